This is an optimization exercise on Yosys and OpenROAD, whose aim is small area, a short achievable clock period and few clock cycles, not a production implementation.
In this exercise RTL edits were held to simulation tests only and were not proved equivalent to the original.
Order is by start time. A run may have started before the one above it ended, and the first run may already hold edits.
The series may have gaps, and a smaller design here may also do less where the tests do not look.

===== flow/design.v =====
module ark3_gmul (
    input  wire [7:0] a,
    input  wire [7:0] b,
    output reg  [7:0] p
);
    reg [8:0] acc;
    integer i;
    always @* begin
        acc = 9'd0;
        for (i = 7; i >= 0; i = i - 1) begin
            acc = acc << 1;
            if (acc[8]) acc = acc ^ 9'h11D;
            if (b[i])   acc = acc ^ {1'b0, a};
        end
        p = acc[7:0];
    end
endmodule
module ark3_sub (
    input  wire [63:0] x,
    output wire [63:0] y
);
    genvar j;
    generate
        for (j = 0; j < 8; j = j + 1) begin : g_sbox
            wire [7:0] prod;
            ark3_gmul u_mul (
                .a(x[63-8*j -: 8]),
                .b(8'hC0 ^ (j + 1)),
                .p(prod)
            );
            assign y[63-8*j -: 8] = prod ^ 8'h63;
        end
    endgenerate
endmodule
module ark3_perm (
    input  wire [63:0] x,
    output wire [63:0] y
);
    wire [7:0] b0 = x[63:56], b1 = x[55:48], b2 = x[47:40], b3 = x[39:32];
    wire [7:0] b4 = x[31:24], b5 = x[23:16], b6 = x[15:8],  b7 = x[7:0];
    assign y = {b5, b0, b3, b6, b1, b4, b7, b2};
endmodule
module ark3_mix (
    input  wire [63:0] x,
    output wire [63:0] y
);
    genvar m;
    generate
        for (m = 0; m < 4; m = m + 1) begin : g_pair
            wire [7:0] a = x[63-16*m -: 8];
            wire [7:0] b = x[55-16*m -: 8];
            wire [7:0] a2, b3;
            ark3_gmul u_a2 (.a(a), .b(8'h02), .p(a2));
            ark3_gmul u_b3 (.a(b), .b(8'h03), .p(b3));
            assign y[63-16*m -: 8] = a2 ^ b;
            assign y[55-16*m -: 8] = a ^ b3;
        end
    endgenerate
endmodule
module ark3_rt (
    input  wire [63:0] x,
    output wire [63:0] y
);
    wire [63:0] s, p;
    ark3_sub  u_sub  (.x(x), .y(s));
    ark3_perm u_perm (.x(s), .y(p));
    ark3_mix  u_mix  (.x(p), .y(y));
endmodule
module ark3_core (
    input  wire         clk,
    input  wire         rst,         
    input  wire         cmd_valid,
    output wire         cmd_ready,
    input  wire [31:0]  cmd_word,
    input  wire [191:0] cmd_data,
    output reg          done,
    output reg  [63:0]  result,
    output wire [15:0]  status
);
    localparam [7:0] OP_NOP     = 8'h00, OP_GFMUL  = 8'h01, OP_GFADD  = 8'h02,
                     OP_SBOX    = 8'h08, OP_SUB    = 8'h09, OP_PERM   = 8'h0A,
                     OP_MIX     = 8'h0B, OP_RT     = 8'h0C,
                     OP_BSETKEY = 8'h10, OP_BENC   = 8'h11, OP_BDEC   = 8'h12,
                     OP_CSETKEY = 8'h20, OP_CENC   = 8'h21, OP_CDEC   = 8'h22;
    localparam [3:0] E_NONE = 4'd0, E_ILLEGAL_OP = 4'd1, E_RSVD_FIELD = 4'd2,
                     E_BAD_INDEX = 4'd3, E_NO_KEY = 4'd4, E_NO_CFB = 4'd5,
                     E_UNIMPLEMENTED = 4'd6;
    localparam [1:0] S_IDLE = 2'd0, S_EXEC = 2'd1, S_KEYSCHED = 2'd2, S_ENCRYPT = 2'd3;
    reg [63:0] rk [1:27];      
    reg [7:0]  ks [0:7];       
    reg        keyed;
    reg        cfb_rdy;
    reg [3:0]  kpos;
    reg [3:0]  err;
    reg [1:0]   state;
    reg [31:0]  cw;
    reg [191:0] cd;
    reg [63:0]  wu, wl;        
    reg [63:0]  bs;            
    reg [4:0]   rcnt;          
    reg         regen;         
    wire busy = (state != S_IDLE);
    assign cmd_ready = !rst && !busy;
    assign status    = {4'b0000, kpos, err, 1'b0, cfb_rdy, keyed, busy};
    wire [7:0]  op  = cw[7:0];
    wire [3:0]  idx = cw[11:8];
    wire [19:0] rsv = cw[31:12];
    wire [7:0]  opa = cd[7:0];
    wire [7:0]  opb = cd[15:8];
    wire [63:0] opx = cd[63:0];
    reg op_legal;
    always @* begin
        case (op)
            OP_NOP, OP_GFMUL, OP_GFADD, OP_SBOX, OP_SUB, OP_PERM, OP_MIX, OP_RT,
            OP_BSETKEY, OP_BENC, OP_BDEC, OP_CSETKEY, OP_CENC, OP_CDEC: op_legal = 1'b1;
            default: op_legal = 1'b0;
        endcase
    end
    reg [3:0] dec_err;
    always @* begin
        if (!op_legal)                                  dec_err = E_ILLEGAL_OP;
        else if (rsv != 20'd0)                          dec_err = E_RSVD_FIELD;
        else if (op != OP_SBOX && idx != 4'd0)          dec_err = E_RSVD_FIELD;
        else if (op == OP_SBOX && (idx == 4'd0 || idx > 4'd8)) dec_err = E_BAD_INDEX;
        else if (op == OP_BDEC)                         dec_err = E_UNIMPLEMENTED;
        else if (op == OP_BENC && !keyed)               dec_err = E_NO_KEY;
        else if ((op == OP_CENC || op == OP_CDEC) && !cfb_rdy) dec_err = E_NO_CFB;
        else                                            dec_err = E_NONE;
    end
    wire [7:0] mul_b = (op == OP_SBOX) ? (8'hC0 ^ {4'h0, idx}) : opb;
    wire [7:0] mul_p;
    ark3_gmul u_gmul (.a(opa), .b(mul_b), .p(mul_p));
    wire [63:0] sub_y, perm_y, mix_y;
    ark3_sub  u_sub  (.x(opx), .y(sub_y));
    ark3_perm u_perm (.x(opx), .y(perm_y));
    ark3_mix  u_mix  (.x(opx), .y(mix_y));
    wire [63:0] wu_rot = {wl[28:0], wu[63:29]};
    wire [63:0] wl_rot = {wu[28:0], wl[63:29]};
    reg  [63:0] rt_x;
    wire [63:0] rt_y;
    always @* begin
        case (state)
            S_KEYSCHED: rt_x = wu_rot;
            S_ENCRYPT:  rt_x = bs ^ rk[rcnt];
            default:    rt_x = opx;
        endcase
    end
    ark3_rt u_rt (.x(rt_x), .y(rt_y));
    wire [2:0] kp      = kpos[2:0];
    wire [7:0] cfb_out = opa ^ ks[kp];
    wire [7:0] cfb_fb  = (op == OP_CENC) ? cfb_out : opa;
    wire [7:0] rg_out = opa ^ rt_y[63:56];
    wire [7:0] rg_fb  = (op == OP_CENC) ? rg_out : opa;
    integer j;
    always @(posedge clk) begin
        done <= 1'b0;
        if (rst) begin
            state   <= S_IDLE;
            result  <= 64'd0;
            err     <= E_NONE;
            keyed   <= 1'b0;
            cfb_rdy <= 1'b0;
            kpos    <= 4'd8;
        end else begin
            case (state)
                S_IDLE: begin
                    if (cmd_valid) begin
                        cw    <= cmd_word;
                        cd    <= cmd_data;
                        state <= S_EXEC;
                    end
                end
                S_EXEC: begin
                    if (dec_err != E_NONE) begin
                        err    <= dec_err;
                        result <= 64'd0;
                        done   <= 1'b1;
                        state  <= S_IDLE;
                    end else begin
                        case (op)
                            OP_BSETKEY, OP_CSETKEY: begin
                                wu    <= cd[191:128];
                                wl    <= cd[127:64];
                                rcnt  <= 5'd1;
                                state <= S_KEYSCHED;
                            end
                            OP_BENC: begin
                                bs    <= opx;
                                rcnt  <= 5'd1;
                                regen <= 1'b0;
                                state <= S_ENCRYPT;
                            end
                            OP_CENC, OP_CDEC: begin
                                if (kpos == 4'd8) begin
                                    bs    <= {ks[0], ks[1], ks[2], ks[3], ks[4], ks[5], ks[6], ks[7]};
                                    rcnt  <= 5'd1;
                                    regen <= 1'b1;
                                    state <= S_ENCRYPT;
                                end else begin
                                    ks[kp] <= cfb_fb;
                                    kpos   <= kpos + 4'd1;
                                    err    <= E_NONE;
                                    result <= {56'd0, cfb_out};
                                    done   <= 1'b1;
                                    state  <= S_IDLE;
                                end
                            end
                            default: begin
                                err   <= E_NONE;
                                done  <= 1'b1;
                                state <= S_IDLE;
                                case (op)
                                    OP_GFMUL: result <= {56'd0, mul_p};
                                    OP_GFADD: result <= {56'd0, opa ^ opb};
                                    OP_SBOX:  result <= {56'd0, mul_p ^ 8'h63};
                                    OP_SUB:   result <= sub_y;
                                    OP_PERM:  result <= perm_y;
                                    OP_MIX:   result <= mix_y;
                                    OP_RT:    result <= rt_y;
                                    default:  result <= 64'd0;    
                                endcase
                            end
                        endcase
                    end
                end
                S_KEYSCHED: begin
                    rk[rcnt] <= rt_y;
                    wu       <= rt_y;
                    wl       <= wl_rot ^ {59'd0, rcnt};
                    rcnt     <= rcnt + 5'd1;
                    if (rcnt == 5'd27) begin
                        keyed  <= 1'b1;
                        err    <= E_NONE;
                        result <= 64'd0;
                        done   <= 1'b1;
                        state  <= S_IDLE;
                        if (op == OP_CSETKEY) begin
                            for (j = 0; j < 8; j = j + 1)
                                ks[j] <= cd[63-8*j -: 8];
                            kpos    <= 4'd8;
                            cfb_rdy <= 1'b1;
                        end else begin
                            cfb_rdy <= 1'b0;
                        end
                    end
                end
                S_ENCRYPT: begin
                    bs   <= rt_y;
                    rcnt <= rcnt + 5'd1;
                    if (rcnt == 5'd27) begin
                        err   <= E_NONE;
                        done  <= 1'b1;
                        state <= S_IDLE;
                        if (regen) begin
                            ks[0] <= rg_fb;
                            for (j = 1; j < 8; j = j + 1)
                                ks[j] <= rt_y[63-8*j -: 8];
                            kpos   <= 4'd1;
                            result <= {56'd0, rg_out};
                        end else begin
                            result <= rt_y;
                        end
                    end
                end
            endcase
        end
    end
endmodule

===== flow/run.sh =====
#!/bin/bash
# synth_recipe.tcl (not shown) runs the flow's synth.tcl, then flattens the netlist and writes it again
# the make line also repeats each setting of config.mk as NAME=value (left out here)
make -C /OpenROAD-flow-scripts/flow DESIGN_CONFIG=/design/flow/config.mk WORK_HOME=/design/flow/orfs CLKGATE_MAP_FILE= SYNTH_SCRIPT=/design/flow/synth_recipe.tcl finish

===== flow/config.mk =====
export PLATFORM = sky130hd
export DESIGN_NAME = ark3_core
export DESIGN_NICKNAME = ark3_core
export VERILOG_FILES = /design/flow/design.v
export SDC_FILE = /design/flow/constraint.sdc
export NUM_CORES = 4
export LEC_CHECK = 0
export CAP_MARGIN = 20
export CORE_MARGIN = 2
export CORE_UTILIZATION = 40
export PLACE_DENSITY = 0.6
export SLEW_MARGIN = 20

===== flow/constraint.sdc =====
create_clock -name core_clock -period 10.0 [get_ports {clk}]
set_input_delay 2.0000 -clock core_clock [delete_from_list [all_inputs] [get_ports {clk}]]
set_output_delay 2.0000 -clock core_clock [all_outputs]
set_load 0.01 [all_outputs]

==> summary.md, run 1 <==
| Metric | Value |
|---|---|
| Mapped Cells | `6,184` |
| Post-CTS Resized | `0` |
| Crit-path cells | `buf_12 -> mux4_2 -> mux4_2 -> o21ai_1 -> xor2_1 -> a221oi_1 -> xnor2_1 -> xnor2_2 -> xnor3_1 -> inv_1 -> nor2_1 -> a31oi_1` |
| Required @ worst endpoint | `10,710 ps` |
| Crit-path max cell delay | `890 ps` |
| Post-synth design cell area | `99,700 µm²` |
| Cell count of the worst reg-to-reg path | `12` |
| Post-route ant nets | `0` |
| Relative slew slack | `0.0951` |
| Met2 global-route usage | `0.399` |
| CTS tree | `built` |
| Sink Count | `2,299` |
| Commonest non-fill, non-tap cell in the layout | `edfxtp_1` |
| Vias in the first global route | `57,600` |
| CP max FO | `90` |
| Routability Congestion | `0.976` |
| H-tree depth | `4` |
| Most common flop cell mapped by yosys | `edfxtp_1` |
| Crit path capture type | `flop` |
| Initial antenna violation count | `25` |
| RSZ-0062 raised after global routing | `no` |
| Critical R2R Capture | `bs[59]` |
| Clock buffers created by TritonCTS | `223` |
| Initial Utilization | `0.402` |
| DR vias/cell | `6.02` |
| GRT busiest layer | `met2` |
| Ratio of cells with drive above 1 in the final layout | `0.169` |
| Placed Cells | `9,590` |
| Worst path arrival time | `7760 ps` |
| GRT Total Usage | `0.259` |
| Pin slew with the least headroom to its limit | `1350 ps` |
| Non-filler instance count after layout | `10,000` |
| Max-slew violation count | `0` |
| 1st-pass router iterations | `8` |
| Worst Hold Launch | `err[1]` |
| Post-CTS Setup Inserts | `0` |
| Most frequent cells in the layout | `2,214 x edfxtp_1, 705 x nand2_1, 367 x mux4_2` |
| Design area | `114,000 µm²` |
| Worst setup margin | `2950 ps` |
| Reg-to-reg slack, setup | `2950 ps` |
| HP Class | `flop to flop` |
| Min cycle time layout | `7050 ps` |
| Flop and latch count out of synthesis | `2,299` |
| EDFF count, synth | `2,214` |
| Post-synth ARST share | `0` |
| Worst hold endpoint | `err[1]` |
| Layout area overhead | `14.6%` |
| Mean Syn Cell Area | `16.1 µm²` |
| Setup Viol. Count Final | `0` |
| Core area | `248,000 µm²` |
| Num rows | `183` |
| Num ports | `309` |
| Pre-CTS worst setup slack | `3200 ps` |
| Die footprint | `253,000 µm²` |
| Clk slew on worst S/H paths | `60 ps` |
| Fin Clk Skew | `105 ps` |
| Post-synthesis sequential area ratio | `0.684` |
| DRT iter0 DRCs | `8,722` |
| Slowest CP cell | `dfxtp_4` |
| Hold buffer count at cts | `0` |
| Placed cell area | `107,000 µm²` |
| DRT Wirelength | `333,000 µm` |
| GR Util met3 | `0.0483` |
| Synth warn | `2` |
| Max-Cap Viols | `0` |
| Crit Path Class | `flop to flop` |
| Outcome | `complete, no violations` |
| Final hold vios | `0` |
| DR WL/cell | `33.2 µm` |
| Worst skew pair latency | `910 ps` |
| NumNets Final | `6,719` |
| Hold Path Cell Cnt | `2` |
| Period utilization | `0.705` |
| DR vias | `60,300` |
| Global route overflow | `0` |
| IO Port Bufs | `302` |
| CP Launch Type | `flop` |
| Unique masters post-synth | `107` |
| Setup TNS | `0 ps` |
| Die W | `503 µm` |
| Hpwl dp | `202,000 µm` |
| Fillers | `21,400` |
| CTS Buffer Depth | `3` |
| Pin count of the biggest net entering global routing | `130` |
| Worst path bufs/invs | `2` |
| Most used cell, CP | `mux4_2` |
| Maximum clock rate | `142 MHz` |
| Die H | `503 µm` |
| CP top delay family | `XOR/XNOR gates` |
| DRC | `0` |
| Met1 usage | `0.361` |
| CTS root buffer | `clkbuf_16` |
| First-pass GRT wire length | `459,000 µm` |
[metrics by stage]
step	utilization	hold WS, ps
2_1_floorplan	-	466
3_3_place_gp	0.430	472
3_5_place_dp	0.431	465
4_1_cts	0.460	482
5_1_grt	0.460	514
6_report	0.460	486
[registers in the layout (all words and copies together), names as in the netlist, named ones only]
name,flops
bs,64
cd,192
cfb_rdy,1
cw,32
done,1
err,3
keyed,1
kpos,4
ks,64
rcnt,5
regen,1
result,64
rk,1728
state,2
wl,64
wu,64
[metal layers]
metal / part of all wire / vias to the layer above / wire, µm
li1: - / 24500 / -
met1: 0.40 / 31300 / 133000
met2: 0.46 / 3757 / 152000
met3: 0.098 / 678 / 32500
met4: 0.046 / 14 / 15400
met5: 0.00027 / - / 90
[cell usage after synthesis (all sizes together) (16+ instances only)]
cell | number | area [µm²]
buf | 200 | 1590
a31oi | 80 | 507
mux4 | 394 | 8970
and2 | 29 | 181
xnor3 | 19 | 428
edfxtp | 2214 | 66500
clkbuf | 241 | 920
mux2i | 192 | 1930
nand3 | 43 | 215
a211o | 18 | 158
o22ai | 48 | 300
nand2 | 708 | 2660
mux2 | 62 | 698
nor3 | 71 | 360
or3 | 16 | 100
o21ai | 155 | 791
xnor2 | 354 | 3270
nor2 | 348 | 1310
inv | 38 | 143
and3 | 24 | 150
a221oi | 52 | 480
a21oi | 140 | 719
a211oi | 70 | 541
nor2b | 41 | 257
o221ai | 28 | 245
a22oi | 18 | 135
a221o | 75 | 752
a311oi | 18 | 170
dfxtp | 85 | 1700
xor2 | 165 | 1480
[worst max path at each step]
| stage | to | cells after the start | slack [ps] |
|---|---|---|---|
| after floorplan | wl[0] | 10 | 490 |
| final | bs[59] | 12 | 2950 |
| after global routing | bs[59] | 12 | 2800 |
| after global placement | result[59] | 12 | 3220 |
| after detailed placement | result[59] | 12 | 3200 |
| after CTS | bs[59] | 12 | 3190 |
[logic make-up (layout without fill, tap and decap cells)]
family          after synthesis  count (layout)  share of synthesized area
compound gates              822             822                     0.0585
other cells                   1              13                  0.0000376
simple gates               1382            1382                     0.0600
fa+ha+maj                     6               6                   0.000753
xor+xnor                    543             543                     0.0531
mux                         648             648                      0.116
flops                      2299            2299                      0.684
buf+inv                     483             973                     0.0269
[worst min-delay path, stage by stage (launching register included)]
cell,delay [ps]
dfxtp_1,320
nand2_1,60
a21oi_1,50
[layout make-up]
| cell class | instances | area (µm²) | share of cell area |
|---|---|---|---|
| Antenna cell | 7 | 17.5 | 0.000153 |
| Sequential cell | 2299 | 68200 | 0.597 |
| Clock inverter | 132 | 1330 | 0.0116 |
| Timing Repair Buffer | 515 | 4910 | 0.0430 |
| Clock buffer | 286 | 5930 | 0.0519 |
| Tap cell | 3330 | 4170 | 0.0365 |
| Multi-Input combinational cell | 3407 | 29500 | 0.258 |
| Inverter | 40 | 155 | 0.00136 |
Testbench counts, summed over its fixed seeds: cycles 31,490.
Power of run 1 is not shown: the default activity estimate is doubtful for this run.
==> run 2: changes to the inputs <==
==> flow/design.v (replaced) <==
module ark3_gmul (
    input  wire [7:0] a,
    input  wire [7:0] b,
    output reg  [7:0] p
);
    reg [8:0] acc;
    integer i;
    always @* begin
        acc = 9'd0;
        for (i = 7; i >= 0; i = i - 1) begin
            acc = acc << 1;
            if (acc[8]) acc = acc ^ 9'h11D;
            if (b[i])   acc = acc ^ {1'b0, a};
        end
        p = acc[7:0];
    end
endmodule
module ark3_sub (
    input  wire [63:0] x,
    output wire [63:0] y
);
    genvar j;
    generate
        for (j = 0; j < 8; j = j + 1) begin : g_sbox
            wire [7:0] prod;
            ark3_gmul u_mul (
                .a(x[63-8*j -: 8]),
                .b(8'hC0 ^ (j + 1)),
                .p(prod)
            );
            assign y[63-8*j -: 8] = prod ^ 8'h63;
        end
    endgenerate
endmodule
module ark3_perm (
    input  wire [63:0] x,
    output wire [63:0] y
);
    wire [7:0] b0 = x[63:56], b1 = x[55:48], b2 = x[47:40], b3 = x[39:32];
    wire [7:0] b4 = x[31:24], b5 = x[23:16], b6 = x[15:8],  b7 = x[7:0];
    assign y = {b5, b0, b3, b6, b1, b4, b7, b2};
endmodule
module ark3_mix (
    input  wire [63:0] x,
    output wire [63:0] y
);
    genvar m;
    generate
        for (m = 0; m < 4; m = m + 1) begin : g_pair
            wire [7:0] a = x[63-16*m -: 8];
            wire [7:0] b = x[55-16*m -: 8];
            wire [7:0] a2, b3;
            ark3_gmul u_a2 (.a(a), .b(8'h02), .p(a2));
            ark3_gmul u_b3 (.a(b), .b(8'h03), .p(b3));
            assign y[63-16*m -: 8] = a2 ^ b;
            assign y[55-16*m -: 8] = a ^ b3;
        end
    endgenerate
endmodule
module ark3_rt (
    input  wire [63:0] x,
    output wire [63:0] y
);
    wire [63:0] s, p;
    ark3_sub  u_sub  (.x(x), .y(s));
    ark3_perm u_perm (.x(s), .y(p));
    ark3_mix  u_mix  (.x(p), .y(y));
endmodule
module ark3_enc (
    input  wire [63:0]  x,
    input  wire [127:0] k,
    output wire [63:0]  y
);
    wire t192 = k[71] ^ k[85];
    wire t193 = k[45] ^ k[49];
    wire t194 = k[96] ^ k[104];
    wire t195 = k[33] ^ k[75];
    wire t196 = k[10] ^ k[122];
    wire t197 = k[0] ^ k[58];
    wire t198 = k[5] ^ k[37];
    wire t199 = k[1] ^ k[4];
    wire t200 = k[31] ^ k[59];
    wire t201 = k[22] ^ k[99];
    wire t202 = k[39] ^ k[118];
    wire t203 = k[47] ^ k[112];
    wire t204 = k[11] ^ k[48];
    wire t205 = k[6] ^ k[55];
    wire t206 = k[26] ^ k[65];
    wire t207 = k[32] ^ k[54];
    wire t208 = k[72] ^ k[103];
    wire t209 = k[123] ^ k[124];
    wire t210 = k[13] ^ k[67];
    wire t211 = k[86] ^ k[102];
    wire t212 = k[61] ^ k[68];
    wire t213 = k[15] ^ k[24];
    wire t214 = k[43] ^ k[46];
    wire t215 = k[38] ^ k[127];
    wire t216 = k[7] ^ k[18];
    wire t217 = k[62] ^ k[101];
    wire t218 = k[29] ^ k[113];
    wire t219 = k[19] ^ k[83];
    wire t220 = k[66] ^ k[114];
    wire t221 = k[16] ^ k[53];
    wire t222 = k[88] ^ k[115];
    wire t223 = k[44] ^ k[126];
    wire t224 = k[12] ^ k[21];
    wire t225 = k[3] ^ k[91];
    wire t226 = k[93] ^ k[125];
    wire t227 = k[77] ^ k[100];
    wire t228 = k[42] ^ k[74];
    wire t229 = k[36] ^ k[116];
    wire t230 = k[51] ^ k[105];
    wire t231 = k[78] ^ k[79];
    wire t232 = k[23] ^ k[120];
    wire t233 = k[14] ^ k[52];
    wire t234 = k[35] ^ k[109];
    wire t235 = k[27] ^ k[95];
    wire t236 = k[110] ^ t192;
    wire t237 = k[89] ^ t193;
    wire t238 = k[87] ^ k[92];
    wire t239 = k[41] ^ k[60];
    wire t240 = k[28] ^ k[119];
    wire t241 = k[63] ^ t194;
    wire t242 = k[17] ^ k[81];
    wire t243 = k[20] ^ k[25];
    wire t244 = x[27] ^ x[50];
    wire t245 = k[2] ^ k[69];
    wire t246 = k[73] ^ k[107];
    wire t247 = x[32] ^ x[37];
    wire t248 = k[76] ^ k[94];
    wire t249 = k[111] ^ t196;
    wire t250 = k[84] ^ t197;
    wire t251 = k[9] ^ k[82];
    wire t252 = x[34] ^ x[39];
    wire t253 = k[30] ^ k[106];
    wire t254 = k[40] ^ k[97];
    wire t255 = x[36] ^ x[45];
    wire t256 = x[29] ^ x[52];
    wire t257 = k[80] ^ k[121];
    wire t258 = x[18] ^ x[49];
    wire t259 = k[117] ^ t221;
    wire t260 = k[8] ^ t201;
    wire t261 = k[70] ^ k[108];
    wire t262 = x[21] ^ x[48];
    wire t263 = x[33] ^ x[46];
    wire t264 = k[57] ^ k[64];
    wire t265 = x[16] ^ x[22];
    wire t266 = t198 ^ t219;
    wire t267 = t209 ^ t212;
    wire t268 = k[50] ^ t199;
    wire t269 = x[17] ^ x[23];
    wire t270 = x[25] ^ x[57];
    wire t271 = x[19] ^ x[58];
    wire t272 = x[40] ^ x[44];
    wire t273 = t217 ^ t235;
    wire t274 = k[34] ^ t208;
    wire t275 = k[98] ^ t195;
    wire t276 = t206 ^ t223;
    wire t277 = x[59] ^ x[61];
    wire t278 = x[24] ^ x[56];
    wire t279 = x[28] ^ x[51];
    wire t280 = x[3] ^ x[6];
    wire t281 = x[8] ^ x[12];
    wire t282 = t210 ^ t215;
    wire t283 = t203 ^ t211;
    wire t284 = x[1] ^ x[47];
    wire t285 = x[0] ^ x[43];
    wire t286 = x[9] ^ x[13];
    wire t287 = k[56] ^ t214;
    wire t288 = k[90] ^ t222;
    wire t289 = t202 ^ t225;
    wire t290 = x[26] ^ t258;
    wire t291 = x[31] ^ x[54];
    wire t292 = x[35] ^ x[41];
    wire t293 = x[30] ^ x[53];
    wire t294 = t204 ^ t218;
    wire t295 = x[55] ^ t270;
    wire t296 = t227 ^ t247;
    wire t297 = x[20] ^ t269;
    wire t298 = t200 ^ t220;
    wire t299 = t205 ^ t207;
    wire t300 = t213 ^ t250;
    wire t301 = t216 ^ t259;
    wire t302 = x[10] ^ t241;
    wire t303 = x[2] ^ x[42];
    wire t304 = k[100] ^ k[111];
    wire t305 = x[4] ^ x[7];
    wire t306 = x[60] ^ t265;
    wire t307 = t244 ^ t262;
    wire t308 = t226 ^ t233;
    wire t309 = t228 ^ t248;
    wire t310 = t224 ^ t256;
    wire t311 = t252 ^ t255;
    wire t312 = t229 ^ t246;
    wire t313 = x[15] ^ x[38];
    wire t314 = k[36] ^ t231;
    wire t315 = t232 ^ t239;
    wire t316 = k[64] ^ t234;
    wire t317 = x[11] ^ t281;
    wire t318 = x[63] ^ t277;
    wire t319 = k[0] ^ t238;
    wire t320 = t263 ^ t280;
    wire t321 = k[11] ^ t268;
    wire t322 = t230 ^ t267;
    wire t323 = t195 ^ t236;
    wire t324 = t237 ^ t242;
    wire t325 = k[43] ^ k[70];
    wire t326 = k[9] ^ k[105];
    wire t327 = k[8] ^ k[99];
    wire t328 = k[44] ^ k[81];
    wire t329 = k[69] ^ t213;
    wire t330 = k[37] ^ t202;
    wire t331 = t243 ^ t253;
    wire t332 = k[56] ^ t192;
    wire t333 = t204 ^ t245;
    wire t334 = k[66] ^ t284;
    wire t335 = k[7] ^ t231;
    wire t336 = k[106] ^ t257;
    wire t337 = k[94] ^ t240;
    wire t338 = k[126] ^ t249;
    wire t339 = k[97] ^ t260;
    wire t340 = k[61] ^ k[74];
    wire t341 = k[35] ^ k[53];
    wire t342 = x[14] ^ x[36];
    wire t343 = k[58] ^ k[60];
    wire t344 = k[57] ^ k[98];
    wire t345 = k[22] ^ k[34];
    wire t346 = k[20] ^ k[107];
    wire t347 = k[1] ^ k[73];
    wire t348 = k[113] ^ k[125];
    wire t349 = k[15] ^ k[102];
    wire t350 = k[40] ^ k[82];
    wire t351 = x[5] ^ k[54];
    wire t352 = k[2] ^ t242;
    wire t353 = t223 ^ t272;
    wire t354 = k[114] ^ t205;
    wire t355 = k[27] ^ t261;
    wire t356 = k[50] ^ t229;
    wire t357 = x[62] ^ t271;
    wire t358 = k[63] ^ t216;
    wire t359 = t199 ^ t254;
    wire t360 = k[118] ^ t251;
    wire t361 = k[76] ^ t292;
    wire t362 = k[75] ^ t211;
    wire t363 = k[95] ^ t207;
    wire t364 = k[80] ^ t294;
    wire t365 = k[124] ^ t266;
    wire t366 = k[103] ^ t309;
    wire t367 = k[24] ^ t288;
    wire t368 = t279 ^ t297;
    wire t369 = k[41] ^ k[117];
    wire t370 = k[38] ^ k[62];
    wire t371 = k[32] ^ k[95];
    wire t372 = k[28] ^ k[87];
    wire t373 = k[25] ^ k[90];
    wire t374 = k[83] ^ k[108];
    wire t375 = k[74] ^ k[96];
    wire t376 = k[68] ^ k[79];
    wire t377 = x[11] ^ k[115];
    wire t378 = k[16] ^ k[23];
    wire t379 = k[49] ^ k[89];
    wire t380 = k[12] ^ k[67];
    wire t381 = x[55] ^ k[13];
    wire t382 = k[3] ^ k[42];
    wire t383 = k[30] ^ k[104];
    wire t384 = k[84] ^ k[127];
    wire t385 = x[18] ^ k[51];
    wire t386 = k[62] ^ t239;
    wire t387 = k[30] ^ t257;
    wire t388 = k[4] ^ t230;
    wire t389 = t200 ^ t293;
    wire t390 = t272 ^ t286;
    wire t391 = k[91] ^ t238;
    wire t392 = k[5] ^ t203;
    wire t393 = x[38] ^ t286;
    wire t394 = t227 ^ t278;
    wire t395 = k[47] ^ t224;
    wire t396 = k[59] ^ t220;
    wire t397 = t264 ^ t291;
    wire t398 = k[45] ^ t234;
    wire t399 = t206 ^ t327;
    wire t400 = x[42] ^ t285;
    wire t401 = k[10] ^ t215;
    wire t402 = k[48] ^ t196;
    wire t403 = k[110] ^ t303;
    wire t404 = t198 ^ t228;
    wire t405 = t214 ^ t276;
    wire t406 = k[14] ^ t249;
    wire t407 = t236 ^ t274;
    wire t408 = t295 ^ t310;
    wire t409 = t212 ^ t273;
    wire t410 = k[76] ^ t290;
    wire t411 = t307 ^ t357;
    wire t412 = k[55] ^ t296;
    wire t413 = t226 ^ t273;
    wire t414 = t311 ^ t320;
    wire t415 = t193 ^ t275;
    wire t416 = t237 ^ t283;
    wire t417 = k[86] ^ t287;
    wire t418 = x[14] ^ t302;
    wire t419 = k[78] ^ t338;
    wire t420 = k[112] ^ t300;
    wire t421 = x[56] ^ x[62];
    wire t422 = x[12] ^ k[85];
    wire t423 = k[72] ^ k[93];
    wire t424 = k[31] ^ k[92];
    wire t425 = k[121] ^ k[122];
    wire t426 = k[6] ^ k[75];
    wire t427 = k[71] ^ k[120];
    wire t428 = k[39] ^ k[69];
    wire t429 = k[46] ^ k[123];
    wire t430 = x[2] ^ k[125];
    wire t431 = k[82] ^ k[119];
    wire t432 = x[13] ^ x[15];
    wire t433 = k[52] ^ k[116];
    wire t434 = x[26] ^ x[49];
    wire t435 = k[18] ^ k[77];
    wire t436 = t204 ^ t228;
    wire t437 = k[101] ^ t233;
    wire t438 = t209 ^ t271;
    wire t439 = k[48] ^ t218;
    wire t440 = k[33] ^ t197;
    wire t441 = t200 ^ t263;
    wire t442 = x[0] ^ t230;
    wire t443 = k[73] ^ t253;
    wire t444 = t201 ^ t203;
    wire t445 = t220 ^ t304;
    wire t446 = k[92] ^ t222;
    wire t447 = t254 ^ t340;
    wire t448 = k[19] ^ t217;
    wire t449 = x[17] ^ t265;
    wire t450 = k[127] ^ t245;
    wire t451 = k[9] ^ t379;
    wire t452 = t218 ^ t243;
    wire t453 = k[110] ^ t325;
    wire t454 = t210 ^ t313;
    wire t455 = k[113] ^ t225;
    wire t456 = k[89] ^ t305;
    wire t457 = x[25] ^ t232;
    wire t458 = k[118] ^ t350;
    wire t459 = k[21] ^ t264;
    wire t460 = k[28] ^ t208;
    wire t461 = k[65] ^ t328;
    wire t462 = t202 ^ t266;
    wire t463 = x[20] ^ t318;
    wire t464 = t247 ^ t352;
    wire t465 = t313 ^ t332;
    wire t466 = t282 ^ t299;
    wire t467 = t279 ^ t290;
    wire t468 = t244 ^ t276;
    wire t469 = x[46] ^ t403;
    wire t470 = t241 ^ t261;
    wire t471 = x[44] ^ t317;
    wire t472 = k[56] ^ t308;
    wire t473 = k[57] ^ t289;
    wire t474 = t255 ^ t323;
    wire t475 = t251 ^ t321;
    wire t476 = k[102] ^ t301;
    wire t477 = k[45] ^ k[112];
    wire t478 = k[27] ^ k[81];
    wire t479 = k[86] ^ k[106];
    wire t480 = x[19] ^ x[57];
    wire t481 = x[22] ^ k[99];
    wire t482 = x[37] ^ k[84];
    wire t483 = x[16] ^ k[115];
    wire t484 = k[27] ^ k[107];
    wire t485 = x[3] ^ x[47];
    wire t486 = k[6] ^ k[25];
    wire t487 = k[17] ^ k[51];
    wire t488 = k[7] ^ k[80];
    wire t489 = k[31] ^ k[126];
    wire t490 = k[47] ^ k[94];
    wire t491 = k[66] ^ k[103];
    wire t492 = k[54] ^ k[98];
    wire t493 = k[34] ^ k[71];
    wire t494 = k[12] ^ k[59];
    wire t495 = k[20] ^ k[88];
    wire t496 = k[37] ^ k[90];
    wire t497 = x[60] ^ k[28];
    wire t498 = x[43] ^ k[50];
    wire t499 = k[43] ^ k[60];
    wire t500 = k[108] ^ k[122];
    wire t501 = x[34] ^ k[123];
    wire t502 = k[16] ^ k[32];
    wire t503 = x[1] ^ x[9];
    wire t504 = k[83] ^ k[101];
    wire t505 = k[34] ^ k[41];
    wire t506 = x[5] ^ x[33];
    wire t507 = x[59] ^ k[70];
    wire t508 = k[39] ^ k[40];
    wire t509 = k[8] ^ k[109];
    wire t510 = k[3] ^ k[79];
    wire t511 = x[21] ^ x[54];
    wire t512 = k[24] ^ k[67];
    wire t513 = k[4] ^ k[23];
    wire t514 = x[24] ^ k[119];
    wire t515 = x[28] ^ k[29];
    wire t516 = x[29] ^ k[72];
    wire t517 = k[38] ^ k[96];
    wire t518 = x[27] ^ k[19];
    wire t519 = k[35] ^ t227;
    wire t520 = k[120] ^ t248;
    wire t521 = x[35] ^ t252;
    wire t522 = t194 ^ t345;
    wire t523 = x[3] ^ t200;
    wire t524 = x[10] ^ t285;
    wire t525 = t256 ^ t421;
    wire t526 = t224 ^ t373;
    wire t527 = t197 ^ t239;
    wire t528 = k[87] ^ t435;
    wire t529 = k[4] ^ t234;
    wire t530 = k[81] ^ t198;
    wire t531 = k[25] ^ t341;
    wire t532 = k[2] ^ t205;
    wire t533 = k[91] ^ t233;
    wire t534 = k[114] ^ t214;
    wire t535 = t240 ^ t305;
    wire t536 = k[97] ^ t206;
    wire t537 = x[39] ^ t344;
    wire t538 = x[41] ^ t281;
    wire t539 = t478 ^ t481;
    wire t540 = x[58] ^ t213;
    wire t541 = t280 ^ t351;
    wire t542 = t194 ^ t210;
    wire t543 = k[13] ^ t193;
    wire t544 = k[46] ^ t371;
    wire t545 = t201 ^ t219;
    wire t546 = t207 ^ t382;
    wire t547 = k[44] ^ t477;
    wire t548 = k[72] ^ t199;
    wire t549 = t240 ^ t254;
    wire t550 = t221 ^ t293;
    wire t551 = x[48] ^ t375;
    wire t552 = t277 ^ t483;
    wire t553 = k[82] ^ t243;
    wire t554 = t343 ^ t370;
    wire t555 = k[120] ^ t246;
    wire t556 = k[7] ^ t346;
    wire t557 = t260 ^ t283;
    wire t558 = t274 ^ t337;
    wire t559 = t222 ^ t355;
    wire t560 = t289 ^ t334;
    wire t561 = k[65] ^ t353;
    wire t562 = t316 ^ t330;
    wire t563 = t275 ^ t315;
    wire t564 = k[40] ^ t298;
    wire t565 = t314 ^ t372;
    wire t566 = k[10] ^ t282;
    wire t567 = t312 ^ t404;
    wire t568 = k[112] ^ t319;
    wire t569 = t192 ^ t363;
    wire t570 = t258 ^ t295;
    wire t571 = x[4] ^ t276;
    wire t572 = t326 ^ t396;
    wire t573 = t303 ^ t393;
    wire t574 = t267 ^ t512;
    wire t575 = x[45] ^ t361;
    wire t576 = t288 ^ t306;
    wire t577 = t226 ^ t436;
    wire t578 = t401 ^ t489;
    wire t579 = t262 ^ t438;
    wire t580 = k[58] ^ t259;
    wire t581 = k[29] ^ t283;
    wire t582 = k[44] ^ t449;
    wire t583 = t241 ^ t306;
    wire t584 = t232 ^ t360;
    wire t585 = t232 ^ t362;
    wire t586 = k[64] ^ t333;
    wire t587 = t308 ^ t336;
    wire t588 = t246 ^ t400;
    wire t589 = x[32] ^ t314;
    wire t590 = t320 ^ t345;
    wire t591 = x[40] ^ t296;
    wire t592 = k[21] ^ t316;
    wire t593 = k[111] ^ t359;
    wire t594 = t237 ^ t347;
    wire t595 = t299 ^ t356;
    wire t596 = t291 ^ t307;
    wire t597 = k[14] ^ t329;
    wire t598 = t236 ^ t260;
    wire t599 = t300 ^ t354;
    wire t600 = t322 ^ t324;
    wire t601 = t391 ^ t471;
    wire t602 = k[57] ^ t417;
    wire t603 = t301 ^ t444;
    wire t604 = t196 ^ t365;
    wire t605 = t366 ^ t378;
    wire t606 = t349 ^ t465;
    wire t607 = x[43] ^ t412;
    wire t608 = k[117] ^ t405;
    wire t609 = k[0] ^ t367;
    wire t610 = t195 ^ t409;
    wire t611 = t240 ^ t364;
    wire t612 = t464 ^ t486;
    wire t613 = t282 ^ t368;
    wire t614 = t418 ^ t482;
    wire t615 = k[1] ^ k[26];
    wire t616 = k[89] ^ k[111];
    wire t617 = k[37] ^ k[78];
    wire t618 = x[0] ^ k[96];
    wire t619 = k[23] ^ k[105];
    wire t620 = k[35] ^ k[100];
    wire t621 = k[20] ^ k[73];
    wire t622 = k[26] ^ k[97];
    wire t623 = k[3] ^ k[5];
    wire t624 = k[70] ^ k[93];
    wire t625 = k[109] ^ k[116];
    wire t626 = x[30] ^ k[121];
    wire t627 = x[31] ^ k[48];
    wire t628 = k[33] ^ k[42];
    wire t629 = x[26] ^ k[49];
    wire t630 = x[36] ^ k[5];
    wire t631 = k[15] ^ k[41];
    wire t632 = x[10] ^ k[78];
    wire t633 = x[22] ^ x[55];
    wire t634 = k[33] ^ k[63];
    wire t635 = k[12] ^ k[124];
    wire t636 = x[7] ^ x[8];
    wire t637 = k[22] ^ k[91];
    wire t638 = k[9] ^ k[60];
    wire t639 = x[62] ^ k[67];
    wire t640 = x[38] ^ k[94];
    wire t641 = x[28] ^ x[31];
    wire t642 = x[63] ^ k[105];
    wire t643 = x[20] ^ k[17];
    wire t644 = k[71] ^ k[110];
    wire t645 = k[56] ^ k[127];
    wire t646 = x[37] ^ k[83];
    wire t647 = k[109] ^ k[119];
    wire t648 = x[53] ^ x[61];
    wire t649 = x[59] ^ k[117];
    wire t650 = x[40] ^ k[13];
    wire t651 = k[88] ^ k[116];
    wire t652 = x[19] ^ x[52];
    wire t653 = x[41] ^ k[106];
    wire t654 = k[0] ^ k[17];
    wire t655 = k[4] ^ k[103];
    wire t656 = x[14] ^ x[45];
    wire t657 = k[41] ^ k[76];
    wire t658 = k[29] ^ k[102];
    wire t659 = x[60] ^ k[123];
    wire t660 = k[25] ^ k[84];
    wire t661 = x[2] ^ x[4];
    wire t662 = t348 ^ t375;
    wire t663 = k[55] ^ t342;
    wire t664 = k[45] ^ t216;
    wire t665 = t426 ^ t492;
    wire t666 = x[23] ^ t487;
    wire t667 = k[80] ^ t205;
    wire t668 = x[24] ^ t488;
    wire t669 = t225 ^ t423;
    wire t670 = t343 ^ t344;
    wire t671 = t245 ^ t261;
    wire t672 = t278 ^ t516;
    wire t673 = k[53] ^ t193;
    wire t674 = x[51] ^ t212;
    wire t675 = x[8] ^ t348;
    wire t676 = x[16] ^ t381;
    wire t677 = t325 ^ t426;
    wire t678 = k[52] ^ t207;
    wire t679 = t385 ^ t507;
    wire t680 = k[11] ^ t217;
    wire t681 = k[24] ^ t264;
    wire t682 = k[56] ^ t618;
    wire t683 = k[11] ^ t257;
    wire t684 = k[125] ^ t270;
    wire t685 = k[98] ^ t230;
    wire t686 = k[68] ^ t384;
    wire t687 = t208 ^ t380;
    wire t688 = t269 ^ t434;
    wire t689 = t502 ^ t622;
    wire t690 = t292 ^ t433;
    wire t691 = t429 ^ t627;
    wire t692 = t256 ^ t381;
    wire t693 = t501 ^ t630;
    wire t694 = k[77] ^ t278;
    wire t695 = k[52] ^ t209;
    wire t696 = t251 ^ t511;
    wire t697 = t205 ^ t291;
    wire t698 = t195 ^ t619;
    wire t699 = k[90] ^ t385;
    wire t700 = k[85] ^ t615;
    wire t701 = k[31] ^ t432;
    wire t702 = x[44] ^ t246;
    wire t703 = x[21] ^ t244;
    wire t704 = k[32] ^ t515;
    wire t705 = k[18] ^ t484;
    wire t706 = k[80] ^ t383;
    wire t707 = k[92] ^ t210;
    wire t708 = t235 ^ t428;
    wire t709 = x[32] ^ t369;
    wire t710 = k[15] ^ t271;
    wire t711 = k[7] ^ t206;
    wire t712 = t208 ^ t425;
    wire t713 = x[17] ^ t278;
    wire t714 = t496 ^ t648;
    wire t715 = t218 ^ t253;
    wire t716 = k[55] ^ t431;
    wire t717 = k[114] ^ t617;
    wire t718 = k[43] ^ t305;
    wire t719 = k[74] ^ t216;
    wire t720 = t214 ^ t374;
    wire t721 = t207 ^ t657;
    wire t722 = t349 ^ t497;
    wire t723 = k[106] ^ t194;
    wire t724 = t304 ^ t510;
    wire t725 = t229 ^ t509;
    wire t726 = t304 ^ t514;
    wire t727 = t377 ^ t635;
    wire t728 = k[1] ^ t194;
    wire t729 = k[88] ^ t376;
    wire t730 = t248 ^ t494;
    wire t731 = t219 ^ t490;
    wire t732 = x[33] ^ t327;
    wire t733 = x[58] ^ t623;
    wire t734 = k[87] ^ t377;
    wire t735 = t383 ^ t649;
    wire t736 = t221 ^ t430;
    wire t737 = t209 ^ t226;
    wire t738 = t284 ^ t374;
    wire t739 = x[15] ^ t224;
    wire t740 = t342 ^ t427;
    wire t741 = k[48] ^ t500;
    wire t742 = t285 ^ t485;
    wire t743 = x[30] ^ t203;
    wire t744 = k[117] ^ t326;
    wire t745 = k[75] ^ t238;
    wire t746 = t234 ^ t479;
    wire t747 = k[100] ^ t480;
    wire t748 = t227 ^ t506;
    wire t749 = k[101] ^ t208;
    wire t750 = t397 ^ t427;
    wire t751 = t267 ^ t298;
    wire t752 = t297 ^ t629;
    wire t753 = t337 ^ t533;
    wire t754 = t245 ^ t395;
    wire t755 = t317 ^ t361;
    wire t756 = t275 ^ t316;
    wire t757 = t243 ^ t312;
    wire t758 = t238 ^ t312;
    wire t759 = k[118] ^ t359;
    wire t760 = t386 ^ t520;
    wire t761 = t318 ^ t747;
    wire t762 = k[51] ^ t522;
    wire t763 = t445 ^ t457;
    wire t764 = t250 ^ t544;
    wire t765 = t220 ^ t335;
    wire t766 = t255 ^ t399;
    wire t767 = t252 ^ t695;
    wire t768 = t211 ^ t393;
    wire t769 = t531 ^ t723;
    wire t770 = t363 ^ t388;
    wire t771 = t331 ^ t534;
    wire t772 = t202 ^ t453;
    wire t773 = t337 ^ t387;
    wire t774 = t259 ^ t351;
    wire t775 = t266 ^ t440;
    wire t776 = k[30] ^ t333;
    wire t777 = t521 ^ t554;
    wire t778 = t390 ^ t698;
    wire t779 = t335 ^ t624;
    wire t780 = t274 ^ t354;
    wire t781 = t310 ^ t384;
    wire t782 = t356 ^ t505;
    wire t783 = t310 ^ t452;
    wire t784 = t215 ^ t538;
    wire t785 = t268 ^ t389;
    wire t786 = x[46] ^ t331;
    wire t787 = t314 ^ t458;
    wire t788 = t262 ^ t443;
    wire t789 = t231 ^ t455;
    wire t790 = t402 ^ t437;
    wire t791 = t237 ^ t720;
    wire t792 = t439 ^ t637;
    wire t793 = t334 ^ t682;
    wire t794 = t272 ^ t454;
    wire t795 = t315 ^ t548;
    wire t796 = t443 ^ t450;
    wire t797 = x[56] ^ t274;
    wire t798 = k[50] ^ t299;
    wire t799 = t201 ^ t703;
    wire t800 = t330 ^ t341;
    wire t801 = t289 ^ t699;
    wire t802 = t225 ^ t249;
    wire t803 = t287 ^ t550;
    wire t804 = t311 ^ t690;
    wire t805 = t250 ^ t749;
    wire t806 = t204 ^ t677;
    wire t807 = t319 ^ t369;
    wire t808 = t459 ^ t503;
    wire t809 = k[54] ^ t358;
    wire t810 = t260 ^ t644;
    wire t811 = t439 ^ t728;
    wire t812 = t525 ^ t536;
    wire t813 = t422 ^ t530;
    wire t814 = k[115] ^ t526;
    wire t815 = t197 ^ t451;
    wire t816 = t333 ^ t398;
    wire t817 = k[59] ^ t335;
    wire t818 = t346 ^ t392;
    wire t819 = t398 ^ t441;
    wire t820 = t399 ^ t552;
    wire t821 = t217 ^ t390;
    wire t822 = t294 ^ t739;
    wire t823 = t198 ^ t332;
    wire t824 = t360 ^ t743;
    wire t825 = k[75] ^ t527;
    wire t826 = k[121] ^ t330;
    wire t827 = t549 ^ t707;
    wire t828 = t315 ^ t545;
    wire t829 = t329 ^ t392;
    wire t830 = t429 ^ t446;
    wire t831 = t389 ^ t434;
    wire t832 = t235 ^ t268;
    wire t833 = t347 ^ t404;
    wire t834 = t371 ^ t532;
    wire t835 = t542 ^ t679;
    wire t836 = t249 ^ t685;
    wire t837 = k[119] ^ t358;
    wire t838 = t250 ^ t693;
    wire t839 = t239 ^ t268;
    wire t840 = t297 ^ t546;
    wire t841 = t397 ^ t746;
    wire t842 = t524 ^ t634;
    wire t843 = t394 ^ t697;
    wire t844 = t453 ^ t547;
    wire t845 = k[61] ^ t298;
    wire t846 = t402 ^ t632;
    wire t847 = t334 ^ t386;
    wire t848 = t448 ^ t541;
    wire t849 = t539 ^ t744;
    wire t850 = t462 ^ t571;
    wire t851 = t463 ^ t499;
    wire t852 = t556 ^ t562;
    wire t853 = t408 ^ t559;
    wire t854 = t408 ^ t473;
    wire t855 = t576 ^ t812;
    wire t856 = t561 ^ t838;
    wire t857 = t577 ^ t598;
    wire t858 = t407 ^ t715;
    wire t859 = t339 ^ t817;
    wire t860 = t321 ^ t730;
    wire t861 = t416 ^ t567;
    wire t862 = t394 ^ t810;
    wire t863 = t395 ^ t413;
    wire t864 = x[53] ^ t410;
    wire t865 = t311 ^ t778;
    wire t866 = t583 ^ t845;
    wire t867 = t339 ^ t650;
    wire t868 = t366 ^ t467;
    wire t869 = t466 ^ t588;
    wire t870 = t537 ^ t764;
    wire t871 = t372 ^ t564;
    wire t872 = t415 ^ t689;
    wire t873 = t411 ^ t722;
    wire t874 = t416 ^ t593;
    wire t875 = t324 ^ t659;
    wire t876 = t298 ^ t407;
    wire t877 = t582 ^ t665;
    wire t878 = t473 ^ t654;
    wire t879 = t469 ^ t646;
    wire t880 = t406 ^ t669;
    wire t881 = k[22] ^ t803;
    wire t882 = t309 ^ t470;
    wire t883 = t558 ^ t842;
    wire t884 = t196 ^ t557;
    wire t885 = t578 ^ t580;
    wire t886 = t683 ^ t775;
    wire t887 = t468 ^ t841;
    wire t888 = k[38] ^ t563;
    wire t889 = t306 ^ t413;
    wire t890 = k[6] ^ t592;
    wire t891 = t322 ^ t339;
    wire t892 = t322 ^ t573;
    wire t893 = k[93] ^ t468;
    wire t894 = t513 ^ t560;
    wire t895 = x[35] ^ t589;
    wire t896 = k[18] ^ t417;
    wire t897 = t367 ^ t585;
    wire t898 = t414 ^ t456;
    wire t899 = t570 ^ t829;
    wire t900 = t287 ^ t584;
    wire t901 = t569 ^ t694;
    wire t902 = t368 ^ t806;
    wire t903 = t415 ^ t461;
    wire t904 = t424 ^ t590;
    wire t905 = t574 ^ t828;
    wire t906 = x[50] ^ t579;
    wire t907 = t323 ^ t801;
    wire t908 = t245 ^ t301;
    wire t909 = k[63] ^ t596;
    wire t910 = t469 ^ t738;
    wire t911 = t768 ^ t793;
    wire t912 = t302 ^ t794;
    wire t913 = k[2] ^ t587;
    wire t914 = t419 ^ t761;
    wire t915 = t475 ^ t491;
    wire t916 = t594 ^ t862;
    wire t917 = t474 ^ t702;
    wire t918 = t418 ^ t440;
    wire t919 = t222 ^ t874;
    wire t920 = x[11] ^ t600;
    wire t921 = t419 ^ t613;
    wire t922 = t475 ^ t804;
    wire t923 = t606 ^ t647;
    wire t924 = t192 ^ t611;
    wire t925 = t431 ^ t601;
    wire t926 = t519 ^ t603;
    wire t927 = t460 ^ t608;
    wire t928 = t420 ^ t847;
    wire t929 = t470 ^ t877;
    wire t930 = t442 ^ t614;
    wire t931 = x[43] ^ k[5];
    wire t932 = k[61] ^ k[83];
    wire t933 = k[98] ^ k[116];
    wire t934 = t205 ^ t292;
    wire t935 = t342 ^ t425;
    wire t936 = t485 ^ t931;
    wire t937 = t932 ^ t933;
    wire t938 = t296 ^ t362;
    wire t939 = t454 ^ t456;
    wire t940 = t705 ^ t934;
    wire t941 = t935 ^ t936;
    wire t942 = t937 ^ t405;
    wire t943 = t769 ^ t795;
    wire t944 = t938 ^ t939;
    wire t945 = t940 ^ t941;
    wire t946 = t420 ^ t857;
    wire t947 = t942 ^ t943;
    wire t948 = t944 ^ t945;
    wire t949 = t925 ^ t946;
    wire t950 = t947 ^ t948;
    wire t951 = t949 ^ t950;
    wire t952 = x[4] ^ x[12];
    wire t953 = x[42] ^ k[40];
    wire t954 = k[79] ^ k[94];
    wire t955 = t203 ^ t261;
    wire t956 = t379 ^ t506;
    wire t957 = t952 ^ t953;
    wire t958 = t954 ^ t530;
    wire t959 = t955 ^ t956;
    wire t960 = t957 ^ t412;
    wire t961 = t465 ^ t572;
    wire t962 = t574 ^ t758;
    wire t963 = t766 ^ t811;
    wire t964 = t814 ^ t821;
    wire t965 = t958 ^ t959;
    wire t966 = t476 ^ t870;
    wire t967 = t880 ^ t960;
    wire t968 = t961 ^ t962;
    wire t969 = t963 ^ t964;
    wire t970 = t965 ^ t966;
    wire t971 = t967 ^ t968;
    wire t972 = t969 ^ t970;
    wire t973 = t971 ^ t972;
    wire t974 = x[47] ^ k[8];
    wire t975 = k[23] ^ k[91];
    wire t976 = k[121] ^ t202;
    wire t977 = t348 ^ t504;
    wire t978 = t974 ^ t975;
    wire t979 = t317 ^ t447;
    wire t980 = t528 ^ t553;
    wire t981 = t687 ^ t701;
    wire t982 = t976 ^ t977;
    wire t983 = t978 ^ t302;
    wire t984 = t559 ^ t561;
    wire t985 = t586 ^ t774;
    wire t986 = t823 ^ t836;
    wire t987 = t979 ^ t980;
    wire t988 = t981 ^ t982;
    wire t989 = t599 ^ t895;
    wire t990 = t898 ^ t983;
    wire t991 = t984 ^ t985;
    wire t992 = t986 ^ t987;
    wire t993 = t988 ^ t989;
    wire t994 = t990 ^ t991;
    wire t995 = t992 ^ t993;
    wire t996 = t994 ^ t995;
    wire t997 = x[5] ^ x[34];
    wire t998 = x[45] ^ k[62];
    wire t999 = k[72] ^ k[77];
    wire t1000 = k[98] ^ k[122];
    wire t1001 = t206 ^ t209;
    wire t1002 = t378 ^ t498;
    wire t1003 = t997 ^ t998;
    wire t1004 = t999 ^ t1000;
    wire t1005 = t282 ^ t390;
    wire t1006 = t447 ^ t455;
    wire t1007 = t708 ^ t721;
    wire t1008 = t1001 ^ t1002;
    wire t1009 = t1003 ^ t1004;
    wire t1010 = t589 ^ t594;
    wire t1011 = t814 ^ t1005;
    wire t1012 = t1006 ^ t1007;
    wire t1013 = t1008 ^ t1009;
    wire t1014 = t886 ^ t904;
    wire t1015 = t1010 ^ t1011;
    wire t1016 = t1012 ^ t1013;
    wire t1017 = t923 ^ t1014;
    wire t1018 = t1015 ^ t1016;
    wire t1019 = t1017 ^ t1018;
    wire t1020 = x[40] ^ k[53];
    wire t1021 = t491 ^ t1020;
    wire t1022 = t317 ^ t363;
    wire t1023 = t387 ^ t524;
    wire t1024 = t533 ^ t547;
    wire t1025 = t1021 ^ t414;
    wire t1026 = t762 ^ t787;
    wire t1027 = t830 ^ t1022;
    wire t1028 = t1023 ^ t1024;
    wire t1029 = t612 ^ t860;
    wire t1030 = t888 ^ t1025;
    wire t1031 = t1026 ^ t1027;
    wire t1032 = t1028 ^ t923;
    wire t1033 = t1029 ^ t1030;
    wire t1034 = t1031 ^ t1032;
    wire t1035 = t1033 ^ t1034;
    wire t1036 = k[46] ^ k[82];
    wire t1037 = t222 ^ t252;
    wire t1038 = t382 ^ t493;
    wire t1039 = t1036 ^ t353;
    wire t1040 = t535 ^ t1037;
    wire t1041 = t1038 ^ t755;
    wire t1042 = t795 ^ t809;
    wire t1043 = t819 ^ t1039;
    wire t1044 = t1040 ^ t612;
    wire t1045 = t863 ^ t886;
    wire t1046 = t891 ^ t911;
    wire t1047 = t1041 ^ t1042;
    wire t1048 = t1043 ^ t1044;
    wire t1049 = t1045 ^ t1046;
    wire t1050 = t1047 ^ t1048;
    wire t1051 = t1049 ^ t1050;
    wire t1052 = x[12] ^ k[37];
    wire t1053 = k[71] ^ t219;
    wire t1054 = t264 ^ t284;
    wire t1055 = t328 ^ t380;
    wire t1056 = t1052 ^ t283;
    wire t1057 = t288 ^ t391;
    wire t1058 = t452 ^ t536;
    wire t1059 = t748 ^ t1053;
    wire t1060 = t1054 ^ t1055;
    wire t1061 = t765 ^ t834;
    wire t1062 = t1056 ^ t1057;
    wire t1063 = t1058 ^ t1059;
    wire t1064 = t1060 ^ t605;
    wire t1065 = t892 ^ t1061;
    wire t1066 = t1062 ^ t1063;
    wire t1067 = t918 ^ t922;
    wire t1068 = t1064 ^ t1065;
    wire t1069 = t1066 ^ t1067;
    wire t1070 = t1068 ^ t1069;
    wire t1071 = k[26] ^ k[104];
    wire t1072 = t235 ^ t280;
    wire t1073 = t325 ^ t432;
    wire t1074 = t492 ^ t495;
    wire t1075 = t498 ^ t1071;
    wire t1076 = t289 ^ t396;
    wire t1077 = t459 ^ t740;
    wire t1078 = t1072 ^ t1073;
    wire t1079 = t1074 ^ t1075;
    wire t1080 = t472 ^ t777;
    wire t1081 = t833 ^ t846;
    wire t1082 = t1076 ^ t1077;
    wire t1083 = t1078 ^ t1079;
    wire t1084 = t476 ^ t867;
    wire t1085 = t879 ^ t1080;
    wire t1086 = t1081 ^ t1082;
    wire t1087 = t1083 ^ t920;
    wire t1088 = t1084 ^ t1085;
    wire t1089 = t1086 ^ t1087;
    wire t1090 = t1088 ^ t1089;
    wire t1091 = k[1] ^ k[38];
    wire t1092 = k[66] ^ k[104];
    wire t1093 = t242 ^ t263;
    wire t1094 = t281 ^ t1091;
    wire t1095 = t1092 ^ t436;
    wire t1096 = t553 ^ t667;
    wire t1097 = t708 ^ t742;
    wire t1098 = t1093 ^ t1094;
    wire t1099 = t571 ^ t827;
    wire t1100 = t1095 ^ t1096;
    wire t1101 = t1097 ^ t1098;
    wire t1102 = t602 ^ t609;
    wire t1103 = t880 ^ t892;
    wire t1104 = t1099 ^ t1100;
    wire t1105 = t1101 ^ t917;
    wire t1106 = t926 ^ t1102;
    wire t1107 = t1103 ^ t1104;
    wire t1108 = t1105 ^ t1106;
    wire t1109 = t1107 ^ t1108;
    wire t1110 = x[3] ^ k[21];
    wire t1111 = k[36] ^ k[90];
    wire t1112 = k[108] ^ t284;
    wire t1113 = t656 ^ t1110;
    wire t1114 = t1111 ^ t309;
    wire t1115 = t388 ^ t451;
    wire t1116 = t675 ^ t1112;
    wire t1117 = t1113 ^ t563;
    wire t1118 = t568 ^ t767;
    wire t1119 = t774 ^ t786;
    wire t1120 = t821 ^ t846;
    wire t1121 = t1114 ^ t1115;
    wire t1122 = t1116 ^ t607;
    wire t1123 = t850 ^ t876;
    wire t1124 = t896 ^ t1117;
    wire t1125 = t1118 ^ t1119;
    wire t1126 = t1120 ^ t1121;
    wire t1127 = t1122 ^ t1123;
    wire t1128 = t1124 ^ t1125;
    wire t1129 = t1126 ^ t1127;
    wire t1130 = t1128 ^ t1129;
    wire t1131 = k[116] ^ t201;
    wire t1132 = t233 ^ t423;
    wire t1133 = t432 ^ t400;
    wire t1134 = t461 ^ t663;
    wire t1135 = t724 ^ t1131;
    wire t1136 = t1132 ^ t302;
    wire t1137 = t364 ^ t367;
    wire t1138 = t564 ^ t566;
    wire t1139 = t754 ^ t755;
    wire t1140 = t815 ^ t848;
    wire t1141 = t1133 ^ t1134;
    wire t1142 = t1135 ^ t852;
    wire t1143 = t1136 ^ t1137;
    wire t1144 = t1138 ^ t1139;
    wire t1145 = t1140 ^ t1141;
    wire t1146 = t1142 ^ t1143;
    wire t1147 = t1144 ^ t1145;
    wire t1148 = t1146 ^ t1147;
    wire t1149 = x[7] ^ k[43];
    wire t1150 = k[65] ^ k[71];
    wire t1151 = t430 ^ t656;
    wire t1152 = t1149 ^ t1150;
    wire t1153 = t355 ^ t450;
    wire t1154 = t454 ^ t527;
    wire t1155 = t553 ^ t727;
    wire t1156 = t1151 ^ t1152;
    wire t1157 = t364 ^ t591;
    wire t1158 = t756 ^ t798;
    wire t1159 = t1153 ^ t1154;
    wire t1160 = t1155 ^ t1156;
    wire t1161 = t419 ^ t861;
    wire t1162 = t894 ^ t904;
    wire t1163 = t1157 ^ t1158;
    wire t1164 = t1159 ^ t1160;
    wire t1165 = t1161 ^ t1162;
    wire t1166 = t1163 ^ t1164;
    wire t1167 = t1165 ^ t1166;
    wire t1168 = k[20] ^ k[58];
    wire t1169 = k[66] ^ k[76];
    wire t1170 = t328 ^ t636;
    wire t1171 = t653 ^ t1168;
    wire t1172 = t1169 ^ t273;
    wire t1173 = t308 ^ t460;
    wire t1174 = t709 ^ t711;
    wire t1175 = t1170 ^ t1171;
    wire t1176 = t365 ^ t772;
    wire t1177 = t822 ^ t1172;
    wire t1178 = t1173 ^ t1174;
    wire t1179 = t1175 ^ t865;
    wire t1180 = t869 ^ t1176;
    wire t1181 = t1177 ^ t1178;
    wire t1182 = t919 ^ t1179;
    wire t1183 = t1180 ^ t1181;
    wire t1184 = t1182 ^ t1183;
    wire t1185 = k[26] ^ k[33];
    wire t1186 = k[34] ^ k[37];
    wire t1187 = k[113] ^ t234;
    wire t1188 = t263 ^ t504;
    wire t1189 = t1185 ^ t1186;
    wire t1190 = t353 ^ t1187;
    wire t1191 = t1188 ^ t1189;
    wire t1192 = t416 ^ t566;
    wire t1193 = t575 ^ t588;
    wire t1194 = t597 ^ t751;
    wire t1195 = t787 ^ t808;
    wire t1196 = t839 ^ t1190;
    wire t1197 = t1191 ^ t857;
    wire t1198 = t1192 ^ t1193;
    wire t1199 = t1194 ^ t1195;
    wire t1200 = t1196 ^ t614;
    wire t1201 = t1197 ^ t1198;
    wire t1202 = t1199 ^ t1200;
    wire t1203 = t1201 ^ t1202;
    wire t1204 = x[34] ^ k[10];
    wire t1205 = k[126] ^ t285;
    wire t1206 = t326 ^ t376;
    wire t1207 = t653 ^ t655;
    wire t1208 = t1204 ^ t354;
    wire t1209 = t362 ^ t727;
    wire t1210 = t1205 ^ t1206;
    wire t1211 = t1207 ^ t324;
    wire t1212 = t472 ^ t568;
    wire t1213 = t760 ^ t766;
    wire t1214 = t826 ^ t1208;
    wire t1215 = t1209 ^ t1210;
    wire t1216 = t908 ^ t910;
    wire t1217 = t912 ^ t1211;
    wire t1218 = t1212 ^ t1213;
    wire t1219 = t1214 ^ t1215;
    wire t1220 = t1216 ^ t1217;
    wire t1221 = t1218 ^ t1219;
    wire t1222 = t1220 ^ t1221;
    wire t1223 = k[12] ^ k[17];
    wire t1224 = t370 ^ t496;
    wire t1225 = t1223 ^ t399;
    wire t1226 = t523 ^ t537;
    wire t1227 = t556 ^ t1224;
    wire t1228 = t300 ^ t575;
    wire t1229 = t577 ^ t770;
    wire t1230 = t782 ^ t1225;
    wire t1231 = t1226 ^ t1227;
    wire t1232 = t601 ^ t607;
    wire t1233 = t900 ^ t910;
    wire t1234 = t1228 ^ t1229;
    wire t1235 = t1230 ^ t1231;
    wire t1236 = t1232 ^ t1233;
    wire t1237 = t1234 ^ t1235;
    wire t1238 = t1236 ^ t1237;
    wire t1239 = x[31] ^ x[51];
    wire t1240 = x[59] ^ k[42];
    wire t1241 = k[79] ^ k[98];
    wire t1242 = t264 ^ t369;
    wire t1243 = t643 ^ t1239;
    wire t1244 = t1240 ^ t1241;
    wire t1245 = t236 ^ t289;
    wire t1246 = t308 ^ t388;
    wire t1247 = t450 ^ t519;
    wire t1248 = t549 ^ t687;
    wire t1249 = t1242 ^ t1243;
    wire t1250 = t1244 ^ t411;
    wire t1251 = t583 ^ t771;
    wire t1252 = t815 ^ t831;
    wire t1253 = t1245 ^ t1246;
    wire t1254 = t1247 ^ t1248;
    wire t1255 = t1249 ^ t604;
    wire t1256 = t897 ^ t1250;
    wire t1257 = t1251 ^ t1252;
    wire t1258 = t1253 ^ t1254;
    wire t1259 = t1255 ^ t1256;
    wire t1260 = t1257 ^ t1258;
    wire t1261 = t1259 ^ t1260;
    wire t1262 = x[49] ^ x[52];
    wire t1263 = k[16] ^ k[124];
    wire t1264 = t224 ^ t251;
    wire t1265 = t424 ^ t435;
    wire t1266 = t487 ^ t505;
    wire t1267 = t514 ^ t1262;
    wire t1268 = t1263 ^ t318;
    wire t1269 = t329 ^ t401;
    wire t1270 = t543 ^ t662;
    wire t1271 = t678 ^ t717;
    wire t1272 = t1264 ^ t1265;
    wire t1273 = t1266 ^ t1267;
    wire t1274 = t576 ^ t593;
    wire t1275 = t598 ^ t757;
    wire t1276 = t1268 ^ t1269;
    wire t1277 = t1270 ^ t1271;
    wire t1278 = t1272 ^ t1273;
    wire t1279 = t902 ^ t909;
    wire t1280 = t1274 ^ t1275;
    wire t1281 = t1276 ^ t1277;
    wire t1282 = t1278 ^ t1279;
    wire t1283 = t1280 ^ t1281;
    wire t1284 = t1282 ^ t1283;
    wire t1285 = t218 ^ t233;
    wire t1286 = t376 ^ t518;
    wire t1287 = t626 ^ t641;
    wire t1288 = t273 ^ t438;
    wire t1289 = t457 ^ t529;
    wire t1290 = t681 ^ t692;
    wire t1291 = t716 ^ t721;
    wire t1292 = t1285 ^ t1286;
    wire t1293 = t1287 ^ t752;
    wire t1294 = t771 ^ t820;
    wire t1295 = t1288 ^ t1289;
    wire t1296 = t1290 ^ t1291;
    wire t1297 = t1292 ^ t885;
    wire t1298 = t907 ^ t1293;
    wire t1299 = t1294 ^ t1295;
    wire t1300 = t1296 ^ t1297;
    wire t1301 = t1298 ^ t1299;
    wire t1302 = t1300 ^ t1301;
    wire t1303 = x[29] ^ x[50];
    wire t1304 = x[58] ^ k[24];
    wire t1305 = k[107] ^ k[110];
    wire t1306 = t214 ^ t251;
    wire t1307 = t258 ^ t279;
    wire t1308 = t433 ^ t1303;
    wire t1309 = t1304 ^ t1305;
    wire t1310 = t1306 ^ t1307;
    wire t1311 = t1308 ^ t1309;
    wire t1312 = t562 ^ t754;
    wire t1313 = t792 ^ t807;
    wire t1314 = t832 ^ t1310;
    wire t1315 = t1311 ^ t600;
    wire t1316 = t605 ^ t1312;
    wire t1317 = t1313 ^ t1314;
    wire t1318 = t929 ^ t1315;
    wire t1319 = t1316 ^ t1317;
    wire t1320 = t1318 ^ t1319;
    wire t1321 = x[21] ^ x[27];
    wire t1322 = k[9] ^ k[59];
    wire t1323 = t216 ^ t513;
    wire t1324 = t1321 ^ t1322;
    wire t1325 = t459 ^ t540;
    wire t1326 = t542 ^ t545;
    wire t1327 = t691 ^ t1323;
    wire t1328 = t1324 ^ t406;
    wire t1329 = t407 ^ t581;
    wire t1330 = t796 ^ t800;
    wire t1331 = t825 ^ t840;
    wire t1332 = t1325 ^ t1326;
    wire t1333 = t1327 ^ t855;
    wire t1334 = t864 ^ t1328;
    wire t1335 = t1329 ^ t1330;
    wire t1336 = t1331 ^ t1332;
    wire t1337 = t1333 ^ t1334;
    wire t1338 = t1335 ^ t1336;
    wire t1339 = t1337 ^ t1338;
    wire t1340 = x[54] ^ k[97];
    wire t1341 = t238 ^ t248;
    wire t1342 = t265 ^ t269;
    wire t1343 = t278 ^ t515;
    wire t1344 = t645 ^ t1340;
    wire t1345 = t241 ^ t307;
    wire t1346 = t389 ^ t664;
    wire t1347 = t1341 ^ t1342;
    wire t1348 = t1343 ^ t1344;
    wire t1349 = t776 ^ t805;
    wire t1350 = t818 ^ t1345;
    wire t1351 = t1346 ^ t1347;
    wire t1352 = t1348 ^ t890;
    wire t1353 = t905 ^ t907;
    wire t1354 = t1349 ^ t1350;
    wire t1355 = t1351 ^ t914;
    wire t1356 = t1352 ^ t1353;
    wire t1357 = t1354 ^ t1355;
    wire t1358 = t1356 ^ t1357;
    wire t1359 = k[120] ^ t211;
    wire t1360 = t233 ^ t497;
    wire t1361 = t516 ^ t621;
    wire t1362 = t638 ^ t236;
    wire t1363 = t287 ^ t357;
    wire t1364 = t395 ^ t539;
    wire t1365 = t551 ^ t1359;
    wire t1366 = t1360 ^ t1361;
    wire t1367 = t322 ^ t570;
    wire t1368 = t586 ^ t826;
    wire t1369 = t843 ^ t1362;
    wire t1370 = t1363 ^ t1364;
    wire t1371 = t1365 ^ t1366;
    wire t1372 = t609 ^ t872;
    wire t1373 = t1367 ^ t1368;
    wire t1374 = t1369 ^ t1370;
    wire t1375 = t1371 ^ t921;
    wire t1376 = t1372 ^ t1373;
    wire t1377 = t1374 ^ t1375;
    wire t1378 = t1376 ^ t1377;
    wire t1379 = k[54] ^ k[67];
    wire t1380 = k[85] ^ t200;
    wire t1381 = t213 ^ t264;
    wire t1382 = t517 ^ t620;
    wire t1383 = t626 ^ t660;
    wire t1384 = t1379 ^ t290;
    wire t1385 = t402 ^ t448;
    wire t1386 = t532 ^ t666;
    wire t1387 = t1380 ^ t1381;
    wire t1388 = t1382 ^ t1383;
    wire t1389 = t472 ^ t759;
    wire t1390 = t1384 ^ t1385;
    wire t1391 = t1386 ^ t1387;
    wire t1392 = t1388 ^ t851;
    wire t1393 = t853 ^ t861;
    wire t1394 = t906 ^ t1389;
    wire t1395 = t1390 ^ t1391;
    wire t1396 = t1392 ^ t1393;
    wire t1397 = t1394 ^ t1395;
    wire t1398 = t1396 ^ t1397;
    wire t1399 = x[26] ^ x[55];
    wire t1400 = x[59] ^ x[63];
    wire t1401 = k[54] ^ k[115];
    wire t1402 = t215 ^ t271;
    wire t1403 = t344 ^ t621;
    wire t1404 = t641 ^ t1399;
    wire t1405 = t1400 ^ t1401;
    wire t1406 = t332 ^ t391;
    wire t1407 = t392 ^ t398;
    wire t1408 = t458 ^ t667;
    wire t1409 = t726 ^ t1402;
    wire t1410 = t1403 ^ t1404;
    wire t1411 = t1405 ^ t300;
    wire t1412 = t366 ^ t1406;
    wire t1413 = t1407 ^ t1408;
    wire t1414 = t1409 ^ t1410;
    wire t1415 = t866 ^ t893;
    wire t1416 = t1411 ^ t1412;
    wire t1417 = t1413 ^ t1414;
    wire t1418 = t1415 ^ t1416;
    wire t1419 = t1417 ^ t1418;
    wire t1420 = x[27] ^ k[39];
    wire t1421 = k[79] ^ t424;
    wire t1422 = t493 ^ t1420;
    wire t1423 = t359 ^ t672;
    wire t1424 = t1421 ^ t1422;
    wire t1425 = t472 ^ t763;
    wire t1426 = t820 ^ t1423;
    wire t1427 = t1424 ^ t420;
    wire t1428 = t610 ^ t611;
    wire t1429 = t613 ^ t875;
    wire t1430 = t882 ^ t890;
    wire t1431 = t1425 ^ t1426;
    wire t1432 = t1427 ^ t1428;
    wire t1433 = t1429 ^ t1430;
    wire t1434 = t1431 ^ t1432;
    wire t1435 = t1433 ^ t1434;
    wire t1436 = k[10] ^ t385;
    wire t1437 = t631 ^ t266;
    wire t1438 = t276 ^ t318;
    wire t1439 = t449 ^ t691;
    wire t1440 = t1436 ^ t411;
    wire t1441 = t466 ^ t756;
    wire t1442 = t789 ^ t805;
    wire t1443 = t824 ^ t1437;
    wire t1444 = t1438 ^ t1439;
    wire t1445 = t853 ^ t871;
    wire t1446 = t913 ^ t1440;
    wire t1447 = t1441 ^ t1442;
    wire t1448 = t1443 ^ t1444;
    wire t1449 = t916 ^ t1445;
    wire t1450 = t1446 ^ t1447;
    wire t1451 = t1448 ^ t1449;
    wire t1452 = t1450 ^ t1451;
    wire t1453 = k[34] ^ k[100];
    wire t1454 = t226 ^ t231;
    wire t1455 = t244 ^ t293;
    wire t1456 = t508 ^ t517;
    wire t1457 = t639 ^ t1453;
    wire t1458 = t355 ^ t555;
    wire t1459 = t674 ^ t1454;
    wire t1460 = t1455 ^ t1456;
    wire t1461 = t1457 ^ t323;
    wire t1462 = t324 ^ t773;
    wire t1463 = t807 ^ t840;
    wire t1464 = t1458 ^ t1459;
    wire t1465 = t1460 ^ t896;
    wire t1466 = t899 ^ t1461;
    wire t1467 = t1462 ^ t1463;
    wire t1468 = t1464 ^ t915;
    wire t1469 = t1465 ^ t1466;
    wire t1470 = t1467 ^ t1468;
    wire t1471 = t1469 ^ t1470;
    wire t1472 = x[52] ^ k[36];
    wire t1473 = k[84] ^ t378;
    wire t1474 = t518 ^ t633;
    wire t1475 = t1472 ^ t294;
    wire t1476 = t548 ^ t674;
    wire t1477 = t696 ^ t1473;
    wire t1478 = t1474 ^ t405;
    wire t1479 = t835 ^ t1475;
    wire t1480 = t1476 ^ t1477;
    wire t1481 = t852 ^ t871;
    wire t1482 = t875 ^ t884;
    wire t1483 = t901 ^ t1478;
    wire t1484 = t1479 ^ t1480;
    wire t1485 = t1481 ^ t1482;
    wire t1486 = t1483 ^ t1484;
    wire t1487 = t1485 ^ t1486;
    wire t1488 = x[23] ^ k[6];
    wire t1489 = k[19] ^ k[65];
    wire t1490 = k[112] ^ k[124];
    wire t1491 = t210 ^ t652;
    wire t1492 = t1488 ^ t1489;
    wire t1493 = t1490 ^ t295;
    wire t1494 = t362 ^ t686;
    wire t1495 = t704 ^ t706;
    wire t1496 = t714 ^ t1491;
    wire t1497 = t1492 ^ t558;
    wire t1498 = t580 ^ t802;
    wire t1499 = t1493 ^ t1494;
    wire t1500 = t1495 ^ t1496;
    wire t1501 = t889 ^ t1497;
    wire t1502 = t1498 ^ t1499;
    wire t1503 = t1500 ^ t916;
    wire t1504 = t1501 ^ t1502;
    wire t1505 = t1503 ^ t1504;
    wire t1506 = x[54] ^ x[62];
    wire t1507 = k[20] ^ k[46];
    wire t1508 = k[63] ^ t223;
    wire t1509 = t326 ^ t347;
    wire t1510 = t1506 ^ t1507;
    wire t1511 = t540 ^ t551;
    wire t1512 = t671 ^ t672;
    wire t1513 = t684 ^ t714;
    wire t1514 = t1508 ^ t1509;
    wire t1515 = t1510 ^ t595;
    wire t1516 = t751 ^ t752;
    wire t1517 = t773 ^ t790;
    wire t1518 = t1511 ^ t1512;
    wire t1519 = t1513 ^ t1514;
    wire t1520 = t603 ^ t878;
    wire t1521 = t888 ^ t1515;
    wire t1522 = t1516 ^ t1517;
    wire t1523 = t1518 ^ t1519;
    wire t1524 = t1520 ^ t1521;
    wire t1525 = t1522 ^ t1523;
    wire t1526 = t1524 ^ t1525;
    wire t1527 = k[21] ^ t197;
    wire t1528 = t341 ^ t382;
    wire t1529 = t495 ^ t511;
    wire t1530 = t518 ^ t639;
    wire t1531 = t642 ^ t295;
    wire t1532 = t312 ^ t315;
    wire t1533 = t528 ^ t540;
    wire t1534 = t735 ^ t1527;
    wire t1535 = t1528 ^ t1529;
    wire t1536 = t1530 ^ t339;
    wire t1537 = t409 ^ t410;
    wire t1538 = t780 ^ t824;
    wire t1539 = t1531 ^ t1532;
    wire t1540 = t1533 ^ t1534;
    wire t1541 = t1535 ^ t602;
    wire t1542 = t903 ^ t1536;
    wire t1543 = t1537 ^ t1538;
    wire t1544 = t1539 ^ t1540;
    wire t1545 = t924 ^ t1541;
    wire t1546 = t1542 ^ t1543;
    wire t1547 = t1544 ^ t1545;
    wire t1548 = t1546 ^ t1547;
    wire t1549 = x[33] ^ k[45];
    wire t1550 = k[68] ^ t232;
    wire t1551 = t261 ^ t328;
    wire t1552 = t428 ^ t495;
    wire t1553 = t616 ^ t1549;
    wire t1554 = t294 ^ t336;
    wire t1555 = t401 ^ t681;
    wire t1556 = t736 ^ t1550;
    wire t1557 = t1551 ^ t1552;
    wire t1558 = t1553 ^ t848;
    wire t1559 = t1554 ^ t1555;
    wire t1560 = t1556 ^ t1557;
    wire t1561 = t474 ^ t895;
    wire t1562 = t911 ^ t1558;
    wire t1563 = t1559 ^ t1560;
    wire t1564 = t925 ^ t1561;
    wire t1565 = t1562 ^ t1563;
    wire t1566 = t1564 ^ t1565;
    wire t1567 = x[1] ^ k[14];
    wire t1568 = k[47] ^ k[64];
    wire t1569 = t286 ^ t349;
    wire t1570 = t430 ^ t510;
    wire t1571 = t1567 ^ t1568;
    wire t1572 = t331 ^ t445;
    wire t1573 = t535 ^ t680;
    wire t1574 = t745 ^ t1569;
    wire t1575 = t1570 ^ t1571;
    wire t1576 = t414 ^ t782;
    wire t1577 = t791 ^ t813;
    wire t1578 = t834 ^ t1572;
    wire t1579 = t1573 ^ t1574;
    wire t1580 = t1575 ^ t867;
    wire t1581 = t885 ^ t1576;
    wire t1582 = t1577 ^ t1578;
    wire t1583 = t1579 ^ t1580;
    wire t1584 = t1581 ^ t1582;
    wire t1585 = t930 ^ t1583;
    wire t1586 = t1584 ^ t1585;
    wire t1587 = x[6] ^ x[9];
    wire t1588 = x[15] ^ k[21];
    wire t1589 = k[60] ^ t501;
    wire t1590 = t1587 ^ t1588;
    wire t1591 = t319 ^ t336;
    wire t1592 = t437 ^ t456;
    wire t1593 = t538 ^ t717;
    wire t1594 = t731 ^ t741;
    wire t1595 = t1589 ^ t1590;
    wire t1596 = t466 ^ t759;
    wire t1597 = t819 ^ t1591;
    wire t1598 = t1592 ^ t1593;
    wire t1599 = t1594 ^ t1595;
    wire t1600 = t1596 ^ t1597;
    wire t1601 = t1598 ^ t1599;
    wire t1602 = t917 ^ t927;
    wire t1603 = t1600 ^ t1601;
    wire t1604 = t930 ^ t1602;
    wire t1605 = t1603 ^ t1604;
    wire t1606 = x[7] ^ x[10];
    wire t1607 = x[15] ^ t210;
    wire t1608 = t247 ^ t253;
    wire t1609 = t422 ^ t517;
    wire t1610 = t655 ^ t1606;
    wire t1611 = t403 ^ t1607;
    wire t1612 = t1608 ^ t1609;
    wire t1613 = t1610 ^ t590;
    wire t1614 = t595 ^ t753;
    wire t1615 = t779 ^ t816;
    wire t1616 = t1611 ^ t1612;
    wire t1617 = t610 ^ t856;
    wire t1618 = t900 ^ t1613;
    wire t1619 = t1614 ^ t1615;
    wire t1620 = t1616 ^ t1617;
    wire t1621 = t1618 ^ t1619;
    wire t1622 = t1620 ^ t1621;
    wire t1623 = x[2] ^ x[6];
    wire t1624 = k[57] ^ t200;
    wire t1625 = t251 ^ t340;
    wire t1626 = t351 ^ t498;
    wire t1627 = t503 ^ t1623;
    wire t1628 = t388 ^ t718;
    wire t1629 = t1624 ^ t1625;
    wire t1630 = t1626 ^ t1627;
    wire t1631 = t323 ^ t364;
    wire t1632 = t565 ^ t760;
    wire t1633 = t784 ^ t1628;
    wire t1634 = t1629 ^ t1630;
    wire t1635 = t612 ^ t856;
    wire t1636 = t884 ^ t1631;
    wire t1637 = t1632 ^ t1633;
    wire t1638 = t1634 ^ t1635;
    wire t1639 = t1636 ^ t1637;
    wire t1640 = t1638 ^ t1639;
    wire t1641 = x[44] ^ k[5];
    wire t1642 = k[59] ^ k[122];
    wire t1643 = t215 ^ t223;
    wire t1644 = t247 ^ t374;
    wire t1645 = t636 ^ t638;
    wire t1646 = t1641 ^ t1642;
    wire t1647 = t387 ^ t442;
    wire t1648 = t541 ^ t673;
    wire t1649 = t719 ^ t732;
    wire t1650 = t1643 ^ t1644;
    wire t1651 = t1645 ^ t1646;
    wire t1652 = t302 ^ t573;
    wire t1653 = t575 ^ t757;
    wire t1654 = t780 ^ t789;
    wire t1655 = t832 ^ t1647;
    wire t1656 = t1648 ^ t1649;
    wire t1657 = t1650 ^ t1651;
    wire t1658 = t897 ^ t1652;
    wire t1659 = t1653 ^ t1654;
    wire t1660 = t1655 ^ t1656;
    wire t1661 = t1657 ^ t1658;
    wire t1662 = t1659 ^ t1660;
    wire t1663 = t1661 ^ t1662;
    wire t1664 = k[15] ^ k[69];
    wire t1665 = k[105] ^ t377;
    wire t1666 = t640 ^ t1664;
    wire t1667 = t534 ^ t719;
    wire t1668 = t724 ^ t1665;
    wire t1669 = t1666 ^ t321;
    wire t1670 = t413 ^ t557;
    wire t1671 = t800 ^ t808;
    wire t1672 = t1667 ^ t1668;
    wire t1673 = t858 ^ t869;
    wire t1674 = t898 ^ t1669;
    wire t1675 = t1670 ^ t1671;
    wire t1676 = t1672 ^ t918;
    wire t1677 = t1673 ^ t1674;
    wire t1678 = t1675 ^ t1676;
    wire t1679 = t1677 ^ t1678;
    wire t1680 = x[5] ^ k[73];
    wire t1681 = t229 ^ t1680;
    wire t1682 = t521 ^ t529;
    wire t1683 = t546 ^ t718;
    wire t1684 = t736 ^ t1681;
    wire t1685 = t324 ^ t412;
    wire t1686 = t471 ^ t566;
    wire t1687 = t786 ^ t822;
    wire t1688 = t823 ^ t1682;
    wire t1689 = t1683 ^ t1684;
    wire t1690 = t859 ^ t883;
    wire t1691 = t1685 ^ t1686;
    wire t1692 = t1687 ^ t1688;
    wire t1693 = t1689 ^ t928;
    wire t1694 = t1690 ^ t1691;
    wire t1695 = t1692 ^ t1693;
    wire t1696 = t1694 ^ t1695;
    wire t1697 = x[2] ^ x[39];
    wire t1698 = k[13] ^ k[95];
    wire t1699 = t292 ^ t373;
    wire t1700 = t640 ^ t651;
    wire t1701 = t1697 ^ t1698;
    wire t1702 = t353 ^ t523;
    wire t1703 = t662 ^ t709;
    wire t1704 = t748 ^ t1699;
    wire t1705 = t1700 ^ t1701;
    wire t1706 = t796 ^ t802;
    wire t1707 = t837 ^ t1702;
    wire t1708 = t1703 ^ t1704;
    wire t1709 = t1705 ^ t474;
    wire t1710 = t599 ^ t602;
    wire t1711 = t1706 ^ t1707;
    wire t1712 = t1708 ^ t920;
    wire t1713 = t1709 ^ t1710;
    wire t1714 = t1711 ^ t1712;
    wire t1715 = t1713 ^ t1714;
    wire t1716 = x[42] ^ k[102];
    wire t1717 = t212 ^ t240;
    wire t1718 = t242 ^ t350;
    wire t1719 = t373 ^ t383;
    wire t1720 = t499 ^ t628;
    wire t1721 = t1716 ^ t236;
    wire t1722 = t312 ^ t319;
    wire t1723 = t673 ^ t712;
    wire t1724 = t1717 ^ t1718;
    wire t1725 = t1719 ^ t1720;
    wire t1726 = t414 ^ t591;
    wire t1727 = t765 ^ t770;
    wire t1728 = t784 ^ t792;
    wire t1729 = t1721 ^ t1722;
    wire t1730 = t1723 ^ t1724;
    wire t1731 = t1725 ^ t850;
    wire t1732 = t1726 ^ t1727;
    wire t1733 = t1728 ^ t1729;
    wire t1734 = t1730 ^ t1731;
    wire t1735 = t1732 ^ t1733;
    wire t1736 = t1734 ^ t1735;
    wire t1737 = t204 ^ t221;
    wire t1738 = t494 ^ t658;
    wire t1739 = t447 ^ t535;
    wire t1740 = t543 ^ t544;
    wire t1741 = t734 ^ t742;
    wire t1742 = t1737 ^ t1738;
    wire t1743 = t406 ^ t779;
    wire t1744 = t818 ^ t839;
    wire t1745 = t1739 ^ t1740;
    wire t1746 = t1741 ^ t1742;
    wire t1747 = t865 ^ t878;
    wire t1748 = t879 ^ t1743;
    wire t1749 = t1744 ^ t1745;
    wire t1750 = t1746 ^ t1747;
    wire t1751 = t1748 ^ t1749;
    wire t1752 = t1750 ^ t1751;
    wire t1753 = k[68] ^ k[104];
    wire t1754 = t199 ^ t243;
    wire t1755 = t380 ^ t422;
    wire t1756 = t620 ^ t631;
    wire t1757 = t661 ^ t1753;
    wire t1758 = t441 ^ t451;
    wire t1759 = t555 ^ t663;
    wire t1760 = t734 ^ t1754;
    wire t1761 = t1755 ^ t1756;
    wire t1762 = t1757 ^ t464;
    wire t1763 = t560 ^ t581;
    wire t1764 = t1758 ^ t1759;
    wire t1765 = t1760 ^ t1761;
    wire t1766 = t604 ^ t870;
    wire t1767 = t883 ^ t1762;
    wire t1768 = t1763 ^ t1764;
    wire t1769 = t1765 ^ t1766;
    wire t1770 = t1767 ^ t1768;
    wire t1771 = t1769 ^ t1770;
    wire t1772 = k[16] ^ k[42];
    wire t1773 = t254 ^ t509;
    wire t1774 = t1772 ^ t275;
    wire t1775 = t455 ^ t671;
    wire t1776 = t701 ^ t729;
    wire t1777 = t737 ^ t1773;
    wire t1778 = t591 ^ t809;
    wire t1779 = t813 ^ t1774;
    wire t1780 = t1775 ^ t1776;
    wire t1781 = t1777 ^ t1778;
    wire t1782 = t1779 ^ t1780;
    wire t1783 = t922 ^ t927;
    wire t1784 = t928 ^ t1781;
    wire t1785 = t1782 ^ t1783;
    wire t1786 = t1784 ^ t1785;
    wire t1787 = x[13] ^ x[38];
    wire t1788 = k[43] ^ k[121];
    wire t1789 = t254 ^ t303;
    wire t1790 = t346 ^ t479;
    wire t1791 = t1787 ^ t1788;
    wire t1792 = t296 ^ t360;
    wire t1793 = t361 ^ t441;
    wire t1794 = t442 ^ t675;
    wire t1795 = t686 ^ t740;
    wire t1796 = t1789 ^ t1790;
    wire t1797 = t1791 ^ t790;
    wire t1798 = t837 ^ t1792;
    wire t1799 = t1793 ^ t1794;
    wire t1800 = t1795 ^ t1796;
    wire t1801 = t903 ^ t1797;
    wire t1802 = t1798 ^ t1799;
    wire t1803 = t1800 ^ t1801;
    wire t1804 = t1802 ^ t1803;
    wire t1805 = x[9] ^ x[37];
    wire t1806 = k[25] ^ k[35];
    wire t1807 = t342 ^ t350;
    wire t1808 = t1805 ^ t1806;
    wire t1809 = t400 ^ t523;
    wire t1810 = t528 ^ t670;
    wire t1811 = t729 ^ t732;
    wire t1812 = t1807 ^ t1808;
    wire t1813 = t338 ^ t595;
    wire t1814 = t767 ^ t776;
    wire t1815 = t1809 ^ t1810;
    wire t1816 = t1811 ^ t1812;
    wire t1817 = t606 ^ t863;
    wire t1818 = t882 ^ t894;
    wire t1819 = t1813 ^ t1814;
    wire t1820 = t1815 ^ t1816;
    wire t1821 = t1817 ^ t1818;
    wire t1822 = t1819 ^ t1820;
    wire t1823 = t1821 ^ t1822;
    wire t1824 = x[1] ^ k[2];
    wire t1825 = t253 ^ t625;
    wire t1826 = t661 ^ t1824;
    wire t1827 = t335 ^ t355;
    wire t1828 = t444 ^ t446;
    wire t1829 = t1825 ^ t1826;
    wire t1830 = t338 ^ t462;
    wire t1831 = t572 ^ t777;
    wire t1832 = t1827 ^ t1828;
    wire t1833 = t1829 ^ t607;
    wire t1834 = t872 ^ t912;
    wire t1835 = t1830 ^ t1831;
    wire t1836 = t1832 ^ t924;
    wire t1837 = t1833 ^ t1834;
    wire t1838 = t1835 ^ t1836;
    wire t1839 = t1837 ^ t1838;
    wire t1840 = x[57] ^ k[57];
    wire t1841 = t213 ^ t293;
    wire t1842 = t490 ^ t628;
    wire t1843 = t651 ^ t658;
    wire t1844 = t1840 ^ t273;
    wire t1845 = t352 ^ t396;
    wire t1846 = t664 ^ t1841;
    wire t1847 = t1842 ^ t1843;
    wire t1848 = t368 ^ t584;
    wire t1849 = t781 ^ t788;
    wire t1850 = t835 ^ t843;
    wire t1851 = t1844 ^ t1845;
    wire t1852 = t1846 ^ t1847;
    wire t1853 = t604 ^ t608;
    wire t1854 = t1848 ^ t1849;
    wire t1855 = t1850 ^ t1851;
    wire t1856 = t1852 ^ t1853;
    wire t1857 = t1854 ^ t1855;
    wire t1858 = t1856 ^ t1857;
    wire t1859 = k[10] ^ k[72];
    wire t1860 = k[79] ^ k[96];
    wire t1861 = k[107] ^ t195;
    wire t1862 = t219 ^ t242;
    wire t1863 = t256 ^ t1859;
    wire t1864 = t1860 ^ t331;
    wire t1865 = t543 ^ t668;
    wire t1866 = t716 ^ t725;
    wire t1867 = t1861 ^ t1862;
    wire t1868 = t1863 ^ t579;
    wire t1869 = t750 ^ t1864;
    wire t1870 = t1865 ^ t1866;
    wire t1871 = t1867 ^ t860;
    wire t1872 = t881 ^ t889;
    wire t1873 = t899 ^ t1868;
    wire t1874 = t1869 ^ t1870;
    wire t1875 = t1871 ^ t1872;
    wire t1876 = t1873 ^ t1874;
    wire t1877 = t1875 ^ t1876;
    wire t1878 = x[61] ^ k[87];
    wire t1879 = k[106] ^ t500;
    wire t1880 = t645 ^ t1878;
    wire t1881 = t329 ^ t358;
    wire t1882 = t386 ^ t394;
    wire t1883 = t1879 ^ t1880;
    wire t1884 = t408 ^ t462;
    wire t1885 = t467 ^ t753;
    wire t1886 = t849 ^ t1881;
    wire t1887 = t1882 ^ t1883;
    wire t1888 = t876 ^ t906;
    wire t1889 = t1884 ^ t1885;
    wire t1890 = t1886 ^ t1887;
    wire t1891 = t919 ^ t1888;
    wire t1892 = t1889 ^ t1890;
    wire t1893 = t1891 ^ t1892;
    wire t1894 = x[25] ^ k[5];
    wire t1895 = k[39] ^ k[96];
    wire t1896 = t240 ^ t304;
    wire t1897 = t1894 ^ t1895;
    wire t1898 = t290 ^ t336;
    wire t1899 = t397 ^ t526;
    wire t1900 = t704 ^ t711;
    wire t1901 = t713 ^ t737;
    wire t1902 = t745 ^ t1896;
    wire t1903 = t1897 ^ t411;
    wire t1904 = t578 ^ t816;
    wire t1905 = t849 ^ t1898;
    wire t1906 = t1899 ^ t1900;
    wire t1907 = t1901 ^ t1902;
    wire t1908 = t599 ^ t605;
    wire t1909 = t1903 ^ t1904;
    wire t1910 = t1905 ^ t1906;
    wire t1911 = t1907 ^ t1908;
    wire t1912 = t1909 ^ t1910;
    wire t1913 = t1911 ^ t1912;
    wire t1914 = x[24] ^ x[25];
    wire t1915 = k[2] ^ k[8];
    wire t1916 = k[46] ^ k[66];
    wire t1917 = k[85] ^ k[115];
    wire t1918 = t228 ^ t381;
    wire t1919 = t642 ^ t652;
    wire t1920 = t1914 ^ t1915;
    wire t1921 = t1916 ^ t1917;
    wire t1922 = t237 ^ t274;
    wire t1923 = t387 ^ t452;
    wire t1924 = t529 ^ t554;
    wire t1925 = t731 ^ t1918;
    wire t1926 = t1919 ^ t1920;
    wire t1927 = t1921 ^ t406;
    wire t1928 = t565 ^ t596;
    wire t1929 = t831 ^ t1922;
    wire t1930 = t1923 ^ t1924;
    wire t1931 = t1925 ^ t1926;
    wire t1932 = t476 ^ t1927;
    wire t1933 = t1928 ^ t1929;
    wire t1934 = t1930 ^ t1931;
    wire t1935 = t929 ^ t1932;
    wire t1936 = t1933 ^ t1934;
    wire t1937 = t1935 ^ t1936;
    wire t1938 = x[56] ^ k[28];
    wire t1939 = k[85] ^ t231;
    wire t1940 = t370 ^ t380;
    wire t1941 = t423 ^ t633;
    wire t1942 = t1938 ^ t266;
    wire t1943 = t551 ^ t1939;
    wire t1944 = t1940 ^ t1941;
    wire t1945 = t301 ^ t597;
    wire t1946 = t758 ^ t763;
    wire t1947 = t1942 ^ t1943;
    wire t1948 = t1944 ^ t864;
    wire t1949 = t887 ^ t891;
    wire t1950 = t902 ^ t1945;
    wire t1951 = t1946 ^ t1947;
    wire t1952 = t1948 ^ t1949;
    wire t1953 = t1950 ^ t1951;
    wire t1954 = t1952 ^ t1953;
    wire t1955 = k[49] ^ k[119];
    wire t1956 = k[123] ^ t480;
    wire t1957 = t488 ^ t504;
    wire t1958 = t508 ^ t1955;
    wire t1959 = t299 ^ t445;
    wire t1960 = t666 ^ t670;
    wire t1961 = t676 ^ t696;
    wire t1962 = t1956 ^ t1957;
    wire t1963 = t1958 ^ t467;
    wire t1964 = t585 ^ t781;
    wire t1965 = t833 ^ t1959;
    wire t1966 = t1960 ^ t1961;
    wire t1967 = t1962 ^ t858;
    wire t1968 = t893 ^ t1963;
    wire t1969 = t1964 ^ t1965;
    wire t1970 = t1966 ^ t1967;
    wire t1971 = t1968 ^ t1969;
    wire t1972 = t1970 ^ t1971;
    wire t1973 = x[20] ^ k[60];
    wire t1974 = k[65] ^ k[70];
    wire t1975 = t244 ^ t279;
    wire t1976 = t428 ^ t660;
    wire t1977 = t1973 ^ t1974;
    wire t1978 = t288 ^ t358;
    wire t1979 = t447 ^ t520;
    wire t1980 = t680 ^ t692;
    wire t1981 = t710 ^ t1975;
    wire t1982 = t1976 ^ t1977;
    wire t1983 = t415 ^ t565;
    wire t1984 = t569 ^ t572;
    wire t1985 = t581 ^ t582;
    wire t1986 = t587 ^ t592;
    wire t1987 = t797 ^ t1978;
    wire t1988 = t1979 ^ t1980;
    wire t1989 = t1981 ^ t1982;
    wire t1990 = t881 ^ t1983;
    wire t1991 = t1984 ^ t1985;
    wire t1992 = t1986 ^ t1987;
    wire t1993 = t1988 ^ t1989;
    wire t1994 = t1990 ^ t1991;
    wire t1995 = t1992 ^ t1993;
    wire t1996 = t1994 ^ t1995;
    wire t1997 = k[47] ^ k[124];
    wire t1998 = k[126] ^ t425;
    wire t1999 = t1997 ^ t319;
    wire t2000 = t457 ^ t725;
    wire t2001 = t733 ^ t1998;
    wire t2002 = t463 ^ t597;
    wire t2003 = t762 ^ t772;
    wire t2004 = t785 ^ t788;
    wire t2005 = t1999 ^ t2000;
    wire t2006 = t2001 ^ t476;
    wire t2007 = t610 ^ t855;
    wire t2008 = t868 ^ t2002;
    wire t2009 = t2003 ^ t2004;
    wire t2010 = t2005 ^ t2006;
    wire t2011 = t2007 ^ t2008;
    wire t2012 = t2009 ^ t2010;
    wire t2013 = t2011 ^ t2012;
    wire t2014 = k[3] ^ k[103];
    wire t2015 = t198 ^ t421;
    wire t2016 = t484 ^ t2014;
    wire t2017 = t336 ^ t550;
    wire t2018 = t678 ^ t688;
    wire t2019 = t2015 ^ t2016;
    wire t2020 = t321 ^ t750;
    wire t2021 = t783 ^ t791;
    wire t2022 = t799 ^ t827;
    wire t2023 = t2017 ^ t2018;
    wire t2024 = t2019 ^ t420;
    wire t2025 = t866 ^ t2020;
    wire t2026 = t2021 ^ t2022;
    wire t2027 = t2023 ^ t914;
    wire t2028 = t2024 ^ t2025;
    wire t2029 = t2026 ^ t2027;
    wire t2030 = t2028 ^ t2029;
    wire t2031 = k[113] ^ t211;
    wire t2032 = t340 ^ t343;
    wire t2033 = t384 ^ t433;
    wire t2034 = t275 ^ t352;
    wire t2035 = t446 ^ t448;
    wire t2036 = t531 ^ t555;
    wire t2037 = t688 ^ t700;
    wire t2038 = t712 ^ t726;
    wire t2039 = t735 ^ t2031;
    wire t2040 = t2032 ^ t2033;
    wire t2041 = t844 ^ t2034;
    wire t2042 = t2035 ^ t2036;
    wire t2043 = t2037 ^ t2038;
    wire t2044 = t2039 ^ t2040;
    wire t2045 = t854 ^ t859;
    wire t2046 = t909 ^ t2041;
    wire t2047 = t2042 ^ t2043;
    wire t2048 = t2044 ^ t2045;
    wire t2049 = t2046 ^ t2047;
    wire t2050 = t2048 ^ t2049;
    wire t2051 = k[35] ^ k[84];
    wire t2052 = k[86] ^ k[107];
    wire t2053 = t248 ^ t493;
    wire t2054 = t502 ^ t2051;
    wire t2055 = t2052 ^ t298;
    wire t2056 = t356 ^ t525;
    wire t2057 = t676 ^ t2053;
    wire t2058 = t2054 ^ t365;
    wire t2059 = t409 ^ t463;
    wire t2060 = t799 ^ t811;
    wire t2061 = t836 ^ t844;
    wire t2062 = t2055 ^ t2056;
    wire t2063 = t2057 ^ t609;
    wire t2064 = t913 ^ t2058;
    wire t2065 = t2059 ^ t2060;
    wire t2066 = t2061 ^ t2062;
    wire t2067 = t2063 ^ t2064;
    wire t2068 = t2065 ^ t2066;
    wire t2069 = t2067 ^ t2068;
    wire t2070 = x[48] ^ k[64];
    wire t2071 = k[78] ^ t193;
    wire t2072 = t200 ^ t625;
    wire t2073 = t643 ^ t2070;
    wire t2074 = t287 ^ t458;
    wire t2075 = t460 ^ t552;
    wire t2076 = t684 ^ t700;
    wire t2077 = t705 ^ t706;
    wire t2078 = t713 ^ t733;
    wire t2079 = t2071 ^ t2072;
    wire t2080 = t2073 ^ t410;
    wire t2081 = t568 ^ t783;
    wire t2082 = t798 ^ t2074;
    wire t2083 = t2075 ^ t2076;
    wire t2084 = t2077 ^ t2078;
    wire t2085 = t2079 ^ t905;
    wire t2086 = t2080 ^ t2081;
    wire t2087 = t2082 ^ t2083;
    wire t2088 = t2084 ^ t2085;
    wire t2089 = t2086 ^ t2087;
    wire t2090 = t2088 ^ t2089;
    wire t2091 = x[17] ^ k[52];
    wire t2092 = k[58] ^ k[101];
    wire t2093 = t215 ^ t225;
    wire t2094 = t257 ^ t270;
    wire t2095 = t376 ^ t507;
    wire t2096 = t616 ^ t2091;
    wire t2097 = t2092 ^ t331;
    wire t2098 = t461 ^ t2093;
    wire t2099 = t2094 ^ t2095;
    wire t2100 = t2096 ^ t410;
    wire t2101 = t567 ^ t586;
    wire t2102 = t785 ^ t797;
    wire t2103 = t830 ^ t2097;
    wire t2104 = t2098 ^ t2099;
    wire t2105 = t873 ^ t2100;
    wire t2106 = t2101 ^ t2102;
    wire t2107 = t2103 ^ t2104;
    wire t2108 = t926 ^ t2105;
    wire t2109 = t2106 ^ t2107;
    wire t2110 = t2108 ^ t2109;
    wire t2111 = x[57] ^ k[3];
    wire t2112 = k[90] ^ t199;
    wire t2113 = t508 ^ t2111;
    wire t2114 = t275 ^ t282;
    wire t2115 = t306 ^ t522;
    wire t2116 = t710 ^ t741;
    wire t2117 = t2112 ^ t2113;
    wire t2118 = t365 ^ t2114;
    wire t2119 = t2115 ^ t2116;
    wire t2120 = t2117 ^ t851;
    wire t2121 = t868 ^ t887;
    wire t2122 = t901 ^ t908;
    wire t2123 = t2118 ^ t2119;
    wire t2124 = t2120 ^ t2121;
    wire t2125 = t2122 ^ t2123;
    wire t2126 = t2124 ^ t2125;
    wire t2127 = k[19] ^ k[31];
    wire t2128 = k[49] ^ t228;
    wire t2129 = t229 ^ t235;
    wire t2130 = t277 ^ t348;
    wire t2131 = t2127 ^ t267;
    wire t2132 = t437 ^ t668;
    wire t2133 = t2128 ^ t2129;
    wire t2134 = t2130 ^ t769;
    wire t2135 = t825 ^ t2131;
    wire t2136 = t2132 ^ t2133;
    wire t2137 = t854 ^ t873;
    wire t2138 = t2134 ^ t2135;
    wire t2139 = t2136 ^ t915;
    wire t2140 = t921 ^ t2137;
    wire t2141 = t2138 ^ t2139;
    wire t2142 = t2140 ^ t2141;
    assign y[0] = ~t951;
    assign y[1] = ~t973;
    assign y[2] = t996;
    assign y[3] = ~t1019;
    assign y[4] = t1035;
    assign y[5] = ~t1051;
    assign y[6] = ~t1070;
    assign y[7] = t1090;
    assign y[8] = t1109;
    assign y[9] = t1130;
    assign y[10] = ~t1148;
    assign y[11] = t1167;
    assign y[12] = t1184;
    assign y[13] = ~t1203;
    assign y[14] = ~t1222;
    assign y[15] = ~t1238;
    assign y[16] = ~t1261;
    assign y[17] = t1284;
    assign y[18] = ~t1302;
    assign y[19] = ~t1320;
    assign y[20] = ~t1339;
    assign y[21] = ~t1358;
    assign y[22] = ~t1378;
    assign y[23] = t1398;
    assign y[24] = ~t1419;
    assign y[25] = ~t1435;
    assign y[26] = t1452;
    assign y[27] = ~t1471;
    assign y[28] = ~t1487;
    assign y[29] = ~t1505;
    assign y[30] = ~t1526;
    assign y[31] = ~t1548;
    assign y[32] = t1566;
    assign y[33] = t1586;
    assign y[34] = t1605;
    assign y[35] = t1622;
    assign y[36] = t1640;
    assign y[37] = t1663;
    assign y[38] = t1679;
    assign y[39] = ~t1696;
    assign y[40] = ~t1715;
    assign y[41] = t1736;
    assign y[42] = t1752;
    assign y[43] = ~t1771;
    assign y[44] = t1786;
    assign y[45] = t1804;
    assign y[46] = ~t1823;
    assign y[47] = t1839;
    assign y[48] = ~t1858;
    assign y[49] = t1877;
    assign y[50] = ~t1893;
    assign y[51] = t1913;
    assign y[52] = t1937;
    assign y[53] = ~t1954;
    assign y[54] = ~t1972;
    assign y[55] = t1996;
    assign y[56] = ~t2013;
    assign y[57] = t2030;
    assign y[58] = t2050;
    assign y[59] = ~t2069;
    assign y[60] = ~t2090;
    assign y[61] = t2110;
    assign y[62] = ~t2126;
    assign y[63] = t2142;
endmodule
module ark3_core (
    input  wire         clk,
    input  wire         rst,         
    input  wire         cmd_valid,
    output wire         cmd_ready,
    input  wire [31:0]  cmd_word,
    input  wire [191:0] cmd_data,
    output reg          done,
    output reg  [63:0]  result,
    output wire [15:0]  status
);
    localparam [7:0] OP_NOP     = 8'h00, OP_GFMUL  = 8'h01, OP_GFADD  = 8'h02,
                     OP_SBOX    = 8'h08, OP_SUB    = 8'h09, OP_PERM   = 8'h0A,
                     OP_MIX     = 8'h0B, OP_RT     = 8'h0C,
                     OP_BSETKEY = 8'h10, OP_BENC   = 8'h11, OP_BDEC   = 8'h12,
                     OP_CSETKEY = 8'h20, OP_CENC   = 8'h21, OP_CDEC   = 8'h22;
    localparam [3:0] E_NONE = 4'd0, E_ILLEGAL_OP = 4'd1, E_RSVD_FIELD = 4'd2,
                     E_BAD_INDEX = 4'd3, E_NO_KEY = 4'd4, E_NO_CFB = 4'd5,
                     E_UNIMPLEMENTED = 4'd6;
    reg [127:0] key;
    reg [63:0]  ks;            
    reg         keyed;
    reg         cfb_rdy;
    reg [3:0]  kpos;
    reg [3:0]  err;
    reg         busy;
    reg [63:0]  xr;            
    reg [3:0]   perr;          
    reg         c_mul, c_add, c_sbox, c_sub, c_perm, c_mix, c_rt;
    reg         c_bset, c_benc, c_cset, c_cenc, c_cdec;
    assign cmd_ready = !rst && !busy;
    assign status    = {4'b0000, kpos, err, 1'b0, cfb_rdy, keyed, busy};
    wire [7:0]  op  = cmd_word[7:0];
    wire [3:0]  idx = cmd_word[11:8];
    wire [19:0] rsv = cmd_word[31:12];
    reg op_legal;
    always @* begin
        case (op)
            OP_NOP, OP_GFMUL, OP_GFADD, OP_SBOX, OP_SUB, OP_PERM, OP_MIX, OP_RT,
            OP_BSETKEY, OP_BENC, OP_BDEC, OP_CSETKEY, OP_CENC, OP_CDEC: op_legal = 1'b1;
            default: op_legal = 1'b0;
        endcase
    end
    reg [3:0] dec_err;
    always @* begin
        if (!op_legal)                                  dec_err = E_ILLEGAL_OP;
        else if (rsv != 20'd0)                          dec_err = E_RSVD_FIELD;
        else if (op != OP_SBOX && idx != 4'd0)          dec_err = E_RSVD_FIELD;
        else if (op == OP_SBOX && (idx == 4'd0 || idx > 4'd8)) dec_err = E_BAD_INDEX;
        else if (op == OP_BDEC)                         dec_err = E_UNIMPLEMENTED;
        else if (op == OP_BENC && !keyed)               dec_err = E_NO_KEY;
        else if ((op == OP_CENC || op == OP_CDEC) && !cfb_rdy) dec_err = E_NO_CFB;
        else                                            dec_err = E_NONE;
    end
    wire ok = (dec_err == E_NONE);
    wire [7:0] opa = xr[7:0];
    wire [7:0] mul_p;
    ark3_gmul u_gmul (.a(opa), .b(xr[15:8]), .p(mul_p));
    wire [63:0] sub_y, perm_y, mix_y, rt_y;
    ark3_sub  u_sub  (.x(xr), .y(sub_y));
    ark3_perm u_perm (.x(xr), .y(perm_y));
    ark3_mix  u_mix  (.x(xr), .y(mix_y));
    ark3_rt   u_rt   (.x(xr), .y(rt_y));
    wire        cfb   = c_cenc | c_cdec;
    wire        regen = cfb & kpos[3];
    wire [63:0] enc_y;
    ark3_enc u_enc (.x(cfb ? ks : xr), .k(key), .y(enc_y));
    wire [63:0] kbuf    = regen ? enc_y : ks;
    wire [7:0]  cfb_out = opa ^ kbuf[63:56];
    wire [7:0]  cfb_fb  = c_cenc ? cfb_out : opa;
    reg [63:0] res_ok;
    always @* begin
        res_ok = 64'd0;
        if (c_mul)  res_ok = {56'd0, mul_p};
        if (c_add)  res_ok = {56'd0, opa ^ xr[15:8]};
        if (c_sbox) res_ok = {56'd0, mul_p ^ 8'h63};
        if (c_sub)  res_ok = sub_y;
        if (c_perm) res_ok = perm_y;
        if (c_mix)  res_ok = mix_y;
        if (c_rt)   res_ok = rt_y;
        if (c_benc) res_ok = enc_y;
        if (cfb)    res_ok = {56'd0, cfb_out};
    end
    always @(posedge clk) begin
        done <= 1'b0;
        if (rst) begin
            busy    <= 1'b0;
            result  <= 64'd0;
            err     <= E_NONE;
            keyed   <= 1'b0;
            cfb_rdy <= 1'b0;
            kpos    <= 4'd8;
        end else if (!busy) begin
            if (cmd_valid) begin
                busy   <= 1'b1;
                xr     <= {cmd_data[63:16],
                           (op == OP_SBOX) ? (8'hC0 ^ {4'h0, idx}) : cmd_data[15:8],
                           cmd_data[7:0]};
                perr   <= dec_err;
                c_mul  <= ok && op == OP_GFMUL;
                c_add  <= ok && op == OP_GFADD;
                c_sbox <= ok && op == OP_SBOX;
                c_sub  <= ok && op == OP_SUB;
                c_perm <= ok && op == OP_PERM;
                c_mix  <= ok && op == OP_MIX;
                c_rt   <= ok && op == OP_RT;
                c_bset <= ok && op == OP_BSETKEY;
                c_benc <= ok && op == OP_BENC;
                c_cset <= ok && op == OP_CSETKEY;
                c_cenc <= ok && op == OP_CENC;
                c_cdec <= ok && op == OP_CDEC;
                if (ok && (op == OP_BSETKEY || op == OP_CSETKEY))
                    key <= cmd_data[191:64];
                if (ok && op == OP_CSETKEY)
                    ks  <= cmd_data[63:0];
            end
        end else begin
            busy   <= 1'b0;
            done   <= 1'b1;
            err    <= perr;
            result <= res_ok;
            if (c_bset | c_cset) begin
                keyed   <= 1'b1;
                cfb_rdy <= c_cset;
                if (c_cset) kpos <= 4'd8;
            end
            if (cfb) begin
                ks   <= {kbuf[55:0], cfb_fb};
                kpos <= regen ? 4'd1 : kpos + 4'd1;
            end
        end
    end
endmodule
==> run 2 against run 1 <==
- still clean on timing, DRC and antenna
- clock-buffer cell count is 237 lower
- synthesized cell count fell by 36%
- synthesized area down 58%
- final cell count decreased by 45%
- worst hold slack got worse by 43 ps
- routed wire length is 27% lower
- clock skew shrank 25 ps
- final area down 58%
- setup slack improved by 870 ps
- via count shrank 44%
==> summary.md, run 2 <==
| Metric | Value |
|---|---|
| Cell count of the worst reg-to-reg path | `12 (unchanged)` |
| CP Launch Type | `flop` |
| Design area | `48,000 µm² (-58%)` |
| Num ports | `309 (unchanged)` |
| Reg-to-reg slack, setup | `3820 ps (+870 ps)` |
| Die W | `326 µm (-35%)` |
| Clock buffers created by TritonCTS | `43 (-81%)` |
| Commonest non-fill, non-tap cell in the layout | `xnor2_1` |
| Worst path arrival time | `6580 ps (-1180 ps)` |
| Most frequent cells in the layout | `1,375 x xnor2_1, 495 x xor2_1, 302 x clkdlybuf4s50_1` |
| Core area | `103,000 µm² (-58%)` |
| Leading area contributor after synthesis | `xnor2_1` |
| Max reg flops | `128 (-93%)` |
| Pin slew with the least headroom to its limit | `1320 ps (-30.4 ps)` |
| Sink Count | `346 (-85%)` |
| Most common flop cell mapped by yosys | `edfxtp_1` |
| CTS root buffer | `clkbuf_16` |
| Relative slew slack | `0.113 (+0.0184)` |
| Hold buffer count at cts | `0 (unchanged)` |
| Min cycle time layout | `6180 ps (-870 ps)` |
| Top post-synthesis cells by area | `xnor2_1 30%, edfxtp_1 20%, xnor3_1 14%, xor2_1 11%, dfxtp_1 3.6%` |
| Vias in the first global route | `31,500 (-45%)` |
| Hold Path Cell Cnt | `2 (unchanged)` |
| DRC | `0 (unchanged)` |
| Mapped Cells | `3,946 (-36%)` |
| 1st-pass router iterations | `6 (-2)` |
| DR vias | `33,900 (-44%)` |
| Post-synthesis sequential area ratio | `0.232 (-0.452)` |
| Worst skew pair latency | `690 ps (-220 ps)` |
| DRT iter0 DRCs | `5,927 (-32%)` |
| Die H | `326 µm (-35%)` |
| Placed cell area | `46,400 µm² (-57%)` |
| Post-CTS Setup Inserts | `0 (unchanged)` |
| XOR/XNOR Fraction of Synth Area | `0.572 (+0.519)` |
| Initial antenna violation count | `6 (-76%)` |
| Post-synth ARST share | `0 (unchanged)` |
| Setup TNS | `0 ps (unchanged)` |
| Fillers | `9,687 (-55%)` |
| Compound-Gate Fraction of Synth Area | `0.0749 (+0.0164)` |
| Simple-gate share of the synthesized area | `0.0396 (-0.0204)` |
| Top reg by flops | `key` |
| Crit Path Class | `flop to flop` |
| Period utilization | `0.618 (-0.0870)` |
| Synth warn | `2 (unchanged)` |
| GRT Total Usage | `0.445 (+0.186)` |
| Critical R2R Capture | `ks[30]` |
| Cell with the most instances after synthesis | `xnor2_1` |
| Mean Syn Cell Area | `10.5 µm² (-35%)` |
| Required @ worst endpoint | `10,400 ps (-310 ps)` |
| Initial Utilization | `0.402 (+0.000441)` |
| Worst setup margin | `3820 ps (+870 ps)` |
| Largest family of logic cells by synthesized area | `XOR/XNOR gates` |
| IO Port Bufs | `302 (unchanged)` |
| Maximum clock rate | `162 MHz (+14%)` |
| Clk slew on worst S/H paths | `60 ps (about the same)` |
| CTS tree | `built` |
| Final core occ | `0.465 (+0.00512)` |
| Routability Congestion | `1.09 (+12%)` |
| Multiplexer share of the synthesized area | `0.0442 (-0.0722)` |
| Post-route ant nets | `0 (unchanged)` |
| Pin count of the biggest net entering global routing | `122 (-6.2%)` |
| Hpwl dp | `196,000 µm (-3.3%)` |
| NumNets Final | `4,363 (-35%)` |
| H-tree depth | `2 (-2)` |
| Ratio of cells with drive above 1 in the final layout | `0.0914 (-0.0781)` |
| CTS Buffer Depth | `3 (unchanged)` |
| EDFF count, synth | `271 (-88%)` |
| Crit path capture type | `flop` |
| RSZ-0062 raised after global routing | `no` |
| Flop and latch count out of synthesis | `346 (-85%)` |
| CP max FO | `42 (-53%)` |
| Yosys top cell area share | `0.297 (-0.370)` |
| DR vias/cell | `6.10 (+1.4%)` |
| Max-slew violation count | `0 (unchanged)` |
| Fin Clk Skew | `79.6 ps (-25.5 ps)` |
| Post-CTS Resized | `0 (unchanged)` |
| DRT Wirelength | `242,000 µm (-27%)` |
| Post-synth design cell area | `41,500 µm² (-58%)` |
| Max-Cap Viols | `0 (unchanged)` |
| Global route overflow | `0 (unchanged)` |
| Num rows | `118 (-36%)` |
| Synthesized-area fraction occupied by adder cells | `0.000905 (+0.000152)` |
| Outcome | `complete, no violations` |
| Unique masters post-synth | `72 (-33%)` |
| Die footprint | `106,000 µm² (-58%)` |
| R2R Path Start | `c_cenc` |
| Worst Hold Launch | `result[39]` |
| Worst hold endpoint | `result[39]` |
| Setup Viol. Count Final | `0 (unchanged)` |
| Pre-CTS worst setup slack | `3370 ps (+170 ps)` |
| HP Class | `flop to flop` |
| First-pass GRT wire length | `310,000 µm (-32%)` |
| Layout area overhead | `15.7%` |
| Final hold vios | `0 (unchanged)` |
| DR WL/cell | `43.6 µm (+31%)` |
| Top cells by count, synth | `1,409 x xnor2_1, 500 x xor2_1, 271 x edfxtp_1` |
[run 2: how the worst max path moves through the flow]
stage / startpoint / to / slack [ps] / cells after the start
floorplan: rst / key[0] / 1940 / 5
global placement: cmd_word[5] / ks[26] / 3220 / 11
detailed placement: cmd_word[5] / ks[26] / 3370 / 11
CTS: c_cenc / ks[30] / 4010 / 12
global route: cmd_word[5] / ks[24] / 3630 / 11
finish: c_cenc / ks[30] / 3820 / 12
[run 2: area by class of cell]
class / count / area (µm²) / share of cell area
multi-input cells: 3261 / 30800 / 0.641
clock buffers: 49 / 1120 / 0.0233
repair buffers: 464 / 4250 / 0.0885
diodes: 4 / 10.0 / 0.000208
clock inverters: 31 / 407 / 0.00847
inverters: 17 / 63.8 / 0.00133
flip-flops and latches: 346 / 9640 / 0.201
well taps: 1380 / 1730 / 0.0360
[run 2: worst max-delay path: stages (launching register included)]
cell and delay, ps:
edfxtp_1 590, or2_4 720, buf_4 690, buf_4 680
mux2i_4 590, xnor2_1 140, buf_4 200, xnor2_1 550
xnor3_1 580, xnor2_1 190, xor2_1 480, o21ai_0 140
mux2_2 290
[run 2: kinds of logic after synthesis]
kind of cell             after synthesis
buffers and inverters                344
AO/OA/AOI/OAI                        475
flip-flops                           346
adder cells (fa/ha/maj)                3
XOR/XNOR                            2225
multiplexers                         162
other                                  1
AND/OR/NAND/NOR                      390
[run 2: through the flow]
step	std cells	hold slack, ps
global route	5548	455
detailed placement	5468	434
floorplan	3951	436
global placement	5468	429
CTS	5548	442
finish	5552	443
[run 2: layer usage]
metal	global-route usage	routed length, µm	vias to the layer above
met5	0	27	-
met4	0.218	14300	4
met3	0.154	32700	543
met2	0.633	98600	2788
met1	0.597	96300	17000
li1	-	-	13600
Testbench counts for the RTL of run 2, summed over its fixed seeds: cycles 5,624.
Power of run 2 is not shown: the default activity estimate is doubtful for this run.
==> run 3: changes to the inputs <==
==> flow/design.v (replaced) <==
module ark3_gmul (
    input  wire [7:0] a,
    input  wire [7:0] b,
    output reg  [7:0] p
);
    reg [8:0] acc;
    integer i;
    always @* begin
        acc = 9'd0;
        for (i = 7; i >= 0; i = i - 1) begin
            acc = acc << 1;
            if (acc[8]) acc = acc ^ 9'h11D;
            if (b[i])   acc = acc ^ {1'b0, a};
        end
        p = acc[7:0];
    end
endmodule
module ark3_sub (
    input  wire [63:0] x,
    output wire [63:0] y
);
    genvar j;
    generate
        for (j = 0; j < 8; j = j + 1) begin : g_sbox
            wire [7:0] prod;
            ark3_gmul u_mul (
                .a(x[63-8*j -: 8]),
                .b(8'hC0 ^ (j + 1)),
                .p(prod)
            );
            assign y[63-8*j -: 8] = prod ^ 8'h63;
        end
    endgenerate
endmodule
module ark3_perm (
    input  wire [63:0] x,
    output wire [63:0] y
);
    wire [7:0] b0 = x[63:56], b1 = x[55:48], b2 = x[47:40], b3 = x[39:32];
    wire [7:0] b4 = x[31:24], b5 = x[23:16], b6 = x[15:8],  b7 = x[7:0];
    assign y = {b5, b0, b3, b6, b1, b4, b7, b2};
endmodule
module ark3_mix (
    input  wire [63:0] x,
    output wire [63:0] y
);
    genvar m;
    generate
        for (m = 0; m < 4; m = m + 1) begin : g_pair
            wire [7:0] a = x[63-16*m -: 8];
            wire [7:0] b = x[55-16*m -: 8];
            wire [7:0] a2, b3;
            ark3_gmul u_a2 (.a(a), .b(8'h02), .p(a2));
            ark3_gmul u_b3 (.a(b), .b(8'h03), .p(b3));
            assign y[63-16*m -: 8] = a2 ^ b;
            assign y[55-16*m -: 8] = a ^ b3;
        end
    endgenerate
endmodule
module ark3_rt (
    input  wire [63:0] x,
    output wire [63:0] y
);
    wire [63:0] s, p;
    ark3_sub  u_sub  (.x(x), .y(s));
    ark3_perm u_perm (.x(s), .y(p));
    ark3_mix  u_mix  (.x(p), .y(y));
endmodule
module ark3_kc (
    input  wire [127:0] k,
    output wire [63:0]  y
);
    wire t0 = k[71] ^ k[85];
    wire t1 = k[45] ^ k[49];
    wire t2 = k[96] ^ k[104];
    wire t3 = k[33] ^ k[75];
    wire t4 = k[0] ^ k[58];
    wire t5 = k[10] ^ k[122];
    wire t6 = k[31] ^ k[59];
    wire t7 = k[37] ^ k[67];
    wire t8 = k[39] ^ k[118];
    wire t9 = k[1] ^ k[4];
    wire t10 = k[5] ^ k[83];
    wire t11 = k[22] ^ k[99];
    wire t12 = k[47] ^ k[112];
    wire t13 = k[26] ^ k[65];
    wire t14 = k[6] ^ k[55];
    wire t15 = k[11] ^ k[48];
    wire t16 = k[38] ^ k[54];
    wire t17 = k[123] ^ k[124];
    wire t18 = k[72] ^ k[103];
    wire t19 = k[43] ^ k[46];
    wire t20 = k[15] ^ k[24];
    wire t21 = k[102] ^ k[115];
    wire t22 = k[13] ^ k[32];
    wire t23 = k[61] ^ k[68];
    wire t24 = k[44] ^ k[66];
    wire t25 = k[62] ^ k[101];
    wire t26 = k[29] ^ k[113];
    wire t27 = k[7] ^ k[18];
    wire t28 = k[16] ^ k[53];
    wire t29 = k[105] ^ k[114];
    wire t30 = k[100] ^ k[127];
    wire t31 = k[93] ^ k[125];
    wire t32 = k[42] ^ k[74];
    wire t33 = k[12] ^ k[21];
    wire t34 = k[3] ^ k[91];
    wire t35 = k[60] ^ k[126];
    wire t36 = k[23] ^ k[120];
    wire t37 = k[35] ^ k[109];
    wire t38 = k[78] ^ k[79];
    wire t39 = k[14] ^ k[52];
    wire t40 = k[27] ^ k[95];
    wire t41 = k[25] ^ k[36];
    wire t42 = k[86] ^ k[110];
    wire t43 = k[89] ^ t1;
    wire t44 = k[28] ^ k[119];
    wire t45 = k[88] ^ k[97];
    wire t46 = k[87] ^ k[92];
    wire t47 = k[40] ^ t0;
    wire t48 = k[63] ^ t2;
    wire t49 = k[20] ^ k[107];
    wire t50 = k[17] ^ k[81];
    wire t51 = k[64] ^ k[69];
    wire t52 = k[19] ^ t10;
    wire t53 = k[2] ^ k[98];
    wire t54 = k[51] ^ k[82];
    wire t55 = k[30] ^ k[116];
    wire t56 = k[9] ^ k[41];
    wire t57 = k[76] ^ k[94];
    wire t58 = k[57] ^ k[73];
    wire t59 = k[84] ^ t4;
    wire t60 = k[111] ^ t5;
    wire t61 = k[80] ^ k[121];
    wire t62 = k[106] ^ k[117];
    wire t63 = k[8] ^ t11;
    wire t64 = k[70] ^ k[108];
    wire t65 = k[77] ^ t7;
    wire t66 = k[50] ^ t9;
    wire t67 = t17 ^ t23;
    wire t68 = t3 ^ t12;
    wire t69 = t25 ^ t40;
    wire t70 = k[34] ^ t18;
    wire t71 = t13 ^ t24;
    wire t72 = t8 ^ t21;
    wire t73 = k[56] ^ t19;
    wire t74 = t15 ^ t49;
    wire t75 = t27 ^ t28;
    wire t76 = k[90] ^ t29;
    wire t77 = t16 ^ t38;
    wire t78 = t14 ^ t30;
    wire t79 = k[106] ^ t22;
    wire t80 = t20 ^ t59;
    wire t81 = t6 ^ t39;
    wire t82 = t53 ^ t64;
    wire t83 = t32 ^ t57;
    wire t84 = t37 ^ t51;
    wire t85 = t31 ^ t42;
    wire t86 = t34 ^ t60;
    wire t87 = k[66] ^ t44;
    wire t88 = k[0] ^ t46;
    wire t89 = t21 ^ t41;
    wire t90 = t26 ^ t33;
    wire t91 = t50 ^ t54;
    wire t92 = k[11] ^ t66;
    wire t93 = k[37] ^ k[77];
    wire t94 = k[81] ^ k[111];
    wire t95 = k[8] ^ k[99];
    wire t96 = k[59] ^ k[60];
    wire t97 = k[100] ^ k[116];
    wire t98 = k[43] ^ k[70];
    wire t99 = k[7] ^ k[9];
    wire t100 = k[125] ^ t41;
    wire t101 = k[35] ^ t58;
    wire t102 = t8 ^ t35;
    wire t103 = k[126] ^ t62;
    wire t104 = t36 ^ t55;
    wire t105 = k[73] ^ t22;
    wire t106 = t24 ^ t61;
    wire t107 = k[64] ^ t43;
    wire t108 = k[56] ^ t47;
    wire t109 = k[102] ^ t63;
    wire t110 = t45 ^ t72;
    wire t111 = k[79] ^ t48;
    wire t112 = k[76] ^ k[127];
    wire t113 = k[80] ^ k[82];
    wire t114 = k[23] ^ k[54];
    wire t115 = k[44] ^ k[65];
    wire t116 = k[74] ^ k[113];
    wire t117 = k[22] ^ k[34];
    wire t118 = k[32] ^ k[95];
    wire t119 = k[114] ^ k[115];
    wire t120 = k[48] ^ k[107];
    wire t121 = k[1] ^ k[117];
    wire t122 = k[90] ^ t13;
    wire t123 = k[120] ^ t50;
    wire t124 = k[75] ^ t56;
    wire t125 = t0 ^ t42;
    wire t126 = k[96] ^ t20;
    wire t127 = k[13] ^ t32;
    wire t128 = k[19] ^ t26;
    wire t129 = k[38] ^ t15;
    wire t130 = k[119] ^ t3;
    wire t131 = k[20] ^ t28;
    wire t132 = k[30] ^ t36;
    wire t133 = t52 ^ t65;
    wire t134 = t58 ^ t67;
    wire t135 = k[103] ^ t83;
    wire t136 = t68 ^ t74;
    wire t137 = k[41] ^ t43;
    wire t138 = k[94] ^ t70;
    wire t139 = k[28] ^ k[87];
    wire t140 = k[49] ^ k[89];
    wire t141 = k[4] ^ k[62];
    wire t142 = k[3] ^ k[42];
    wire t143 = k[25] ^ k[57];
    wire t144 = k[2] ^ k[5];
    wire t145 = k[44] ^ k[122];
    wire t146 = k[84] ^ k[118];
    wire t147 = k[63] ^ k[69];
    wire t148 = k[51] ^ k[78];
    wire t149 = t17 ^ t33;
    wire t150 = t14 ^ t45;
    wire t151 = k[71] ^ t31;
    wire t152 = k[108] ^ t62;
    wire t153 = t6 ^ t12;
    wire t154 = k[58] ^ t55;
    wire t155 = t46 ^ t97;
    wire t156 = k[2] ^ t27;
    wire t157 = t7 ^ t16;
    wire t158 = k[86] ^ t9;
    wire t159 = k[24] ^ t11;
    wire t160 = k[123] ^ t37;
    wire t161 = k[36] ^ t23;
    wire t162 = k[67] ^ t73;
    wire t163 = k[124] ^ t85;
    wire t164 = k[73] ^ t77;
    wire t165 = k[14] ^ t75;
    wire t166 = k[31] ^ t100;
    wire t167 = k[39] ^ t47;
    wire t168 = k[112] ^ t80;
    wire t169 = k[15] ^ k[88];
    wire t170 = k[52] ^ k[92];
    wire t171 = k[47] ^ k[105];
    wire t172 = k[91] ^ k[118];
    wire t173 = k[72] ^ k[93];
    wire t174 = k[101] ^ k[113];
    wire t175 = k[98] ^ k[119];
    wire t176 = k[45] ^ k[96];
    wire t177 = k[10] ^ k[55];
    wire t178 = k[7] ^ k[57];
    wire t179 = k[27] ^ k[40];
    wire t180 = k[25] ^ k[104];
    wire t181 = k[37] ^ k[50];
    wire t182 = k[21] ^ k[98];
    wire t183 = t5 ^ t56;
    wire t184 = k[61] ^ t38;
    wire t185 = k[95] ^ t22;
    wire t186 = k[97] ^ t30;
    wire t187 = t18 ^ t34;
    wire t188 = k[6] ^ t6;
    wire t189 = k[82] ^ t15;
    wire t190 = k[110] ^ t16;
    wire t191 = k[62] ^ t29;
    wire t192 = t14 ^ t35;
    wire t193 = t1 ^ t49;
    wire t194 = k[89] ^ t51;
    wire t195 = k[53] ^ t2;
    wire t196 = k[103] ^ t39;
    wire t197 = k[12] ^ t118;
    wire t198 = k[33] ^ t4;
    wire t199 = k[16] ^ t99;
    wire t200 = k[75] ^ t10;
    wire t201 = k[107] ^ t85;
    wire t202 = t52 ^ t69;
    wire t203 = t69 ^ t104;
    wire t204 = t71 ^ t91;
    wire t205 = k[51] ^ t103;
    wire t206 = t60 ^ t79;
    wire t207 = t48 ^ t82;
    wire t208 = k[100] ^ t87;
    wire t209 = k[46] ^ t89;
    wire t210 = t44 ^ t76;
    wire t211 = t33 ^ t63;
    wire t212 = k[110] ^ t88;
    wire t213 = k[66] ^ t86;
    wire t214 = k[9] ^ k[59];
    wire t215 = k[8] ^ k[117];
    wire t216 = k[27] ^ k[91];
    wire t217 = k[71] ^ k[86];
    wire t218 = k[18] ^ k[32];
    wire t219 = k[0] ^ k[74];
    wire t220 = k[57] ^ k[127];
    wire t221 = k[60] ^ k[85];
    wire t222 = k[9] ^ k[120];
    wire t223 = k[43] ^ k[121];
    wire t224 = k[28] ^ k[76];
    wire t225 = k[31] ^ k[39];
    wire t226 = k[3] ^ k[15];
    wire t227 = k[50] ^ k[69];
    wire t228 = k[21] ^ k[83];
    wire t229 = k[46] ^ k[48];
    wire t230 = k[40] ^ k[105];
    wire t231 = k[78] ^ k[116];
    wire t232 = k[10] ^ k[34];
    wire t233 = k[45] ^ k[112];
    wire t234 = k[80] ^ k[90];
    wire t235 = k[68] ^ k[79];
    wire t236 = k[13] ^ k[88];
    wire t237 = k[6] ^ k[111];
    wire t238 = k[92] ^ k[109];
    wire t239 = k[29] ^ k[70];
    wire t240 = k[97] ^ t61;
    wire t241 = t4 ^ t113;
    wire t242 = k[34] ^ t36;
    wire t243 = k[83] ^ t141;
    wire t244 = t34 ^ t112;
    wire t245 = t30 ^ t94;
    wire t246 = k[54] ^ t45;
    wire t247 = t3 ^ t148;
    wire t248 = k[17] ^ t54;
    wire t249 = t19 ^ t143;
    wire t250 = k[55] ^ t140;
    wire t251 = k[58] ^ t39;
    wire t252 = t115 ^ t144;
    wire t253 = k[124] ^ t2;
    wire t254 = t46 ^ t94;
    wire t255 = k[41] ^ t0;
    wire t256 = t13 ^ t95;
    wire t257 = t93 ^ t147;
    wire t258 = k[4] ^ t114;
    wire t259 = k[54] ^ t6;
    wire t260 = k[47] ^ t19;
    wire t261 = k[61] ^ t175;
    wire t262 = k[63] ^ t96;
    wire t263 = k[19] ^ t25;
    wire t264 = t53 ^ t233;
    wire t265 = k[56] ^ t64;
    wire t266 = t8 ^ t114;
    wire t267 = t3 ^ t117;
    wire t268 = k[43] ^ t35;
    wire t269 = t5 ^ t146;
    wire t270 = k[101] ^ t18;
    wire t271 = k[80] ^ t26;
    wire t272 = k[27] ^ t78;
    wire t273 = k[28] ^ t105;
    wire t274 = k[115] ^ t159;
    wire t275 = k[12] ^ t72;
    wire t276 = t0 ^ t63;
    wire t277 = t25 ^ t131;
    wire t278 = t67 ^ t171;
    wire t279 = t40 ^ t127;
    wire t280 = k[126] ^ t160;
    wire t281 = k[53] ^ t101;
    wire t282 = t52 ^ t102;
    wire t283 = k[123] ^ t70;
    wire t284 = t77 ^ t106;
    wire t285 = t68 ^ t139;
    wire t286 = t70 ^ t182;
    wire t287 = t31 ^ t149;
    wire t288 = k[72] ^ t151;
    wire t289 = k[51] ^ t81;
    wire t290 = k[111] ^ t78;
    wire t291 = k[112] ^ t88;
    wire t292 = k[52] ^ t71;
    wire t293 = k[5] ^ t65;
    wire t294 = k[4] ^ t132;
    wire t295 = k[3] ^ t90;
    wire t296 = k[45] ^ t48;
    wire t297 = k[125] ^ t130;
    wire t298 = k[110] ^ t59;
    wire t299 = k[30] ^ t43;
    wire t300 = t34 ^ t75;
    wire t301 = t73 ^ t125;
    wire t302 = k[65] ^ t84;
    wire t303 = t145 ^ t192;
    wire t304 = t68 ^ t126;
    wire t305 = k[26] ^ t129;
    wire t306 = t166 ^ t231;
    wire t307 = t121 ^ t134;
    wire t308 = t107 ^ t109;
    wire t309 = t11 ^ t206;
    wire t310 = t107 ^ t179;
    wire t311 = t84 ^ t135;
    wire t312 = t86 ^ t136;
    wire t313 = t69 ^ t111;
    wire t314 = t61 ^ t164;
    wire t315 = t20 ^ t110;
    wire t316 = t165 ^ t173;
    wire t317 = t161 ^ t203;
    wire t318 = t44 ^ t162;
    wire t319 = k[87] ^ t108;
    wire t320 = t120 ^ t212;
    wire t321 = k[2] ^ t111;
    wire t322 = k[35] ^ k[102];
    wire t323 = k[5] ^ k[109];
    wire t324 = k[11] ^ k[41];
    wire t325 = k[29] ^ k[75];
    wire t326 = k[46] ^ k[63];
    wire t327 = k[16] ^ k[90];
    wire t328 = k[18] ^ k[121];
    wire t329 = k[14] ^ k[97];
    wire t330 = k[84] ^ k[114];
    wire t331 = k[33] ^ k[42];
    wire t332 = k[20] ^ k[24];
    wire t333 = k[76] ^ k[98];
    wire t334 = k[85] ^ k[107];
    wire t335 = k[17] ^ k[125];
    wire t336 = k[77] ^ k[81];
    wire t337 = k[68] ^ k[106];
    wire t338 = k[69] ^ k[121];
    wire t339 = k[24] ^ k[91];
    wire t340 = k[71] ^ k[84];
    wire t341 = k[1] ^ k[118];
    wire t342 = k[11] ^ k[15];
    wire t343 = k[74] ^ k[86];
    wire t344 = k[21] ^ k[67];
    wire t345 = k[19] ^ k[127];
    wire t346 = k[50] ^ k[105];
    wire t347 = k[16] ^ k[116];
    wire t348 = k[61] ^ k[120];
    wire t349 = k[67] ^ k[106];
    wire t350 = k[49] ^ k[101];
    wire t351 = k[16] ^ k[62];
    wire t352 = k[25] ^ k[77];
    wire t353 = t119 ^ t237;
    wire t354 = t28 ^ t44;
    wire t355 = t14 ^ t335;
    wire t356 = k[30] ^ t12;
    wire t357 = t98 ^ t181;
    wire t358 = k[93] ^ t58;
    wire t359 = t115 ^ t336;
    wire t360 = k[36] ^ t36;
    wire t361 = k[20] ^ t16;
    wire t362 = t50 ^ t55;
    wire t363 = t4 ^ t140;
    wire t364 = k[94] ^ t64;
    wire t365 = t121 ^ t234;
    wire t366 = t119 ^ t177;
    wire t367 = k[7] ^ t30;
    wire t368 = t6 ^ t95;
    wire t369 = t39 ^ t222;
    wire t370 = t9 ^ t216;
    wire t371 = t1 ^ t219;
    wire t372 = k[113] ^ t17;
    wire t373 = k[114] ^ t20;
    wire t374 = k[56] ^ t57;
    wire t375 = k[23] ^ t225;
    wire t376 = k[82] ^ t35;
    wire t377 = t19 ^ t27;
    wire t378 = t98 ^ t334;
    wire t379 = t116 ^ t170;
    wire t380 = k[26] ^ t180;
    wire t381 = k[12] ^ t51;
    wire t382 = t146 ^ t228;
    wire t383 = t7 ^ t38;
    wire t384 = t14 ^ t227;
    wire t385 = t32 ^ t93;
    wire t386 = k[60] ^ t56;
    wire t387 = t40 ^ t116;
    wire t388 = k[123] ^ t57;
    wire t389 = k[117] ^ t142;
    wire t390 = k[56] ^ t37;
    wire t391 = k[40] ^ t3;
    wire t392 = k[64] ^ t54;
    wire t393 = t7 ^ t49;
    wire t394 = k[94] ^ t147;
    wire t395 = k[10] ^ t176;
    wire t396 = k[14] ^ t112;
    wire t397 = k[23] ^ t230;
    wire t398 = k[102] ^ t331;
    wire t399 = t1 ^ t45;
    wire t400 = t117 ^ t238;
    wire t401 = t15 ^ t141;
    wire t402 = k[35] ^ t62;
    wire t403 = k[104] ^ t1;
    wire t404 = t12 ^ t120;
    wire t405 = t41 ^ t55;
    wire t406 = k[89] ^ t13;
    wire t407 = t10 ^ t96;
    wire t408 = k[24] ^ t214;
    wire t409 = k[126] ^ t10;
    wire t410 = t54 ^ t174;
    wire t411 = k[72] ^ t19;
    wire t412 = k[22] ^ t57;
    wire t413 = t31 ^ t56;
    wire t414 = k[37] ^ t35;
    wire t415 = t9 ^ t98;
    wire t416 = t53 ^ t332;
    wire t417 = k[109] ^ t113;
    wire t418 = k[31] ^ t235;
    wire t419 = t29 ^ t226;
    wire t420 = t8 ^ t251;
    wire t421 = t153 ^ t158;
    wire t422 = t2 ^ t161;
    wire t423 = t81 ^ t410;
    wire t424 = t21 ^ t198;
    wire t425 = t128 ^ t199;
    wire t426 = t101 ^ t180;
    wire t427 = t82 ^ t187;
    wire t428 = t71 ^ t79;
    wire t429 = t48 ^ t76;
    wire t430 = t195 ^ t349;
    wire t431 = t122 ^ t253;
    wire t432 = t59 ^ t250;
    wire t433 = k[13] ^ t123;
    wire t434 = k[84] ^ t184;
    wire t435 = t74 ^ t190;
    wire t436 = t73 ^ t412;
    wire t437 = t52 ^ t224;
    wire t438 = t244 ^ t387;
    wire t439 = t75 ^ t152;
    wire t440 = t142 ^ t156;
    wire t441 = k[81] ^ t155;
    wire t442 = t60 ^ t65;
    wire t443 = t5 ^ t47;
    wire t444 = k[95] ^ t76;
    wire t445 = t82 ^ t258;
    wire t446 = k[94] ^ t260;
    wire t447 = t67 ^ t150;
    wire t448 = t104 ^ t355;
    wire t449 = t154 ^ t169;
    wire t450 = t84 ^ t383;
    wire t451 = t91 ^ t188;
    wire t452 = t29 ^ t270;
    wire t453 = t185 ^ t329;
    wire t454 = k[122] ^ t149;
    wire t455 = t130 ^ t264;
    wire t456 = k[70] ^ t252;
    wire t457 = t96 ^ t195;
    wire t458 = t37 ^ t128;
    wire t459 = t47 ^ t232;
    wire t460 = t78 ^ t156;
    wire t461 = t172 ^ t197;
    wire t462 = t157 ^ t263;
    wire t463 = t9 ^ t160;
    wire t464 = t87 ^ t186;
    wire t465 = k[7] ^ t90;
    wire t466 = t220 ^ t268;
    wire t467 = t254 ^ t395;
    wire t468 = t43 ^ t124;
    wire t469 = t81 ^ t152;
    wire t470 = t79 ^ t262;
    wire t471 = t106 ^ t246;
    wire t472 = k[6] ^ t91;
    wire t473 = t74 ^ t245;
    wire t474 = t193 ^ t417;
    wire t475 = t89 ^ t342;
    wire t476 = t66 ^ t153;
    wire t477 = k[78] ^ t259;
    wire t478 = t223 ^ t269;
    wire t479 = k[108] ^ t200;
    wire t480 = t27 ^ t193;
    wire t481 = t189 ^ t384;
    wire t482 = k[124] ^ t105;
    wire t483 = t102 ^ t322;
    wire t484 = t134 ^ t137;
    wire t485 = t136 ^ t137;
    wire t486 = k[69] ^ t167;
    wire t487 = k[17] ^ t289;
    wire t488 = t292 ^ t372;
    wire t489 = t211 ^ t379;
    wire t490 = k[68] ^ t163;
    wire t491 = t157 ^ t273;
    wire t492 = t108 ^ t400;
    wire t493 = t204 ^ t398;
    wire t494 = k[58] ^ t299;
    wire t495 = t190 ^ t420;
    wire t496 = t207 ^ t215;
    wire t497 = t303 ^ t406;
    wire t498 = t28 ^ t92;
    wire t499 = t92 ^ t377;
    wire t500 = k[38] ^ t279;
    wire t501 = k[0] ^ t274;
    wire t502 = k[27] ^ t208;
    wire t503 = t110 ^ t163;
    wire t504 = t6 ^ t205;
    wire t505 = t247 ^ t301;
    wire t506 = t46 ^ t296;
    wire t507 = t208 ^ t393;
    wire t508 = t144 ^ t287;
    wire t509 = t80 ^ t116;
    wire t510 = t109 ^ t201;
    wire t511 = t297 ^ t337;
    wire t512 = t290 ^ t358;
    wire t513 = t52 ^ t138;
    wire t514 = t295 ^ t477;
    wire t515 = t11 ^ t300;
    wire t516 = t249 ^ t294;
    wire t517 = t92 ^ t196;
    wire t518 = t236 ^ t460;
    wire t519 = t209 ^ t284;
    wire t520 = t267 ^ t431;
    wire t521 = t65 ^ t425;
    wire t522 = t280 ^ t298;
    wire t523 = t248 ^ t435;
    wire t524 = k[18] ^ t286;
    wire t525 = k[32] ^ t210;
    wire t526 = k[99] ^ t272;
    wire t527 = t202 ^ t288;
    wire t528 = t93 ^ t282;
    wire t529 = k[121] ^ t110;
    wire t530 = t138 ^ t276;
    wire t531 = t162 ^ t218;
    wire t532 = t306 ^ t482;
    wire t533 = t168 ^ t464;
    wire t534 = k[22] ^ t320;
    wire t535 = t127 ^ t510;
    wire t536 = t213 ^ t445;
    wire t537 = t83 ^ t313;
    wire t538 = t317 ^ t318;
    wire t539 = t56 ^ t314;
    wire t540 = t138 ^ t494;
    wire t541 = k[35] ^ t36;
    wire t542 = t328 ^ t352;
    wire t543 = t155 ^ t189;
    wire t544 = t200 ^ t255;
    wire t545 = t261 ^ t370;
    wire t546 = t411 ^ t541;
    wire t547 = t542 ^ t430;
    wire t548 = t543 ^ t544;
    wire t549 = t545 ^ t546;
    wire t550 = t168 ^ t497;
    wire t551 = t547 ^ t548;
    wire t552 = t549 ^ t535;
    wire t553 = t550 ^ t551;
    wire t554 = t552 ^ t553;
    wire t555 = k[79] ^ k[98];
    wire t556 = t2 ^ t25;
    wire t557 = t118 ^ t555;
    wire t558 = t76 ^ t90;
    wire t559 = t256 ^ t364;
    wire t560 = t404 ^ t408;
    wire t561 = t556 ^ t557;
    wire t562 = t108 ^ t209;
    wire t563 = t293 ^ t432;
    wire t564 = t441 ^ t558;
    wire t565 = t559 ^ t560;
    wire t566 = t561 ^ t213;
    wire t567 = t307 ^ t316;
    wire t568 = t562 ^ t563;
    wire t569 = t564 ^ t565;
    wire t570 = t566 ^ t567;
    wire t571 = t568 ^ t569;
    wire t572 = t570 ^ t571;
    wire t573 = k[12] ^ k[115];
    wire t574 = t15 ^ t54;
    wire t575 = t115 ^ t216;
    wire t576 = t328 ^ t573;
    wire t577 = t131 ^ t150;
    wire t578 = t184 ^ t194;
    wire t579 = t266 ^ t409;
    wire t580 = t574 ^ t575;
    wire t581 = t576 ^ t166;
    wire t582 = t442 ^ t452;
    wire t583 = t577 ^ t578;
    wire t584 = t579 ^ t580;
    wire t585 = t319 ^ t496;
    wire t586 = t509 ^ t581;
    wire t587 = t582 ^ t583;
    wire t588 = t584 ^ t585;
    wire t589 = t586 ^ t587;
    wire t590 = t588 ^ t589;
    wire t591 = k[1] ^ k[72];
    wire t592 = t227 ^ t351;
    wire t593 = t591 ^ t77;
    wire t594 = t105 ^ t122;
    wire t595 = t198 ^ t240;
    wire t596 = t261 ^ t375;
    wire t597 = t592 ^ t133;
    wire t598 = t137 ^ t438;
    wire t599 = t454 ^ t475;
    wire t600 = t593 ^ t594;
    wire t601 = t595 ^ t596;
    wire t602 = t492 ^ t597;
    wire t603 = t598 ^ t599;
    wire t604 = t600 ^ t601;
    wire t605 = t602 ^ t603;
    wire t606 = t604 ^ t605;
    wire t607 = k[41] ^ t169;
    wire t608 = t132 ^ t388;
    wire t609 = t607 ^ t455;
    wire t610 = t457 ^ t461;
    wire t611 = t472 ^ t608;
    wire t612 = t492 ^ t517;
    wire t613 = t519 ^ t609;
    wire t614 = t610 ^ t611;
    wire t615 = t612 ^ t613;
    wire t616 = t614 ^ t615;
    wire t617 = k[25] ^ k[76];
    wire t618 = t44 ^ t176;
    wire t619 = t324 ^ t326;
    wire t620 = t617 ^ t158;
    wire t621 = t242 ^ t390;
    wire t622 = t414 ^ t618;
    wire t623 = t619 ^ t211;
    wire t624 = t278 ^ t424;
    wire t625 = t440 ^ t451;
    wire t626 = t471 ^ t620;
    wire t627 = t621 ^ t622;
    wire t628 = t527 ^ t623;
    wire t629 = t624 ^ t625;
    wire t630 = t626 ^ t627;
    wire t631 = t628 ^ t629;
    wire t632 = t630 ^ t631;
    wire t633 = k[2] ^ k[20];
    wire t634 = k[23] ^ k[83];
    wire t635 = k[91] ^ t12;
    wire t636 = t38 ^ t143;
    wire t637 = t217 ^ t633;
    wire t638 = t634 ^ t197;
    wire t639 = t392 ^ t635;
    wire t640 = t636 ^ t637;
    wire t641 = t92 ^ t135;
    wire t642 = t292 ^ t424;
    wire t643 = t429 ^ t441;
    wire t644 = t447 ^ t638;
    wire t645 = t639 ^ t640;
    wire t646 = t521 ^ t641;
    wire t647 = t642 ^ t643;
    wire t648 = t644 ^ t645;
    wire t649 = t646 ^ t647;
    wire t650 = t648 ^ t649;
    wire t651 = k[20] ^ k[26];
    wire t652 = k[48] ^ k[56];
    wire t653 = k[66] ^ k[104];
    wire t654 = t5 ^ t45;
    wire t655 = t148 ^ t182;
    wire t656 = t651 ^ t652;
    wire t657 = t653 ^ t123;
    wire t658 = t151 ^ t191;
    wire t659 = t357 ^ t407;
    wire t660 = t654 ^ t655;
    wire t661 = t656 ^ t279;
    wire t662 = t300 ^ t657;
    wire t663 = t658 ^ t659;
    wire t664 = t660 ^ t307;
    wire t665 = t308 ^ t495;
    wire t666 = t661 ^ t662;
    wire t667 = t663 ^ t664;
    wire t668 = t665 ^ t666;
    wire t669 = t667 ^ t668;
    wire t670 = k[77] ^ k[92];
    wire t671 = k[100] ^ k[105];
    wire t672 = k[126] ^ t42;
    wire t673 = t670 ^ t671;
    wire t674 = t365 ^ t672;
    wire t675 = t673 ^ t204;
    wire t676 = t426 ^ t447;
    wire t677 = t674 ^ t312;
    wire t678 = t316 ^ t318;
    wire t679 = t486 ^ t500;
    wire t680 = t501 ^ t675;
    wire t681 = t676 ^ t677;
    wire t682 = t678 ^ t679;
    wire t683 = t680 ^ t681;
    wire t684 = t682 ^ t683;
    wire t685 = k[48] ^ k[100];
    wire t686 = t685 ^ t76;
    wire t687 = t83 ^ t100;
    wire t688 = t152 ^ t183;
    wire t689 = t250 ^ t259;
    wire t690 = t277 ^ t291;
    wire t691 = t294 ^ t686;
    wire t692 = t687 ^ t688;
    wire t693 = t689 ^ t488;
    wire t694 = t505 ^ t524;
    wire t695 = t528 ^ t690;
    wire t696 = t691 ^ t692;
    wire t697 = t693 ^ t694;
    wire t698 = t695 ^ t696;
    wire t699 = t697 ^ t698;
    wire t700 = k[40] ^ k[47];
    wire t701 = k[76] ^ k[116];
    wire t702 = t8 ^ t24;
    wire t703 = t99 ^ t173;
    wire t704 = t234 ^ t236;
    wire t705 = t700 ^ t701;
    wire t706 = t81 ^ t159;
    wire t707 = t363 ^ t366;
    wire t708 = t702 ^ t703;
    wire t709 = t704 ^ t705;
    wire t710 = t295 ^ t302;
    wire t711 = t462 ^ t473;
    wire t712 = t706 ^ t707;
    wire t713 = t708 ^ t709;
    wire t714 = t321 ^ t710;
    wire t715 = t711 ^ t712;
    wire t716 = t713 ^ t714;
    wire t717 = t715 ^ t716;
    wire t718 = k[50] ^ k[92];
    wire t719 = t26 ^ t32;
    wire t720 = t117 ^ t217;
    wire t721 = t718 ^ t241;
    wire t722 = t268 ^ t719;
    wire t723 = t720 ^ t272;
    wire t724 = t275 ^ t293;
    wire t725 = t302 ^ t721;
    wire t726 = t722 ^ t485;
    wire t727 = t723 ^ t724;
    wire t728 = t725 ^ t532;
    wire t729 = t536 ^ t726;
    wire t730 = t727 ^ t728;
    wire t731 = t729 ^ t730;
    wire t732 = t14 ^ t18;
    wire t733 = t62 ^ t94;
    wire t734 = t112 ^ t71;
    wire t735 = t251 ^ t397;
    wire t736 = t415 ^ t732;
    wire t737 = t733 ^ t202;
    wire t738 = t465 ^ t734;
    wire t739 = t735 ^ t736;
    wire t740 = t485 ^ t491;
    wire t741 = t503 ^ t737;
    wire t742 = t738 ^ t739;
    wire t743 = t740 ^ t741;
    wire t744 = t742 ^ t743;
    wire t745 = k[33] ^ k[36];
    wire t746 = t24 ^ t174;
    wire t747 = t745 ^ t48;
    wire t748 = t373 ^ t376;
    wire t749 = t382 ^ t396;
    wire t750 = t746 ^ t305;
    wire t751 = t450 ^ t459;
    wire t752 = t476 ^ t747;
    wire t753 = t748 ^ t749;
    wire t754 = t484 ^ t750;
    wire t755 = t751 ^ t752;
    wire t756 = t753 ^ t535;
    wire t757 = t754 ^ t755;
    wire t758 = t756 ^ t757;
    wire t759 = k[10] ^ t7;
    wire t760 = t29 ^ t338;
    wire t761 = t192 ^ t196;
    wire t762 = t243 ^ t256;
    wire t763 = t374 ^ t759;
    wire t764 = t760 ^ t275;
    wire t765 = t291 ^ t433;
    wire t766 = t439 ^ t468;
    wire t767 = t761 ^ t762;
    wire t768 = t763 ^ t321;
    wire t769 = t490 ^ t764;
    wire t770 = t765 ^ t766;
    wire t771 = t767 ^ t768;
    wire t772 = t769 ^ t770;
    wire t773 = t771 ^ t772;
    wire t774 = k[36] ^ k[55];
    wire t775 = k[108] ^ t178;
    wire t776 = t333 ^ t346;
    wire t777 = t774 ^ t73;
    wire t778 = t122 ^ t155;
    wire t779 = t242 ^ t243;
    wire t780 = t368 ^ t385;
    wire t781 = t413 ^ t775;
    wire t782 = t776 ^ t80;
    wire t783 = t461 ^ t777;
    wire t784 = t778 ^ t779;
    wire t785 = t780 ^ t781;
    wire t786 = t523 ^ t782;
    wire t787 = t783 ^ t784;
    wire t788 = t785 ^ t786;
    wire t789 = t787 ^ t788;
    wire t790 = k[42] ^ t30;
    wire t791 = t124 ^ t187;
    wire t792 = t363 ^ t381;
    wire t793 = t402 ^ t416;
    wire t794 = t790 ^ t111;
    wire t795 = t133 ^ t210;
    wire t796 = t443 ^ t791;
    wire t797 = t792 ^ t793;
    wire t798 = t487 ^ t503;
    wire t799 = t516 ^ t794;
    wire t800 = t795 ^ t796;
    wire t801 = t797 ^ t798;
    wire t802 = t799 ^ t800;
    wire t803 = t801 ^ t802;
    wire t804 = k[18] ^ k[119];
    wire t805 = k[127] ^ t327;
    wire t806 = t804 ^ t124;
    wire t807 = t126 ^ t257;
    wire t808 = t353 ^ t399;
    wire t809 = t415 ^ t805;
    wire t810 = t459 ^ t806;
    wire t811 = t807 ^ t808;
    wire t812 = t809 ^ t489;
    wire t813 = t523 ^ t810;
    wire t814 = t811 ^ t532;
    wire t815 = t812 ^ t813;
    wire t816 = t814 ^ t815;
    wire t817 = k[24] ^ k[49];
    wire t818 = k[121] ^ t17;
    wire t819 = t22 ^ t95;
    wire t820 = t817 ^ t69;
    wire t821 = t103 ^ t122;
    wire t822 = t130 ^ t131;
    wire t823 = t244 ^ t255;
    wire t824 = t366 ^ t392;
    wire t825 = t418 ^ t818;
    wire t826 = t819 ^ t458;
    wire t827 = t820 ^ t821;
    wire t828 = t822 ^ t823;
    wire t829 = t824 ^ t825;
    wire t830 = t495 ^ t516;
    wire t831 = t826 ^ t827;
    wire t832 = t828 ^ t829;
    wire t833 = t830 ^ t831;
    wire t834 = t832 ^ t833;
    wire t835 = k[37] ^ k[44];
    wire t836 = k[52] ^ k[117];
    wire t837 = t19 ^ t40;
    wire t838 = t339 ^ t347;
    wire t839 = t835 ^ t836;
    wire t840 = t66 ^ t90;
    wire t841 = t266 ^ t837;
    wire t842 = t838 ^ t839;
    wire t843 = t207 ^ t278;
    wire t844 = t468 ^ t472;
    wire t845 = t840 ^ t841;
    wire t846 = t842 ^ t311;
    wire t847 = t843 ^ t844;
    wire t848 = t845 ^ t534;
    wire t849 = t846 ^ t847;
    wire t850 = t848 ^ t849;
    wire t851 = k[19] ^ k[29];
    wire t852 = t4 ^ t7;
    wire t853 = t51 ^ t228;
    wire t854 = t229 ^ t851;
    wire t855 = t101 ^ t122;
    wire t856 = t124 ^ t125;
    wire t857 = t258 ^ t356;
    wire t858 = t396 ^ t852;
    wire t859 = t853 ^ t854;
    wire t860 = t283 ^ t440;
    wire t861 = t457 ^ t855;
    wire t862 = t856 ^ t857;
    wire t863 = t858 ^ t859;
    wire t864 = t309 ^ t315;
    wire t865 = t860 ^ t861;
    wire t866 = t862 ^ t863;
    wire t867 = t864 ^ t865;
    wire t868 = t866 ^ t867;
    wire t869 = k[29] ^ k[90];
    wire t870 = t148 ^ t344;
    wire t871 = t869 ^ t67;
    wire t872 = t84 ^ t132;
    wire t873 = t156 ^ t159;
    wire t874 = t186 ^ t188;
    wire t875 = t255 ^ t270;
    wire t876 = t374 ^ t870;
    wire t877 = t282 ^ t298;
    wire t878 = t871 ^ t872;
    wire t879 = t873 ^ t874;
    wire t880 = t875 ^ t876;
    wire t881 = t312 ^ t506;
    wire t882 = t877 ^ t878;
    wire t883 = t879 ^ t880;
    wire t884 = t881 ^ t882;
    wire t885 = t883 ^ t884;
    wire t886 = k[72] ^ k[81];
    wire t887 = k[96] ^ t33;
    wire t888 = t35 ^ t51;
    wire t889 = t327 ^ t886;
    wire t890 = t369 ^ t371;
    wire t891 = t416 ^ t887;
    wire t892 = t888 ^ t889;
    wire t893 = t273 ^ t278;
    wire t894 = t305 ^ t442;
    wire t895 = t890 ^ t891;
    wire t896 = t892 ^ t505;
    wire t897 = t526 ^ t529;
    wire t898 = t893 ^ t894;
    wire t899 = t895 ^ t896;
    wire t900 = t897 ^ t898;
    wire t901 = t899 ^ t900;
    wire t902 = t32 ^ t97;
    wire t903 = t221 ^ t89;
    wire t904 = t101 ^ t126;
    wire t905 = t150 ^ t158;
    wire t906 = t265 ^ t404;
    wire t907 = t902 ^ t462;
    wire t908 = t478 ^ t903;
    wire t909 = t904 ^ t905;
    wire t910 = t906 ^ t310;
    wire t911 = t487 ^ t508;
    wire t912 = t907 ^ t908;
    wire t913 = t909 ^ t910;
    wire t914 = t911 ^ t912;
    wire t915 = t913 ^ t914;
    wire t916 = k[5] ^ k[126];
    wire t917 = t37 ^ t113;
    wire t918 = t119 ^ t172;
    wire t919 = t916 ^ t71;
    wire t920 = t153 ^ t261;
    wire t921 = t361 ^ t917;
    wire t922 = t918 ^ t80;
    wire t923 = t108 ^ t135;
    wire t924 = t919 ^ t920;
    wire t925 = t921 ^ t506;
    wire t926 = t512 ^ t922;
    wire t927 = t923 ^ t924;
    wire t928 = t925 ^ t926;
    wire t929 = t927 ^ t928;
    wire t930 = k[13] ^ k[92];
    wire t931 = t23 ^ t39;
    wire t932 = t50 ^ t225;
    wire t933 = t344 ^ t930;
    wire t934 = t129 ^ t242;
    wire t935 = t256 ^ t265;
    wire t936 = t271 ^ t353;
    wire t937 = t391 ^ t931;
    wire t938 = t932 ^ t933;
    wire t939 = t107 ^ t288;
    wire t940 = t463 ^ t934;
    wire t941 = t935 ^ t936;
    wire t942 = t937 ^ t938;
    wire t943 = t939 ^ t940;
    wire t944 = t941 ^ t942;
    wire t945 = t533 ^ t537;
    wire t946 = t943 ^ t944;
    wire t947 = t945 ^ t946;
    wire t948 = k[10] ^ t119;
    wire t949 = t169 ^ t229;
    wire t950 = t341 ^ t78;
    wire t951 = t151 ^ t948;
    wire t952 = t949 ^ t133;
    wire t953 = t211 ^ t285;
    wire t954 = t423 ^ t427;
    wire t955 = t428 ^ t950;
    wire t956 = t951 ^ t310;
    wire t957 = t522 ^ t952;
    wire t958 = t953 ^ t954;
    wire t959 = t955 ^ t539;
    wire t960 = t956 ^ t957;
    wire t961 = t958 ^ t959;
    wire t962 = t960 ^ t961;
    wire t963 = k[5] ^ k[34];
    wire t964 = k[82] ^ k[103];
    wire t965 = t23 ^ t963;
    wire t966 = t964 ^ t88;
    wire t967 = t123 ^ t364;
    wire t968 = t389 ^ t965;
    wire t969 = t92 ^ t201;
    wire t970 = t299 ^ t304;
    wire t971 = t966 ^ t967;
    wire t972 = t968 ^ t486;
    wire t973 = t502 ^ t531;
    wire t974 = t969 ^ t970;
    wire t975 = t971 ^ t539;
    wire t976 = t972 ^ t973;
    wire t977 = t974 ^ t975;
    wire t978 = t976 ^ t977;
    wire t979 = k[70] ^ t139;
    wire t980 = t330 ^ t74;
    wire t981 = t185 ^ t266;
    wire t982 = t411 ^ t979;
    wire t983 = t204 ^ t280;
    wire t984 = t421 ^ t422;
    wire t985 = t443 ^ t980;
    wire t986 = t981 ^ t982;
    wire t987 = t308 ^ t521;
    wire t988 = t983 ^ t984;
    wire t989 = t985 ^ t986;
    wire t990 = t987 ^ t988;
    wire t991 = t989 ^ t990;
    wire t992 = k[6] ^ k[19];
    wire t993 = k[65] ^ k[104];
    wire t994 = k[112] ^ t30;
    wire t995 = t325 ^ t340;
    wire t996 = t992 ^ t993;
    wire t997 = t65 ^ t69;
    wire t998 = t105 ^ t354;
    wire t999 = t365 ^ t994;
    wire t1000 = t995 ^ t996;
    wire t1001 = t86 ^ t109;
    wire t1002 = t997 ^ t998;
    wire t1003 = t999 ^ t1000;
    wire t1004 = t490 ^ t1001;
    wire t1005 = t1002 ^ t1003;
    wire t1006 = t540 ^ t1004;
    wire t1007 = t1005 ^ t1006;
    wire t1008 = k[36] ^ k[72];
    wire t1009 = t181 ^ t219;
    wire t1010 = t229 ^ t350;
    wire t1011 = t1008 ^ t81;
    wire t1012 = t82 ^ t102;
    wire t1013 = t106 ^ t183;
    wire t1014 = t361 ^ t394;
    wire t1015 = t1009 ^ t1010;
    wire t1016 = t304 ^ t448;
    wire t1017 = t1011 ^ t1012;
    wire t1018 = t1013 ^ t1014;
    wire t1019 = t1015 ^ t307;
    wire t1020 = t515 ^ t525;
    wire t1021 = t1016 ^ t1017;
    wire t1022 = t1018 ^ t1019;
    wire t1023 = t1020 ^ t1021;
    wire t1024 = t1022 ^ t1023;
    wire t1025 = k[76] ^ k[86];
    wire t1026 = k[87] ^ k[118];
    wire t1027 = t20 ^ t29;
    wire t1028 = t1025 ^ t1026;
    wire t1029 = t128 ^ t150;
    wire t1030 = t241 ^ t359;
    wire t1031 = t386 ^ t389;
    wire t1032 = t403 ^ t1027;
    wire t1033 = t1028 ^ t136;
    wire t1034 = t276 ^ t281;
    wire t1035 = t1029 ^ t1030;
    wire t1036 = t1031 ^ t1032;
    wire t1037 = t524 ^ t1033;
    wire t1038 = t1034 ^ t1035;
    wire t1039 = t1036 ^ t538;
    wire t1040 = t1037 ^ t1038;
    wire t1041 = t1039 ^ t1040;
    wire t1042 = k[39] ^ k[88];
    wire t1043 = k[102] ^ t220;
    wire t1044 = t339 ^ t1042;
    wire t1045 = t125 ^ t128;
    wire t1046 = t189 ^ t194;
    wire t1047 = t265 ^ t360;
    wire t1048 = t1043 ^ t1044;
    wire t1049 = t277 ^ t284;
    wire t1050 = t467 ^ t1045;
    wire t1051 = t1046 ^ t1047;
    wire t1052 = t1048 ^ t511;
    wire t1053 = t1049 ^ t1050;
    wire t1054 = t1051 ^ t1052;
    wire t1055 = t1053 ^ t1054;
    wire t1056 = k[38] ^ k[84];
    wire t1057 = k[85] ^ t181;
    wire t1058 = t232 ^ t324;
    wire t1059 = t1056 ^ t78;
    wire t1060 = t87 ^ t154;
    wire t1061 = t254 ^ t260;
    wire t1062 = t419 ^ t1057;
    wire t1063 = t1058 ^ t166;
    wire t1064 = t205 ^ t277;
    wire t1065 = t453 ^ t479;
    wire t1066 = t1059 ^ t1060;
    wire t1067 = t1061 ^ t1062;
    wire t1068 = t308 ^ t321;
    wire t1069 = t1063 ^ t1064;
    wire t1070 = t1065 ^ t1066;
    wire t1071 = t1067 ^ t1068;
    wire t1072 = t1069 ^ t1070;
    wire t1073 = t1071 ^ t1072;
    wire t1074 = t345 ^ t47;
    wire t1075 = t240 ^ t247;
    wire t1076 = t382 ^ t296;
    wire t1077 = t446 ^ t452;
    wire t1078 = t463 ^ t469;
    wire t1079 = t1074 ^ t1075;
    wire t1080 = t320 ^ t491;
    wire t1081 = t497 ^ t1076;
    wire t1082 = t1077 ^ t1078;
    wire t1083 = t1079 ^ t1080;
    wire t1084 = t1081 ^ t1082;
    wire t1085 = t1083 ^ t1084;
    wire t1086 = k[4] ^ k[85];
    wire t1087 = k[93] ^ k[94];
    wire t1088 = t99 ^ t172;
    wire t1089 = t176 ^ t1086;
    wire t1090 = t1087 ^ t77;
    wire t1091 = t79 ^ t196;
    wire t1092 = t267 ^ t1088;
    wire t1093 = t1089 ^ t456;
    wire t1094 = t481 ^ t1090;
    wire t1095 = t1091 ^ t1092;
    wire t1096 = t522 ^ t1093;
    wire t1097 = t1094 ^ t1095;
    wire t1098 = t538 ^ t1096;
    wire t1099 = t1097 ^ t1098;
    wire t1100 = k[74] ^ t41;
    wire t1101 = t346 ^ t348;
    wire t1102 = t59 ^ t77;
    wire t1103 = t125 ^ t183;
    wire t1104 = t252 ^ t271;
    wire t1105 = t388 ^ t401;
    wire t1106 = t1100 ^ t1101;
    wire t1107 = t109 ^ t285;
    wire t1108 = t451 ^ t466;
    wire t1109 = t1102 ^ t1103;
    wire t1110 = t1104 ^ t1105;
    wire t1111 = t1106 ^ t1107;
    wire t1112 = t1108 ^ t1109;
    wire t1113 = t1110 ^ t1111;
    wire t1114 = t1112 ^ t1113;
    wire t1115 = k[51] ^ k[53];
    wire t1116 = k[86] ^ k[88];
    wire t1117 = t95 ^ t1115;
    wire t1118 = t1116 ^ t66;
    wire t1119 = t70 ^ t89;
    wire t1120 = t104 ^ t408;
    wire t1121 = t1117 ^ t303;
    wire t1122 = t429 ^ t438;
    wire t1123 = t479 ^ t480;
    wire t1124 = t1118 ^ t1119;
    wire t1125 = t1120 ^ t314;
    wire t1126 = t1121 ^ t1122;
    wire t1127 = t1123 ^ t1124;
    wire t1128 = t1125 ^ t1126;
    wire t1129 = t1127 ^ t1128;
    wire t1130 = k[21] ^ k[74];
    wire t1131 = t26 ^ t1130;
    wire t1132 = t72 ^ t79;
    wire t1133 = t157 ^ t194;
    wire t1134 = t198 ^ t356;
    wire t1135 = t419 ^ t1131;
    wire t1136 = t201 ^ t281;
    wire t1137 = t290 ^ t1132;
    wire t1138 = t1133 ^ t1134;
    wire t1139 = t1135 ^ t313;
    wire t1140 = t499 ^ t530;
    wire t1141 = t1136 ^ t1137;
    wire t1142 = t1138 ^ t1139;
    wire t1143 = t1140 ^ t1141;
    wire t1144 = t1142 ^ t1143;
    wire t1145 = k[33] ^ k[43];
    wire t1146 = t142 ^ t177;
    wire t1147 = t1145 ^ t100;
    wire t1148 = t131 ^ t362;
    wire t1149 = t390 ^ t401;
    wire t1150 = t1146 ^ t137;
    wire t1151 = t164 ^ t293;
    wire t1152 = t465 ^ t470;
    wire t1153 = t1147 ^ t1148;
    wire t1154 = t1149 ^ t530;
    wire t1155 = t1150 ^ t1151;
    wire t1156 = t1152 ^ t1153;
    wire t1157 = t533 ^ t1154;
    wire t1158 = t1155 ^ t1156;
    wire t1159 = t1157 ^ t1158;
    wire t1160 = k[44] ^ k[96];
    wire t1161 = t352 ^ t1160;
    wire t1162 = t362 ^ t394;
    wire t1163 = t1161 ^ t86;
    wire t1164 = t297 ^ t301;
    wire t1165 = t444 ^ t1162;
    wire t1166 = t484 ^ t504;
    wire t1167 = t509 ^ t518;
    wire t1168 = t1163 ^ t1164;
    wire t1169 = t1165 ^ t1166;
    wire t1170 = t1167 ^ t1168;
    wire t1171 = t1169 ^ t1170;
    wire t1172 = k[4] ^ k[53];
    wire t1173 = k[91] ^ k[122];
    wire t1174 = t18 ^ t23;
    wire t1175 = t26 ^ t118;
    wire t1176 = t223 ^ t1172;
    wire t1177 = t1173 ^ t47;
    wire t1178 = t367 ^ t403;
    wire t1179 = t405 ^ t1174;
    wire t1180 = t1175 ^ t1176;
    wire t1181 = t164 ^ t210;
    wire t1182 = t1177 ^ t1178;
    wire t1183 = t1179 ^ t1180;
    wire t1184 = t493 ^ t528;
    wire t1185 = t1181 ^ t1182;
    wire t1186 = t1183 ^ t534;
    wire t1187 = t1184 ^ t1185;
    wire t1188 = t1186 ^ t1187;
    wire t1189 = k[17] ^ k[41];
    wire t1190 = k[46] ^ k[87];
    wire t1191 = k[93] ^ k[110];
    wire t1192 = t178 ^ t239;
    wire t1193 = t1189 ^ t1190;
    wire t1194 = t1191 ^ t66;
    wire t1195 = t184 ^ t354;
    wire t1196 = t371 ^ t397;
    wire t1197 = t407 ^ t1192;
    wire t1198 = t1193 ^ t275;
    wire t1199 = t453 ^ t1194;
    wire t1200 = t1195 ^ t1196;
    wire t1201 = t1197 ^ t312;
    wire t1202 = t1198 ^ t1199;
    wire t1203 = t1200 ^ t1201;
    wire t1204 = t1202 ^ t1203;
    wire t1205 = k[15] ^ k[29];
    wire t1206 = k[33] ^ k[68];
    wire t1207 = k[85] ^ k[87];
    wire t1208 = k[124] ^ t34;
    wire t1209 = t53 ^ t326;
    wire t1210 = t1205 ^ t1206;
    wire t1211 = t1207 ^ t72;
    wire t1212 = t123 ^ t183;
    wire t1213 = t197 ^ t1208;
    wire t1214 = t1209 ^ t1210;
    wire t1215 = t421 ^ t426;
    wire t1216 = t432 ^ t1211;
    wire t1217 = t1212 ^ t1213;
    wire t1218 = t1214 ^ t507;
    wire t1219 = t513 ^ t1215;
    wire t1220 = t1216 ^ t1217;
    wire t1221 = t1218 ^ t1219;
    wire t1222 = t1220 ^ t1221;
    wire t1223 = k[28] ^ k[42];
    wire t1224 = k[81] ^ k[85];
    wire t1225 = t97 ^ t215;
    wire t1226 = t323 ^ t351;
    wire t1227 = t1223 ^ t1224;
    wire t1228 = t246 ^ t257;
    wire t1229 = t376 ^ t391;
    wire t1230 = t413 ^ t418;
    wire t1231 = t1225 ^ t1226;
    wire t1232 = t1227 ^ t427;
    wire t1233 = t1228 ^ t1229;
    wire t1234 = t1230 ^ t1231;
    wire t1235 = t168 ^ t488;
    wire t1236 = t499 ^ t1232;
    wire t1237 = t1233 ^ t1234;
    wire t1238 = t1235 ^ t1236;
    wire t1239 = t1237 ^ t1238;
    wire t1240 = k[48] ^ k[63];
    wire t1241 = t217 ^ t222;
    wire t1242 = t230 ^ t333;
    wire t1243 = t1240 ^ t186;
    wire t1244 = t359 ^ t1241;
    wire t1245 = t1242 ^ t423;
    wire t1246 = t478 ^ t480;
    wire t1247 = t1243 ^ t1244;
    wire t1248 = t511 ^ t1245;
    wire t1249 = t1246 ^ t1247;
    wire t1250 = t1248 ^ t1249;
    wire t1251 = k[47] ^ k[52];
    wire t1252 = k[57] ^ k[68];
    wire t1253 = k[77] ^ t41;
    wire t1254 = t218 ^ t1251;
    wire t1255 = t1252 ^ t368;
    wire t1256 = t1253 ^ t1254;
    wire t1257 = t287 ^ t449;
    wire t1258 = t481 ^ t483;
    wire t1259 = t1255 ^ t1256;
    wire t1260 = t319 ^ t1257;
    wire t1261 = t1258 ^ t1259;
    wire t1262 = t536 ^ t537;
    wire t1263 = t1260 ^ t1261;
    wire t1264 = t1262 ^ t1263;
    wire t1265 = k[55] ^ k[59];
    wire t1266 = k[115] ^ t0;
    wire t1267 = t38 ^ t238;
    wire t1268 = t1265 ^ t68;
    wire t1269 = t102 ^ t154;
    wire t1270 = t191 ^ t199;
    wire t1271 = t271 ^ t399;
    wire t1272 = t1266 ^ t1267;
    wire t1273 = t133 ^ t207;
    wire t1274 = t305 ^ t1268;
    wire t1275 = t1269 ^ t1270;
    wire t1276 = t1271 ^ t1272;
    wire t1277 = t309 ^ t502;
    wire t1278 = t1273 ^ t1274;
    wire t1279 = t1275 ^ t1276;
    wire t1280 = t1277 ^ t1278;
    wire t1281 = t1279 ^ t1280;
    wire t1282 = k[45] ^ t33;
    wire t1283 = t58 ^ t214;
    wire t1284 = t239 ^ t103;
    wire t1285 = t253 ^ t269;
    wire t1286 = t373 ^ t1282;
    wire t1287 = t1283 ^ t133;
    wire t1288 = t203 ^ t446;
    wire t1289 = t1284 ^ t1285;
    wire t1290 = t1286 ^ t493;
    wire t1291 = t518 ^ t1287;
    wire t1292 = t1288 ^ t1289;
    wire t1293 = t1290 ^ t1291;
    wire t1294 = t1292 ^ t1293;
    wire t1295 = k[8] ^ k[59];
    wire t1296 = k[79] ^ k[106];
    wire t1297 = k[119] ^ t17;
    wire t1298 = t177 ^ t178;
    wire t1299 = t1295 ^ t1296;
    wire t1300 = t381 ^ t405;
    wire t1301 = t1297 ^ t1298;
    wire t1302 = t1299 ^ t304;
    wire t1303 = t433 ^ t436;
    wire t1304 = t474 ^ t1300;
    wire t1305 = t1301 ^ t498;
    wire t1306 = t527 ^ t1302;
    wire t1307 = t1303 ^ t1304;
    wire t1308 = t1305 ^ t1306;
    wire t1309 = t1307 ^ t1308;
    wire t1310 = k[99] ^ t12;
    wire t1311 = t27 ^ t42;
    wire t1312 = t43 ^ t87;
    wire t1313 = t191 ^ t245;
    wire t1314 = t257 ^ t370;
    wire t1315 = t386 ^ t1310;
    wire t1316 = t1311 ^ t454;
    wire t1317 = t469 ^ t1312;
    wire t1318 = t1313 ^ t1314;
    wire t1319 = t1315 ^ t315;
    wire t1320 = t319 ^ t513;
    wire t1321 = t1316 ^ t1317;
    wire t1322 = t1318 ^ t1319;
    wire t1323 = t1320 ^ t1321;
    wire t1324 = t1322 ^ t1323;
    wire t1325 = t13 ^ t61;
    wire t1326 = t143 ^ t325;
    wire t1327 = t103 ^ t129;
    wire t1328 = t199 ^ t375;
    wire t1329 = t1325 ^ t1326;
    wire t1330 = t80 ^ t467;
    wire t1331 = t1327 ^ t1328;
    wire t1332 = t1329 ^ t311;
    wire t1333 = t508 ^ t525;
    wire t1334 = t526 ^ t1330;
    wire t1335 = t1331 ^ t1332;
    wire t1336 = t1333 ^ t1334;
    wire t1337 = t1335 ^ t1336;
    wire t1338 = k[20] ^ k[75];
    wire t1339 = t139 ^ t171;
    wire t1340 = t221 ^ t1338;
    wire t1341 = t60 ^ t127;
    wire t1342 = t188 ^ t243;
    wire t1343 = t1339 ^ t1340;
    wire t1344 = t165 ^ t458;
    wire t1345 = t1341 ^ t1342;
    wire t1346 = t1343 ^ t496;
    wire t1347 = t519 ^ t1344;
    wire t1348 = t1345 ^ t540;
    wire t1349 = t1346 ^ t1347;
    wire t1350 = t1348 ^ t1349;
    wire t1351 = k[12] ^ k[75];
    wire t1352 = k[97] ^ t237;
    wire t1353 = t343 ^ t1351;
    wire t1354 = t63 ^ t71;
    wire t1355 = t126 ^ t129;
    wire t1356 = t155 ^ t191;
    wire t1357 = t360 ^ t378;
    wire t1358 = t1352 ^ t1353;
    wire t1359 = t134 ^ t205;
    wire t1360 = t437 ^ t450;
    wire t1361 = t1354 ^ t1355;
    wire t1362 = t1356 ^ t1357;
    wire t1363 = t1358 ^ t316;
    wire t1364 = t1359 ^ t1360;
    wire t1365 = t1361 ^ t1362;
    wire t1366 = t1363 ^ t1364;
    wire t1367 = t1365 ^ t1366;
    wire t1368 = k[1] ^ k[54];
    wire t1369 = k[58] ^ k[80];
    wire t1370 = k[102] ^ t32;
    wire t1371 = t42 ^ t99;
    wire t1372 = t175 ^ t330;
    wire t1373 = t350 ^ t1368;
    wire t1374 = t1369 ^ t90;
    wire t1375 = t132 ^ t200;
    wire t1376 = t248 ^ t414;
    wire t1377 = t1370 ^ t1371;
    wire t1378 = t1372 ^ t1373;
    wire t1379 = t167 ^ t283;
    wire t1380 = t428 ^ t1374;
    wire t1381 = t1375 ^ t1376;
    wire t1382 = t1377 ^ t1378;
    wire t1383 = t512 ^ t1379;
    wire t1384 = t1380 ^ t1381;
    wire t1385 = t1382 ^ t1383;
    wire t1386 = t1384 ^ t1385;
    wire t1387 = t1 ^ t25;
    wire t1388 = t31 ^ t239;
    wire t1389 = t343 ^ t75;
    wire t1390 = t369 ^ t1387;
    wire t1391 = t1388 ^ t167;
    wire t1392 = t285 ^ t286;
    wire t1393 = t302 ^ t434;
    wire t1394 = t436 ^ t444;
    wire t1395 = t470 ^ t471;
    wire t1396 = t475 ^ t1389;
    wire t1397 = t1390 ^ t1391;
    wire t1398 = t1392 ^ t1393;
    wire t1399 = t1394 ^ t1395;
    wire t1400 = t1396 ^ t1397;
    wire t1401 = t1398 ^ t1399;
    wire t1402 = t1400 ^ t1401;
    wire t1403 = k[3] ^ k[8];
    wire t1404 = k[47] ^ k[73];
    wire t1405 = k[122] ^ t98;
    wire t1406 = t323 ^ t338;
    wire t1407 = t1403 ^ t1404;
    wire t1408 = t66 ^ t1405;
    wire t1409 = t1406 ^ t1407;
    wire t1410 = t135 ^ t165;
    wire t1411 = t212 ^ t1408;
    wire t1412 = t1409 ^ t315;
    wire t1413 = t317 ^ t504;
    wire t1414 = t520 ^ t1410;
    wire t1415 = t1411 ^ t1412;
    wire t1416 = t1413 ^ t1414;
    wire t1417 = t1415 ^ t1416;
    wire t1418 = k[71] ^ k[103];
    wire t1419 = k[108] ^ k[114];
    wire t1420 = t170 ^ t348;
    wire t1421 = t1418 ^ t1419;
    wire t1422 = t48 ^ t240;
    wire t1423 = t249 ^ t409;
    wire t1424 = t1420 ^ t1421;
    wire t1425 = t1422 ^ t1423;
    wire t1426 = t1424 ^ t168;
    wire t1427 = t309 ^ t310;
    wire t1428 = t498 ^ t507;
    wire t1429 = t514 ^ t1425;
    wire t1430 = t1426 ^ t1427;
    wire t1431 = t1428 ^ t1429;
    wire t1432 = t1430 ^ t1431;
    wire t1433 = k[111] ^ t42;
    wire t1434 = t121 ^ t145;
    wire t1435 = t123 ^ t154;
    wire t1436 = t187 ^ t262;
    wire t1437 = t263 ^ t367;
    wire t1438 = t378 ^ t380;
    wire t1439 = t1433 ^ t1434;
    wire t1440 = t281 ^ t434;
    wire t1441 = t455 ^ t1435;
    wire t1442 = t1436 ^ t1437;
    wire t1443 = t1438 ^ t1439;
    wire t1444 = t489 ^ t529;
    wire t1445 = t1440 ^ t1441;
    wire t1446 = t1442 ^ t1443;
    wire t1447 = t1444 ^ t1445;
    wire t1448 = t1446 ^ t1447;
    wire t1449 = k[1] ^ k[34];
    wire t1450 = k[35] ^ k[88];
    wire t1451 = t26 ^ t57;
    wire t1452 = t120 ^ t340;
    wire t1453 = t347 ^ t1449;
    wire t1454 = t1450 ^ t76;
    wire t1455 = t106 ^ t264;
    wire t1456 = t357 ^ t1451;
    wire t1457 = t1452 ^ t1453;
    wire t1458 = t163 ^ t202;
    wire t1459 = t206 ^ t289;
    wire t1460 = t422 ^ t1454;
    wire t1461 = t1455 ^ t1456;
    wire t1462 = t1457 ^ t501;
    wire t1463 = t1458 ^ t1459;
    wire t1464 = t1460 ^ t1461;
    wire t1465 = t1462 ^ t1463;
    wire t1466 = t1464 ^ t1465;
    wire t1467 = k[41] ^ k[50];
    wire t1468 = k[64] ^ t18;
    wire t1469 = t179 ^ t221;
    wire t1470 = t341 ^ t1467;
    wire t1471 = t67 ^ t380;
    wire t1472 = t1468 ^ t1469;
    wire t1473 = t1470 ^ t274;
    wire t1474 = t291 ^ t437;
    wire t1475 = t448 ^ t474;
    wire t1476 = t1471 ^ t1472;
    wire t1477 = t514 ^ t531;
    wire t1478 = t1473 ^ t1474;
    wire t1479 = t1475 ^ t1476;
    wire t1480 = t1477 ^ t1478;
    wire t1481 = t1479 ^ t1480;
    wire t1482 = k[38] ^ k[73];
    wire t1483 = k[101] ^ t61;
    wire t1484 = t170 ^ t224;
    wire t1485 = t235 ^ t1482;
    wire t1486 = t194 ^ t385;
    wire t1487 = t402 ^ t1483;
    wire t1488 = t1484 ^ t1485;
    wire t1489 = t209 ^ t283;
    wire t1490 = t449 ^ t456;
    wire t1491 = t473 ^ t476;
    wire t1492 = t1486 ^ t1487;
    wire t1493 = t1488 ^ t515;
    wire t1494 = t1489 ^ t1490;
    wire t1495 = t1491 ^ t1492;
    wire t1496 = t1493 ^ t1494;
    wire t1497 = t1495 ^ t1496;
    wire t1498 = k[48] ^ t16;
    wire t1499 = t53 ^ t145;
    wire t1500 = t226 ^ t158;
    wire t1501 = t185 ^ t1498;
    wire t1502 = t1499 ^ t133;
    wire t1503 = t167 ^ t439;
    wire t1504 = t466 ^ t1500;
    wire t1505 = t1501 ^ t311;
    wire t1506 = t520 ^ t1502;
    wire t1507 = t1503 ^ t1504;
    wire t1508 = t1505 ^ t1506;
    wire t1509 = t1507 ^ t1508;
    wire t1510 = k[15] ^ k[28];
    wire t1511 = k[49] ^ t33;
    wire t1512 = t174 ^ t178;
    wire t1513 = t345 ^ t1510;
    wire t1514 = t67 ^ t124;
    wire t1515 = t241 ^ t1511;
    wire t1516 = t1512 ^ t1513;
    wire t1517 = t430 ^ t483;
    wire t1518 = t1514 ^ t1515;
    wire t1519 = t1516 ^ t213;
    wire t1520 = t306 ^ t500;
    wire t1521 = t517 ^ t1517;
    wire t1522 = t1518 ^ t1519;
    wire t1523 = t1520 ^ t1521;
    wire t1524 = t1522 ^ t1523;
    assign y[0] = ~t554;
    assign y[1] = ~t572;
    assign y[2] = t590;
    assign y[3] = ~t606;
    assign y[4] = t616;
    assign y[5] = ~t632;
    assign y[6] = ~t650;
    assign y[7] = t669;
    assign y[8] = t684;
    assign y[9] = t699;
    assign y[10] = ~t717;
    assign y[11] = t731;
    assign y[12] = t744;
    assign y[13] = ~t758;
    assign y[14] = ~t773;
    assign y[15] = ~t789;
    assign y[16] = ~t803;
    assign y[17] = t816;
    assign y[18] = ~t834;
    assign y[19] = ~t850;
    assign y[20] = ~t868;
    assign y[21] = ~t885;
    assign y[22] = ~t901;
    assign y[23] = t915;
    assign y[24] = ~t929;
    assign y[25] = ~t947;
    assign y[26] = t962;
    assign y[27] = ~t978;
    assign y[28] = ~t991;
    assign y[29] = ~t1007;
    assign y[30] = ~t1024;
    assign y[31] = ~t1041;
    assign y[32] = t1055;
    assign y[33] = t1073;
    assign y[34] = t1085;
    assign y[35] = t1099;
    assign y[36] = t1114;
    assign y[37] = t1129;
    assign y[38] = t1144;
    assign y[39] = ~t1159;
    assign y[40] = ~t1171;
    assign y[41] = t1188;
    assign y[42] = t1204;
    assign y[43] = ~t1222;
    assign y[44] = t1239;
    assign y[45] = t1250;
    assign y[46] = ~t1264;
    assign y[47] = t1281;
    assign y[48] = ~t1294;
    assign y[49] = t1309;
    assign y[50] = ~t1324;
    assign y[51] = t1337;
    assign y[52] = t1350;
    assign y[53] = ~t1367;
    assign y[54] = ~t1386;
    assign y[55] = t1402;
    assign y[56] = ~t1417;
    assign y[57] = t1432;
    assign y[58] = t1448;
    assign y[59] = ~t1466;
    assign y[60] = ~t1481;
    assign y[61] = t1497;
    assign y[62] = ~t1509;
    assign y[63] = t1524;
endmodule
module ark3_enc (
    input  wire [63:0] x,
    input  wire [63:0] kc,
    output wire [63:0] y
);
    wire t0 = x[27] ^ x[50];
    wire t1 = x[32] ^ x[37];
    wire t2 = x[34] ^ x[40];
    wire t3 = x[33] ^ x[36];
    wire t4 = x[26] ^ x[49];
    wire t5 = x[21] ^ x[52];
    wire t6 = x[16] ^ x[22];
    wire t7 = x[3] ^ x[45];
    wire t8 = x[18] ^ x[58];
    wire t9 = x[25] ^ x[48];
    wire t10 = x[17] ^ x[23];
    wire t11 = x[9] ^ x[44];
    wire t12 = x[39] ^ x[46];
    wire t13 = x[28] ^ x[51];
    wire t14 = x[59] ^ x[61];
    wire t15 = x[24] ^ x[56];
    wire t16 = x[20] ^ x[29];
    wire t17 = x[19] ^ x[57];
    wire t18 = x[8] ^ x[12];
    wire t19 = x[1] ^ x[47];
    wire t20 = x[0] ^ x[43];
    wire t21 = x[31] ^ x[54];
    wire t22 = x[35] ^ x[41];
    wire t23 = x[30] ^ x[53];
    wire t24 = x[55] ^ t5;
    wire t25 = x[13] ^ x[42];
    wire t26 = x[2] ^ x[11];
    wire t27 = x[10] ^ x[15];
    wire t28 = x[4] ^ x[7];
    wire t29 = t4 ^ t8;
    wire t30 = x[6] ^ t7;
    wire t31 = x[60] ^ t6;
    wire t32 = x[38] ^ t3;
    wire t33 = t2 ^ t12;
    wire t34 = x[63] ^ t0;
    wire t35 = x[62] ^ t9;
    wire t36 = t14 ^ t16;
    wire t37 = t1 ^ t19;
    wire t38 = x[10] ^ x[14];
    wire t39 = t18 ^ t28;
    wire t40 = x[5] ^ t11;
    wire t41 = t10 ^ t13;
    wire t42 = t15 ^ t17;
    wire t43 = x[44] ^ t27;
    wire t44 = x[2] ^ t1;
    wire t45 = x[29] ^ t24;
    wire t46 = t14 ^ t34;
    wire t47 = x[25] ^ x[55];
    wire t48 = x[3] ^ x[14];
    wire t49 = x[15] ^ x[39];
    wire t50 = x[33] ^ x[38];
    wire t51 = t0 ^ t4;
    wire t52 = x[42] ^ t20;
    wire t53 = x[36] ^ t25;
    wire t54 = x[17] ^ t6;
    wire t55 = x[24] ^ t21;
    wire t56 = x[56] ^ t23;
    wire t57 = x[13] ^ t30;
    wire t58 = x[16] ^ t36;
    wire t59 = t26 ^ t37;
    wire t60 = t25 ^ t32;
    wire t61 = t5 ^ t31;
    wire t62 = x[21] ^ x[59];
    wire t63 = x[14] ^ x[46];
    wire t64 = x[19] ^ x[31];
    wire t65 = x[41] ^ x[45];
    wire t66 = x[12] ^ x[45];
    wire t67 = x[9] ^ x[34];
    wire t68 = x[18] ^ x[54];
    wire t69 = t18 ^ t20;
    wire t70 = x[49] ^ t8;
    wire t71 = x[62] ^ t10;
    wire t72 = x[12] ^ t3;
    wire t73 = x[43] ^ t2;
    wire t74 = x[57] ^ t15;
    wire t75 = x[22] ^ t21;
    wire t76 = x[44] ^ t22;
    wire t77 = x[37] ^ t11;
    wire t78 = x[6] ^ t27;
    wire t79 = x[1] ^ t38;
    wire t80 = x[48] ^ t23;
    wire t81 = x[0] ^ t22;
    wire t82 = x[11] ^ t39;
    wire t83 = t0 ^ t35;
    wire t84 = t9 ^ t29;
    wire t85 = t9 ^ t55;
    wire t86 = x[35] ^ t43;
    wire t87 = x[13] ^ t37;
    wire t88 = x[60] ^ t41;
    wire t89 = x[32] ^ t57;
    wire t90 = t12 ^ t59;
    wire t91 = t42 ^ t46;
    wire t92 = x[26] ^ x[28];
    wire t93 = x[36] ^ x[38];
    wire t94 = x[53] ^ x[61];
    wire t95 = x[5] ^ x[39];
    wire t96 = x[55] ^ x[58];
    wire t97 = x[21] ^ x[28];
    wire t98 = x[20] ^ x[49];
    wire t99 = x[30] ^ x[63];
    wire t100 = x[53] ^ x[56];
    wire t101 = x[7] ^ x[8];
    wire t102 = x[27] ^ t47;
    wire t103 = x[35] ^ t26;
    wire t104 = t2 ^ t49;
    wire t105 = x[46] ^ t2;
    wire t106 = x[43] ^ t7;
    wire t107 = x[30] ^ t8;
    wire t108 = t7 ^ t26;
    wire t109 = x[37] ^ t48;
    wire t110 = x[23] ^ t17;
    wire t111 = t22 ^ t66;
    wire t112 = x[15] ^ t50;
    wire t113 = x[4] ^ t38;
    wire t114 = x[62] ^ t62;
    wire t115 = x[50] ^ t13;
    wire t116 = x[4] ^ t1;
    wire t117 = x[27] ^ t15;
    wire t118 = t19 ^ t67;
    wire t119 = t64 ^ t92;
    wire t120 = x[42] ^ t18;
    wire t121 = t13 ^ t29;
    wire t122 = t40 ^ t44;
    wire t123 = x[34] ^ t39;
    wire t124 = x[19] ^ t54;
    wire t125 = t32 ^ t52;
    wire t126 = t43 ^ t105;
    wire t127 = x[11] ^ t30;
    wire t128 = x[17] ^ t29;
    wire t129 = t24 ^ t36;
    wire t130 = x[55] ^ t75;
    wire t131 = t20 ^ t53;
    wire t132 = x[20] ^ t31;
    wire t133 = t50 ^ t81;
    wire t134 = t16 ^ t35;
    wire t135 = t53 ^ t78;
    wire t136 = t28 ^ t33;
    wire t137 = t17 ^ t56;
    wire t138 = x[1] ^ t73;
    wire t139 = t24 ^ t34;
    wire t140 = x[18] ^ t41;
    wire t141 = t3 ^ t33;
    wire t142 = t45 ^ t51;
    wire t143 = x[52] ^ t58;
    wire t144 = t83 ^ t128;
    wire t145 = x[5] ^ t86;
    wire t146 = t61 ^ t71;
    wire t147 = x[2] ^ t60;
    wire t148 = t23 ^ t85;
    wire t149 = t33 ^ t87;
    wire t150 = x[47] ^ t82;
    wire t151 = t40 ^ t89;
    wire t152 = t20 ^ t90;
    wire t153 = x[15] ^ x[43];
    wire t154 = kc[0] ^ t1;
    wire t155 = t48 ^ t93;
    wire t156 = t153 ^ t76;
    wire t157 = t154 ^ t155;
    wire t158 = t156 ^ t157;
    wire t159 = t150 ^ t158;
    wire t160 = x[40] ^ kc[1];
    wire t161 = t49 ^ t66;
    wire t162 = t160 ^ t40;
    wire t163 = t116 ^ t161;
    wire t164 = t60 ^ t162;
    wire t165 = t163 ^ t164;
    wire t166 = kc[2] ^ t141;
    wire t167 = t89 ^ t145;
    wire t168 = t150 ^ t166;
    wire t169 = t167 ^ t168;
    wire t170 = x[46] ^ kc[3];
    wire t171 = t170 ^ t73;
    wire t172 = t112 ^ t171;
    wire t173 = t172 ^ t151;
    wire t174 = kc[4] ^ t1;
    wire t175 = t27 ^ t32;
    wire t176 = t33 ^ t69;
    wire t177 = t174 ^ t127;
    wire t178 = t175 ^ t176;
    wire t179 = t177 ^ t178;
    wire t180 = kc[5] ^ t11;
    wire t181 = t180 ^ t82;
    wire t182 = t133 ^ t149;
    wire t183 = t181 ^ t182;
    wire t184 = kc[6] ^ t38;
    wire t185 = t95 ^ t111;
    wire t186 = t118 ^ t184;
    wire t187 = t185 ^ t186;
    wire t188 = t147 ^ t187;
    wire t189 = x[43] ^ kc[7];
    wire t190 = t189 ^ t33;
    wire t191 = t103 ^ t109;
    wire t192 = t135 ^ t190;
    wire t193 = t191 ^ t192;
    wire t194 = x[4] ^ x[46];
    wire t195 = x[47] ^ kc[8];
    wire t196 = t7 ^ t11;
    wire t197 = t194 ^ t195;
    wire t198 = t69 ^ t196;
    wire t199 = t197 ^ t198;
    wire t200 = t147 ^ t199;
    wire t201 = x[8] ^ kc[9];
    wire t202 = t201 ^ t40;
    wire t203 = t106 ^ t113;
    wire t204 = t202 ^ t203;
    wire t205 = t149 ^ t204;
    wire t206 = x[5] ^ x[11];
    wire t207 = kc[10] ^ t22;
    wire t208 = t48 ^ t206;
    wire t209 = t69 ^ t207;
    wire t210 = t208 ^ t135;
    wire t211 = t209 ^ t210;
    wire t212 = x[7] ^ x[40];
    wire t213 = kc[11] ^ t63;
    wire t214 = t212 ^ t30;
    wire t215 = t112 ^ t213;
    wire t216 = t59 ^ t214;
    wire t217 = t215 ^ t216;
    wire t218 = x[32] ^ kc[12];
    wire t219 = t11 ^ t65;
    wire t220 = t101 ^ t218;
    wire t221 = t104 ^ t219;
    wire t222 = t220 ^ t131;
    wire t223 = t221 ^ t222;
    wire t224 = x[33] ^ x[40];
    wire t225 = x[45] ^ x[46];
    wire t226 = kc[13] ^ t22;
    wire t227 = t224 ^ t225;
    wire t228 = t52 ^ t77;
    wire t229 = t79 ^ t226;
    wire t230 = t227 ^ t228;
    wire t231 = t229 ^ t230;
    wire t232 = kc[14] ^ t19;
    wire t233 = t26 ^ t65;
    wire t234 = t93 ^ t52;
    wire t235 = t232 ^ t233;
    wire t236 = t126 ^ t234;
    wire t237 = t235 ^ t236;
    wire t238 = kc[15] ^ t76;
    wire t239 = t106 ^ t120;
    wire t240 = t238 ^ t239;
    wire t241 = t90 ^ t240;
    wire t242 = x[51] ^ x[58];
    wire t243 = kc[16] ^ t64;
    wire t244 = t242 ^ t51;
    wire t245 = t80 ^ t114;
    wire t246 = t243 ^ t132;
    wire t247 = t244 ^ t245;
    wire t248 = t246 ^ t247;
    wire t249 = x[48] ^ kc[17];
    wire t250 = t98 ^ t249;
    wire t251 = t41 ^ t55;
    wire t252 = t250 ^ t46;
    wire t253 = t61 ^ t251;
    wire t254 = t252 ^ t253;
    wire t255 = kc[18] ^ t10;
    wire t256 = t102 ^ t107;
    wire t257 = t119 ^ t255;
    wire t258 = t256 ^ t257;
    wire t259 = t143 ^ t258;
    wire t260 = x[29] ^ kc[19];
    wire t261 = t260 ^ t54;
    wire t262 = t70 ^ t115;
    wire t263 = t261 ^ t262;
    wire t264 = x[27] ^ x[31];
    wire t265 = kc[20] ^ t16;
    wire t266 = t100 ^ t264;
    wire t267 = t29 ^ t265;
    wire t268 = t266 ^ t267;
    wire t269 = t146 ^ t268;
    wire t270 = kc[21] ^ t6;
    wire t271 = t10 ^ t68;
    wire t272 = t97 ^ t80;
    wire t273 = t270 ^ t271;
    wire t274 = t272 ^ t273;
    wire t275 = t91 ^ t274;
    wire t276 = kc[22] ^ t42;
    wire t277 = t70 ^ t88;
    wire t278 = t130 ^ t134;
    wire t279 = t276 ^ t277;
    wire t280 = t278 ^ t279;
    wire t281 = x[50] ^ kc[23];
    wire t282 = t99 ^ t281;
    wire t283 = t110 ^ t282;
    wire t284 = t84 ^ t129;
    wire t285 = t283 ^ t284;
    wire t286 = x[24] ^ x[59];
    wire t287 = kc[24] ^ t96;
    wire t288 = t286 ^ t31;
    wire t289 = t34 ^ t119;
    wire t290 = t287 ^ t288;
    wire t291 = t289 ^ t290;
    wire t292 = x[25] ^ kc[25];
    wire t293 = t292 ^ t117;
    wire t294 = t58 ^ t88;
    wire t295 = t293 ^ t294;
    wire t296 = x[31] ^ kc[26];
    wire t297 = t296 ^ t35;
    wire t298 = t54 ^ t107;
    wire t299 = t45 ^ t297;
    wire t300 = t298 ^ t91;
    wire t301 = t299 ^ t300;
    wire t302 = x[18] ^ x[51];
    wire t303 = x[57] ^ kc[27];
    wire t304 = t0 ^ t23;
    wire t305 = t47 ^ t98;
    wire t306 = t302 ^ t303;
    wire t307 = t71 ^ t304;
    wire t308 = t305 ^ t306;
    wire t309 = t307 ^ t308;
    wire t310 = x[22] ^ x[51];
    wire t311 = x[59] ^ x[60];
    wire t312 = kc[28] ^ t68;
    wire t313 = t310 ^ t311;
    wire t314 = t24 ^ t117;
    wire t315 = t312 ^ t313;
    wire t316 = t314 ^ t315;
    wire t317 = x[23] ^ x[28];
    wire t318 = x[52] ^ kc[29];
    wire t319 = t47 ^ t94;
    wire t320 = t317 ^ t318;
    wire t321 = t31 ^ t42;
    wire t322 = t319 ^ t320;
    wire t323 = t321 ^ t322;
    wire t324 = x[26] ^ x[54];
    wire t325 = x[58] ^ kc[30];
    wire t326 = t10 ^ t94;
    wire t327 = t324 ^ t325;
    wire t328 = t74 ^ t326;
    wire t329 = t327 ^ t134;
    wire t330 = t328 ^ t329;
    wire t331 = x[54] ^ x[57];
    wire t332 = kc[31] ^ t99;
    wire t333 = t331 ^ t29;
    wire t334 = t102 ^ t114;
    wire t335 = t332 ^ t333;
    wire t336 = t334 ^ t335;
    wire t337 = x[0] ^ kc[32];
    wire t338 = t18 ^ t19;
    wire t339 = t337 ^ t32;
    wire t340 = t103 ^ t338;
    wire t341 = t339 ^ t340;
    wire t342 = t341 ^ t151;
    wire t343 = x[0] ^ x[2];
    wire t344 = x[9] ^ x[37];
    wire t345 = kc[33] ^ t343;
    wire t346 = t344 ^ t72;
    wire t347 = t79 ^ t345;
    wire t348 = t57 ^ t136;
    wire t349 = t346 ^ t347;
    wire t350 = t348 ^ t349;
    wire t351 = x[0] ^ kc[34];
    wire t352 = t3 ^ t63;
    wire t353 = t65 ^ t351;
    wire t354 = t77 ^ t78;
    wire t355 = t352 ^ t353;
    wire t356 = t123 ^ t354;
    wire t357 = t355 ^ t356;
    wire t358 = x[3] ^ x[6];
    wire t359 = x[7] ^ x[42];
    wire t360 = kc[35] ^ t358;
    wire t361 = t359 ^ t44;
    wire t362 = t72 ^ t360;
    wire t363 = t126 ^ t361;
    wire t364 = t362 ^ t363;
    wire t365 = x[6] ^ x[36];
    wire t366 = x[41] ^ kc[36];
    wire t367 = t365 ^ t366;
    wire t368 = t39 ^ t367;
    wire t369 = t122 ^ t138;
    wire t370 = t368 ^ t369;
    wire t371 = x[10] ^ kc[37];
    wire t372 = t25 ^ t101;
    wire t373 = t371 ^ t30;
    wire t374 = t372 ^ t122;
    wire t375 = t133 ^ t373;
    wire t376 = t374 ^ t375;
    wire t377 = kc[38] ^ t12;
    wire t378 = t28 ^ t67;
    wire t379 = t79 ^ t377;
    wire t380 = t378 ^ t125;
    wire t381 = t127 ^ t379;
    wire t382 = t380 ^ t381;
    wire t383 = kc[39] ^ t123;
    wire t384 = t145 ^ t383;
    wire t385 = t152 ^ t384;
    wire t386 = x[32] ^ x[40];
    wire t387 = kc[40] ^ t95;
    wire t388 = t386 ^ t32;
    wire t389 = t76 ^ t108;
    wire t390 = t387 ^ t388;
    wire t391 = t389 ^ t390;
    wire t392 = x[41] ^ kc[41];
    wire t393 = t392 ^ t30;
    wire t394 = t116 ^ t120;
    wire t395 = t141 ^ t393;
    wire t396 = t394 ^ t395;
    wire t397 = x[47] ^ kc[42];
    wire t398 = t397 ^ t77;
    wire t399 = t108 ^ t131;
    wire t400 = t136 ^ t398;
    wire t401 = t399 ^ t400;
    wire t402 = kc[43] ^ t72;
    wire t403 = t113 ^ t402;
    wire t404 = t403 ^ t152;
    wire t405 = x[36] ^ kc[44];
    wire t406 = t405 ^ t104;
    wire t407 = t111 ^ t87;
    wire t408 = t406 ^ t407;
    wire t409 = x[8] ^ kc[45];
    wire t410 = t63 ^ t409;
    wire t411 = t44 ^ t81;
    wire t412 = t410 ^ t60;
    wire t413 = t411 ^ t412;
    wire t414 = kc[46] ^ t49;
    wire t415 = t109 ^ t118;
    wire t416 = t414 ^ t125;
    wire t417 = t415 ^ t416;
    wire t418 = x[4] ^ x[38];
    wire t419 = x[39] ^ kc[47];
    wire t420 = t418 ^ t419;
    wire t421 = t44 ^ t420;
    wire t422 = t86 ^ t138;
    wire t423 = t421 ^ t422;
    wire t424 = x[59] ^ kc[48];
    wire t425 = t5 ^ t16;
    wire t426 = t21 ^ t424;
    wire t427 = t74 ^ t80;
    wire t428 = t425 ^ t426;
    wire t429 = t140 ^ t427;
    wire t430 = t428 ^ t429;
    wire t431 = kc[49] ^ t17;
    wire t432 = t31 ^ t70;
    wire t433 = t431 ^ t45;
    wire t434 = t432 ^ t148;
    wire t435 = t433 ^ t434;
    wire t436 = x[22] ^ x[61];
    wire t437 = kc[50] ^ t436;
    wire t438 = t42 ^ t115;
    wire t439 = t437 ^ t45;
    wire t440 = t84 ^ t438;
    wire t441 = t439 ^ t440;
    wire t442 = x[19] ^ kc[51];
    wire t443 = t15 ^ t97;
    wire t444 = t442 ^ t75;
    wire t445 = t443 ^ t444;
    wire t446 = t144 ^ t445;
    wire t447 = kc[52] ^ t4;
    wire t448 = t447 ^ t124;
    wire t449 = t139 ^ t148;
    wire t450 = t448 ^ t449;
    wire t451 = x[20] ^ kc[53];
    wire t452 = t9 ^ t100;
    wire t453 = t451 ^ t51;
    wire t454 = t452 ^ t130;
    wire t455 = t140 ^ t453;
    wire t456 = t454 ^ t455;
    wire t457 = x[16] ^ kc[54];
    wire t458 = t13 ^ t68;
    wire t459 = t457 ^ t110;
    wire t460 = t458 ^ t459;
    wire t461 = t142 ^ t460;
    wire t462 = x[52] ^ kc[55];
    wire t463 = t0 ^ t13;
    wire t464 = t16 ^ t96;
    wire t465 = t462 ^ t56;
    wire t466 = t463 ^ t464;
    wire t467 = t124 ^ t465;
    wire t468 = t466 ^ t467;
    wire t469 = x[63] ^ kc[56];
    wire t470 = t469 ^ t35;
    wire t471 = t36 ^ t56;
    wire t472 = t61 ^ t121;
    wire t473 = t470 ^ t471;
    wire t474 = t472 ^ t473;
    wire t475 = x[29] ^ kc[57];
    wire t476 = t4 ^ t21;
    wire t477 = t475 ^ t476;
    wire t478 = t46 ^ t137;
    wire t479 = t477 ^ t146;
    wire t480 = t478 ^ t479;
    wire t481 = x[57] ^ x[59];
    wire t482 = kc[58] ^ t10;
    wire t483 = t481 ^ t482;
    wire t484 = t85 ^ t483;
    wire t485 = t142 ^ t484;
    wire t486 = x[56] ^ x[62];
    wire t487 = kc[59] ^ t486;
    wire t488 = t487 ^ t58;
    wire t489 = t139 ^ t488;
    wire t490 = x[17] ^ kc[60];
    wire t491 = t490 ^ t74;
    wire t492 = t84 ^ t491;
    wire t493 = t143 ^ t492;
    wire t494 = x[60] ^ kc[61];
    wire t495 = t62 ^ t494;
    wire t496 = t495 ^ t137;
    wire t497 = t144 ^ t496;
    wire t498 = kc[62] ^ t21;
    wire t499 = t498 ^ t121;
    wire t500 = t132 ^ t91;
    wire t501 = t499 ^ t500;
    wire t502 = x[24] ^ x[58];
    wire t503 = kc[63] ^ t17;
    wire t504 = t502 ^ t503;
    wire t505 = t83 ^ t88;
    wire t506 = t129 ^ t504;
    wire t507 = t505 ^ t506;
    assign y[0] = t159;
    assign y[1] = t165;
    assign y[2] = t169;
    assign y[3] = t173;
    assign y[4] = t179;
    assign y[5] = t183;
    assign y[6] = t188;
    assign y[7] = t193;
    assign y[8] = t200;
    assign y[9] = t205;
    assign y[10] = t211;
    assign y[11] = t217;
    assign y[12] = t223;
    assign y[13] = t231;
    assign y[14] = t237;
    assign y[15] = t241;
    assign y[16] = t248;
    assign y[17] = t254;
    assign y[18] = t259;
    assign y[19] = t263;
    assign y[20] = t269;
    assign y[21] = t275;
    assign y[22] = t280;
    assign y[23] = t285;
    assign y[24] = t291;
    assign y[25] = t295;
    assign y[26] = t301;
    assign y[27] = t309;
    assign y[28] = t316;
    assign y[29] = t323;
    assign y[30] = t330;
    assign y[31] = t336;
    assign y[32] = t342;
    assign y[33] = t350;
    assign y[34] = t357;
    assign y[35] = t364;
    assign y[36] = t370;
    assign y[37] = t376;
    assign y[38] = t382;
    assign y[39] = t385;
    assign y[40] = t391;
    assign y[41] = t396;
    assign y[42] = t401;
    assign y[43] = t404;
    assign y[44] = t408;
    assign y[45] = t413;
    assign y[46] = t417;
    assign y[47] = t423;
    assign y[48] = t430;
    assign y[49] = t435;
    assign y[50] = t441;
    assign y[51] = t446;
    assign y[52] = t450;
    assign y[53] = t456;
    assign y[54] = t461;
    assign y[55] = t468;
    assign y[56] = t474;
    assign y[57] = t480;
    assign y[58] = t485;
    assign y[59] = t489;
    assign y[60] = t493;
    assign y[61] = t497;
    assign y[62] = t501;
    assign y[63] = t507;
endmodule
module ark3_core (
    input  wire         clk,
    input  wire         rst,         
    input  wire         cmd_valid,
    output wire         cmd_ready,
    input  wire [31:0]  cmd_word,
    input  wire [191:0] cmd_data,
    output reg          done,
    output reg  [63:0]  result,
    output wire [15:0]  status
);
    localparam [7:0] OP_NOP     = 8'h00, OP_GFMUL  = 8'h01, OP_GFADD  = 8'h02,
                     OP_SBOX    = 8'h08, OP_SUB    = 8'h09, OP_PERM   = 8'h0A,
                     OP_MIX     = 8'h0B, OP_RT     = 8'h0C,
                     OP_BSETKEY = 8'h10, OP_BENC   = 8'h11, OP_BDEC   = 8'h12,
                     OP_CSETKEY = 8'h20, OP_CENC   = 8'h21, OP_CDEC   = 8'h22;
    localparam [3:0] E_NONE = 4'd0, E_ILLEGAL_OP = 4'd1, E_RSVD_FIELD = 4'd2,
                     E_BAD_INDEX = 4'd3, E_NO_KEY = 4'd4, E_NO_CFB = 4'd5,
                     E_UNIMPLEMENTED = 4'd6;
    reg [63:0]  kc;            
    reg [63:0]  ks;            
    reg         keyed;
    reg         cfb_rdy;
    reg [3:0]  kpos;
    reg [3:0]  err;
    reg         busy;
    reg [63:0]  xr;            
    reg [3:0]   perr;          
    reg         c_mul, c_add, c_sbox, c_sub, c_perm, c_mix, c_rt;
    reg         c_bset, c_benc, c_cset, c_cenc, c_cdec;
    reg         cfb, regen;    
    assign cmd_ready = !rst && !busy;
    assign status    = {4'b0000, kpos, err, 1'b0, cfb_rdy, keyed, busy};
    wire [7:0]  op  = cmd_word[7:0];
    wire [3:0]  idx = cmd_word[11:8];
    wire [19:0] rsv = cmd_word[31:12];
    reg op_legal;
    always @* begin
        case (op)
            OP_NOP, OP_GFMUL, OP_GFADD, OP_SBOX, OP_SUB, OP_PERM, OP_MIX, OP_RT,
            OP_BSETKEY, OP_BENC, OP_BDEC, OP_CSETKEY, OP_CENC, OP_CDEC: op_legal = 1'b1;
            default: op_legal = 1'b0;
        endcase
    end
    reg [3:0] dec_err;
    always @* begin
        if (!op_legal)                                  dec_err = E_ILLEGAL_OP;
        else if (rsv != 20'd0)                          dec_err = E_RSVD_FIELD;
        else if (op != OP_SBOX && idx != 4'd0)          dec_err = E_RSVD_FIELD;
        else if (op == OP_SBOX && (idx == 4'd0 || idx > 4'd8)) dec_err = E_BAD_INDEX;
        else if (op == OP_BDEC)                         dec_err = E_UNIMPLEMENTED;
        else if (op == OP_BENC && !keyed)               dec_err = E_NO_KEY;
        else if ((op == OP_CENC || op == OP_CDEC) && !cfb_rdy) dec_err = E_NO_CFB;
        else                                            dec_err = E_NONE;
    end
    wire ok = (dec_err == E_NONE);
    wire [63:0] kc_in;
    ark3_kc u_kc (.k(cmd_data[191:64]), .y(kc_in));
    wire [7:0] opa = xr[7:0];
    wire [7:0] mul_p;
    ark3_gmul u_gmul (.a(opa), .b(xr[15:8]), .p(mul_p));
    wire [63:0] sub_y, perm_y, subperm_y, mix_y;
    ark3_sub  u_sub   (.x(xr), .y(sub_y));
    ark3_perm u_perm  (.x(xr), .y(perm_y));
    ark3_perm u_perm2 (.x(sub_y), .y(subperm_y));
    ark3_mix  u_mix   (.x(c_rt ? subperm_y : xr), .y(mix_y));
    wire [63:0] enc_y;
    ark3_enc u_enc (.x(cfb ? ks : xr), .kc(kc), .y(enc_y));
    wire [63:0] kbuf    = regen ? enc_y : ks;
    wire [7:0]  cfb_out = opa ^ kbuf[63:56];
    wire [7:0]  cfb_fb  = c_cenc ? cfb_out : opa;
    reg [63:0] res_ok;
    always @* begin
        res_ok = 64'd0;
        if (c_mul)  res_ok = {56'd0, mul_p};
        if (c_add)  res_ok = {56'd0, opa ^ xr[15:8]};
        if (c_sbox) res_ok = {56'd0, mul_p ^ 8'h63};
        if (c_sub)  res_ok = sub_y;
        if (c_perm) res_ok = perm_y;
        if (c_mix | c_rt) res_ok = mix_y;
        if (c_benc) res_ok = enc_y;
        if (cfb)    res_ok = {56'd0, cfb_out};
    end
    always @(posedge clk) begin
        done <= 1'b0;
        if (rst) begin
            busy    <= 1'b0;
            result  <= 64'd0;
            err     <= E_NONE;
            keyed   <= 1'b0;
            cfb_rdy <= 1'b0;
            kpos    <= 4'd8;
        end else if (!busy) begin
            if (cmd_valid) begin
                busy   <= 1'b1;
                xr     <= {cmd_data[63:16],
                           (op == OP_SBOX) ? (8'hC0 ^ {4'h0, idx}) : cmd_data[15:8],
                           cmd_data[7:0]};
                perr   <= dec_err;
                c_mul  <= ok && op == OP_GFMUL;
                c_add  <= ok && op == OP_GFADD;
                c_sbox <= ok && op == OP_SBOX;
                c_sub  <= ok && op == OP_SUB;
                c_perm <= ok && op == OP_PERM;
                c_mix  <= ok && op == OP_MIX;
                c_rt   <= ok && op == OP_RT;
                c_bset <= ok && op == OP_BSETKEY;
                c_benc <= ok && op == OP_BENC;
                c_cset <= ok && op == OP_CSETKEY;
                c_cenc <= ok && op == OP_CENC;
                c_cdec <= ok && op == OP_CDEC;
                cfb    <= ok && (op == OP_CENC || op == OP_CDEC);
                regen  <= ok && (op == OP_CENC || op == OP_CDEC) && kpos[3];
                if (ok && (op == OP_BSETKEY || op == OP_CSETKEY))
                    kc  <= kc_in;
                if (ok && op == OP_CSETKEY)
                    ks  <= cmd_data[63:0];
            end
        end else begin
            busy   <= 1'b0;
            done   <= 1'b1;
            err    <= perr;
            result <= res_ok;
            if (c_bset | c_cset) begin
                keyed   <= 1'b1;
                cfb_rdy <= c_cset;
                if (c_cset) kpos <= 4'd8;
            end
            if (cfb) begin
                ks   <= {kbuf[55:0], cfb_fb};
                kpos <= regen ? 4'd1 : kpos + 4'd1;
            end
        end
    end
endmodule
--- a/flow/config.mk
+++ b/flow/config.mk
@@ -9,4 +9,5 @@
 export CORE_MARGIN = 2
 export CORE_UTILIZATION = 40
 export PLACE_DENSITY = 0.6
+export SETUP_SLACK_MARGIN = 5
 export SLEW_MARGIN = 20
==> run 3 against run 2 <==
- critical path depth shrank 4
- highest routed layer unchanged
- clock skew shrank 49 ps
- global-route usage down 2.1 points
- critical path type is now primary input to flop
- sequential cell count decreased by 63
- sequential share of layout area fell by 3.3 points
- clock-buffer cell count fell by 8
- final cell count rose by 1.2%
- die area is 5.5% lower
- final area is 3.8% lower
==> summary.md, run 3 <==
| Metric | Value |
|---|---|
| Num ports | `309 (unchanged)` |
| Core area | `96,900 µm² (-6.2%)` |
| DRC | `0 (unchanged)` |
| Cell with the most instances after synthesis | `xnor2_1` |
| CP max FO | `5 (-88%)` |
| Post-synth ARST share | `0 (unchanged)` |
| Worst path arrival time | `5520 ps (-1060 ps)` |
| Unique masters post-synth | `76 (+5.6%)` |
| Routability Congestion | `1.12 (+2.7%)` |
| Layout area overhead | `17.9%` |
| Final hold vios | `0 (unchanged)` |
| Hold Path Cell Cnt | `2 (unchanged)` |
| Pin count of the biggest net entering global routing | `81 (-34%)` |
| Multiplexer share of the synthesized area | `0.0629 (+0.0186)` |
| Initial antenna violation count | `8 (+2)` |
| Post-synthesis sequential area ratio | `0.198 (-0.0347)` |
| Synthesized-area fraction occupied by adder cells | `0.000639 (-0.000266)` |
| Flop and latch count out of synthesis | `283 (-18%)` |
| Crit Path Class | `primary input to flop` |
| Initial Utilization | `0.405 (+0.00264)` |
| GRT Total Usage | `0.423 (-0.0211)` |
| Cell count of the worst reg-to-reg path | `8 (-4)` |
| CTS Buffer Depth | `3 (unchanged)` |
| Setup TNS | `0 ps (unchanged)` |
| Synth warn | `2 (unchanged)` |
| Placed cell area | `43,600 µm² (-6.0%)` |
| Pin slew with the least headroom to its limit | `1190 ps (-134 ps)` |
| Simple-gate share of the synthesized area | `0.0433 (+0.00369)` |
| Max-Cap Viols | `0 (unchanged)` |
| Critical path origin | `cmd_data[170]` |
| DR WL/cell | `38.5 µm (-12%)` |
| Crit-path cells | `clkdlybuf4s50_1 -> xor2_2 -> xor2_1 -> xnor2_1 -> xnor2_1 -> xnor2_1 -> xnor2_1 -> xnor2_1` |
| Yosys top cell area share | `0.381 (+0.0832)` |
| Relative slew slack | `0.186 (+0.0730)` |
| Top post-synthesis cells by area | `xnor2_1 38%, edfxtp_1 16%, xor2_1 13%, mux2i_1 4.7%, dfxtp_1 3.8%` |
| Clk slew on worst S/H paths | `70 ps (about the same)` |
| 1st-pass router iterations | `6 (unchanged)` |
| Post-route ant nets | `0 (unchanged)` |
| HP Class | `flop to flop` |
| CTS root buffer | `clkbuf_16` |
| Met2 global-route usage | `0.681 (+0.0482)` |
| Hold slack final | `445 ps (+2.59 ps)` |
| RSZ-0062 raised after global routing | `no` |
| Largest family of logic cells by synthesized area | `XOR/XNOR gates` |
| Setup Viol. Count Final | `0 (unchanged)` |
| Crit path capture type | `flop` |
| H-tree depth | `2 (unchanged)` |
| Most common flop cell mapped by yosys | `edfxtp_1` |
| Mean Syn Cell Area | `9.53 µm² (-9.4%)` |
| Design area | `46,200 µm² (-3.8%)` |
| DRT iter0 DRCs | `3,936 (-34%)` |
| Reg-to-reg slack, setup | `5040 ps (+1220 ps)` |
| CTS tree | `built` |
| Slowest CP cell | `xnor2_1` |
| Maximum clock rate | `194 MHz (+20%)` |
| CP Launch Type | `primary input` |
| Required @ worst endpoint | `10,360 ps (-40 ps)` |
| Hold buffer count at cts | `0 (unchanged)` |
| Worst skew pair latency | `580 ps (-110 ps)` |
| Vias in the first global route | `31,000 (-1.8%)` |
| Hpwl dp | `179,000 µm (-8.5%)` |
| Compound-Gate Fraction of Synth Area | `0.0761 (+0.00123)` |
| GRT busiest layer | `met2` |
| NumNets Final | `4,543 (+4.1%)` |
| Most used cell, CP | `xnor2_1` |
| Global route overflow | `0 (unchanged)` |
| Worst hold endpoint | `result[37]` |
| Most frequent cells in the layout | `1,622 x xnor2_1, 533 x xor2_1, 279 x clkdlybuf4s50_1` |
| Commonest non-fill, non-tap cell in the layout | `xnor2_1` |
| Post-synth design cell area | `39,200 µm² (-5.5%)` |
| Die footprint | `100,000 µm² (-5.5%)` |
| Leading area contributor after synthesis | `xnor2_1` |
| Met1 usage | `0.490 (-0.107)` |
| Num rows | `114 (-3.4%)` |
| GR Util met3 | `0.0633 (-0.0909)` |
| Critical R2R Capture | `ks[7]` |
| Max-slew violation count | `0 (unchanged)` |
| Clock buffers created by TritonCTS | `34 (-21%)` |
| Mapped Cells | `4,113 (+4.2%)` |
| Worst Hold Launch | `result[37]` |
| DRT Wirelength | `216,000 µm (-11%)` |
| DR vias/cell | `5.67 (-7.2%)` |
| Outcome | `complete, no violations` |
| Die H | `317 µm (-2.8%)` |
| Crit-path max cell delay | `940 ps (+220 ps)` |
| Ratio of cells with drive above 1 in the final layout | `0.112 (+0.0211)` |
| Sink Count | `283 (-18%)` |
| First-pass GRT wire length | `283,000 µm (-8.7%)` |
| IO Port Bufs | `302 (unchanged)` |
| Die W | `317 µm (-2.8%)` |
| Fin Clk Skew | `30.9 ps (-48.8 ps)` |
| Period utilization | `0.516 (-0.102)` |
| Top cells by count, synth | `1,703 x xnor2_1, 576 x xor2_1, 208 x edfxtp_1` |
| R2R Path Start | `cfb` |
| EDFF count, synth | `208 (-23%)` |
| Min cycle time layout | `5160 ps (-1020 ps)` |
| DR vias | `31,800 (-6.1%)` |
| XOR/XNOR Fraction of Synth Area | `0.576 (+0.00373)` |
-- run 3: changes by cell type in the layout (fill, tap and decap cells not counted), sizes merged, moves of 13 or more --
cell	previous run	this run
xnor2	1431	1732
xnor3	254	64
xor2	504	596
mux2i	129	211
edfxtp	271	208
nand2	210	161
nor2	104	152
buf	162	192
xor3	36	12
clkdlybuf4s50	302	279
a21o	5	27
mux2	33	11
a21oi	136	120
o21ai	104	91
-- run 3: final cells by class --
cell class	instances	area [µm²]
inverters	21	80.1
diodes	3	7.51
clock inverters	20	176
repair buffers	494	4540
flip-flops and latches	283	7750
well taps	1276	1600
multi-input cells	3480	31100
clock buffers	41	940
fillers	9312	50700
-- run 3: worst max path at each step --
stage                   to  slack (ps)  cells after the start
finish              kc[16]        4840                      8
global route        ks[38]        4980                     11
detailed placement  kc[41]        3590                     10
floorplan            kc[0]        4530                      9
CTS                 kc[41]        4850                     10
global placement    kc[41]        3520                     10
-- run 3: cell families (layout without fill, tap and decap cells) --
| logic type | Yosys count | after routing |
|---|---|---|
| xor+xnor | 2404 | 2404 |
| compound gates | 450 | 450 |
| simple gates | 396 | 396 |
| buf+inv | 355 | 576 |
| flops | 283 | 283 |
| mux | 222 | 222 |
| fa+ha+maj | 2 | 2 |
| other cells | 1 | 9 |
-- run 3: timing repair --
item,in CTS,in global routing
resized for setup,129,44
pin swaps,8,11
setup endpoints to repair,189,150
setup buffers,8,23
gates cloned,0,2
-- run 3: per-layer routing --
metal  wire length, µm  up-vias
li1                  -    13800
met1             79100    15500
met2             97700     1962
met3             15600      608
met4             23900        6
met5                40        -
-- run 3: metrics by stage --
stage | cells | utilization | worst slack [ps]
global route | 5615 | 0.477 | 4980
global placement | 5521 | 0.450 | 3520
CTS | 5590 | 0.472 | 4850
detailed placement | 5521 | 0.451 | 3590
finish | 5618 | 0.477 | 4840
floorplan | 4118 | - | 4530
-- run 3: worst max-delay path: cells and delay by family --
family / cells / cell delay [ps]
xor gates and xnor gates: 7 / 2690
buffers and inverters: 1 / 800
Testbench counts for the RTL of run 3, summed over its fixed seeds: cycles 5,624.
Power of run 3 is not shown: the default activity estimate is doubtful for this run.
==> run 4: changes to the inputs <==
--- a/flow/config.mk
+++ b/flow/config.mk
@@ -5,6 +5,7 @@
 export SDC_FILE = /design/flow/constraint.sdc
 export NUM_CORES = 4
 export LEC_CHECK = 0
+export ABC_AREA = 1
 export CAP_MARGIN = 20
 export CORE_MARGIN = 2
 export CORE_UTILIZATION = 40
==> run 4 against run 3 <==
- still clean
- die area up 0.19%
- clock-buffer cell count rose by 1
- register-to-register slack improved by 80 ps
- critical path type unchanged
- critical endpoint is now kc[1]
==> summary.md, run 4 <==
| Metric | Value |
|---|---|
| Mapped Cells | `4,982 (+21%)` |
| Met1 wire length | `83,200 µm (+5.2%)` |
| Initial Utilization | `0.405 (about the same)` |
| Slowest CP cell | `clkdlybuf4s50_1` |
| Num rows | `114 (unchanged)` |
| Commonest non-fill, non-tap cell in the layout | `nand2_1` |
| NumNets Final | `5,421 (+19%)` |
| Clock buffers created by TritonCTS | `34 (unchanged)` |
| CP top delay family | `XOR/XNOR gates` |
| Top post-synthesis cells by area | `xor2_1 25%, xnor2_1 22%, edfxtp_1 16%, nand2_1 11%, dfxtp_1 3.8%` |
| Worst path arrival time | `5560 ps (+40 ps)` |
| CTS Buffer Depth | `3 (unchanged)` |
| Hold buffer count at cts | `0 (unchanged)` |
| Maximum clock rate | `190 MHz (-1.8%)` |
| Fin Clk Skew | `34.6 ps (+3.78 ps)` |
| First-pass GRT wire length | `302,000 µm (+6.5%)` |
| Flop and latch count out of synthesis | `283 (unchanged)` |
| Synthesized-area fraction occupied by adder cells | `0.000637 (-0.00000124)` |
| Crit Path Class | `primary input to flop` |
| DRT iter0 DRCs | `4,720 (+20%)` |
| EDFF count, synth | `208 (unchanged)` |
| Pin slew with the least headroom to its limit | `1350 ps (+166 ps)` |
| Multiplexer share of the synthesized area | `0 (-0.0629)` |
| Ratio of cells with drive above 1 in the final layout | `0.0995 (-0.0130)` |
| Synth warn | `2 (unchanged)` |
| Num ports | `309 (unchanged)` |
| Hold slack final | `450 ps (+4.58 ps)` |
| Worst skew pair latency | `590 ps (about the same)` |
| Hpwl dp | `192,000 µm (+7.4%)` |
| XOR/XNOR Fraction of Synth Area | `0.517 (-0.0592)` |
| Required @ worst endpoint | `10,300 ps (-60 ps)` |
| Min cycle time layout | `5260 ps (+94.1 ps)` |
| DR vias/cell | `5.55 (-2.0%)` |
| Most common flop cell mapped by yosys | `edfxtp_1` |
| Outcome | `complete, no violations` |
| Crit-path max cell delay | `700 ps (-240 ps)` |
| DR vias | `36,100 (+13%)` |
| Max-slew violation count | `0 (unchanged)` |
| Clk slew on worst S/H paths | `60 ps (about the same)` |
| Post-synthesis sequential area ratio | `0.197 (-0.000384)` |
| Pin count of the biggest net entering global routing | `115 (+42%)` |
| Vias in the first global route | `33,900 (+9.4%)` |
| IO Port Bufs | `302 (unchanged)` |
| Setup Viol. Count Final | `0 (unchanged)` |
| Initial antenna violation count | `1 (-7)` |
| Period utilization | `0.526 (+0.00940)` |
| Unique masters post-synth | `55 (-28%)` |
| Post-synth design cell area | `39,300 µm² (+0.19%)` |
| Cell with the most instances after synthesis | `nand2_1` |
| CP Launch Type | `primary input` |
| CTS tree | `built` |
| Routed wl met3 | `17,700 µm (+13%)` |
| Max-Cap Viols | `0 (unchanged)` |
| Fillers | `9,697 (+4.1%)` |
| HP Class | `flop to flop` |
| Die W | `317 µm (about the same)` |
| Top sig layer | `met4` |
| Design area | `46,100 µm² (-0.30%)` |
| Largest family of logic cells by synthesized area | `XOR/XNOR gates` |
| Post-route ant nets | `0 (unchanged)` |
| Yosys top cell area share | `0.248 (-0.133)` |
| Simple-gate share of the synthesized area | `0.152 (+0.109)` |
| Top cells by count, synth | `1,120 x nand2_1, 1,111 x xor2_1, 1,006 x xnor2_1` |
| DRC | `0 (unchanged)` |
| Most frequent cells in the layout | `1,111 x nand2_1, 1,045 x xor2_1, 966 x xnor2_1` |
| Leading area contributor after synthesis | `xor2_1` |
| CP max FO | `6 (+1)` |
| DR WL/cell | `35.3 µm (-8.4%)` |
| Met2 WL | `101,000 µm (+3.9%)` |
| CTS root buffer | `clkbuf_16` |
| GRT Total Usage | `0.449 (+0.0258)` |
| H-tree depth | `2 (unchanged)` |
| Sink Count | `283 (unchanged)` |
| Crit path capture type | `flop` |
| Post-synth ARST share | `0 (unchanged)` |
| Core area | `97,000 µm² (+0.15%)` |
| Global route overflow | `0 (unchanged)` |
| Layout area overhead | `17.3%` |
| Final hold vios | `0 (unchanged)` |
| Relative slew slack | `0.0955 (-0.0909)` |
| Mean Syn Cell Area | `7.88 µm² (-17%)` |
| Compound-Gate Fraction of Synth Area | `0.0730 (-0.00311)` |
| RSZ-0062 raised after global routing | `yes` |
| Worst path bufs/invs | `1 (unchanged)` |
| Most used cell, CP | `xor2_1` |
| 1st-pass router iterations | `6 (unchanged)` |
| Crit-path cells | `clkdlybuf4s50_1 -> or2_2 -> nand2_1 -> xor2_1 -> xor2_2 -> xnor2_1 -> xnor2_1 -> xor2_1 -> xor2_1` |
| Setup TNS | `0 ps (unchanged)` |
| Routability Congestion | `1.13 (+0.29%)` |
| DRT Wirelength | `229,000 µm (+5.9%)` |
| Die H | `317 µm (about the same)` |
| Die footprint | `101,000 µm² (+0.19%)` |
| Placed cell area | `43,700 µm² (about the same)` |
-- run 4: cell count changes in the layout (fill, tap and decap cells not counted), sizes merged, moves of 74 or more --
cell / previous run / this run
buf: 192 / 118
inv: 25 / 308
mux2i: 211 / 0
nand2: 161 / 1150
nand3: 6 / 157
o21ai: 91 / 245
xnor2: 1732 / 1044
xor2: 596 / 1167
-- run 4: worst min-delay path: stages (launching register included) --
cell     delay (ps)
dfxtp_1         310
nand2_1          60
nand2_1          40
-- run 4: area by class of cell --
cell class | count | area (µm²) | area share
clock inverters | 20 | 273 | 0.00592
diodes | 1 | 2.50 | 0.0000543
well taps | 1276 | 1600 | 0.0347
flip-flops and latches | 283 | 7750 | 0.168
multi-input cells | 4142 | 30300 | 0.658
inverters | 310 | 1170 | 0.0254
clock buffers | 42 | 933 | 0.0203
repair buffers | 421 | 4010 | 0.0870
-- run 4: layer usage --
layer  global-route usage  up-vias
li1                     -    15800
met1                0.514    17300
met2                0.712     2309
met3               0.0822      676
met4                0.412        0
met5                    0        -
-- run 4: cells by family (layout without fill, tap and decap cells) --
| logic type | count (synthesis) | count (layout) |
|---|---|---|
| XOR/XNOR | 2213 | 2213 |
| buffers and inverters | 562 | 793 |
| AO/OA/AOI/OAI | 457 | 457 |
| AND/OR/NAND/NOR | 1464 | 1464 |
| other | 1 | 7 |
| flip-flops | 283 | 283 |
| adder cells (fa/ha/maj) | 2 | 2 |
-- run 4: path summary, 6_finish.rpt --
kind | slack, ps | to | cells after the start | start
worst max-delay path | 4740 | kc[1] | 9 | cmd_data[176]
worst max register to register | 5120 | ks[6] | 19 | cfb
worst min register to register | 450 | result[11] | 2 | result[11]
worst min-delay path | 450 | result[11] | 2 | result[11]
-- run 4: through the flow --
stage / setup slack, ps / utilization / cells
2_1_floorplan: 4990 / - / 4987
3_3_place_gp: 2990 / 0.450 / 6420
3_5_place_dp: 3470 / 0.450 / 6420
4_1_cts: 4910 / 0.471 / 6488
5_1_grt: 4840 / 0.475 / 6495
6_report: 4740 / 0.475 / 6495
-- run 4: timing repair --
| action | 4_1_cts | 5_1_grt |
|---|---|---|
| endpoints found under the setup margin | 190 | 173 |
| gates resized for setup | 129 | 38 |
| setup buffers | 6 | 4 |
| pin swaps | 5 | 3 |
| cloned | 0 | 0 |
Power of run 4 is not shown: the default activity estimate is doubtful for this run.
==> run 5: changes to the inputs <==
--- a/flow/design.v
+++ b/flow/design.v
@@ -2265,6 +2265,7 @@
     reg [3:0]  err;
     reg         busy;
     reg [63:0]  xr;            
+    reg [7:0]   abyte;         
     reg [3:0]   perr;          
     reg         c_mul, c_add, c_sbox, c_sub, c_perm, c_mix, c_rt;
     reg         c_bset, c_benc, c_cset, c_cenc, c_cdec;
@@ -2296,7 +2297,7 @@
     wire ok = (dec_err == E_NONE);
     wire [63:0] kc_in;
     ark3_kc u_kc (.k(cmd_data[191:64]), .y(kc_in));
-    wire [7:0] opa = xr[7:0];
+    wire [7:0] opa = abyte;
     wire [7:0] mul_p;
     ark3_gmul u_gmul (.a(opa), .b(xr[15:8]), .p(mul_p));
     wire [63:0] sub_y, perm_y, subperm_y, mix_y;
@@ -2305,8 +2306,8 @@
     ark3_perm u_perm2 (.x(sub_y), .y(subperm_y));
     ark3_mix  u_mix   (.x(c_rt ? subperm_y : xr), .y(mix_y));
     wire [63:0] enc_y;
-    ark3_enc u_enc (.x(cfb ? ks : xr), .kc(kc), .y(enc_y));
-    wire [63:0] kbuf    = regen ? enc_y : ks;
+    ark3_enc u_enc (.x(xr), .kc(kc), .y(enc_y));
+    wire [63:0] kbuf    = regen ? enc_y : xr;
     wire [7:0]  cfb_out = opa ^ kbuf[63:56];
     wire [7:0]  cfb_fb  = c_cenc ? cfb_out : opa;
     reg [63:0] res_ok;
@@ -2333,7 +2334,11 @@
         end else if (!busy) begin
             if (cmd_valid) begin
                 busy   <= 1'b1;
-                xr     <= {cmd_data[63:16],
+                abyte  <= cmd_data[7:0];
+                if (op == OP_CENC || op == OP_CDEC)
+                    xr <= ks;
+                else
+                    xr <= {cmd_data[63:16],
                            (op == OP_SBOX) ? (8'hC0 ^ {4'h0, idx}) : cmd_data[15:8],
                            cmd_data[7:0]};
                 perr   <= dec_err;
--- a/flow/config.mk
+++ b/flow/config.mk
@@ -5,7 +5,6 @@
 export SDC_FILE = /design/flow/constraint.sdc
 export NUM_CORES = 4
 export LEC_CHECK = 0
-export ABC_AREA = 1
 export CAP_MARGIN = 20
 export CORE_MARGIN = 2
 export CORE_UTILIZATION = 40
==> run 5 against run 4 <==
- utilization down 0.35 points
- clock skew decreased by 3.3 ps
- final area shrank 4.2%
- non-clock buffer count grew 33
- sequential cell count increased by 8
- fmax up 1.5%
- die area shrank 3.5%
- synthesized area shrank 3.6%
- register-to-register slack gained 940 ps
- critical path type unchanged
- critical endpoint is now kc[48]
- highest routed layer unchanged
==> summary.md, run 5 <==
| Metric | Value |
|---|---|
| Post-synthesis sequential area ratio | `0.211 (+0.0136)` |
| DR WL/cell | `35.8 µm (+1.4%)` |
| GRT Total Usage | `0.382 (-0.0669)` |
| Reg-to-reg slack, setup | `6060 ps (+940 ps)` |
| Die footprint | `97,100 µm² (-3.5%)` |
| Layout area overhead | `16.5%` |
| Flop and latch count out of synthesis | `291 (+2.8%)` |
| Mean Syn Cell Area | `9.77 µm² (+24%)` |
| CTS Buffer Depth | `3 (unchanged)` |
| Most used cell, CP | `xnor2_1` |
| Core area | `93,600 µm² (-3.5%)` |
| Post-synth ARST share | `0 (unchanged)` |
| Pin count of the biggest net entering global routing | `79 (-31%)` |
| HP Class | `flop to flop` |
| Clk slew on worst S/H paths | `60 ps (about the same)` |
| Max-Cap Viols | `0 (unchanged)` |
| Outcome | `complete, no violations` |
| Setup TNS | `0 ps (unchanged)` |
| Required @ worst endpoint | `10,290 ps (about the same)` |
| Global route overflow | `0 (unchanged)` |
| Post-route ant nets | `0 (unchanged)` |
| Synth warn | `2 (unchanged)` |
| DR vias | `29,300 (-19%)` |
| Top post-synthesis cells by area | `xnor2_1 40%, edfxtp_1 17%, xor2_1 9.9%, dfxtp_1 4.0%, xnor3_1 3.8%` |
| Num rows | `112 (-1.8%)` |
| Yosys top cell area share | `0.396 (+0.148)` |
| Cell with the most instances after synthesis | `xnor2_1` |
| DRT Wirelength | `191,000 µm (-17%)` |
| CTS tree | `built` |
| H-tree depth | `2 (unchanged)` |
| Final core occ | `0.471 (-0.00349)` |
| Pin slew with the least headroom to its limit | `1280 ps (-72.6 ps)` |
| Leading area contributor after synthesis | `xnor2_1` |
| Max-slew violation count | `0 (unchanged)` |
| Die H | `312 µm (-1.8%)` |
| Fillers | `9,071 (-6.5%)` |
| Initial antenna violation count | `1 (unchanged)` |
| 1st-pass router iterations | `6 (unchanged)` |
| Routability Congestion | `1.10 (-2.0%)` |
| CTS root buffer | `clkbuf_16` |
| Min cycle time layout | `5180 ps (-76.9 ps)` |
| Top cells by count, synth | `1,713 x xnor2_1, 426 x xor2_1, 216 x edfxtp_1` |
| Crit-path cells | `clkdlybuf4s50_1 -> buf_4 -> xor2_4 -> xnor2_1 -> xor2_1 -> xnor2_2 -> xnor2_1 -> xnor2_1 -> xnor2_1 -> xnor2_1` |
| Die W | `312 µm (-1.8%)` |
| Most common flop cell mapped by yosys | `edfxtp_1` |
| Period utilization | `0.518 (-0.00769)` |
| Mapped Cells | `3,875 (-22%)` |
| Hpwl dp | `154,000 µm (-20%)` |
| EDFF count, synth | `216 (+3.8%)` |
| Hold buffer count at cts | `0 (unchanged)` |
| Crit-path max cell delay | `700 ps (about the same)` |
| Final hold vios | `0 (unchanged)` |
| Crit path capture type | `flop` |
| Crit Path Class | `primary input to flop` |
| Ratio of cells with drive above 1 in the final layout | `0.119 (+0.0200)` |
| Critical path origin | `cmd_data[186]` |
| Maximum clock rate | `193 MHz (+1.5%)` |
| NumNets Final | `4,288 (-21%)` |
| Worst Hold Launch | `result[22]` |
| Fin Clk Skew | `31.3 ps (-3.33 ps)` |
| RSZ-0062 raised after global routing | `yes` |
| Initial Utilization | `0.405 (about the same)` |
| Worst skew pair latency | `570 ps (-20 ps)` |
| First-pass GRT wire length | `254,000 µm (-16%)` |
| Most frequent cells in the layout | `1,668 x xnor2_1, 406 x xor2_1, 282 x clkdlybuf4s50_1` |
| Worst path arrival time | `5470 ps (-90 ps)` |
| Commonest non-fill, non-tap cell in the layout | `xnor2_1` |
| Clock buffers created by TritonCTS | `34 (unchanged)` |
| CP max FO | `5 (-1)` |
| DRT iter0 DRCs | `3,578 (-24%)` |
| Relative slew slack | `0.141 (+0.0453)` |
| Vias in the first global route | `29,000 (-14%)` |
| IO Port Bufs | `302 (unchanged)` |
| Post-synth design cell area | `37,900 µm² (-3.6%)` |
| Unique masters post-synth | `73 (+33%)` |
| DRC | `0 (unchanged)` |
| R2R Path Start | `xr[63]` |
| Sink Count | `291 (+2.8%)` |
| CP Launch Type | `primary input` |
| DR vias/cell | `5.49 (-1.1%)` |
| Num ports | `309 (unchanged)` |
| Slowest CP cell | `xnor2_1` |
| Setup Viol. Count Final | `0 (unchanged)` |
[run 5: worst paths after layout]
check	end	cells after the start
max reg2reg	ks[6]	8
min	result[22]	2
max	kc[48]	10
min reg2reg	result[22]	2
[run 5: critical path, delay by kind of cell]
kind	cells	cell delay, ps
buffers and inverters	2	760
XOR/XNOR	8	2700
[run 5: area by class of cell]
type / count / area, µm² / area share
repair buffers: 454 / 4310 / 0.0977
inverters: 20 / 76.3 / 0.00173
flip-flops and latches: 291 / 7990 / 0.181
clock buffers: 43 / 926 / 0.0210
multi-input cells: 3258 / 29100 / 0.660
clock inverters: 18 / 129 / 0.00292
diodes: 2 / 5.00 / 0.000113
well taps: 1254 / 1570 / 0.0356
[run 5: stage by stage]
stage	instance area, µm²	std cells	worst slack [ps]	hold WS (ps)
after detailed placement	42000	5248	3600	435
after global routing	44100	5339	4910	467
after CTS	43800	5323	4890	445
after global placement	42000	5248	3560	434
after floorplan	37900	3880	4510	436
final	44100	5340	4820	442
[run 5: routing by layer]
layer | vias to the layer above | wire length [µm] | global-route usage
met5 | - | 0 | 0
met4 | 0 | 19300 | 0.318
met3 | 539 | 14400 | 0.0587
met2 | 1734 | 85100 | 0.603
met1 | 14200 | 72300 | 0.460
li1 | 12900 | - | -
[run 5: timing repair]
item,CTS,global route
endpoints found under the setup margin,123,160
gates resized for setup,80,26
pin swaps,8,6
setup buffers,13,14
cloned,1,1
[run 5: cells by family (layout without fill, tap and decap cells)]
kind of cell | count (synthesis) | after routing | share of synthesized area
other | 1 | 8 | 0.0000990
and+or+nand+nor | 381 | 381 | 0.0434
buffers and inverters | 331 | 535 | 0.0417
adders and majority gates | 2 | 2 | 0.000661
DFF | 291 | 291 | 0.211
xor gates and xnor gates | 2309 | 2309 | 0.587
AOI/OAI and AO/OA | 376 | 376 | 0.0637
muxes | 184 | 184 | 0.0522
Testbench counts for the RTL of run 5, summed over its fixed seeds: cycles 5,624.
Power of run 5 is not shown: the default activity estimate is doubtful for this run.
==> run 6: changes to the inputs <==
==> flow/flow/run.sh (new file) <==
#!/bin/bash
set -euo pipefail
bash standard.sh SETUP_SLACK_MARGIN=5.5 finish > orfs_flow.log 2>&1
==> flow/standard.sh (new file) <==
#!/bin/bash
# synth_recipe.tcl (not shown) runs the flow's synth.tcl, then flattens the netlist and writes it again
# the make line also repeats each setting of config.mk as NAME=value (left out here)
make -C /OpenROAD-flow-scripts/flow DESIGN_CONFIG=/design/flow/config.mk WORK_HOME=/design/flow/orfs CLKGATE_MAP_FILE= SYNTH_SCRIPT=/design/flow/synth_recipe.tcl "${@:-finish}"
removed: flow/run.sh
==> run 6 against run 5 <==
- sequential share of layout area shrank 1.0 points
- fmax grew 13%
- first-iteration DRC count shrank 4.8%
- via count grew 0.91%
- clock skew grew 1.7 ps
- global-route usage grew 1.9 points
- clock-buffer cell count grew 2
- largest cell class unchanged
==> summary.md, run 6 <==
| Metric | Value |
|---|---|
| Outcome | `complete, no violations` |
| Num rows | `112 (unchanged)` |
| CTS tree | `built` |
| Simple-gate share of the synthesized area | `0.0434 (unchanged)` |
| Reg-to-reg slack, setup | `6040 ps (-20 ps)` |
| Cell count of the worst reg-to-reg path | `8 (unchanged)` |
| Relative slew slack | `0.276 (+0.135)` |
| 1st-pass router iterations | `5 (-1)` |
| CP endpoint | `kc[33]` |
| Die footprint | `97,100 µm² (unchanged)` |
| WP depth | `8 (-2)` |
| CP max FO | `6 (+1)` |
| Max-slew violation count | `0 (unchanged)` |
| Max-Cap Viols | `0 (unchanged)` |
| Slowest CP cell | `clkdlybuf4s50_1` |
| Clock buffers created by TritonCTS | `35 (+2.9%)` |
| Setup TNS | `0 ps (unchanged)` |
| GRT Total Usage | `0.402 (+0.0194)` |
| Mapped Cells | `3,875 (unchanged)` |
| Synth warn | `2 (unchanged)` |
| Routability Congestion | `1.06 (-3.8%)` |
| Initial antenna violation count | `1 (unchanged)` |
| IO Port Bufs | `302 (unchanged)` |
| CP top delay family | `XOR/XNOR gates` |
| Critical R2R Capture | `ks[1]` |
| Num ports | `309 (unchanged)` |
| Cell with the most instances after synthesis | `xnor2_1` |
| H-tree depth | `2 (unchanged)` |
| Sink Count | `291 (unchanged)` |
| Min cycle time layout | `4600 ps (-579 ps)` |
| Clk slew on worst S/H paths | `60 ps (about the same)` |
| DRC | `0 (unchanged)` |
| Pin count of the biggest net entering global routing | `93 (+18%)` |
| Layout area overhead | `23.5%` |
| Yosys top cell area share | `0.396 (unchanged)` |
| DRT iter0 DRCs | `3,407 (-4.8%)` |
| CTS root buffer | `clkbuf_16` |
| Initial Utilization | `0.405 (unchanged)` |
| Vias in the first global route | `29,600 (+1.9%)` |
| Period utilization | `0.460 (-0.0579)` |
| EDFF count, synth | `216 (unchanged)` |
| Most used cell, CP | `xnor2_1` |
| DR WL/cell | `36.6 µm (+2.4%)` |
| N_diodes | `0 (-2)` |
| First-pass GRT wire length | `265,000 µm (+4.2%)` |
| R2R Path Start | `xr[21]` |
| Fin Clk Skew | `33.0 ps (+1.69 ps)` |
| Top cells by count, synth | `1,713 x xnor2_1, 426 x xor2_1, 216 x edfxtp_1` |
| Core area | `93,600 µm² (unchanged)` |
| Global route overflow | `0 (unchanged)` |
| Die H | `312 µm (unchanged)` |
| Unique masters post-synth | `73 (unchanged)` |
| Critical path origin | `cmd_data[114]` |
| Maximum clock rate | `217 MHz (+13%)` |
| Pin slew with the least headroom to its limit | `1080 ps (-197 ps)` |
| DR vias/cell | `5.45 (-0.85%)` |
| CTS Buffer Depth | `3 (unchanged)` |
| Post-route ant nets | `0 (unchanged)` |
| Most common flop cell mapped by yosys | `edfxtp_1` |
| Crit-path cells | `clkdlybuf4s50_1 -> xnor2_1 -> xnor2_1 -> xnor2_1 -> xnor2_1 -> xnor2_1 -> xnor2_1 -> xnor2_1` |
| Worst path arrival time | `4920 ps (-550 ps)` |
| Fillers | `8,915 (-1.7%)` |
| Hpwl dp | `160,000 µm (+4.1%)` |
| Required @ worst endpoint | `10,320 ps (+30 ps)` |
| Crit-path max cell delay | `780 ps (+80 ps)` |
| XOR/XNOR Fraction of Synth Area | `0.587 (unchanged)` |
| Pre-CTS worst setup slack | `3550 ps (-51.7 ps)` |
| Post-synthesis sequential area ratio | `0.211 (unchanged)` |
| Commonest non-fill, non-tap cell in the layout | `xnor2_1` |
| Multiplexer share of the synthesized area | `0.0522 (unchanged)` |
| Mean Syn Cell Area | `9.77 µm² (unchanged)` |
| Most frequent cells in the layout | `1,579 x xnor2_1, 377 x xor2_1, 216 x edfxtp_1` |
| Post-synth design cell area | `37,900 µm² (unchanged)` |
| NumNets Final | `4,383 (+2.2%)` |
| Leading area contributor after synthesis | `xnor2_1` |
| DR vias | `29,600 (+0.91%)` |
| Flop and latch count out of synthesis | `291 (unchanged)` |
| Setup Viol. Count Final | `0 (unchanged)` |
| Die W | `312 µm (unchanged)` |
| HP Class | `flop to flop` |
| DRT Wirelength | `199,000 µm (+4.2%)` |
| Synthesized-area fraction occupied by adder cells | `0.000661 (unchanged)` |
| CP Launch Type | `primary input` |
| Final hold vios | `0 (unchanged)` |
| Largest family of logic cells by synthesized area | `XOR/XNOR gates` |
| Crit path capture type | `flop` |
| Worst path bufs/invs | `1 (-1)` |
| Crit Path Class | `primary input to flop` |
| Top post-synthesis cells by area | `xnor2_1 40%, edfxtp_1 17%, xor2_1 9.9%, dfxtp_1 4.0%, xnor3_1 3.8%` |
| Compound-Gate Fraction of Synth Area | `0.0637 (unchanged)` |
| Worst skew pair latency | `580 ps (about the same)` |
| Ratio of cells with drive above 1 in the final layout | `0.180 (+0.0601)` |
| Worst setup margin | `5400 ps (+579 ps)` |
| RSZ-0062 raised after global routing | `yes` |
| Post-synth ARST share | `0 (unchanged)` |
==> run 6: cell counts after synthesis <==
Identical to the previous run, type by type.
==> run 6: cell type report <==
class	instances	area, µm²	area share
multi-input cells	3259	30600	0.656
flip-flops and latches	291	7990	0.171
repair buffers	546	5240	0.112
well taps	1254	1570	0.0336
clock buffers	45	1030	0.0220
clock inverters	19	195	0.00417
inverters	20	78.8	0.00169
repair inverters	1	7.51	0.000161
==> run 6: worst min-delay path by stage <==
stage / start / endpoint / slack (ps) / depth (start not counted)
floorplan: keyed / keyed / 440 / 2
global placement: result[23] / result[23] / 430 / 2
detailed placement: result[22] / result[22] / 440 / 2
CTS: result[37] / result[37] / 450 / 2
global route: result[23] / result[23] / 470 / 2
finish: result[23] / result[23] / 450 / 2
==> run 6: kinds of logic after synthesis <==
family                     count (synthesis)
xor gates and xnor gates                2309
muxes                                    184
and+or+nand+nor                          381
DFF                                      291
other                                      1
buffers and inverters                    331
adders and majority gates                  2
AOI/OAI and AO/OA                        376
==> run 6: per-layer routing <==
metal | GRT usage | up-vias | share of wire
met3 | 0.0424 | 520 | 0.063
met2 | 0.655 | 1664 | 0.46
met1 | 0.475 | 14300 | 0.37
li1 | - | 13100 | -
met4 | 0.342 | 2 | 0.11
met5 | 0 | - | 0.000075
==> run 6: timing repair <==
item	4_1_cts	5_1_grt
gates resized for setup	367	79
setup buffers	90	11
pin swaps	52	12
hold buffers	0	0
gates cloned	6	0
endpoints found under the setup margin	241	159
endpoints found under the hold margin	0	0
==> run 6: metrics by stage <==
step | std cells | hold WS [ps] | util | cell area (µm²)
6_report | 5435 | 449 | 0.499 | 46800
3_5_place_dp | 5264 | 436 | 0.450 | 42200
3_3_place_gp | 5264 | 431 | 0.450 | 42100
4_1_cts | 5424 | 452 | 0.494 | 46200
2_1_floorplan | 3880 | 436 | - | 38000
5_1_grt | 5435 | 466 | 0.499 | 46800
==> run 6: worst min-delay path, stage by stage (launching register included) <==
cell     delay [ps]
dfxtp_1         310
nand2_1          50
nand2_1          40
Power of run 6 is not shown: the default activity estimate is doubtful for this run.
==> run 7: too many edits to list; what changed since run 6 <==
flow/design.v: 2380 -> 4436 lines; modules unchanged: 1
  ark3_x2: new, 3 lines
  ark3_xn2: new, 3 lines
  ark3_kc: edited, 1594 -> 2947 lines, shown in part
  ark3_enc: edited, 578 -> 956 lines, not shown
  ark3_subnet: new, 195 lines
  ark3_mixnet: new, 173 lines
  ark3_core: edited, 140 -> 142 lines
  removed: ark3_sub, ark3_perm, ark3_mix, ark3_rt
==> module ark3_x2 as of run 7 <==
module ark3_x2 (input wire a, input wire b, output wire y);
    assign y = a ^ b;
endmodule
==> module ark3_xn2 as of run 7 <==
module ark3_xn2 (input wire a, input wire b, output wire y);
    assign y = ~(a ^ b);
endmodule
==> module ark3_kc as of run 7, first 126 of 2947 lines <==
module ark3_kc (
    input  wire [127:0] k,
    output wire [63:0]  y
);
    wire t0;
    wire t1;
    wire t2;
    wire t3;
    wire t4;
    wire t5;
    wire t6;
    wire t7;
    wire t8;
    wire t9;
    wire t10;
    wire t11;
    wire t12;
    wire t13;
    wire t14;
    wire t15;
    wire t16;
    wire t17;
    wire t18;
    wire t19;
    wire t20;
    wire t21;
    wire t22;
    wire t23;
    wire t24;
    wire t25;
    wire t26;
    wire t27;
    wire t28;
    wire t29;
    wire t30;
    wire t31;
    wire t32;
    wire t33;
    wire t34;
    wire t35;
    wire t36;
    wire t37;
    wire t38;
    wire t39;
    wire t40;
    wire t41;
    wire t42;
    wire t43;
    wire t44;
    wire t45;
    wire t46;
    wire t47;
    wire t48;
    wire t49;
    wire t50;
    wire t51;
    wire t52;
    wire t53;
    wire t54;
    wire t55;
    wire t56;
    wire t57;
    wire t58;
    wire t59;
    wire t60;
    wire t61;
    wire t62;
    wire t63;
    wire t64;
    wire t65;
    wire t66;
    wire t67;
    wire t68;
    wire t69;
    wire t70;
    wire t71;
    wire t72;
    wire t73;
    wire t74;
    wire t75;
    wire t76;
    wire t77;
    wire t78;
    wire t79;
    wire t80;
    wire t81;
    wire t82;
    wire t83;
    wire t84;
    wire t85;
    wire t86;
    wire t87;
    wire t88;
    wire t89;
    wire t90;
    wire t91;
    wire t92;
    wire t93;
    wire t94;
    wire t95;
    wire t96;
    wire t97;
    wire t98;
    wire t99;
    wire t100;
    wire t101;
    wire t102;
    wire t103;
    wire t104;
    wire t105;
    wire t106;
    wire t107;
    wire t108;
    wire t109;
    wire t110;
    wire t111;
    wire t112;
    wire t113;
    wire t114;
    wire t115;
    wire t116;
    wire t117;
    wire t118;
    wire t119;
    wire t120;
    wire t121;
==> module ark3_subnet as of run 7 <==
module ark3_subnet (
    input  wire [63:0] x,
    output wire [63:0] y
);
    wire t0;
    wire t1;
    wire t2;
    wire t3;
    wire t4;
    wire t5;
    wire t6;
    wire t7;
    wire t8;
    wire t9;
    wire t10;
    wire t11;
    wire t12;
    wire t13;
    wire t14;
    wire t15;
    wire t16;
    wire t17;
    wire t18;
    wire t19;
    wire t20;
    wire t22;
    wire t23;
    wire t24;
    wire t25;
    wire t26;
    wire t27;
    wire t28;
    wire t29;
    wire t30;
    wire t31;
    wire t32;
    wire t33;
    wire t34;
    wire t36;
    wire t39;
    wire t40;
    wire t52;
    wire t54;
    wire t57;
    wire t58;
    wire t61;
    wire t63;
    wire t66;
    wire t67;
    wire t71;
    wire t75;
    wire t79;
    wire t82;
    wire t84;
    wire t86;
    wire t88;
    wire t90;
    wire t92;
    wire t93;
    wire t96;
    wire t105;
    wire t106;
    wire t111;
    wire t113;
    wire t115;
    wire t117;
    wire t118;
    ark3_x2 g0 (.a(x[19]), .b(x[20]), .y(t0));
    ark3_x2 g1 (.a(x[21]), .b(x[22]), .y(t1));
    ark3_x2 g2 (.a(x[18]), .b(x[23]), .y(t2));
    ark3_x2 g3 (.a(x[8]), .b(x[14]), .y(t3));
    ark3_x2 g4 (.a(x[25]), .b(x[30]), .y(t4));
    ark3_x2 g5 (.a(x[10]), .b(x[15]), .y(t5));
    ark3_x2 g6 (.a(x[34]), .b(x[38]), .y(t6));
    ark3_x2 g7 (.a(x[35]), .b(x[39]), .y(t7));
    ark3_x2 g8 (.a(x[11]), .b(x[12]), .y(t8));
    ark3_x2 g9 (.a(x[32]), .b(x[36]), .y(t9));
    ark3_x2 g10 (.a(x[51]), .b(x[52]), .y(t10));
    ark3_x2 g11 (.a(x[48]), .b(x[54]), .y(t11));
    ark3_x2 g12 (.a(x[57]), .b(x[60]), .y(t12));
    ark3_x2 g13 (.a(x[40]), .b(x[41]), .y(t13));
    ark3_x2 g14 (.a(x[33]), .b(x[37]), .y(t14));
    ark3_x2 g15 (.a(x[50]), .b(x[53]), .y(t15));
    ark3_x2 g16 (.a(x[27]), .b(x[31]), .y(t16));
    ark3_x2 g17 (.a(x[24]), .b(x[29]), .y(t17));
    ark3_x2 g18 (.a(x[49]), .b(x[55]), .y(t18));
    ark3_x2 g19 (.a(x[13]), .b(t3), .y(t19));
    ark3_x2 g20 (.a(x[16]), .b(t1), .y(t20));
    ark3_x2 g21 (.a(x[26]), .b(t4), .y(y[28]));
    ark3_x2 g22 (.a(x[9]), .b(t5), .y(t22));
    ark3_x2 g23 (.a(x[1]), .b(x[4]), .y(t23));
    ark3_x2 g24 (.a(x[44]), .b(x[46]), .y(t24));
    ark3_x2 g25 (.a(x[42]), .b(x[47]), .y(t25));
    ark3_x2 g26 (.a(x[0]), .b(x[7]), .y(t26));
    ark3_x2 g27 (.a(x[5]), .b(x[6]), .y(t27));
    ark3_x2 g28 (.a(x[57]), .b(x[58]), .y(t28));
    ark3_x2 g29 (.a(x[43]), .b(x[45]), .y(t29));
    ark3_x2 g30 (.a(x[2]), .b(x[3]), .y(t30));
    ark3_xn2 n1 (.a(x[2]), .b(x[3]), .y(y[1]));
    ark3_x2 g31 (.a(x[17]), .b(t2), .y(t31));
    ark3_x2 g32 (.a(t6), .b(t14), .y(t32));
    ark3_xn2 n32 (.a(t6), .b(t14), .y(y[32]));
    ark3_x2 g33 (.a(x[51]), .b(t11), .y(t33));
    ark3_x2 g34 (.a(x[28]), .b(t17), .y(t34));
    ark3_x2 g35 (.a(x[18]), .b(t0), .y(y[19]));
    ark3_x2 g36 (.a(x[11]), .b(t22), .y(t36));
    ark3_xn2 n0 (.a(x[1]), .b(x[2]), .y(y[0]));
    ark3_x2 g38 (.a(t23), .b(t30), .y(y[2]));
    ark3_x2 g39 (.a(x[0]), .b(x[3]), .y(t39));
    ark3_x2 g40 (.a(x[5]), .b(t23), .y(t40));
    ark3_x2 g41 (.a(t39), .b(t40), .y(y[3]));
    ark3_x2 g42 (.a(x[4]), .b(t27), .y(y[4]));
    ark3_xn2 n5 (.a(x[7]), .b(t27), .y(y[5]));
    ark3_xn2 n6 (.a(x[6]), .b(t26), .y(y[6]));
    ark3_x2 g45 (.a(x[1]), .b(t26), .y(y[7]));
    ark3_xn2 n8 (.a(t19), .b(t22), .y(y[8]));
    ark3_xn2 n9 (.a(t3), .b(t36), .y(y[9]));
    ark3_x2 g48 (.a(t8), .b(t19), .y(y[10]));
    ark3_x2 g49 (.a(x[10]), .b(x[12]), .y(y[11]));
    ark3_x2 g50 (.a(x[14]), .b(t36), .y(y[12]));
    ark3_xn2 n13 (.a(t5), .b(t8), .y(y[13]));
    ark3_x2 g52 (.a(x[8]), .b(x[13]), .y(t52));
    ark3_xn2 n14 (.a(t8), .b(t52), .y(y[14]));
    ark3_x2 g54 (.a(x[9]), .b(x[12]), .y(t54));
    ark3_x2 g55 (.a(t54), .b(t19), .y(y[15]));
    ark3_xn2 n16 (.a(t1), .b(t31), .y(y[16]));
    ark3_x2 g57 (.a(x[16]), .b(x[19]), .y(t57));
    ark3_x2 g58 (.a(x[22]), .b(t2), .y(t58));
    ark3_xn2 n17 (.a(t57), .b(t58), .y(y[17]));
    ark3_x2 g60 (.a(t20), .b(y[19]), .y(y[18]));
    ark3_x2 g61 (.a(x[22]), .b(t0), .y(t61));
    ark3_x2 g62 (.a(t31), .b(t61), .y(y[20]));
    ark3_x2 g63 (.a(x[21]), .b(t0), .y(t63));
    ark3_xn2 n21 (.a(t2), .b(t63), .y(y[21]));
    ark3_xn2 n22 (.a(t0), .b(t20), .y(y[22]));
    ark3_x2 g66 (.a(x[17]), .b(x[20]), .y(t66));
    ark3_x2 g67 (.a(x[23]), .b(t66), .y(t67));
    ark3_x2 g68 (.a(t20), .b(t67), .y(y[23]));
    ark3_xn2 n24 (.a(t17), .b(y[28]), .y(y[24]));
    ark3_xn2 n25 (.a(t16), .b(y[28]), .y(y[25]));
    ark3_x2 g71 (.a(t4), .b(t16), .y(t71));
    ark3_x2 g72 (.a(t34), .b(t71), .y(y[26]));
    ark3_x2 g73 (.a(x[28]), .b(x[31]), .y(y[27]));
    ark3_xn2 n29 (.a(x[26]), .b(t16), .y(y[29]));
    ark3_x2 g75 (.a(x[24]), .b(x[27]), .y(t75));
    ark3_xn2 n30 (.a(x[28]), .b(t75), .y(y[30]));
    ark3_x2 g77 (.a(x[25]), .b(t34), .y(y[31]));
    ark3_xn2 n33 (.a(t6), .b(t7), .y(y[33]));
    ark3_x2 g79 (.a(t7), .b(t9), .y(t79));
    ark3_x2 g80 (.a(t32), .b(t79), .y(y[34]));
    ark3_x2 g81 (.a(x[36]), .b(t7), .y(y[35]));
    ark3_x2 g82 (.a(x[33]), .b(x[36]), .y(t82));
    ark3_x2 g83 (.a(t6), .b(t82), .y(y[36]));
    ark3_x2 g84 (.a(x[34]), .b(x[37]), .y(t84));
    ark3_xn2 n37 (.a(t7), .b(t84), .y(y[37]));
    ark3_x2 g86 (.a(x[35]), .b(x[38]), .y(t86));
    ark3_xn2 n38 (.a(t9), .b(t86), .y(y[38]));
    ark3_x2 g88 (.a(x[39]), .b(t9), .y(t88));
    ark3_x2 g89 (.a(t14), .b(t88), .y(y[39]));
    ark3_x2 g90 (.a(x[45]), .b(t13), .y(t90));
    ark3_xn2 n40 (.a(t25), .b(t90), .y(y[40]));
    ark3_x2 g92 (.a(x[42]), .b(x[43]), .y(t92));
    ark3_x2 g93 (.a(x[46]), .b(t13), .y(t93));
    ark3_xn2 n41 (.a(t92), .b(t93), .y(y[41]));
    ark3_x2 g95 (.a(x[44]), .b(t29), .y(y[42]));
    ark3_x2 g96 (.a(x[41]), .b(t24), .y(t96));
    ark3_x2 g97 (.a(t25), .b(t96), .y(y[43]));
    ark3_x2 g98 (.a(x[41]), .b(x[43]), .y(y[44]));
    ark3_xn2 n45 (.a(x[42]), .b(x[44]), .y(y[45]));
    ark3_xn2 n46 (.a(x[40]), .b(t29), .y(y[46]));
    ark3_x2 g101 (.a(t13), .b(t24), .y(y[47]));
    ark3_xn2 n48 (.a(t15), .b(t18), .y(y[48]));
    ark3_xn2 n49 (.a(x[50]), .b(t33), .y(y[49]));
    ark3_x2 g104 (.a(t10), .b(t15), .y(y[50]));
    ark3_x2 g105 (.a(x[50]), .b(x[54]), .y(t105));
    ark3_x2 g106 (.a(t10), .b(t18), .y(t106));
    ark3_x2 g107 (.a(t105), .b(t106), .y(y[51]));
    ark3_x2 g108 (.a(x[49]), .b(t10), .y(y[52]));
    ark3_xn2 n53 (.a(x[52]), .b(t15), .y(y[53]));
    ark3_xn2 n54 (.a(x[53]), .b(t33), .y(y[54]));
    ark3_x2 g111 (.a(x[52]), .b(t11), .y(t111));
    ark3_x2 g112 (.a(t18), .b(t111), .y(y[55]));
    ark3_x2 g113 (.a(x[56]), .b(x[61]), .y(t113));
    ark3_xn2 n56 (.a(t28), .b(t113), .y(y[56]));
    ark3_x2 g115 (.a(x[59]), .b(x[62]), .y(t115));
    ark3_xn2 n57 (.a(t28), .b(t115), .y(y[57]));
    ark3_x2 g117 (.a(x[59]), .b(x[61]), .y(t117));
    ark3_x2 g118 (.a(x[63]), .b(t12), .y(t118));
    ark3_x2 g119 (.a(t117), .b(t118), .y(y[58]));
    ark3_x2 g120 (.a(x[62]), .b(t12), .y(y[59]));
    ark3_x2 g121 (.a(x[57]), .b(x[63]), .y(y[60]));
    ark3_xn2 n62 (.a(x[56]), .b(x[59]), .y(y[62]));
    ark3_x2 g123 (.a(x[56]), .b(t12), .y(y[63]));
    assign y[61] = ~x[58];
endmodule
==> module ark3_mixnet as of run 7 <==
module ark3_mixnet (
    input  wire [63:0] x,
    output wire [63:0] y
);
    wire t0;
    wire t1;
    wire t2;
    wire t3;
    wire t4;
    wire t6;
    wire t8;
    wire t10;
    wire t12;
    wire t13;
    wire t15;
    wire t17;
    wire t19;
    wire t23;
    wire t25;
    wire t27;
    wire t32;
    wire t34;
    wire t36;
    wire t37;
    wire t39;
    wire t41;
    wire t43;
    wire t45;
    wire t47;
    wire t51;
    wire t53;
    wire t55;
    wire t60;
    wire t62;
    wire t64;
    wire t66;
    wire t68;
    wire t69;
    wire t71;
    wire t73;
    wire t75;
    wire t79;
    wire t81;
    wire t83;
    wire t88;
    wire t90;
    wire t92;
    wire t94;
    wire t96;
    wire t97;
    wire t99;
    wire t101;
    wire t103;
    wire t107;
    wire t109;
    wire t111;
    ark3_x2 g0 (.a(x[50]), .b(x[55]), .y(t0));
    ark3_x2 g1 (.a(x[19]), .b(x[23]), .y(t1));
    ark3_x2 g2 (.a(x[34]), .b(x[39]), .y(t2));
    ark3_x2 g3 (.a(x[2]), .b(x[7]), .y(t3));
    ark3_x2 g4 (.a(x[0]), .b(x[7]), .y(t4));
    ark3_x2 g5 (.a(x[8]), .b(t4), .y(y[0]));
    ark3_x2 g6 (.a(x[0]), .b(x[1]), .y(t6));
    ark3_x2 g7 (.a(x[9]), .b(t6), .y(y[1]));
    ark3_x2 g8 (.a(x[1]), .b(x[10]), .y(t8));
    ark3_x2 g9 (.a(t3), .b(t8), .y(y[2]));
    ark3_x2 g10 (.a(x[3]), .b(x[11]), .y(t10));
    ark3_x2 g11 (.a(t3), .b(t10), .y(y[3]));
    ark3_x2 g12 (.a(x[3]), .b(x[4]), .y(t12));
    ark3_x2 g13 (.a(x[7]), .b(x[12]), .y(t13));
    ark3_x2 g14 (.a(t12), .b(t13), .y(y[4]));
    ark3_x2 g15 (.a(x[4]), .b(x[5]), .y(t15));
    ark3_x2 g16 (.a(x[13]), .b(t15), .y(y[5]));
    ark3_x2 g17 (.a(x[5]), .b(x[6]), .y(t17));
    ark3_x2 g18 (.a(x[14]), .b(t17), .y(y[6]));
    ark3_x2 g19 (.a(x[6]), .b(x[7]), .y(t19));
    ark3_x2 g20 (.a(x[15]), .b(t19), .y(y[7]));
    ark3_x2 g21 (.a(x[0]), .b(x[15]), .y(y[8]));
    ark3_x2 g22 (.a(x[1]), .b(x[8]), .y(y[9]));
    ark3_x2 g23 (.a(x[2]), .b(x[9]), .y(t23));
    ark3_x2 g24 (.a(x[15]), .b(t23), .y(y[10]));
    ark3_x2 g25 (.a(x[3]), .b(x[10]), .y(t25));
    ark3_x2 g26 (.a(x[15]), .b(t25), .y(y[11]));
    ark3_x2 g27 (.a(x[4]), .b(x[11]), .y(t27));
    ark3_x2 g28 (.a(x[15]), .b(t27), .y(y[12]));
    ark3_x2 g29 (.a(x[5]), .b(x[12]), .y(y[13]));
    ark3_x2 g30 (.a(x[6]), .b(x[13]), .y(y[14]));
    ark3_x2 g31 (.a(x[7]), .b(x[14]), .y(y[15]));
    ark3_x2 g32 (.a(x[16]), .b(x[23]), .y(t32));
    ark3_x2 g33 (.a(x[24]), .b(t32), .y(y[16]));
    ark3_x2 g34 (.a(x[16]), .b(x[17]), .y(t34));
    ark3_x2 g35 (.a(x[25]), .b(t34), .y(y[17]));
    ark3_x2 g36 (.a(x[17]), .b(x[18]), .y(t36));
    ark3_x2 g37 (.a(x[23]), .b(x[26]), .y(t37));
    ark3_x2 g38 (.a(t36), .b(t37), .y(y[18]));
    ark3_x2 g39 (.a(x[18]), .b(x[27]), .y(t39));
    ark3_x2 g40 (.a(t1), .b(t39), .y(y[19]));
    ark3_x2 g41 (.a(x[20]), .b(x[28]), .y(t41));
    ark3_x2 g42 (.a(t1), .b(t41), .y(y[20]));
    ark3_x2 g43 (.a(x[20]), .b(x[21]), .y(t43));
    ark3_x2 g44 (.a(x[29]), .b(t43), .y(y[21]));
    ark3_x2 g45 (.a(x[21]), .b(x[22]), .y(t45));
    ark3_x2 g46 (.a(x[30]), .b(t45), .y(y[22]));
    ark3_x2 g47 (.a(x[22]), .b(x[23]), .y(t47));
    ark3_x2 g48 (.a(x[31]), .b(t47), .y(y[23]));
    ark3_x2 g49 (.a(x[16]), .b(x[31]), .y(y[24]));
    ark3_x2 g50 (.a(x[17]), .b(x[24]), .y(y[25]));
    ark3_x2 g51 (.a(x[18]), .b(x[25]), .y(t51));
    ark3_x2 g52 (.a(x[31]), .b(t51), .y(y[26]));
    ark3_x2 g53 (.a(x[19]), .b(x[26]), .y(t53));
    ark3_x2 g54 (.a(x[31]), .b(t53), .y(y[27]));
    ark3_x2 g55 (.a(x[20]), .b(x[27]), .y(t55));
    ark3_x2 g56 (.a(x[31]), .b(t55), .y(y[28]));
    ark3_x2 g57 (.a(x[21]), .b(x[28]), .y(y[29]));
    ark3_x2 g58 (.a(x[22]), .b(x[29]), .y(y[30]));
    ark3_x2 g59 (.a(x[23]), .b(x[30]), .y(y[31]));
    ark3_x2 g60 (.a(x[32]), .b(x[39]), .y(t60));
    ark3_x2 g61 (.a(x[40]), .b(t60), .y(y[32]));
    ark3_x2 g62 (.a(x[32]), .b(x[33]), .y(t62));
    ark3_x2 g63 (.a(x[41]), .b(t62), .y(y[33]));
    ark3_x2 g64 (.a(x[33]), .b(x[42]), .y(t64));
    ark3_x2 g65 (.a(t2), .b(t64), .y(y[34]));
    ark3_x2 g66 (.a(x[35]), .b(x[43]), .y(t66));
    ark3_x2 g67 (.a(t2), .b(t66), .y(y[35]));
    ark3_x2 g68 (.a(x[35]), .b(x[36]), .y(t68));
    ark3_x2 g69 (.a(x[39]), .b(x[44]), .y(t69));
    ark3_x2 g70 (.a(t68), .b(t69), .y(y[36]));
    ark3_x2 g71 (.a(x[36]), .b(x[37]), .y(t71));
    ark3_x2 g72 (.a(x[45]), .b(t71), .y(y[37]));
    ark3_x2 g73 (.a(x[37]), .b(x[38]), .y(t73));
    ark3_x2 g74 (.a(x[46]), .b(t73), .y(y[38]));
    ark3_x2 g75 (.a(x[38]), .b(x[39]), .y(t75));
    ark3_x2 g76 (.a(x[47]), .b(t75), .y(y[39]));
    ark3_x2 g77 (.a(x[32]), .b(x[47]), .y(y[40]));
    ark3_x2 g78 (.a(x[33]), .b(x[40]), .y(y[41]));
    ark3_x2 g79 (.a(x[34]), .b(x[41]), .y(t79));
    ark3_x2 g80 (.a(x[47]), .b(t79), .y(y[42]));
    ark3_x2 g81 (.a(x[35]), .b(x[42]), .y(t81));
    ark3_x2 g82 (.a(x[47]), .b(t81), .y(y[43]));
    ark3_x2 g83 (.a(x[36]), .b(x[43]), .y(t83));
    ark3_x2 g84 (.a(x[47]), .b(t83), .y(y[44]));
    ark3_x2 g85 (.a(x[37]), .b(x[44]), .y(y[45]));
    ark3_x2 g86 (.a(x[38]), .b(x[45]), .y(y[46]));
    ark3_x2 g87 (.a(x[39]), .b(x[46]), .y(y[47]));
    ark3_x2 g88 (.a(x[48]), .b(x[55]), .y(t88));
    ark3_x2 g89 (.a(x[56]), .b(t88), .y(y[48]));
    ark3_x2 g90 (.a(x[48]), .b(x[49]), .y(t90));
    ark3_x2 g91 (.a(x[57]), .b(t90), .y(y[49]));
    ark3_x2 g92 (.a(x[49]), .b(x[58]), .y(t92));
    ark3_x2 g93 (.a(t0), .b(t92), .y(y[50]));
    ark3_x2 g94 (.a(x[51]), .b(x[59]), .y(t94));
    ark3_x2 g95 (.a(t0), .b(t94), .y(y[51]));
    ark3_x2 g96 (.a(x[51]), .b(x[52]), .y(t96));
    ark3_x2 g97 (.a(x[55]), .b(x[60]), .y(t97));
    ark3_x2 g98 (.a(t96), .b(t97), .y(y[52]));
    ark3_x2 g99 (.a(x[52]), .b(x[53]), .y(t99));
    ark3_x2 g100 (.a(x[61]), .b(t99), .y(y[53]));
    ark3_x2 g101 (.a(x[53]), .b(x[54]), .y(t101));
    ark3_x2 g102 (.a(x[62]), .b(t101), .y(y[54]));
    ark3_x2 g103 (.a(x[54]), .b(x[55]), .y(t103));
    ark3_x2 g104 (.a(x[63]), .b(t103), .y(y[55]));
    ark3_x2 g105 (.a(x[48]), .b(x[63]), .y(y[56]));
    ark3_x2 g106 (.a(x[49]), .b(x[56]), .y(y[57]));
    ark3_x2 g107 (.a(x[50]), .b(x[57]), .y(t107));
    ark3_x2 g108 (.a(x[63]), .b(t107), .y(y[58]));
    ark3_x2 g109 (.a(x[51]), .b(x[58]), .y(t109));
    ark3_x2 g110 (.a(x[63]), .b(t109), .y(y[59]));
    ark3_x2 g111 (.a(x[52]), .b(x[59]), .y(t111));
    ark3_x2 g112 (.a(x[63]), .b(t111), .y(y[60]));
    ark3_x2 g113 (.a(x[53]), .b(x[60]), .y(y[61]));
    ark3_x2 g114 (.a(x[54]), .b(x[61]), .y(y[62]));
    ark3_x2 g115 (.a(x[55]), .b(x[62]), .y(y[63]));
endmodule
==> module ark3_core, changes in run 7 <==
@@ -60,11 +60,13 @@
     wire [7:0] opa = abyte;
     wire [7:0] mul_p;
     ark3_gmul u_gmul (.a(opa), .b(xr[15:8]), .p(mul_p));
-    wire [63:0] sub_y, perm_y, subperm_y, mix_y;
-    ark3_sub  u_sub   (.x(xr), .y(sub_y));
-    ark3_perm u_perm  (.x(xr), .y(perm_y));
-    ark3_perm u_perm2 (.x(sub_y), .y(subperm_y));
-    ark3_mix  u_mix   (.x(c_rt ? subperm_y : xr), .y(mix_y));
+    wire [63:0] sub_y, mix_y;
+    wire [63:0] perm_y    = {xr[23:16], xr[63:56], xr[39:32], xr[15:8],
+                             xr[55:48], xr[31:24], xr[7:0], xr[47:40]};
+    wire [63:0] subperm_y = {sub_y[23:16], sub_y[63:56], sub_y[39:32], sub_y[15:8],
+                             sub_y[55:48], sub_y[31:24], sub_y[7:0], sub_y[47:40]};
+    ark3_subnet u_sub (.x(xr), .y(sub_y));
+    ark3_mixnet u_mix (.x(c_rt ? subperm_y : xr), .y(mix_y));
     wire [63:0] enc_y;
     ark3_enc u_enc (.x(xr), .kc(kc), .y(enc_y));
     wire [63:0] kbuf    = regen ? enc_y : xr;
@@ -92,8 +94,8 @@
             cfb_rdy <= 1'b0;
             kpos    <= 4'd8;
         end else if (!busy) begin
-            if (cmd_valid) begin
-                busy   <= 1'b1;
+            busy   <= cmd_valid;
+            begin : idle
                 abyte  <= cmd_data[7:0];
                 if (op == OP_CENC || op == OP_CDEC)
                     xr <= ks;
@@ -116,10 +118,8 @@
                 c_cdec <= ok && op == OP_CDEC;
                 cfb    <= ok && (op == OP_CENC || op == OP_CDEC);
                 regen  <= ok && (op == OP_CENC || op == OP_CDEC) && kpos[3];
-                if (ok && (op == OP_BSETKEY || op == OP_CSETKEY))
+                if (cmd_valid && ok && (op == OP_BSETKEY || op == OP_CSETKEY))
                     kc  <= kc_in;
-                if (ok && op == OP_CSETKEY)
-                    ks  <= cmd_data[63:0];
             end
         end else begin
             busy   <= 1'b0;
@@ -131,6 +131,8 @@
                 cfb_rdy <= c_cset;
                 if (c_cset) kpos <= 4'd8;
             end
+            if (c_cset)
+                ks   <= xr;             
             if (cfb) begin
                 ks   <= {kbuf[55:0], cfb_fb};
                 kpos <= regen ? 4'd1 : kpos + 4'd1;
==> flow/flow/run.sh (replaced) <==
#!/bin/bash
set -euo pipefail
bash standard.sh SETUP_SLACK_MARGIN=5.6 finish > orfs_flow.log 2>&1
--- a/flow/config.mk
+++ b/flow/config.mk
@@ -7,7 +7,9 @@
 export LEC_CHECK = 0
 export CAP_MARGIN = 20
 export CORE_MARGIN = 2
-export CORE_UTILIZATION = 40
-export PLACE_DENSITY = 0.6
+export CORE_UTILIZATION = 50
+export PLACE_DENSITY = 0.65
 export SETUP_SLACK_MARGIN = 5
 export SLEW_MARGIN = 20
+export SYNTH_HIERARCHICAL = 1
+export SYNTH_MINIMUM_KEEP_SIZE = 0
==> run 7 against run 6 <==
- register-to-register slack got worse by 510 ps
- final area fell by 0.20%
- clock skew decreased by 8.6 ps
- fmax increased by 0.21%
- first-iteration DRC count grew 62%
- clock-buffer cell count did not move
- worst hold slack about the same
- synthesized area fell by 7.3%
- sequential share of layout area hardly changed
- critical path type unchanged
- largest cell class unchanged
==> summary.md, run 7 <==
| Metric | Value |
|---|---|
| Cell count of the worst reg-to-reg path | `10 (+2)` |
| DRT iter0 DRCs | `5,536 (+62%)` |
| Layout area overhead | `32.9%` |
| Reg-to-reg slack, setup | `5530 ps (-510 ps)` |
| Final hold vios | `0 (unchanged)` |
| Clock buffers created by TritonCTS | `36 (+2.9%)` |
| Core area | `69,800 µm² (-25%)` |
| Die footprint | `72,300 µm² (-26%)` |
| Setup TNS | `0 ps (unchanged)` |
| Mean Syn Cell Area | `9.46 µm² (-3.2%)` |
| Clk slew on worst S/H paths | `50 ps (about the same)` |
| Initial Utilization | `0.503 (+0.0985)` |
| Crit-path max cell delay | `550 ps (-230 ps)` |
| Mapped Cells | `3,710 (-4.3%)` |
| Routability Congestion | `1.18 (+11%)` |
| Ratio of cells with drive above 1 in the final layout | `0.214 (+0.0340)` |
| CTS Buffer Depth | `3 (unchanged)` |
| Pin slew with the least headroom to its limit | `1220 ps (+141 ps)` |
| Most frequent cells in the layout | `1,882 x xor2_1, 235 x buf_4, 216 x edfxtp_1` |
| Crit path capture type | `flop` |
| Slowest CP cell | `xor2_2` |
| First-pass GRT wire length | `261,000 µm (-1.5%)` |
| Synth warn | `8 (+6)` |
| Cell with the most instances after synthesis | `xor2_1` |
| NumNets Final | `4,446 (+1.4%)` |
| GRT Total Usage | `0.536 (+0.135)` |
| Crit-path cells | `clkdlybuf4s15_2 -> xor2_2 -> xor2_2 -> xor2_1 -> xor2_1 -> xor2_1 -> xor2_1 -> xor2_1` |
| DRT Wirelength | `197,000 µm (-0.77%)` |
| R2R Path Start | `xr[49]` |
| IO Port Bufs | `302 (unchanged)` |
| Outcome | `complete, no violations` |
| CP Launch Type | `primary input` |
| Hold buffer count at cts | `0 (unchanged)` |
| Most common flop cell mapped by yosys | `edfxtp_1` |
| Synthesized-area fraction occupied by adder cells | `0.000356 (-0.000304)` |
| Setup Viol. Count Final | `0 (unchanged)` |
| Min cycle time layout | `4590 ps (-9.44 ps)` |
| Initial antenna violation count | `12 (+11)` |
| HP Class | `flop to flop` |
| Unique masters post-synth | `54 (-26%)` |
| XOR/XNOR Fraction of Synth Area | `0.587 (about the same)` |
| Required @ worst endpoint | `10,300 ps (-20 ps)` |
| 1st-pass router iterations | `9 (+4)` |
| Num ports | `309 (unchanged)` |
| Post-synth ARST share | `0 (unchanged)` |
| Yosys top cell area share | `0.554 (+0.158)` |
| Commonest non-fill, non-tap cell in the layout | `xor2_1` |
| Top cells by count, synth | `2,222 x xor2_1, 216 x edfxtp_1, 160 x nor2_1` |
| Post-synth design cell area | `35,100 µm² (-7.3%)` |
| Maximum clock rate | `218 MHz (+0.21%)` |
| Worst Hold Launch | `result[35]` |
| DRC | `0 (unchanged)` |
| RSZ-0062 raised after global routing | `yes` |
| Worst skew pair latency | `570 ps (about the same)` |
| Max-Cap Viols | `0 (unchanged)` |
| Leading area contributor after synthesis | `xor2_1` |
| Num rows | `97 (-13%)` |
| Post-route ant nets | `0 (unchanged)` |
| CTS root buffer | `clkbuf_16` |
| EDFF count, synth | `216 (unchanged)` |
| Global route overflow | `0 (unchanged)` |
| Largest family of logic cells by synthesized area | `XOR/XNOR gates` |
| Max-slew violation count | `0 (unchanged)` |
| Most used cell, CP | `xor2_1` |
| Sink Count | `291 (unchanged)` |
| Worst hold endpoint | `result[35]` |
| Top post-synthesis cells by area | `xor2_1 55%, edfxtp_1 18%, dfxtp_1 4.3%, mux2_2 4.1%, xnor2_1 2.9%` |
| Period utilization | `0.459 (-0.000944)` |
| DR WL/cell | `38.1 µm (+4.0%)` |
| CP max FO | `5 (-1)` |
| Simple-gate share of the synthesized area | `0.0533 (+0.00987)` |
| DR vias/cell | `6.24 (+14%)` |
| Hpwl dp | `155,000 µm (-3.2%)` |
| CP top delay family | `XOR/XNOR gates` |
| Flop and latch count out of synthesis | `291 (unchanged)` |
| DR vias | `32,300 (+9.3%)` |
| Crit Path Class | `primary input to flop` |
| Multiplexer share of the synthesized area | `0.0585 (+0.00629)` |
| Die W | `269 µm (-14%)` |
| Hold Path Cell Cnt | `2 (unchanged)` |
| Worst path bufs/invs | `1 (unchanged)` |
| Pin count of the biggest net entering global routing | `75 (-19%)` |
| CTS tree | `built` |
| Fin Clk Skew | `24.4 ps (-8.64 ps)` |
| Post-synthesis sequential area ratio | `0.228 (+0.0166)` |
| Compound-Gate Fraction of Synth Area | `0.0559 (-0.00785)` |
| Vias in the first global route | `31,400 (+6.1%)` |
| Die H | `269 µm (-14%)` |
| Worst path arrival time | `4900 ps (-20 ps)` |
| Relative slew slack | `0.161 (-0.115)` |
| Critical R2R Capture | `ks[6]` |
| H-tree depth | `2 (unchanged)` |
==> run 7: cell types whose count changed in the layout (fill, tap and decap cells not counted), moves of 52 or more <==
cell / previous run / this run
nor3_1: 8 / 61
xnor2_1: 1579 / 115
xnor2_2: 141 / 4
xnor2_4: 52 / 0
xnor3_1: 63 / 2
xor2_1: 377 / 1882
xor2_2: 43 / 211
xor2_4: 41 / 129
==> run 7: cells by family after synthesis <==
kind of cell | Yosys count
xor gates and xnor gates | 2345
and+or+nand+nor | 426
adders and majority gates | 1
buffers and inverters | 139
AOI/OAI and AO/OA | 318
muxes | 189
other | 1
DFF | 291
==> run 7: modules after synthesis (local to each module, per instance), excerpt <==
module       flip-flops and latches  cells  times used  cell area, µm²
ark3_xn2                          0      1          65            8.76
ark3_core                       291   1302           1           14300
ark3_x2                           0      1        2187            8.76
ark3_gmul                         0    155           1            1060
ark3_subnet                       0      1           1            3.75
==> run 7: what timing repair did <==
| action | in CTS | in global routing |
|---|---|---|
| gates cloned | 5 | 0 |
| endpoints found under the setup margin | 209 | 123 |
| pin swaps | 70 | 36 |
| hold endpoints to repair | 0 | 0 |
| resized for setup | 563 | 207 |
| setup buffers | 100 | 48 |
==> run 7: cell type report <==
class / count / area, µm²
Clock inverter: 20 / 211
Multi-Input combinational cell: 3285 / 30600
Inverter: 9 / 33.8
Tap cell: 940 / 1180
Clock buffer: 45 / 945
Sequential cell: 291 / 7990
Timing Repair Buffer: 595 / 5670
Fill cell: 5547 / 23100
Antenna cell: 2 / 5.00
==> run 7: layer usage <==
| metal | part of all wire | up-vias | GRT usage |
|---|---|---|---|
| met5 | 0.0028 | - | 0.0358 |
| met3 | 0.15 | 981 | 0.257 |
| met4 | 0.11 | 22 | 0.447 |
| li1 | - | 12900 | - |
| met2 | 0.40 | 2949 | 0.758 |
| met1 | 0.34 | 15500 | 0.607 |
==> run 7: worst max-delay path by stage <==
stage	cells after the start	start	end
after floorplan	7	cmd_word[4]	kc[0]
after global placement	8	cmd_data[168]	kc[19]
after detailed placement	8	cmd_data[168]	kc[19]
after CTS	10	cmd_data[93]	kc[39]
after global routing	11	cmd_data[161]	kc[3]
final	8	cmd_data[126]	kc[7]
==> run 7: worst register-to-register path, delay by kind of cell, from the launching register on <==
kind,cells,cell delay (ps)
xor+xnor,6,3040
mux,1,390
flops,1,330
buf+inv,1,280
simple gates,1,90
compound gates,1,90
==> run 7: per-stage QoR <==
stage	hold slack, ps	std cells	area (µm²)	utilization	setup slack [ps]
after global routing	474	5187	46700	0.669	5500
after CTS	453	5137	45200	0.648	5490
after global placement	435	4966	40000	0.573	2780
after detailed placement	441	4967	40000	0.574	2960
final	449	5187	46700	0.669	5410
after floorplan	439	3715	35200	-	3680
Testbench counts for the RTL of run 7, summed over its fixed seeds: cycles 5,624.
Power of run 7 is not shown: the default activity estimate is doubtful for this run.
==> run 8: changes to the inputs <==
==> flow/flow/run.sh (replaced) <==
#!/bin/bash
# Standard ORFS layout (standard.sh, synthesis unchanged) with two
# changes to how the layout is made:
#  - timing repair is asked to leave a larger setup slack, so that the achieved
#    period (the clock period less the setup slack) comes out shorter;
set -euo pipefail
bash standard.sh SETUP_SLACK_MARGIN=5.6 "BUFFER_PORTS_ARGS=-buffer_cell sky130_fd_sc_hd__buf_2" finish > orfs_flow.log 2>&1
==> run 8 against run 7 <==
- still clean
- final area down 10%
- global-route usage down 0.54 points
- clock skew up 7.7 ps
- sequential share of layout area up 2.0 points
- setup slack worse by 130 ps
- register-to-register slack better by 80 ps
==> summary.md, run 8 <==
| Metric | Value |
|---|---|
| Most frequent cells in the layout | `2,054 x xor2_1, 296 x buf_2, 216 x edfxtp_1` |
| Post-synth design cell area | `35,100 µm² (unchanged)` |
| GRT busiest layer | `met2` |
| Flop and latch count out of synthesis | `291 (unchanged)` |
| Relative slew slack | `0.149 (-0.0124)` |
| IO Port Bufs | `302 (unchanged)` |
| Yosys top cell area share | `0.554 (unchanged)` |
| RSZ-0062 raised after global routing | `yes` |
| Setup Viol. Count Final | `0 (unchanged)` |
| DRT Wirelength | `197,000 µm (-0.34%)` |
| Die footprint | `72,300 µm² (unchanged)` |
| Register area | `7990 µm² (unchanged)` |
| Pin count of the biggest net entering global routing | `145 (+93%)` |
| Pre-CTS worst setup slack | `4060 ps (+1100 ps)` |
| Post-route ant nets | `0 (unchanged)` |
| Vias in the first global route | `30,400 (-3.3%)` |
| Routability Congestion | `1.19 (+1.1%)` |
| Max-slew violation count | `0 (unchanged)` |
| Cell with the most instances after synthesis | `xor2_1` |
| Clock buffers created by TritonCTS | `35 (-2.8%)` |
| Period utilization | `0.472 (+0.0127)` |
| Worst skew pair latency | `580 ps (about the same)` |
| Post-synth ARST share | `0 (unchanged)` |
| Largest family of logic cells by synthesized area | `XOR/XNOR gates` |
| CTS tree | `built` |
| Multi-input gate area | `28,400 µm² (-7.3%)` |
| CTS Buffer Depth | `3 (unchanged)` |
| GRT Total Usage | `0.531 (-0.00536)` |
| Core area | `69,800 µm² (unchanged)` |
| Fillers | `5,888 (+6.1%)` |
| Simple-gate share of the synthesized area | `0.0533 (unchanged)` |
| First-pass GRT wire length | `258,000 µm (-1.2%)` |
| Worst path arrival time | `5080 ps (+180 ps)` |
| 1st-pass router iterations | `6 (-3)` |
| Die H | `269 µm (unchanged)` |
| Initial antenna violation count | `12 (unchanged)` |
| Top post-synthesis cells by area | `xor2_1 55%, edfxtp_1 18%, dfxtp_1 4.3%, mux2_2 4.1%, xnor2_1 2.9%` |
| EDFF count, synth | `216 (unchanged)` |
| DR vias/cell | `6.33 (+1.6%)` |
| Crit path capture type | `flop` |
| Worst setup margin | `5280 ps (-127 ps)` |
| Met2 global-route usage | `0.751 (-0.00717)` |
| Setup TNS | `0 ps (unchanged)` |
| Clk slew on worst S/H paths | `60 ps (about the same)` |
| Most common flop cell mapped by yosys | `edfxtp_1` |
| Fin Clk Skew | `32.1 ps (+7.71 ps)` |
| Hpwl dp | `157,000 µm (+1.4%)` |
| DRT iter0 DRCs | `5,622 (+1.6%)` |
| Num ports | `309 (unchanged)` |
| Leading area contributor after synthesis | `xor2_1` |
| Maximum clock rate | `212 MHz (-2.7%)` |
| NumNets Final | `4,324 (-2.7%)` |
| Crit Path Class | `primary input to flop` |
| Met1 usage | `0.628 (+0.0213)` |
| Ratio of cells with drive above 1 in the final layout | `0.206 (-0.00775)` |
| Commonest non-fill, non-tap cell in the layout | `xor2_1` |
| Outcome | `complete, no violations` |
| HP Class | `flop to flop` |
| GR Util met3 | `0.218 (-0.0396)` |
| Global route overflow | `0 (unchanged)` |
| DRC | `0 (unchanged)` |
| CP max FO | `5 (unchanged)` |
| Layout area overhead | `19.3%` |
| Top cells by count, synth | `2,222 x xor2_1, 216 x edfxtp_1, 160 x nor2_1` |
| Hold slack final | `448 ps (-1.08 ps)` |
| Min cycle time layout | `4720 ps (+127 ps)` |
| DR WL/cell | `38.8 µm (+2.0%)` |
| Compound-Gate Fraction of Synth Area | `0.0559 (unchanged)` |
| Initial Utilization | `0.503 (unchanged)` |
| Synth warn | `8 (unchanged)` |
| CTS root buffer | `clkbuf_16` |
| Pin slew with the least headroom to its limit | `1240 ps (+21.4 ps)` |
| Die W | `269 µm (unchanged)` |
| Required @ worst endpoint | `10,360 ps (+60 ps)` |
| Multiplexer share of the synthesized area | `0.0585 (unchanged)` |
| Synthesized-area fraction occupied by adder cells | `0.000356 (unchanged)` |
| Max-Cap Viols | `0 (unchanged)` |
| XOR/XNOR Fraction of Synth Area | `0.587 (unchanged)` |
| Unique masters post-synth | `54 (unchanged)` |
| CP Launch Type | `primary input` |
| Num rows | `97 (unchanged)` |
| Hold buffer count at cts | `0 (unchanged)` |
| Sink Count | `291 (unchanged)` |
| Mapped Cells | `3,710 (unchanged)` |
| DR vias | `32,100 (-0.75%)` |
| Final hold vios | `0 (unchanged)` |
| Post-synthesis sequential area ratio | `0.228 (unchanged)` |
| Mean Syn Cell Area | `9.46 µm² (unchanged)` |
| H-tree depth | `2 (unchanged)` |
==> run 8: cell type report <==
cell class,count,share of cell area
antenna,5,0.000299
clock buffer,53,0.0273
clock inverter,11,0.00281
inverter,9,0.000807
multi-input combinational,3285,0.678
sequential,291,0.191
tap,940,0.0281
timing repair buffer,474,0.0718
==> run 8: timing repair <==
action	4_1_cts	5_1_grt
setup endpoints to repair	127	112
resized for setup	158	54
endpoints found under the hold margin	0	0
cloned	2	0
pin swaps	9	8
setup buffers	19	20
==> run 8: cells by family (layout without fill, tap and decap cells) <==
group                      after synthesis  count (layout)
DFF                                    291             291
and+or+nand+nor                        426             426
adders and majority gates                1               1
AOI/OAI and AO/OA                      318             318
muxes                                  189             189
xor gates and xnor gates              2345            2345
other                                    1              11
buffers and inverters                  139             547
==> run 8: metrics by stage <==
step / area, µm² / util / cells
final: 41900 / 0.600 / 5068
after global routing: 41900 / 0.600 / 5066
after CTS: 41200 / 0.591 / 5043
after detailed placement: 38400 / 0.551 / 4958
after global placement: 38400 / 0.550 / 4957
after floorplan: 35200 / - / 3715
==> run 8: critical path, cell delays in order <==
cell	delay, ps
buf_2	230
xor2_2	440
xor2_2	560
xor2_1	710
xor2_1	330
xor2_1	230
xor2_1	280
xor2_2	300
==> run 8: per-layer routing <==
layer / wire (µm) / share of wire
met5: 72 / 0.00037
met4: 20900 / 0.11
met3: 27900 / 0.14
met2: 78500 / 0.40
met1: 69400 / 0.35
==> run 8: modules after synthesis (local to each module, per instance), a selection <==
module,copies in the design,cells inside,cell area [µm²]
ark3_x2,2187,1,8.76
ark3_xn2,65,1,8.76
ark3_core,1,1302,14300
ark3_subnet,1,1,3.75
ark3_gmul,1,155,1060
==> run 8: worst paths after layout <==
path / from / endpoint / slack, ps / cells past startpoint
hold / removal: result[32] / result[32] / 450 / 2
hold reg to reg: result[32] / result[32] / 450 / 2
setup reg to reg: xr[27] / ks[2] / 5610 / 9
setup / recovery: cmd_data[126] / kc[7] / 5280 / 8
Power of run 8 is not shown: the default activity estimate is doubtful for this run.
==> run 9: changes to the inputs <==
--- a/flow/design.v
+++ b/flow/design.v
@@ -4350,7 +4350,7 @@
     end
     wire ok = (dec_err == E_NONE);
     wire [63:0] kc_in;
-    ark3_kc u_kc (.k(cmd_data[191:64]), .y(kc_in));
+    ark3_kc u_kc (.k({xr, kc}), .y(kc_in));
     wire [7:0] opa = abyte;
     wire [7:0] mul_p;
     ark3_gmul u_gmul (.a(opa), .b(xr[15:8]), .p(mul_p));
@@ -4393,6 +4393,8 @@
                 abyte  <= cmd_data[7:0];
                 if (op == OP_CENC || op == OP_CDEC)
                     xr <= ks;
+                else if (op == OP_BSETKEY || op == OP_CSETKEY)
+                    xr <= cmd_data[191:128];
                 else
                     xr <= {cmd_data[63:16],
                            (op == OP_SBOX) ? (8'hC0 ^ {4'h0, idx}) : cmd_data[15:8],
@@ -4413,7 +4415,9 @@
                 cfb    <= ok && (op == OP_CENC || op == OP_CDEC);
                 regen  <= ok && (op == OP_CENC || op == OP_CDEC) && kpos[3];
                 if (cmd_valid && ok && (op == OP_BSETKEY || op == OP_CSETKEY))
-                    kc  <= kc_in;
+                    kc  <= cmd_data[127:64];
+                if (cmd_valid && ok && op == OP_CSETKEY)
+                    ks  <= cmd_data[63:0];
             end
         end else begin
             busy   <= 1'b0;
@@ -4421,12 +4425,11 @@
             err    <= perr;
             result <= res_ok;
             if (c_bset | c_cset) begin
+                kc      <= kc_in;
                 keyed   <= 1'b1;
                 cfb_rdy <= c_cset;
                 if (c_cset) kpos <= 4'd8;
             end
-            if (c_cset)
-                ks   <= xr;             
             if (cfb) begin
                 ks   <= {kbuf[55:0], cfb_fb};
                 kpos <= regen ? 4'd1 : kpos + 4'd1;
==> run 9 against run 8 <==
- sequential cell count stayed put
- fmax up 3.2%
- still clean
- critical path depth is 3 higher
- synthesized cell count is 4.4% higher
- clock-buffer cell count down 2
- sequential share of layout area increased by 0.072 points
- setup slack gained 150 ps
- final cell count rose by 3.8%
- first-iteration DRC count shrank 7.3%
- register-to-register slack lost 180 ps
- worst hold slack gained 14 ps
- synthesized area is 3.3% higher
==> summary.md, run 9 <==
| Metric | Value |
|---|---|
| Placed cell area | `40,000 µm² (+4.2%)` |
| Min cycle time layout | `4570 ps (-146 ps)` |
| Pin slew with the least headroom to its limit | `1250 ps (+6.61 ps)` |
| Core area | `71,600 µm² (+2.6%)` |
| Cell with the most instances after synthesis | `xor2_1` |
| Worst path arrival time | `4930 ps (-150 ps)` |
| Die W | `273 µm (+1.6%)` |
| Vias in the first global route | `31,900 (+5.2%)` |
| Flop and latch count out of synthesis | `291 (unchanged)` |
| Post-route ant nets | `0 (unchanged)` |
| Worst Hold Launch | `result[57]` |
| Post-synthesis sequential area ratio | `0.220 (-0.00718)` |
| Placed Cells | `5,174 (+4.4%)` |
| CP top delay family | `XOR/XNOR gates` |
| Setup TNS | `0 ps (unchanged)` |
| Worst hold endpoint | `result[57]` |
| DR WL/cell | `39.6 µm (+1.8%)` |
| Most frequent cells in the layout | `2,190 x xor2_1, 300 x buf_2, 216 x edfxtp_1` |
| Met2 global-route usage | `0.780 (+0.0297)` |
| Num rows | `98 (+1.0%)` |
| Crit-path max cell delay | `850 ps (+140 ps)` |
| Post-synth design cell area | `36,200 µm² (+3.3%)` |
| Most used cell, CP | `xor2_1` |
| Post-synth ARST share | `0 (unchanged)` |
| Crit path capture type | `flop` |
| H-tree depth | `2 (unchanged)` |
| Die H | `273 µm (+1.6%)` |
| Routability Congestion | `1.16 (-2.8%)` |
| Most common flop cell mapped by yosys | `edfxtp_1` |
| DRT iter0 DRCs | `5,210 (-7.3%)` |
| HP Class | `flop to flop` |
| Unique masters post-synth | `55 (+1.9%)` |
| EDFF count, synth | `216 (unchanged)` |
| First-pass GRT wire length | `274,000 µm (+6.2%)` |
| Period utilization | `0.457 (-0.0146)` |
| Fin Clk Skew | `29.8 ps (-2.28 ps)` |
| Setup Viol. Count Final | `0 (unchanged)` |
| Cell count of the worst reg-to-reg path | `11 (+2)` |
| Die footprint | `74,700 µm² (+3.2%)` |
| Worst skew pair latency | `610 ps (+30 ps)` |
| Max-Cap Viols | `0 (unchanged)` |
| CTS tree | `built` |
| CP max FO | `13 (+8)` |
| Top post-synthesis cells by area | `xor2_1 54%, edfxtp_1 18%, mux2_2 4.3%, dfxtp_1 4.1%, xnor2_1 2.8%` |
| Crit Path Class | `flop to flop` |
| Mapped Cells | `3,875 (+4.4%)` |
| CP Launch Type | `flop` |
| NumNets Final | `4,503 (+4.1%)` |
| Layout area overhead | `15.2%` |
| Relative slew slack | `0.142 (-0.00681)` |
| Initial antenna violation count | `7 (-5)` |
| Clock buffers created by TritonCTS | `38 (+8.6%)` |
| Ratio of cells with drive above 1 in the final layout | `0.179 (-0.0271)` |
| Clk slew on worst S/H paths | `60 ps (about the same)` |
| IO Port Bufs | `302 (unchanged)` |
| Top cells by count, synth | `2,222 x xor2_1, 216 x edfxtp_1, 210 x nand2_1` |
| Maximum clock rate | `219 MHz (+3.2%)` |
| Crit-path cells | `buf_4 -> xor2_1 -> buf_4 -> xor2_1 -> buf_4 -> xor2_1 -> xor2_1 -> xor2_1 -> xor2_1 -> xnor2_1 -> mux2_2` |
| Non-filler instance count after layout | `5,259 (+3.8%)` |
| CTS Buffer Depth | `3 (unchanged)` |
| GRT busiest layer | `met2` |
| Worst setup margin | `5430 ps (+146 ps)` |
| Final hold vios | `0 (unchanged)` |
| Pin count of the biggest net entering global routing | `123 (-15%)` |
| GR Util met3 | `0.175 (-0.0429)` |
| Num ports | `309 (unchanged)` |
| Leading area contributor after synthesis | `xor2_1` |
| Fillers | `6,349 (+7.8%)` |
| Initial Utilization | `0.506 (+0.00316)` |
| Required @ worst endpoint | `10,350 ps (about the same)` |
| Commonest non-fill, non-tap cell in the layout | `xor2_1` |
| Worst path bufs/invs | `3 (+2)` |
| Design area | `41,700 µm² (-0.33%)` |
| Slowest CP cell | `xor2_1` |
| Mean Syn Cell Area | `9.35 µm² (-1.1%)` |
| Max-slew violation count | `0 (unchanged)` |
| Hpwl dp | `155,000 µm (-1.6%)` |
| CTS root buffer | `clkbuf_16` |
| GRT Total Usage | `0.542 (+0.0107)` |
| Reg-to-reg slack, setup | `5430 ps (-180 ps)` |
| Critical R2R Capture | `kc[13]` |
| R2R Path Start | `xr[61]` |
| DRC | `0 (unchanged)` |
| 1st-pass router iterations | `7 (+1)` |
| Pre-CTS worst setup slack | `4490 ps (+427 ps)` |
| Met1 usage | `0.630 (+0.00161)` |
| Synth warn | `8 (unchanged)` |
| Sink Count | `291 (unchanged)` |
| Hold Path Cell Cnt | `2 (unchanged)` |
| Outcome | `complete, no violations` |
| RSZ-0062 raised after global routing | `yes` |
| DRT Wirelength | `208,000 µm (+5.7%)` |
| Global route overflow | `0 (unchanged)` |
| Yosys top cell area share | `0.537 (-0.0175)` |
| DR vias/cell | `6.42 (+1.4%)` |
| DR vias | `33,800 (+5.3%)` |
## run 9: per-stage QoR
step | util | hold WS (ps)
4_1_cts | 0.581 | 468
3_3_place_gp | 0.559 | 443
5_1_grt | 0.583 | 491
2_1_floorplan | - | 436
6_report | 0.583 | 462
3_5_place_dp | 0.559 | 451
## run 9: cell type report
class	count	area, µm²	area share
clock buffers	51	1050	0.0251
well taps	950	1190	0.0285
diodes	4	10.0	0.000240
inverters	10	37.5	0.000899
clock inverters	19	241	0.00579
repair buffers	511	3260	0.0781
flip-flops and latches	291	7990	0.191
multi-input cells	3423	28000	0.670
## run 9: layer usage
metal  vias up  part of all wire
met3       977              0.12
met2      3038              0.41
met4         8              0.12
met5         -           0.00029
li1      13600                 -
met1     16100              0.35
## run 9: how the worst max path moves through the flow
stage	startpoint	endpoint	cells after the start
after detailed placement	cmd_word[5]	kc[45]	7
after global placement	cmd_word[5]	kc[45]	7
after floorplan	cmd_word[5]	kc[0]	6
final	xr[61]	kc[13]	11
after CTS	rst	cmd_ready	4
after global routing	rst	cmd_ready	4
## run 9: per-module statistics from Yosys (local to each module, per instance), a selection
module | cells | cell area (µm²) | flops+latches
ark3_x2 | 1 | 8.76 | 0
ark3_xn2 | 1 | 8.76 | 0
ark3_gmul | 155 | 1060 | 0
ark3_core | 1467 | 15500 | 291
ark3_subnet | 1 | 3.75 | 0
## run 9: repair_timing
action	in CTS	in global routing
setup buffers	4	3
cloned	3	1
endpoints found under the setup margin	130	127
pin swaps	1	1
resized for setup	19	16
hold buffers	0	0
## run 9: kinds of logic (layout without fill, tap and decap cells)
| logic type | count (synthesis) | count (layout) | share of synthesized area |
|---|---|---|---|
| other | 1 | 10 | 0.000103 |
| and+or+nand+nor | 419 | 419 | 0.0493 |
| adders and majority gates | 1 | 1 | 0.000345 |
| AOI/OAI and AO/OA | 455 | 455 | 0.0826 |
| xor gates and xnor gates | 2345 | 2345 | 0.569 |
| buffers and inverters | 166 | 591 | 0.0193 |
| muxes | 197 | 197 | 0.0591 |
| DFF | 291 | 291 | 0.220 |
## run 9: worst min-delay path, cell delays in order, from the launching register on
cell and delay (ps):
dfxtp_1 320, a32oi_1 50, o21ai_0 60
Testbench counts for the RTL of run 9, summed over its fixed seeds: cycles 5,624.
Power of run 9 is not shown: the default activity estimate is doubtful for this run.
==> run 10: changes to the inputs <==
--- a/flow/config.mk
+++ b/flow/config.mk
@@ -5,11 +5,11 @@
 export SDC_FILE = /design/flow/constraint.sdc
 export NUM_CORES = 4
 export LEC_CHECK = 0
-export CAP_MARGIN = 20
+export CAP_MARGIN = 5
 export CORE_MARGIN = 2
 export CORE_UTILIZATION = 50
 export PLACE_DENSITY = 0.65
 export SETUP_SLACK_MARGIN = 5
-export SLEW_MARGIN = 20
+export SLEW_MARGIN = 5
 export SYNTH_HIERARCHICAL = 1
 export SYNTH_MINIMUM_KEEP_SIZE = 0
==> run 10 against run 9 <==
- utilization hardly changed
- final area is essentially flat
- synthesized cell count unchanged
- worst hold slack hardly changed
- sequential share of layout area is essentially flat
- fmax fell by 1.4%
- critical path depth is 3 lower
- routed wire length shrank 0.13%
- non-clock buffer count down 3
- sequential cell count unchanged
- die area unchanged
==> summary.md, run 10 <==
| Metric | Value |
|---|---|
| RSZ-0062 raised after global routing | `yes` |
| Final hold vios | `0 (unchanged)` |
| Vias in the first global route | `31,700 (-0.71%)` |
| CTS tree | `built` |
| HP Class | `flop to flop` |
| Crit Path Class | `flop to flop` |
| R2R Path Start | `kc[53]` |
| Simple-gate share of the synthesized area | `0.0493 (unchanged)` |
| Pin slew with the least headroom to its limit | `1390 ps (+136 ps)` |
| Commonest non-fill, non-tap cell in the layout | `xor2_1` |
| DR vias | `33,600 (-0.44%)` |
| Most frequent cells in the layout | `2,190 x xor2_1, 300 x buf_2, 216 x edfxtp_1` |
| Global route overflow | `0 (unchanged)` |
| Reg-to-reg slack, setup | `5360 ps (-60 ps)` |
| CTS Buffer Depth | `3 (unchanged)` |
| Sink Count | `291 (unchanged)` |
| Pre-CTS worst setup slack | `4500 ps (+12.9 ps)` |
| CTS root buffer | `clkbuf_16` |
| IO Port Bufs | `302 (unchanged)` |
| CP top delay family | `XOR/XNOR gates` |
| Setup TNS | `0 ps (unchanged)` |
| Clock buffers created by TritonCTS | `38 (unchanged)` |
| H-tree depth | `2 (unchanged)` |
| Outcome | `complete, no violations` |
| Die H | `273 µm (unchanged)` |
| Core area | `71,600 µm² (unchanged)` |
| Crit-path max cell delay | `710 ps (-140 ps)` |
| Worst hold endpoint | `result[60]` |
| Most common flop cell mapped by yosys | `edfxtp_1` |
| Multiplexer share of the synthesized area | `0.0591 (unchanged)` |
| GRT Total Usage | `0.543 (+0.00150)` |
| Clk slew on worst S/H paths | `60 ps (about the same)` |
| Die W | `273 µm (unchanged)` |
| Largest family of logic cells by synthesized area | `XOR/XNOR gates` |
| Initial Utilization | `0.506 (unchanged)` |
| Unique masters post-synth | `55 (unchanged)` |
| DRT iter0 DRCs | `5,748 (+10%)` |
| Max-Cap Viols | `0 (unchanged)` |
| Required @ worst endpoint | `10,320 ps (-30 ps)` |
| Die footprint | `74,700 µm² (unchanged)` |
| Hpwl dp | `155,000 µm (about the same)` |
| Post-route ant nets | `0 (unchanged)` |
| Max-slew violation count | `0 (unchanged)` |
| Fillers | `6,346 (-0.047%)` |
| Cell with the most instances after synthesis | `xor2_1` |
| Min cycle time layout | `4640 ps (+62.8 ps)` |
| Compound-Gate Fraction of Synth Area | `0.0826 (unchanged)` |
| Worst skew pair latency | `610 ps (about the same)` |
| Mean Syn Cell Area | `9.35 µm² (unchanged)` |
| CP max FO | `5 (-8)` |
| Post-synthesis sequential area ratio | `0.220 (unchanged)` |
| Mapped Cells | `3,875 (unchanged)` |
| First-pass GRT wire length | `274,000 µm (+0.17%)` |
| Post-synth design cell area | `36,200 µm² (unchanged)` |
| Pin count of the biggest net entering global routing | `123 (unchanged)` |
| Hold buffer count at cts | `0 (unchanged)` |
| Hold Path Cell Cnt | `2 (unchanged)` |
| Top cells by count, synth | `2,222 x xor2_1, 216 x edfxtp_1, 210 x nand2_1` |
| Non-filler instance count after layout | `5,253 (-0.11%)` |
| Worst setup margin | `5360 ps (-62.8 ps)` |
| CP Launch Type | `flop` |
| Initial antenna violation count | `6 (-1)` |
| Setup Viol. Count Final | `0 (unchanged)` |
| Crit-path cells | `xor2_1 -> xor2_1 -> xor2_1 -> xor2_1 -> xor2_1 -> xor2_1 -> xor2_1 -> mux2_2` |
| Slowest CP cell | `xor2_1` |
| Placed Cells | `5,173 (-0.019%)` |
| 1st-pass router iterations | `7 (unchanged)` |
| Routability Congestion | `1.16 (unchanged)` |
| NumNets Final | `4,500 (-0.067%)` |
| Yosys top cell area share | `0.537 (unchanged)` |
| Leading area contributor after synthesis | `xor2_1` |
| Cell count of the worst reg-to-reg path | `8 (-3)` |
| Worst path bufs/invs | `0 (-3)` |
| Post-synth ARST share | `0 (unchanged)` |
| Num ports | `309 (unchanged)` |
| EDFF count, synth | `216 (unchanged)` |
| Most used cell, CP | `xor2_1` |
| Relative slew slack | `0.0716 (-0.0702)` |
| Synth warn | `8 (unchanged)` |
| Ratio of cells with drive above 1 in the final layout | `0.178 (-0.000764)` |
| Flop and latch count out of synthesis | `291 (unchanged)` |
| Critical R2R Capture | `kc[55]` |
| Critical path origin | `kc[53]` |
| Maximum clock rate | `216 MHz (-1.4%)` |
| Period utilization | `0.464 (+0.00628)` |
| DR WL/cell | `39.5 µm (about the same)` |
| Num rows | `98 (unchanged)` |
| Worst path arrival time | `4960 ps (+30 ps)` |
| Top post-synthesis cells by area | `xor2_1 54%, edfxtp_1 18%, mux2_2 4.3%, dfxtp_1 4.1%, xnor2_1 2.8%` |
| DR vias/cell | `6.40 (-0.32%)` |
| DRT Wirelength | `208,000 µm (-0.13%)` |
| XOR/XNOR Fraction of Synth Area | `0.569 (unchanged)` |
| DRC | `0 (unchanged)` |
| Crit path capture type | `flop` |
| Fin Clk Skew | `50.3 ps (+20.5 ps)` |
| Synthesized-area fraction occupied by adder cells | `0.000345 (unchanged)` |
| Worst Hold Launch | `result[60]` |
| Layout area overhead | `15.1% (about the same)` |
run 10: timing repair:
action,4_1_cts,5_1_grt
setup buffers,4,1
pin swaps,1,1
endpoints found under the hold margin,0,0
resized for setup,23,15
gates cloned,4,0
endpoints found under the setup margin,130,99
run 10: final cells by class:
class | instances | area (µm²) | area share
clock inverter | 16 | 216 | 0.00519
antenna | 2 | 5.00 | 0.000120
multi-input combinational | 3423 | 28000 | 0.670
inverter | 10 | 37.5 | 0.000900
sequential | 291 | 7990 | 0.192
tap | 950 | 1190 | 0.0285
clock buffer | 53 | 1080 | 0.0259
timing repair buffer | 508 | 3230 | 0.0775
run 10: cell families (layout without fill, tap and decap cells):
| group | after synthesis | count (layout) |
|---|---|---|
| other | 1 | 8 |
| AOI/OAI and AO/OA | 455 | 455 |
| and+or+nand+nor | 419 | 419 |
| DFF | 291 | 291 |
| adders and majority gates | 1 | 1 |
| xor gates and xnor gates | 2345 | 2345 |
| buffers and inverters | 166 | 587 |
| muxes | 197 | 197 |
run 10: worst max path at each step:
stage / slack, ps / cells past startpoint / end
after detailed placement: 4500 / 7 / kc[45]
after global routing: 5450 / 4 / cmd_ready
after global placement: 4570 / 7 / kc[45]
after CTS: 5450 / 4 / cmd_ready
after floorplan: 4340 / 6 / kc[0]
final: 5360 / 8 / kc[55]
run 10: per-layer routing:
| layer | routed length [µm] | part of all wire | vias up | track usage |
|---|---|---|---|---|
| li1 | - | - | 13600 | - |
| met1 | 72300 | 0.35 | 16000 | 0.636 |
| met2 | 83600 | 0.40 | 3047 | 0.777 |
| met3 | 26900 | 0.13 | 988 | 0.186 |
| met4 | 24900 | 0.12 | 6 | 0.502 |
| met5 | 46 | 0.00022 | - | 0.00128 |
run 10: Yosys stat by module, one instance, submodules excluded, excerpt:
module | cells | area [µm²] | flops+latches | times used
ark3_x2 | 1 | 8.76 | 0 | 2187
ark3_xn2 | 1 | 8.76 | 0 | 65
ark3_subnet | 1 | 3.75 | 0 | 1
ark3_core | 1467 | 15500 | 291 | 1
ark3_gmul | 155 | 1060 | 0 | 1
run 10: worst reg2reg max path: cells and delay by family, from the launching register on:
kind	cells	cell delay [ps]
xor+xnor	7	3430
flops	1	690
mux	1	280
run 10: stage by stage:
| stage | instance area [µm²] | hold slack [ps] | util |
|---|---|---|---|
| global route | 41700 | 495 | 0.582 |
| CTS | 41600 | 472 | 0.581 |
| detailed placement | 40000 | 451 | 0.559 |
| floorplan | 36400 | 436 | - |
| global placement | 40000 | 443 | 0.559 |
| finish | 41700 | 462 | 0.582 |
Power of run 10 is not shown: the default activity estimate is doubtful for this run.
==> run 11: changes to the inputs <==
==> flow/flow/run.sh (replaced) <==
#!/bin/bash
# Standard ORFS layout (standard.sh, synthesis unchanged) with two
# changes to how the layout is made:
#  - timing repair is asked to leave a larger setup slack, so that the achieved
#    period (the clock period less the setup slack) comes out shorter;
set -euo pipefail
bash standard.sh SETUP_SLACK_MARGIN=5.75 "BUFFER_PORTS_ARGS=-buffer_cell sky130_fd_sc_hd__buf_1" finish > orfs_flow.log 2>&1
--- a/flow/config.mk
+++ b/flow/config.mk
@@ -5,11 +5,11 @@
 export SDC_FILE = /design/flow/constraint.sdc
 export NUM_CORES = 4
 export LEC_CHECK = 0
-export CAP_MARGIN = 5
+export CAP_MARGIN = 20
 export CORE_MARGIN = 2
 export CORE_UTILIZATION = 50
 export PLACE_DENSITY = 0.65
 export SETUP_SLACK_MARGIN = 5
-export SLEW_MARGIN = 5
+export SLEW_MARGIN = 20
 export SYNTH_HIERARCHICAL = 1
 export SYNTH_MINIMUM_KEEP_SIZE = 0
==> run 11 against run 10 <==
- clock-buffer cell count is 5 lower
- register-to-register slack better by 250 ps
- sequential cell count stayed put
- synthesized area stayed put
- setup slack better by 150 ps
- fmax is 3.2% higher
- synthesized cell count stayed put
- non-clock buffer count is 17 higher
- clock skew hardly changed
- highest routed layer is now met4
- final cell count is 0.48% higher
- worst hold slack better by 6.8 ps
==> summary.md, run 11 <==
| Metric | Value |
|---|---|
| Num rows | `98 (unchanged)` |
| Max-Cap Viols | `0 (unchanged)` |
| Min cycle time layout | `4490 ps (-146 ps)` |
| Setup TNS | `0 ps (unchanged)` |
| Die H | `273 µm (unchanged)` |
| EDFF count, synth | `216 (unchanged)` |
| Final hold vios | `0 (unchanged)` |
| DR vias | `34,000 (+0.96%)` |
| Worst skew pair latency | `650 ps (+40 ps)` |
| Mean Syn Cell Area | `9.35 µm² (unchanged)` |
| Unique masters post-synth | `55 (unchanged)` |
| HP Class | `flop to flop` |
| Leading area contributor after synthesis | `xor2_1` |
| DRT iter0 DRCs | `5,589 (-2.8%)` |
| NumNets Final | `4,518 (+0.40%)` |
| Most common flop cell mapped by yosys | `edfxtp_1` |
| Initial Utilization | `0.506 (unchanged)` |
| Flop and latch count out of synthesis | `291 (unchanged)` |
| First-pass GRT wire length | `276,000 µm (+0.51%)` |
| DRC | `0 (unchanged)` |
| Required @ worst endpoint | `8000 ps (-2320 ps)` |
| Max-slew violation count | `0 (unchanged)` |
| Die footprint | `74,700 µm² (unchanged)` |
| H-tree depth | `2 (unchanged)` |
| Top cells by count, synth | `2,222 x xor2_1, 216 x edfxtp_1, 210 x nand2_1` |
| Relative slew slack | `0.110 (+0.0381)` |
| Most frequent cells in the layout | `2,175 x xor2_1, 300 x buf_1, 216 x edfxtp_1` |
| Hold slack final | `469 ps (+6.78 ps)` |
| Setup Viol. Count Final | `0 (unchanged)` |
| CP Launch Type | `primary input` |
| Initial antenna violation count | `5 (-1)` |
| Post-synth ARST share | `0 (unchanged)` |
| Post-synth design cell area | `36,200 µm² (unchanged)` |
| Worst path arrival time | `2490 ps (-2470 ps)` |
| Post-synthesis sequential area ratio | `0.220 (unchanged)` |
| Top post-synthesis cells by area | `xor2_1 54%, edfxtp_1 18%, mux2_2 4.3%, dfxtp_1 4.1%, xnor2_1 2.8%` |
| IO Port Bufs | `302 (unchanged)` |
| Hpwl dp | `155,000 µm (+0.16%)` |
| DR vias/cell | `6.43 (+0.48%)` |
| Layout area overhead | `15.0% (about the same)` |
| Ratio of cells with drive above 1 in the final layout | `0.116 (-0.0617)` |
| Final core occ | `0.582 (about the same)` |
| Synth warn | `8 (unchanged)` |
| 1st-pass router iterations | `9 (+2)` |
| Die W | `273 µm (unchanged)` |
| Cell with the most instances after synthesis | `xor2_1` |
| Commonest non-fill, non-tap cell in the layout | `xor2_1` |
| GRT Total Usage | `0.546 (+0.00289)` |
| Period utilization | `0.449 (-0.0146)` |
| Maximum clock rate | `223 MHz (+3.2%)` |
| Pin slew with the least headroom to its limit | `1300 ps (-89.5 ps)` |
| CTS root buffer | `clkbuf_16` |
| CTS tree | `built` |
| Crit path capture type | `output pin` |
| CTS Buffer Depth | `3 (unchanged)` |
| Hold buffer count at cts | `0 (unchanged)` |
| Clk slew on worst S/H paths | `60 ps (about the same)` |
| RSZ-0062 raised after global routing | `yes` |
| Routability Congestion | `1.17 (+1.4%)` |
| Yosys top cell area share | `0.537 (unchanged)` |
| Clock buffers created by TritonCTS | `38 (unchanged)` |
| DRT Wirelength | `208,000 µm (+0.27%)` |
| DR WL/cell | `39.5 µm (-0.20%)` |
| Post-route ant nets | `0 (unchanged)` |
| Global route overflow | `0 (unchanged)` |
| Fin Clk Skew | `50.7 ps (+0.404 ps)` |
| CP max FO | `10 (+5)` |
| Outcome | `complete, no violations` |
| Pin count of the biggest net entering global routing | `95 (-23%)` |
| Vias in the first global route | `32,300 (+1.9%)` |
| Sink Count | `291 (unchanged)` |
| Crit Path Class | `primary input to output pin` |
| Mapped Cells | `3,875 (unchanged)` |
| Num ports | `309 (unchanged)` |
| Core area | `71,600 µm² (unchanged)` |
## run 11: repair_timing
item | 4_1_cts | 5_1_grt
endpoints found under the setup margin | 134 | 64
setup buffers | 10 | 4
gates cloned | 5 | 0
resized for setup | 37 | 20
pin swaps | 3 | 1
## run 11: kinds of logic (layout without fill, tap and decap cells)
logic type               after synthesis  in the layout  share of synthesized area
XOR/XNOR                            2345           2345                      0.569
adder cells (fa/ha/maj)                1              1                   0.000345
AND/OR/NAND/NOR                      419            419                     0.0493
other                                  1             14                   0.000103
multiplexers                         197            197                     0.0591
AO/OA/AOI/OAI                        455            456                     0.0826
flip-flops                           291            291                      0.220
buffers and inverters                166            605                     0.0193
## run 11: per-stage QoR
step                setup slack, ps  cells  area [µm²]
floorplan                      4340   3880       36400
global placement               4380   5180       39700
detailed placement             4320   5181       39700
CTS                            5510   5266       41500
global route                   5490   5271       41700
finish                         5510   5278       41700
## run 11: Yosys stat by module (local to each module, per instance), a selection
module	flops+latches	cells	times used
ark3_core	291	1467	1
ark3_gmul	0	155	1
ark3_subnet	0	1	1
ark3_x2	0	1	2187
ark3_xn2	0	1	65
## run 11: layer usage
metal	part of all wire	vias to the layer above	GRT usage
li1	-	13700	-
met1	0.34	16200	0.628
met2	0.40	3069	0.779
met3	0.13	1054	0.187
met4	0.13	0	0.541
met5	0	-	0
## run 11: final timing paths
kind | to | slack [ps] | startpoint | cells after the start
hold reg to reg | result[60] | 470 | result[60] | 2
setup / recovery | cmd_ready | 5510 | rst | 4
hold / removal | result[60] | 470 | result[60] | 2
setup reg to reg | kc[14] | 5610 | kc[37] | 9
## run 11: cell type report
class,count,area [µm²]
Fill cell,6438,29900
Tap cell,950,1190
Antenna cell,8,20.0
Multi-Input combinational cell,3424,28100
Clock buffer,48,1040
Sequential cell,291,7990
Inverter,10,37.5
Clock inverter,22,300
Timing Repair Buffer,525,3000
## run 11: critical path, stage by stage
cell	delay, ps
buf_6	120
nor2_4	110
buf_12	140
buf_6	100
Power of run 11 is not shown: the default activity estimate is doubtful for this run.
==> run 12: changes to the inputs <==
==> flow/flow/run.sh (replaced) <==
#!/bin/bash
# Standard ORFS layout (standard.sh, synthesis unchanged) with two
# changes to how the layout is made:
#  - timing repair is asked to leave a larger setup slack, so that the achieved
#    period (the clock period less the setup slack) comes out shorter;
set -euo pipefail
bash standard.sh SETUP_SLACK_MARGIN=5.6 "BUFFER_PORTS_ARGS=-buffer_cell sky130_fd_sc_hd__buf_2" finish > orfs_flow.log 2>&1
--- a/flow/config.mk
+++ b/flow/config.mk
@@ -13,3 +13,4 @@
 export SLEW_MARGIN = 20
 export SYNTH_HIERARCHICAL = 1
 export SYNTH_MINIMUM_KEEP_SIZE = 0
+export TNS_END_PERCENT = 10
==> run 12 against run 11 <==
- via count shrank 1.7%
- routed wire length shrank 2.9%
- die area is the same
- fmax shrank 6.4%
- sequential cell count is the same
- sequential share of layout area grew 0.065 points
- critical path depth grew 6
- utilization shrank 0.20 points
- critical path type is now flop to flop
==> summary.md, run 12 <==
| Metric | Value |
|---|---|
| Crit Path Class | `flop to flop` |
| Period utilization | `0.480 (+0.0307)` |
| DR vias/cell | `6.35 (-1.4%)` |
| DRT Wirelength | `202,000 µm (-2.9%)` |
| Required @ worst endpoint | `10,460 ps (+2460 ps)` |
| Hold slack final | `463 ps (-5.79 ps)` |
| Post-route ant nets | `0 (unchanged)` |
| Leading area contributor after synthesis | `xor2_1` |
| Fin Clk Skew | `64.4 ps (+13.7 ps)` |
| 1st-pass router iterations | `8 (-1)` |
| Clk slew on worst S/H paths | `60 ps (about the same)` |
| Layout area overhead | `14.6%` |
| Clock buffers created by TritonCTS | `37 (-2.6%)` |
| Most common flop cell mapped by yosys | `edfxtp_1` |
| CP max FO | `16 (+6)` |
| Yosys top cell area share | `0.537 (unchanged)` |
| Design area | `41,500 µm² (-0.34%)` |
| GRT Total Usage | `0.528 (-0.0180)` |
| Initial antenna violation count | `5 (unchanged)` |
| HP Class | `flop to flop` |
| Mean Syn Cell Area | `9.35 µm² (unchanged)` |
| Max-slew violation count | `0 (unchanged)` |
| Worst skew pair latency | `650 ps (about the same)` |
| Met1 usage | `0.606 (-0.0218)` |
| Setup Viol. Count Final | `0 (unchanged)` |
| Die footprint | `74,700 µm² (unchanged)` |
| Post-synth design cell area | `36,200 µm² (unchanged)` |
| Cell with the most instances after synthesis | `xor2_1` |
| Register area | `7990 µm² (unchanged)` |
| Most frequent cells in the layout | `2,194 x xor2_1, 300 x buf_2, 216 x edfxtp_1` |
| Top post-synthesis cells by area | `xor2_1 54%, edfxtp_1 18%, mux2_2 4.3%, dfxtp_1 4.1%, xnor2_1 2.8%` |
| Die W | `273 µm (unchanged)` |
| Sink Count | `291 (unchanged)` |
| Final core occ | `0.580 (-0.00198)` |
| Final hold vios | `0 (unchanged)` |
| Initial Utilization | `0.506 (unchanged)` |
| DRC | `0 (unchanged)` |
| Vias in the first global route | `31,500 (-2.6%)` |
| Setup TNS | `0 ps (unchanged)` |
| GR Util met3 | `0.198 (+0.0106)` |
| Commonest non-fill, non-tap cell in the layout | `xor2_1` |
| Die H | `273 µm (unchanged)` |
| Post-synthesis sequential area ratio | `0.220 (unchanged)` |
| CTS root buffer | `clkbuf_16` |
| Post-synth ARST share | `0 (unchanged)` |
| CP Launch Type | `flop` |
| Maximum clock rate | `208 MHz (-6.4%)` |
| Outcome | `complete, no violations` |
| Relative slew slack | `0.144 (+0.0341)` |
| Multi-input gate area | `27,900 µm² (-0.77%)` |
| NumNets Final | `4,509 (-0.20%)` |
| Top cells by count, synth | `2,222 x xor2_1, 216 x edfxtp_1, 210 x nand2_1` |
| Met2 global-route usage | `0.763 (-0.0157)` |
| Unique masters post-synth | `55 (unchanged)` |
| Ratio of cells with drive above 1 in the final layout | `0.179 (+0.0622)` |
| GRT busiest layer | `met2` |
| EDFF count, synth | `216 (unchanged)` |
| First-pass GRT wire length | `267,000 µm (-3.1%)` |
| IO Port Bufs | `302 (unchanged)` |
| Mapped Cells | `3,875 (unchanged)` |
| CTS Buffer Depth | `3 (unchanged)` |
| Global route overflow | `0 (unchanged)` |
| Synth warn | `8 (unchanged)` |
| Pin count of the biggest net entering global routing | `73 (-23%)` |
| Pin slew with the least headroom to its limit | `1280 ps (-18.4 ps)` |
| Num rows | `98 (unchanged)` |
| Hpwl dp | `149,000 µm (-3.4%)` |
| RSZ-0062 raised after global routing | `yes` |
| Min cycle time layout | `4800 ps (+307 ps)` |
| Worst path arrival time | `5260 ps (+2770 ps)` |
| DR WL/cell | `38.5 µm (-2.5%)` |
| DRT iter0 DRCs | `4,991 (-11%)` |
| CTS tree | `built` |
| Fillers | `6,470 (+0.50%)` |
| Crit path capture type | `flop` |
| Max-Cap Viols | `0 (unchanged)` |
| Num ports | `309 (unchanged)` |
| N_diodes | `0 (-8)` |
| Core area | `71,600 µm² (unchanged)` |
| Routability Congestion | `1.16 (-1.1%)` |
| Placed cell area | `40,000 µm² (+0.90%)` |
| DR vias | `33,400 (-1.7%)` |
| H-tree depth | `2 (unchanged)` |
| Flop and latch count out of synthesis | `291 (unchanged)` |
==> run 12: cell families (layout without fill, tap and decap cells) <==
| group | after synthesis | in the layout | share of synthesized area |
|---|---|---|---|
| xor+xnor | 2345 | 2345 | 0.569 |
| compound gates | 455 | 455 | 0.0826 |
| simple gates | 419 | 419 | 0.0493 |
| flops | 291 | 291 | 0.220 |
| mux | 197 | 197 | 0.0591 |
| buf+inv | 166 | 596 | 0.0193 |
| fa+ha+maj | 1 | 1 | 0.000345 |
| other cells | 1 | 6 | 0.000103 |
==> run 12: timing repair <==
| item | in CTS | in global routing |
|---|---|---|
| pin swaps | 2 | 1 |
| setup buffers | 5 | 6 |
| endpoints found under the setup margin | 76 | 87 |
| gates resized for setup | 7 | 11 |
| gates cloned | 2 | 0 |
| hold buffers | 0 | 0 |
==> run 12: area by class of cell <==
type,count,area share
multi-input cells,3423,0.672
flip-flops and latches,291,0.192
repair buffers,518,0.0779
well taps,950,0.0286
clock buffers,45,0.0240
clock inverters,23,0.00473
inverters,10,0.000903
==> run 12: per-module statistics from Yosys (local to each module, per instance), excerpt <==
| module | area, µm² | copies in the design | cells |
|---|---|---|---|
| ark3_x2 | 8.76 | 2187 | 1 |
| ark3_xn2 | 8.76 | 65 | 1 |
| ark3_subnet | 3.75 | 1 | 1 |
| ark3_gmul | 1060 | 1 | 155 |
| ark3_core | 15500 | 1 | 1467 |
==> run 12: critical path, stage by stage (launching register included) <==
cell      delay (ps)
edfxtp_1         320
buf_4            380
xor2_1           900
xor2_2           180
buf_4            270
xor2_1           640
xor2_1           510
xor2_1           150
xor2_1           190
xnor2_1          770
mux2_2           300
==> run 12: path summary, 6_finish.rpt <==
| check | startpoint | end | slack, ps | cells after the start |
|---|---|---|---|---|
| max | xr[4] | kc[19] | 5200 | 10 |
| min | result[58] | result[58] | 460 | 2 |
| max reg2reg | xr[4] | kc[19] | 5200 | 10 |
| min reg2reg | result[58] | result[58] | 460 | 2 |
==> run 12: per-stage QoR <==
stage / worst slack [ps] / instances
6_report: 5200 / 5260
5_1_grt: 5360 / 5260
4_1_cts: 5420 / 5252
3_5_place_dp: 4410 / 5177
3_3_place_gp: 4470 / 5177
2_1_floorplan: 4340 / 3880
==> run 12: per-layer routing <==
metal | vias to the layer above | routed length (µm)
li1 | 13600 | -
met1 | 15900 | 70600
met2 | 2882 | 82100
met3 | 954 | 26300
met4 | 4 | 23300
met5 | - | 27
Power of run 12 is not shown: the default activity estimate is doubtful for this run.
==> run 13: changes to the inputs <==
--- a/flow/design.v
+++ b/flow/design.v
@@ -4380,6 +4380,36 @@
     end
     always @(posedge clk) begin
         done <= 1'b0;
+        if (!busy) begin
+            abyte  <= cmd_data[7:0];
+            if (op == OP_CENC || op == OP_CDEC)
+                xr <= ks;
+            else if (op == OP_BSETKEY || op == OP_CSETKEY)
+                xr <= cmd_data[191:128];
+            else
+                xr <= {cmd_data[63:16],
+                       (op == OP_SBOX) ? (8'hC0 ^ {4'h0, idx}) : cmd_data[15:8],
+                       cmd_data[7:0]};
+            perr   <= dec_err;
+            c_mul  <= ok && op == OP_GFMUL;
+            c_add  <= ok && op == OP_GFADD;
+            c_sbox <= ok && op == OP_SBOX;
+            c_sub  <= ok && op == OP_SUB;
+            c_perm <= ok && op == OP_PERM;
+            c_mix  <= ok && op == OP_MIX;
+            c_rt   <= ok && op == OP_RT;
+            c_bset <= ok && op == OP_BSETKEY;
+            c_benc <= ok && op == OP_BENC;
+            c_cset <= ok && op == OP_CSETKEY;
+            c_cenc <= ok && op == OP_CENC;
+            c_cdec <= ok && op == OP_CDEC;
+            cfb    <= ok && (op == OP_CENC || op == OP_CDEC);
+            regen  <= ok && (op == OP_CENC || op == OP_CDEC) && kpos[3];
+            if (cmd_valid && ok && (op == OP_BSETKEY || op == OP_CSETKEY))
+                kc  <= cmd_data[127:64];
+            if (cmd_valid && ok && op == OP_CSETKEY)
+                ks  <= cmd_data[63:0];
+        end
         if (rst) begin
             busy    <= 1'b0;
             result  <= 64'd0;
@@ -4389,36 +4419,6 @@
             kpos    <= 4'd8;
         end else if (!busy) begin
             busy   <= cmd_valid;
-            begin : idle
-                abyte  <= cmd_data[7:0];
-                if (op == OP_CENC || op == OP_CDEC)
-                    xr <= ks;
-                else if (op == OP_BSETKEY || op == OP_CSETKEY)
-                    xr <= cmd_data[191:128];
-                else
-                    xr <= {cmd_data[63:16],
-                           (op == OP_SBOX) ? (8'hC0 ^ {4'h0, idx}) : cmd_data[15:8],
-                           cmd_data[7:0]};
-                perr   <= dec_err;
-                c_mul  <= ok && op == OP_GFMUL;
-                c_add  <= ok && op == OP_GFADD;
-                c_sbox <= ok && op == OP_SBOX;
-                c_sub  <= ok && op == OP_SUB;
-                c_perm <= ok && op == OP_PERM;
-                c_mix  <= ok && op == OP_MIX;
-                c_rt   <= ok && op == OP_RT;
-                c_bset <= ok && op == OP_BSETKEY;
-                c_benc <= ok && op == OP_BENC;
-                c_cset <= ok && op == OP_CSETKEY;
-                c_cenc <= ok && op == OP_CENC;
-                c_cdec <= ok && op == OP_CDEC;
-                cfb    <= ok && (op == OP_CENC || op == OP_CDEC);
-                regen  <= ok && (op == OP_CENC || op == OP_CDEC) && kpos[3];
-                if (cmd_valid && ok && (op == OP_BSETKEY || op == OP_CSETKEY))
-                    kc  <= cmd_data[127:64];
-                if (cmd_valid && ok && op == OP_CSETKEY)
-                    ks  <= cmd_data[63:0];
-            end
         end else begin
             busy   <= 1'b0;
             done   <= 1'b1;
==> flow/flow/run.sh (replaced) <==
#!/bin/bash
# Standard ORFS layout (standard.sh, synthesis unchanged) with two
# changes to how the layout is made:
#  - timing repair is asked to leave a larger setup slack, so that the achieved
#    period (the clock period less the setup slack) comes out shorter;
set -euo pipefail
bash standard.sh SETUP_SLACK_MARGIN=5.75 "BUFFER_PORTS_ARGS=-buffer_cell sky130_fd_sc_hd__buf_1" finish > orfs_flow.log 2>&1
--- a/flow/config.mk
+++ b/flow/config.mk
@@ -13,4 +13,3 @@
 export SLEW_MARGIN = 20
 export SYNTH_HIERARCHICAL = 1
 export SYNTH_MINIMUM_KEEP_SIZE = 0
-export TNS_END_PERCENT = 10
==> run 13 against run 12 <==
- final cell count is 2.5% higher
- global-route usage up 2.7 points
- critical path type unchanged
- setup slack improved by 310 ps
- critical endpoint is now kc[9]
- highest routed layer unchanged
- still clean
- synthesized area down 0.66%
- worst hold slack lost 8.7 ps
- critical path depth did not move
- register-to-register slack better by 310 ps
- clock-buffer cell count is 1 lower
==> summary.md, run 13 <==
| Metric | Value |
|---|---|
| Min cycle time layout | `4490 ps (-308 ps)` |
| Die W | `272 µm (-0.32%)` |
| Yosys top cell area share | `0.540 (+0.00330)` |
| DRT Wirelength | `212,000 µm (+4.8%)` |
| Crit path capture type | `flop` |
| Leading area contributor after synthesis | `xor2_1` |
| Num rows | `98 (unchanged)` |
| Global route overflow | `0 (unchanged)` |
| CTS root buffer | `clkbuf_16` |
| Most common flop cell mapped by yosys | `dfxtp_1` |
| Post-route ant nets | `0 (unchanged)` |
| Max-slew violation count | `0 (unchanged)` |
| Post-synthesis sequential area ratio | `0.186 (-0.0341)` |
| Maximum clock rate | `223 MHz (+6.9%)` |
| DR WL/cell | `39.3 µm (+2.3%)` |
| Most frequent cells in the layout | `2,179 x xor2_1, 300 x buf_1, 221 x buf_4` |
| Fin Clk Skew | `22.2 ps (-42.2 ps)` |
| IO Port Bufs | `302 (unchanged)` |
| Die H | `272 µm (-0.32%)` |
| Flop and latch count out of synthesis | `291 (unchanged)` |
| Post-synth ARST share | `0 (unchanged)` |
| Die footprint | `74,200 µm² (-0.65%)` |
| RSZ-0062 raised after global routing | `yes` |
| DRT iter0 DRCs | `5,756 (+15%)` |
| EDFF count, synth | `88 (-59%)` |
| Vias in the first global route | `33,100 (+5.1%)` |
| CTS tree | `built` |
| Period utilization | `0.449 (-0.0308)` |
| Critical R2R Capture | `kc[9]` |
| Clock buffers created by TritonCTS | `36 (-2.7%)` |
| CP max FO | `8 (-8)` |
| Core area | `71,400 µm² (-0.34%)` |
| Initial Utilization | `0.505 (-0.00159)` |
| HP Class | `flop to flop` |
| GRT Total Usage | `0.555 (+0.0268)` |
| Hpwl dp | `159,000 µm (+6.1%)` |
| Reg-to-reg slack, setup | `5510 ps (+310 ps)` |
| NumNets Final | `4,636 (+2.8%)` |
| Cell count of the worst reg-to-reg path | `10 (unchanged)` |
| Top post-synthesis cells by area | `xor2_1 54%, dfxtp_1 11%, edfxtp_1 7.3%, mux2i_1 3.4%, xnor2_1 2.8%` |
| Outcome | `complete, no violations` |
| R2R Path Start | `kc[42]` |
| Routability Congestion | `1.15 (-0.59%)` |
| Mean Syn Cell Area | `9.01 µm² (-3.7%)` |
| Worst skew pair latency | `600 ps (-50 ps)` |
| Setup Viol. Count Final | `0 (unchanged)` |
| Required @ worst endpoint | `10,490 ps (+30 ps)` |
| Worst hold endpoint | `result[51]` |
| Synth warn | `8 (unchanged)` |
| H-tree depth | `2 (unchanged)` |
| Crit Path Class | `flop to flop` |
| Hold Path Cell Cnt | `2 (unchanged)` |
| Cell with the most instances after synthesis | `xor2_1` |
| 1st-pass router iterations | `10 (+2)` |
| Initial antenna violation count | `7 (+2)` |
| Layout area overhead | `14.1%` |
| Pin slew with the least headroom to its limit | `1340 ps (+58.3 ps)` |
| Unique masters post-synth | `58 (+5.5%)` |
| Hold slack final | `455 ps (-8.68 ps)` |
| CP Launch Type | `flop` |
| Commonest non-fill, non-tap cell in the layout | `xor2_1` |
| DR vias | `34,900 (+4.6%)` |
| First-pass GRT wire length | `281,000 µm (+5.2%)` |
| Setup TNS | `0 ps (unchanged)` |
| Clk slew on worst S/H paths | `60 ps (about the same)` |
| Mapped Cells | `3,998 (+3.2%)` |
| Final hold vios | `0 (unchanged)` |
| Ratio of cells with drive above 1 in the final layout | `0.0994 (-0.0792)` |
| Pin count of the biggest net entering global routing | `118 (+62%)` |
| Worst Hold Launch | `result[51]` |
| Relative slew slack | `0.105 (-0.0390)` |
| DR vias/cell | `6.48 (+2.1%)` |
| Sink Count | `291 (unchanged)` |
| Num ports | `309 (unchanged)` |
| Max-Cap Viols | `0 (unchanged)` |
| Top cells by count, synth | `2,221 x xor2_1, 203 x dfxtp_1, 191 x nand2_1` |
| Post-synth design cell area | `36,000 µm² (-0.66%)` |
| CTS Buffer Depth | `3 (unchanged)` |
| DRC | `0 (unchanged)` |
| Worst path arrival time | `4980 ps (-280 ps)` |
[run 13: changes by cell type after synthesis, moves of 16 or more]
cell,change
o21ai_0,-16
mux2i_1,+61
dfxtp_1,+128
a221oi_1,+56
clkbuf_1,-16
a32oi_1,-56
nor3_1,+61
a31oi_1,-59
mux2_2,-64
nand2_1,-19
a21o_1,+63
edfxtp_1,-128
buf_2,+20
a22o_1,+64
[run 13: per-stage QoR]
stage / utilization / worst slack (ps) / area (µm²) / cells
floorplan: - / 5630 / 36100 / 4003
global placement: 0.552 / 4600 / 39400 / 5307
detailed placement: 0.552 / 4560 / 39400 / 5307
CTS: 0.573 / 5530 / 40900 / 5381
global route: 0.576 / 5570 / 41100 / 5386
finish: 0.576 / 5510 / 41100 / 5389
[run 13: final cells by class]
type / count / area, µm²
Inverter: 9 / 35.0
Tap cell: 950 / 1190
Clock inverter: 22 / 254
Clock buffer: 44 / 961
Fill cell: 6463 / 30300
Antenna cell: 3 / 7.51
Sequential cell: 291 / 6710
Timing Repair Buffer: 531 / 2990
Multi-Input combinational cell: 3539 / 29000
[run 13: how the worst max path moves through the flow]
stage / to / startpoint / slack (ps)
6_report: kc[9] / kc[42] / 5510
5_1_grt: cmd_ready / rst / 5570
4_1_cts: cmd_ready / rst / 5530
3_5_place_dp: kc[35] / cmd_word[7] / 4560
3_3_place_gp: kc[37] / cmd_word[7] / 4600
2_1_floorplan: cmd_ready / rst / 5630
[run 13: Yosys stat by module, one instance, submodules excluded, excerpt]
module	cells inside	flip-flops and latches	copies in the design	cell area, µm²
ark3_core	1590	291	1	15200
ark3_subnet	1	0	1	3.75
ark3_gmul	155	0	1	1060
ark3_xn2	1	0	65	8.76
ark3_x2	1	0	2187	8.76
[run 13: timing repair]
item | in CTS | in global routing
setup endpoints to repair | 129 | 136
cloned | 3 | 0
gates resized for setup | 22 | 28
hold buffers | 0 | 0
pin swaps | 2 | 2
setup buffers | 5 | 5
[run 13: logic make-up after synthesis]
kind of cell    count (synthesis)  synth area share
simple gates                  476            0.0588
compound gates                518             0.104
xor+xnor                     2344             0.572
buf+inv                       173            0.0220
flops                         291             0.186
mux                           194            0.0565
other cells                     1          0.000104
fa+ha+maj                       1          0.000347
[run 13: worst max-delay path, cell delays in order, from the launching register on]
cell and delay [ps]:
dfxtp_1 300, buf_4 310, xor2_1 980, xor2_1 800, xor2_1 620, xor2_1 250
xor2_1 190, xor2_1 320, xor2_1 180, a22o_1 240, a21o_1 140
[run 13: layer usage]
layer	up-vias	wire [µm]	track usage
met5	-	10	0.00128
met4	2	26700	0.534
met3	1143	29200	0.225
met2	3288	83300	0.787
met1	16500	72800	0.625
li1	14000	-	-
Testbench counts for the RTL of run 13, summed over its fixed seeds: cycles 5,624.
Power of run 13 is left out: the tool's default activity adds up to more than one toggle a clock period on the data nets, which glitch-free logic cannot reach.
==> run 14: changes to the inputs <==
==> flow/flow/run.sh (replaced) <==
#!/bin/bash
# Standard ORFS layout (standard.sh, synthesis unchanged) with two
# changes to how the layout is made:
#  - timing repair is asked to leave a larger setup slack, so that the achieved
#    period (the clock period less the setup slack) comes out shorter;
set -euo pipefail
bash standard.sh SETUP_SLACK_MARGIN=5.9 "BUFFER_PORTS_ARGS=-buffer_cell sky130_fd_sc_hd__buf_1" finish > orfs_flow.log 2>&1
==> run 14 against run 13 <==
- register-to-register slack improved by 230 ps
- final cell count about the same
- clock skew shrank 1.0 ps
- sequential cell count stayed put
- clock-buffer cell count did not move
- sequential share of layout area is 0.11 points lower
- utilization up 0.39 points
- critical path depth down 6
==> summary.md, run 14 <==
| Metric | Value |
|---|---|
| Core area | `71,400 µm² (unchanged)` |
| H-tree depth | `2 (unchanged)` |
| Reg-to-reg slack, setup | `5740 ps (+230 ps)` |
| CTS root buffer | `clkbuf_16` |
| Clock buffers created by TritonCTS | `36 (unchanged)` |
| IO Port Bufs | `302 (unchanged)` |
| Pin count of the biggest net entering global routing | `118 (unchanged)` |
| Synth warn | `8 (unchanged)` |
| Mapped Cells | `3,998 (unchanged)` |
| Fillers | `6,431 (-0.50%)` |
| CTS tree | `built` |
| Layout area overhead | `14.9%` |
| NumNets Final | `4,638 (+0.043%)` |
| Post-synthesis sequential area ratio | `0.186 (unchanged)` |
| Worst hold endpoint | `result[51]` |
| Worst path arrival time | `2410 ps (-2570 ps)` |
| Worst path bufs/invs | `3 (+2)` |
| Slowest CP cell | `buf_12` |
| Sink Count | `291 (unchanged)` |
| Global route overflow | `0 (unchanged)` |
| Flop and latch count out of synthesis | `291 (unchanged)` |
| Die H | `272 µm (unchanged)` |
| HP Class | `flop to flop` |
| Relative slew slack | `0.129 (+0.0238)` |
| Die W | `272 µm (unchanged)` |
| Unique masters post-synth | `58 (unchanged)` |
| GRT Total Usage | `0.557 (+0.00154)` |
| Cell with the most instances after synthesis | `xor2_1` |
| Hpwl dp | `159,000 µm (unchanged)` |
| Crit Path Class | `primary input to output pin` |
| DR WL/cell | `39.5 µm (+0.39%)` |
| Top post-synthesis cells by area | `xor2_1 54%, dfxtp_1 11%, edfxtp_1 7.3%, mux2i_1 3.4%, xnor2_1 2.8%` |
| Mean Syn Cell Area | `9.01 µm² (unchanged)` |
| EDFF count, synth | `88 (unchanged)` |
| Pin slew with the least headroom to its limit | `1300 ps (-35.6 ps)` |
| Vias in the first global route | `33,300 (+0.67%)` |
| Most common flop cell mapped by yosys | `dfxtp_1` |
| Post-route ant nets | `0 (unchanged)` |
| Max-slew violation count | `0 (unchanged)` |
| Period utilization | `0.441 (-0.00786)` |
| Top cells by count, synth | `2,221 x xor2_1, 203 x dfxtp_1, 191 x nand2_1` |
| CP Launch Type | `primary input` |
| Maximum clock rate | `227 MHz (+1.8%)` |
| R2R Path Start | `xr[11]` |
| DR vias/cell | `6.49 (about the same)` |
| Num rows | `98 (unchanged)` |
| Clk slew on worst S/H paths | `50 ps (about the same)` |
| Fin Clk Skew | `21.2 ps (-1.05 ps)` |
| Routability Congestion | `1.15 (unchanged)` |
| Die footprint | `74,200 µm² (unchanged)` |
| Worst skew pair latency | `600 ps (about the same)` |
| Yosys top cell area share | `0.540 (unchanged)` |
| Critical R2R Capture | `kc[32]` |
| RSZ-0062 raised after global routing | `yes` |
| Crit-path max cell delay | `110 ps (-870 ps)` |
| 1st-pass router iterations | `10 (unchanged)` |
| Crit-path cells | `buf_12 -> nor2_4 -> buf_12 -> buf_6` |
| Setup TNS | `0 ps (unchanged)` |
| Leading area contributor after synthesis | `xor2_1` |
| CP top delay family | `buffers and inverters` |
| Most used cell, CP | `buf_12` |
| Num ports | `309 (unchanged)` |
| CTS Buffer Depth | `3 (unchanged)` |
| Crit path capture type | `output pin` |
| Ratio of cells with drive above 1 in the final layout | `0.107 (+0.00739)` |
| CP max FO | `2 (-6)` |
| Cell count of the worst reg-to-reg path | `9 (-1)` |
| Initial Utilization | `0.505 (unchanged)` |
| Most frequent cells in the layout | `2,150 x xor2_1, 300 x buf_1, 219 x buf_4` |
| Required @ worst endpoint | `8000 ps (-2490 ps)` |
| Initial antenna violation count | `12 (+5)` |
| Hold Path Cell Cnt | `2 (unchanged)` |
| Min cycle time layout | `4410 ps (-78.6 ps)` |
| DRT Wirelength | `213,000 µm (+0.45%)` |
| DRT iter0 DRCs | `6,027 (+4.7%)` |
| Outcome | `complete, no violations` |
| Worst Hold Launch | `result[51]` |
| Setup Viol. Count Final | `0 (unchanged)` |
| DR vias | `35,000 (+0.12%)` |
| Post-synth design cell area | `36,000 µm² (unchanged)` |
| Commonest non-fill, non-tap cell in the layout | `xor2_1` |
| Max-Cap Viols | `0 (unchanged)` |
| Hold buffer count at cts | `0 (unchanged)` |
| Post-synth ARST share | `0 (unchanged)` |
| Final hold vios | `0 (unchanged)` |
| Critical path origin | `rst` |
| DRC | `0 (unchanged)` |
| First-pass GRT wire length | `282,000 µm (+0.35%)` |
==> run 14: cells by family (layout without fill, tap and decap cells) <==
group,after synthesis,in the layout,synth area share
fa+ha+maj,1,1,0.000347
xor+xnor,2344,2344,0.572
mux,194,194,0.0565
buf+inv,173,608,0.0220
flops,291,291,0.186
other cells,1,10,0.000104
simple gates,476,476,0.0588
compound gates,518,518,0.104
==> run 14: cell type report <==
type / instances / area [µm²] / share of cell area
timing repair buffer: 533 / 3030 / 0.0733
antenna: 4 / 10.0 / 0.000242
tap: 950 / 1190 / 0.0287
sequential: 291 / 6710 / 0.162
multi-input combinational: 3539 / 29200 / 0.705
clock inverter: 22 / 254 / 0.00614
clock buffer: 44 / 961 / 0.0232
inverter: 9 / 35.0 / 0.000847
==> run 14: worst max-delay path by stage <==
stage / to / depth (start not counted) / slack, ps
floorplan: cmd_ready / 3 / 5630
global placement: kc[37] / 8 / 4600
detailed placement: kc[35] / 8 / 4560
CTS: cmd_ready / 4 / 5570
global route: cmd_ready / 4 / 5580
finish: cmd_ready / 4 / 5590
==> run 14: tightest hold or removal path, cell delays in order, from the launching register on <==
cell	delay, ps
dfxtp_1	320
nand2_1	40
o21ai_0	50
==> run 14: metrics by stage <==
stage                     worst slack (ps)  hold slack, ps  area [µm²]  std cells  utilization
after floorplan                       5630             454       36100       4003            -
after CTS                             5570             454       41100       5384        0.576
after detailed placement              4560             441       39400       5307        0.552
after global routing                  5580             466       41400       5390        0.580
after global placement                4600             437       39400       5307        0.552
final                                 5590             455       41400       5392        0.580
==> run 14: what timing repair did <==
item / CTS / global route
endpoints found under the setup margin: 130 / 180
resized for setup: 47 / 42
pin swaps: 3 / 2
setup buffers: 8 / 3
gates cloned: 3 / 1
==> run 14: modules after synthesis, one instance, submodules excluded, excerpt <==
module	flops+latches	cells
ark3_xn2	0	1
ark3_gmul	0	155
ark3_x2	0	1
ark3_subnet	0	1
ark3_core	291	1590
==> run 14: per-layer routing <==
layer / vias to the layer above / wire [µm] / GRT usage
li1: 14000 / - / -
met1: 16500 / 72800 / 0.626
met2: 3275 / 83600 / 0.792
met3: 1194 / 29200 / 0.222
met4: 8 / 27200 / 0.537
met5: - / 46 / 0
Power of run 14 is left out for the same reason.

## static timing again, ports no longer ideal
In the flow no input, the clock included, has a driving cell. The finished layouts below were timed again as built, in two steps.
Step 1 assumes that a clkbuf_16 drives the clock port and a buf_2 every other input.
Step 2 times the ports against the registers' clock, not the clock port: input delays grow and output delays shrink by t, the midpoint of the rising clock arrivals with the driver on.
Slacks: no drivers / after step 1 / after step 2; pairs: no drivers / after step 1.
run	t, ns	slack for setup (ns)	clock arrival spread, ns	worst register clock-pin slew, ns	worst data-port slew with drivers (ns)
run 1	0.956	2.948 / 2.948 / 2.948	0.105 / 0.105	0.07 / 0.07	0.17
run 2	0.723	3.818 / 3.818 / 3.350	0.079 / 0.080	0.07 / 0.07	0.10
run 3	0.619	4.838 / 4.867 / 4.247	0.030 / 0.031	0.07 / 0.07	0.22
run 4	0.643	4.744 / 4.794 / 4.151	0.035 / 0.035	0.07 / 0.07	0.12
run 5	0.613	4.821 / 4.846 / 4.233	0.032 / 0.032	0.07 / 0.07	0.10
run 6	0.625	5.399 / 5.431 / 4.805	0.033 / 0.033	0.08 / 0.08	0.06
run 7	0.623	5.409 / 5.441 / 4.819	0.025 / 0.025	0.07 / 0.07	0.22
run 8	0.633	5.282 / 5.316 / 4.683	0.032 / 0.033	0.07 / 0.07	0.15
run 9	0.662	5.428 / 5.417 / 5.004	0.030 / 0.030	0.07 / 0.07	0.07
run 10	0.658	5.365 / 5.365 / 5.120	0.050 / 0.050	0.06 / 0.06	0.08
run 11	0.696	5.511 / 5.479 / 5.155	0.051 / 0.051	0.07 / 0.07	0.05
run 12	0.697	5.203 / 5.203 / 4.901	0.066 / 0.066	0.07 / 0.07	0.07
run 13	0.665	5.511 / 5.511 / 5.229	0.022 / 0.022	0.07 / 0.07	0.07
run 14	0.667	5.590 / 5.540 / 5.412	0.022 / 0.022	0.07 / 0.07	0.08
After both steps every run listed still meets setup and hold. The setup slack of run 8, which loses most, moves by +0.034 ns with the drivers and by -0.599 ns with both steps.
